This is an optimization exercise on Yosys and OpenROAD, whose aim is small area, a short achievable clock period and few clock cycles, not a production implementation.
At most, simulation tests tie the RTL to the original design; equivalence was not proved.
The runs stand in the order in which they began. Some may have run side by side, so a run need not build on the results above it, and the first need not be the original design.
The series may have gaps, and a smaller design here may also do less where the tests do not look.
The RTL of runs 1 to 13, 16 to 27, 30, 34, 38 and 39 was laid out without a check of its function.

[flow/config.mk]
export PLATFORM = sky130hd
export DESIGN_NAME = tpb_codec
export DESIGN_NICKNAME = tpb_codec
export VERILOG_FILES = /design/flow/design.v
export SDC_FILE = /design/flow/constraint.sdc
export NUM_CORES = 8
export LEC_CHECK = 0
export CAP_MARGIN = 20
export CORE_MARGIN = 2
export CORE_UTILIZATION = 40
export SLEW_MARGIN = 20
[flow/design.v]
module tpb_codec (
    input  wire        clk,
    input  wire        rst,         
    input  wire        cmd_valid,
    output wire        cmd_ready,
    input  wire [31:0] cmd_word,
    input  wire [63:0] cmd_opd,
    input  wire [15:0] cmd_flen,
    input  wire        frm_valid,
    output wire        frm_ready,
    input  wire [7:0]  frm_data,
    output reg         rsp_valid,
    output reg  [7:0]  rsp_status,
    output reg  [63:0] rsp_res
);
    localparam [7:0] ST_OK          = 8'h00;
    localparam [7:0] ST_BAD_SYNC    = 8'h01;
    localparam [7:0] ST_BAD_SIZE    = 8'h02;
    localparam [7:0] ST_BAD_PID     = 8'h03;
    localparam [7:0] ST_BAD_ADAPT   = 8'h04;
    localparam [7:0] ST_UNKNOWN_PKT = 8'h05;
    localparam [7:0] ST_BAD_OFFSET  = 8'h06;
    localparam [7:0] ST_ILLEGAL     = 8'h0D;
    localparam [7:0] OP_NOP         = 8'h00;
    localparam [7:0] OP_PKT_LOAD    = 8'h01;
    localparam [7:0] OP_PKT_VALID   = 8'h02;
    localparam [7:0] OP_PKT_RDB     = 8'h03;
    localparam [7:0] OP_PKT_WRB     = 8'h04;
    localparam [7:0] OP_PKT_CLASS   = 8'h05;
    localparam [7:0] OP_GET_TEI     = 8'h10;
    localparam [7:0] OP_SET_TEI     = 8'h11;
    localparam [7:0] OP_CLR_TEI     = 8'h12;
    localparam [7:0] OP_GET_PUSI    = 8'h13;
    localparam [7:0] OP_SET_PUSI    = 8'h14;
    localparam [7:0] OP_CLR_PUSI    = 8'h15;
    localparam [7:0] OP_GET_TP      = 8'h16;
    localparam [7:0] OP_SET_TP      = 8'h17;
    localparam [7:0] OP_CLR_TP      = 8'h18;
    localparam [7:0] OP_GET_PID     = 8'h20;
    localparam [7:0] OP_SET_PID     = 8'h21;
    localparam [7:0] OP_GET_TSC     = 8'h22;
    localparam [7:0] OP_SET_TSC     = 8'h23;
    localparam [7:0] OP_GET_AFC     = 8'h24;
    localparam [7:0] OP_SET_AFC     = 8'h25;
    localparam [7:0] OP_GET_CC      = 8'h26;
    localparam [7:0] OP_SET_CC      = 8'h27;
    localparam [7:0] OP_IS_NULL     = 8'h28;
    localparam [7:0] OP_HAS_AF      = 8'h30;
    localparam [7:0] OP_HAS_PL      = 8'h31;
    localparam [7:0] OP_GET_AFSLICE = 8'h32;
    localparam [7:0] OP_GET_PLSLICE = 8'h33;
    localparam [7:0] OP_HAS_PCR     = 8'h34;
    localparam [7:0] OP_GET_PCR     = 8'h35;
    localparam [7:0] OP_SET_PCR     = 8'h36;
    localparam [7:0] OP_CLR_PCR     = 8'h37;
    localparam [7:0] OP_SYS_RDERR   = 8'hF0;
    localparam [7:0] OP_SYS_CLRERR  = 8'hF1;
    localparam [7:0] OP_SYS_RESET   = 8'hF2;
    localparam PKT_SIZE = 188;
    reg [8*PKT_SIZE-1:0] pkt;
    reg [13:0]           err;
    localparam S_IDLE = 1'b0;
    localparam S_LOAD = 1'b1;
    reg       state;
    reg [7:0] load_cnt;    
    reg       load_ok;     
    assign cmd_ready = (state == S_IDLE);
    assign frm_ready = (state == S_LOAD);
    wire cmd_fire = cmd_valid & cmd_ready;
    wire frm_fire = frm_valid & frm_ready;
    wire [7:0]  op  = cmd_word[7:0];
    wire [7:0]  idx = cmd_word[15:8];
    wire [15:0] imm = cmd_word[31:16];
    wire fmt_f0_bad   = (idx != 8'd0) || (imm != 16'd0);
    wire fmt_fx_bad   = (imm != 16'd0);
    wire fmt_fm16_bad = (idx != 8'd0);
    wire fmt_fm4_bad  = (idx != 8'd0) || (imm[15:4] != 12'd0);
    wire fmt_fm2_bad  = (idx != 8'd0) || (imm[15:2] != 14'd0);
    wire fmt_fx8_bad  = (imm[15:8] != 8'd0);
    wire [7:0] pkt0 = pkt[8*0 +: 8];
    wire [7:0] pkt1 = pkt[8*1 +: 8];
    wire [7:0] pkt2 = pkt[8*2 +: 8];
    wire [7:0] pkt3 = pkt[8*3 +: 8];
    wire [7:0] pkt4 = pkt[8*4 +: 8];
    wire [7:0] pkt5 = pkt[8*5 +: 8];
    wire [7:0] pkt6 = pkt[8*6 +: 8];
    wire [7:0] pkt7 = pkt[8*7 +: 8];
    wire [7:0] pkt8 = pkt[8*8 +: 8];
    wire [7:0] pkt9 = pkt[8*9 +: 8];
    wire [7:0] pkt10 = pkt[8*10 +: 8];
    wire [7:0] pkt11 = pkt[8*11 +: 8];
    wire [1:0]  afc     = pkt3[5:4];
    wire        has_af  = afc[1];
    wire        has_pl  = afc[0];
    wire [7:0]  af_len  = pkt4;
    wire [12:0] pid     = {pkt1[4:0], pkt2};
    wire        has_pcr = has_af & pkt5[4];
    wire [32:0] pcr_base_rd = {pkt6, pkt7, pkt8, pkt9, pkt10[7]};
    wire [8:0]  pcr_ext_rd  = {pkt10[0], pkt11};
    wire [63:0] pcr_rd      = {31'd0, pcr_base_rd} * 64'd300 + {55'd0, pcr_ext_rd};
    wire [63:0] pcr_quot    = cmd_opd / 64'd300;
    wire [63:0] pcr_rem     = cmd_opd % 64'd300;
    wire [32:0] pcr_base_wr = pcr_quot[32:0];
    wire [8:0]  pcr_ext_wr  = pcr_rem[8:0];
    wire [7:0] af_win_len = (af_len > 8'd183) ? 8'd183 : af_len;
    wire [8:0] pl_start   = has_af ? (9'd5 + {1'b0, af_len}) : 9'd4;
    wire [8:0] pl_off     = (pl_start > 9'd188) ? 9'd188 : pl_start;
    wire [8:0] pl_len     = 9'd188 - pl_off;
    wire [7:0] rd_byte = pkt[8*idx +: 8];
    reg [7:0]            c_status;
    reg [63:0]           c_res;
    reg [8*PKT_SIZE-1:0] c_pkt;
    reg                  c_clr_err;
    reg                  c_start_load;
    always @* begin
        c_status     = ST_OK;
        c_res        = 64'd0;
        c_pkt        = pkt;
        c_clr_err    = 1'b0;
        c_start_load = 1'b0;
        case (op)
            OP_NOP: begin
                if (fmt_f0_bad) c_status = ST_ILLEGAL;
            end
            OP_PKT_LOAD: begin
                if (fmt_f0_bad)                 c_status = ST_ILLEGAL;
                else if (cmd_flen != PKT_SIZE)  c_status = ST_BAD_SIZE;
                else                            c_start_load = 1'b1;
            end
            OP_PKT_VALID: begin
                if (fmt_f0_bad)                          c_status = ST_ILLEGAL;
                else if (pkt0 != 8'h47)                  c_status = ST_BAD_SYNC;
                else if (has_af && (af_len > 8'd183))    c_status = ST_BAD_ADAPT;
            end
            OP_PKT_RDB: begin
                if (fmt_fx_bad)               c_status = ST_ILLEGAL;
                else if (idx >= PKT_SIZE)     c_status = ST_BAD_OFFSET;
                else                          c_res = {56'd0, rd_byte};
            end
            OP_PKT_WRB: begin
                if (fmt_fx8_bad)              c_status = ST_ILLEGAL;
                else if (idx >= PKT_SIZE)     c_status = ST_BAD_OFFSET;
                else                          c_pkt[8*idx +: 8] = imm[7:0];
            end
            OP_PKT_CLASS: begin
                if (fmt_f0_bad)               c_status = ST_ILLEGAL;
                else if (pkt0 == 8'h47)       c_res = 64'd0;
                else if (pkt0 == 8'h80)       c_res = 64'd1;
                else                          c_status = ST_UNKNOWN_PKT;
            end
            OP_GET_TEI, OP_GET_PUSI, OP_GET_TP: begin
                if (fmt_f0_bad) c_status = ST_ILLEGAL;
                else case (op)
                    OP_GET_TEI:  c_res = {63'd0, pkt1[7]};
                    OP_GET_PUSI: c_res = {63'd0, pkt1[6]};
                    default:     c_res = {63'd0, pkt1[5]};
                endcase
            end
            OP_SET_TEI, OP_CLR_TEI, OP_SET_PUSI, OP_CLR_PUSI, OP_SET_TP, OP_CLR_TP: begin
                if (fmt_f0_bad) c_status = ST_ILLEGAL;
                else case (op)
                    OP_SET_TEI:  c_pkt[8*1 + 7] = 1'b1;
                    OP_CLR_TEI:  c_pkt[8*1 + 7] = 1'b0;
                    OP_SET_PUSI: c_pkt[8*1 + 6] = 1'b1;
                    OP_CLR_PUSI: c_pkt[8*1 + 6] = 1'b0;
                    OP_SET_TP:   c_pkt[8*1 + 5] = 1'b1;
                    default:     c_pkt[8*1 + 5] = 1'b0;
                endcase
            end
            OP_GET_PID: begin
                if (fmt_f0_bad) c_status = ST_ILLEGAL;
                else            c_res = {51'd0, pid};
            end
            OP_SET_PID: begin
                if (fmt_fm16_bad)            c_status = ST_ILLEGAL;
                else if (imm > 16'h1FFF)     c_status = ST_BAD_PID;
                else begin
                    c_pkt[8*1 +: 5] = imm[12:8];
                    c_pkt[8*2 +: 8] = imm[7:0];
                end
            end
            OP_GET_TSC: begin
                if (fmt_f0_bad) c_status = ST_ILLEGAL;
                else            c_res = {62'd0, pkt3[7:6]};
            end
            OP_SET_TSC: begin
                if (fmt_fm2_bad) c_status = ST_ILLEGAL;
                else             c_pkt[8*3 + 6 +: 2] = imm[1:0];
            end
            OP_GET_AFC: begin
                if (fmt_f0_bad) c_status = ST_ILLEGAL;
                else            c_res = {62'd0, afc};
            end
            OP_SET_AFC: begin
                if (fmt_fm2_bad) c_status = ST_ILLEGAL;
                else             c_pkt[8*3 + 4 +: 2] = imm[1:0];
            end
            OP_GET_CC: begin
                if (fmt_f0_bad) c_status = ST_ILLEGAL;
                else            c_res = {60'd0, pkt3[3:0]};
            end
            OP_SET_CC: begin
                if (fmt_fm4_bad) c_status = ST_ILLEGAL;
                else             c_pkt[8*3 +: 4] = imm[3:0];
            end
            OP_IS_NULL: begin
                if (fmt_f0_bad) c_status = ST_ILLEGAL;
                else            c_res = {63'd0, (pid == 13'h1FFF)};
            end
            OP_HAS_AF: begin
                if (fmt_f0_bad) c_status = ST_ILLEGAL;
                else            c_res = {63'd0, has_af};
            end
            OP_HAS_PL: begin
                if (fmt_f0_bad) c_status = ST_ILLEGAL;
                else            c_res = {63'd0, has_pl};
            end
            OP_GET_AFSLICE: begin
                if (fmt_f0_bad)   c_status = ST_ILLEGAL;
                else if (has_af)  c_res = {48'd0, af_win_len, 8'd5};
            end
            OP_GET_PLSLICE: begin
                if (fmt_f0_bad)   c_status = ST_ILLEGAL;
                else if (has_pl)  c_res = {48'd0, pl_len[7:0], pl_off[7:0]};
            end
            OP_HAS_PCR: begin
                if (fmt_f0_bad) c_status = ST_ILLEGAL;
                else            c_res = {63'd0, has_pcr};
            end
            OP_GET_PCR: begin
                if (fmt_f0_bad)    c_status = ST_ILLEGAL;
                else if (has_pcr)  c_res = pcr_rd;
            end
            OP_SET_PCR: begin
                if (fmt_f0_bad) c_status = ST_ILLEGAL;
                else begin
                    if (!has_af) c_pkt[8*3 + 4 +: 2] = 2'b11;
                    if (pkt4 < 8'd7) c_pkt[8*4 +: 8] = 8'd7;
                    c_pkt[8*5 + 4]    = 1'b1;
                    c_pkt[8*6  +: 8]  = pcr_base_wr[32:25];
                    c_pkt[8*7  +: 8]  = pcr_base_wr[24:17];
                    c_pkt[8*8  +: 8]  = pcr_base_wr[16:9];
                    c_pkt[8*9  +: 8]  = pcr_base_wr[8:1];
                    c_pkt[8*10 +: 8]  = {pcr_base_wr[0], 6'b111111, pcr_ext_wr[8]};
                    c_pkt[8*11 +: 8]  = pcr_ext_wr[7:0];
                end
            end
            OP_CLR_PCR: begin
                if (fmt_f0_bad) c_status = ST_ILLEGAL;
                else if (has_af) begin
                    c_pkt[8*5 + 4]   = 1'b0;
                    c_pkt[8*6 +: 48] = 48'd0;
                end
            end
            OP_SYS_RDERR: begin
                if (fmt_f0_bad) c_status = ST_ILLEGAL;
                else            c_res = {50'd0, err};
            end
            OP_SYS_CLRERR: begin
                if (fmt_f0_bad) c_status = ST_ILLEGAL;
                else begin
                    c_res     = {50'd0, err};
                    c_clr_err = 1'b1;
                end
            end
            OP_SYS_RESET: begin
                if (fmt_f0_bad) c_status = ST_ILLEGAL;
                else begin
                    c_pkt     = {8*PKT_SIZE{1'b0}};
                    c_clr_err = 1'b1;
                end
            end
            default: c_status = ST_ILLEGAL;
        endcase
        if (c_status != ST_OK) begin
            c_res = 64'd0;
            c_pkt = pkt;
        end
    end
    function [13:0] err_bit;
        input [7:0] status;
        begin
            err_bit = (status == ST_OK) ? 14'd0 : (14'd1 << status[3:0]);
        end
    endfunction
    always @(posedge clk) begin
        if (rst) begin
            pkt        <= {8*PKT_SIZE{1'b0}};
            err        <= 14'd0;
            state      <= S_IDLE;
            load_cnt   <= 8'd0;
            load_ok    <= 1'b0;
            rsp_valid  <= 1'b0;
            rsp_status <= 8'd0;
            rsp_res    <= 64'd0;
        end else begin
            rsp_valid <= 1'b0;
            if (state == S_IDLE) begin
                if (cmd_fire) begin
                    if (c_start_load) begin
                        state    <= S_LOAD;
                        load_cnt <= 8'd0;
                        load_ok  <= 1'b0;
                    end else begin
                        pkt        <= c_pkt;
                        err        <= (c_clr_err ? 14'd0 : err) | err_bit(c_status);
                        rsp_valid  <= 1'b1;
                        rsp_status <= c_status;
                        rsp_res    <= c_res;
                    end
                end
            end else begin
                if (frm_fire) begin
                    if (load_cnt == 8'd0) begin
                        load_ok <= (frm_data == 8'h47);
                        if (frm_data == 8'h47) pkt[8*0 +: 8] <= frm_data;
                    end else if (load_ok) begin
                        pkt[8*load_cnt +: 8] <= frm_data;
                    end
                    load_cnt <= load_cnt + 8'd1;
                    if (load_cnt == PKT_SIZE - 1) begin
                        state      <= S_IDLE;
                        rsp_valid  <= 1'b1;
                        rsp_status <= load_ok ? ST_OK : ST_BAD_SYNC;
                        rsp_res    <= 64'd0;
                        if (!load_ok) err <= err | err_bit(ST_BAD_SYNC);
                    end
                end
            end
        end
    end
endmodule
[flow/run.sh]
#!/bin/bash
# synth_recipe.tcl (not shown) runs the flow's synth.tcl, then flattens the netlist and writes it again
# the make line also repeats each setting of config.mk as NAME=value (left out here)
make -C /OpenROAD-flow-scripts/flow DESIGN_CONFIG=/design/flow/config.mk WORK_HOME=/design/flow/orfs CLKGATE_MAP_FILE= SYNTH_SCRIPT=/design/flow/synth_recipe.tcl finish
[flow/constraint.sdc]
create_clock -name core_clock -period 70.0 [get_ports {clk}]
set_input_delay 14.0000 -clock core_clock [delete_from_list [all_inputs] [get_ports {clk}]]
set_output_delay 14.0000 -clock core_clock [all_outputs]
set_load 0.01 [all_outputs]
==> results of run 1 <==
worst paths after layout:
path | cells past startpoint | to | slack (ns)
setup / recovery | 159 | pkt[93]$_SDFFE_PP0P_ | 3.72
hold / removal | 2 | pkt[54]$_SDFFE_PP0P_ | 0.46
setup reg to reg | 44 | rsp_res[41]$_SDFFE_PP0P_ | 61.36
hold reg to reg | 2 | pkt[54]$_SDFFE_PP0P_ | 0.46
sequential cells by signal, indices dropped and copies added, names as in the netlist, named ones only:
signal	cells
rsp_res	43
state	1
pkt	1496
load_cnt	8
rsp_valid	1
load_ok	1
err	14
rsp_status	4
layout make-up:
class | instances | area (µm²) | share of cell area, %
Antenna cell | 16 | 40.04 | 0.03042
Clock buffer | 267 | 5396 | 4.100
Clock inverter | 55 | 603.1 | 0.4582
Inverter | 318 | 1216 | 0.9239
Multi-Input combinational cell | 11430 | 83710 | 63.60
Sequential cell | 1576 | 31550 | 23.97
Tap cell | 4100 | 5130 | 3.897
Timing Repair Buffer | 451 | 3976 | 3.021
critical path: cells and delay by family:
| family | cells | cell delay (ns) |
|---|---|---|
| compound gates | 99 | 31.94 |
| xor+xnor | 4 | 1.51 |
| buf+inv | 6 | 1.96 |
| mux | 18 | 6.40 |
| simple gates | 32 | 10.99 |
routing by layer:
layer  track usage, %  routed length, µm  share of wire (%)
met5                0                154              0.030
met4            15.52              28170                5.6
met3            7.741              62180                 12
met2            44.59             210900                 42
met1            42.30             205600                 41
placed cells by master (no fill, tap or decap), types with 221 or more instances in the layout:
| cell type | count |
|---|---|
| nor2_1 | 2085 |
| dfxtp_1 | 1575 |
| a22oi_1 | 1475 |
| o22ai_1 | 1282 |
| nand2_1 | 1190 |
| mux2i_1 | 715 |
| o21ai_0 | 589 |
| mux4_2 | 490 |
| a21oi_1 | 377 |
| inv_1 | 305 |
| buf_4 | 279 |
| xnor2_1 | 228 |
| nand3_1 | 221 |
kinds of logic (layout without fill, tap and decap cells):
logic type,count (synthesis),after routing
compound gates,5082,5082
xor+xnor,353,353
fa+ha+maj,205,205
buf+inv,1711,1091
flops,1576,1576
mux,1353,1353
other cells,1,41
simple gates,4408,4408
per-stage QoR:
| stage | util [%] | instance area [µm²] | std cells | hold WS (ns) | setup WS (ns) |
|---|---|---|---|---|---|
| CTS | 42.95 | 131300 | 18180 | 0.4552 | 1.866 |
| detailed placement | 40.99 | 125300 | 17860 | 0.4478 | 0.9633 |
| floorplan | - | 123000 | 14710 | 0.4286 | 12.36 |
| global route | 43.03 | 131600 | 18200 | 0.4886 | 0.003602 |
| finish | 43.04 | 131600 | 18210 | 0.4585 | 3.723 |
| global placement | 40.97 | 125300 | 17860 | 0.4415 | 1.047 |
what timing repair did:
action	4_1_cts	5_1_grt
setup buffers	0	3
resized for setup	0	13
endpoints found under the hold margin	0	0
setup endpoints to repair	0	10
==> metrics.csv, run 1 <==
metric,value,unit
synth_xor_area_share,2.893,%
cts_sinks,1576,
min_path_type,reg2reg,
synthMuxAreaShare,16.30,%
io_pins,199,
gr-usage-all-layers,30.84,%
synth_comb_area_leader,compound AO/OA/AOI/OAI gates,
critical_path.most_common_cell,mux2i_1,
cts_tree,built,
path_clk_slew,0.06,ns
synth_compound_area_share,30.08,%
fmax,15.09,MHz
die_area,311600,µm²
finalSetupViolations,0,
finalHoldViolCount,0,
hpwl,326.9,mm
syn_avg_cell_area,8.365,µm²
grt_max_degree,197,
max_cap_violations,0,
synth_area,122900,µm²
fin_crit_sh,94.68,%
totalWireLength,507.0,mm
avgRoutedWirePerCell,27.85,µm
crit_required,70.76,ns
grt_overflow,0,
worstSkewPairLatency,0.91,ns
ys_top_cells_by_count,"2101 x nor2_1, 1576 x dfxtp_1, 1475 x a22oi_1",
cp_slowest_cell,a2111oi_1,
slowest_delay,0.86,ns
ys_seq_elements,1576,
die_h,558.2,µm
vias_per_cell,6.813,
critPathKind,in2reg,
cts_root_buffer,clkbuf_16,
first_pass_iters,17,
port_buffers,173,
synth_edf_count,0,
min_from,pkt[54]$_SDFFE_PP0P_,
startpoint_type,input port,
drt_drc_violations_left,0,
fillCellCount,30510,
cts_max_level,4,
die_x,558.2,µm
max-clock-path-buffers,4,
vias,124100,
crit_path_start,cmd_opd[14],
synth_area_leaders,"dfxtp_1 26%, a22oi_1 9.0%, mux4_2 9.0%",
slew_headroom,16.52,%
rows,203,
period_needed,66.28,ns
synth_adder_area_share,2.402,%
numCtsBuffers,182,
cp.arrival,67.04,ns
ys_warn_count,1,
yosysTopAreaCell,dfxtp_1,
rsz0062_at_grt,false,
ant_nets,0,
synth_ff_type,dfxtp_1,
nets,14260,
gp_congestion,0.9723,
crit_path_end_kind,register,
final_layout_size_suffix_gt1_share,14.09,%
skew,0.08862,ns
grt_pass1_wl,749.1,mm
finalMaxSlewViolations,0,
synth_cells,14690,
r2r_start,pkt[75]$_SDFFE_PP0P_,
synth.distinct_cells,222,
outcome,timing/DRC/antenna clean,
synth_top_area_share,25.68,%
tightestPinTransition,1.246,ns
antenna_found_initial,34,
synthSimpleGateAreaFrac,15.95,%
coreArea,305800,µm²
cts_hold_buf,0,
yosysSeqAreaShare,25.68,%
async_reset_ff_share,0,%
crit_fanout,24,
synth.most_common_cell,nor2_1,
area_delta_synth_final,7.127,%
initial_core_util,40.18,%
grt_pass1_vias,113000,
drt_iter0_markers,18480,
fin_tns_setup,0,ns
Power of run 1 is not shown: default switching activity piles up to over one toggle a cycle in this logic, so the estimate is an artifact.
==> inputs of run 2 (changes only) <==
==> flow/design.v (replaced) <==
module tpb_codec (
    input  wire        clk,
    input  wire        rst,         
    input  wire        cmd_valid,
    output wire        cmd_ready,
    input  wire [31:0] cmd_word,
    input  wire [63:0] cmd_opd,
    input  wire [15:0] cmd_flen,
    input  wire        frm_valid,
    output wire        frm_ready,
    input  wire [7:0]  frm_data,
    output wire        rsp_valid,
    output wire [7:0]  rsp_status,
    output wire [63:0] rsp_res
);
    localparam [3:0] ST_OK          = 4'h0;
    localparam [3:0] ST_BAD_SYNC    = 4'h1;
    localparam [3:0] ST_BAD_SIZE    = 4'h2;
    localparam [3:0] ST_BAD_PID     = 4'h3;
    localparam [3:0] ST_BAD_ADAPT   = 4'h4;
    localparam [3:0] ST_UNKNOWN_PKT = 4'h5;
    localparam [3:0] ST_BAD_OFFSET  = 4'h6;
    localparam [3:0] ST_ILLEGAL     = 4'hD;
    localparam NR = 22;             
    localparam RL = 8;              
    localparam DIV_K   = 16;
    localparam DIV_PAD = 2;
    localparam DIV_CYC = 4;
    localparam XW      = DIV_PAD + 64;
    reg [7:0]  p [0:11];            
    reg [7:0]  ring [0:NR-1][0:RL-1];
    reg [2:0]  ph;                  
    reg [2:0]  dofs;                
    reg [6:0]  err;                 
    reg        rv_q;
    reg [3:0]  rs_q;
    reg [41:0] rr_q;
    reg        crdy_q;
    reg        frdy_q;
    reg        clr_q;
    reg [2:0]  ccnt;
    reg        in_load;
    reg [7:0]  tk;                  
    reg        fb_v;
    reg [7:0]  fb_d;
    reg        load_ok;
    reg        sp_pend;
    reg        sp_wr;
    reg [7:0]  a_idx;
    reg [7:0]  a_dat;
    reg           busy;
    reg [1:0]     ecnt;
    reg [XW-1:0]  xq;
    reg [6:0]     rem;
    assign cmd_ready  = crdy_q;
    assign frm_ready  = frdy_q;
    assign rsp_valid  = rv_q;
    assign rsp_status = {4'd0, rs_q};
    assign rsp_res    = {22'd0, rr_q};
    wire fire = cmd_valid & crdy_q;
    wire take = frm_valid & frdy_q;
    wire [1:0]  afc     = p[3][5:4];
    wire        has_af  = afc[1];
    wire        has_pl  = afc[0];
    wire [7:0]  af_len  = p[4];
    wire [12:0] pid     = {p[1][4:0], p[2]};
    wire        has_pcr = has_af & p[5][4];
    wire [32:0] pcr_base_rd = {p[6], p[7], p[8], p[9], p[10][7]};
    wire [8:0]  pcr_ext_rd  = {p[10][0], p[11]};
    wire [35:0] mt;
    wire [36:0] mt_c;
    assign mt[1:0] = pcr_base_rd[1:0];
    assign mt_c[2] = 1'b0;
    genvar gm;
    generate
        for (gm = 2; gm < 36; gm = gm + 1) begin : g_mt
            wire a, b;
            if (gm < 33) begin : in_a
                assign a = pcr_base_rd[gm];
            end else begin : no_a
                assign a = 1'b0;
            end
            if (gm < 35) begin : in_b
                assign b = pcr_base_rd[gm-2];
            end else begin : no_b
                assign b = 1'b0;
            end
            assign mt[gm]     = a ^ b ^ mt_c[gm];
            assign mt_c[gm+1] = (a & b) | (mt_c[gm] & (a ^ b));
        end
    endgenerate
    wire [6:0]  me = pcr_ext_rd[8:2];
    wire [39:0] mq;
    wire [40:0] mq_c;
    assign mq[3:0] = me[3:0];
    assign mq_c[4] = 1'b0;
    generate
        for (gm = 4; gm < 40; gm = gm + 1) begin : g_mq
            wire a, b;
            assign a = mt[gm-4];
            if (gm < 7) begin : in_b
                assign b = me[gm];
            end else begin : no_b
                assign b = 1'b0;
            end
            assign mq[gm]     = a ^ b ^ mq_c[gm];
            assign mq_c[gm+1] = (a & b) | (mq_c[gm] & (a ^ b));
        end
    endgenerate
    wire [39:0] mw;
    wire [40:0] mw_c;
    assign mw_c[0] = 1'b1;
    generate
        for (gm = 0; gm < 40; gm = gm + 1) begin : g_mw
            wire a, b;
            assign a = mq[gm];
            if (gm < 36) begin : in_b
                assign b = ~mt[gm];
            end else begin : no_b
                assign b = 1'b1;
            end
            assign mw[gm]     = a ^ b ^ mw_c[gm];
            assign mw_c[gm+1] = (a & b) | (mw_c[gm] & (a ^ b));
        end
    endgenerate
    wire [41:0] pcr_rd = {mw, pcr_ext_rd[1:0]};
    wire [7:0] af_win_len = (af_len > 8'd183) ? 8'd183 : af_len;
    wire [8:0] pl_start   = has_af ? (9'd5 + {1'b0, af_len}) : 9'd4;
    wire [8:0] pl_off     = (pl_start > 9'd188) ? 9'd188 : pl_start;
    wire [8:0] pl_len     = 9'd188 - pl_off;
    wire [3:0] st_validate = (p[0] != 8'h47) ? ST_BAD_SYNC :
                             (has_af && af_len > 8'd183) ? ST_BAD_ADAPT : ST_OK;
    wire [6:0] err_new;
    assign err_new[0] = rv_q && rs_q == ST_BAD_SYNC;
    assign err_new[1] = rv_q && rs_q == ST_BAD_SIZE;
    assign err_new[2] = rv_q && rs_q == ST_BAD_PID;
    assign err_new[3] = rv_q && rs_q == ST_BAD_ADAPT;
    assign err_new[4] = rv_q && rs_q == ST_UNKNOWN_PKT;
    assign err_new[5] = rv_q && rs_q == ST_BAD_OFFSET;
    assign err_new[6] = rv_q && rs_q == ST_ILLEGAL;
    wire [6:0]  err_eff  = err | err_new;
    wire [13:0] err_full = {err_eff[6], 6'd0, err_eff[5:0], 1'b0};
    wire [7:0]  op  = cmd_word[7:0];
    wire [7:0]  idx = cmd_word[15:8];
    wire [15:0] imm = cmd_word[31:16];
    wire idx_z  = (idx == 8'd0);
    wire imm_z  = (imm == 16'd0);
    wire f0_ok  = idx_z & imm_z;
    wire fx_ok  = imm_z;
    wire fx8_ok = (imm[15:8] == 8'd0);
    wire fm4_ok = idx_z & (imm[15:4] == 12'd0);
    wire fm2_ok = idx_z & (imm[15:2] == 14'd0);
    wire idx_ok = (idx < 8'd188);
    wire o00 = (op == 8'h00), o01 = (op == 8'h01), o02 = (op == 8'h02), o03 = (op == 8'h03);
    wire o04 = (op == 8'h04), o05 = (op == 8'h05);
    wire o10 = (op == 8'h10), o11 = (op == 8'h11), o12 = (op == 8'h12), o13 = (op == 8'h13);
    wire o14 = (op == 8'h14), o15 = (op == 8'h15), o16 = (op == 8'h16), o17 = (op == 8'h17);
    wire o18 = (op == 8'h18);
    wire o20 = (op == 8'h20), o21 = (op == 8'h21), o22 = (op == 8'h22), o23 = (op == 8'h23);
    wire o24 = (op == 8'h24), o25 = (op == 8'h25), o26 = (op == 8'h26), o27 = (op == 8'h27);
    wire o28 = (op == 8'h28);
    wire o30 = (op == 8'h30), o31 = (op == 8'h31), o32 = (op == 8'h32), o33 = (op == 8'h33);
    wire o34 = (op == 8'h34), o35 = (op == 8'h35), o36 = (op == 8'h36), o37 = (op == 8'h37);
    wire oF0 = (op == 8'hF0), oF1 = (op == 8'hF1), oF2 = (op == 8'hF2);
    wire of0 = o00 | o01 | o02 | o05 | o10 | o11 | o12 | o13 | o14 | o15 | o16 | o17 | o18 |
               o20 | o22 | o24 | o26 | o28 | o30 | o31 | o32 | o33 | o34 | o35 | o36 | o37 |
               oF0 | oF1 | oF2;
    wire legal = (of0 & f0_ok) | (o03 & fx_ok) | (o04 & fx8_ok) | (o21 & idx_z) |
                 (o27 & fm4_ok) | ((o23 | o25) & fm2_ok);
    wire ill = ~legal;
    wire flen_ok = (cmd_flen == 16'd188);
    wire L_load    = o01 & f0_ok & flen_ok;
    wire L_loadbad = o01 & f0_ok & ~flen_ok;
    wire L_val     = o02 & f0_ok;
    wire L_rdb     = o03 & fx_ok & idx_ok;
    wire L_wrb     = o04 & fx8_ok & idx_ok;
    wire L_offbad  = ((o03 & fx_ok) | (o04 & fx8_ok)) & ~idx_ok;
    wire L_cls     = o05 & f0_ok;
    wire L_pid     = o21 & idx_z & (imm[15:13] == 3'd0);
    wire L_pidbad  = o21 & idx_z & (imm[15:13] != 3'd0);
    wire L_tsc     = o23 & fm2_ok;
    wire L_afc     = o25 & fm2_ok;
    wire L_cc      = o27 & fm4_ok;
    wire L_pcr     = o36 & f0_ok;
    wire L_clrpcr  = o37 & f0_ok;
    wire L_clrerr  = oF1 & f0_ok;
    wire L_sysrst  = oF2 & f0_ok;
    wire L_tei_s = o11 & f0_ok, L_tei_c = o12 & f0_ok;
    wire L_pus_s = o14 & f0_ok, L_pus_c = o15 & f0_ok;
    wire L_tp_s  = o17 & f0_ok, L_tp_c  = o18 & f0_ok;
    wire cls_unk = (p[0] != 8'h47) & (p[0] != 8'h80);
    wire [3:0] f_st;
    assign f_st[0] = (L_val & st_validate[0]) | (L_cls & cls_unk) | L_pidbad | ill;
    assign f_st[1] = L_loadbad | L_offbad | L_pidbad;
    assign f_st[2] = (L_val & st_validate[2]) | (L_cls & cls_unk) | L_offbad | ill;
    assign f_st[3] = ill;
    wire [41:0] f_res =
        ({42{o05 & f0_ok & (p[0] == 8'h80)}}  & 42'd1) |
        ({42{o10 & f0_ok}} & {41'd0, p[1][7]}) |
        ({42{o13 & f0_ok}} & {41'd0, p[1][6]}) |
        ({42{o16 & f0_ok}} & {41'd0, p[1][5]}) |
        ({42{o20 & f0_ok}} & {29'd0, pid}) |
        ({42{o22 & f0_ok}} & {40'd0, p[3][7:6]}) |
        ({42{o24 & f0_ok}} & {40'd0, afc}) |
        ({42{o26 & f0_ok}} & {38'd0, p[3][3:0]}) |
        ({42{o28 & f0_ok}} & {41'd0, (pid == 13'h1FFF)}) |
        ({42{o30 & f0_ok}} & {41'd0, has_af}) |
        ({42{o31 & f0_ok}} & {41'd0, has_pl}) |
        ({42{o32 & f0_ok & has_af}} & {26'd0, af_win_len, 8'd5}) |
        ({42{o33 & f0_ok & has_pl}} & {26'd0, pl_len[7:0], pl_off[7:0]}) |
        ({42{o34 & f0_ok}} & {41'd0, has_pcr}) |
        ({42{o35 & f0_ok & has_pcr}} & pcr_rd) |
        ({42{(oF0 | oF1) & f0_ok}} & {28'd0, err_full});
    wire f_load = L_load;
    wire f_slow = L_rdb | L_wrb;
    wire [7:0] fidx  = tk - 8'd1;                   
    wire [7:0] waddr = fb_v ? fidx : a_idx;
    wire [7:0] wj    = waddr - 8'd12;
    wire [4:0] wring = wj[7:3];
    wire       w_static = (waddr < 8'd12);
    wire [2:0] need_ph = waddr[2:0] + dofs;
    wire       at_slot = (ph == need_ph);
    wire ld_w      = fb_v & ((fidx == 8'd0) ? (fb_d == 8'h47) : load_ok);
    wire sp_go     = sp_pend & (w_static | (at_slot & ~clr_q));
    wire bus_we    = ld_w | (sp_go & sp_wr);
    wire [7:0] wbus = fb_v ? fb_d : a_dat;
    wire [7:0] tap [0:NR-1];
    genvar gr;
    generate
        for (gr = 0; gr < NR; gr = gr + 1) begin : g_tap
            assign tap[gr] = ring[gr][0];
        end
    endgenerate
    reg [7:0] ring_rd;
    integer ri;
    always @* begin
        ring_rd = 8'd0;
        for (ri = 0; ri < NR; ri = ri + 1)
            if (wring == ri) ring_rd = ring_rd | tap[ri];
    end
    wire [7:0] static_rd = p[waddr[3:0]];
    wire [7:0] rd_byte   = w_static ? static_rd : ring_rd;
    reg [6:0]       st_r;
    reg [DIV_K-1:0] st_q;
    reg [7:0]       st_t;
    integer si;
    always @* begin
        st_r = rem;
        for (si = 0; si < DIV_K; si = si + 1) begin
            st_t = {st_r, xq[XW-1-si]};
            if (st_t >= 8'd75) begin
                st_r = st_t - 8'd75;
                st_q[DIV_K-1-si] = 1'b1;
            end else begin
                st_r = st_t[6:0];
                st_q[DIV_K-1-si] = 1'b0;
            end
        end
    end
    wire [XW-1:0] xq_next  = {xq[XW-DIV_K-1:0], st_q};
    wire          div_last = busy & (ecnt == DIV_CYC - 1);
    wire [32:0]   base_wr  = xq_next[32:0];
    wire [8:0]    ext_wr   = {st_r, xq_next[XW-1:XW-2]};
    wire f_fire    = fire;
    wire clr_first = clr_q & (ccnt == 3'd0);
    wire rsp_fast  = f_fire & ~f_load & ~f_slow;
    integer bi, rr, pp;
    always @(posedge clk) begin
        for (rr = 0; rr < NR; rr = rr + 1) begin
            for (pp = 0; pp < RL - 1; pp = pp + 1)
                ring[rr][pp] <= ring[rr][pp + 1];
            if (clr_q)
                ring[rr][RL-1] <= 8'd0;
            else if (bus_we && !w_static && wring == rr)
                ring[rr][RL-1] <= wbus;
            else
                ring[rr][RL-1] <= ring[rr][0];
        end
        for (bi = 0; bi < 12; bi = bi + 1)
            if (bus_we && w_static && waddr[3:0] == bi) p[bi] <= wbus;
        if (div_last) begin
            p[6]  <= base_wr[32:25];
            p[7]  <= base_wr[24:17];
            p[8]  <= base_wr[16:9];
            p[9]  <= base_wr[8:1];
            p[10] <= {base_wr[0], 6'b111111, ext_wr[8]};
            p[11] <= ext_wr[7:0];
        end
        if (clr_first)
            for (bi = 0; bi < 12; bi = bi + 1) p[bi] <= 8'd0;
        if (fire) begin
            if (L_tei_s) p[1][7] <= 1'b1;
            if (L_tei_c) p[1][7] <= 1'b0;
            if (L_pus_s) p[1][6] <= 1'b1;
            if (L_pus_c) p[1][6] <= 1'b0;
            if (L_tp_s)  p[1][5] <= 1'b1;
            if (L_tp_c)  p[1][5] <= 1'b0;
            if (L_pid) begin
                p[1][4:0] <= imm[12:8];
                p[2]      <= imm[7:0];
            end
            if (L_tsc) p[3][7:6] <= imm[1:0];
            if (L_afc) p[3][5:4] <= imm[1:0];
            if (L_cc)  p[3][3:0] <= imm[3:0];
            if (L_pcr) begin
                if (!has_af) p[3][5:4] <= 2'b11;
                if (p[4] < 8'd7) p[4] <= 8'd7;
                p[5][4] <= 1'b1;
            end
            if (L_clrpcr && has_af) begin
                p[5][4] <= 1'b0;
                p[6] <= 8'd0; p[7] <= 8'd0; p[8] <= 8'd0;
                p[9] <= 8'd0; p[10] <= 8'd0; p[11] <= 8'd0;
            end
        end
        ph <= ph + 3'd1;
        if (busy) begin
            xq  <= xq_next;
            rem <= st_r;
            ecnt <= ecnt + 2'd1;
            if (div_last) busy <= 1'b0;
        end else begin
            xq  <= {{DIV_PAD{1'b0}}, cmd_opd};
            rem <= 7'd0;
            ecnt <= 2'd0;
            if (fire && L_pcr) busy <= 1'b1;
        end
        if (!sp_pend) begin
            a_idx <= idx;
            a_dat <= imm[7:0];
            sp_wr <= op[2];
            if (f_fire && f_slow) sp_pend <= 1'b1;
        end else if (sp_go) begin
            sp_pend <= 1'b0;
        end
        fb_d <= frm_data;
        fb_v <= take & in_load;
        if (take & in_load) tk <= tk + 8'd1;
        if (f_fire && f_load) in_load <= 1'b1;
        if (fb_v && fidx == 8'd0) load_ok <= (fb_d == 8'h47);
        if (in_load && take && tk == 8'd187) begin
            in_load <= 1'b0;
        end
        if (!in_load) tk <= 8'd0;
        if (ld_w && fidx == 8'd12) dofs <= ph - 3'd4;    
        if (clr_q) begin
            ccnt <= ccnt + 3'd1;
            if (ccnt == 3'd7) clr_q <= 1'b0;
        end
        if (fire && L_sysrst) begin
            clr_q <= 1'b1;
            ccnt  <= 3'd0;
        end
        if (fire && (L_clrerr || L_sysrst))
            err <= 7'd0;
        else
            err <= err_eff;
        rv_q <= 1'b0;
        if (in_load) begin
            rs_q <= load_ok ? ST_OK : ST_BAD_SYNC;
            rr_q <= 42'd0;
            if (take && tk == 8'd187) rv_q <= 1'b1;
        end else if (sp_pend) begin
            rs_q <= ST_OK;
            rr_q <= sp_wr ? 42'd0 : {34'd0, rd_byte};
            if (sp_go) rv_q <= 1'b1;
        end else begin
            rs_q <= f_st;
            rr_q <= f_res;
            if (rsp_fast) rv_q <= 1'b1;
        end
        crdy_q <= ~((fire & (L_pcr | L_sysrst)) | (busy & ~div_last));
        frdy_q <= frdy_next;
        if (rst) begin
            ph      <= 3'd0;
            dofs    <= 3'd0;
            err     <= 7'd0;
            rv_q    <= 1'b0;
            crdy_q  <= 1'b0;
            frdy_q  <= 1'b0;
            clr_q   <= 1'b1;
            ccnt    <= 3'd0;
            in_load <= 1'b0;
            tk      <= 8'd0;
            fb_v    <= 1'b0;
            load_ok <= 1'b0;
            sp_pend <= 1'b0;
            busy    <= 1'b0;
        end
    end
    reg frdy_next;
    reg [7:0] tk_n;
    reg [2:0] dofs_n;
    reg       ok_n;
    always @* begin
        tk_n   = (take & in_load) ? tk + 8'd1 : tk;
        ok_n   = (fb_v && fidx == 8'd0) ? (fb_d == 8'h47) : load_ok;
        dofs_n = (ld_w && fidx == 8'd12) ? ph - 3'd4 : dofs;
        frdy_next = 1'b0;
        if (in_load | (f_fire & f_load)) begin
            if (tk_n >= 8'd188 || (take && tk == 8'd187))
                frdy_next = 1'b0;
            else if (tk_n <= 8'd12 || !ok_n || (take && tk == 8'd12))
                frdy_next = 1'b1;
            else
                frdy_next = ~clr_q & (ph + 3'd2 == tk_n[2:0] + dofs_n);
        end
    end
endmodule
--- a/flow/config.mk
+++ b/flow/config.mk
@@ -5,6 +5,7 @@
 export SDC_FILE = /design/flow/constraint.sdc
 export NUM_CORES = 8
 export LEC_CHECK = 0
+export ABC_AREA = 1
 export CAP_MARGIN = 20
 export CORE_MARGIN = 2
 export CORE_UTILIZATION = 40
==> run 2 against run 1 <==
Utilization grew 4.1 points; setup slack gained 49 ns; sequential share of layout area grew 32 points; final cell count shrank 63%; first-iteration DRC count shrank 87%; synthesized cell count shrank 67%; still clean; global-route usage shrank 12 points; non-clock buffer count shrank 244.
==> metrics.csv, run 2 <==
metric,value,unit,change
cts_root_buffer,clkbuf_16,,unchanged
skew,0.05013,ns,was 0.08862 ns
slew_headroom,25.79,%,was 16.52%
synth_top_area_share,65.29,%,was 25.68%
drt_drc_violations_left,0,,unchanged
hpwl,86.73,mm,was 326.9 mm
yosysTopAreaCell,dfxtp_1,,unchanged
critPathKind,in2reg,,unchanged
port_buffers,172,,was 173
path_clk_slew,0.06,ns,about the same
max-clock-path-buffers,3,,was 4
io_pins,199,,unchanged
fin_tns_setup,0,ns,unchanged
fillCellCount,11660,,was 30510
largest_reg_flops,1408,,was 1496
ys_warn_count,3,,was 1
grt_pass1_vias,31420,,was 113000
cts_hold_buf,0,,unchanged
die_h,361.3,µm,was 558.2 µm
nets,5285,,was 14260
ys_seq_elements,1683,,was 1576
crit_fanout,28,,was 24
worst_r2r_path_depth,139,,was 44
rows,131,,was 203
finalHoldViolCount,0,,unchanged
final_cells,6807,,was 18210
cp_top_family,buffers and inverters,,was compound AO/OA/AOI/OAI gates
final_layout_size_suffix_gt1_share,10.36,%,was 14.09%
ctsResizeCount,0,,unchanged
numCtsBuffers,157,,was 182
finalSetupViolations,0,,unchanged
synth_area_leaders,"dfxtp_1 65%, nand2_1 4.2%, inv_1 3.7%",,"was dfxtp_1 26%, a22oi_1 9.0%, mux4_2 9.0%"
min_path_type,reg2reg,,unchanged
first_pass_iters,7,,was 17
largest-register,ring,,was pkt
die_x,361.3,µm,was 558.2 µm
vias_per_cell,4.784,,was 6.813
grt_max_degree,101,,was 197
final_cell_mix,"1664 x dfxtp_1, 578 x nand2_1, 500 x inv_1",,"was 2085 x nor2_1, 1575 x dfxtp_1, 1475 x a22oi_1"
dp.cells,6522,,was 17860
totalWireLength,126.0,mm,was 507.0 mm
grt_pass1_wl,190.9,mm,was 749.1 mm
area_delta_synth_final,17.48,%,was 7.127%
period_needed,17.40,ns,was 66.28 ns
fmax,57.48,MHz,was 15.09 MHz
final_common_cell,dfxtp_1,,was nor2_1
die_area,130600,µm²,was 311600 µm²
crit_path_start,cmd_word[30],,was cmd_opd[14]
critical_path.most_common_cell,inv_1,,was mux2i_1
worstSkewPairLatency,0.79,ns,was 0.91 ns
drt_iter0_markers,2491,,was 18480
synth_area,51080,µm²,was 122900 µm²
synth.distinct_cells,67,,was 222
finalMaxSlewViolations,0,,unchanged
syn_avg_cell_area,10.66,µm²,was 8.365 µm²
r2r_start,xq[65]$_SDFF_PN0_,,was pkt[75]$_SDFFE_PP0P_
synth_cells,4793,,was 14690
r2r_slack,53.04,ns,was 61.36 ns
timing.hold.ws,0.2979,ns,was 0.4585 ns
regToRegEndpoint,p[11][6]$_DFF_P_,,was rsp_res[41]$_SDFFE_PP0P_
max_cap_violations,0,,unchanged
cts_max_level,4,,unchanged
gr-usage-all-layers,19.12,%,was 30.84%
gp_congestion,0.9413,,was 0.9723
ff_latch_area,33870,µm²,was 31550 µm²
cts_tree,built,,unchanged
initial_core_util,40.16,%,was 40.18%
cts_sinks,1683,,was 1576
cp.arrival,18.04,ns,was 67.04 ns
outcome,timing/DRC/antenna clean,,unchanged
yosysSeqAreaShare,66.29,%,was 25.68%
antenna_found_initial,3,,was 34
coreArea,127200,µm²,was 305800 µm²
final_util,47.18,%,was 43.04%
reg.largest.list,"ring: 1408 flops, p: 96 flops, xq: 66 flops",,"was pkt: 1496 flops, rsp_res: 43 flops, err: 14 flops"
rsz0062_at_grt,false,,unchanged
synth_ff_type,dfxtp_1,,unchanged
fin_crit_sh,24.85,%,was 94.68%
cp_slowest_cell,nor2_1,,was a2111oi_1
slowest_delay,0.59,ns,was 0.86 ns
ys_top_cells_by_count,"1666 x dfxtp_1, 578 x nand2_1, 506 x inv_1",,"was 2101 x nor2_1, 1576 x dfxtp_1, 1475 x a22oi_1"
grt_overflow,0,,unchanged
path_cells,"clkdlybuf4s50_1, nor2_1, inv_1, nor2_1, inv_1, nor4_1, inv_1, nor3_1, inv_1, nor2_1, inv_1, nor2_1, inv_1, nor2_1, inv_1, nor2_1, a31oi_2, buf_4, inv_1, a21oi_1, o21ai_0, inv_1",,
crit_required,70.65,ns,was 70.76 ns
worst-path-buf-inv,11,,was 6
crit_cells,22,,was 159
crit_path_end,p[6][7]$_DFF_P_,,was pkt[93]$_SDFFE_PP0P_
crit_path_end_kind,register,,unchanged
ant_nets,0,,unchanged
multiInputGateArea,14580,µm²,was 83710 µm²
tightestPinTransition,1.106,ns,was 1.246 ns
avgRoutedWirePerCell,18.51,µm,was 27.85 µm
async_reset_ff_share,0,%,unchanged
cts_setup_buffers,0,,unchanged
synth.most_common_cell,dfxtp_1,,was nor2_1
synth_edf_count,17,,was 0
startpoint_type,input port,,unchanged
vias,32570,,was 124100
run 2: cell types whose count changed in the layout (fill, tap and decap cells not counted), moves of 195 or more:
cell / before / now
nor2_1: 2085 / 268
a22oi_1: 1475 / 4
o22ai_1: 1282 / 49
mux2i_1: 715 / 0
nand2_1: 1190 / 578
mux4_2: 490 / 0
o21ai_0: 589 / 263
buf_4: 279 / 34
xnor2_1: 228 / 15
inv_1: 305 / 500
run 2: cells by family (layout without fill, tap and decap cells):
family / count (synthesis) / in the layout / synth area share (%)
AO/OA/AOI/OAI: 844 / 844 / 9.749
XOR/XNOR: 80 / 80 / 1.658
adder cells (fa/ha/maj): 142 / 142 / 4.507
other: 1 / 27 / 0.007342
AND/OR/NAND/NOR: 1344 / 1344 / 12.39
flip-flops: 1683 / 1683 / 66.29
buffers and inverters: 699 / 1025 / 5.396
run 2: routing by layer:
metal  up-vias  share of wire, %  global-route usage, %
li1      15930                 -                      -
met1     15560                47                  26.74
met2       867                45                  30.11
met3       208               5.7                  3.265
met4         0               2.8                  6.103
met5         -                 0                      0
run 2: worst min path at each step:
| stage | start | to | cells past startpoint |
|---|---|---|---|
| 3_5_place_dp | ring[137][6]$_DFF_P_ | ring[136][6]$_DFF_P_ | 0 |
| 3_3_place_gp | ring[36][1]$_DFF_P_ | ring[35][1]$_DFF_P_ | 0 |
| 4_1_cts | ring[92][5]$_DFF_P_ | ring[91][5]$_DFF_P_ | 0 |
| 2_1_floorplan | ring[1][0]$_DFF_P_ | ring[0][0]$_DFF_P_ | 0 |
| 5_1_grt | ring[90][1]$_DFF_P_ | ring[89][1]$_DFF_P_ | 0 |
| 6_report | ring[98][6]$_DFF_P_ | ring[97][6]$_DFF_P_ | 0 |
run 2: area by class of cell:
cell class                 instances  share of cell area [%]
clock inverter                    57                   1.462
inverter                         534                   3.344
timing repair buffer             207                   3.328
tap                             1662                   3.465
sequential                      1683                   56.44
clock buffer                     227                   7.658
multi-input combinational       2436                   24.30
antenna                            1                0.004170
run 2: through the flow:
stage	instance area (µm²)	setup slack (ns)
final	60010	52.60
after global routing	60010	51.13
after CTS	60010	52.69
after detailed placement	54530	51.89
after global placement	54530	51.90
after floorplan	51170	53.77
Power of run 2 is not shown: the default activity estimate is doubtful for this run.
==> inputs of run 3 (changes only) <==
==> flow/design.v (replaced) <==
module tpb_codec (
    input  wire        clk,
    input  wire        rst,         
    input  wire        cmd_valid,
    output wire        cmd_ready,
    input  wire [31:0] cmd_word,
    input  wire [63:0] cmd_opd,
    input  wire [15:0] cmd_flen,
    input  wire        frm_valid,
    output wire        frm_ready,
    input  wire [7:0]  frm_data,
    output wire        rsp_valid,
    output wire [7:0]  rsp_status,
    output wire [63:0] rsp_res
);
    localparam [3:0] ST_OK          = 4'h0;
    localparam [3:0] ST_BAD_SYNC    = 4'h1;
    localparam [3:0] ST_BAD_SIZE    = 4'h2;
    localparam [3:0] ST_BAD_PID     = 4'h3;
    localparam [3:0] ST_BAD_ADAPT   = 4'h4;
    localparam [3:0] ST_UNKNOWN_PKT = 4'h5;
    localparam [3:0] ST_BAD_OFFSET  = 4'h6;
    localparam [3:0] ST_ILLEGAL     = 4'hD;
    localparam NR = 22;             
    localparam RL = 8;              
    localparam DIV_K   = 8;
    localparam DIV_PAD = 2;
    localparam DIV_CYC = 8;
    localparam XW      = DIV_PAD + 64;
    reg [7:0]  p [0:11];            
    reg [7:0]  ring [0:NR-1][0:RL-1];
    reg [2:0]  ph;                  
    reg [2:0]  dofs;                
    reg [6:0]  err;                 
    reg        rv_q;
    reg [3:0]  rs_q;
    reg [41:0] rr_q;
    reg        crdy_q;
    reg        frdy_q;
    reg        clr_q;
    reg [2:0]  ccnt;
    reg        in_load;
    reg [7:0]  tk;                  
    reg        fb_v;
    reg [7:0]  fb_d;
    reg        load_ok;
    reg        sp_pend;
    reg        sp_wr;
    reg [7:0]  a_idx;
    reg [7:0]  a_dat;
    reg           busy;
    reg [2:0]     ecnt;
    reg [XW-1:0]  xq;
    reg [6:0]     rem;
    assign cmd_ready  = crdy_q;
    assign frm_ready  = frdy_q;
    assign rsp_valid  = rv_q;
    assign rsp_status = {4'd0, rs_q};
    assign rsp_res    = {22'd0, rr_q};
    wire fire = cmd_valid & crdy_q;
    wire take = frm_valid & frdy_q;
    wire [1:0]  afc     = p[3][5:4];
    wire        has_af  = afc[1];
    wire        has_pl  = afc[0];
    wire [7:0]  af_len  = p[4];
    wire [12:0] pid     = {p[1][4:0], p[2]};
    wire        has_pcr = has_af & p[5][4];
    wire [41:0] pcr_rd;
    tpb_mul300 u_mul (
        .base ({p[6], p[7], p[8], p[9], p[10][7]}),
        .ext  ({p[10][0], p[11]}),
        .res  (pcr_rd)
    );
    wire [7:0] af_win_len = (af_len > 8'd183) ? 8'd183 : af_len;
    wire [8:0] pl_start   = has_af ? (9'd5 + {1'b0, af_len}) : 9'd4;
    wire [8:0] pl_off     = (pl_start > 9'd188) ? 9'd188 : pl_start;
    wire [8:0] pl_len     = 9'd188 - pl_off;
    wire [3:0] st_validate = (p[0] != 8'h47) ? ST_BAD_SYNC :
                             (has_af && af_len > 8'd183) ? ST_BAD_ADAPT : ST_OK;
    wire cls_unk = (p[0] != 8'h47) & (p[0] != 8'h80);
    wire cls_80  = (p[0] == 8'h80);
    wire [6:0] err_new;
    assign err_new[0] = rv_q && rs_q == ST_BAD_SYNC;
    assign err_new[1] = rv_q && rs_q == ST_BAD_SIZE;
    assign err_new[2] = rv_q && rs_q == ST_BAD_PID;
    assign err_new[3] = rv_q && rs_q == ST_BAD_ADAPT;
    assign err_new[4] = rv_q && rs_q == ST_UNKNOWN_PKT;
    assign err_new[5] = rv_q && rs_q == ST_BAD_OFFSET;
    assign err_new[6] = rv_q && rs_q == ST_ILLEGAL;
    wire [6:0]  err_eff  = err | err_new;
    wire [7:0] fidx  = tk - 8'd1;                   
    wire [7:0] waddr = fb_v ? fidx : a_idx;
    wire [7:0] wj    = waddr - 8'd12;
    wire [4:0] wring = wj[7:3];
    wire       w_static = (waddr < 8'd12);
    wire       at_slot = (ph == waddr[2:0] + dofs);
    wire ld_w      = fb_v & ((fidx == 8'd0) ? (fb_d == 8'h47) : load_ok);
    wire sp_go     = sp_pend & (w_static | (at_slot & ~clr_q));
    wire bus_we    = ld_w | (sp_go & sp_wr);
    wire [7:0] wbus = fb_v ? fb_d : a_dat;
    wire [7:0] rbus = clr_q ? 8'd0 : wbus;
    wire       rwe  = bus_we & ~w_static;
    reg [7:0] ring_rd;
    integer ri;
    always @* begin
        ring_rd = 8'd0;
        for (ri = 0; ri < NR; ri = ri + 1)
            if (wring == ri) ring_rd = ring_rd | ring[ri][0];
    end
    wire [7:0] static_rd = p[waddr[3:0]];
    wire [7:0] rd_byte   = w_static ? static_rd : ring_rd;
    wire [6:0]       st_r;
    wire [DIV_K-1:0] st_q;
    tpb_divstep #(.K(DIV_K)) u_div (
        .rem_in  (rem),
        .bits    (xq[XW-1:XW-DIV_K]),
        .rem_out (st_r),
        .q       (st_q)
    );
    wire [XW-1:0] xq_next  = {xq[XW-DIV_K-1:0], st_q};
    wire          div_last = busy & (ecnt == DIV_CYC - 1);
    wire [32:0]   base_wr  = xq_next[32:0];
    wire [8:0]    ext_wr   = {st_r, xq_next[XW-1:XW-2]};
    wire clr_first = clr_q & (ccnt == 3'd0);
    reg [7:0] pn [0:11];
    integer bi;
    always @* begin
        for (bi = 0; bi < 12; bi = bi + 1) begin
            pn[bi] = p[bi];
            if (bus_we && w_static && waddr[3:0] == bi) pn[bi] = wbus;
        end
        if (div_last) begin
            pn[6]  = base_wr[32:25];
            pn[7]  = base_wr[24:17];
            pn[8]  = base_wr[16:9];
            pn[9]  = base_wr[8:1];
            pn[10] = {base_wr[0], 6'b111111, ext_wr[8]};
            pn[11] = ext_wr[7:0];
        end
        if (clr_first)
            for (bi = 0; bi < 12; bi = bi + 1) pn[bi] = 8'd0;
    end
    wire [95:0] p_cur  = {p[11], p[10], p[9], p[8], p[7], p[6], p[5], p[4], p[3], p[2], p[1], p[0]};
    wire [95:0] p_slow = {pn[11], pn[10], pn[9], pn[8], pn[7], pn[6], pn[5], pn[4], pn[3], pn[2], pn[1], pn[0]};
    wire [95:0] p_d;
    wire        o_rv_d;
    wire [3:0]  o_rs_d;
    wire [41:0] o_rr_d;
    wire        L_load, L_slow, L_pcr, L_sysrst;
    wire [6:0]  err_d;
    wire        crdy_d;
    tpb_fast u_fast (
        .fire        (fire),
        .cmd_word    (cmd_word),
        .cmd_flen    (cmd_flen),
        .p_cur       (p_cur),
        .p_slow      (p_slow),
        .st_validate (st_validate),
        .cls_unk     (cls_unk),
        .cls_80      (cls_80),
        .af_win_len  (af_win_len),
        .pl_len      (pl_len[7:0]),
        .pl_off      (pl_off[7:0]),
        .pcr_rd      (pcr_rd),
        .err_eff     (err_eff),
        .in_load     (in_load),
        .load_done   (in_load & take & (tk == 8'd187)),
        .load_ok     (load_ok),
        .sp_pend     (sp_pend),
        .sp_go       (sp_go),
        .sp_wr       (sp_wr),
        .rd_byte     (rd_byte),
        .crdy_hold   (busy & ~div_last),
        .p_d         (p_d),
        .err_d       (err_d),
        .crdy_d      (crdy_d),
        .rv_d        (o_rv_d),
        .rs_d        (o_rs_d),
        .rr_d        (o_rr_d),
        .L_load      (L_load),
        .L_slow      (L_slow),
        .L_pcr       (L_pcr),
        .L_sysrst    (L_sysrst)
    );
    integer rr, pp;
    always @(posedge clk) begin
        for (rr = 0; rr < NR; rr = rr + 1) begin
            for (pp = 0; pp < RL - 1; pp = pp + 1)
                ring[rr][pp] <= ring[rr][pp + 1];
            if (clr_q || (rwe && wring == rr))
                ring[rr][RL-1] <= rbus;
            else
                ring[rr][RL-1] <= ring[rr][0];
        end
        for (bi = 0; bi < 12; bi = bi + 1)
            p[bi] <= p_d[8*bi +: 8];
        ph <= ph + 3'd1;
        if (busy) begin
            xq  <= xq_next;
            rem <= st_r;
            ecnt <= ecnt + 3'd1;
            if (div_last) busy <= 1'b0;
        end else begin
            xq  <= {{DIV_PAD{1'b0}}, cmd_opd};
            rem <= 7'd0;
            ecnt <= 3'd0;
            if (fire && L_pcr) busy <= 1'b1;
        end
        if (!sp_pend) begin
            a_idx <= cmd_word[15:8];
            a_dat <= cmd_word[23:16];
            sp_wr <= cmd_word[2];
            if (fire && L_slow) sp_pend <= 1'b1;
        end else if (sp_go) begin
            sp_pend <= 1'b0;
        end
        fb_d <= frm_data;
        fb_v <= take & in_load;
        if (take & in_load) tk <= tk1;
        if (fire && L_load) in_load <= 1'b1;
        if (fb_v && fidx == 8'd0) load_ok <= (fb_d == 8'h47);
        if (in_load && take && tk == 8'd187) in_load <= 1'b0;
        if (!in_load) tk <= 8'd0;
        if (ld_w && fidx == 8'd12) dofs <= ph - 3'd4;    
        if (clr_q) begin
            ccnt <= ccnt + 3'd1;
            if (ccnt == 3'd7) clr_q <= 1'b0;
        end
        if (fire && L_sysrst) begin
            clr_q <= 1'b1;
            ccnt  <= 3'd0;
        end
        err <= err_d;
        rv_q <= o_rv_d;
        rs_q <= o_rs_d;
        rr_q <= o_rr_d;
        crdy_q <= crdy_d;
        frdy_q <= frdy_next;
        if (rst) begin
            ph      <= 3'd0;
            dofs    <= 3'd0;
            err     <= 7'd0;
            rv_q    <= 1'b0;
            crdy_q  <= 1'b0;
            frdy_q  <= 1'b0;
            clr_q   <= 1'b1;
            ccnt    <= 3'd0;
            in_load <= 1'b0;
            tk      <= 8'd0;
            fb_v    <= 1'b0;
            load_ok <= 1'b0;
            sp_pend <= 1'b0;
            busy    <= 1'b0;
        end
    end
    wire [7:0] tk1    = tk + 8'd1;
    wire       ok_n   = (fb_v && fidx == 8'd0) ? (fb_d == 8'h47) : load_ok;
    wire [2:0] dofs_n = (ld_w && fidx == 8'd12) ? ph - 3'd4 : dofs;
    wire [2:0] ph2    = ph + 3'd2;
    wire fr_b = in_load & (tk < 8'd188) &
                ((tk <= 8'd12) | ~ok_n | (~clr_q & (ph2 == tk[2:0] + dofs_n)));
    wire fr_a = in_load & (tk < 8'd187) &
                ((tk <= 8'd12) | ~ok_n | (~clr_q & (ph2 == tk1[2:0] + dofs_n)));
    wire frdy_next = (fire & L_load) | (take ? fr_a : fr_b);
endmodule
module tpb_fast (
    input  wire        fire,
    input  wire [31:0] cmd_word,
    input  wire [15:0] cmd_flen,
    input  wire [95:0] p_cur,
    input  wire [95:0] p_slow,
    input  wire [3:0]  st_validate,
    input  wire        cls_unk,
    input  wire        cls_80,
    input  wire [7:0]  af_win_len,
    input  wire [7:0]  pl_len,
    input  wire [7:0]  pl_off,
    input  wire [41:0] pcr_rd,
    input  wire [6:0]  err_eff,
    input  wire        in_load,
    input  wire        load_done,
    input  wire        load_ok,
    input  wire        sp_pend,
    input  wire        sp_go,
    input  wire        sp_wr,
    input  wire [7:0]  rd_byte,
    input  wire        crdy_hold,
    output reg  [95:0] p_d,
    output wire [6:0]  err_d,
    output wire        crdy_d,
    output reg         rv_d,
    output reg  [3:0]  rs_d,
    output reg  [41:0] rr_d,
    output wire        L_load,
    output wire        L_slow,
    output wire        L_pcr,
    output wire        L_sysrst
);
    wire [7:0]  op  = cmd_word[7:0];
    wire [7:0]  idx = cmd_word[15:8];
    wire [15:0] imm = cmd_word[31:16];
    wire [7:0] p0 = p_cur[7:0],   p1 = p_cur[15:8],  p3 = p_cur[31:24];
    wire [7:0] p2 = p_cur[23:16], p4 = p_cur[39:32], p5 = p_cur[47:40];
    wire       has_af  = p3[5];
    wire       has_pl  = p3[4];
    wire       has_pcr = has_af & p5[4];
    wire [12:0] pid    = {p1[4:0], p2};
    wire idx_z  = (idx == 8'd0);
    wire imm_z  = (imm == 16'd0);
    wire f0_ok  = idx_z & imm_z;
    wire fx_ok  = imm_z;
    wire fx8_ok = (imm[15:8] == 8'd0);
    wire fm4_ok = idx_z & (imm[15:4] == 12'd0);
    wire fm2_ok = idx_z & (imm[15:2] == 14'd0);
    wire idx_ok = (idx < 8'd188);
    wire o00 = (op == 8'h00), o01 = (op == 8'h01), o02 = (op == 8'h02), o03 = (op == 8'h03);
    wire o04 = (op == 8'h04), o05 = (op == 8'h05);
    wire o10 = (op == 8'h10), o11 = (op == 8'h11), o12 = (op == 8'h12), o13 = (op == 8'h13);
    wire o14 = (op == 8'h14), o15 = (op == 8'h15), o16 = (op == 8'h16), o17 = (op == 8'h17);
    wire o18 = (op == 8'h18);
    wire o20 = (op == 8'h20), o21 = (op == 8'h21), o22 = (op == 8'h22), o23 = (op == 8'h23);
    wire o24 = (op == 8'h24), o25 = (op == 8'h25), o26 = (op == 8'h26), o27 = (op == 8'h27);
    wire o28 = (op == 8'h28);
    wire o30 = (op == 8'h30), o31 = (op == 8'h31), o32 = (op == 8'h32), o33 = (op == 8'h33);
    wire o34 = (op == 8'h34), o35 = (op == 8'h35), o36 = (op == 8'h36), o37 = (op == 8'h37);
    wire oF0 = (op == 8'hF0), oF1 = (op == 8'hF1), oF2 = (op == 8'hF2);
    wire of0 = o00 | o01 | o02 | o05 | o10 | o11 | o12 | o13 | o14 | o15 | o16 | o17 | o18 |
               o20 | o22 | o24 | o26 | o28 | o30 | o31 | o32 | o33 | o34 | o35 | o36 | o37 |
               oF0 | oF1 | oF2;
    wire legal = (of0 & f0_ok) | (o03 & fx_ok) | (o04 & fx8_ok) | (o21 & idx_z) |
                 (o27 & fm4_ok) | ((o23 | o25) & fm2_ok);
    wire ill = ~legal;
    wire flen_ok = (cmd_flen == 16'd188);
    assign L_load    = o01 & f0_ok & flen_ok;
    wire L_loadbad   = o01 & f0_ok & ~flen_ok;
    wire L_val       = o02 & f0_ok;
    wire L_rdb       = o03 & fx_ok & idx_ok;
    wire L_wrb       = o04 & fx8_ok & idx_ok;
    assign L_slow    = L_rdb | L_wrb;
    wire L_offbad    = ((o03 & fx_ok) | (o04 & fx8_ok)) & ~idx_ok;
    wire L_cls       = o05 & f0_ok;
    wire L_pid       = o21 & idx_z & (imm[15:13] == 3'd0);
    wire L_pidbad    = o21 & idx_z & (imm[15:13] != 3'd0);
    wire L_tsc       = o23 & fm2_ok;
    wire L_afc       = o25 & fm2_ok;
    wire L_cc        = o27 & fm4_ok;
    assign L_pcr     = o36 & f0_ok;
    wire L_clrpcr    = o37 & f0_ok & has_af;
    wire L_clrerr    = oF1 & f0_ok;
    assign L_sysrst  = oF2 & f0_ok;
    wire L_tei_s = o11 & f0_ok, L_tei_c = o12 & f0_ok;
    wire L_pus_s = o14 & f0_ok, L_pus_c = o15 & f0_ok;
    wire L_tp_s  = o17 & f0_ok, L_tp_c  = o18 & f0_ok;
    wire [3:0] f_st;
    assign f_st[0] = (L_val & st_validate[0]) | (L_cls & cls_unk) | L_pidbad | ill;
    assign f_st[1] = L_loadbad | L_offbad | L_pidbad;
    assign f_st[2] = (L_val & st_validate[2]) | (L_cls & cls_unk) | L_offbad | ill;
    assign f_st[3] = ill;
    wire [13:0] err_full = {err_eff[6], 6'd0, err_eff[5:0], 1'b0};
    wire [41:0] f_res =
        ({42{L_cls & cls_80}} & 42'd1) |
        ({42{o10 & f0_ok}} & {41'd0, p1[7]}) |
        ({42{o13 & f0_ok}} & {41'd0, p1[6]}) |
        ({42{o16 & f0_ok}} & {41'd0, p1[5]}) |
        ({42{o20 & f0_ok}} & {29'd0, pid}) |
        ({42{o22 & f0_ok}} & {40'd0, p3[7:6]}) |
        ({42{o24 & f0_ok}} & {40'd0, p3[5:4]}) |
        ({42{o26 & f0_ok}} & {38'd0, p3[3:0]}) |
        ({42{o28 & f0_ok}} & {41'd0, (pid == 13'h1FFF)}) |
        ({42{o30 & f0_ok}} & {41'd0, has_af}) |
        ({42{o31 & f0_ok}} & {41'd0, has_pl}) |
        ({42{o32 & f0_ok & has_af}} & {26'd0, af_win_len, 8'd5}) |
        ({42{o33 & f0_ok & has_pl}} & {26'd0, pl_len, pl_off}) |
        ({42{o34 & f0_ok}} & {41'd0, has_pcr}) |
        ({42{o35 & f0_ok & has_pcr}} & pcr_rd) |
        ({42{(oF0 | oF1) & f0_ok}} & {28'd0, err_full});
    assign err_d  = (fire & (L_clrerr | L_sysrst)) ? 7'd0 : err_eff;
    assign crdy_d = ~((fire & (L_pcr | L_sysrst)) | crdy_hold);
    always @* begin
        if (in_load) begin
            rv_d = load_done;
            rs_d = load_ok ? 4'h0 : 4'h1;
            rr_d = 42'd0;
        end else if (sp_pend) begin
            rv_d = sp_go;
            rs_d = 4'h0;
            rr_d = sp_wr ? 42'd0 : {34'd0, rd_byte};
        end else begin
            rv_d = fire & ~L_load & ~L_slow;
            rs_d = f_st;
            rr_d = f_res;
        end
    end
    always @* begin
        p_d = p_slow;
        if (fire) begin
            if (L_tei_s) p_d[15] = 1'b1;
            if (L_tei_c) p_d[15] = 1'b0;
            if (L_pus_s) p_d[14] = 1'b1;
            if (L_pus_c) p_d[14] = 1'b0;
            if (L_tp_s)  p_d[13] = 1'b1;
            if (L_tp_c)  p_d[13] = 1'b0;
            if (L_pid) begin
                p_d[12:8]  = imm[12:8];
                p_d[23:16] = imm[7:0];
            end
            if (L_tsc) p_d[31:30] = imm[1:0];
            if (L_afc) p_d[29:28] = imm[1:0];
            if (L_cc)  p_d[27:24] = imm[3:0];
            if (L_pcr) begin
                if (!has_af) p_d[29:28] = 2'b11;
                if (p4 < 8'd7) p_d[39:32] = 8'd7;
                p_d[44] = 1'b1;
            end
            if (L_clrpcr) begin
                p_d[44]    = 1'b0;
                p_d[95:48] = 48'd0;
            end
        end
    end
endmodule
module tpb_mul300 (
    input  wire [32:0] base,
    input  wire [8:0]  ext,
    output wire [41:0] res
);
    wire [35:0] mt;
    wire [36:0] mt_c;
    assign mt[1:0] = base[1:0];
    assign mt_c[2] = 1'b0;
    genvar gm;
    generate
        for (gm = 2; gm < 36; gm = gm + 1) begin : g_mt
            wire a, b;
            if (gm < 33) begin : in_a
                assign a = base[gm];
            end else begin : no_a
                assign a = 1'b0;
            end
            if (gm < 35) begin : in_b
                assign b = base[gm-2];
            end else begin : no_b
                assign b = 1'b0;
            end
            assign mt[gm]     = a ^ b ^ mt_c[gm];
            assign mt_c[gm+1] = (a & b) | (mt_c[gm] & (a ^ b));
        end
    endgenerate
    wire [6:0]  me = ext[8:2];
    wire [39:0] mq;
    wire [40:0] mq_c;
    assign mq[3:0] = me[3:0];
    assign mq_c[4] = 1'b0;
    generate
        for (gm = 4; gm < 40; gm = gm + 1) begin : g_mq
            wire a, b;
            assign a = mt[gm-4];
            if (gm < 7) begin : in_b
                assign b = me[gm];
            end else begin : no_b
                assign b = 1'b0;
            end
            assign mq[gm]     = a ^ b ^ mq_c[gm];
            assign mq_c[gm+1] = (a & b) | (mq_c[gm] & (a ^ b));
        end
    endgenerate
    wire [39:0] mw;
    wire [40:0] mw_c;
    assign mw_c[0] = 1'b1;
    generate
        for (gm = 0; gm < 40; gm = gm + 1) begin : g_mw
            wire a, b;
            assign a = mq[gm];
            if (gm < 36) begin : in_b
                assign b = ~mt[gm];
            end else begin : no_b
                assign b = 1'b1;
            end
            assign mw[gm]     = a ^ b ^ mw_c[gm];
            assign mw_c[gm+1] = (a & b) | (mw_c[gm] & (a ^ b));
        end
    endgenerate
    assign res = {mw, ext[1:0]};
endmodule
module tpb_divstep #(parameter K = 16) (
    input  wire [6:0]   rem_in,
    input  wire [K-1:0] bits,
    output reg  [6:0]   rem_out,
    output reg  [K-1:0] q
);
    reg [7:0] t;
    integer i;
    always @* begin
        rem_out = rem_in;
        for (i = 0; i < K; i = i + 1) begin
            t = {rem_out, bits[K-1-i]};
            if (t >= 8'd75) begin
                rem_out = t - 8'd75;
                q[K-1-i] = 1'b1;
            end else begin
                rem_out = t[6:0];
                q[K-1-i] = 1'b0;
            end
        end
    end
endmodule
--- a/flow/config.mk
+++ b/flow/config.mk
@@ -10,3 +10,4 @@
 export CORE_MARGIN = 2
 export CORE_UTILIZATION = 40
 export SLEW_MARGIN = 20
+export SYNTH_HIERARCHICAL = 1
==> run 3 against run 2 <==
Sequential share of layout area is 0.78 points lower; die area is 1.4% higher; count of clock-buffer cells in the layout is 5 lower; synthesized cell count is 9.4% higher; non-clock buffer count is 11 lower; setup slack better by 0.19 ns; fmax is 1.1% higher; hold slack worse by 0.022 ns; first-iteration DRC count is 7.0% higher; routed wire length is 0.64% lower; global-route usage is 0.30 points lower; highest routed layer is now met5.
==> metrics.csv, run 3 <==
metric,value,unit,change
grt_pass1_wl,190.5,mm,was 190.9 mm
synth_top_area_share,64.43,%,was 65.29%
fmax,58.13,MHz,was 57.48 MHz
holdPathStages,0,,unchanged
area_delta_synth_final,17.55,%,was 17.48%
crit_required,70.71,ns,was 70.65 ns
die_x,363.8,µm,was 361.3 µm
multiInputGateArea,14820,µm²,was 14580 µm²
numCtsBuffers,161,,was 157
ctsResizeCount,0,,unchanged
synth_area_leaders,"dfxtp_1 64%, nand2_1 8.7%, inv_1 4.3%",,"was dfxtp_1 65%, nand2_1 4.2%, inv_1 3.7%"
first_pass_iters,6,,was 7
fin_ws,52.80,ns,was 52.60 ns
min_to,ring[172][4]$_DFF_P_,,was ring[97][6]$_DFF_P_
vias_per_cell,4.594,,was 4.784
ys_seq_elements,1684,,was 1683
cts_root_buffer,clkbuf_16,,unchanged
max_cap_violations,0,,unchanged
slowest_delay,0.48,ns,was 0.59 ns
largest_reg_flops,1408,,unchanged
cts_max_level,4,,unchanged
ff_latch_area,33880,µm²,was 33870 µm²
io_pins,199,,unchanged
ys_warn_count,12,,was 3
fillCellCount,11920,,was 11660
crit_path_end_kind,register,,unchanged
worst_r2r_path_depth,47,,was 139
reg.largest.list,"ring: 1408 flops, p: 96 flops, xq: 66 flops",,unchanged
worstSkewPairLatency,0.78,ns,was 0.79 ns
synth_cells,5243,,was 4793
gr-usage-all-layers,18.82,%,was 19.12%
synth.most_common_cell,dfxtp_1,,unchanged
syn_avg_cell_area,9.878,µm²,was 10.66 µm²
final_layout_size_suffix_gt1_share,9.156,%,was 10.36%
finalSetupViolations,0,,unchanged
min_from,ring[173][4]$_DFF_P_,,was ring[98][6]$_DFF_P_
cts_setup_buffers,0,,unchanged
gp_congestion,0.9425,,was 0.9413
cts_hold_buf,0,,unchanged
initial_core_util,40.15,%,was 40.16%
skew,0.05206,ns,was 0.05013 ns
synth_area,51790,µm²,was 51080 µm²
crit_fanout,5,,was 28
totalWireLength,125.2,mm,was 126.0 mm
final_common_cell,dfxtp_1,,unchanged
min_path_type,reg2reg,,unchanged
tightestPinTransition,1.070,ns,was 1.106 ns
synth_ff_type,dfxtp_1,,unchanged
grt_max_degree,84,,was 101
slew_headroom,27.93,%,was 25.79%
coreArea,129000,µm²,was 127200 µm²
yosysTopAreaCell,dfxtp_1,,unchanged
largest-register,ring,,unchanged
fin_crit_sh,24.58,%,was 24.85%
rsz0062_at_grt,false,,unchanged
vias,33700,,was 32570
regToRegEndpoint,rr_q[41]$_DFF_P_,,was p[11][6]$_DFF_P_
grt_overflow,0,,unchanged
async_reset_ff_share,0,%,unchanged
finalHoldViolCount,0,,unchanged
ant_nets,0,,unchanged
outcome,timing/DRC/antenna clean,,unchanged
critical_path.most_common_cell,fa_1,,was inv_1
path_clk_slew,0.06,ns,about the same
fin_tns_setup,0,ns,unchanged
r2r_start,p[10][7]$_DFF_P_,,was xq[65]$_SDFF_PN0_
drt_drc_violations_left,0,,unchanged
die_h,363.8,µm,was 361.3 µm
grt_pass1_vias,32260,,was 31420
r2r_slack,52.80,ns,was 53.04 ns
max-clock-path-buffers,3,,unchanged
yosysSeqAreaShare,65.42,%,was 66.29%
timing.hold.ws,0.2760,ns,was 0.2979 ns
nets,5720,,was 5285
die_area,132400,µm²,was 130600 µm²
cp_slowest_cell,fa_1,,was nor2_1
antenna_found_initial,6,,was 3
port_buffers,172,,unchanged
finalMaxSlewViolations,0,,unchanged
cts_sinks,1684,,was 1683
startpoint_type,register,,was input port
avgRoutedWirePerCell,17.07,µm,was 18.51 µm
synth_edf_count,17,,unchanged
final_cell_mix,"1666 x dfxtp_1, 1192 x nand2_1, 590 x inv_1",,"was 1664 x dfxtp_1, 578 x nand2_1, 500 x inv_1"
hpwl,86.83,mm,was 86.73 mm
critPathKind,reg2reg,,was in2reg
crit_path_start,p[10][7]$_DFF_P_,,was cmd_word[30]
place_ws,52.72,ns,was 51.89 ns
cts_tree,built,,unchanged
cp.arrival,17.91,ns,was 18.04 ns
drt_iter0_markers,2665,,was 2491
synth.distinct_cells,62,,was 67
period_needed,17.20,ns,was 17.40 ns
rows,132,,was 131
ys_top_cells_by_count,"1667 x dfxtp_1, 1194 x nand2_1, 591 x inv_1",,"was 1666 x dfxtp_1, 578 x nand2_1, 506 x inv_1"
run 3: cell types whose count changed in the layout (fill, tap and decap cells not counted), moves of 31 or more:
| cell | before | now |
|---|---|---|
| nand2_1 | 578 | 1192 |
| a21oi_1 | 332 | 115 |
| nand3_1 | 244 | 422 |
| o21ai_0 | 263 | 127 |
| inv_1 | 500 | 590 |
| nor2_1 | 268 | 346 |
| nand2_2 | 92 | 52 |
| o22ai_1 | 49 | 9 |
| nor2_2 | 4 | 39 |
| a221oi_1 | 49 | 18 |
run 3: worst max path at each step:
stage                  endpoint  slack (ns)  depth (start not counted)
2_1_floorplan  rr_q[41]$_DFF_P_       53.40                         47
3_3_place_gp   rr_q[41]$_DFF_P_       52.81                         47
3_5_place_dp   rr_q[40]$_DFF_P_       52.72                         45
4_1_cts        rr_q[40]$_DFF_P_       52.70                         45
5_1_grt        rr_q[41]$_DFF_P_       52.09                         46
6_report       rr_q[41]$_DFF_P_       52.80                         47
run 3: cell type report:
type,count,area share (%)
Sequential cell,1684,55.66
Multi-Input combinational cell,2791,24.34
Clock buffer,222,7.407
Inverter,626,3.864
Tap cell,1742,3.580
Timing Repair Buffer,196,3.124
Clock inverter,73,2.024
Antenna cell,1,0.004110
run 3: cells by family after synthesis:
logic type	synth area share, %
XOR/XNOR	0.7948
flip-flops	65.42
other	0.007240
buffers and inverters	6.242
adder cells (fa/ha/maj)	4.315
AO/OA/AOI/OAI	4.232
multiplexers	0.3261
AND/OR/NAND/NOR	18.66
run 3: worst max-delay path, delay by kind of cell, from the launching register on:
| kind | cells | cell delay [ns] |
|---|---|---|
| adder cells (fa/ha/maj) | 38 | 16.12 |
| buffers and inverters | 5 | 0.32 |
| flip-flops | 1 | 0.45 |
| AND/OR/NAND/NOR | 4 | 0.25 |
run 3: modules after synthesis, one instance, submodules excluded, excerpt:
module	cells inside	flip-flops and latches
tpb_fast	666	0
tpb_mul300	257	0
tpb_codec	4005	1684
run 3: routing by layer:
metal | GRT usage [%] | share of wire, % | wire length [µm]
met5 | 0 | 0.053 | 66
met4 | 6.338 | 2.9 | 3616
met3 | 3.966 | 5.8 | 7323
met2 | 28.32 | 43 | 53980
met1 | 26.79 | 48 | 60220
run 3: through the flow:
stage	utilization [%]	instance area (µm²)	instances
after CTS	47.19	60870	7333
final	47.20	60880	7335
after global routing	47.20	60880	7335
after global placement	42.74	55130	7038
after detailed placement	42.74	55130	7038
after floorplan	-	51890	5268
Power of run 3 is not shown: the default activity estimate is doubtful for this run.
## Run 4: large edit since run 3, in outline
flow/design.v: 506 -> 949 lines; modules unchanged: 1
  tpb_codec: edited, 265 -> 271 lines, not shown
  tpb_dec: new, 71 lines, not shown
  tpb_fast: edited, 156 -> 126 lines, not shown
  tpb_mul300: edited, 63 -> 459 lines, shown in part
==> module tpb_mul300 as of run 4, first 34 of 459 lines <==
module tpb_mul300 (
    input  wire [32:0] base,
    input  wire [8:0]  ext,
    output wire [41:0] res
);
    wire [33:0] at_p, at_g, at_s;
    wire [34:0] at_c;
    assign at_p[0] = base[2] ^ base[0];
    assign at_g[0] = base[2] & base[0];
    assign at_p[1] = base[3] ^ base[1];
    assign at_g[1] = base[3] & base[1];
    assign at_p[2] = base[4] ^ base[2];
    assign at_g[2] = base[4] & base[2];
    assign at_p[3] = base[5] ^ base[3];
    assign at_g[3] = base[5] & base[3];
    assign at_p[4] = base[6] ^ base[4];
    assign at_g[4] = base[6] & base[4];
    assign at_p[5] = base[7] ^ base[5];
    assign at_g[5] = base[7] & base[5];
    assign at_p[6] = base[8] ^ base[6];
    assign at_g[6] = base[8] & base[6];
    assign at_p[7] = base[9] ^ base[7];
    assign at_g[7] = base[9] & base[7];
    assign at_p[8] = base[10] ^ base[8];
    assign at_g[8] = base[10] & base[8];
    assign at_p[9] = base[11] ^ base[9];
    assign at_g[9] = base[11] & base[9];
    assign at_p[10] = base[12] ^ base[10];
    assign at_g[10] = base[12] & base[10];
    assign at_p[11] = base[13] ^ base[11];
    assign at_g[11] = base[13] & base[11];
    assign at_p[12] = base[14] ^ base[12];
    assign at_g[12] = base[14] & base[12];
    assign at_p[13] = base[15] ^ base[13];
==> run 4 against run 3 <==
Design area rose by 0.86%; first-iteration DRC count shrank 17%; setup slack better by 1.3 ns; still clean; hold slack better by 0.026 ns; via count is 0.76% higher; clock skew shrank 0.0029 ns; utilization increased by 0.22 points; flip-flop and latch count unchanged; sequential share of layout area is 0.47 points lower; critical path type is now reg2out; count of clock-buffer cells in the layout fell by 4; final cell count grew 0.76%.
==> metrics.csv, run 4 <==
metric,value,unit,change
skew,0.04914,ns,was 0.05206 ns
synth_cells,5289,,was 5243
yosysSeqAreaShare,64.97,%,was 65.42%
ys_warn_count,12,,unchanged
fin_crit_sh,22.73,%,was 24.58%
totalWireLength,121.8,mm,was 125.2 mm
first_pass_iters,5,,was 6
area_delta_synth_final,17.75,%,was 17.55%
tightestPinTransition,1.069,ns,was 1.070 ns
worstSkewPairLatency,0.80,ns,was 0.78 ns
period_needed,15.91,ns,was 17.20 ns
slowest_delay,0.60,ns,was 0.48 ns
startpoint_type,register,,unchanged
ff_latch_area,33880,µm²,unchanged
path_clk_slew,0.06,ns,about the same
largest_reg_flops,1408,,unchanged
drt_drc_violations_left,0,,unchanged
cp_top_family,buffers and inverters,,was adder cells
final_common_cell,dfxtp_1,,unchanged
grt_overflow,0,,unchanged
grt_max_degree,81,,was 84
async_reset_ff_share,0,%,unchanged
synth.most_common_cell,dfxtp_1,,unchanged
port_buffers,172,,unchanged
die_area,133300,µm²,was 132400 µm²
io_pins,199,,unchanged
reg.largest.list,"ring: 1408 flops, p: 96 flops, xq: 66 flops",,unchanged
worst-path-buf-inv,1,,was 5
synth_area,52150,µm²,was 51790 µm²
vias_per_cell,4.594,,about the same
r2r_slack,56.99,ns,was 52.80 ns
drt_iter0_markers,2205,,was 2665
path_cells,clkdlybuf4s50_1,,
syn_avg_cell_area,9.860,µm²,was 9.878 µm²
finalHoldViolCount,0,,unchanged
cp_slowest_cell,clkdlybuf4s50_1,,was fa_1
gr-usage-all-layers,18.12,%,was 18.82%
ys_top_cells_by_count,"1667 x dfxtp_1, 1190 x nand2_1, 563 x inv_1",,"was 1667 x dfxtp_1, 1194 x nand2_1, 591 x inv_1"
cp.arrival,1.91,ns,was 17.91 ns
slew_headroom,28.49,%,was 27.93%
hpwl,84.30,mm,was 86.83 mm
die_h,365.1,µm,was 363.8 µm
largest-register,ring,,unchanged
ctsResizeCount,0,,unchanged
min_path_type,reg2reg,,unchanged
synth_ff_type,dfxtp_1,,unchanged
antenna_found_initial,0,,was 6
outcome,timing/DRC/antenna clean,,unchanged
max-clock-path-buffers,3,,unchanged
crit_path_end_kind,output port,,was register
cts_hold_buf,0,,unchanged
die_x,365.1,µm,was 363.8 µm
synth.distinct_cells,64,,was 62
cts_setup_buffers,0,,unchanged
initial_core_util,40.27,%,was 40.15%
critPathKind,reg2out,,was reg2reg
cts_tree,built,,unchanged
coreArea,129500,µm²,was 129000 µm²
rsz0062_at_grt,false,,unchanged
synth_top_area_share,64.00,%,was 64.43%
cts_max_level,4,,unchanged
synth_area_leaders,"dfxtp_1 64%, nand2_1 8.6%, inv_1 4.1%",,"was dfxtp_1 64%, nand2_1 8.7%, inv_1 4.3%"
rows,132,,unchanged
nets,5782,,was 5720
final_cell_mix,"1666 x dfxtp_1, 1189 x nand2_1, 562 x inv_1",,"was 1666 x dfxtp_1, 1192 x nand2_1, 590 x inv_1"
avgRoutedWirePerCell,16.47,µm,was 17.07 µm
finalMaxSlewViolations,0,,unchanged
final_layout_size_suffix_gt1_share,9.506,%,was 9.156%
vias,33960,,was 33700
crit_required,56.00,ns,was 70.71 ns
grt_pass1_wl,186.0,mm,was 190.5 mm
antenna_cells,0,,was 1
fmax,62.84,MHz,was 58.13 MHz
yosysTopAreaCell,dfxtp_1,,unchanged
synth_edf_count,17,,unchanged
cts_root_buffer,clkbuf_16,,unchanged
ys_seq_elements,1684,,unchanged
fillCellCount,12040,,was 11920
gp_congestion,0.9200,,was 0.9425
crit_fanout,5,,unchanged
ant_nets,0,,unchanged
cts_sinks,1684,,unchanged
multiInputGateArea,15250,µm²,was 14820 µm²
finalSetupViolations,0,,unchanged
grt_pass1_vias,32590,,was 32260
fin_tns_setup,0,ns,unchanged
numCtsBuffers,162,,was 161
max_cap_violations,0,,unchanged
run 4: area by class of cell:
class | count | area share [%]
repair buffers | 204 | 3.195
multi-input cells | 2860 | 24.83
clock inverters | 83 | 2.054
flip-flops and latches | 1684 | 55.18
inverters | 600 | 3.680
clock buffers | 218 | 7.503
well taps | 1742 | 3.550
run 4: final timing paths:
path                            start             endpoint  depth (start not counted)
setup / recovery      rv_q$_SDFF_PP0_            rsp_valid                          1
hold / removal    ring[58][2]$_DFF_P_  ring[57][2]$_DFF_P_                          0
setup reg to reg     p[10][7]$_DFF_P_     rr_q[41]$_DFF_P_                         47
hold reg to reg   ring[58][2]$_DFF_P_  ring[57][2]$_DFF_P_                          0
run 4: cells by family after synthesis:
group	count (synthesis)	synth area share [%]
simple gates	2178	18.50
flops	1684	64.97
buf+inv	770	6.037
compound gates	444	4.952
fa+ha+maj	146	4.280
xor+xnor	57	1.058
mux	9	0.1944
other cells	1	0.007191
run 4: metal layers:
metal / up-vias / share of wire [%] / GRT usage, %
met1: 15850 / 48 / 25.39
met4: 0 / 2.8 / 6.536
met5: - / 0 / 0
li1: 17010 / - / -
met2: 882 / 43 / 27.96
met3: 213 / 5.5 / 3.312
run 4: Yosys stat by module (local to each module, per instance), excerpt:
module      times used  cell area (µm²)
tpb_codec            1            44320
tpb_fast             1             2068
tpb_dec              1            887.1
tpb_mul300           1             2940
run 4: through the flow:
stage	std cells	area (µm²)	util, %	setup slack [ns]	hold WS (ns)
floorplan	5314	52240	-	54.44	0.3096
global placement	7090	55530	42.89	53.39	0.3096
detailed placement	7090	55530	42.89	53.36	0.3121
CTS	7391	61400	47.42	53.98	0.3047
global route	7391	61400	47.42	53.97	0.3076
finish	7391	61400	47.42	54.09	0.3022
Power of run 4 is not shown: the default activity estimate is doubtful for this run.
==> inputs of run 5 (changes only) <==
--- a/flow/design.v
+++ b/flow/design.v
@@ -21,16 +21,16 @@
     localparam [3:0] ST_UNKNOWN_PKT = 4'h5;
     localparam [3:0] ST_BAD_OFFSET  = 4'h6;
     localparam [3:0] ST_ILLEGAL     = 4'hD;
-    localparam NR = 22;             
-    localparam RL = 8;              
+    localparam NR = 11;             
+    localparam RL = 16;             
     localparam DIV_K   = 8;
     localparam DIV_PAD = 2;
     localparam DIV_CYC = 8;
     localparam XW      = DIV_PAD + 64;
     reg [7:0]  p [0:11];            
     reg [7:0]  ring [0:NR-1][0:RL-1];
-    reg [2:0]  ph;                  
-    reg [2:0]  dofs;                
+    reg [3:0]  ph;                  
+    reg [3:0]  dofs;                
     reg [6:0]  err;                 
     reg        rv_q;
     reg [3:0]  rs_q;
@@ -38,7 +38,7 @@
     reg        crdy_q;
     reg        frdy_q;
     reg        clr_q;
-    reg [2:0]  ccnt;
+    reg [3:0]  ccnt;
     reg        in_load;
     reg [7:0]  tk;                  
     reg        fb_v;
@@ -48,6 +48,9 @@
     reg        sp_wr;
     reg [7:0]  a_idx;
     reg [7:0]  a_dat;
+    reg        w_pend;
+    reg [7:0]  w_idx;
+    reg [7:0]  w_dat;
     reg           busy;
     reg [2:0]     ecnt;
     reg [XW-1:0]  xq;
@@ -89,26 +92,31 @@
     assign err_new[6] = rv_q && rs_q == ST_ILLEGAL;
     wire [6:0]  err_eff  = err | err_new;
     wire [7:0] fidx  = tk - 8'd1;                   
-    wire [7:0] waddr = fb_v ? fidx : a_idx;
-    wire [7:0] wj    = waddr - 8'd12;
-    wire [4:0] wring = wj[7:3];
-    wire       w_static = (waddr < 8'd12);
-    wire       at_slot = (ph == waddr[2:0] + dofs);
-    wire ld_w      = fb_v & ((fidx == 8'd0) ? (fb_d == 8'h47) : load_ok);
-    wire sp_go     = sp_pend & (w_static | (at_slot & ~clr_q));
-    wire bus_we    = ld_w | (sp_go & sp_wr);
-    wire [7:0] wbus = fb_v ? fb_d : a_dat;
-    wire [7:0] rbus = clr_q ? 8'd0 : wbus;
-    wire       rwe  = bus_we & ~w_static;
+    wire       fb_static = (fidx < 8'd12);
+    wire       a_static  = (a_idx < 8'd12);
+    wire [7:0] raddr = w_pend ? w_idx : (fb_v ? fidx : a_idx);
+    wire [7:0] rj    = raddr - 8'd12;
+    wire [3:0] rring = rj[7:4];
+    wire [3:0] rslot = rj[3:0] + dofs;
+    wire       at_wr = (rslot == ph);                
+    wire       at_rd = (rslot[2:0] == ph[2:0]);      
+    wire ld_w  = fb_v & ((fidx == 8'd0) ? (fb_d == 8'h47) : load_ok);
+    wire w_go  = w_pend & at_wr & ~clr_q;
+    wire sp_go = sp_pend & ~w_pend & (a_static | (~clr_q & (sp_wr ? at_wr : at_rd)));
+    wire [7:0] saddr = fb_v ? fidx : a_idx;
+    wire       s_we  = fb_v ? (ld_w & fb_static) : (sp_go & sp_wr & a_static);
+    wire [7:0] sbus  = fb_v ? fb_d : a_dat;
+    wire       r_we  = w_go | (ld_w & ~fb_static) | (sp_go & sp_wr & ~a_static);
+    wire [7:0] rbus  = clr_q ? 8'd0 : (w_pend ? w_dat : (fb_v ? fb_d : a_dat));
     reg [7:0] ring_rd;
     integer ri;
     always @* begin
         ring_rd = 8'd0;
         for (ri = 0; ri < NR; ri = ri + 1)
-            if (wring == ri) ring_rd = ring_rd | ring[ri][0];
+            if (rring == ri) ring_rd = ring_rd | ((rslot[3] ^ ph[3]) ? ring[ri][8] : ring[ri][0]);
     end
-    wire [7:0] static_rd = p[waddr[3:0]];
-    wire [7:0] rd_byte   = w_static ? static_rd : ring_rd;
+    wire [7:0] static_rd = p[a_idx[3:0]];
+    wire [7:0] rd_byte   = a_static ? static_rd : ring_rd;
     wire [6:0]       st_r;
     wire [DIV_K-1:0] st_q;
     tpb_divstep #(.K(DIV_K)) u_div (
@@ -121,13 +129,13 @@
     wire          div_last = busy & (ecnt == DIV_CYC - 1);
     wire [32:0]   base_wr  = xq_next[32:0];
     wire [8:0]    ext_wr   = {st_r, xq_next[XW-1:XW-2]};
-    wire clr_first = clr_q & (ccnt == 3'd0);
+    wire clr_first = clr_q & (ccnt == 4'd0);
     reg [7:0] pn [0:11];
     integer bi;
     always @* begin
         for (bi = 0; bi < 12; bi = bi + 1) begin
             pn[bi] = p[bi];
-            if (bus_we && w_static && waddr[3:0] == bi) pn[bi] = wbus;
+            if (s_we && saddr[3:0] == bi) pn[bi] = sbus;
         end
         if (div_last) begin
             pn[6]  = base_wr[32:25];
@@ -149,7 +157,7 @@
     wire        L_load, L_slow, L_pcr, L_sysrst;
     wire [6:0]  err_d;
     wire        crdy_d;
-    wire [36:0] dl;
+    wire [37:0] dl;
     tpb_dec u_dec (
         .cmd_word    (cmd_word),
         .cmd_flen    (cmd_flen),
@@ -157,12 +165,14 @@
     );
     assign L_load   = dl[1];
     assign L_slow   = dl[4];
+    wire   wrb_now  = dl[37] & ~w_pend;
     assign L_pcr    = dl[12];
     assign L_sysrst = dl[15];
     tpb_fast u_fast (
         .fire        (fire),
         .imm         (cmd_word[31:16]),
         .dl          (dl),
+        .w_pend      (w_pend),
         .p_cur       (p_cur),
         .p_slow      (p_slow),
         .st_validate (st_validate),
@@ -193,14 +203,14 @@
         for (rr = 0; rr < NR; rr = rr + 1) begin
             for (pp = 0; pp < RL - 1; pp = pp + 1)
                 ring[rr][pp] <= ring[rr][pp + 1];
-            if (clr_q || (rwe && wring == rr))
+            if (clr_q || (r_we && rring == rr))
                 ring[rr][RL-1] <= rbus;
             else
                 ring[rr][RL-1] <= ring[rr][0];
         end
         for (bi = 0; bi < 12; bi = bi + 1)
             p[bi] <= p_d[8*bi +: 8];
-        ph <= ph + 3'd1;
+        ph <= ph + 4'd1;
         if (busy) begin
             xq  <= xq_next;
             rem <= st_r;
@@ -216,10 +226,17 @@
             a_idx <= cmd_word[15:8];
             a_dat <= cmd_word[23:16];
             sp_wr <= cmd_word[2];
-            if (fire && L_slow) sp_pend <= 1'b1;
+            if (fire && L_slow && !wrb_now) sp_pend <= 1'b1;
         end else if (sp_go) begin
             sp_pend <= 1'b0;
         end
+        if (!w_pend) begin
+            w_idx <= cmd_word[15:8];
+            w_dat <= cmd_word[23:16];
+            if (fire && wrb_now) w_pend <= 1'b1;
+        end else if (w_go) begin
+            w_pend <= 1'b0;
+        end
         fb_d <= frm_data;
         fb_v <= take & in_load;
         if (take & in_load) tk <= tk1;
@@ -227,14 +244,15 @@
         if (fb_v && fidx == 8'd0) load_ok <= (fb_d == 8'h47);
         if (in_load && take && tk == 8'd187) in_load <= 1'b0;
         if (!in_load) tk <= 8'd0;
-        if (ld_w && fidx == 8'd12) dofs <= ph - 3'd4;    
+        if (ld_w && fidx == 8'd12) dofs <= ph;           
         if (clr_q) begin
-            ccnt <= ccnt + 3'd1;
-            if (ccnt == 3'd7) clr_q <= 1'b0;
+            ccnt <= ccnt + 4'd1;
+            if (ccnt == 4'd15) clr_q <= 1'b0;
         end
         if (fire && L_sysrst) begin
-            clr_q <= 1'b1;
-            ccnt  <= 3'd0;
+            clr_q  <= 1'b1;
+            ccnt   <= 4'd0;
+            w_pend <= 1'b0;
         end
         err <= err_d;
         rv_q <= o_rv_d;
@@ -243,14 +261,15 @@
         crdy_q <= crdy_d;
         frdy_q <= frdy_next;
         if (rst) begin
-            ph      <= 3'd0;
-            dofs    <= 3'd0;
+            ph      <= 4'd0;
+            dofs    <= 4'd0;
             err     <= 7'd0;
             rv_q    <= 1'b0;
             crdy_q  <= 1'b0;
             frdy_q  <= 1'b0;
             clr_q   <= 1'b1;
-            ccnt    <= 3'd0;
+            ccnt    <= 4'd0;
+            w_pend  <= 1'b0;
             in_load <= 1'b0;
             tk      <= 8'd0;
             fb_v    <= 1'b0;
@@ -261,18 +280,23 @@
     end
     wire [7:0] tk1    = tk + 8'd1;
     wire       ok_n   = (fb_v && fidx == 8'd0) ? (fb_d == 8'h47) : load_ok;
-    wire [2:0] dofs_n = (ld_w && fidx == 8'd12) ? ph - 3'd4 : dofs;
-    wire [2:0] ph2    = ph + 3'd2;
+    wire [3:0] dofs_n = (ld_w && fidx == 8'd12) ? ph : dofs;
+    wire [3:0] ph2    = ph + 4'd2;
+    wire [7:0] tkj    = tk - 8'd12;
+    wire [7:0] tk1j   = tk - 8'd11;
+    wire       r_free = ~clr_q & ~w_pend;       
     wire fr_b = in_load & (tk < 8'd188) &
-                ((tk <= 8'd12) | ~ok_n | (~clr_q & (ph2 == tk[2:0] + dofs_n)));
+                ((tk < 8'd12) | ~ok_n |
+                 (r_free & ((tk == 8'd12) | (ph2 == tkj[3:0] + dofs_n))));
     wire fr_a = in_load & (tk < 8'd187) &
-                ((tk <= 8'd12) | ~ok_n | (~clr_q & (ph2 == tk1[2:0] + dofs_n)));
+                ((tk < 8'd11) | ~ok_n |
+                 (r_free & ((tk == 8'd11) | (tk == 8'd12) | (ph2 == tk1j[3:0] + dofs_n))));
     wire frdy_next = (fire & L_load) | (take ? fr_a : fr_b);
 endmodule
 module tpb_dec (
     input  wire [31:0] cmd_word,
     input  wire [15:0] cmd_flen,
-    output wire [36:0] dl
+    output wire [37:0] dl
 );
     wire [7:0]  op  = cmd_word[7:0];
     wire [7:0]  idx = cmd_word[15:8];
@@ -339,11 +363,13 @@
     assign dl[34] = o34 & f0_ok;
     assign dl[35] = o35 & f0_ok;
     assign dl[36] = (oF0 | oF1) & f0_ok;
+    assign dl[37] = o04 & fx8_ok & idx_ok & (idx >= 8'd12);   
 endmodule
 module tpb_fast (
     input  wire        fire,
     input  wire [15:0] imm,
-    input  wire [36:0] dl,           
+    input  wire [37:0] dl,           
+    input  wire        w_pend,
     input  wire [95:0] p_cur,
     input  wire [95:0] p_slow,
     input  wire [3:0]  st_validate,
@@ -433,7 +459,7 @@
             rs_d = 4'h0;
             rr_d = sp_wr ? 42'd0 : {34'd0, rd_byte};
         end else begin
-            rv_d = fire & ~L_load & ~L_slow;
+            rv_d = fire & ~L_load & ~(L_slow & ~(dl[37] & ~w_pend));
             rs_d = f_st;
             rr_d = f_res;
         end
==> run 5 against run 4 <==
Register-to-register slack worse by 0.07 ns; still clean; setup slack worse by 1.2 ns; routed wire length up 4.4%; highest routed layer unchanged; fmax down 6.9%; hold slack worse by 0.0064 ns.
==> metrics.csv, run 5 <==
metric,value,unit,change
outcome,timing/DRC/antenna clean,,unchanged
synth_xor_area_share,1.231,%,was 1.058%
final_layout_size_suffix_gt1_share,11.40,%,was 9.506%
r2r_start,p[10][7]$_DFF_P_,,unchanged
cts_sinks,1704,,was 1684
min_path_type,reg2reg,,unchanged
slew_headroom,26.16,%,was 28.49%
fin_tns_setup,0,ns,unchanged
grt_overflow,0,,unchanged
async_reset_ff_share,0,%,unchanged
synth.distinct_cells,74,,was 64
initial_core_util,40.15,%,was 40.27%
synth_cells,4851,,was 5289
hpwl,90.38,mm,was 84.30 mm
drt_drc_violations_left,0,,unchanged
worst_r2r_path_depth,47,,unchanged
ys_warn_count,12,,unchanged
totalWireLength,127.1,mm,was 121.8 mm
finalMaxSlewViolations,0,,unchanged
rows,132,,unchanged
synth.most_common_cell,dfxtp_1,,unchanged
synth_area_leaders,"dfxtp_1 65%, nand2_1 6.5%, inv_1 3.5%",,"was dfxtp_1 64%, nand2_1 8.6%, inv_1 4.1%"
ant_nets,0,,unchanged
critPathKind,in2reg,,was reg2out
fin_ws,52.91,ns,was 54.09 ns
largest_reg_flops,1408,,unchanged
synth_top_area_share,64.51,%,was 64.00%
tightestPinTransition,1.105,ns,was 1.069 ns
skew,0.04909,ns,was 0.04914 ns
rsz0062_at_grt,false,,unchanged
cts_root_buffer,clkbuf_16,,unchanged
area_delta_synth_final,16.75,%,was 17.75%
final_cells,6937,,was 7391
drt_iter0_markers,2413,,was 2205
regToRegEndpoint,rr_q[41]$_DFF_P_,,unchanged
worstSkewPairLatency,0.78,ns,was 0.80 ns
cp.arrival,17.78,ns,was 1.91 ns
dp.cells,6654,,was 7090
crit_path_end,rr_q[7]$_DFF_P_,,was rsp_valid
crit_path_end_kind,register,,was output port
ys_top_cells_by_count,"1671 x dfxtp_1, 892 x nand2_1, 486 x inv_1",,"was 1667 x dfxtp_1, 1190 x nand2_1, 563 x inv_1"
grt_max_degree,74,,was 81
io_pins,199,,unchanged
vias,31800,,was 33960
min_from,ring[93][5]$_DFF_P_,,was ring[58][2]$_DFF_P_
synth_ff_type,dfxtp_1,,unchanged
fmax,58.52,MHz,was 62.84 MHz
die_x,364.0,µm,was 365.1 µm
period_needed,17.09,ns,was 15.91 ns
final_common_cell,dfxtp_1,,unchanged
max_cap_violations,0,,unchanged
grt_pass1_wl,190.5,mm,was 186.0 mm
nets,5348,,was 5782
crit_path_start,cmd_word[10],,was rv_q$_SDFF_PP0_
synthMuxAreaShare,1.940,%,was 0.1943%
final_cell_mix,"1670 x dfxtp_1, 892 x nand2_1, 486 x inv_1",,"was 1666 x dfxtp_1, 1189 x nand2_1, 562 x inv_1"
antenna_found_initial,4,,was 0
gp_congestion,0.9834,,was 0.9200
final_util,46.87,%,was 47.42%
die_h,364.0,µm,was 365.1 µm
fillCellCount,12080,,was 12040
port_buffers,172,,unchanged
synth_comb_area_leader,simple AND/OR/NAND/NOR gates,,unchanged
finalHoldViolCount,0,,unchanged
largest-register,ring,,unchanged
crit_required,70.69,ns,was 56.00 ns
cts_setup_buffers,0,,unchanged
cts_hold_buf,0,,unchanged
synth_adder_area_share,4.498,%,was 4.280%
cts_max_level,4,,unchanged
yosysTopAreaCell,dfxtp_1,,unchanged
place_ws,52.19,ns,was 53.36 ns
r2r_slack,56.92,ns,was 56.99 ns
gr-usage-all-layers,19.19,%,was 18.12%
synthSimpleGateAreaFrac,13.64,%,was 18.50%
fin_crit_sh,24.41,%,was 22.73%
crit_fanout,28,,was 5
ys_seq_elements,1704,,was 1684
startpoint_type,input port,,was register
numCtsBuffers,156,,was 162
cts_tree,built,,unchanged
vias_per_cell,4.584,,was 4.594
path_clk_slew,0.06,ns,about the same
synth_area,51850,µm²,was 52150 µm²
finalSetupViolations,0,,unchanged
max-clock-path-buffers,3,,unchanged
reg.largest.list,"ring: 1408 flops, p: 96 flops, xq: 66 flops",,unchanged
synth_edf_count,33,,was 17
yosysSeqAreaShare,66.43,%,was 64.97%
first_pass_iters,6,,was 5
die_area,132500,µm²,was 133300 µm²
ctsResizeCount,0,,unchanged
avgRoutedWirePerCell,18.33,µm,was 16.47 µm
grt_pass1_vias,31150,,was 32590
coreArea,129200,µm²,was 129500 µm²
syn_avg_cell_area,10.69,µm²,was 9.860 µm²
synth_compound_area_share,6.744,%,was 4.952%
[run 5: cell types whose count changed after synthesis, moves of 16 or more]
| cell | delta |
|---|---|
| nand2_1 | -298 |
| nand3_1 | -193 |
| inv_1 | -77 |
| mux2_2 | +75 |
| nor2_1 | -73 |
| a21oi_1 | +57 |
| o21ai_0 | +25 |
| nand4_1 | -23 |
| nor2_2 | -20 |
| edfxtp_1 | +16 |
[run 5: metrics by stage]
step / hold WS (ns) / instance area, µm²
global route: 0.3038 / 60540
detailed placement: 0.3121 / 55170
finish: 0.2958 / 60540
CTS: 0.2940 / 60540
floorplan: 0.3096 / 51950
global placement: 0.3096 / 55170
[run 5: per-layer routing]
layer | vias to the layer above | share of wire (%) | global-route usage (%)
li1 | 15760 | - | -
met1 | 14900 | 46 | 25.63
met2 | 907 | 44 | 30.36
met3 | 240 | 5.8 | 3.883
met4 | 0 | 3.8 | 7.892
met5 | - | 0 | 0
[run 5: logic make-up (layout without fill, tap and decap cells)]
family | Yosys count | after routing
AOI/OAI and AO/OA | 577 | 577
muxes | 90 | 90
other | 1 | 27
buffers and inverters | 684 | 1002
DFF | 1704 | 1704
xor gates and xnor gates | 63 | 63
adders and majority gates | 154 | 154
and+or+nand+nor | 1578 | 1578
[run 5: layout make-up]
class                           count  area, µm²  area share, %
Tap cell                         1742       2180          3.600
Multi-Input combinational cell   2488      14650          24.20
Antenna cell                        1      2.502       0.004134
Clock inverter                     57      775.7          1.281
Sequential cell                  1704      34440          56.90
Clock buffer                      225       4587          7.577
Timing Repair Buffer              203       1954          3.228
Inverter                          517       1944          3.212
[run 5: worst min-delay path by stage]
| stage | slack [ns] | depth (start not counted) | to |
|---|---|---|---|
| after floorplan | 0.31 | 0 | ring[0][0]$_DFF_P_ |
| after global placement | 0.31 | 0 | ring[118][5]$_DFF_P_ |
| after detailed placement | 0.31 | 0 | ring[0][5]$_DFF_P_ |
| after CTS | 0.29 | 0 | ring[92][5]$_DFF_P_ |
| after global routing | 0.30 | 0 | ring[92][5]$_DFF_P_ |
| final | 0.30 | 0 | ring[92][5]$_DFF_P_ |
[run 5: critical path, cell delays in order]
cell and delay, ns:
clkdlybuf4s50_1 0.46, nor2_1 0.66, nand2_1 0.24, nor2_2 0.34, nand3_2 0.50, inv_2 0.22, nand2_4 0.09, nor3_1 0.28
nand3_4 0.33, clkinv_2 0.33, nand2_2 0.08, a211oi_2 0.21
[run 5: per-module statistics from Yosys (local to each module, per instance), excerpt]
module / cells / area (µm²) / times used
tpb_codec: 3519 / 44040 / 1
tpb_dec: 187 / 884.6 / 1
tpb_fast: 466 / 2048 / 1
tpb_mul300: 364 / 2940 / 1
Power of run 5 is not shown: the default activity estimate is doubtful for this run.
==> inputs of run 6 (changes only) <==
--- a/flow/config.mk
+++ b/flow/config.mk
@@ -9,5 +9,8 @@
 export CAP_MARGIN = 20
 export CORE_MARGIN = 2
 export CORE_UTILIZATION = 40
+export CTS_BUF_LIST = sky130_fd_sc_hd__clkbuf_16
+export CTS_CLUSTER_DIAMETER = 60
+export CTS_CLUSTER_SIZE = 24
 export SLEW_MARGIN = 20
 export SYNTH_HIERARCHICAL = 1
==> run 6 against run 5 <==
Still clean on timing, DRC and antenna; fmax down 0.15%; first-iteration DRC count up 3.4%; global-route usage down 0.37 points; final cell count down 1.9%; flip-flop and latch count unchanged; register-to-register slack worse by 0.05 ns.
==> metrics.csv, run 6 <==
metric,value,unit,change
nets,5292,,was 5348
die_x,364.0,µm,unchanged
numCtsBuffers,100,,was 156
rows,132,,unchanged
dp.cells,6654,,unchanged
final_cells,6803,,was 6937
largest-register,ring,,unchanged
cts_sinks,1704,,unchanged
ys_warn_count,12,,unchanged
min_path_type,reg2reg,,unchanged
fin_ws,52.89,ns,was 52.91 ns
tightestPinTransition,1.091,ns,was 1.105 ns
cts_max_level,3,,was 4
synth_ff_type,dfxtp_1,,unchanged
fmax,58.44,MHz,was 58.52 MHz
r2r_start,p[10][7]$_DFF_P_,,unchanged
die_area,132500,µm²,unchanged
max-clock-path-buffers,3,,unchanged
reg.largest.list,"ring: 1408 flops, p: 96 flops, xq: 66 flops",,unchanged
yosysTopAreaCell,dfxtp_1,,unchanged
largest_reg_flops,1408,,unchanged
die_h,364.0,µm,unchanged
ys_seq_elements,1704,,unchanged
rsz0062_at_grt,false,,unchanged
drt_iter0_markers,2495,,was 2413
finalMaxSlewViolations,0,,unchanged
startpoint_type,input port,,unchanged
initial_core_util,40.15,%,unchanged
min_from,ring[85][3]$_DFF_P_,,was ring[93][5]$_DFF_P_
vias_per_cell,4.637,,was 4.584
fin_crit_sh,24.45,%,was 24.41%
final_util,45.12,%,was 46.87%
final_layout_size_suffix_gt1_share,9.407,%,was 11.40%
gp_congestion,0.9834,,unchanged
final_common_cell,dfxtp_1,,unchanged
totalWireLength,125.2,mm,was 127.1 mm
cts_setup_buffers,0,,unchanged
vias,31540,,was 31800
synth.most_common_cell,dfxtp_1,,unchanged
fin_tns_setup,0,ns,unchanged
port_buffers,172,,unchanged
gr-usage-all-layers,18.82,%,was 19.19%
hpwl,90.38,mm,unchanged
period_needed,17.11,ns,was 17.09 ns
grt_max_degree,74,,unchanged
async_reset_ff_share,0,%,unchanged
skew,0.05838,ns,was 0.04909 ns
syn_avg_cell_area,10.69,µm²,unchanged
cts_tree,built,,unchanged
ant_nets,0,,unchanged
finalHoldViolCount,0,,unchanged
regToRegEndpoint,rr_q[41]$_DFF_P_,,unchanged
crit_path_end,rr_q[7]$_DFF_P_,,unchanged
path_clk_slew,0.09,ns,was 0.06 ns
synth.distinct_cells,74,,unchanged
cts_root_buffer,clkbuf_16,,unchanged
max_cap_violations,0,,unchanged
r2r_slack,56.87,ns,was 56.92 ns
yosysSeqAreaShare,66.43,%,unchanged
synth_area_leaders,"dfxtp_1 65%, nand2_1 6.5%, inv_1 3.5%",,unchanged
final_cell_mix,"1670 x dfxtp_1, 892 x nand2_1, 490 x inv_1",,"was 1670 x dfxtp_1, 892 x nand2_1, 486 x inv_1"
slew_headroom,27.12,%,was 26.16%
crit_path_start,cmd_word[10],,unchanged
io_pins,199,,unchanged
ctsResizeCount,0,,unchanged
drt_drc_violations_left,0,,unchanged
antenna_found_initial,6,,was 4
coreArea,129200,µm²,unchanged
first_pass_iters,6,,unchanged
crit_path_end_kind,register,,unchanged
finalSetupViolations,0,,unchanged
critPathKind,in2reg,,unchanged
synth_edf_count,33,,unchanged
synth_area,51850,µm²,unchanged
outcome,timing/DRC/antenna clean,,unchanged
synth_cells,4851,,unchanged
avgRoutedWirePerCell,18.40,µm,was 18.33 µm
cp.arrival,17.76,ns,was 17.78 ns
cts_hold_buf,0,,unchanged
crit_required,70.65,ns,was 70.69 ns
worst_r2r_path_depth,47,,unchanged
crit_fanout,28,,unchanged
ys_top_cells_by_count,"1671 x dfxtp_1, 892 x nand2_1, 486 x inv_1",,unchanged
grt_overflow,0,,unchanged
grt_pass1_vias,30340,,was 31150
place_ws,52.19,ns,unchanged
worstSkewPairLatency,0.74,ns,was 0.78 ns
area_delta_synth_final,12.39,%,was 16.75%
synth_top_area_share,64.51,%,unchanged
grt_pass1_wl,187.2,mm,was 190.5 mm
run 6: cell families after synthesis:
logic type / Yosys count / synth area share, %
flops: 1704 / 66.43
simple gates: 1578 / 13.64
buf+inv: 684 / 5.516
compound gates: 577 / 6.744
fa+ha+maj: 154 / 4.498
mux: 90 / 1.940
xor+xnor: 63 / 1.231
other cells: 1 / 0.007232
run 6: modules after synthesis (local to each module, per instance), excerpt:
module      flops+latches  cell area (µm²)  cells  times used
tpb_mul300              0             2940    364           1
tpb_dec                 0            884.6    187           1
tpb_codec            1704            44040   3519           1
tpb_fast                0             2048    466           1
run 6: stage by stage:
stage / instance area, µm² / hold WS, ns
after CTS: 58280 / 0.2765
final: 58280 / 0.2801
after floorplan: 51950 / 0.3096
after detailed placement: 55170 / 0.3121
after global routing: 58280 / 0.2787
after global placement: 55170 / 0.3096
run 6: per-layer routing:
layer / track usage (%) / share of wire, %
met1: 25.66 / 46
met2: 29.59 / 44
met3: 3.417 / 5.6
met5: 0 / 0
met4: 7.446 / 4.2
run 6: critical path, cell delays in order:
cell and delay [ns]:
clkdlybuf4s50_1 0.46, nor2_1 0.63, nand2_1 0.26, nor2_2 0.34, nand3_2 0.50, inv_2 0.22, nand2_4 0.09, nor3_1 0.28
nand3_4 0.33, clkinv_2 0.33, nand2_2 0.08, a211oi_2 0.21
run 6: cell type report:
type | count | area, µm²
multi-input cells | 2488 | 14650
clock buffers | 101 | 2527
flip-flops and latches | 1704 | 34440
repair buffers | 203 | 1954
clock inverters | 47 | 574.3
diodes | 1 | 2.502
fillers | 12310 | 70880
inverters | 517 | 1944
well taps | 1742 | 2180
run 6: how the worst min path moves through the flow:
stage	slack, ns	cells past startpoint	end
2_1_floorplan	0.31	0	ring[0][0]$_DFF_P_
3_3_place_gp	0.31	0	ring[118][5]$_DFF_P_
3_5_place_dp	0.31	0	ring[0][5]$_DFF_P_
4_1_cts	0.28	0	ring[84][3]$_DFF_P_
5_1_grt	0.28	0	ring[88][1]$_DFF_P_
6_report	0.28	0	ring[84][3]$_DFF_P_
Power of run 6 is not shown: the default activity estimate is doubtful for this run.
==> inputs of run 7 (changes only) <==
--- a/flow/design.v
+++ b/flow/design.v
@@ -157,47 +157,60 @@
     wire        L_load, L_slow, L_pcr, L_sysrst;
     wire [6:0]  err_d;
     wire        crdy_d;
+    wire [9:0]  fm;
+    wire [34:0] o;
     wire [37:0] dl;
-    tpb_dec u_dec (
-        .cmd_word    (cmd_word),
-        .cmd_flen    (cmd_flen),
-        .dl          (dl)
-    );
+    tpb_fmt u_fmt (.cmd_word(cmd_word), .cmd_flen(cmd_flen), .fm(fm));
+    tpb_opd u_opd (.op(cmd_word[7:0]), .o(o));
+    tpb_dec u_dec (.o(o), .fm(fm), .dl(dl));
     assign L_load   = dl[1];
     assign L_slow   = dl[4];
-    wire   wrb_now  = dl[37] & ~w_pend;
     assign L_pcr    = dl[12];
     assign L_sysrst = dl[15];
-    tpb_fast u_fast (
-        .fire        (fire),
-        .imm         (cmd_word[31:16]),
-        .dl          (dl),
-        .w_pend      (w_pend),
+    wire   wrb_now  = dl[37] & ~w_pend;
+    wire [41:0] res_m;
+    tpb_resmux u_res (
+        .o           (o),
         .p_cur       (p_cur),
-        .p_slow      (p_slow),
-        .st_validate (st_validate),
-        .cls_unk     (cls_unk),
         .cls_80      (cls_80),
         .af_win_len  (af_win_len),
         .pl_len      (pl_len[7:0]),
         .pl_off      (pl_off[7:0]),
         .pcr_rd      (pcr_rd),
         .err_eff     (err_eff),
+        .m           (res_m)
+    );
+    tpb_rsp u_rsp (
+        .fire        (fire),
+        .dl          (dl),
+        .f0_ok       (fm[1]),
+        .m           (res_m),
+        .st_validate (st_validate),
+        .cls_unk     (cls_unk),
         .in_load     (in_load),
         .load_done   (in_load & take & (tk == 8'd187)),
         .load_ok     (load_ok),
         .sp_pend     (sp_pend),
         .sp_go       (sp_go),
         .sp_wr       (sp_wr),
+        .w_pend      (w_pend),
         .rd_byte     (rd_byte),
-        .crdy_hold   (busy & ~div_last),
-        .p_d         (p_d),
-        .err_d       (err_d),
-        .crdy_d      (crdy_d),
         .rv_d        (o_rv_d),
         .rs_d        (o_rs_d),
         .rr_d        (o_rr_d)
     );
+    tpb_pw u_pw (
+        .fire        (fire),
+        .dl          (dl),
+        .imm         (cmd_word[31:16]),
+        .p_cur       (p_cur),
+        .p_slow      (p_slow),
+        .err_eff     (err_eff),
+        .crdy_hold   (busy & ~div_last),
+        .p_d         (p_d),
+        .err_d       (err_d),
+        .crdy_d      (crdy_d)
+    );
     integer rr, pp;
     always @(posedge clk) begin
         for (rr = 0; rr < NR; rr = rr + 1) begin
@@ -293,162 +306,163 @@
                  (r_free & ((tk == 8'd11) | (tk == 8'd12) | (ph2 == tk1j[3:0] + dofs_n))));
     wire frdy_next = (fire & L_load) | (take ? fr_a : fr_b);
 endmodule
-module tpb_dec (
+module tpb_fmt (
     input  wire [31:0] cmd_word,
     input  wire [15:0] cmd_flen,
-    output wire [37:0] dl
+    output wire [9:0]  fm
 );
-    wire [7:0]  op  = cmd_word[7:0];
     wire [7:0]  idx = cmd_word[15:8];
     wire [15:0] imm = cmd_word[31:16];
     wire idx_z  = (idx == 8'd0);
     wire imm_z  = (imm == 16'd0);
-    wire f0_ok  = idx_z & imm_z;
-    wire fx_ok  = imm_z;
-    wire fx8_ok = (imm[15:8] == 8'd0);
-    wire fm4_ok = idx_z & (imm[15:4] == 12'd0);
-    wire fm2_ok = idx_z & (imm[15:2] == 14'd0);
-    wire idx_ok = (idx < 8'd188);
-    wire o00 = (op == 8'h00), o01 = (op == 8'h01), o02 = (op == 8'h02), o03 = (op == 8'h03);
-    wire o04 = (op == 8'h04), o05 = (op == 8'h05);
-    wire o10 = (op == 8'h10), o11 = (op == 8'h11), o12 = (op == 8'h12), o13 = (op == 8'h13);
-    wire o14 = (op == 8'h14), o15 = (op == 8'h15), o16 = (op == 8'h16), o17 = (op == 8'h17);
-    wire o18 = (op == 8'h18);
-    wire o20 = (op == 8'h20), o21 = (op == 8'h21), o22 = (op == 8'h22), o23 = (op == 8'h23);
-    wire o24 = (op == 8'h24), o25 = (op == 8'h25), o26 = (op == 8'h26), o27 = (op == 8'h27);
-    wire o28 = (op == 8'h28);
-    wire o30 = (op == 8'h30), o31 = (op == 8'h31), o32 = (op == 8'h32), o33 = (op == 8'h33);
-    wire o34 = (op == 8'h34), o35 = (op == 8'h35), o36 = (op == 8'h36), o37 = (op == 8'h37);
-    wire oF0 = (op == 8'hF0), oF1 = (op == 8'hF1), oF2 = (op == 8'hF2);
-    wire of0 = o00 | o01 | o02 | o05 | o10 | o11 | o12 | o13 | o14 | o15 | o16 | o17 | o18 |
-               o20 | o22 | o24 | o26 | o28 | o30 | o31 | o32 | o33 | o34 | o35 | o36 | o37 |
-               oF0 | oF1 | oF2;
-    wire legal = (of0 & f0_ok) | (o03 & fx_ok) | (o04 & fx8_ok) | (o21 & idx_z) |
-                 (o27 & fm4_ok) | ((o23 | o25) & fm2_ok);
-    wire flen_ok = (cmd_flen == 16'd188);
+    assign fm[0] = idx_z;
+    assign fm[1] = idx_z & imm_z;                        
+    assign fm[2] = imm_z;                                
+    assign fm[3] = (imm[15:8] == 8'd0);                  
+    assign fm[4] = idx_z & (imm[15:4] == 12'd0);         
+    assign fm[5] = idx_z & (imm[15:2] == 14'd0);         
+    assign fm[6] = (idx < 8'd188);                       
+    assign fm[7] = (idx >= 8'd12);                       
+    assign fm[8] = (imm[15:13] == 3'd0);                 
+    assign fm[9] = (cmd_flen == 16'd188);
+endmodule
+module tpb_opd (
+    input  wire [7:0]  op,
+    output wire [34:0] o
+);
+    assign o[0] = (op == 8'h00);
+    assign o[1] = (op == 8'h01);
+    assign o[2] = (op == 8'h02);
+    assign o[3] = (op == 8'h03);
+    assign o[4] = (op == 8'h04);
+    assign o[5] = (op == 8'h05);
+    assign o[6] = (op == 8'h10);
+    assign o[7] = (op == 8'h11);
+    assign o[8] = (op == 8'h12);
+    assign o[9] = (op == 8'h13);
+    assign o[10] = (op == 8'h14);
+    assign o[11] = (op == 8'h15);
+    assign o[12] = (op == 8'h16);
+    assign o[13] = (op == 8'h17);
+    assign o[14] = (op == 8'h18);
+    assign o[15] = (op == 8'h20);
+    assign o[16] = (op == 8'h21);
+    assign o[17] = (op == 8'h22);
+    assign o[18] = (op == 8'h23);
+    assign o[19] = (op == 8'h24);
+    assign o[20] = (op == 8'h25);
+    assign o[21] = (op == 8'h26);
+    assign o[22] = (op == 8'h27);
+    assign o[23] = (op == 8'h28);
+    assign o[24] = (op == 8'h30);
+    assign o[25] = (op == 8'h31);
+    assign o[26] = (op == 8'h32);
+    assign o[27] = (op == 8'h33);
+    assign o[28] = (op == 8'h34);
+    assign o[29] = (op == 8'h35);
+    assign o[30] = (op == 8'h36);
+    assign o[31] = (op == 8'h37);
+    assign o[32] = (op == 8'hF0);
+    assign o[33] = (op == 8'hF1);
+    assign o[34] = (op == 8'hF2);
+endmodule
+module tpb_dec (
+    input  wire [34:0] o,
+    input  wire [9:0]  fm,
+    output wire [37:0] dl
+);
+    wire idx_z = fm[0], f0_ok = fm[1], fx_ok = fm[2], fx8_ok = fm[3];
+    wire fm4_ok = fm[4], fm2_ok = fm[5], idx_ok = fm[6], idx_ring = fm[7];
+    wire pid_ok = fm[8], flen_ok = fm[9];
+    wire of0 = o[0] | o[1] | o[2] | o[5] | o[6] | o[7] | o[8] | o[9] | o[10] | o[11] | o[12] | o[13] | o[14] | o[15] | o[17] | o[19] | o[21] | o[23] | o[24] | o[25] | o[26] | o[27] | o[28] | o[29] | o[30] | o[31] | o[32] | o[33] | o[34];
+    wire legal = (of0 & f0_ok) | (o[3] & fx_ok) | (o[4] & fx8_ok) | (o[16] & idx_z) |
+                 (o[22] & fm4_ok) | ((o[18] | o[20]) & fm2_ok);
     assign dl[0]  = ~legal;
-    assign dl[1]  = o01 & f0_ok & flen_ok;                   
-    assign dl[2]  = o01 & f0_ok & ~flen_ok;                  
-    assign dl[3]  = o02 & f0_ok;                             
-    assign dl[4]  = ((o03 & fx_ok) | (o04 & fx8_ok)) & idx_ok;    
-    assign dl[5]  = ((o03 & fx_ok) | (o04 & fx8_ok)) & ~idx_ok;   
-    assign dl[6]  = o05 & f0_ok;                             
-    assign dl[7]  = o21 & idx_z & (imm[15:13] == 3'd0);      
-    assign dl[8]  = o21 & idx_z & (imm[15:13] != 3'd0);      
-    assign dl[9]  = o23 & fm2_ok;                            
-    assign dl[10] = o25 & fm2_ok;                            
-    assign dl[11] = o27 & fm4_ok;                            
-    assign dl[12] = o36 & f0_ok;                             
-    assign dl[13] = o37 & f0_ok;                             
-    assign dl[14] = oF1 & f0_ok;                             
-    assign dl[15] = oF2 & f0_ok;                             
-    assign dl[16] = o11 & f0_ok;
-    assign dl[17] = o12 & f0_ok;
-    assign dl[18] = o14 & f0_ok;
-    assign dl[19] = o15 & f0_ok;
-    assign dl[20] = o17 & f0_ok;
-    assign dl[21] = o18 & f0_ok;
-    assign dl[22] = o10 & f0_ok;
-    assign dl[23] = o13 & f0_ok;
-    assign dl[24] = o16 & f0_ok;
-    assign dl[25] = o20 & f0_ok;
-    assign dl[26] = o22 & f0_ok;
-    assign dl[27] = o24 & f0_ok;
-    assign dl[28] = o26 & f0_ok;
-    assign dl[29] = o28 & f0_ok;
-    assign dl[30] = o30 & f0_ok;
-    assign dl[31] = o31 & f0_ok;
-    assign dl[32] = o32 & f0_ok;
-    assign dl[33] = o33 & f0_ok;
-    assign dl[34] = o34 & f0_ok;
-    assign dl[35] = o35 & f0_ok;
-    assign dl[36] = (oF0 | oF1) & f0_ok;
-    assign dl[37] = o04 & fx8_ok & idx_ok & (idx >= 8'd12);   
+    assign dl[1]  = o[1] & f0_ok & flen_ok;                  
+    assign dl[2]  = o[1] & f0_ok & ~flen_ok;                 
+    assign dl[3]  = o[2] & f0_ok;                            
+    assign dl[4]  = ((o[3] & fx_ok) | (o[4] & fx8_ok)) & idx_ok;    
+    assign dl[5]  = ((o[3] & fx_ok) | (o[4] & fx8_ok)) & ~idx_ok;   
+    assign dl[6]  = o[5] & f0_ok;                            
+    assign dl[7]  = o[16] & idx_z & pid_ok;                   
+    assign dl[8]  = o[16] & idx_z & ~pid_ok;                  
+    assign dl[9]  = o[18] & fm2_ok;                           
+    assign dl[10] = o[20] & fm2_ok;                           
+    assign dl[11] = o[22] & fm4_ok;                           
+    assign dl[12] = o[30] & f0_ok;                            
+    assign dl[13] = o[31] & f0_ok;                            
+    assign dl[14] = o[33] & f0_ok;                            
+    assign dl[15] = o[34] & f0_ok;                            
+    assign dl[16] = o[7] & f0_ok;
+    assign dl[17] = o[8] & f0_ok;
+    assign dl[18] = o[10] & f0_ok;
+    assign dl[19] = o[11] & f0_ok;
+    assign dl[20] = o[13] & f0_ok;
+    assign dl[21] = o[14] & f0_ok;
+    assign dl[36:22] = 15'd0;
+    assign dl[37] = o[4] & fx8_ok & idx_ok & idx_ring;       
 endmodule
-module tpb_fast (
-    input  wire        fire,
-    input  wire [15:0] imm,
-    input  wire [37:0] dl,           
-    input  wire        w_pend,
+module tpb_resmux (
+    input  wire [34:0] o,
     input  wire [95:0] p_cur,
-    input  wire [95:0] p_slow,
-    input  wire [3:0]  st_validate,
-    input  wire        cls_unk,
     input  wire        cls_80,
     input  wire [7:0]  af_win_len,
     input  wire [7:0]  pl_len,
     input  wire [7:0]  pl_off,
     input  wire [41:0] pcr_rd,
     input  wire [6:0]  err_eff,
+    output wire [41:0] m
+);
+    wire [7:0] p1 = p_cur[15:8], p2 = p_cur[23:16], p3 = p_cur[31:24], p5 = p_cur[47:40];
+    wire       has_af  = p3[5];
+    wire       has_pl  = p3[4];
+    wire       has_pcr = has_af & p5[4];
+    wire [12:0] pid    = {p1[4:0], p2};
+    wire [13:0] err_full = {err_eff[6], 6'd0, err_eff[5:0], 1'b0};
+    assign m =
+        ({42{o[5] & cls_80}} & 42'd1) |
+        ({42{o[6]}} & {41'd0, p1[7]}) |
+        ({42{o[9]}} & {41'd0, p1[6]}) |
+        ({42{o[12]}} & {41'd0, p1[5]}) |
+        ({42{o[15]}} & {29'd0, pid}) |
+        ({42{o[17]}} & {40'd0, p3[7:6]}) |
+        ({42{o[19]}} & {40'd0, p3[5:4]}) |
+        ({42{o[21]}} & {38'd0, p3[3:0]}) |
+        ({42{o[23]}} & {41'd0, (pid == 13'h1FFF)}) |
+        ({42{o[24]}} & {41'd0, has_af}) |
+        ({42{o[25]}} & {41'd0, has_pl}) |
+        ({42{o[26] & has_af}} & {26'd0, af_win_len, 8'd5}) |
+        ({42{o[27] & has_pl}} & {26'd0, pl_len, pl_off}) |
+        ({42{o[28]}} & {41'd0, has_pcr}) |
+        ({42{o[29] & has_pcr}} & pcr_rd) |
+        ({42{o[32] | o[33]}} & {28'd0, err_full});
+endmodule
+module tpb_rsp (
+    input  wire        fire,
+    input  wire [37:0] dl,
+    input  wire        f0_ok,
+    input  wire [41:0] m,
+    input  wire [3:0]  st_validate,
+    input  wire        cls_unk,
     input  wire        in_load,
     input  wire        load_done,
     input  wire        load_ok,
     input  wire        sp_pend,
     input  wire        sp_go,
     input  wire        sp_wr,
+    input  wire        w_pend,
     input  wire [7:0]  rd_byte,
-    input  wire        crdy_hold,
-    output reg  [95:0] p_d,
-    output wire [6:0]  err_d,
-    output wire        crdy_d,
     output reg         rv_d,
     output reg  [3:0]  rs_d,
     output reg  [41:0] rr_d
 );
-    wire [7:0] p0 = p_cur[7:0],   p1 = p_cur[15:8],  p3 = p_cur[31:24];
-    wire [7:0] p2 = p_cur[23:16], p4 = p_cur[39:32], p5 = p_cur[47:40];
-    wire       has_af  = p3[5];
-    wire       has_pl  = p3[4];
-    wire       has_pcr = has_af & p5[4];
-    wire [12:0] pid    = {p1[4:0], p2};
-    wire ill       = dl[0];
-    wire L_load    = dl[1];
-    wire L_loadbad = dl[2];
-    wire L_val     = dl[3];
-    wire L_slow    = dl[4];
-    wire L_offbad  = dl[5];
-    wire L_cls     = dl[6];
-    wire L_pid     = dl[7];
-    wire L_pidbad  = dl[8];
-    wire L_tsc     = dl[9];
-    wire L_afc     = dl[10];
-    wire L_cc      = dl[11];
-    wire L_pcr     = dl[12];
-    wire L_clrpcr  = dl[13] & has_af;
-    wire L_clrerr  = dl[14];
-    wire L_sysrst  = dl[15];
-    wire L_tei_s   = dl[16], L_tei_c = dl[17];
-    wire L_pus_s   = dl[18], L_pus_c = dl[19];
-    wire L_tp_s    = dl[20], L_tp_c  = dl[21];
-    wire s_tei = dl[22], s_pus = dl[23], s_tp = dl[24], s_pid = dl[25];
-    wire s_tsc = dl[26], s_afc = dl[27], s_cc = dl[28], s_null = dl[29];
-    wire s_haf = dl[30], s_hpl = dl[31];
-    wire s_afs = dl[32], s_pls = dl[33], s_hpcr = dl[34], s_gpcr = dl[35], s_err = dl[36];
+    wire ill = dl[0], L_load = dl[1], L_loadbad = dl[2], L_val = dl[3];
+    wire L_slow = dl[4], L_offbad = dl[5], L_cls = dl[6], L_pidbad = dl[8];
     wire [3:0] f_st;
     assign f_st[0] = (L_val & st_validate[0]) | (L_cls & cls_unk) | L_pidbad | ill;
     assign f_st[1] = L_loadbad | L_offbad | L_pidbad;
     assign f_st[2] = (L_val & st_validate[2]) | (L_cls & cls_unk) | L_offbad | ill;
     assign f_st[3] = ill;
-    wire [13:0] err_full = {err_eff[6], 6'd0, err_eff[5:0], 1'b0};
-    wire [41:0] f_res =
-        ({42{L_cls & cls_80}} & 42'd1) |
-        ({42{s_tei}} & {41'd0, p1[7]}) |
-        ({42{s_pus}} & {41'd0, p1[6]}) |
-        ({42{s_tp}}  & {41'd0, p1[5]}) |
-        ({42{s_pid}} & {29'd0, pid}) |
-        ({42{s_tsc}} & {40'd0, p3[7:6]}) |
-        ({42{s_afc}} & {40'd0, p3[5:4]}) |
-        ({42{s_cc}}  & {38'd0, p3[3:0]}) |
-        ({42{s_null}} & {41'd0, (pid == 13'h1FFF)}) |
-        ({42{s_haf}} & {41'd0, has_af}) |
-        ({42{s_hpl}} & {41'd0, has_pl}) |
-        ({42{s_afs & has_af}} & {26'd0, af_win_len, 8'd5}) |
-        ({42{s_pls & has_pl}} & {26'd0, pl_len, pl_off}) |
-        ({42{s_hpcr}} & {41'd0, has_pcr}) |
-        ({42{s_gpcr & has_pcr}} & pcr_rd) |
-        ({42{s_err}} & {28'd0, err_full});
-    assign err_d  = (fire & (L_clrerr | L_sysrst)) ? 7'd0 : err_eff;
-    assign crdy_d = ~((fire & (L_pcr | L_sysrst)) | crdy_hold);
     always @* begin
         if (in_load) begin
             rv_d = load_done;
@@ -461,9 +475,30 @@
         end else begin
             rv_d = fire & ~L_load & ~(L_slow & ~(dl[37] & ~w_pend));
             rs_d = f_st;
-            rr_d = f_res;
+            rr_d = {42{f0_ok}} & m;
         end
     end
+endmodule
+module tpb_pw (
+    input  wire        fire,
+    input  wire [37:0] dl,
+    input  wire [15:0] imm,
+    input  wire [95:0] p_cur,
+    input  wire [95:0] p_slow,
+    input  wire [6:0]  err_eff,
+    input  wire        crdy_hold,
+    output reg  [95:0] p_d,
+    output wire [6:0]  err_d,
+    output wire        crdy_d
+);
+    wire has_af = p_cur[29];
+    wire [7:0] p4 = p_cur[39:32];
+    wire L_pid = dl[7], L_tsc = dl[9], L_afc = dl[10], L_cc = dl[11];
+    wire L_pcr = dl[12], L_clrpcr = dl[13] & has_af, L_clrerr = dl[14], L_sysrst = dl[15];
+    wire L_tei_s = dl[16], L_tei_c = dl[17], L_pus_s = dl[18], L_pus_c = dl[19];
+    wire L_tp_s = dl[20], L_tp_c = dl[21];
+    assign err_d  = (fire & (L_clrerr | L_sysrst)) ? 7'd0 : err_eff;
+    assign crdy_d = ~((fire & (L_pcr | L_sysrst)) | crdy_hold);
     always @* begin
         p_d = p_slow;
         if (fire) begin
==> run 7 against run 6 <==
Still clean; fmax increased by 4.7%; hold slack improved by 0.019 ns; sequential share of layout area decreased by 0.29 points; largest cell class unchanged; utilization increased by 0.11 points; count of clock-buffer cells in the layout unchanged; clock skew increased by 0.022 ns; design area increased by 0.50%.
==> metrics.csv, run 7 <==
metric,value,unit,change
crit_fanout,17,,was 28
initial_core_util,40.27,%,was 40.15%
final_cells,6912,,was 6803
critical_path.most_common_cell,nand2_1,,
die_area,133200,µm²,was 132500 µm²
final_layout_size_suffix_gt1_share,8.783,%,was 9.407%
cts_sinks,1704,,unchanged
drt_drc_violations_left,0,,unchanged
finalHoldViolCount,0,,unchanged
finalSetupViolations,0,,unchanged
period_needed,16.34,ns,was 17.11 ns
final_common_cell,dfxtp_1,,unchanged
min_path_type,reg2reg,,unchanged
worst_r2r_path_depth,49,,was 47
grt_max_degree,85,,was 74
syn_avg_cell_area,10.51,µm²,was 10.69 µm²
grt_pass1_wl,182.0,mm,was 187.2 mm
ctsResizeCount,0,,unchanged
fmax,61.21,MHz,was 58.44 MHz
crit_required,70.60,ns,was 70.65 ns
cts_setup_buffers,0,,unchanged
critPathKind,in2reg,,unchanged
cts_hold_buf,0,,unchanged
rows,132,,unchanged
rsz0062_at_grt,false,,unchanged
outcome,timing/DRC/antenna clean,,unchanged
max_cap_violations,0,,unchanged
slew_headroom,26.20,%,was 27.12%
cp.arrival,16.94,ns,was 17.76 ns
numCtsBuffers,101,,was 100
ant_nets,0,,unchanged
path_clk_slew,0.09,ns,about the same
dp.cells,6759,,was 6654
fin_tns_setup,0,ns,unchanged
max-clock-path-buffers,3,,unchanged
worstSkewPairLatency,0.76,ns,was 0.74 ns
cp_slowest_cell,nor2_1,,unchanged
area_delta_synth_final,12.33,%,was 12.39%
path_cells,"clkdlybuf4s50_1, nor2_2, nand2_1, nor2_2, nand2_1, nor2_1, nand2_1, o21ai_0",,"was clkdlybuf4s50_1, nor2_1, nand2_1, nor2_2, nand3_2, inv_2, nand2_4, nor3_1, nand3_4, clkinv_2, nand2_2, a211oi_2"
io_pins,199,,unchanged
drt_iter0_markers,2407,,was 2495
crit_path_end_kind,register,,unchanged
vias,31490,,was 31540
regToRegEndpoint,rr_q[41]$_DFF_P_,,unchanged
holdPathStages,0,,unchanged
cts_root_buffer,clkbuf_16,,unchanged
nets,5398,,was 5292
fin_crit_sh,23.34,%,was 24.45%
avgRoutedWirePerCell,17.59,µm,was 18.40 µm
antenna_found_initial,4,,was 6
die_x,365.0,µm,was 364.0 µm
grt_overflow,0,,unchanged
first_pass_iters,5,,was 6
vias_per_cell,4.555,,was 4.637
cts_tree,built,,unchanged
synth_cells,4963,,was 4851
dpl_cell_area,55380,µm²,was 55170 µm²
hpwl,86.53,mm,was 90.38 mm
startpoint_type,input port,,unchanged
r2r_slack,56.77,ns,was 56.87 ns
finalMaxSlewViolations,0,,unchanged
cp_top_family,simple AND/OR/NAND/NOR gates,,unchanged
die_h,365.0,µm,was 364.0 µm
min_to,ring[86][4]$_DFF_P_,,was ring[84][3]$_DFF_P_
largest-register,ring,,unchanged
cts_max_level,3,,unchanged
slowest_delay,0.62,ns,was 0.63 ns
final_cell_mix,"1670 x dfxtp_1, 921 x nand2_1, 567 x inv_1",,"was 1670 x dfxtp_1, 892 x nand2_1, 490 x inv_1"
coreArea,129500,µm²,was 129200 µm²
ys_warn_count,13,,was 12
skew,0.08040,ns,was 0.05838 ns
gr-usage-all-layers,18.16,%,was 18.82%
r2r_start,p[10][7]$_DFF_P_,,unchanged
reg.largest.list,"ring: 1408 flops, p: 96 flops, xq: 66 flops",,unchanged
min_from,ring[87][4]$_DFF_P_,,was ring[85][3]$_DFF_P_
synth_area,52140,µm²,was 51850 µm²
largest_reg_flops,1408,,unchanged
port_buffers,172,,unchanged
tightestPinTransition,1.105,ns,was 1.091 ns
grt_pass1_vias,30080,,was 30340
worst-path-buf-inv,1,,was 3
totalWireLength,121.5,mm,was 125.2 mm
gp_congestion,0.9919,,was 0.9834
design_area,58570,µm²,was 58280 µm²
## run 7: per-layer routing
layer,wire (µm),GRT usage [%],up-vias
met5,11,0,-
met4,4580,6.778,2
met3,7095,3.629,225
met2,55400,29.63,831
met1,54460,23.81,14630
li1,-,-,15800
## run 7: layout make-up
class,instances,area (µm²)
fillers,12250,70920
flip-flops and latches,1704,34440
multi-input cells,2525,14610
clock buffers,101,2527
inverters,589,2215
well taps,1742,2180
repair buffers,199,1924
clock inverters,51,660.6
diodes,1,2.502
## run 7: worst max-delay path by stage
stage | slack [ns] | endpoint | depth (start not counted) | from
2_1_floorplan | 54.36 | ccnt[0]$_SDFFE_PP0P_ | 13 | cmd_word[30]
3_3_place_gp | 53.10 | p[2][2]$_DFF_P_ | 9 | cmd_word[12]
3_5_place_dp | 53.09 | p[2][0]$_DFF_P_ | 9 | cmd_word[12]
4_1_cts | 53.83 | p[2][1]$_DFF_P_ | 8 | cmd_word[12]
5_1_grt | 53.57 | p[2][1]$_DFF_P_ | 9 | cmd_word[12]
6_report | 53.66 | p[2][1]$_DFF_P_ | 8 | cmd_word[12]
## run 7: stage by stage
step                      worst slack, ns  utilization (%)  hold WS [ns]
after global routing                53.57            45.23        0.2980
after detailed placement            53.09            42.77        0.3121
final                               53.66            45.23        0.2992
after CTS                           53.83            45.23        0.2961
after global placement              53.10            42.77        0.3096
after floorplan                     54.36                -        0.3096
Power of run 7 is not shown: the default activity estimate is doubtful for this run.
==> inputs of run 8 (changes only) <==
==> flow/flow/run.sh (new file) <==
#!/bin/bash
# Layout flow: the standard flow (standard.sh, ORFS) with two settings
# that ORFS reads from the environment:
#  - BUFFER_PORTS_ARGS: the port buffers are sky130_fd_sc_hd__buf_2 cells
#    (every input and output port still gets its own buffer);
#  - CTS_ARGS: the clock tree is built as the standard flow builds it, but
#    without dummy load cells.
# The clock period, the SDC and every other step are the standard flow's.
set -euo pipefail
export BUFFER_PORTS_ARGS="-buffer_cell sky130_fd_sc_hd__buf_2"
export CTS_ARGS="-sink_clustering_enable -repair_clock_nets -dont_use_dummy_load -sink_clustering_size 24 -sink_clustering_max_diameter 60 -buf_list sky130_fd_sc_hd__clkbuf_16"
bash standard.sh > standard.log 2>&1
==> flow/standard.sh (new file) <==
#!/bin/bash
# synth_recipe.tcl (not shown) runs the flow's synth.tcl, then flattens the netlist and writes it again
# the make line also repeats each setting of config.mk as NAME=value (left out here)
make -C /OpenROAD-flow-scripts/flow DESIGN_CONFIG=/design/flow/config.mk WORK_HOME=/design/flow/orfs CLKGATE_MAP_FILE= SYNTH_SCRIPT=/design/flow/synth_recipe.tcl "${@:-finish}"
removed: flow/run.sh
==> run 8 against run 7 <==
Hold slack worse by 0.045 ns; flip-flop and latch count stayed put; critical path depth rose by 6; die area stayed put; sequential share of layout area increased by 1.6 points; design area down 2.6%; count of clock-buffer cells in the layout unchanged; synthesized cell count stayed put; setup slack gained 0.41 ns; largest cell class unchanged; highest routed layer unchanged.
==> metrics.csv, run 8 <==
metric,value,unit,change
largest-register,ring,,unchanged
startpoint_type,input port,,unchanged
grt_pass1_vias,30570,,was 30080
die_h,365.0,µm,unchanged
cts_max_level,3,,unchanged
cts_hold_buf,0,,unchanged
finalSetupViolations,0,,unchanged
path_clk_slew,0.08,ns,was 0.09 ns
crit_fanout,23,,was 17
hpwl,87.25,mm,was 86.53 mm
largest_reg_flops,1408,,unchanged
cts_root_buffer,clkbuf_16,,unchanged
die_x,365.0,µm,unchanged
nets,5400,,was 5398
first_pass_iters,6,,was 5
cts_tree,built,,unchanged
fillCellCount,12400,,was 12250
die_area,133200,µm²,unchanged
io_pins,199,,unchanged
totalWireLength,122.6,mm,was 121.5 mm
synth_area,52140,µm²,unchanged
gp_congestion,0.9917,,was 0.9919
vias,31610,,was 31490
max_cap_violations,0,,unchanged
worstSkewPairLatency,0.74,ns,was 0.76 ns
grt_max_degree,74,,was 85
cp.arrival,16.46,ns,was 16.94 ns
rows,132,,unchanged
cts_setup_buffers,0,,unchanged
ctsResizeCount,0,,unchanged
reg.largest.list,"ring: 1408 flops, p: 96 flops, xq: 66 flops",,unchanged
place_ws,53.46,ns,was 53.09 ns
fmax,62.78,MHz,was 61.21 MHz
coreArea,129500,µm²,unchanged
numCtsBuffers,101,,unchanged
tightestPinTransition,1.124,ns,was 1.105 ns
final_layout_size_suffix_gt1_share,11.46,%,was 8.783%
cts_sinks,1704,,unchanged
min_path_type,reg2reg,,unchanged
port_buffers,172,,unchanged
critical_path.most_common_cell,inv_1,,was nand2_1
worst_r2r_path_depth,48,,was 49
skew,0.09972,ns,was 0.08040 ns
gr-usage-all-layers,18.37,%,was 18.16%
drt_drc_violations_left,0,,unchanged
drt_iter0_markers,2453,,was 2407
initial_core_util,40.27,%,unchanged
crit_path_end,ccnt[0]$_SDFFE_PP0P_,,was p[2][1]$_DFF_P_
vias_per_cell,4.606,,was 4.555
crit_path_end_kind,register,,unchanged
crit_path_start,cmd_word[12],,unchanged
final_util,44.07,%,was 45.23%
fin_crit_sh,22.76,%,was 23.34%
timing.hold.ws,0.2540,ns,was 0.2992 ns
slowest_delay,0.46,ns,was 0.62 ns
syn_avg_cell_area,10.51,µm²,unchanged
avgRoutedWirePerCell,17.86,µm,was 17.59 µm
rsz0062_at_grt,false,,unchanged
grt_overflow,0,,unchanged
synth_cells,4963,,unchanged
outcome,timing/DRC/antenna clean,,unchanged
slew_headroom,24.48,%,was 26.20%
antenna_found_initial,6,,was 4
area_delta_synth_final,9.443,%,was 12.33%
critPathKind,in2reg,,unchanged
ant_nets,0,,unchanged
finalMaxSlewViolations,0,,unchanged
r2r_start,p[9][0]$_DFF_P_,,was p[10][7]$_DFF_P_
crit_required,70.53,ns,was 70.60 ns
path_cells,"buf_2, nor2_2, nand2_1, nor2_2, nand2_2, nor2_1, buf_4, nand2_1, inv_1, inv_1, o21ai_0, inv_1, o21ai_0, a21oi_1",,"was clkdlybuf4s50_1, nor2_2, nand2_1, nor2_2, nand2_1, nor2_1, nand2_1, o21ai_0"
regToRegEndpoint,rr_q[41]$_DFF_P_,,unchanged
ys_warn_count,13,,unchanged
finalHoldViolCount,0,,unchanged
period_needed,15.93,ns,was 16.34 ns
cp_slowest_cell,o21ai_0,,was nor2_1
fin_ws,54.07,ns,was 53.66 ns
grt_pass1_wl,184.2,mm,was 182.0 mm
r2r_slack,56.90,ns,was 56.77 ns
max-clock-path-buffers,3,,unchanged
fin_tns_setup,0,ns,unchanged
final_cell_mix,"1670 x dfxtp_1, 921 x nand2_1, 561 x inv_1",,"was 1670 x dfxtp_1, 921 x nand2_1, 567 x inv_1"
final_common_cell,dfxtp_1,,unchanged
[run 8: cell type report]
class                   count  area [µm²]  share of cell area [%]
flip-flops and latches   1704       34440                   60.36
multi-input cells        2525       14610                   25.61
clock buffers             101        2527                   4.429
inverters                 589        2215                   3.881
well taps                1742        2180                   3.820
repair buffers            201        1079                   1.890
diodes                      1       2.502                0.004385
[run 8: how the worst min path moves through the flow]
stage	cells past startpoint	slack, ns	end	startpoint
2_1_floorplan	0	0.31	ring[0][0]$_DFF_P_	ring[1][0]$_DFF_P_
3_3_place_gp	0	0.31	ring[100][6]$_DFF_P_	ring[101][6]$_DFF_P_
3_5_place_dp	0	0.31	ring[100][1]$_DFF_P_	ring[101][1]$_DFF_P_
4_1_cts	0	0.25	ring[65][1]$_DFF_P_	ring[66][1]$_DFF_P_
5_1_grt	0	0.27	ring[65][1]$_DFF_P_	ring[66][1]$_DFF_P_
6_report	0	0.25	ring[65][1]$_DFF_P_	ring[66][1]$_DFF_P_
[run 8: metal layers]
| metal | routed length, µm | GRT usage [%] |
|---|---|---|
| met1 | 55440 | 24.11 |
| met2 | 55710 | 29.94 |
| met3 | 6402 | 3.429 |
| met4 | 4988 | 7.214 |
| met5 | 47 | 0 |
[run 8: stage by stage]
| stage | instances | area, µm² |
|---|---|---|
| finish | 6863 | 57060 |
| global route | 6862 | 57060 |
| CTS | 6862 | 57060 |
| detailed placement | 6761 | 54530 |
| global placement | 6761 | 54530 |
| floorplan | 4988 | 52230 |
[run 8: worst max-delay path, delay by kind of cell]
family | cells | cell delay, ns
simple gates | 6 | 1.01
buf+inv | 5 | 0.81
compound gates | 3 | 0.62
Power of run 8 is not shown: the default activity estimate is doubtful for this run.
==> inputs of run 9 (changes only) <==
--- a/flow/design.v
+++ b/flow/design.v
@@ -52,6 +52,7 @@
     reg [7:0]  w_idx;
     reg [7:0]  w_dat;
     reg           busy;
+    reg           sysrst_q;         
     reg [2:0]     ecnt;
     reg [XW-1:0]  xq;
     reg [6:0]     rem;
@@ -156,7 +157,6 @@
     wire [41:0] o_rr_d;
     wire        L_load, L_slow, L_pcr, L_sysrst;
     wire [6:0]  err_d;
-    wire        crdy_d;
     wire [9:0]  fm;
     wire [34:0] o;
     wire [37:0] dl;
@@ -167,7 +167,6 @@
     assign L_slow   = dl[4];
     assign L_pcr    = dl[12];
     assign L_sysrst = dl[15];
-    wire   wrb_now  = dl[37] & ~w_pend;
     wire [41:0] res_m;
     tpb_resmux u_res (
         .o           (o),
@@ -206,10 +205,8 @@
         .p_cur       (p_cur),
         .p_slow      (p_slow),
         .err_eff     (err_eff),
-        .crdy_hold   (busy & ~div_last),
         .p_d         (p_d),
-        .err_d       (err_d),
-        .crdy_d      (crdy_d)
+        .err_d       (err_d)
     );
     integer rr, pp;
     always @(posedge clk) begin
@@ -224,45 +221,40 @@
         for (bi = 0; bi < 12; bi = bi + 1)
             p[bi] <= p_d[8*bi +: 8];
         ph <= ph + 4'd1;
+        busy <= busy_d;
         if (busy) begin
             xq  <= xq_next;
             rem <= st_r;
             ecnt <= ecnt + 3'd1;
-            if (div_last) busy <= 1'b0;
         end else begin
             xq  <= {{DIV_PAD{1'b0}}, cmd_opd};
             rem <= 7'd0;
             ecnt <= 3'd0;
-            if (fire && L_pcr) busy <= 1'b1;
         end
+        sp_pend <= sp_pend_d;
         if (!sp_pend) begin
             a_idx <= cmd_word[15:8];
             a_dat <= cmd_word[23:16];
             sp_wr <= cmd_word[2];
-            if (fire && L_slow && !wrb_now) sp_pend <= 1'b1;
-        end else if (sp_go) begin
-            sp_pend <= 1'b0;
         end
+        w_pend <= w_pend_d;
         if (!w_pend) begin
             w_idx <= cmd_word[15:8];
             w_dat <= cmd_word[23:16];
-            if (fire && wrb_now) w_pend <= 1'b1;
-        end else if (w_go) begin
-            w_pend <= 1'b0;
         end
         fb_d <= frm_data;
         fb_v <= take & in_load;
         if (take & in_load) tk <= tk1;
-        if (fire && L_load) in_load <= 1'b1;
+        in_load <= in_load_d;
         if (fb_v && fidx == 8'd0) load_ok <= (fb_d == 8'h47);
-        if (in_load && take && tk == 8'd187) in_load <= 1'b0;
         if (!in_load) tk <= 8'd0;
         if (ld_w && fidx == 8'd12) dofs <= ph;           
+        sysrst_q <= sysrst_d;
         if (clr_q) begin
             ccnt <= ccnt + 4'd1;
             if (ccnt == 4'd15) clr_q <= 1'b0;
         end
-        if (fire && L_sysrst) begin
+        if (sysrst_q) begin
             clr_q  <= 1'b1;
             ccnt   <= 4'd0;
             w_pend <= 1'b0;
@@ -272,7 +264,7 @@
         rs_q <= o_rs_d;
         rr_q <= o_rr_d;
         crdy_q <= crdy_d;
-        frdy_q <= frdy_next;
+        frdy_q <= frdy_d;
         if (rst) begin
             ph      <= 4'd0;
             dofs    <= 4'd0;
@@ -289,6 +281,7 @@
             load_ok <= 1'b0;
             sp_pend <= 1'b0;
             busy    <= 1'b0;
+            sysrst_q <= 1'b0;
         end
     end
     wire [7:0] tk1    = tk + 8'd1;
@@ -304,7 +297,34 @@
     wire fr_a = in_load & (tk < 8'd187) &
                 ((tk < 8'd11) | ~ok_n |
                  (r_free & ((tk == 8'd11) | (tk == 8'd12) | (ph2 == tk1j[3:0] + dofs_n))));
-    wire frdy_next = (fire & L_load) | (take ? fr_a : fr_b);
+    wire busy_d, sp_pend_d, w_pend_d, in_load_d, sysrst_d, crdy_d, frdy_d;
+    tpb_ctl u_ctl (
+        .fire       (fire),
+        .take       (take),
+        .L_load     (dl[1]),
+        .L_slow     (dl[4]),
+        .L_pcr      (dl[12]),
+        .L_sysrst   (dl[15]),
+        .L_wrbring  (dl[37]),
+        .busy       (busy),
+        .div_last   (div_last),
+        .sp_pend    (sp_pend),
+        .sp_go      (sp_go),
+        .w_pend     (w_pend),
+        .w_go       (w_go),
+        .in_load    (in_load),
+        .tk_last    (tk == 8'd187),
+        .fr_a       (fr_a),
+        .fr_b       (fr_b),
+        .sysrst_q   (sysrst_q),
+        .busy_d     (busy_d),
+        .sp_pend_d  (sp_pend_d),
+        .w_pend_d   (w_pend_d),
+        .in_load_d  (in_load_d),
+        .sysrst_d   (sysrst_d),
+        .crdy_d     (crdy_d),
+        .frdy_d     (frdy_d)
+    );
 endmodule
 module tpb_fmt (
     input  wire [31:0] cmd_word,
@@ -479,6 +499,42 @@
         end
     end
 endmodule
+module tpb_ctl (
+    input  wire fire,
+    input  wire take,
+    input  wire L_load,
+    input  wire L_slow,
+    input  wire L_pcr,
+    input  wire L_sysrst,
+    input  wire L_wrbring,
+    input  wire busy,
+    input  wire div_last,
+    input  wire sp_pend,
+    input  wire sp_go,
+    input  wire w_pend,
+    input  wire w_go,
+    input  wire in_load,
+    input  wire tk_last,
+    input  wire fr_a,
+    input  wire fr_b,
+    input  wire sysrst_q,
+    output wire busy_d,
+    output wire sp_pend_d,
+    output wire w_pend_d,
+    output wire in_load_d,
+    output wire sysrst_d,
+    output wire crdy_d,
+    output wire frdy_d
+);
+    wire wrb_now = L_wrbring & ~w_pend;
+    assign busy_d    = busy ? ~div_last : (fire & L_pcr);
+    assign sp_pend_d = sp_pend ? ~sp_go : (fire & L_slow & ~wrb_now);
+    assign w_pend_d  = w_pend ? ~w_go : (fire & wrb_now);
+    assign in_load_d = in_load ? ~(take & tk_last) : (fire & L_load);
+    assign sysrst_d  = fire & L_sysrst;
+    assign crdy_d    = ~((fire & (L_pcr | L_sysrst)) | (busy & ~div_last) | sysrst_q);
+    assign frdy_d    = (fire & L_load) | (take ? fr_a : fr_b);
+endmodule
 module tpb_pw (
     input  wire        fire,
     input  wire [37:0] dl,
@@ -486,10 +542,8 @@
     input  wire [95:0] p_cur,
     input  wire [95:0] p_slow,
     input  wire [6:0]  err_eff,
-    input  wire        crdy_hold,
     output reg  [95:0] p_d,
-    output wire [6:0]  err_d,
-    output wire        crdy_d
+    output wire [6:0]  err_d
 );
     wire has_af = p_cur[29];
     wire [7:0] p4 = p_cur[39:32];
@@ -498,7 +552,6 @@
     wire L_tei_s = dl[16], L_tei_c = dl[17], L_pus_s = dl[18], L_pus_c = dl[19];
     wire L_tp_s = dl[20], L_tp_c = dl[21];
     assign err_d  = (fire & (L_clrerr | L_sysrst)) ? 7'd0 : err_eff;
-    assign crdy_d = ~((fire & (L_pcr | L_sysrst)) | crdy_hold);
     always @* begin
         p_d = p_slow;
         if (fire) begin
==> run 9 against run 8 <==
Synthesized cell count grew 1.8%; hold slack lost 0.014 ns; non-clock buffer count is 3 higher; global-route usage decreased by 0.15 points; design area is 0.80% higher; register-to-register slack lost 0.06 ns; clock skew rose by 0.013 ns; setup slack improved by 0.42 ns; critical path depth down 13; flip-flop and latch count is 1 higher; die area up 0.68%; sequential share of layout area decreased by 0.44 points; highest routed layer unchanged.
==> metrics.csv, run 9 <==
metric,value,unit,change
crit_required,56.00,ns,was 70.53 ns
place_ws,53.89,ns,was 53.46 ns
final_common_cell,dfxtp_1,,unchanged
slew_headroom,30.52,%,was 24.48%
finalSetupViolations,0,,unchanged
nets,5493,,was 5400
cts_hold_buf,0,,unchanged
ys_warn_count,13,,unchanged
grt_pass1_vias,31350,,was 30570
first_pass_iters,5,,was 6
vias_per_cell,4.600,,was 4.606
finalHoldViolCount,0,,unchanged
outcome,timing/DRC/antenna clean,,unchanged
fin_ws,54.49,ns,was 54.07 ns
cts_sinks,1705,,was 1704
critPathKind,reg2out,,was in2reg
tightestPinTransition,1.040,ns,was 1.124 ns
grt.met2_usage,30.13,%,was 29.94%
final_layout_size_suffix_gt1_share,11.84,%,was 11.46%
gp_congestion,0.9224,,was 0.9917
min_path_type,reg2reg,,unchanged
dp.cells,6852,,was 6761
synth_area,52500,µm²,was 52140 µm²
busiest_layer,met2,,unchanged
die_x,366.3,µm,was 365.0 µm
fmax,64.46,MHz,was 62.78 MHz
die_area,134200,µm²,was 133200 µm²
numCtsBuffers,103,,was 101
reg.largest.list,"ring: 1408 flops, p: 96 flops, xq: 66 flops",,unchanged
final_cells,6958,,was 6863
final_cell_mix,"1671 x dfxtp_1, 857 x nand2_1, 570 x inv_1",,"was 1670 x dfxtp_1, 921 x nand2_1, 561 x inv_1"
vias,32010,,was 31610
totalWireLength,123.4,mm,was 122.6 mm
holdPathStages,0,,unchanged
cp.arrival,1.51,ns,was 16.46 ns
synth_cells,5050,,was 4963
path_cells,buf_2,,"was buf_2, nor2_2, nand2_1, nor2_2, nand2_2, nor2_1, buf_4, nand2_1, inv_1, inv_1, o21ai_0, inv_1, o21ai_0, a21oi_1"
syn_avg_cell_area,10.40,µm²,was 10.51 µm²
crit_cells,1,,was 14
slowest_delay,0.61,ns,was 0.46 ns
drt_drc_violations_left,0,,unchanged
largest_reg_flops,1408,,unchanged
ctsResizeCount,0,,unchanged
gr-usage-all-layers,18.21,%,was 18.37%
cts_setup_buffers,0,,unchanged
area_delta_synth_final,9.562,%,was 9.443%
initial_core_util,40.44,%,was 40.27%
coreArea,129800,µm²,was 129500 µm²
cts_max_level,3,,unchanged
period_needed,15.51,ns,was 15.93 ns
grt_pass1_wl,187.6,mm,was 184.2 mm
fin_crit_sh,22.16,%,was 22.76%
crit_fanout,1,,was 23
die_h,366.3,µm,was 365.0 µm
skew,0.1132,ns,was 0.09972 ns
hpwl,88.92,mm,was 87.25 mm
largest-register,ring,,unchanged
port_buffers,172,,unchanged
ant_nets,0,,unchanged
fillCellCount,12360,,was 12400
rsz0062_at_grt,false,,unchanged
drt_iter0_markers,2105,,was 2453
crit_path_end_kind,output port,,was register
path_clk_slew,0.09,ns,was 0.08 ns
fin_tns_setup,0,ns,unchanged
grt_overflow,0,,unchanged
cp_slowest_cell,dfxtp_1,,was o21ai_0
finalMaxSlewViolations,0,,unchanged
antenna_found_initial,12,,was 6
grt_max_degree,69,,was 74
avgRoutedWirePerCell,17.73,µm,was 17.86 µm
worst_r2r_path_depth,48,,unchanged
cp_top_family,flip-flops,,was simple AND/OR/NAND/NOR gates
worstSkewPairLatency,0.74,ns,about the same
cts_root_buffer,clkbuf_16,,unchanged
gr-usage-met3,3.152,%,was 3.429%
max-clock-path-buffers,3,,unchanged
rows,132,,unchanged
use_met1,24.07,%,was 24.11%
startpoint_type,register,,was input port
cts_tree,built,,unchanged
worst-path-buf-inv,1,,was 5
io_pins,199,,unchanged
max_cap_violations,0,,unchanged
[run 9: cell types whose count changed in the layout (fill, tap and decap cells not counted), sizes merged, moves of 8 or more]
cell    delta
a211oi     -9
a21oi     +40
a22oi      -8
nand2     -55
nand3     +43
nand4     +26
nor2      +97
o21ai     -93
o22ai     +12
or2       +22
[run 9: routing by layer]
layer | vias to the layer above | wire length [µm]
met5 | - | 34
met2 | 747 | 56720
met3 | 211 | 6110
met1 | 15030 | 56190
met4 | 6 | 4293
li1 | 16010 | -
[run 9: final timing paths]
kind / endpoint / startpoint / slack (ns)
setup / recovery: rsp_res[0] / rr_q[0]$_DFF_P_ / 54.49
hold / removal: ring[92][7]$_DFF_P_ / ring[93][7]$_DFF_P_ / 0.24
setup reg to reg: rr_q[41]$_DFF_P_ / p[9][0]$_DFF_P_ / 56.84
hold reg to reg: ring[92][7]$_DFF_P_ / ring[93][7]$_DFF_P_ / 0.24
[run 9: through the flow]
step / utilization [%] / hold WS, ns / cell area, µm²
2_1_floorplan: - / 0.3096 / 52590
3_3_place_gp: 42.31 / 0.3096 / 54930
3_5_place_dp: 42.32 / 0.3121 / 54930
4_1_cts: 44.30 / 0.2400 / 57510
5_1_grt: 44.30 / 0.2427 / 57510
6_report: 44.31 / 0.2397 / 57520
[run 9: area by class of cell]
cell class	count	area, µm²	area share, %
inverter	594	2235	3.885
sequential	1705	34460	59.92
multi-input combinational	2607	14950	26.00
tap	1742	2180	3.789
timing repair buffer	204	1101	1.914
clock buffer	103	2577	4.481
antenna	3	7.507	0.01305
Power of run 9 is not shown: the default activity estimate is doubtful for this run.
==> inputs of run 10 (changes only) <==
--- a/flow/config.mk
+++ b/flow/config.mk
@@ -12,5 +12,6 @@
 export CTS_BUF_LIST = sky130_fd_sc_hd__clkbuf_16
 export CTS_CLUSTER_DIAMETER = 60
 export CTS_CLUSTER_SIZE = 24
+export GPL_TIMING_DRIVEN = 1
 export SLEW_MARGIN = 20
 export SYNTH_HIERARCHICAL = 1
==> run 10 against run 9 <==
Die area unchanged; area after synthesis unchanged; global-route usage unchanged; design area unchanged; first-iteration DRC count unchanged.
==> metrics.csv, run 10 <==
metric,value,unit,change
grt_pass1_wl,187.6,mm,unchanged
cp.arrival,1.51,ns,about the same
synth_cells,5050,,unchanged
slew_headroom,30.52,%,unchanged
regToRegEndpoint,rr_q[41]$_DFF_P_,,unchanged
cts_sinks,1705,,unchanged
finalHoldViolCount,0,,unchanged
avgRoutedWirePerCell,17.73,µm,unchanged
fillCellCount,12360,,unchanged
ctsResizeCount,0,,unchanged
cts_setup_buffers,0,,unchanged
ff_latch_area,34460,µm²,unchanged
reg.largest.list,"ring: 1408 flops, p: 96 flops, xq: 66 flops",,unchanged
die_x,366.3,µm,unchanged
gr-usage-all-layers,18.21,%,unchanged
synth_area,52500,µm²,unchanged
port_buffers,172,,unchanged
timing.hold.ws,0.2397,ns,unchanged
nets,5493,,unchanged
rsz0062_at_grt,false,,unchanged
min_path_type,reg2reg,,unchanged
r2r_slack,56.84,ns,about the same
cts_root_buffer,clkbuf_16,,unchanged
worst_r2r_path_depth,48,,unchanged
die_area,134200,µm²,unchanged
path_clk_slew,0.09,ns,about the same
io_pins,199,,unchanged
cts_max_level,3,,unchanged
grt_max_degree,69,,unchanged
totalWireLength,123.4,mm,unchanged
finalMaxSlewViolations,0,,unchanged
ys_warn_count,13,,unchanged
fin_tns_setup,0,ns,unchanged
final_common_cell,dfxtp_1,,unchanged
syn_avg_cell_area,10.40,µm²,unchanged
crit_fanout,1,,unchanged
crit_cells,1,,unchanged
finalSetupViolations,0,,unchanged
period_needed,15.51,ns,unchanged
grt_overflow,0,,unchanged
initial_core_util,40.44,%,unchanged
crit_path_start,rr_q[0]$_DFF_P_,,unchanged
place_ws,53.89,ns,unchanged
area_delta_synth_final,9.562,%,unchanged
cp_slowest_cell,dfxtp_1,,unchanged
cts_hold_buf,0,,unchanged
coreArea,129800,µm²,unchanged
startpoint_type,register,,unchanged
hpwl,88.92,mm,unchanged
outcome,timing/DRC/antenna clean,,unchanged
largest-register,ring,,unchanged
max-clock-path-buffers,3,,unchanged
crit_path_end_kind,output port,,unchanged
worst-path-buf-inv,1,,unchanged
fmax,64.46,MHz,unchanged
dp.cells,6852,,unchanged
rows,132,,unchanged
crit_path_end,rsp_res[0],,unchanged
skew,0.1132,ns,unchanged
critPathKind,reg2out,,unchanged
largest_reg_flops,1408,,unchanged
vias,32010,,unchanged
gp_congestion,0.9224,,unchanged
worstSkewPairLatency,0.74,ns,about the same
fin_ws,54.49,ns,unchanged
slowest_delay,0.61,ns,about the same
crit_required,56.00,ns,about the same
drt_drc_violations_left,0,,unchanged
path_cells,buf_2,,unchanged
fin_crit_sh,22.16,%,unchanged
numCtsBuffers,103,,unchanged
drt_iter0_markers,2105,,unchanged
final_cells,6958,,unchanged
final_layout_size_suffix_gt1_share,11.84,%,unchanged
final_cell_mix,"1671 x dfxtp_1, 857 x nand2_1, 570 x inv_1",,unchanged
max_cap_violations,0,,unchanged
first_pass_iters,5,,unchanged
cts_tree,built,,unchanged
r2r_start,p[9][0]$_DFF_P_,,unchanged
cp_top_family,flip-flops,,unchanged
multiInputGateArea,14950,µm²,unchanged
die_h,366.3,µm,unchanged
grt_pass1_vias,31350,,unchanged
tightestPinTransition,1.040,ns,unchanged
ant_nets,0,,unchanged
vias_per_cell,4.600,,unchanged
antenna_found_initial,12,,unchanged
run 10: layout make-up:
type / instances / area share [%]
repair buffers: 204 / 1.914
inverters: 594 / 3.885
multi-input cells: 2607 / 26.00
well taps: 1742 / 3.789
clock buffers: 103 / 4.481
diodes: 3 / 0.01305
flip-flops and latches: 1705 / 59.92
run 10: worst min path at each step:
stage                                      end  slack [ns]  depth (start not counted)                  from
after CTS                  ring[92][7]$_DFF_P_        0.24                          0   ring[93][7]$_DFF_P_
after floorplan             ring[0][0]$_DFF_P_        0.31                          0    ring[1][0]$_DFF_P_
after global placement     ring[18][6]$_DFF_P_        0.31                          0   ring[19][6]$_DFF_P_
final                      ring[92][7]$_DFF_P_        0.24                          0   ring[93][7]$_DFF_P_
after detailed placement  ring[144][4]$_DFF_P_        0.31                          0  ring[145][4]$_DFF_P_
after global routing       ring[92][7]$_DFF_P_        0.24                          0   ring[93][7]$_DFF_P_
run 10: metrics by stage:
stage	util [%]	area, µm²
after global placement	42.31	54930
after detailed placement	42.32	54930
after global routing	44.30	57510
final	44.31	57520
after CTS	44.30	57510
after floorplan	-	52590
run 10: layer usage:
metal / up-vias / part of all wire, % / GRT usage [%]
li1: 16010 / - / -
met1: 15030 / 46 / 24.07
met2: 747 / 46 / 30.13
met3: 211 / 5.0 / 3.152
met4: 6 / 3.5 / 6.133
met5: - / 0.028 / 0
Power of run 10 is not shown: the default activity estimate is doubtful for this run.
==> inputs of run 11 (changes only) <==
--- a/flow/config.mk
+++ b/flow/config.mk
@@ -8,10 +8,9 @@
 export ABC_AREA = 1
 export CAP_MARGIN = 20
 export CORE_MARGIN = 2
-export CORE_UTILIZATION = 40
+export CORE_UTILIZATION = 60
 export CTS_BUF_LIST = sky130_fd_sc_hd__clkbuf_16
 export CTS_CLUSTER_DIAMETER = 60
 export CTS_CLUSTER_SIZE = 24
-export GPL_TIMING_DRIVEN = 1
 export SLEW_MARGIN = 20
 export SYNTH_HIERARCHICAL = 1
==> run 11 against run 10 <==
Still clean on timing, DRC and antenna; clock skew shrank 0.027 ns; global-route usage grew 7.4 points; critical path depth grew 8; fmax shrank 0.91%; final cell count shrank 8.4%; setup slack lost 0.14 ns; utilization grew 21 points; first-iteration DRC count grew 0.71%; routed wire length shrank 7.0%; critical path type is now in2reg.
==> metrics.csv, run 11 <==
metric,value,unit,change
grt_pass1_wl,176.1,mm,was 187.6 mm
finalMaxSlewViolations,0,,unchanged
cp.arrival,16.21,ns,was 1.51 ns
vias,31940,,was 32010
numCtsBuffers,102,,was 103
drt_iter0_markers,2120,,was 2105
grt_max_degree,69,,unchanged
slowest_delay,0.57,ns,was 0.61 ns
worst-path-buf-inv,2,,was 1
critPathKind,in2reg,,was reg2out
tightestPinTransition,1.131,ns,was 1.040 ns
crit_path_end_kind,register,,was output port
cts_max_level,3,,unchanged
largest-register,ring,,unchanged
finalHoldViolCount,0,,unchanged
die_x,299.8,µm,was 366.3 µm
largest_reg_flops,1408,,unchanged
cts_tree,built,,unchanged
fin_tns_setup,0,ns,unchanged
reg.largest.list,"ring: 1408 flops, p: 96 flops, xq: 66 flops",,unchanged
totalWireLength,114.7,mm,was 123.4 mm
final_common_cell,dfxtp_1,,unchanged
slew_headroom,24.34,%,was 30.52%
grt_overflow,0,,unchanged
fin_crit_sh,22.36,%,was 22.16%
first_pass_iters,6,,was 5
finalSetupViolations,0,,unchanged
cts_setup_buffers,0,,unchanged
rows,108,,was 132
skew,0.08617,ns,was 0.1132 ns
crit_required,70.55,ns,was 56.00 ns
max-clock-path-buffers,3,,unchanged
final_layout_size_suffix_gt1_share,11.78,%,was 11.84%
die_area,89880,µm²,was 134200 µm²
path_cells,"buf_2, inv_1, nor2_1, nand2_2, nor2_1, nand2_1, nor2_1, nand2_1, o21ai_0",,was buf_2
io_pins,199,,unchanged
worstSkewPairLatency,0.68,ns,was 0.74 ns
die_h,299.8,µm,was 366.3 µm
final_cell_mix,"1671 x dfxtp_1, 857 x nand2_1, 570 x inv_1",,unchanged
cts_sinks,1705,,unchanged
antenna_found_initial,10,,was 12
port_buffers,172,,unchanged
avgRoutedWirePerCell,17.99,µm,was 17.73 µm
rsz0062_at_grt,false,,unchanged
ys_warn_count,13,,unchanged
min_path_type,reg2reg,,unchanged
drt_drc_violations_left,0,,unchanged
vias_per_cell,5.009,,was 4.600
synth_cells,5050,,unchanged
gp_congestion,0.9977,,was 0.9224
ctsResizeCount,0,,unchanged
period_needed,15.65,ns,was 15.51 ns
cp_slowest_cell,nor2_1,,was dfxtp_1
nets,5492,,was 5493
fillCellCount,7075,,was 12360
path_clk_slew,0.09,ns,about the same
crit_fanout,17,,was 1
coreArea,86750,µm²,was 129800 µm²
max_cap_violations,0,,unchanged
grt_pass1_vias,30710,,was 31350
syn_avg_cell_area,10.40,µm²,unchanged
startpoint_type,input port,,was register
hpwl,81.41,mm,was 88.92 mm
cts_root_buffer,clkbuf_16,,unchanged
critical_path.most_common_cell,nor2_1,,
initial_core_util,60.51,%,was 40.44%
area_delta_synth_final,8.132,%,was 9.562%
cp_top_family,simple AND/OR/NAND/NOR gates,,was flip-flops
synth_area,52500,µm²,unchanged
cts_hold_buf,0,,unchanged
fmax,63.88,MHz,was 64.46 MHz
gr-usage-all-layers,25.60,%,was 18.21%
outcome,timing/DRC/antenna clean,,unchanged
ant_nets,0,,unchanged
run 11: worst register-to-register path: cells and delay by family, from the launching register on:
kind	cells	cell delay (ns)
flip-flops	1	0.46
buffers and inverters	9	0.53
XOR/XNOR	1	0.12
adder cells (fa/ha/maj)	27	10.74
AND/OR/NAND/NOR	12	1.22
run 11: through the flow:
step	instances	utilization, %	area [µm²]	hold slack, ns	worst slack [ns]
after global placement	6265	62.47	54190	0.3095	53.81
after global routing	6370	65.42	56750	0.2956	54.15
after detailed placement	6265	62.47	54190	0.3121	53.74
final	6376	65.44	56770	0.2857	54.35
after CTS	6367	65.41	56740	0.2814	54.44
after floorplan	5075	-	52590	0.3096	54.46
run 11: final cells by class:
class	instances	area [µm²]	area share, %
Inverter	594	2233	3.934
Antenna cell	9	22.52	0.03967
Multi-Input combinational cell	2607	14950	26.33
Sequential cell	1705	34460	60.71
Timing Repair Buffer	204	1101	1.940
Clock buffer	102	2552	4.496
Tap cell	1155	1445	2.546
run 11: layer usage:
metal | track usage, % | share of wire, %
met1 | 32.89 | 44
met2 | 42.82 | 47
met3 | 3.902 | 5.0
met4 | 11.68 | 4.6
met5 | 0 | 0.026
run 11: final timing paths:
kind                             from                   to  slack, ns  depth (start not counted)
setup / recovery          cmd_word[5]      p[2][3]$_DFF_P_      54.35                          9
hold / removal    ring[79][7]$_DFF_P_  ring[78][7]$_DFF_P_       0.29                          0
setup reg to reg     p[10][7]$_DFF_P_     rr_q[41]$_DFF_P_      56.89                         49
hold reg to reg   ring[79][7]$_DFF_P_  ring[78][7]$_DFF_P_       0.29                          0
Power of run 11 is not shown: the default activity estimate is doubtful for this run.
==> inputs of run 12 (changes only) <==
--- a/flow/design.v
+++ b/flow/design.v
@@ -45,7 +45,7 @@
     reg [7:0]  fb_d;
     reg        load_ok;
     reg        sp_pend;
-    reg        sp_wr;
+    reg [2:0]  a_op;                
     reg [7:0]  a_idx;
     reg [7:0]  a_dat;
     reg        w_pend;
@@ -95,6 +95,12 @@
     wire [7:0] fidx  = tk - 8'd1;                   
     wire       fb_static = (fidx < 8'd12);
     wire       a_static  = (a_idx < 8'd12);
+    wire       sp_rdb    = (a_op == 3'b000);    
+    wire       sp_wr     = (a_op == 3'b001);    
+    wire       sp_tsc    = (a_op == 3'b100);    
+    wire       sp_afc    = (a_op == 3'b101);    
+    wire       sp_clrpcr = (a_op == 3'b111);    
+    wire       sp_clrerr = (a_op == 3'b110);    
     wire [7:0] raddr = w_pend ? w_idx : (fb_v ? fidx : a_idx);
     wire [7:0] rj    = raddr - 8'd12;
     wire [3:0] rring = rj[7:4];
@@ -138,6 +144,18 @@
             pn[bi] = p[bi];
             if (s_we && saddr[3:0] == bi) pn[bi] = sbus;
         end
+        if (sp_go && sp_tsc) pn[3][7:6] = a_dat[1:0];
+        if (sp_go && sp_afc) pn[3][5:4] = a_dat[1:0];
+        if (sp_go && sp_clrpcr && p[3][5]) begin
+            pn[5][4] = 1'b0;
+            pn[6] = 8'd0; pn[7] = 8'd0; pn[8] = 8'd0;
+            pn[9] = 8'd0; pn[10] = 8'd0; pn[11] = 8'd0;
+        end
+        if (busy && ecnt == 3'd0) begin
+            if (!p[3][5]) pn[3][5:4] = 2'b11;
+            if (p[4] < 8'd7) pn[4] = 8'd7;
+            pn[5][4] = 1'b1;
+        end
         if (div_last) begin
             pn[6]  = base_wr[32:25];
             pn[7]  = base_wr[24:17];
@@ -156,7 +174,6 @@
     wire [3:0]  o_rs_d;
     wire [41:0] o_rr_d;
     wire        L_load, L_slow, L_pcr, L_sysrst;
-    wire [6:0]  err_d;
     wire [9:0]  fm;
     wire [34:0] o;
     wire [37:0] dl;
@@ -191,7 +208,9 @@
         .load_ok     (load_ok),
         .sp_pend     (sp_pend),
         .sp_go       (sp_go),
-        .sp_wr       (sp_wr),
+        .sp_rdb      (sp_rdb),
+        .sp_clrerr   (sp_clrerr),
+        .err_eff     (err_eff),
         .w_pend      (w_pend),
         .rd_byte     (rd_byte),
         .rv_d        (o_rv_d),
@@ -204,9 +223,7 @@
         .imm         (cmd_word[31:16]),
         .p_cur       (p_cur),
         .p_slow      (p_slow),
-        .err_eff     (err_eff),
-        .p_d         (p_d),
-        .err_d       (err_d)
+        .p_d         (p_d)
     );
     integer rr, pp;
     always @(posedge clk) begin
@@ -235,7 +252,7 @@
         if (!sp_pend) begin
             a_idx <= cmd_word[15:8];
             a_dat <= cmd_word[23:16];
-            sp_wr <= cmd_word[2];
+            a_op  <= {cmd_word[5], cmd_word[4], cmd_word[2]};
         end
         w_pend <= w_pend_d;
         if (!w_pend) begin
@@ -259,7 +276,10 @@
             ccnt   <= 4'd0;
             w_pend <= 1'b0;
         end
-        err <= err_d;
+        if (sysrst_q || (sp_go && sp_clrerr))
+            err <= 7'd0;
+        else
+            err <= err_eff;
         rv_q <= o_rv_d;
         rs_q <= o_rs_d;
         rr_q <= o_rr_d;
@@ -401,7 +421,8 @@
     assign dl[1]  = o[1] & f0_ok & flen_ok;                  
     assign dl[2]  = o[1] & f0_ok & ~flen_ok;                 
     assign dl[3]  = o[2] & f0_ok;                            
-    assign dl[4]  = ((o[3] & fx_ok) | (o[4] & fx8_ok)) & idx_ok;    
+    assign dl[4]  = ((((o[3] & fx_ok) | (o[4] & fx8_ok)) & idx_ok) |
+                     ((o[18] | o[20]) & fm2_ok) | ((o[31] | o[33]) & f0_ok));
     assign dl[5]  = ((o[3] & fx_ok) | (o[4] & fx8_ok)) & ~idx_ok;   
     assign dl[6]  = o[5] & f0_ok;                            
     assign dl[7]  = o[16] & idx_z & pid_ok;                   
@@ -455,7 +476,7 @@
         ({42{o[27] & has_pl}} & {26'd0, pl_len, pl_off}) |
         ({42{o[28]}} & {41'd0, has_pcr}) |
         ({42{o[29] & has_pcr}} & pcr_rd) |
-        ({42{o[32] | o[33]}} & {28'd0, err_full});
+        ({42{o[32]}} & {28'd0, err_full});
 endmodule
 module tpb_rsp (
     input  wire        fire,
@@ -469,7 +490,9 @@
     input  wire        load_ok,
     input  wire        sp_pend,
     input  wire        sp_go,
-    input  wire        sp_wr,
+    input  wire        sp_rdb,
+    input  wire        sp_clrerr,
+    input  wire [6:0]  err_eff,
     input  wire        w_pend,
     input  wire [7:0]  rd_byte,
     output reg         rv_d,
@@ -491,7 +514,8 @@
         end else if (sp_pend) begin
             rv_d = sp_go;
             rs_d = 4'h0;
-            rr_d = sp_wr ? 42'd0 : {34'd0, rd_byte};
+            rr_d = ({42{sp_rdb}} & {34'd0, rd_byte}) |
+                   ({42{sp_clrerr}} & {28'd0, err_eff[6], 6'd0, err_eff[5:0], 1'b0});
         end else begin
             rv_d = fire & ~L_load & ~(L_slow & ~(dl[37] & ~w_pend));
             rs_d = f_st;
@@ -541,17 +565,13 @@
     input  wire [15:0] imm,
     input  wire [95:0] p_cur,
     input  wire [95:0] p_slow,
-    input  wire [6:0]  err_eff,
-    output reg  [95:0] p_d,
-    output wire [6:0]  err_d
+    output reg  [95:0] p_d
 );
     wire has_af = p_cur[29];
     wire [7:0] p4 = p_cur[39:32];
-    wire L_pid = dl[7], L_tsc = dl[9], L_afc = dl[10], L_cc = dl[11];
-    wire L_pcr = dl[12], L_clrpcr = dl[13] & has_af, L_clrerr = dl[14], L_sysrst = dl[15];
+    wire L_pid = dl[7], L_cc = dl[11];
     wire L_tei_s = dl[16], L_tei_c = dl[17], L_pus_s = dl[18], L_pus_c = dl[19];
     wire L_tp_s = dl[20], L_tp_c = dl[21];
-    assign err_d  = (fire & (L_clrerr | L_sysrst)) ? 7'd0 : err_eff;
     always @* begin
         p_d = p_slow;
         if (fire) begin
@@ -565,18 +585,7 @@
                 p_d[12:8]  = imm[12:8];
                 p_d[23:16] = imm[7:0];
             end
-            if (L_tsc) p_d[31:30] = imm[1:0];
-            if (L_afc) p_d[29:28] = imm[1:0];
             if (L_cc)  p_d[27:24] = imm[3:0];
-            if (L_pcr) begin
-                if (!has_af) p_d[29:28] = 2'b11;
-                if (p4 < 8'd7) p_d[39:32] = 8'd7;
-                p_d[44] = 1'b1;
-            end
-            if (L_clrpcr) begin
-                p_d[44]    = 1'b0;
-                p_d[95:48] = 48'd0;
-            end
         end
     end
 endmodule
--- a/flow/config.mk
+++ b/flow/config.mk
@@ -8,7 +8,7 @@
 export ABC_AREA = 1
 export CAP_MARGIN = 20
 export CORE_MARGIN = 2
-export CORE_UTILIZATION = 60
+export CORE_UTILIZATION = 40
 export CTS_BUF_LIST = sky130_fd_sc_hd__clkbuf_16
 export CTS_CLUSTER_DIAMETER = 60
 export CTS_CLUSTER_SIZE = 24
==> run 12 against run 11 <==
Die area increased by 50%; design area increased by 1.2%; flip-flop and latch count increased by 2; clock skew increased by 0.060 ns; setup slack improved by 0.060 ns; still clean; global-route usage decreased by 7.8 points; fmax increased by 0.39%; hold slack got worse by 0.020 ns; utilization decreased by 22 points; highest routed layer unchanged; first-iteration DRC count increased by 9.1%; critical path depth increased by 6; final cell count increased by 8.0%.
==> metrics.csv, run 12 <==
metric,value,unit,change
numCtsBuffers,106,,was 102
crit_fanout,14,,was 17
synth_cells,5025,,was 5050
critPathKind,in2reg,,unchanged
initial_core_util,40.28,%,was 60.51%
ctsResizeCount,0,,unchanged
fmax,64.13,MHz,was 63.88 MHz
fillCellCount,12400,,was 7075
avgRoutedWirePerCell,17.59,µm,was 17.99 µm
cts_max_level,3,,unchanged
ant_nets,0,,unchanged
drt_drc_violations_left,0,,unchanged
die_x,367.6,µm,was 299.8 µm
hpwl,87.71,mm,was 81.41 mm
fin_tns_setup,0,ns,unchanged
die_h,367.6,µm,was 299.8 µm
finalMaxSlewViolations,0,,unchanged
dpl_cell_area,54770,µm²,was 54190 µm²
min_path_type,reg2reg,,unchanged
startpoint_type,input port,,unchanged
gp_congestion,0.9639,,was 0.9977
cts_tree,built,,unchanged
totalWireLength,121.2,mm,was 114.7 mm
rsz0062_at_grt,false,,unchanged
antenna_found_initial,11,,was 10
max_cap_violations,0,,unchanged
cp.arrival,16.20,ns,was 16.21 ns
slowest_delay,0.77,ns,was 0.57 ns
design_area,57450,µm²,was 56770 µm²
io_pins,199,,unchanged
synth_area,52890,µm²,was 52500 µm²
nets,5410,,was 5492
grt_max_degree,78,,was 69
syn_avg_cell_area,10.52,µm²,was 10.40 µm²
port_buffers,172,,unchanged
die_area,135100,µm²,was 89880 µm²
max-clock-path-buffers,3,,unchanged
final_util,43.76,%,was 65.44%
skew,0.1457,ns,was 0.08617 ns
final_layout_size_suffix_gt1_share,11.85,%,was 11.78%
drt_iter0_markers,2312,,was 2120
cts_root_buffer,clkbuf_16,,unchanged
ys_warn_count,13,,unchanged
area_delta_synth_final,8.633,%,was 8.132%
largest-register,ring,,unchanged
vias_per_cell,4.600,,was 5.009
slew_headroom,19.52,%,was 24.34%
path_cells,"buf_2, nor2_4, nand2_2, nor2_1, nor2_1, nand2_1, nor2_1, nand2_1, nor2_2, nor2_1, nor2_2, nor2_1, nand3_1, nand2_1, inv_1",,"was buf_2, inv_1, nor2_1, nand2_2, nor2_1, nand2_1, nor2_1, nand2_1, o21ai_0"
grt_pass1_wl,183.5,mm,was 176.1 mm
reg.largest.list,"ring: 1408 flops, p: 96 flops, xq: 66 flops",,unchanged
fin_crit_sh,22.28,%,was 22.36%
tightestPinTransition,1.199,ns,was 1.131 ns
finalHoldViolCount,0,,unchanged
cts_sinks,1707,,was 1705
grt_overflow,0,,unchanged
grt_pass1_vias,30610,,was 30710
vias,31690,,was 31940
outcome,timing/DRC/antenna clean,,unchanged
rows,133,,was 108
critical_path.most_common_cell,nor2_1,,unchanged
path_clk_slew,0.09,ns,about the same
crit_path_end_kind,register,,unchanged
dp.cells,6777,,was 6265
cp_slowest_cell,nor2_1,,unchanged
final_cells,6889,,was 6376
finalSetupViolations,0,,unchanged
coreArea,131300,µm²,was 86750 µm²
final_common_cell,dfxtp_1,,unchanged
first_pass_iters,5,,was 6
cts_hold_buf,0,,unchanged
gr-usage-all-layers,17.80,%,was 25.60%
cts_setup_buffers,0,,unchanged
final_cell_mix,"1671 x dfxtp_1, 942 x nand2_1, 530 x inv_1",,"was 1671 x dfxtp_1, 857 x nand2_1, 570 x inv_1"
largest_reg_flops,1408,,unchanged
crit_required,70.61,ns,was 70.55 ns
period_needed,15.59,ns,was 15.65 ns
worstSkewPairLatency,0.77,ns,was 0.68 ns
[run 12: final timing paths]
path | depth (start not counted) | startpoint | end | slack (ns)
setup / recovery | 15 | cmd_word[7] | rs_q[2]$_DFF_P_ | 54.41
hold / removal | 0 | ring[149][7]$_DFF_P_ | ring[148][7]$_DFF_P_ | 0.27
setup reg to reg | 49 | p[10][7]$_DFF_P_ | rr_q[41]$_DFF_P_ | 56.98
hold reg to reg | 0 | ring[149][7]$_DFF_P_ | ring[148][7]$_DFF_P_ | 0.27
[run 12: layout make-up]
type | instances | area [µm²] | share of cell area (%)
flip-flops and latches | 1707 | 34520 | 60.09
inverters | 554 | 2083 | 3.626
multi-input cells | 2565 | 14920 | 25.97
well taps | 1755 | 2196 | 3.822
repair buffers | 197 | 1061 | 1.847
clock buffers | 106 | 2653 | 4.617
diodes | 5 | 12.51 | 0.02178
[run 12: through the flow]
| stage | hold slack, ns | setup WS [ns] |
|---|---|---|
| finish | 0.2655 | 54.41 |
| global route | 0.2727 | 54.28 |
| CTS | 0.2670 | 54.45 |
| detailed placement | 0.3121 | 53.69 |
| global placement | 0.3097 | 53.59 |
| floorplan | 0.3096 | 54.68 |
[run 12: worst max-delay path, delay by kind of cell]
| family | cells | cell delay [ns] |
|---|---|---|
| buf+inv | 2 | 0.16 |
| simple gates | 13 | 2.03 |
[run 12: metal layers]
metal | vias to the layer above | track usage, % | part of all wire [%]
met1 | 14930 | 25.41 | 49
met4 | 2 | 5.541 | 2.9
met2 | 713 | 27.64 | 44
met5 | - | 0 | 0.011
met3 | 201 | 2.766 | 4.8
li1 | 15840 | - | -
Power of run 12 is not shown: the default activity estimate is doubtful for this run.
==> inputs of run 13 (changes only) <==
--- a/flow/flow/run.sh
+++ b/flow/flow/run.sh
@@ -8,5 +8,5 @@
 # The clock period, the SDC and every other step are the standard flow's.
 set -euo pipefail
 export BUFFER_PORTS_ARGS="-buffer_cell sky130_fd_sc_hd__buf_2"
-export CTS_ARGS="-sink_clustering_enable -repair_clock_nets -dont_use_dummy_load -sink_clustering_size 24 -sink_clustering_max_diameter 60 -buf_list sky130_fd_sc_hd__clkbuf_16"
+export CTS_ARGS="-sink_clustering_enable -repair_clock_nets -dont_use_dummy_load -sink_clustering_size 30 -sink_clustering_max_diameter 75 -buf_list sky130_fd_sc_hd__clkbuf_16"
 bash standard.sh > standard.log 2>&1
--- a/flow/config.mk
+++ b/flow/config.mk
@@ -10,7 +10,7 @@
 export CORE_MARGIN = 2
 export CORE_UTILIZATION = 40
 export CTS_BUF_LIST = sky130_fd_sc_hd__clkbuf_16
-export CTS_CLUSTER_DIAMETER = 60
-export CTS_CLUSTER_SIZE = 24
+export CTS_CLUSTER_DIAMETER = 75
+export CTS_CLUSTER_SIZE = 30
 export SLEW_MARGIN = 20
 export SYNTH_HIERARCHICAL = 1
==> run 13 against run 12 <==
Non-clock buffer count stayed put; design area is 1.0% lower; area after synthesis did not move; routed wire length decreased by 0.38%; global-route usage decreased by 0.093 points.
==> metrics.csv, run 13 <==
metric,value,unit,change
coreArea,131300,µm²,unchanged
die_h,367.6,µm,unchanged
drt_iter0_markers,2349,,was 2312
synth_area,52890,µm²,unchanged
first_pass_iters,7,,was 5
worstSkewPairLatency,0.73,ns,was 0.77 ns
skew,0.1094,ns,was 0.1457 ns
gp_congestion,0.9639,,unchanged
finalMaxSlewViolations,0,,unchanged
fillCellCount,12490,,was 12400
critPathKind,in2reg,,unchanged
fin_tns_setup,0,ns,unchanged
multiInputGateArea,14930,µm²,was 14920 µm²
rsz0062_at_grt,false,,unchanged
worst-path-buf-inv,2,,unchanged
ff_latch_area,34520,µm²,unchanged
vias,31580,,was 31690
crit_path_end_kind,register,,unchanged
ctsResizeCount,0,,unchanged
critical_path.most_common_cell,nor2_1,,unchanged
antenna_found_initial,9,,was 11
largest_reg_flops,1408,,unchanged
area_delta_synth_final,7.538,%,was 8.633%
gr-usage-all-layers,17.71,%,was 17.80%
port_buffers,172,,unchanged
grt_max_degree,78,,unchanged
max-clock-path-buffers,3,,unchanged
grt_overflow,0,,unchanged
cts_hold_buf,0,,unchanged
numCtsBuffers,83,,was 106
cts_sinks,1707,,unchanged
grt_pass1_vias,30320,,was 30610
drt_drc_violations_left,0,,unchanged
nets,5387,,was 5410
final_layout_size_suffix_gt1_share,11.50,%,was 11.85%
vias_per_cell,4.601,,was 4.600
die_x,367.6,µm,unchanged
path_clk_slew,0.10,ns,was 0.09 ns
final_cell_mix,"1671 x dfxtp_1, 942 x nand2_1, 530 x inv_1",,unchanged
final_common_cell,dfxtp_1,,unchanged
path_cells,"buf_2, nor2_4, nand2_2, nor2_1, nor2_1, nand2_1, nor2_1, nand2_1, nor2_2, nor2_1, nor2_2, nor2_1, nand3_1, nand2_1, inv_1",,unchanged
die_area,135100,µm²,unchanged
ant_nets,0,,unchanged
crit_required,70.56,ns,was 70.61 ns
fmax,63.80,MHz,was 64.13 MHz
ys_warn_count,13,,unchanged
cts_setup_buffers,0,,unchanged
initial_core_util,40.28,%,unchanged
cts_root_buffer,clkbuf_16,,unchanged
avgRoutedWirePerCell,17.59,µm,about the same
min_path_type,reg2reg,,unchanged
rows,133,,unchanged
finalSetupViolations,0,,unchanged
tightestPinTransition,1.086,ns,was 1.199 ns
io_pins,199,,unchanged
cp_top_family,simple AND/OR/NAND/NOR gates,,unchanged
cp_slowest_cell,nor2_1,,unchanged
largest-register,ring,,unchanged
totalWireLength,120.7,mm,was 121.2 mm
cts_max_level,3,,unchanged
cp.arrival,16.23,ns,was 16.20 ns
period_needed,15.67,ns,was 15.59 ns
synth_cells,5025,,unchanged
syn_avg_cell_area,10.52,µm²,unchanged
hpwl,87.71,mm,unchanged
outcome,timing/DRC/antenna clean,,unchanged
grt_pass1_wl,182.5,mm,was 183.5 mm
fin_crit_sh,22.39,%,was 22.28%
cts_tree,built,,unchanged
reg.largest.list,"ring: 1408 flops, p: 96 flops, xq: 66 flops",,unchanged
startpoint_type,input port,,unchanged
slowest_delay,0.79,ns,was 0.77 ns
max_cap_violations,0,,unchanged
finalHoldViolCount,0,,unchanged
slew_headroom,27.57,%,was 19.52%
crit_fanout,14,,unchanged
run 13: cell count changes in the layout (fill, tap and decap cells not counted), sizes merged:
cell	change
clkbuf	-23
diode	-4
run 13: through the flow:
| stage | instances | utilization (%) | setup slack [ns] | area, µm² | hold WS [ns] |
|---|---|---|---|---|---|
| after floorplan | 5050 | - | 54.68 | 52980 | 0.3096 |
| after global placement | 6777 | 41.71 | 53.59 | 54770 | 0.3097 |
| after detailed placement | 6777 | 41.71 | 53.69 | 54770 | 0.3121 |
| after CTS | 6860 | 43.29 | 54.40 | 56840 | 0.2522 |
| after global routing | 6861 | 43.31 | 54.21 | 56870 | 0.2473 |
| final | 6862 | 43.32 | 54.33 | 56870 | 0.2546 |
run 13: layout make-up:
cell class,count,share of cell area (%)
sequential,1707,60.71
clock buffer,83,3.652
multi-input combinational,2565,26.25
tap,1755,3.861
antenna,1,0.004400
timing repair buffer,197,1.866
inverter,554,3.663
run 13: worst paths after layout:
kind,start,end,slack (ns),depth (start not counted)
min reg2reg,ring[146][1]$_DFF_P_,ring[145][1]$_DFF_P_,0.25,0
max,cmd_word[7],rs_q[2]$_DFF_P_,54.33,15
max reg2reg,p[10][7]$_DFF_P_,rr_q[41]$_DFF_P_,57.01,49
min,ring[146][1]$_DFF_P_,ring[145][1]$_DFF_P_,0.25,0
run 13: worst reg2reg max path: cells and delay by family, from the launching register on:
kind,cells,cell delay (ns)
fa+ha+maj,27,10.60
flops,1,0.44
simple gates,12,1.20
buf+inv,9,0.55
xor+xnor,1,0.13
run 13: layer usage:
metal / GRT usage, % / share of wire, %
met5: 0 / 0.022
met2: 27.77 / 44
met1: 25.43 / 49
met3: 2.676 / 4.7
met4: 4.642 / 2.5
Power of run 13 is not shown: the default activity estimate is doubtful for this run.
==> inputs of run 14 (changes only) <==
--- a/flow/design.v
+++ b/flow/design.v
@@ -179,7 +179,9 @@
     wire [37:0] dl;
     tpb_fmt u_fmt (.cmd_word(cmd_word), .cmd_flen(cmd_flen), .fm(fm));
     tpb_opd u_opd (.op(cmd_word[7:0]), .o(o));
-    tpb_dec u_dec (.o(o), .fm(fm), .dl(dl));
+    wire        ill;
+    tpb_legal u_legal (.cmd_word(cmd_word), .ill(ill));
+    tpb_dec u_dec (.o(o), .fm(fm), .ill(ill), .dl(dl));
     assign L_load   = dl[1];
     assign L_slow   = dl[4];
     assign L_pcr    = dl[12];
@@ -255,6 +257,7 @@
             a_op  <= {cmd_word[5], cmd_word[4], cmd_word[2]};
         end
         w_pend <= w_pend_d;
+        if (fb_v && fidx == 8'd0 && fb_d == 8'h47) w_pend <= 1'b0;
         if (!w_pend) begin
             w_idx <= cmd_word[15:8];
             w_dat <= cmd_word[23:16];
@@ -406,18 +409,46 @@
     assign o[33] = (op == 8'hF1);
     assign o[34] = (op == 8'hF2);
 endmodule
+module tpb_legal (
+    input  wire [31:0] cmd_word,
+    output wire        ill
+);
+    wire [7:0]  op  = cmd_word[7:0];
+    wire [7:0]  idx = cmd_word[15:8];
+    wire [15:0] imm = cmd_word[31:16];
+    reg valid, n_idx, n_hi8, n_m4, n_2, n_lo2;
+    always @* begin
+        valid = 1'b1; n_idx = 1'b1; n_hi8 = 1'b1; n_m4 = 1'b1; n_2 = 1'b1; n_lo2 = 1'b1;
+        case (op)
+            8'h00, 8'h01, 8'h02, 8'h05, 8'h10, 8'h11, 8'h12, 8'h13, 8'h14, 8'h15,
+            8'h16, 8'h17, 8'h18, 8'h20, 8'h22, 8'h24, 8'h26, 8'h28, 8'h30, 8'h31,
+            8'h32, 8'h33, 8'h34, 8'h35, 8'h36, 8'h37, 8'hF0, 8'hF1, 8'hF2: ;    
+            8'h03: n_idx = 1'b0;                                               
+            8'h04: begin n_idx = 1'b0; n_m4 = 1'b0; n_2 = 1'b0; n_lo2 = 1'b0; end   
+            8'h21: begin n_hi8 = 1'b0; n_m4 = 1'b0; n_2 = 1'b0; n_lo2 = 1'b0; end   
+            8'h27: begin n_2 = 1'b0; n_lo2 = 1'b0; end                         
+            8'h23, 8'h25: n_lo2 = 1'b0;                                        
+            default: valid = 1'b0;
+        endcase
+    end
+    wire z_idx = (idx == 8'd0);
+    wire z_hi8 = (imm[15:8] == 8'd0);
+    wire z_m4  = (imm[7:4] == 4'd0);
+    wire z_2   = (imm[3:2] == 2'd0);
+    wire z_lo2 = (imm[1:0] == 2'd0);
+    assign ill = ~(valid & (z_idx | ~n_idx) & (z_hi8 | ~n_hi8) & (z_m4 | ~n_m4) &
+                   (z_2 | ~n_2) & (z_lo2 | ~n_lo2));
+endmodule
 module tpb_dec (
     input  wire [34:0] o,
     input  wire [9:0]  fm,
+    input  wire        ill,
     output wire [37:0] dl
 );
     wire idx_z = fm[0], f0_ok = fm[1], fx_ok = fm[2], fx8_ok = fm[3];
     wire fm4_ok = fm[4], fm2_ok = fm[5], idx_ok = fm[6], idx_ring = fm[7];
     wire pid_ok = fm[8], flen_ok = fm[9];
-    wire of0 = o[0] | o[1] | o[2] | o[5] | o[6] | o[7] | o[8] | o[9] | o[10] | o[11] | o[12] | o[13] | o[14] | o[15] | o[17] | o[19] | o[21] | o[23] | o[24] | o[25] | o[26] | o[27] | o[28] | o[29] | o[30] | o[31] | o[32] | o[33] | o[34];
-    wire legal = (of0 & f0_ok) | (o[3] & fx_ok) | (o[4] & fx8_ok) | (o[16] & idx_z) |
-                 (o[22] & fm4_ok) | ((o[18] | o[20]) & fm2_ok);
-    assign dl[0]  = ~legal;
+    assign dl[0]  = ill;
     assign dl[1]  = o[1] & f0_ok & flen_ok;                  
     assign dl[2]  = o[1] & f0_ok & ~flen_ok;                 
     assign dl[3]  = o[2] & f0_ok;                            
--- a/flow/flow/run.sh
+++ b/flow/flow/run.sh
@@ -8,5 +8,5 @@
 # The clock period, the SDC and every other step are the standard flow's.
 set -euo pipefail
 export BUFFER_PORTS_ARGS="-buffer_cell sky130_fd_sc_hd__buf_2"
-export CTS_ARGS="-sink_clustering_enable -repair_clock_nets -dont_use_dummy_load -sink_clustering_size 30 -sink_clustering_max_diameter 75 -buf_list sky130_fd_sc_hd__clkbuf_16"
+export CTS_ARGS="-sink_clustering_enable -repair_clock_nets -dont_use_dummy_load -sink_clustering_size 24 -sink_clustering_max_diameter 60 -buf_list sky130_fd_sc_hd__clkbuf_16"
 bash standard.sh > standard.log 2>&1
--- a/flow/config.mk
+++ b/flow/config.mk
@@ -10,7 +10,7 @@
 export CORE_MARGIN = 2
 export CORE_UTILIZATION = 40
 export CTS_BUF_LIST = sky130_fd_sc_hd__clkbuf_16
-export CTS_CLUSTER_DIAMETER = 75
-export CTS_CLUSTER_SIZE = 30
+export CTS_CLUSTER_DIAMETER = 60
+export CTS_CLUSTER_SIZE = 24
 export SLEW_MARGIN = 20
 export SYNTH_HIERARCHICAL = 1
==> run 14 against run 13 <==
Non-clock buffer count rose by 3; still clean on timing, DRC and antenna; largest cell class unchanged; area after synthesis rose by 0.29%; flip-flop and latch count did not move; global-route usage fell by 0.23 points; count of clock-buffer cells in the layout rose by 24.
==> metrics.csv, run 14 <==
metric,value,unit,change
vias,32280,,was 31580
synth_area,53040,µm²,was 52890 µm²
crit_required,56.00,ns,was 70.56 ns
largest_reg_flops,1408,,unchanged
worstSkewPairLatency,0.74,ns,was 0.73 ns
finalMaxSlewViolations,0,,unchanged
period_needed,15.46,ns,was 15.67 ns
crit_path_start,rs_q[3]$_DFF_P_,,was cmd_word[7]
dp.cells,6891,,was 6777
hpwl,86.46,mm,was 87.71 mm
slowest_delay,0.46,ns,was 0.79 ns
place_ws,53.96,ns,was 53.69 ns
min_from,ring[157][6]$_DFF_P_,,was ring[146][1]$_DFF_P_
outcome,timing/DRC/antenna clean,,unchanged
gr-usage-all-layers,17.48,%,was 17.71%
ff_latch_area,34520,µm²,unchanged
fmax,64.67,MHz,was 63.80 MHz
worst-path-buf-inv,1,,was 2
nets,5524,,was 5387
slew_headroom,28.03,%,was 27.57%
final_cells,6999,,was 6862
initial_core_util,40.35,%,was 40.28%
numCtsBuffers,107,,was 83
largest-register,ring,,unchanged
max_cap_violations,0,,unchanged
die_h,368.1,µm,was 367.6 µm
crit_path_end_kind,output port,,was register
worst_r2r_path_depth,48,,was 49
fin_ws,54.54,ns,was 54.33 ns
grt_max_degree,79,,was 78
tightestPinTransition,1.072,ns,was 1.086 ns
cts_max_level,3,,unchanged
cts_root_buffer,clkbuf_16,,unchanged
drt_iter0_markers,2424,,was 2349
finalSetupViolations,0,,unchanged
cts_sinks,1707,,unchanged
rsz0062_at_grt,false,,unchanged
coreArea,131500,µm²,was 131300 µm²
cp_top_family,flip-flops,,was simple AND/OR/NAND/NOR gates
cts_hold_buf,0,,unchanged
r2r_start,p[9][0]$_DFF_P_,,was p[10][7]$_DFF_P_
reg.largest.list,"ring: 1408 flops, p: 96 flops, xq: 66 flops",,unchanged
path_cells,buf_2,,"was buf_2, nor2_4, nand2_2, nor2_1, nor2_1, nand2_1, nor2_1, nand2_1, nor2_2, nor2_1, nor2_2, nor2_1, nand3_1, nand2_1, inv_1"
die_area,135500,µm²,was 135100 µm²
finalHoldViolCount,0,,unchanged
cp.arrival,1.46,ns,was 16.23 ns
startpoint_type,register,,was input port
die_x,368.1,µm,was 367.6 µm
antenna_found_initial,5,,was 9
fin_crit_sh,22.09,%,was 22.39%
multiInputGateArea,15120,µm²,was 14930 µm²
grt_overflow,0,,unchanged
drt_drc_violations_left,0,,unchanged
final_layout_size_suffix_gt1_share,11.48,%,was 11.50%
grt_pass1_wl,182.4,mm,was 182.5 mm
rows,133,,unchanged
final_common_cell,dfxtp_1,,unchanged
syn_avg_cell_area,10.33,µm²,was 10.52 µm²
r2r_slack,56.78,ns,was 57.01 ns
synth_cells,5133,,was 5025
regToRegEndpoint,rr_q[41]$_DFF_P_,,unchanged
fin_tns_setup,0,ns,unchanged
area_delta_synth_final,8.759,%,was 7.538%
ys_warn_count,14,,was 13
final_cell_mix,"1671 x dfxtp_1, 1024 x nand2_1, 528 x inv_1",,"was 1671 x dfxtp_1, 942 x nand2_1, 530 x inv_1"
crit_fanout,5,,was 14
critPathKind,reg2out,,was in2reg
max-clock-path-buffers,3,,unchanged
min_path_type,reg2reg,,unchanged
skew,0.1100,ns,was 0.1094 ns
crit_path_end,rsp_status[3],,was rs_q[2]$_DFF_P_
dpl_cell_area,55000,µm²,was 54770 µm²
gp_congestion,0.9627,,was 0.9639
vias_per_cell,4.611,,was 4.601
avgRoutedWirePerCell,17.13,µm,was 17.59 µm
path_clk_slew,0.09,ns,was 0.10 ns
io_pins,199,,unchanged
ant_nets,0,,unchanged
cp_slowest_cell,dfxtp_1,,was nor2_1
cts_setup_buffers,0,,unchanged
fillCellCount,12610,,was 12490
totalWireLength,119.9,mm,was 120.7 mm
grt_pass1_vias,31150,,was 30320
first_pass_iters,5,,was 7
port_buffers,172,,unchanged
design_area,57690,µm²,was 56870 µm²
cts_tree,built,,unchanged
ctsResizeCount,0,,unchanged
crit_cells,1,,was 15
-- run 14: final cells by class --
class / instances / share of cell area (%)
clock buffer: 107 / 4.642
sequential: 1707 / 59.85
timing repair buffer: 200 / 1.857
inverter: 557 / 3.629
antenna: 1 / 0.004338
multi-input combinational: 2672 / 26.21
tap: 1755 / 3.807
-- run 14: worst min-delay path by stage --
stage | end | cells after the start
final | ring[156][6]$_DFF_P_ | 0
after global routing | ring[158][6]$_DFF_P_ | 0
after CTS | ring[158][6]$_DFF_P_ | 0
after detailed placement | ring[107][7]$_DFF_P_ | 0
after global placement | ring[160][3]$_DFF_P_ | 0
after floorplan | ring[0][0]$_DFF_P_ | 0
-- run 14: per-stage QoR --
| stage | utilization [%] | hold WS, ns |
|---|---|---|
| after CTS | 43.88 | 0.2156 |
| after global placement | 41.84 | 0.3095 |
| after detailed placement | 41.84 | 0.3121 |
| after floorplan | - | 0.3096 |
| final | 43.88 | 0.2202 |
| after global routing | 43.88 | 0.2259 |
-- run 14: routing by layer --
layer | vias up | global-route usage (%) | wire, µm
li1 | 16140 | - | -
met1 | 15070 | 24.45 | 56820
met2 | 848 | 27.00 | 52040
met3 | 214 | 2.893 | 6724
met4 | 2 | 6.735 | 4325
met5 | - | 0 | 12
Testbench counts for the RTL of run 14, summed over its fixed seeds: cycles 41,912.
Power of run 14 is not shown: the default activity estimate is doubtful for this run.
==> inputs of run 15 (changes only) <==
--- a/flow/flow/run.sh
+++ b/flow/flow/run.sh
@@ -8,5 +8,5 @@
 # The clock period, the SDC and every other step are the standard flow's.
 set -euo pipefail
 export BUFFER_PORTS_ARGS="-buffer_cell sky130_fd_sc_hd__buf_2"
-export CTS_ARGS="-sink_clustering_enable -repair_clock_nets -dont_use_dummy_load -sink_clustering_size 24 -sink_clustering_max_diameter 60 -buf_list sky130_fd_sc_hd__clkbuf_16"
+export CTS_ARGS="-sink_clustering_enable -repair_clock_nets -dont_use_dummy_load -sink_clustering_size 30 -sink_clustering_max_diameter 75 -buf_list sky130_fd_sc_hd__clkbuf_16"
 bash standard.sh > standard.log 2>&1
--- a/flow/config.mk
+++ b/flow/config.mk
@@ -10,7 +10,7 @@
 export CORE_MARGIN = 2
 export CORE_UTILIZATION = 40
 export CTS_BUF_LIST = sky130_fd_sc_hd__clkbuf_16
-export CTS_CLUSTER_DIAMETER = 60
-export CTS_CLUSTER_SIZE = 24
+export CTS_CLUSTER_DIAMETER = 75
+export CTS_CLUSTER_SIZE = 30
 export SLEW_MARGIN = 20
 export SYNTH_HIERARCHICAL = 1
==> run 15 against run 14 <==
Still clean; count of clock-buffer cells in the layout decreased by 27; fmax barely moved; global-route usage down 0.076 points; via count fell by 0.24%; critical path depth unchanged; area after synthesis unchanged; register-to-register slack got worse by 0.03 ns; clock skew is essentially flat; die area unchanged; final cell count decreased by 0.39%; design area down 1.2%; critical path type unchanged; non-clock buffer count stayed put.
==> metrics.csv, run 15 <==
metric,value,unit,change
outcome,timing/DRC/antenna clean,,unchanged
startpoint_type,register,,unchanged
min_path_type,reg2reg,,unchanged
gr-usage-all-layers,17.41,%,was 17.48%
cts_root_buffer,clkbuf_16,,unchanged
largest-register,ring,,unchanged
path_clk_slew,0.10,ns,was 0.09 ns
first_pass_iters,6,,was 5
numCtsBuffers,80,,was 107
vias,32200,,was 32280
cts_hold_buf,0,,unchanged
nets,5497,,was 5524
finalSetupViolations,0,,unchanged
ys_warn_count,14,,unchanged
finalMaxSlewViolations,0,,unchanged
dp.cells,6891,,unchanged
cp_slowest_cell,dfxtp_1,,unchanged
r2r_start,p[9][0]$_DFF_P_,,unchanged
area_delta_synth_final,7.485,%,was 8.759%
initial_core_util,40.35,%,unchanged
die_h,368.1,µm,unchanged
cts_setup_buffers,0,,unchanged
vias_per_cell,4.618,,was 4.611
final_cells,6972,,was 6999
syn_avg_cell_area,10.33,µm²,unchanged
crit_fanout,5,,unchanged
fin_tns_setup,0,ns,unchanged
min_from,ring[39][0]$_DFF_P_,,was ring[157][6]$_DFF_P_
grt_pass1_wl,181.6,mm,was 182.4 mm
regToRegEndpoint,rr_q[41]$_DFF_P_,,unchanged
cts_tree,built,,unchanged
fmax,64.63,MHz,was 64.67 MHz
io_pins,199,,unchanged
worstSkewPairLatency,0.73,ns,was 0.74 ns
gp_congestion,0.9627,,unchanged
worst_r2r_path_depth,48,,unchanged
fillCellCount,12670,,was 12610
slowest_delay,0.47,ns,was 0.46 ns
reg.largest.list,"ring: 1408 flops, p: 96 flops, xq: 66 flops",,unchanged
cts_sinks,1707,,unchanged
grt_overflow,0,,unchanged
path_cells,buf_2,,unchanged
slew_headroom,28.81,%,was 28.03%
r2r_slack,56.75,ns,was 56.78 ns
rsz0062_at_grt,false,,unchanged
avgRoutedWirePerCell,17.15,µm,was 17.13 µm
fin_crit_sh,22.10,%,was 22.09%
hpwl,86.46,mm,unchanged
die_area,135500,µm²,unchanged
period_needed,15.47,ns,was 15.46 ns
min_to,ring[38][0]$_DFF_P_,,was ring[156][6]$_DFF_P_
final_layout_size_suffix_gt1_share,11.02,%,was 11.48%
skew,0.1105,ns,was 0.1100 ns
synth_cells,5133,,unchanged
tightestPinTransition,1.068,ns,was 1.072 ns
max_cap_violations,0,,unchanged
final_common_cell,dfxtp_1,,unchanged
grt_pass1_vias,30890,,was 31150
worst-path-buf-inv,1,,unchanged
drt_drc_violations_left,0,,unchanged
critPathKind,reg2out,,unchanged
ant_nets,0,,unchanged
grt_max_degree,79,,unchanged
largest_reg_flops,1408,,unchanged
cts_max_level,3,,unchanged
ctsResizeCount,0,,unchanged
port_buffers,172,,unchanged
drt_iter0_markers,2423,,was 2424
final_cell_mix,"1671 x dfxtp_1, 1024 x nand2_1, 528 x inv_1",,unchanged
die_x,368.1,µm,unchanged
crit_required,56.00,ns,about the same
cp.arrival,1.47,ns,was 1.46 ns
holdPathStages,0,,unchanged
rows,133,,unchanged
coreArea,131500,µm²,unchanged
totalWireLength,119.6,mm,was 119.9 mm
cp_top_family,flip-flops,,unchanged
max-clock-path-buffers,3,,unchanged
multiInputGateArea,15120,µm²,unchanged
ff_latch_area,34520,µm²,unchanged
synth_area,53040,µm²,unchanged
crit_path_end_kind,output port,,unchanged
antenna_found_initial,3,,was 5
finalHoldViolCount,0,,unchanged
run 15: per-layer routing:
metal  track usage (%)  up-vias  wire, µm
met5                 0        -         0
met4             6.648        0      4273
met3             2.540      210      6160
met2             26.95      824     52120
met1             24.53    15100     57000
li1                  -    16070         -
run 15: cell type report:
| cell class | instances | share of cell area, % |
|---|---|---|
| timing repair buffer | 200 | 1.879 |
| clock buffer | 80 | 3.512 |
| multi-input combinational | 2672 | 26.52 |
| sequential | 1707 | 60.56 |
| inverter | 557 | 3.672 |
| tap | 1755 | 3.852 |
| antenna | 1 | 0.004389 |
run 15: worst max-delay path by stage:
stage                                from          endpoint  slack (ns)  cells after the start
after floorplan              cmd_word[30]  rr_q[10]$_DFF_P_       54.79                      9
after global placement       cmd_word[12]   rv_q$_SDFF_PP0_       54.04                     16
after detailed placement     cmd_word[15]  rr_q[18]$_DFF_P_       53.96                      9
after CTS                 rs_q[3]$_DFF_P_     rsp_status[3]       54.50                      1
after global routing         cmd_word[12]   p[2][1]$_DFF_P_       54.46                      9
final                     rs_q[3]$_DFF_P_     rsp_status[3]       54.53                      1
run 15: per-stage QoR:
| stage | utilization [%] | worst slack (ns) | area, µm² | hold WS (ns) |
|---|---|---|---|---|
| after global routing | 43.37 | 54.46 | 57010 | 0.2647 |
| after detailed placement | 41.84 | 53.96 | 55000 | 0.3121 |
| final | 43.37 | 54.53 | 57010 | 0.2686 |
| after floorplan | - | 54.79 | 53130 | 0.3096 |
| after CTS | 43.36 | 54.50 | 57000 | 0.2662 |
| after global placement | 41.84 | 54.04 | 55000 | 0.3095 |
Power of run 15 is not shown: the default activity estimate is doubtful for this run.
--- run 16: outline of the changes from run 15 ---
flow/design.v: 1103 -> 1137 lines; modules unchanged: 2
  tpb_codec: edited, 351 -> 334 lines, not shown
  tpb_resmux: edited, 35 -> 35 lines, not shown
  tpb_rsp: edited, 45 -> 105 lines, shown in part
  tpb_ctl: edited, 36 -> 93 lines, not shown
  tpb_pw: edited, 30 -> 89 lines, not shown
  removed: tpb_fmt, tpb_opd, tpb_legal, tpb_dec
==> module tpb_rsp, changes in run 16, first 30 of 88 lines <==
@@ -1,7 +1,7 @@
 module tpb_rsp (
     input  wire        fire,
-    input  wire [37:0] dl,
-    input  wire        f0_ok,
+    input  wire [31:0] cmd_word,
+    input  wire [15:0] cmd_flen,
     input  wire [41:0] m,
     input  wire [3:0]  st_validate,
     input  wire        cls_unk,
@@ -19,8 +19,68 @@
     output reg  [3:0]  rs_d,
     output reg  [41:0] rr_d
 );
+    function [19:0] dec;
+        input [31:0] w;
+        input [15:0] flen;
+        reg [7:0] op, idx;
+        reg [15:0] imm;
+        reg valid, n_idx, n_hi8, n_m4, n_2, n_lo2;
+        reg z_idx, z_hi8, z_m4, z_2, z_lo2, f0, fx, fx8, fm4, fm2, ok, ring;
+        begin
+            op = w[7:0]; idx = w[15:8]; imm = w[31:16];
+            valid = 1'b1; n_idx = 1'b1; n_hi8 = 1'b1; n_m4 = 1'b1; n_2 = 1'b1; n_lo2 = 1'b1;
+            case (op)
+                8'h00, 8'h01, 8'h02, 8'h05, 8'h10, 8'h11, 8'h12, 8'h13, 8'h14, 8'h15,
+                8'h16, 8'h17, 8'h18, 8'h20, 8'h22, 8'h24, 8'h26, 8'h28, 8'h30, 8'h31,
+                8'h32, 8'h33, 8'h34, 8'h35, 8'h36, 8'h37, 8'hF0, 8'hF1, 8'hF2: ;
+                8'h03: n_idx = 1'b0;
+                8'h04: begin n_idx = 1'b0; n_m4 = 1'b0; n_2 = 1'b0; n_lo2 = 1'b0; end
==> run 16 against run 15 <==
Global-route usage rose by 0.83 points; register-to-register slack improved by 0.36 ns; clock skew rose by 0.0037 ns; non-clock buffer count fell by 2; critical path depth did not move; utilization fell by 0.26 points; first-iteration DRC count fell by 14%; critical endpoint is now rsp_status[2]; hold slack got worse by 0.039 ns; final cell count rose by 0.43%; area after synthesis rose by 1.0%.
==> metrics.csv, run 16 <==
metric,value,unit,change
reg.largest.list,"ring: 1408 flops, p: 96 flops, xq: 66 flops",,unchanged
final_cell_mix,"1671 x dfxtp_1, 856 x nand2_1, 512 x inv_1",,"was 1671 x dfxtp_1, 1024 x nand2_1, 528 x inv_1"
cts_root_buffer,clkbuf_16,,unchanged
r2r_start,p[10][7]$_DFF_P_,,was p[9][0]$_DFF_P_
fin_crit_sh,22.02,%,was 22.10%
grt_max_degree,82,,was 79
fin_tns_setup,0,ns,unchanged
cp_slowest_cell,dfxtp_1,,unchanged
grt_pass1_wl,190.2,mm,was 181.6 mm
cts_sinks,1707,,unchanged
synth.most_common_cell,dfxtp_1,,
cts_tree,built,,unchanged
syn_avg_cell_area,10.37,µm²,was 10.33 µm²
gr-usage-all-layers,18.23,%,was 17.41%
ys_warn_count,14,,unchanged
path_clk_slew,0.09,ns,was 0.10 ns
design_area,57460,µm²,was 57010 µm²
largest-register,ring,,unchanged
critPathKind,reg2out,,unchanged
final_layout_size_suffix_gt1_share,11.75,%,was 11.02%
outcome,timing/DRC/antenna clean,,unchanged
dpl_cell_area,55450,µm²,was 55000 µm²
crit_path_start,rs_q[2]$_DFF_P_,,was rs_q[3]$_DFF_P_
area_delta_synth_final,7.224,%,was 7.485%
dp.cells,6921,,was 6891
antenna_found_initial,5,,was 3
crit_path_end_kind,output port,,unchanged
vias_per_cell,4.633,,was 4.618
wl_met3,5.142,mm,was 6.160 mm
first_pass_iters,6,,unchanged
cp.arrival,1.42,ns,was 1.47 ns
worst-path-buf-inv,1,,unchanged
rows,134,,was 133
grt_pass1_vias,31420,,was 30890
wl_met1,58.56,mm,was 57.00 mm
crit_fanout,4,,was 5
drt_drc_violations_left,0,,unchanged
max-clock-path-buffers,3,,unchanged
largest_reg_flops,1408,,unchanged
coreArea,133300,µm²,was 131500 µm²
ant_nets,0,,unchanged
yosysTopAreaCell,dfxtp_1,,
fillCellCount,12770,,was 12670
wl_met2,57.39,mm,was 52.12 mm
die_x,370.0,µm,was 368.1 µm
vias,32440,,was 32200
grt_overflow,0,,unchanged
min_path_type,reg2reg,,unchanged
period_needed,15.42,ns,was 15.47 ns
cts_hold_buf,0,,unchanged
numCtsBuffers,80,,unchanged
totalWireLength,124.9,mm,was 119.6 mm
final_cells,7002,,was 6972
rsz0062_at_grt,false,,unchanged
synth_cells,5170,,was 5133
startpoint_type,register,,unchanged
synth_top_area_share,62.46,%,
synth.distinct_cells,70,,
tightestPinTransition,1.150,ns,was 1.068 ns
port_buffers,172,,unchanged
synth_edf_count,35,,
top_layer,met5,,was met4
ys_top_cells_by_count,"1672 x dfxtp_1, 857 x nand2_1, 514 x inv_1",,
synth_area,53590,µm²,was 53040 µm²
drt_iter0_markers,2089,,was 2423
slew_headroom,22.79,%,was 28.81%
cts_max_level,3,,unchanged
yosysSeqAreaShare,64.42,%,
path_cells,buf_2,,unchanged
finalHoldViolCount,0,,unchanged
worstSkewPairLatency,0.72,ns,was 0.73 ns
slowest_delay,0.44,ns,was 0.47 ns
min_from,ring[129][2]$_DFF_P_,,was ring[39][0]$_DFF_P_
final_common_cell,dfxtp_1,,unchanged
synth_ff_type,dfxtp_1,,
ys_seq_elements,1707,,
nets,5515,,was 5497
finalSetupViolations,0,,unchanged
ctsResizeCount,0,,unchanged
avgRoutedWirePerCell,17.83,µm,was 17.15 µm
finalMaxSlewViolations,0,,unchanged
fmax,64.86,MHz,was 64.63 MHz
initial_core_util,40.20,%,was 40.35%
gp_congestion,0.9427,,was 0.9627
die_h,370.0,µm,was 368.1 µm
async_reset_ff_share,0,%,
crit_required,56.00,ns,about the same
max_cap_violations,0,,unchanged
cp_top_family,flip-flops,,unchanged
skew,0.1142,ns,was 0.1105 ns
hpwl,91.62,mm,was 86.46 mm
io_pins,199,,unchanged
cts_setup_buffers,0,,unchanged
die_area,136900,µm²,was 135500 µm²
synth_area_leaders,"dfxtp_1 62%, nand2_1 6.0%, inv_1 3.6%",,
==> run 16: cell families after synthesis <==
logic type,count (synthesis),share of synthesized area (%)
adders and majority gates,156,4.399
and+or+nand+nor,1858,16.01
other,1,0.006998
DFF,1707,64.42
AOI/OAI and AO/OA,508,5.489
xor gates and xnor gates,63,1.142
buffers and inverters,788,6.673
muxes,89,1.852
==> run 16: final timing paths <==
path                            slack (ns)              endpoint  depth (start not counted)
worst max-delay path                 54.58         rsp_status[2]                          1
worst min-delay path                  0.23  ring[128][2]$_DFF_P_                          0
worst min register to register        0.23  ring[128][2]$_DFF_P_                          0
worst max register to register       57.11      rr_q[41]$_DFF_P_                         49
==> run 16: area by class of cell <==
| class | instances | area [µm²] | area share [%] |
|---|---|---|---|
| sequential | 1707 | 34520 | 60.09 |
| multi-input combinational | 2700 | 15600 | 27.15 |
| tap | 1768 | 2212 | 3.850 |
| inverter | 548 | 2062 | 3.589 |
| clock buffer | 80 | 2002 | 3.484 |
| timing repair buffer | 198 | 1056 | 1.838 |
| antenna | 1 | 2.502 | 0.004355 |
==> run 16: metal layers <==
layer	GRT usage, %	vias to the layer above
met5	0	-
met4	5.457	6
met3	2.648	174
met2	30.15	652
met1	24.67	15330
li1	-	16290
==> run 16: per-stage QoR <==
step | setup slack [ns] | utilization (%) | hold slack, ns
after floorplan | 54.95 | - | 0.3096
after global placement | 54.20 | 41.60 | 0.3095
after detailed placement | 54.14 | 41.60 | 0.3121
after CTS | 54.53 | 43.11 | 0.2288
after global routing | 54.51 | 43.11 | 0.2350
final | 54.58 | 43.11 | 0.2298
==> run 16: modules after synthesis (local to each module, per instance), excerpt <==
module	copies in the design	cells
tpb_rsp	1	304
tpb_ctl	1	111
tpb_codec	1	3640
tpb_mul300	1	370
tpb_resmux	1	242
tpb_pw	1	188
Power of run 16 is not shown: the default activity estimate is doubtful for this run.
==> inputs of run 17 (changes only) <==
--- a/flow/design.v
+++ b/flow/design.v
@@ -137,20 +137,19 @@
     wire [32:0]   base_wr  = xq_next[32:0];
     wire [8:0]    ext_wr   = {st_r, xq_next[XW-1:XW-2]};
     wire clr_first = clr_q & (ccnt == 4'd0);
+    wire clr_pcr   = sp_go & sp_clrpcr & p[3][5];
+    wire [7:0] s_val = (clr_first | clr_pcr) ? 8'd0 : sbus;
     reg [7:0] pn [0:11];
     integer bi;
     always @* begin
         for (bi = 0; bi < 12; bi = bi + 1) begin
             pn[bi] = p[bi];
-            if (s_we && saddr[3:0] == bi) pn[bi] = sbus;
+            if (clr_first || (s_we && saddr[3:0] == bi) || (clr_pcr && bi >= 6))
+                pn[bi] = s_val;
         end
         if (sp_go && sp_tsc) pn[3][7:6] = a_dat[1:0];
         if (sp_go && sp_afc) pn[3][5:4] = a_dat[1:0];
-        if (sp_go && sp_clrpcr && p[3][5]) begin
-            pn[5][4] = 1'b0;
-            pn[6] = 8'd0; pn[7] = 8'd0; pn[8] = 8'd0;
-            pn[9] = 8'd0; pn[10] = 8'd0; pn[11] = 8'd0;
-        end
+        if (clr_pcr) pn[5][4] = 1'b0;
         if (busy && ecnt == 3'd0) begin
             if (!p[3][5]) pn[3][5:4] = 2'b11;
             if (p[4] < 8'd7) pn[4] = 8'd7;
@@ -164,8 +163,6 @@
             pn[10] = {base_wr[0], 6'b111111, ext_wr[8]};
             pn[11] = ext_wr[7:0];
         end
-        if (clr_first)
-            for (bi = 0; bi < 12; bi = bi + 1) pn[bi] = 8'd0;
     end
     wire [95:0] p_cur  = {p[11], p[10], p[9], p[8], p[7], p[6], p[5], p[4], p[3], p[2], p[1], p[0]};
     wire [95:0] p_slow = {pn[11], pn[10], pn[9], pn[8], pn[7], pn[6], pn[5], pn[4], pn[3], pn[2], pn[1], pn[0]};
==> run 17 against run 16 <==
Global-route usage shrank 0.11 points; largest cell class unchanged; highest routed layer is now met4; design area is essentially flat; non-clock buffer count is 6 higher; still clean on timing, DRC and antenna; critical endpoint is now rsp_valid; final cell count increased by 0.39%.
==> metrics.csv, run 17 <==
metric,value,unit,change
path_clk_slew,0.10,ns,was 0.09 ns
avgRoutedWirePerCell,17.74,µm,was 17.83 µm
async_reset_ff_share,0,%,unchanged
finalHoldViolCount,0,,unchanged
multiInputGateArea,15470,µm²,was 15600 µm²
synth_ff_type,dfxtp_1,,unchanged
cts_root_buffer,clkbuf_16,,unchanged
drt_iter0_markers,2057,,was 2089
yosysSeqAreaShare,64.57,%,was 64.42%
drt_drc_violations_left,0,,unchanged
synth.distinct_cells,66,,was 70
crit_required,56.00,ns,about the same
slowest_delay,0.54,ns,was 0.44 ns
cts_max_level,3,,unchanged
ff_latch_area,34520,µm²,unchanged
final_cell_mix,"1671 x dfxtp_1, 927 x nand2_1, 513 x inv_1",,"was 1671 x dfxtp_1, 856 x nand2_1, 512 x inv_1"
crit_path_end_kind,output port,,unchanged
yosysTopAreaCell,dfxtp_1,,unchanged
fillCellCount,12800,,was 12770
critPathKind,reg2out,,unchanged
rows,134,,unchanged
final_layout_size_suffix_gt1_share,11.71,%,was 11.75%
fin_tns_setup,0,ns,unchanged
io_pins,199,,unchanged
final_cells,7029,,was 7002
synth_edf_count,35,,unchanged
design_area,57440,µm²,was 57460 µm²
grt_pass1_wl,189.4,mm,was 190.2 mm
largest_reg_flops,1408,,unchanged
first_pass_iters,5,,was 6
cp_top_family,flip-flops,,unchanged
crit_fanout,4,,unchanged
ant_nets,0,,unchanged
reg.largest.list,"ring: 1408 flops, p: 96 flops, xq: 66 flops",,unchanged
outcome,timing/DRC/antenna clean,,unchanged
ys_warn_count,14,,unchanged
ys_top_cells_by_count,"1672 x dfxtp_1, 928 x nand2_1, 515 x inv_1",,"was 1672 x dfxtp_1, 857 x nand2_1, 514 x inv_1"
grt_pass1_vias,31400,,was 31420
vias_per_cell,4.617,,was 4.633
slew_headroom,26.17,%,was 22.79%
cts_setup_buffers,0,,unchanged
startpoint_type,register,,unchanged
totalWireLength,124.7,mm,was 124.9 mm
gr-usage-all-layers,18.12,%,was 18.23%
finalMaxSlewViolations,0,,unchanged
grt_overflow,0,,unchanged
antenna_found_initial,3,,was 5
dp.cells,6945,,was 6921
fmax,64.38,MHz,was 64.86 MHz
final_util,43.15,%,was 43.11%
cp.arrival,1.53,ns,was 1.42 ns
path_cells,buf_2,,unchanged
tightestPinTransition,1.099,ns,was 1.150 ns
grt_max_degree,76,,was 82
synth_top_area_share,62.60,%,was 62.46%
hpwl,91.13,mm,was 91.62 mm
port_buffers,172,,unchanged
cts_tree,built,,unchanged
synth_cells,5186,,was 5170
ctsResizeCount,0,,unchanged
worstSkewPairLatency,0.69,ns,was 0.72 ns
cts_hold_buf,0,,unchanged
ys_seq_elements,1707,,unchanged
cp_slowest_cell,dfxtp_1,,unchanged
vias,32450,,was 32440
max-clock-path-buffers,3,,unchanged
cts_sinks,1707,,unchanged
skew,0.08601,ns,was 0.1142 ns
numCtsBuffers,83,,was 80
final_common_cell,dfxtp_1,,unchanged
syn_avg_cell_area,10.31,µm²,was 10.37 µm²
finalSetupViolations,0,,unchanged
max_cap_violations,0,,unchanged
synth_area,53470,µm²,was 53590 µm²
nets,5542,,was 5515
synth_area_leaders,"dfxtp_1 63%, nand2_1 6.5%, inv_1 3.6%",,"was dfxtp_1 62%, nand2_1 6.0%, inv_1 3.6%"
synth.most_common_cell,dfxtp_1,,unchanged
die_x,369.6,µm,was 370.0 µm
coreArea,133100,µm²,was 133300 µm²
largest-register,ring,,unchanged
min_path_type,reg2reg,,unchanged
die_h,369.6,µm,was 370.0 µm
die_area,136600,µm²,was 136900 µm²
rsz0062_at_grt,false,,unchanged
initial_core_util,40.16,%,was 40.20%
dpl_cell_area,55360,µm²,was 55450 µm²
worst-path-buf-inv,1,,unchanged
fin_crit_sh,22.19,%,was 22.02%
period_needed,15.53,ns,was 15.42 ns
area_delta_synth_final,7.432,%,was 7.224%
gp_congestion,0.9549,,was 0.9427
-- run 17: changes by cell type in the layout (fill, tap and decap cells not counted), moves of 6 or more --
cell      previous run  this run
nand3_2             13         7
or2_0               25         1
o21ai_0             89       157
nand2_1            856       927
mux2_2              81        88
buf_4               26        32
nand3_1            322       381
nor2_1             355       376
o21ai_1             63        31
o211ai_1            29        18
a21oi_1            229       104
-- run 17: layout make-up --
cell class              instances  share of cell area (%)
repair buffers                204                   1.917
diodes                          1                0.004357
flip-flops and latches       1707                   60.11
inverters                     545                   3.568
clock buffers                  83                   3.616
multi-input cells            2721                   26.94
well taps                    1768                   3.851
-- run 17: cell families (layout without fill, tap and decap cells) --
kind of cell,after synthesis,in the layout,synth area share (%)
flops,1707,1707,64.57
simple gates,1967,1967,16.59
mux,92,92,1.928
xor+xnor,67,67,1.259
fa+ha+maj,156,156,4.409
compound gates,413,413,4.542
other cells,1,27,0.007014
buf+inv,783,832,6.691
-- run 17: per-stage QoR --
stage	hold WS (ns)	worst slack, ns
global placement	0.3096	54.20
CTS	0.2577	54.46
detailed placement	0.3121	54.18
floorplan	0.3096	54.95
global route	0.2655	54.46
finish	0.2549	54.47
-- run 17: per-module statistics from Yosys, one instance, submodules excluded, a selection --
module / times used / flip-flops and latches
tpb_codec: 1 / 1707
tpb_resmux: 1 / 0
tpb_ctl: 1 / 0
tpb_rsp: 1 / 0
tpb_pw: 1 / 0
tpb_mul300: 1 / 0
-- run 17: routing by layer --
layer  vias to the layer above  share of wire [%]  global-route usage [%]
met2                       723                 46                   29.77
met1                     15250                 47                   24.43
met4                         0                3.2                   6.207
met5                         -                  0                       0
met3                       191                4.5                   2.542
li1                      16280                  -                       -
-- run 17: path summary, 6_finish.rpt --
| check | start | endpoint | slack, ns | depth (start not counted) |
|---|---|---|---|---|
| setup / recovery | rv_q$_SDFF_PP0_ | rsp_valid | 54.47 | 1 |
| hold / removal | ring[150][0]$_DFF_P_ | ring[149][0]$_DFF_P_ | 0.25 | 0 |
| setup reg to reg | p[9][0]$_DFF_P_ | rr_q[41]$_DFF_P_ | 57.04 | 48 |
| hold reg to reg | ring[150][0]$_DFF_P_ | ring[149][0]$_DFF_P_ | 0.25 | 0 |
Power of run 17 is not shown: the default activity estimate is doubtful for this run.
## Run 18: large edit since run 17, in outline
flow/design.v: 1134 -> 1100 lines; modules unchanged: 2
  tpb_codec: edited, 331 -> 348 lines, shown in part
  tpb_fmt: new, 20 lines, not shown
  tpb_opd: new, 40 lines, not shown
  tpb_legal: new, 30 lines, not shown
  tpb_dec: new, 35 lines, not shown
  tpb_resmux: edited, 35 -> 35 lines, not shown
  tpb_rsp: edited, 105 -> 45 lines, not shown
  tpb_ctl: edited, 93 -> 36 lines, not shown
  tpb_pw: edited, 89 -> 30 lines, not shown
==> module tpb_codec, changes in run 18, first 34 of 59 lines <==
@@ -170,9 +170,22 @@
     wire        o_rv_d;
     wire [3:0]  o_rs_d;
     wire [41:0] o_rr_d;
+    wire        L_load, L_slow, L_pcr, L_sysrst;
+    wire [9:0]  fm;
+    wire [34:0] o;
+    wire [37:0] dl;
+    tpb_fmt u_fmt (.cmd_word(cmd_word), .cmd_flen(cmd_flen), .fm(fm));
+    tpb_opd u_opd (.op(cmd_word[7:0]), .o(o));
+    wire        ill;
+    tpb_legal u_legal (.cmd_word(cmd_word), .ill(ill));
+    tpb_dec u_dec (.o(o), .fm(fm), .ill(ill), .dl(dl));
+    assign L_load   = dl[1];
+    assign L_slow   = dl[4];
+    assign L_pcr    = dl[12];
+    assign L_sysrst = dl[15];
     wire [41:0] res_m;
     tpb_resmux u_res (
-        .op          (cmd_word[7:0]),
+        .o           (o),
         .p_cur       (p_cur),
         .cls_80      (cls_80),
         .af_win_len  (af_win_len),
@@ -184,8 +197,8 @@
     );
     tpb_rsp u_rsp (
         .fire        (fire),
-        .cmd_word    (cmd_word),
-        .cmd_flen    (cmd_flen),
+        .dl          (dl),
+        .f0_ok       (fm[1]),
         .m           (res_m),
         .st_validate (st_validate),
==> run 18 against run 17 <==
Still clean; area after synthesis decreased by 0.78%; count of clock-buffer cells in the layout stayed put; clock skew is 0.031 ns higher; sequential share of layout area up 0.53 points; first-iteration DRC count is 10% higher; die area decreased by 0.77%; global-route usage fell by 0.90 points; synthesized cell count shrank 2.2%; design area shrank 0.88%; non-clock buffer count is 14 lower; routed wire length down 5.8%; hold slack better by 0.012 ns.
==> metrics.csv, run 18 <==
metric,value,unit,change
grt_pass1_vias,29780,,was 31400
period_needed,15.46,ns,was 15.53 ns
area_delta_synth_final,7.318,%,was 7.432%
path_clk_slew,0.10,ns,about the same
fin_tns_setup,0,ns,unchanged
finalMaxSlewViolations,0,,unchanged
cp_slowest_cell,dfxtp_1,,unchanged
die_x,368.2,µm,was 369.6 µm
worst-path-buf-inv,1,,unchanged
min_from,ring[50][6]$_DFF_P_,,was ring[150][0]$_DFF_P_
grt_max_degree,81,,was 76
totalWireLength,117.5,mm,was 124.7 mm
path_cells,buf_2,,unchanged
gr-usage-all-layers,17.22,%,was 18.12%
synth_cells,5071,,was 5186
grt_pass1_wl,177.9,mm,was 189.4 mm
cp_top_family,flip-flops,,unchanged
first_pass_iters,6,,was 5
coreArea,131600,µm²,was 133100 µm²
critPathKind,reg2out,,unchanged
min_path_type,reg2reg,,unchanged
crit_path_end_kind,output port,,unchanged
ctsResizeCount,0,,unchanged
grt_overflow,0,,unchanged
finalSetupViolations,0,,unchanged
drt_iter0_markers,2269,,was 2057
initial_core_util,40.30,%,was 40.16%
synth_area,53050,µm²,was 53470 µm²
hpwl,86.33,mm,was 91.13 mm
slowest_delay,0.58,ns,was 0.54 ns
crit_required,56.00,ns,about the same
rows,133,,was 134
worst_r2r_path_depth,48,,unchanged
max-clock-path-buffers,3,,unchanged
cts_sinks,1707,,unchanged
drt_drc_violations_left,0,,unchanged
cts_max_level,3,,unchanged
tightestPinTransition,1.188,ns,was 1.099 ns
crit_fanout,4,,unchanged
die_area,135600,µm²,was 136600 µm²
port_buffers,172,,unchanged
cp.arrival,1.46,ns,was 1.53 ns
io_pins,199,,unchanged
nets,5433,,was 5542
avgRoutedWirePerCell,17.01,µm,was 17.74 µm
outcome,timing/DRC/antenna clean,,unchanged
max_cap_violations,0,,unchanged
cts_setup_buffers,0,,unchanged
vias_per_cell,4.525,,was 4.617
skew,0.1167,ns,was 0.08601 ns
cts_hold_buf,0,,unchanged
fin_crit_sh,22.09,%,was 22.19%
final_common_cell,dfxtp_1,,unchanged
worstSkewPairLatency,0.73,ns,was 0.69 ns
numCtsBuffers,83,,unchanged
largest_reg_flops,1408,,unchanged
final_layout_size_suffix_gt1_share,12.17,%,was 11.71%
largest-register,ring,,unchanged
holdPathStages,0,,unchanged
antenna_found_initial,0,,was 3
cts_root_buffer,clkbuf_16,,unchanged
fmax,64.68,MHz,was 64.38 MHz
startpoint_type,register,,unchanged
crit_path_start,rs_q[1]$_DFF_P_,,was rv_q$_SDFF_PP0_
vias,31260,,was 32450
finalHoldViolCount,0,,unchanged
gp_congestion,0.9249,,was 0.9549
crit_cells,1,,unchanged
syn_avg_cell_area,10.46,µm²,was 10.31 µm²
final_cell_mix,"1671 x dfxtp_1, 1058 x nand2_1, 504 x inv_1",,"was 1671 x dfxtp_1, 927 x nand2_1, 513 x inv_1"
reg.largest.list,"ring: 1408 flops, p: 96 flops, xq: 66 flops",,unchanged
die_h,368.2,µm,was 369.6 µm
cts_tree,built,,unchanged
r2r_start,p[9][0]$_DFF_P_,,unchanged
ant_nets,0,,unchanged
slew_headroom,20.54,%,was 26.17%
ys_warn_count,14,,unchanged
rsz0062_at_grt,false,,unchanged
## run 18: cell type report
class	count	area (µm²)
Fill cell	12530	74700
Sequential cell	1707	34520
Multi-Input combinational cell	2632	15100
Tap cell	1755	2196
Clock buffer	83	2077
Inverter	540	2037
Timing Repair Buffer	190	996.0
Antenna cell	1	2.502
## run 18: through the flow
step / util [%] / worst slack, ns / std cells / hold WS (ns) / cell area, µm²
global placement: 41.67 / 54.00 / 6824 / 0.3095 / 54850
floorplan: - / 54.79 / 5096 / 0.3096 / 53140
finish: 43.25 / 54.54 / 6908 / 0.2672 / 56930
CTS: 43.25 / 54.50 / 6907 / 0.2616 / 56930
detailed placement: 41.67 / 53.98 / 6824 / 0.3121 / 54850
global route: 43.25 / 54.38 / 6907 / 0.2586 / 56930
## run 18: worst paths after layout
check                             end  slack, ns
hold reg to reg   ring[49][6]$_DFF_P_       0.27
hold / removal    ring[49][6]$_DFF_P_       0.27
setup / recovery        rsp_status[1]      54.54
setup reg to reg     rr_q[41]$_DFF_P_      56.94
## run 18: metal layers
metal | global-route usage, % | share of wire (%) | vias to the layer above
li1 | - | - | 15780
met1 | 25.11 | 50 | 14620
met2 | 25.87 | 42 | 725
met3 | 3.241 | 5.7 | 136
met4 | 4.929 | 2.5 | 0
met5 | 0 | 0 | -
Power of run 18 is not shown: the default activity estimate is doubtful for this run.
==> inputs of run 19 (changes only) <==
--- a/flow/design.v
+++ b/flow/design.v
@@ -75,10 +75,15 @@
         .ext  ({p[10][0], p[11]}),
         .res  (pcr_rd)
     );
-    wire [7:0] af_win_len = (af_len > 8'd183) ? 8'd183 : af_len;
-    wire [8:0] pl_start   = has_af ? (9'd5 + {1'b0, af_len}) : 9'd4;
-    wire [8:0] pl_off     = (pl_start > 9'd188) ? 9'd188 : pl_start;
-    wire [8:0] pl_len     = 9'd188 - pl_off;
+    wire [7:0] af_win_len;
+    wire [8:0] pl_off, pl_len;
+    tpb_fields u_fields (
+        .af_len     (af_len),
+        .has_af     (has_af),
+        .af_win_len (af_win_len),
+        .pl_off     (pl_off),
+        .pl_len     (pl_len)
+    );
     wire [3:0] st_validate = (p[0] != 8'h47) ? ST_BAD_SYNC :
                              (has_af && af_len > 8'd183) ? ST_BAD_ADAPT : ST_OK;
     wire cls_unk = (p[0] != 8'h47) & (p[0] != 8'h80);
@@ -122,7 +127,15 @@
         for (ri = 0; ri < NR; ri = ri + 1)
             if (rring == ri) ring_rd = ring_rd | ((rslot[3] ^ ph[3]) ? ring[ri][8] : ring[ri][0]);
     end
-    wire [7:0] static_rd = p[a_idx[3:0]];
+    reg [7:0] static_rd;
+    always @* begin
+        case (a_idx[3:0])
+            4'd0: static_rd = p[0];   4'd1: static_rd = p[1];   4'd2: static_rd = p[2];
+            4'd3: static_rd = p[3];   4'd4: static_rd = p[4];   4'd5: static_rd = p[5];
+            4'd6: static_rd = p[6];   4'd7: static_rd = p[7];   4'd8: static_rd = p[8];
+            4'd9: static_rd = p[9];   4'd10: static_rd = p[10]; default: static_rd = p[11];
+        endcase
+    end
     wire [7:0] rd_byte   = a_static ? static_rd : ring_rd;
     wire [6:0]       st_r;
     wire [DIV_K-1:0] st_q;
@@ -307,16 +320,14 @@
     wire [7:0] tk1    = tk + 8'd1;
     wire       ok_n   = (fb_v && fidx == 8'd0) ? (fb_d == 8'h47) : load_ok;
     wire [3:0] dofs_n = (ld_w && fidx == 8'd12) ? ph : dofs;
-    wire [3:0] ph2    = ph + 4'd2;
-    wire [7:0] tkj    = tk - 8'd12;
-    wire [7:0] tk1j   = tk - 8'd11;
+    wire [3:0] al     = ph + 4'd14 - dofs_n;
     wire       r_free = ~clr_q & ~w_pend;       
     wire fr_b = in_load & (tk < 8'd188) &
                 ((tk < 8'd12) | ~ok_n |
-                 (r_free & ((tk == 8'd12) | (ph2 == tkj[3:0] + dofs_n))));
+                 (r_free & ((tk == 8'd12) | (tk[3:0] == al))));
     wire fr_a = in_load & (tk < 8'd187) &
                 ((tk < 8'd11) | ~ok_n |
-                 (r_free & ((tk == 8'd11) | (tk == 8'd12) | (ph2 == tk1j[3:0] + dofs_n))));
+                 (r_free & ((tk == 8'd11) | (tk == 8'd12) | (tk[3:0] + 4'd1 == al))));
     wire busy_d, sp_pend_d, w_pend_d, in_load_d, sysrst_d, crdy_d, frdy_d;
     tpb_ctl u_ctl (
         .fire       (fire),
@@ -617,6 +628,20 @@
         end
     end
 endmodule
+module tpb_fields (
+    input  wire [7:0] af_len,
+    input  wire       has_af,
+    output wire [7:0] af_win_len,
+    output wire [8:0] pl_off,
+    output wire [8:0] pl_len
+);
+    wire       l_big = (af_len >= 8'd183);
+    wire [7:0] l_p5  = af_len + 8'd5;           
+    wire [7:0] l_m   = 8'd183 - af_len;         
+    assign af_win_len = (af_len > 8'd183) ? 8'd183 : af_len;
+    assign pl_off = has_af ? (l_big ? 9'd188 : {1'b0, l_p5}) : 9'd4;
+    assign pl_len = has_af ? (l_big ? 9'd0 : {1'b0, l_m}) : 9'd184;
+endmodule
 module tpb_mul300 (
     input  wire [32:0] base,
     input  wire [8:0]  ext,
==> run 19 against run 18 <==
Critical path type is now in2reg; routed wire length grew 1.2%; flip-flop and latch count stayed put; utilization decreased by 0.058 points; non-clock buffer count rose by 9; sequential share of layout area grew 0.24 points; count of clock-buffer cells in the layout decreased by 5; clock skew shrank 0.0018 ns; global-route usage is 0.26 points higher; still clean; area after synthesis down 0.30%; hold slack worse by 0.043 ns; die area fell by 0.29%; highest routed layer is now met5; first-iteration DRC count increased by 0.31%.
==> metrics.csv, run 19 <==
metric,value,unit,change
r2r_slack,56.80,ns,was 56.94 ns
max_cap_violations,0,,unchanged
skew,0.1149,ns,was 0.1167 ns
fin_tns_setup,0,ns,unchanged
startpoint_type,input port,,was register
initial_core_util,40.29,%,was 40.30%
finalMaxSlewViolations,0,,unchanged
cts_tree,built,,unchanged
first_pass_iters,6,,unchanged
cp_top_family,simple AND/OR/NAND/NOR gates,,was flip-flops
critPathKind,in2reg,,was reg2out
period_needed,15.45,ns,was 15.46 ns
avgRoutedWirePerCell,16.89,µm,was 17.01 µm
crit_required,70.51,ns,was 56.00 ns
worst-path-buf-inv,1,,unchanged
antenna_found_initial,5,,was 0
coreArea,131300,µm²,was 131600 µm²
cts_sinks,1707,,unchanged
vias_per_cell,4.587,,was 4.525
largest_reg_flops,1408,,unchanged
min_path_type,reg2reg,,unchanged
slew_headroom,18.35,%,was 20.54%
cts_setup_buffers,0,,unchanged
worstSkewPairLatency,0.72,ns,was 0.73 ns
synth_area,52890,µm²,was 53050 µm²
rows,133,,unchanged
critical_path.most_common_cell,nand2_1,,
rsz0062_at_grt,false,,unchanged
numCtsBuffers,78,,was 83
cts_root_buffer,clkbuf_16,,unchanged
ctsResizeCount,0,,unchanged
ys_warn_count,14,,unchanged
crit_path_end_kind,register,,was output port
fin_crit_sh,22.07,%,was 22.09%
totalWireLength,118.9,mm,was 117.5 mm
synth_cells,5215,,was 5071
vias,32280,,was 31260
nets,5554,,was 5433
outcome,timing/DRC/antenna clean,,unchanged
path_clk_slew,0.09,ns,was 0.10 ns
gr-usage-met3,2.241,%,was 3.241%
grt_pass1_wl,182.9,mm,was 177.9 mm
ant_nets,0,,unchanged
busiest_layer,met2,,unchanged
cts_max_level,3,,unchanged
final_common_cell,dfxtp_1,,unchanged
drt_iter0_markers,2276,,was 2269
die_area,135200,µm²,was 135600 µm²
cts_hold_buf,0,,unchanged
grt_max_degree,78,,was 81
cp.arrival,15.95,ns,was 1.46 ns
slowest_delay,0.68,ns,was 0.58 ns
cp_slowest_cell,nor2_1,,was dfxtp_1
grt_overflow,0,,unchanged
grt_pass1_vias,31160,,was 29780
die_x,367.6,µm,was 368.2 µm
hpwl,83.98,mm,was 86.33 mm
path_cells,"buf_2, nor2_2, nand2_1, nor2_2, nand2_1, nor2_1, nand2_4, nand2_1, o21ai_0",,was buf_2
area_delta_synth_final,7.222,%,was 7.318%
crit_fanout,17,,was 4
fillCellCount,12580,,was 12530
drt_drc_violations_left,0,,unchanged
largest-register,ring,,unchanged
use_met1,23.62,%,was 25.11%
gp_congestion,1.012,,was 0.9249
reg.largest.list,"ring: 1408 flops, p: 96 flops, xq: 66 flops",,unchanged
io_pins,199,,unchanged
final_layout_size_suffix_gt1_share,9.964,%,was 12.17%
syn_avg_cell_area,10.14,µm²,was 10.46 µm²
finalSetupViolations,0,,unchanged
finalHoldViolCount,0,,unchanged
grt.met2_usage,28.48,%,was 25.87%
fmax,64.74,MHz,was 64.68 MHz
die_h,367.6,µm,was 368.2 µm
gr-usage-all-layers,17.48,%,was 17.22%
port_buffers,172,,unchanged
max-clock-path-buffers,3,,unchanged
final_cell_mix,"1671 x dfxtp_1, 1134 x nand2_1, 483 x inv_1",,"was 1671 x dfxtp_1, 1058 x nand2_1, 504 x inv_1"
tightestPinTransition,1.215,ns,was 1.188 ns
## run 19: cell type report
| type | count | area (µm²) | area share (%) |
|---|---|---|---|
| Tap cell | 1755 | 2196 | 3.872 |
| Antenna cell | 3 | 7.507 | 0.01324 |
| Inverter | 509 | 1914 | 3.375 |
| Clock buffer | 78 | 1952 | 3.442 |
| Timing Repair Buffer | 199 | 1064 | 1.875 |
| Multi-Input combinational cell | 2786 | 15060 | 26.55 |
| Sequential cell | 1707 | 34520 | 60.88 |
## run 19: path summary, 6_finish.rpt
check                       from                  end  depth (start not counted)
max                 cmd_word[12]      p[2][2]$_DFF_P_                          9
min          ring[28][5]$_DFF_P_  ring[27][5]$_DFF_P_                          0
max reg2reg     p[10][7]$_DFF_P_     rr_q[41]$_DFF_P_                         49
min reg2reg  ring[28][5]$_DFF_P_  ring[27][5]$_DFF_P_                          0
## run 19: through the flow
| stage | cells | setup slack, ns | utilization, % | cell area [µm²] | hold WS [ns] |
|---|---|---|---|---|---|
| 2_1_floorplan | 5240 | 54.79 | - | 52990 | 0.3096 |
| 3_3_place_gp | 6956 | 53.99 | 41.70 | 54750 | 0.3097 |
| 3_5_place_dp | 6956 | 53.95 | 41.70 | 54750 | 0.3121 |
| 4_1_cts | 7034 | 54.60 | 43.19 | 56710 | 0.2184 |
| 5_1_grt | 7034 | 54.37 | 43.19 | 56710 | 0.2288 |
| 6_report | 7037 | 54.55 | 43.19 | 56710 | 0.2238 |
## run 19: worst register-to-register path: cells and delay by family, from the launching register on
kind	cells	cell delay, ns
adder cells (fa/ha/maj)	27	10.75
AND/OR/NAND/NOR	12	1.16
buffers and inverters	9	0.58
flip-flops	1	0.48
XOR/XNOR	1	0.14
## run 19: metal layers
metal,share of wire [%],wire length [µm],vias to the layer above
met5,0.011,13,-
met4,3.6,4326,2
met3,4.6,5423,204
met2,45,53530,771
met1,47,55580,15010
li1,-,-,16290
Power of run 19 is not shown: the default activity estimate is doubtful for this run.
==> inputs of run 20 (changes only) <==
--- a/flow/flow/run.sh
+++ b/flow/flow/run.sh
@@ -8,5 +8,5 @@
 # The clock period, the SDC and every other step are the standard flow's.
 set -euo pipefail
 export BUFFER_PORTS_ARGS="-buffer_cell sky130_fd_sc_hd__buf_2"
-export CTS_ARGS="-sink_clustering_enable -repair_clock_nets -dont_use_dummy_load -sink_clustering_size 30 -sink_clustering_max_diameter 75 -buf_list sky130_fd_sc_hd__clkbuf_16"
+export CTS_ARGS="-sink_clustering_enable -repair_clock_nets -dont_use_dummy_load -sink_clustering_size 14 -sink_clustering_max_diameter 45 -buf_list sky130_fd_sc_hd__clkbuf_8"
 bash standard.sh > standard.log 2>&1
--- a/flow/config.mk
+++ b/flow/config.mk
@@ -9,8 +9,8 @@
 export CAP_MARGIN = 20
 export CORE_MARGIN = 2
 export CORE_UTILIZATION = 40
-export CTS_BUF_LIST = sky130_fd_sc_hd__clkbuf_16
-export CTS_CLUSTER_DIAMETER = 75
-export CTS_CLUSTER_SIZE = 30
+export CTS_BUF_LIST = sky130_fd_sc_hd__clkbuf_8
+export CTS_CLUSTER_DIAMETER = 45
+export CTS_CLUSTER_SIZE = 14
 export SLEW_MARGIN = 20
 export SYNTH_HIERARCHICAL = 1
==> run 20 against run 19 <==
Non-clock buffer count stayed put; count of clock-buffer cells in the layout is 86 higher; setup slack worse by 0.15 ns; clock skew is 0.0033 ns lower; hold slack better by 0.040 ns; fmax is 0.94% lower; highest routed layer unchanged; global-route usage is 0.33 points higher; flip-flop and latch count stayed put; largest cell class unchanged; utilization is 0.23 points higher; first-iteration DRC count is 8.3% lower; routed wire length is 1.2% higher.
==> metrics.csv, run 20 <==
metric,value,unit,change
outcome,timing/DRC/antenna clean,,unchanged
die_h,367.6,µm,unchanged
io_pins,199,,unchanged
area_delta_synth_final,7.794,%,was 7.222%
period_needed,15.59,ns,was 15.45 ns
final_cell_mix,"1671 x dfxtp_1, 1134 x nand2_1, 483 x inv_1",,unchanged
rsz0062_at_grt,false,,unchanged
skew,0.1115,ns,was 0.1149 ns
crit_required,56.00,ns,was 70.51 ns
timing.hold.ws,0.2634,ns,was 0.2238 ns
max-clock-path-buffers,3,,unchanged
worst-path-buf-inv,1,,unchanged
dpl_cell_area,54750,µm²,unchanged
final_layout_size_suffix_gt1_share,11.41,%,was 9.964%
synth_cells,5215,,unchanged
ctsResizeCount,0,,unchanged
nets,5640,,was 5554
cts_setup_buffers,0,,unchanged
die_x,367.6,µm,unchanged
crit_cells,1,,was 9
finalHoldViolCount,0,,unchanged
syn_avg_cell_area,10.14,µm²,unchanged
crit_path_end,rsp_status[3],,was p[2][2]$_DFF_P_
cts_root_buffer,clkbuf_8,,was clkbuf_16
critPathKind,reg2out,,was in2reg
avgRoutedWirePerCell,16.90,µm,was 16.89 µm
crit_fanout,5,,was 17
numCtsBuffers,164,,was 78
regToRegEndpoint,rr_q[41]$_DFF_P_,,unchanged
port_buffers,172,,unchanged
fillCellCount,12600,,was 12580
largest-register,ring,,unchanged
design_area,57020,µm²,was 56710 µm²
vias_per_cell,4.601,,was 4.587
min_path_type,reg2reg,,unchanged
fin_tns_setup,0,ns,unchanged
cts_tree,built,,unchanged
slew_headroom,20.25,%,was 18.35%
ant_nets,0,,unchanged
slowest_delay,0.52,ns,was 0.68 ns
cts_hold_buf,0,,unchanged
r2r_start,p[10][7]$_DFF_P_,,unchanged
first_pass_iters,5,,was 6
startpoint_type,register,,was input port
crit_path_start,rs_q[3]$_DFF_P_,,was cmd_word[12]
fin_crit_sh,22.27,%,was 22.07%
max_cap_violations,0,,unchanged
cp_slowest_cell,dfxtp_1,,was nor2_1
gp_congestion,1.012,,unchanged
totalWireLength,120.3,mm,was 118.9 mm
grt_pass1_wl,185.3,mm,was 182.9 mm
rows,133,,unchanged
largest_reg_flops,1408,,unchanged
worst_r2r_path_depth,49,,unchanged
hpwl,83.98,mm,unchanged
grt_overflow,0,,unchanged
drt_iter0_markers,2088,,was 2276
reg.largest.list,"ring: 1408 flops, p: 96 flops, xq: 66 flops",,unchanged
worstSkewPairLatency,0.89,ns,was 0.72 ns
finalMaxSlewViolations,0,,unchanged
crit_path_end_kind,output port,,was register
fmax,64.14,MHz,was 64.74 MHz
grt_pass1_vias,31930,,was 31160
grt_max_degree,78,,unchanged
min_from,ring[22][1]$_DFF_P_,,was ring[28][5]$_DFF_P_
initial_core_util,40.29,%,unchanged
synth_area,52890,µm²,unchanged
finalSetupViolations,0,,unchanged
drt_drc_violations_left,0,,unchanged
path_cells,buf_2,,"was buf_2, nor2_2, nand2_1, nor2_2, nand2_1, nor2_1, nand2_4, nand2_1, o21ai_0"
coreArea,131300,µm²,unchanged
final_common_cell,dfxtp_1,,unchanged
cp.arrival,1.59,ns,was 15.95 ns
cts_max_level,4,,was 3
die_area,135200,µm²,unchanged
path_clk_slew,0.09,ns,about the same
vias,32770,,was 32280
ys_warn_count,14,,unchanged
cp_top_family,flip-flops,,was simple AND/OR/NAND/NOR gates
r2r_slack,56.77,ns,was 56.80 ns
gr-usage-all-layers,17.80,%,was 17.48%
antenna_found_initial,6,,was 5
tightestPinTransition,1.187,ns,was 1.215 ns
cts_sinks,1707,,unchanged
-- run 20: layer usage --
metal | global-route usage (%) | vias to the layer above | part of all wire [%]
met2 | 28.44 | 892 | 45
li1 | - | 16440 | -
met3 | 3.301 | 277 | 5.3
met1 | 23.55 | 15150 | 46
met5 | 0 | - | 0.016
met4 | 7.724 | 4 | 4.0
-- run 20: cell type report --
class                      count  area (µm²)  area share [%]
sequential                  1707       34520           60.55
multi-input combinational   2786       15060           26.41
clock buffer                 164        2257           3.959
tap                         1755        2196           3.851
inverter                     509        1914           3.358
timing repair buffer         199        1064           1.865
antenna                        2       5.005        0.008778
-- run 20: per-stage QoR --
| step | setup slack (ns) | utilization (%) | std cells |
|---|---|---|---|
| 2_1_floorplan | 54.79 | - | 5240 |
| 3_3_place_gp | 53.99 | 41.70 | 6956 |
| 3_5_place_dp | 53.95 | 41.70 | 6956 |
| 4_1_cts | 54.34 | 43.42 | 7120 |
| 5_1_grt | 54.38 | 43.42 | 7121 |
| 6_report | 54.41 | 43.43 | 7122 |
-- run 20: worst min-delay path by stage --
stage	endpoint	slack, ns	depth (start not counted)
after global routing	ring[0][2]$_DFF_P_	0.27	0
after detailed placement	ring[112][6]$_DFF_P_	0.31	0
after global placement	ring[26][1]$_DFF_P_	0.31	0
final	ring[21][1]$_DFF_P_	0.26	0
after floorplan	ring[0][0]$_DFF_P_	0.31	0
after CTS	ring[68][5]$_DFF_P_	0.26	0
Power of run 20 is not shown: the default activity estimate is doubtful for this run.
==> inputs of run 21 (changes only) <==
--- a/flow/flow/run.sh
+++ b/flow/flow/run.sh
@@ -8,5 +8,5 @@
 # The clock period, the SDC and every other step are the standard flow's.
 set -euo pipefail
 export BUFFER_PORTS_ARGS="-buffer_cell sky130_fd_sc_hd__buf_2"
-export CTS_ARGS="-sink_clustering_enable -repair_clock_nets -dont_use_dummy_load -sink_clustering_size 14 -sink_clustering_max_diameter 45 -buf_list sky130_fd_sc_hd__clkbuf_8"
+export CTS_ARGS="-sink_clustering_enable -repair_clock_nets -dont_use_dummy_load -sink_clustering_size 18 -sink_clustering_max_diameter 50 -buf_list sky130_fd_sc_hd__clkbuf_8"
 bash standard.sh > standard.log 2>&1
--- a/flow/config.mk
+++ b/flow/config.mk
@@ -10,7 +10,7 @@
 export CORE_MARGIN = 2
 export CORE_UTILIZATION = 40
 export CTS_BUF_LIST = sky130_fd_sc_hd__clkbuf_8
-export CTS_CLUSTER_DIAMETER = 45
-export CTS_CLUSTER_SIZE = 14
+export CTS_CLUSTER_DIAMETER = 50
+export CTS_CLUSTER_SIZE = 18
 export SLEW_MARGIN = 20
 export SYNTH_HIERARCHICAL = 1
==> run 21 against run 20 <==
Count of clock-buffer cells in the layout down 25; via count is 0.32% lower; fmax hardly changed; routed wire length decreased by 0.44%; non-clock buffer count unchanged; register-to-register slack improved by 0.03 ns; flip-flop and latch count did not move; critical path depth unchanged; design area fell by 0.60%; largest cell class unchanged; highest routed layer unchanged.
==> metrics.csv, run 21 <==
metric,value,unit,change
final_layout_size_suffix_gt1_share,10.99,%,was 11.41%
crit_fanout,5,,unchanged
startpoint_type,register,,unchanged
ctsResizeCount,0,,unchanged
grt_overflow,0,,unchanged
crit_path_end_kind,output port,,unchanged
fin_tns_setup,0,ns,unchanged
reg.largest.list,"ring: 1408 flops, p: 96 flops, xq: 66 flops",,unchanged
numCtsBuffers,139,,was 164
grt_max_degree,78,,unchanged
avgRoutedWirePerCell,16.88,µm,was 16.90 µm
vias,32660,,was 32770
synth_area,52890,µm²,unchanged
syn_avg_cell_area,10.14,µm²,unchanged
ant_nets,0,,unchanged
cts_hold_buf,0,,unchanged
largest_reg_flops,1408,,unchanged
rows,133,,unchanged
drt_drc_violations_left,0,,unchanged
design_area,56670,µm²,was 57020 µm²
final_cell_mix,"1671 x dfxtp_1, 1134 x nand2_1, 483 x inv_1",,unchanged
worst-path-buf-inv,1,,unchanged
drt_iter0_markers,2156,,was 2088
synth_cells,5215,,unchanged
fin_crit_sh,22.27,%,about the same
max-clock-path-buffers,3,,unchanged
die_x,367.6,µm,unchanged
die_area,135200,µm²,unchanged
cts_sinks,1707,,unchanged
rsz0062_at_grt,false,,unchanged
finalHoldViolCount,0,,unchanged
cts_tree,built,,unchanged
totalWireLength,119.8,mm,was 120.3 mm
worstSkewPairLatency,0.86,ns,was 0.89 ns
port_buffers,172,,unchanged
ys_warn_count,14,,unchanged
finalSetupViolations,0,,unchanged
max_cap_violations,0,,unchanged
cts_max_level,4,,unchanged
finalMaxSlewViolations,0,,unchanged
initial_core_util,40.29,%,unchanged
outcome,timing/DRC/antenna clean,,unchanged
r2r_slack,56.80,ns,was 56.77 ns
cts_root_buffer,clkbuf_8,,unchanged
die_h,367.6,µm,unchanged
cp_top_family,flip-flops,,unchanged
path_clk_slew,0.10,ns,was 0.09 ns
area_delta_synth_final,7.149,%,was 7.794%
hpwl,83.98,mm,unchanged
vias_per_cell,4.601,,about the same
min_path_type,reg2reg,,unchanged
io_pins,199,,unchanged
cts_setup_buffers,0,,unchanged
cp_slowest_cell,dfxtp_1,,unchanged
grt_pass1_wl,184.1,mm,was 185.3 mm
period_needed,15.59,ns,about the same
first_pass_iters,6,,was 5
final_common_cell,dfxtp_1,,unchanged
gr-usage-all-layers,17.70,%,was 17.80%
fillCellCount,12610,,was 12600
largest-register,ring,,unchanged
final_util,43.16,%,was 43.43%
tightestPinTransition,1.204,ns,was 1.187 ns
antenna_found_initial,7,,was 6
crit_required,56.00,ns,about the same
nets,5615,,was 5640
fmax,64.13,MHz,was 64.14 MHz
path_cells,buf_2,,unchanged
slowest_delay,0.52,ns,about the same
slew_headroom,19.09,%,was 20.25%
cp.arrival,1.59,ns,about the same
gp_congestion,1.012,,unchanged
coreArea,131300,µm²,unchanged
grt_pass1_vias,31560,,was 31930
skew,0.1298,ns,was 0.1115 ns
dpl_cell_area,54750,µm²,unchanged
critPathKind,reg2out,,unchanged
==> run 21: changes by cell type in the layout (fill, tap and decap cells not counted), sizes merged <==
| cell | delta |
|---|---|
| diode | +1 |
| clkbuf | -25 |
==> run 21: final timing paths <==
check / from / to / cells past startpoint
worst max-delay path: rs_q[3]$_DFF_P_ / rsp_status[3] / 1
worst min-delay path: ring[39][7]$_DFF_P_ / ring[38][7]$_DFF_P_ / 0
worst min register to register: ring[39][7]$_DFF_P_ / ring[38][7]$_DFF_P_ / 0
worst max register to register: p[10][7]$_DFF_P_ / rr_q[41]$_DFF_P_ / 49
==> run 21: cell type report <==
cell class                      count  area, µm²  area share [%]
Multi-Input combinational cell   2786      15060           26.57
Tap cell                         1755       2196           3.875
Sequential cell                  1707      34520           60.92
Timing Repair Buffer              199       1064           1.877
Clock buffer                      139       1913           3.376
Inverter                          509       1914           3.378
Antenna cell                        3      7.507         0.01325
==> run 21: worst register-to-register path: cells and delay by family, from the launching register on <==
family / cells / cell delay [ns]
adder cells (fa/ha/maj): 27 / 10.70
XOR/XNOR: 1 / 0.14
flip-flops: 1 / 0.48
buffers and inverters: 9 / 0.58
AND/OR/NAND/NOR: 12 / 1.18
==> run 21: metal layers <==
metal	global-route usage, %	vias up	share of wire, %
li1	-	16390	-
met2	28.28	851	45
met5	0	-	0.0092
met4	7.566	2	3.9
met3	2.938	251	4.8
met1	23.66	15170	47
==> run 21: through the flow <==
stage	cells	hold slack, ns	setup slack, ns
after floorplan	5240	0.3096	54.79
after global placement	6956	0.3097	53.99
after detailed placement	6956	0.3121	53.95
after CTS	7095	0.2269	54.34
after global routing	7098	0.2423	54.35
final	7098	0.2357	54.41
Power of run 21 is not shown: the default activity estimate is doubtful for this run.
==> inputs of run 22 (changes only) <==
--- a/flow/flow/run.sh
+++ b/flow/flow/run.sh
@@ -8,5 +8,5 @@
 # The clock period, the SDC and every other step are the standard flow's.
 set -euo pipefail
 export BUFFER_PORTS_ARGS="-buffer_cell sky130_fd_sc_hd__buf_2"
-export CTS_ARGS="-sink_clustering_enable -repair_clock_nets -dont_use_dummy_load -sink_clustering_size 18 -sink_clustering_max_diameter 50 -buf_list sky130_fd_sc_hd__clkbuf_8"
+export CTS_ARGS="-sink_clustering_enable -repair_clock_nets -dont_use_dummy_load -sink_clustering_size 28 -sink_clustering_max_diameter 70 -buf_list \"sky130_fd_sc_hd__clkbuf_8 sky130_fd_sc_hd__clkbuf_16\""
 bash standard.sh > standard.log 2>&1
--- a/flow/config.mk
+++ b/flow/config.mk
@@ -9,8 +9,8 @@
 export CAP_MARGIN = 20
 export CORE_MARGIN = 2
 export CORE_UTILIZATION = 40
-export CTS_BUF_LIST = sky130_fd_sc_hd__clkbuf_8
-export CTS_CLUSTER_DIAMETER = 50
-export CTS_CLUSTER_SIZE = 18
+export CTS_BUF_LIST = sky130_fd_sc_hd__clkbuf_8 sky130_fd_sc_hd__clkbuf_16
+export CTS_CLUSTER_DIAMETER = 70
+export CTS_CLUSTER_SIZE = 28
 export SLEW_MARGIN = 20
 export SYNTH_HIERARCHICAL = 1
==> run 22 against run 21 <==
Count of clock-buffer cells in the layout down 55; fmax grew 1.1%; via count is 0.72% lower; setup slack improved by 0.17 ns; critical endpoint unchanged; area after synthesis is the same; hold slack improved by 0.014 ns.
==> metrics.csv, run 22 <==
metric,value,unit,change
first_pass_iters,7,,was 6
final_layout_size_suffix_gt1_share,10.07,%,was 10.99%
nets,5560,,was 5615
numCtsBuffers,84,,was 139
drt_iter0_markers,2128,,was 2156
startpoint_type,register,,unchanged
syn_avg_cell_area,10.14,µm²,unchanged
r2r_start,p[10][7]$_DFF_P_,,unchanged
worstSkewPairLatency,0.74,ns,was 0.86 ns
finalSetupViolations,0,,unchanged
min_from,ring[150][2]$_DFF_P_,,was ring[39][7]$_DFF_P_
worst_r2r_path_depth,49,,unchanged
path_clk_slew,0.10,ns,about the same
synth_cells,5215,,unchanged
worst-path-buf-inv,1,,unchanged
cp.arrival,1.42,ns,was 1.59 ns
ant_nets,0,,unchanged
regToRegEndpoint,rr_q[41]$_DFF_P_,,unchanged
crit_path_start,rs_q[3]$_DFF_P_,,unchanged
rows,133,,unchanged
fin_tns_setup,0,ns,unchanged
totalWireLength,118.9,mm,was 119.8 mm
rsz0062_at_grt,false,,unchanged
ctsResizeCount,0,,unchanged
grt_pass1_wl,182.7,mm,was 184.1 mm
die_area,135200,µm²,unchanged
die_x,367.6,µm,unchanged
holdPathStages,0,,unchanged
slew_headroom,22.36,%,was 19.09%
drt_drc_violations_left,0,,unchanged
outcome,timing/DRC/antenna clean,,unchanged
critPathKind,reg2out,,unchanged
initial_core_util,40.29,%,unchanged
final_cell_mix,"1671 x dfxtp_1, 1134 x nand2_1, 483 x inv_1",,unchanged
avgRoutedWirePerCell,16.88,µm,about the same
gp_congestion,1.012,,unchanged
grt_pass1_vias,31140,,was 31560
r2r_slack,56.84,ns,was 56.80 ns
max-clock-path-buffers,3,,unchanged
synth_area,52890,µm²,unchanged
fillCellCount,12560,,was 12610
antenna_found_initial,5,,was 7
cts_root_buffer,clkbuf_16,,was clkbuf_8
crit_path_end_kind,output port,,unchanged
vias,32430,,was 32660
fin_crit_sh,22.03,%,was 22.27%
path_cells,buf_2,,unchanged
period_needed,15.42,ns,was 15.59 ns
cts_hold_buf,0,,unchanged
cts_tree,built,,unchanged
coreArea,131300,µm²,unchanged
final_common_cell,dfxtp_1,,unchanged
vias_per_cell,4.604,,was 4.601
ys_warn_count,14,,unchanged
finalHoldViolCount,0,,unchanged
crit_fanout,5,,unchanged
min_to,ring[149][2]$_DFF_P_,,was ring[38][7]$_DFF_P_
cp_slowest_cell,dfxtp_1,,unchanged
slowest_delay,0.54,ns,was 0.52 ns
port_buffers,172,,unchanged
finalMaxSlewViolations,0,,unchanged
gr-usage-all-layers,17.48,%,was 17.70%
cts_sinks,1707,,unchanged
skew,0.1080,ns,was 0.1298 ns
cp_top_family,flip-flops,,unchanged
die_h,367.6,µm,unchanged
tightestPinTransition,1.156,ns,was 1.204 ns
io_pins,199,,unchanged
fmax,64.83,MHz,was 64.13 MHz
cts_setup_buffers,0,,unchanged
area_delta_synth_final,7.506,%,was 7.149%
reg.largest.list,"ring: 1408 flops, p: 96 flops, xq: 66 flops",,unchanged
largest_reg_flops,1408,,unchanged
hpwl,83.98,mm,unchanged
min_path_type,reg2reg,,unchanged
grt_max_degree,78,,unchanged
crit_required,56.00,ns,about the same
max_cap_violations,0,,unchanged
cts_max_level,3,,was 4
grt_overflow,0,,unchanged
largest-register,ring,,unchanged
==> run 22: metal layers <==
layer,routed length [µm],global-route usage (%)
met4,4725,6.676
met5,11,0
met1,55450,23.65
met2,53080,28.19
met3,5628,2.599
==> run 22: final cells by class <==
cell class	instances	area [µm²]	area share [%]
tap	1755	2196	3.862
antenna	3	7.507	0.01320
clock buffer	84	2102	3.697
inverter	509	1914	3.367
sequential	1707	34520	60.71
multi-input combinational	2786	15060	26.48
timing repair buffer	199	1064	1.870
==> run 22: how the worst max path moves through the flow <==
stage	slack [ns]	cells after the start	endpoint
after floorplan	54.79	9	rr_q[10]$_DFF_P_
after global placement	53.99	12	rr_q[0]$_DFF_P_
after detailed placement	53.95	9	p[2][2]$_DFF_P_
after CTS	54.58	1	rsp_status[3]
after global routing	54.39	10	rr_q[1]$_DFF_P_
final	54.58	1	rsp_status[3]
==> run 22: through the flow <==
stage          worst slack (ns)  util (%)  instance area (µm²)  hold slack, ns  std cells
6_report                  54.58     43.31                56860          0.2499       7043
5_1_grt                   54.39     43.30                56860          0.2554       7040
4_1_cts                   54.58     43.30                56860          0.2565       7040
3_5_place_dp              53.95     41.70                54750          0.3121       6956
3_3_place_gp              53.99     41.70                54750          0.3097       6956
2_1_floorplan             54.79         -                52990          0.3096       5240
Power of run 22 is not shown: the default activity estimate is doubtful for this run.
==> inputs of run 23 (changes only) <==
--- a/flow/design.v
+++ b/flow/design.v
@@ -183,22 +183,9 @@
     wire        o_rv_d;
     wire [3:0]  o_rs_d;
     wire [41:0] o_rr_d;
-    wire        L_load, L_slow, L_pcr, L_sysrst;
-    wire [9:0]  fm;
-    wire [34:0] o;
-    wire [37:0] dl;
-    tpb_fmt u_fmt (.cmd_word(cmd_word), .cmd_flen(cmd_flen), .fm(fm));
-    tpb_opd u_opd (.op(cmd_word[7:0]), .o(o));
-    wire        ill;
-    tpb_legal u_legal (.cmd_word(cmd_word), .ill(ill));
-    tpb_dec u_dec (.o(o), .fm(fm), .ill(ill), .dl(dl));
-    assign L_load   = dl[1];
-    assign L_slow   = dl[4];
-    assign L_pcr    = dl[12];
-    assign L_sysrst = dl[15];
     wire [41:0] res_m;
     tpb_resmux u_res (
-        .o           (o),
+        .op          (cmd_word[7:0]),
         .p_cur       (p_cur),
         .cls_80      (cls_80),
         .af_win_len  (af_win_len),
@@ -208,35 +195,6 @@
         .err_eff     (err_eff),
         .m           (res_m)
     );
-    tpb_rsp u_rsp (
-        .fire        (fire),
-        .dl          (dl),
-        .f0_ok       (fm[1]),
-        .m           (res_m),
-        .st_validate (st_validate),
-        .cls_unk     (cls_unk),
-        .in_load     (in_load),
-        .load_done   (in_load & take & (tk == 8'd187)),
-        .load_ok     (load_ok),
-        .sp_pend     (sp_pend),
-        .sp_go       (sp_go),
-        .sp_rdb      (sp_rdb),
-        .sp_clrerr   (sp_clrerr),
-        .err_eff     (err_eff),
-        .w_pend      (w_pend),
-        .rd_byte     (rd_byte),
-        .rv_d        (o_rv_d),
-        .rs_d        (o_rs_d),
-        .rr_d        (o_rr_d)
-    );
-    tpb_pw u_pw (
-        .fire        (fire),
-        .dl          (dl),
-        .imm         (cmd_word[31:16]),
-        .p_cur       (p_cur),
-        .p_slow      (p_slow),
-        .p_d         (p_d)
-    );
     integer rr, pp;
     always @(posedge clk) begin
         for (rr = 0; rr < NR; rr = rr + 1) begin
@@ -329,101 +287,100 @@
                 ((tk < 8'd11) | ~ok_n |
                  (r_free & ((tk == 8'd11) | (tk == 8'd12) | (tk[3:0] + 4'd1 == al))));
     wire busy_d, sp_pend_d, w_pend_d, in_load_d, sysrst_d, crdy_d, frdy_d;
-    tpb_ctl u_ctl (
-        .fire       (fire),
-        .take       (take),
-        .L_load     (dl[1]),
-        .L_slow     (dl[4]),
-        .L_pcr      (dl[12]),
-        .L_sysrst   (dl[15]),
-        .L_wrbring  (dl[37]),
-        .busy       (busy),
-        .div_last   (div_last),
-        .sp_pend    (sp_pend),
-        .sp_go      (sp_go),
-        .w_pend     (w_pend),
-        .w_go       (w_go),
-        .in_load    (in_load),
-        .tk_last    (tk == 8'd187),
-        .fr_a       (fr_a),
-        .fr_b       (fr_b),
-        .sysrst_q   (sysrst_q),
-        .busy_d     (busy_d),
-        .sp_pend_d  (sp_pend_d),
-        .w_pend_d   (w_pend_d),
-        .in_load_d  (in_load_d),
-        .sysrst_d   (sysrst_d),
-        .crdy_d     (crdy_d),
-        .frdy_d     (frdy_d)
+    tpb_cmd u_cmd (
+        .fire        (fire),
+        .take        (take),
+        .cmd_word    (cmd_word),
+        .cmd_flen    (cmd_flen),
+        .m           (res_m),
+        .st_validate (st_validate),
+        .cls_unk     (cls_unk),
+        .in_load     (in_load),
+        .load_done   (in_load & take & (tk == 8'd187)),
+        .load_ok     (load_ok),
+        .sp_pend     (sp_pend),
+        .sp_go       (sp_go),
+        .sp_rdb      (sp_rdb),
+        .sp_clrerr   (sp_clrerr),
+        .err_eff     (err_eff),
+        .w_pend      (w_pend),
+        .w_go        (w_go),
+        .rd_byte     (rd_byte),
+        .busy        (busy),
+        .div_last    (div_last),
+        .tk_last     (tk == 8'd187),
+        .fr_a        (fr_a),
+        .fr_b        (fr_b),
+        .sysrst_q    (sysrst_q),
+        .p_slow      (p_slow),
+        .rv_d        (o_rv_d),
+        .rs_d        (o_rs_d),
+        .rr_d        (o_rr_d),
+        .busy_d      (busy_d),
+        .sp_pend_d   (sp_pend_d),
+        .w_pend_d    (w_pend_d),
+        .in_load_d   (in_load_d),
+        .sysrst_d    (sysrst_d),
+        .crdy_d      (crdy_d),
+        .frdy_d      (frdy_d),
+        .p_d         (p_d)
     );
 endmodule
-module tpb_fmt (
+module tpb_cmd (
+    input  wire        fire,
+    input  wire        take,
     input  wire [31:0] cmd_word,
     input  wire [15:0] cmd_flen,
-    output wire [9:0]  fm
-);
-    wire [7:0]  idx = cmd_word[15:8];
-    wire [15:0] imm = cmd_word[31:16];
-    wire idx_z  = (idx == 8'd0);
-    wire imm_z  = (imm == 16'd0);
-    assign fm[0] = idx_z;
-    assign fm[1] = idx_z & imm_z;                        
-    assign fm[2] = imm_z;                                
-    assign fm[3] = (imm[15:8] == 8'd0);                  
-    assign fm[4] = idx_z & (imm[15:4] == 12'd0);         
-    assign fm[5] = idx_z & (imm[15:2] == 14'd0);         
-    assign fm[6] = (idx < 8'd188);                       
-    assign fm[7] = (idx >= 8'd12);                       
-    assign fm[8] = (imm[15:13] == 3'd0);                 
-    assign fm[9] = (cmd_flen == 16'd188);
-endmodule
-module tpb_opd (
-    input  wire [7:0]  op,
-    output wire [34:0] o
-);
-    assign o[0] = (op == 8'h00);
-    assign o[1] = (op == 8'h01);
-    assign o[2] = (op == 8'h02);
-    assign o[3] = (op == 8'h03);
-    assign o[4] = (op == 8'h04);
-    assign o[5] = (op == 8'h05);
-    assign o[6] = (op == 8'h10);
-    assign o[7] = (op == 8'h11);
-    assign o[8] = (op == 8'h12);
-    assign o[9] = (op == 8'h13);
-    assign o[10] = (op == 8'h14);
-    assign o[11] = (op == 8'h15);
-    assign o[12] = (op == 8'h16);
-    assign o[13] = (op == 8'h17);
-    assign o[14] = (op == 8'h18);
-    assign o[15] = (op == 8'h20);
-    assign o[16] = (op == 8'h21);
-    assign o[17] = (op == 8'h22);
-    assign o[18] = (op == 8'h23);
-    assign o[19] = (op == 8'h24);
-    assign o[20] = (op == 8'h25);
-    assign o[21] = (op == 8'h26);
-    assign o[22] = (op == 8'h27);
-    assign o[23] = (op == 8'h28);
-    assign o[24] = (op == 8'h30);
-    assign o[25] = (op == 8'h31);
-    assign o[26] = (op == 8'h32);
-    assign o[27] = (op == 8'h33);
-    assign o[28] = (op == 8'h34);
-    assign o[29] = (op == 8'h35);
-    assign o[30] = (op == 8'h36);
-    assign o[31] = (op == 8'h37);
-    assign o[32] = (op == 8'hF0);
-    assign o[33] = (op == 8'hF1);
-    assign o[34] = (op == 8'hF2);
-endmodule
-module tpb_legal (
-    input  wire [31:0] cmd_word,
-    output wire        ill
+    input  wire [41:0] m,            
+    input  wire [3:0]  st_validate,
+    input  wire        cls_unk,
+    input  wire        in_load,
+    input  wire        load_done,
+    input  wire        load_ok,
+    input  wire        sp_pend,
+    input  wire        sp_go,
+    input  wire        sp_rdb,
+    input  wire        sp_clrerr,
+    input  wire [6:0]  err_eff,
+    input  wire        w_pend,
+    input  wire        w_go,
+    input  wire [7:0]  rd_byte,
+    input  wire        busy,
+    input  wire        div_last,
+    input  wire        tk_last,
+    input  wire        fr_a,
+    input  wire        fr_b,
+    input  wire        sysrst_q,
+    input  wire [95:0] p_slow,
+    output reg         rv_d,
+    output reg  [3:0]  rs_d,
+    output reg  [41:0] rr_d,
+    output wire        busy_d,
+    output wire        sp_pend_d,
+    output wire        w_pend_d,
+    output wire        in_load_d,
+    output wire        sysrst_d,
+    output wire        crdy_d,
+    output wire        frdy_d,
+    output reg  [95:0] p_d
 );
     wire [7:0]  op  = cmd_word[7:0];
     wire [7:0]  idx = cmd_word[15:8];
     wire [15:0] imm = cmd_word[31:16];
+    wire z_idx = (idx == 8'd0);
+    wire z_hi8 = (imm[15:8] == 8'd0);
+    wire z_m4  = (imm[7:4] == 4'd0);
+    wire z_2   = (imm[3:2] == 2'd0);
+    wire z_lo2 = (imm[1:0] == 2'd0);
+    wire f0_ok  = z_idx & z_hi8 & z_m4 & z_2 & z_lo2;
+    wire fx_ok  = z_hi8 & z_m4 & z_2 & z_lo2;
+    wire fx8_ok = z_hi8;
+    wire fm4_ok = z_idx & z_hi8 & z_m4;
+    wire fm2_ok = z_idx & z_hi8 & z_m4 & z_2;
+    wire idx_ok = (idx < 8'd188);
+    wire idx_ring = (idx >= 8'd12);
+    wire pid_ok = (imm[15:13] == 3'd0);
+    wire flen_ok = (cmd_flen == 16'd188);
     reg valid, n_idx, n_hi8, n_m4, n_2, n_lo2;
     always @* begin
         valid = 1'b1; n_idx = 1'b1; n_hi8 = 1'b1; n_m4 = 1'b1; n_2 = 1'b1; n_lo2 = 1'b1;
@@ -439,107 +396,26 @@
             default: valid = 1'b0;
         endcase
     end
-    wire z_idx = (idx == 8'd0);
-    wire z_hi8 = (imm[15:8] == 8'd0);
-    wire z_m4  = (imm[7:4] == 4'd0);
-    wire z_2   = (imm[3:2] == 2'd0);
-    wire z_lo2 = (imm[1:0] == 2'd0);
-    assign ill = ~(valid & (z_idx | ~n_idx) & (z_hi8 | ~n_hi8) & (z_m4 | ~n_m4) &
-                   (z_2 | ~n_2) & (z_lo2 | ~n_lo2));
-endmodule
-module tpb_dec (
-    input  wire [34:0] o,
-    input  wire [9:0]  fm,
-    input  wire        ill,
-    output wire [37:0] dl
-);
-    wire idx_z = fm[0], f0_ok = fm[1], fx_ok = fm[2], fx8_ok = fm[3];
-    wire fm4_ok = fm[4], fm2_ok = fm[5], idx_ok = fm[6], idx_ring = fm[7];
-    wire pid_ok = fm[8], flen_ok = fm[9];
-    assign dl[0]  = ill;
-    assign dl[1]  = o[1] & f0_ok & flen_ok;                  
-    assign dl[2]  = o[1] & f0_ok & ~flen_ok;                 
-    assign dl[3]  = o[2] & f0_ok;                            
-    assign dl[4]  = ((((o[3] & fx_ok) | (o[4] & fx8_ok)) & idx_ok) |
-                     ((o[18] | o[20]) & fm2_ok) | ((o[31] | o[33]) & f0_ok));
-    assign dl[5]  = ((o[3] & fx_ok) | (o[4] & fx8_ok)) & ~idx_ok;   
-    assign dl[6]  = o[5] & f0_ok;                            
-    assign dl[7]  = o[16] & idx_z & pid_ok;                   
-    assign dl[8]  = o[16] & idx_z & ~pid_ok;                  
-    assign dl[9]  = o[18] & fm2_ok;                           
-    assign dl[10] = o[20] & fm2_ok;                           
-    assign dl[11] = o[22] & fm4_ok;                           
-    assign dl[12] = o[30] & f0_ok;                            
-    assign dl[13] = o[31] & f0_ok;                            
-    assign dl[14] = o[33] & f0_ok;                            
-    assign dl[15] = o[34] & f0_ok;                            
-    assign dl[16] = o[7] & f0_ok;
-    assign dl[17] = o[8] & f0_ok;
-    assign dl[18] = o[10] & f0_ok;
-    assign dl[19] = o[11] & f0_ok;
-    assign dl[20] = o[13] & f0_ok;
-    assign dl[21] = o[14] & f0_ok;
-    assign dl[36:22] = 15'd0;
-    assign dl[37] = o[4] & fx8_ok & idx_ok & idx_ring;       
-endmodule
-module tpb_resmux (
-    input  wire [34:0] o,
-    input  wire [95:0] p_cur,
-    input  wire        cls_80,
-    input  wire [7:0]  af_win_len,
-    input  wire [7:0]  pl_len,
-    input  wire [7:0]  pl_off,
-    input  wire [41:0] pcr_rd,
-    input  wire [6:0]  err_eff,
-    output wire [41:0] m
-);
-    wire [7:0] p1 = p_cur[15:8], p2 = p_cur[23:16], p3 = p_cur[31:24], p5 = p_cur[47:40];
-    wire       has_af  = p3[5];
-    wire       has_pl  = p3[4];
-    wire       has_pcr = has_af & p5[4];
-    wire [12:0] pid    = {p1[4:0], p2};
-    wire [13:0] err_full = {err_eff[6], 6'd0, err_eff[5:0], 1'b0};
-    assign m =
-        ({42{o[5] & cls_80}} & 42'd1) |
-        ({42{o[6]}} & {41'd0, p1[7]}) |
-        ({42{o[9]}} & {41'd0, p1[6]}) |
-        ({42{o[12]}} & {41'd0, p1[5]}) |
-        ({42{o[15]}} & {29'd0, pid}) |
-        ({42{o[17]}} & {40'd0, p3[7:6]}) |
-        ({42{o[19]}} & {40'd0, p3[5:4]}) |
-        ({42{o[21]}} & {38'd0, p3[3:0]}) |
-        ({42{o[23]}} & {41'd0, (pid == 13'h1FFF)}) |
-        ({42{o[24]}} & {41'd0, has_af}) |
-        ({42{o[25]}} & {41'd0, has_pl}) |
-        ({42{o[26] & has_af}} & {26'd0, af_win_len, 8'd5}) |
-        ({42{o[27] & has_pl}} & {26'd0, pl_len, pl_off}) |
-        ({42{o[28]}} & {41'd0, has_pcr}) |
-        ({42{o[29] & has_pcr}} & pcr_rd) |
-        ({42{o[32]}} & {28'd0, err_full});
-endmodule
-module tpb_rsp (
-    input  wire        fire,
-    input  wire [37:0] dl,
-    input  wire        f0_ok,
-    input  wire [41:0] m,
-    input  wire [3:0]  st_validate,
-    input  wire        cls_unk,
-    input  wire        in_load,
-    input  wire        load_done,
-    input  wire        load_ok,
-    input  wire        sp_pend,
-    input  wire        sp_go,
-    input  wire        sp_rdb,
-    input  wire        sp_clrerr,
-    input  wire [6:0]  err_eff,
-    input  wire        w_pend,
-    input  wire [7:0]  rd_byte,
-    output reg         rv_d,
-    output reg  [3:0]  rs_d,
-    output reg  [41:0] rr_d
-);
-    wire ill = dl[0], L_load = dl[1], L_loadbad = dl[2], L_val = dl[3];
-    wire L_slow = dl[4], L_offbad = dl[5], L_cls = dl[6], L_pidbad = dl[8];
+    wire ill = ~(valid & (z_idx | ~n_idx) & (z_hi8 | ~n_hi8) & (z_m4 | ~n_m4) &
+                 (z_2 | ~n_2) & (z_lo2 | ~n_lo2));
+    wire L_load    = (op == 8'h01) & f0_ok & flen_ok;       
+    wire L_loadbad = (op == 8'h01) & f0_ok & ~flen_ok;      
+    wire L_val     = (op == 8'h02) & f0_ok;                 
+    wire L_rw      = ((op == 8'h03) & fx_ok) | ((op == 8'h04) & fx8_ok);
+    wire L_slow    = (L_rw & idx_ok) | (((op == 8'h23) | (op == 8'h25)) & fm2_ok) |
+                     (((op == 8'h37) | (op == 8'hF1)) & f0_ok);
+    wire L_offbad  = L_rw & ~idx_ok;                        
+    wire L_cls     = (op == 8'h05) & f0_ok;                 
+    wire L_pid     = (op == 8'h21) & z_idx & pid_ok;        
+    wire L_pidbad  = (op == 8'h21) & z_idx & ~pid_ok;       
+    wire L_cc      = (op == 8'h27) & fm4_ok;                
+    wire L_pcr     = (op == 8'h36) & f0_ok;                 
+    wire L_sysrst  = (op == 8'hF2) & f0_ok;                 
+    wire L_tei_s   = (op == 8'h11) & f0_ok, L_tei_c = (op == 8'h12) & f0_ok;
+    wire L_pus_s   = (op == 8'h14) & f0_ok, L_pus_c = (op == 8'h15) & f0_ok;
+    wire L_tp_s    = (op == 8'h17) & f0_ok, L_tp_c  = (op == 8'h18) & f0_ok;
+    wire L_wrbring = (op == 8'h04) & fx8_ok & idx_ok & idx_ring;    
+    wire wrb_now   = L_wrbring & ~w_pend;
     wire [3:0] f_st;
     assign f_st[0] = (L_val & st_validate[0]) | (L_cls & cls_unk) | L_pidbad | ill;
     assign f_st[1] = L_loadbad | L_offbad | L_pidbad;
@@ -556,40 +432,11 @@
             rr_d = ({42{sp_rdb}} & {34'd0, rd_byte}) |
                    ({42{sp_clrerr}} & {28'd0, err_eff[6], 6'd0, err_eff[5:0], 1'b0});
         end else begin
-            rv_d = fire & ~L_load & ~(L_slow & ~(dl[37] & ~w_pend));
+            rv_d = fire & ~L_load & ~(L_slow & ~wrb_now);
             rs_d = f_st;
             rr_d = {42{f0_ok}} & m;
         end
     end
-endmodule
-module tpb_ctl (
-    input  wire fire,
-    input  wire take,
-    input  wire L_load,
-    input  wire L_slow,
-    input  wire L_pcr,
-    input  wire L_sysrst,
-    input  wire L_wrbring,
-    input  wire busy,
-    input  wire div_last,
-    input  wire sp_pend,
-    input  wire sp_go,
-    input  wire w_pend,
-    input  wire w_go,
-    input  wire in_load,
-    input  wire tk_last,
-    input  wire fr_a,
-    input  wire fr_b,
-    input  wire sysrst_q,
-    output wire busy_d,
-    output wire sp_pend_d,
-    output wire w_pend_d,
-    output wire in_load_d,
-    output wire sysrst_d,
-    output wire crdy_d,
-    output wire frdy_d
-);
-    wire wrb_now = L_wrbring & ~w_pend;
     assign busy_d    = busy ? ~div_last : (fire & L_pcr);
     assign sp_pend_d = sp_pend ? ~sp_go : (fire & L_slow & ~wrb_now);
     assign w_pend_d  = w_pend ? ~w_go : (fire & wrb_now);
@@ -597,20 +444,6 @@
     assign sysrst_d  = fire & L_sysrst;
     assign crdy_d    = ~((fire & (L_pcr | L_sysrst)) | (busy & ~div_last) | sysrst_q);
     assign frdy_d    = (fire & L_load) | (take ? fr_a : fr_b);
-endmodule
-module tpb_pw (
-    input  wire        fire,
-    input  wire [37:0] dl,
-    input  wire [15:0] imm,
-    input  wire [95:0] p_cur,
-    input  wire [95:0] p_slow,
-    output reg  [95:0] p_d
-);
-    wire has_af = p_cur[29];
-    wire [7:0] p4 = p_cur[39:32];
-    wire L_pid = dl[7], L_cc = dl[11];
-    wire L_tei_s = dl[16], L_tei_c = dl[17], L_pus_s = dl[18], L_pus_c = dl[19];
-    wire L_tp_s = dl[20], L_tp_c = dl[21];
     always @* begin
         p_d = p_slow;
         if (fire) begin
@@ -628,6 +461,41 @@
         end
     end
 endmodule
+module tpb_resmux (
+    input  wire [7:0]  op,
+    input  wire [95:0] p_cur,
+    input  wire        cls_80,
+    input  wire [7:0]  af_win_len,
+    input  wire [7:0]  pl_len,
+    input  wire [7:0]  pl_off,
+    input  wire [41:0] pcr_rd,
+    input  wire [6:0]  err_eff,
+    output wire [41:0] m
+);
+    wire [7:0] p1 = p_cur[15:8], p2 = p_cur[23:16], p3 = p_cur[31:24], p5 = p_cur[47:40];
+    wire       has_af  = p3[5];
+    wire       has_pl  = p3[4];
+    wire       has_pcr = has_af & p5[4];
+    wire [12:0] pid    = {p1[4:0], p2};
+    wire [13:0] err_full = {err_eff[6], 6'd0, err_eff[5:0], 1'b0};
+    assign m =
+        ({42{(op == 8'h05) & cls_80}} & 42'd1) |
+        ({42{(op == 8'h10)}} & {41'd0, p1[7]}) |
+        ({42{(op == 8'h13)}} & {41'd0, p1[6]}) |
+        ({42{(op == 8'h16)}} & {41'd0, p1[5]}) |
+        ({42{(op == 8'h20)}} & {29'd0, pid}) |
+        ({42{(op == 8'h22)}} & {40'd0, p3[7:6]}) |
+        ({42{(op == 8'h24)}} & {40'd0, p3[5:4]}) |
+        ({42{(op == 8'h26)}} & {38'd0, p3[3:0]}) |
+        ({42{(op == 8'h28)}} & {41'd0, (pid == 13'h1FFF)}) |
+        ({42{(op == 8'h30)}} & {41'd0, has_af}) |
+        ({42{(op == 8'h31)}} & {41'd0, has_pl}) |
+        ({42{(op == 8'h32) & has_af}} & {26'd0, af_win_len, 8'd5}) |
+        ({42{(op == 8'h33) & has_pl}} & {26'd0, pl_len, pl_off}) |
+        ({42{(op == 8'h34)}} & {41'd0, has_pcr}) |
+        ({42{(op == 8'h35) & has_pcr}} & pcr_rd) |
+        ({42{(op == 8'hF0)}} & {28'd0, err_full});
+endmodule
 module tpb_fields (
     input  wire [7:0] af_len,
     input  wire       has_af,
--- a/flow/flow/run.sh
+++ b/flow/flow/run.sh
@@ -8,5 +8,5 @@
 # The clock period, the SDC and every other step are the standard flow's.
 set -euo pipefail
 export BUFFER_PORTS_ARGS="-buffer_cell sky130_fd_sc_hd__buf_2"
-export CTS_ARGS="-sink_clustering_enable -repair_clock_nets -dont_use_dummy_load -sink_clustering_size 28 -sink_clustering_max_diameter 70 -buf_list \"sky130_fd_sc_hd__clkbuf_8 sky130_fd_sc_hd__clkbuf_16\""
+export CTS_ARGS="-sink_clustering_enable -repair_clock_nets -dont_use_dummy_load -sink_clustering_size 30 -sink_clustering_max_diameter 75 -buf_list sky130_fd_sc_hd__clkbuf_16"
 bash standard.sh > standard.log 2>&1
--- a/flow/config.mk
+++ b/flow/config.mk
@@ -9,8 +9,8 @@
 export CAP_MARGIN = 20
 export CORE_MARGIN = 2
 export CORE_UTILIZATION = 40
-export CTS_BUF_LIST = sky130_fd_sc_hd__clkbuf_8 sky130_fd_sc_hd__clkbuf_16
-export CTS_CLUSTER_DIAMETER = 70
-export CTS_CLUSTER_SIZE = 28
+export CTS_BUF_LIST = sky130_fd_sc_hd__clkbuf_16
+export CTS_CLUSTER_DIAMETER = 75
+export CTS_CLUSTER_SIZE = 30
 export SLEW_MARGIN = 20
 export SYNTH_HIERARCHICAL = 1
==> run 23 against run 22 <==
Area after synthesis up 0.78%; via count up 0.97%; die area up 0.77%; synthesized cell count up 1.0%; final cell count up 0.58%; setup slack worse by 0.091 ns; hold slack better by 0.024 ns; clock skew up 0.0012 ns; count of clock-buffer cells in the layout down 5; sequential share of layout area down 0.23 points; non-clock buffer count down 4; first-iteration DRC count up 2.6%; critical endpoint is now p[2][6]$_DFF_P_; largest cell class unchanged.
==> metrics.csv, run 23 <==
metric,value,unit,change
synth_area,53300,µm²,was 52890 µm²
grt_pass1_vias,31500,,was 31140
finalSetupViolations,0,,unchanged
cp.arrival,16.03,ns,was 1.42 ns
rows,133,,unchanged
fin_tns_setup,0,ns,unchanged
drt_iter0_markers,2183,,was 2128
crit_path_start,cmd_word[2],,was rs_q[3]$_DFF_P_
hpwl,91.08,mm,was 83.98 mm
min_path_type,reg2reg,,unchanged
r2r_slack,56.91,ns,was 56.84 ns
fillCellCount,12670,,was 12560
grt_overflow,0,,unchanged
ctsResizeCount,0,,unchanged
cts_max_level,3,,unchanged
ff_latch_area,34520,µm²,unchanged
holdPathStages,0,,unchanged
rsz0062_at_grt,false,,unchanged
grt_max_degree,67,,was 78
coreArea,131800,µm²,was 131300 µm²
worst_r2r_path_depth,49,,unchanged
worstSkewPairLatency,0.73,ns,was 0.74 ns
fin_crit_sh,22.16,%,was 22.03%
cts_hold_buf,0,,unchanged
fmax,64.45,MHz,was 64.83 MHz
tightestPinTransition,1.087,ns,was 1.156 ns
skew,0.1091,ns,was 0.1080 ns
final_cell_mix,"1671 x dfxtp_1, 1226 x nand2_1, 448 x inv_1",,"was 1671 x dfxtp_1, 1134 x nand2_1, 483 x inv_1"
cts_setup_buffers,0,,unchanged
max_cap_violations,0,,unchanged
numCtsBuffers,79,,was 84
finalMaxSlewViolations,0,,unchanged
critPathKind,in2reg,,was reg2out
period_needed,15.51,ns,was 15.42 ns
startpoint_type,input port,,was register
min_to,ring[36][4]$_DFF_P_,,was ring[149][2]$_DFF_P_
regToRegEndpoint,rr_q[41]$_DFF_P_,,unchanged
die_area,136200,µm²,was 135200 µm²
reg.largest.list,"ring: 1408 flops, p: 96 flops, xq: 66 flops",,unchanged
die_h,369.1,µm,was 367.6 µm
path_clk_slew,0.10,ns,about the same
crit_path_end_kind,register,,was output port
area_delta_synth_final,7.089,%,was 7.506%
vias,32740,,was 32430
cts_root_buffer,clkbuf_16,,unchanged
ant_nets,0,,unchanged
final_common_cell,dfxtp_1,,unchanged
crit_required,70.51,ns,was 56.00 ns
antenna_found_initial,12,,was 5
syn_avg_cell_area,10.12,µm²,was 10.14 µm²
port_buffers,172,,unchanged
cts_sinks,1707,,unchanged
nets,5600,,was 5560
cts_tree,built,,unchanged
max-clock-path-buffers,3,,unchanged
totalWireLength,126.4,mm,was 118.9 mm
gr-usage-all-layers,18.50,%,was 17.48%
avgRoutedWirePerCell,17.85,µm,was 16.88 µm
final_layout_size_suffix_gt1_share,10.23,%,was 10.07%
die_x,369.1,µm,was 367.6 µm
gp_congestion,0.9380,,was 1.012
initial_core_util,40.44,%,was 40.29%
crit_fanout,20,,was 5
slew_headroom,27.16,%,was 22.36%
r2r_start,p[10][7]$_DFF_P_,,unchanged
io_pins,199,,unchanged
multiInputGateArea,15490,µm²,was 15060 µm²
largest_reg_flops,1408,,unchanged
min_from,ring[37][4]$_DFF_P_,,was ring[150][2]$_DFF_P_
ys_warn_count,12,,was 14
drt_drc_violations_left,0,,unchanged
finalHoldViolCount,0,,unchanged
first_pass_iters,5,,was 7
largest-register,ring,,unchanged
synth_cells,5268,,was 5215
vias_per_cell,4.622,,was 4.604
outcome,timing/DRC/antenna clean,,unchanged
grt_pass1_wl,191.6,mm,was 182.7 mm
==> run 23: through the flow <==
| stage | util [%] | std cells | hold slack [ns] | setup slack, ns | area, µm² |
|---|---|---|---|---|---|
| 6_report | 43.31 | 7084 | 0.2742 | 54.49 | 57080 |
| 2_1_floorplan | - | 5293 | 0.3096 | 54.82 | 53400 |
| 3_3_place_gp | 41.80 | 7001 | 0.3096 | 53.88 | 55100 |
| 5_1_grt | 43.31 | 7083 | 0.2606 | 54.40 | 57080 |
| 3_5_place_dp | 41.80 | 7001 | 0.3121 | 53.88 | 55100 |
| 4_1_cts | 43.30 | 7080 | 0.2685 | 54.54 | 57070 |
==> run 23: how the worst max path moves through the flow <==
stage | to | slack, ns
finish | p[2][6]$_DFF_P_ | 54.49
global placement | in_load$_SDFF_PP0_ | 53.88
detailed placement | p[1][3]$_DFF_P_ | 53.88
floorplan | in_load$_SDFF_PP0_ | 54.82
global route | in_load$_SDFF_PP0_ | 54.40
CTS | rsp_valid | 54.54
==> run 23: metal layers <==
| metal | share of wire [%] | global-route usage, % |
|---|---|---|
| met5 | 0.032 | 0 |
| met4 | 4.2 | 7.347 |
| met3 | 4.6 | 3.173 |
| met2 | 46 | 31.01 |
| met1 | 45 | 23.67 |
==> run 23: area by class of cell <==
class | instances | area share, %
multi-input cells | 2855 | 27.14
inverters | 489 | 3.237
well taps | 1755 | 3.847
flip-flops and latches | 1707 | 60.48
clock buffers | 79 | 3.463
diodes | 4 | 0.01754
repair buffers | 195 | 1.810
==> run 23: worst max-delay path: stages <==
cell,delay (ns)
buf_2,0.16
inv_1,0.10
nand2_1,0.10
nor2_2,0.22
nand2_2,0.13
nor2_2,0.14
nand2_1,0.63
mux2_4,0.53
Power of run 23 is not shown: the default activity estimate is doubtful for this run.
==> inputs of run 24 (changes only) <==
--- a/flow/design.v
+++ b/flow/design.v
@@ -120,12 +120,15 @@
     wire [7:0] sbus  = fb_v ? fb_d : a_dat;
     wire       r_we  = w_go | (ld_w & ~fb_static) | (sp_go & sp_wr & ~a_static);
     wire [7:0] rbus  = clr_q ? 8'd0 : (w_pend ? w_dat : (fb_v ? fb_d : a_dat));
+    wire       rd_hi = rslot[3] ^ ph[3];           
     reg [7:0] ring_rd;
     integer ri;
     always @* begin
         ring_rd = 8'd0;
-        for (ri = 0; ri < NR; ri = ri + 1)
-            if (rring == ri) ring_rd = ring_rd | ((rslot[3] ^ ph[3]) ? ring[ri][8] : ring[ri][0]);
+        for (ri = 0; ri < NR; ri = ri + 1) begin
+            ring_rd = ring_rd | ({8{(rring == ri) & ~rd_hi}} & ring[ri][0])
+                              | ({8{(rring == ri) &  rd_hi}} & ring[ri][8]);
+        end
     end
     reg [7:0] static_rd;
     always @* begin
==> run 24 against run 23 <==
Highest routed layer unchanged; hold slack got worse by 0.027 ns; register-to-register slack got worse by 0.20 ns; routed wire length decreased by 5.8%.
==> metrics.csv, run 24 <==
metric,value,unit,change
startpoint_type,input port,,unchanged
slowest_delay,0.33,ns,was 0.63 ns
cts_setup_buffers,0,,unchanged
largest-register,ring,,unchanged
cp.arrival,16.19,ns,was 16.03 ns
fmax,63.80,MHz,was 64.45 MHz
final_common_cell,dfxtp_1,,unchanged
skew,0.08440,ns,was 0.1091 ns
synth_area,52320,µm²,was 53300 µm²
outcome,timing/DRC/antenna clean,,unchanged
fillCellCount,12530,,was 12670
io_pins,199,,unchanged
ant_nets,0,,unchanged
finalHoldViolCount,0,,unchanged
cts_sinks,1707,,unchanged
cts_hold_buf,0,,unchanged
area_delta_synth_final,7.320,%,was 7.089%
finalMaxSlewViolations,0,,unchanged
coreArea,129600,µm²,was 131800 µm²
path_clk_slew,0.10,ns,about the same
port_buffers,172,,unchanged
crit_required,70.51,ns,about the same
max_cap_violations,0,,unchanged
slew_headroom,22.56,%,was 27.16%
gp_congestion,0.9455,,was 0.9380
rsz0062_at_grt,false,,unchanged
die_area,133700,µm²,was 136200 µm²
ys_warn_count,12,,unchanged
reg.largest.list,"ring: 1408 flops, p: 96 flops, xq: 66 flops",,unchanged
tightestPinTransition,1.153,ns,was 1.087 ns
hpwl,88.03,mm,was 91.08 mm
largest_reg_flops,1408,,unchanged
period_needed,15.67,ns,was 15.51 ns
numCtsBuffers,78,,was 79
totalWireLength,119.1,mm,was 126.4 mm
drt_iter0_markers,2299,,was 2183
grt_max_degree,83,,was 67
initial_core_util,40.36,%,was 40.44%
min_path_type,reg2reg,,unchanged
vias,31880,,was 32740
avgRoutedWirePerCell,17.23,µm,was 17.85 µm
grt_pass1_vias,30190,,was 31500
gr-usage-all-layers,17.80,%,was 18.50%
finalSetupViolations,0,,unchanged
critPathKind,in2reg,,unchanged
antenna_found_initial,8,,was 12
rows,132,,was 133
first_pass_iters,5,,unchanged
nets,5442,,was 5600
fin_tns_setup,0,ns,unchanged
grt_overflow,0,,unchanged
r2r_slack,56.71,ns,was 56.91 ns
cts_root_buffer,clkbuf_16,,unchanged
synth_cells,5085,,was 5268
fin_crit_sh,22.39,%,was 22.16%
die_x,365.7,µm,was 369.1 µm
drt_drc_violations_left,0,,unchanged
final_cell_mix,"1671 x dfxtp_1, 946 x nand2_1, 472 x inv_1",,"was 1671 x dfxtp_1, 1226 x nand2_1, 448 x inv_1"
worstSkewPairLatency,0.70,ns,was 0.73 ns
path_cells,"buf_2, inv_1, nand2_1, nor2_2, nand3_2, nor2_4, nand2_4, clkinv_4, nand2_2, o22a_1",,"was buf_2, inv_1, nand2_1, nor2_2, nand2_2, nor2_2, nand2_1, mux2_4"
crit_path_end_kind,register,,unchanged
max-clock-path-buffers,3,,unchanged
ctsResizeCount,0,,unchanged
final_layout_size_suffix_gt1_share,9.754,%,was 10.23%
cp_slowest_cell,nor2_2,,was nand2_1
cts_tree,built,,unchanged
cts_max_level,3,,unchanged
die_h,365.7,µm,was 369.1 µm
vias_per_cell,4.614,,was 4.622
crit_fanout,36,,was 20
syn_avg_cell_area,10.29,µm²,was 10.12 µm²
grt_pass1_wl,180.1,mm,was 191.6 mm
[run 24: path summary, 6_finish.rpt]
check / start / to / depth (start not counted)
min: ring[51][1]$_DFF_P_ / ring[50][1]$_DFF_P_ / 0
max reg2reg: p[9][0]$_DFF_P_ / rr_q[41]$_DFF_P_ / 48
max: cmd_word[14] / p[1][5]$_DFF_P_ / 10
min reg2reg: ring[51][1]$_DFF_P_ / ring[50][1]$_DFF_P_ / 0
[run 24: worst max-delay path: cells and delay by family]
family	cells	cell delay, ns
AND/OR/NAND/NOR	6	1.45
buffers and inverters	3	0.49
AO/OA/AOI/OAI	1	0.23
[run 24: per-stage QoR]
stage	hold slack [ns]	worst slack, ns	instances	area [µm²]	util, %
after floorplan	0.3096	54.82	5110	52410	-
after global placement	0.3095	53.78	6830	54180	41.79
after detailed placement	0.3121	53.79	6830	54180	41.79
after CTS	0.2551	54.44	6908	56130	43.29
after global routing	0.2541	54.30	6909	56150	43.31
final	0.2473	54.33	6910	56150	43.31
[run 24: area by class of cell]
class | count | area [µm²] | share of cell area (%)
multi-input combinational | 2684 | 14530 | 25.88
timing repair buffer | 197 | 1074 | 1.912
sequential | 1707 | 34520 | 61.49
antenna | 1 | 2.502 | 0.004457
clock buffer | 78 | 1952 | 3.476
tap | 1742 | 2180 | 3.882
inverter | 501 | 1886 | 3.358
[run 24: per-layer routing]
metal / GRT usage, % / up-vias / share of wire (%)
li1: - / 15970 / -
met1: 24.20 / 14850 / 46
met2: 28.37 / 849 / 44
met4: 7.012 / 8 / 4.4
met5: 0 / - / 0.037
met3: 2.841 / 209 / 5.1
Power of run 24 is not shown: the default activity estimate is doubtful for this run.
## Run 25: large edit since run 24, in outline
flow/design.v: 996 -> 1087 lines; modules unchanged: 0
  tpb_codec: edited, 331 -> 816 lines, shown in part
  tpb_fmt: new, 20 lines, not shown
  tpb_opd: new, 40 lines, not shown
  tpb_legal: new, 30 lines, not shown
  tpb_dec: new, 35 lines, not shown
  tpb_resmux: edited, 35 -> 35 lines, not shown
  tpb_rsp: new, 45 lines, not shown
  tpb_ctl: new, 36 lines, not shown
  tpb_pw: new, 30 lines, not shown
  removed: tpb_cmd, tpb_fields, tpb_mul300, tpb_divstep
==> module tpb_codec, changes in run 25, first 32 of 664 lines <==
@@ -69,21 +69,469 @@
     wire [7:0]  af_len  = p[4];
     wire [12:0] pid     = {p[1][4:0], p[2]};
     wire        has_pcr = has_af & p[5][4];
-    wire [41:0] pcr_rd;
-    tpb_mul300 u_mul (
-        .base ({p[6], p[7], p[8], p[9], p[10][7]}),
-        .ext  ({p[10][0], p[11]}),
-        .res  (pcr_rd)
-    );
-    wire [7:0] af_win_len;
-    wire [8:0] pl_off, pl_len;
-    tpb_fields u_fields (
-        .af_len     (af_len),
-        .has_af     (has_af),
-        .af_win_len (af_win_len),
-        .pl_off     (pl_off),
-        .pl_len     (pl_len)
-    );
+    wire [32:0] base = {p[6], p[7], p[8], p[9], p[10][7]};
+    wire [8:0]  ext  = {p[10][0], p[11]};
+    wire [41:0] res;
+    wire [33:0] at_p, at_g, at_s;
+    wire [34:0] at_c;
+    assign at_p[0] = base[2] ^ base[0];
+    assign at_g[0] = base[2] & base[0];
+    assign at_p[1] = base[3] ^ base[1];
+    assign at_g[1] = base[3] & base[1];
+    assign at_p[2] = base[4] ^ base[2];
+    assign at_g[2] = base[4] & base[2];
+    assign at_p[3] = base[5] ^ base[3];
+    assign at_g[3] = base[5] & base[3];
==> run 25 against run 24 <==
Utilization up 0.085 points; area after synthesis down 2.3%; global-route usage about the same; critical path type unchanged; flip-flop and latch count unchanged.
==> metrics.csv, run 25 <==
metric,value,unit,change
cts_sinks,1707,,unchanged
crit_cells,9,,was 10
syn_avg_cell_area,10.38,µm²,was 10.29 µm²
area_delta_synth_final,7.996,%,was 7.320%
max_cap_violations,0,,unchanged
cp_slowest_cell,nor2_1,,was nor2_2
final_cell_mix,"1671 x dfxtp_1, 977 x nand2_1, 531 x inv_1",,"was 1671 x dfxtp_1, 946 x nand2_1, 472 x inv_1"
finalSetupViolations,0,,unchanged
worstSkewPairLatency,0.70,ns,about the same
skew,0.09920,ns,was 0.08440 ns
cts_root_buffer,clkbuf_16,,unchanged
vias,30990,,was 31880
die_area,130600,µm²,was 133700 µm²
worst_r2r_path_depth,52,,was 48
final_layout_size_suffix_gt1_share,8.729,%,was 9.754%
die_h,361.5,µm,was 365.7 µm
numCtsBuffers,79,,was 78
port_buffers,172,,unchanged
vias_per_cell,4.630,,was 4.614
cts_max_level,3,,unchanged
synth_area,51110,µm²,was 52320 µm²
startpoint_type,input port,,unchanged
critPathKind,in2reg,,unchanged
initial_core_util,40.18,%,was 40.36%
avgRoutedWirePerCell,17.55,µm,was 17.23 µm
die_x,361.5,µm,was 365.7 µm
slew_headroom,23.07,%,was 22.56%
cp_top_family,simple AND/OR/NAND/NOR gates,,unchanged
slowest_delay,0.69,ns,was 0.33 ns
cts_tree,built,,unchanged
rsz0062_at_grt,false,,unchanged
finalMaxSlewViolations,0,,unchanged
grt_overflow,0,,unchanged
finalHoldViolCount,0,,unchanged
max-clock-path-buffers,3,,unchanged
final_common_cell,dfxtp_1,,unchanged
path_clk_slew,0.10,ns,about the same
coreArea,127200,µm²,was 129600 µm²
crit_required,70.55,ns,was 70.51 ns
largest_reg_flops,1408,,unchanged
ys_warn_count,13,,was 12
period_needed,15.97,ns,was 15.67 ns
worst-path-buf-inv,2,,was 3
drt_iter0_markers,2489,,was 2299
reg.largest.list,"ring: 1408 flops, p: 96 flops, xq: 66 flops",,unchanged
holdPathStages,0,,unchanged
grt_pass1_vias,29030,,was 30190
fin_tns_setup,0,ns,unchanged
fmax,62.62,MHz,was 63.80 MHz
cts_hold_buf,0,,unchanged
grt_max_degree,68,,was 83
outcome,timing/DRC/antenna clean,,unchanged
largest-register,ring,,unchanged
tightestPinTransition,1.142,ns,was 1.153 ns
drt_drc_violations_left,0,,unchanged
path_cells,"buf_2, nor2_2, nand2_1, nor2_2, nand2_2, nor2_1, buf_4, nand2_2, nor2_1",,"was buf_2, inv_1, nand2_1, nor2_2, nand3_2, nor2_4, nand2_4, clkinv_4, nand2_2, o22a_1"
min_path_type,reg2reg,,unchanged
crit_fanout,33,,was 36
nets,5304,,was 5442
antenna_found_initial,4,,was 8
grt_pass1_wl,176.4,mm,was 180.1 mm
cts_setup_buffers,0,,unchanged
io_pins,199,,unchanged
totalWireLength,117.5,mm,was 119.1 mm
crit_path_end_kind,register,,unchanged
first_pass_iters,6,,was 5
synth_cells,4926,,was 5085
gp_congestion,0.9883,,was 0.9455
fin_crit_sh,22.81,%,was 22.39%
ant_nets,0,,unchanged
gr-usage-all-layers,17.83,%,was 17.80%
rows,131,,was 132
cp.arrival,16.52,ns,was 16.19 ns
ctsResizeCount,0,,unchanged
hpwl,86.04,mm,was 88.03 mm
run 25: final timing paths:
kind                                           from                   to  slack, ns
worst max register to register      p[9][0]$_DFF_P_     rr_q[41]$_DFF_P_      56.97
worst min register to register  ring[31][2]$_DFF_P_  ring[30][2]$_DFF_P_       0.24
worst min-delay path            ring[31][2]$_DFF_P_  ring[30][2]$_DFF_P_       0.24
worst max-delay path                   cmd_word[12]     rr_q[29]$_DFF_P_      54.03
run 25: final cells by class:
type                    instances  area, µm²
diodes                          2      5.005
fillers                     12190      72000
inverters                     550       2066
well taps                    1662       2079
repair buffers                213       1169
multi-input cells            2480      13370
flip-flops and latches       1707      34520
clock buffers                  79       1977
run 25: per-layer routing:
| metal | vias to the layer above | track usage, % | part of all wire, % |
|---|---|---|---|
| li1 | 15440 | - | - |
| met1 | 14520 | 24.89 | 47 |
| met2 | 838 | 27.53 | 43 |
| met3 | 185 | 3.823 | 6.6 |
| met4 | 0 | 5.613 | 3.1 |
| met5 | - | 0 | 0 |
run 25: worst register-to-register path: cells and delay by family, from the launching register on:
kind	cells	cell delay (ns)
AOI/OAI and AO/OA	6	1.10
and+or+nand+nor	10	0.96
xor gates and xnor gates	2	0.53
adders and majority gates	25	9.11
DFF	1	0.59
buffers and inverters	9	0.64
run 25: per-stage QoR:
step | cell area [µm²] | utilization [%] | setup slack (ns) | hold slack [ns] | std cells
floorplan | 51200 | - | 54.79 | 0.3096 | 4951
global route | 55190 | 43.39 | 53.73 | 0.2329 | 6691
finish | 55190 | 43.39 | 54.03 | 0.2385 | 6693
global placement | 53190 | 41.82 | 53.49 | 0.3096 | 6611
detailed placement | 53190 | 41.82 | 53.46 | 0.3121 | 6611
CTS | 55160 | 43.37 | 54.13 | 0.2326 | 6690
Power of run 25 is not shown: the default activity estimate is doubtful for this run.
==> inputs of run 26 (changes only) <==
--- a/flow/design.v
+++ b/flow/design.v
@@ -643,7 +643,7 @@
     wire        L_load, L_slow, L_pcr, L_sysrst;
     wire [9:0]  fm;
     wire [34:0] o;
-    wire [37:0] dl;
+    wire [22:0] dl;
     tpb_fmt u_fmt (.cmd_word(cmd_word), .cmd_flen(cmd_flen), .fm(fm));
     tpb_opd u_opd (.op(cmd_word[7:0]), .o(o));
     wire        ill;
@@ -667,6 +667,7 @@
     );
     tpb_rsp u_rsp (
         .fire        (fire),
+        .ill         (ill),
         .dl          (dl),
         .f0_ok       (fm[1]),
         .m           (res_m),
@@ -686,14 +687,15 @@
         .rs_d        (o_rs_d),
         .rr_d        (o_rr_d)
     );
+    wire [19:0] pw_d;
     tpb_pw u_pw (
         .fire        (fire),
         .dl          (dl),
         .imm         (cmd_word[31:16]),
-        .p_cur       (p_cur),
-        .p_slow      (p_slow),
-        .p_d         (p_d)
+        .p_slow      (p_slow[27:8]),
+        .p_d         (pw_d)
     );
+    assign p_d = {p_slow[95:28], pw_d, p_slow[7:0]};
     integer rr, pp;
     always @(posedge clk) begin
         for (rr = 0; rr < NR; rr = rr + 1) begin
@@ -793,7 +795,7 @@
         .L_slow     (dl[4]),
         .L_pcr      (dl[12]),
         .L_sysrst   (dl[15]),
-        .L_wrbring  (dl[37]),
+        .L_wrbring  (dl[22]),
         .busy       (busy),
         .div_last   (div_last),
         .sp_pend    (sp_pend),
@@ -908,12 +910,12 @@
     input  wire [34:0] o,
     input  wire [9:0]  fm,
     input  wire        ill,
-    output wire [37:0] dl
+    output wire [22:0] dl
 );
     wire idx_z = fm[0], f0_ok = fm[1], fx_ok = fm[2], fx8_ok = fm[3];
     wire fm4_ok = fm[4], fm2_ok = fm[5], idx_ok = fm[6], idx_ring = fm[7];
     wire pid_ok = fm[8], flen_ok = fm[9];
-    assign dl[0]  = ill;
+    assign dl[0]  = 1'b0;                                   
     assign dl[1]  = o[1] & f0_ok & flen_ok;                  
     assign dl[2]  = o[1] & f0_ok & ~flen_ok;                 
     assign dl[3]  = o[2] & f0_ok;                            
@@ -936,8 +938,7 @@
     assign dl[19] = o[11] & f0_ok;
     assign dl[20] = o[13] & f0_ok;
     assign dl[21] = o[14] & f0_ok;
-    assign dl[36:22] = 15'd0;
-    assign dl[37] = o[4] & fx8_ok & idx_ok & idx_ring;       
+    assign dl[22] = o[4] & fx8_ok & idx_ok & idx_ring;       
 endmodule
 module tpb_resmux (
     input  wire [34:0] o,
@@ -976,7 +977,8 @@
 endmodule
 module tpb_rsp (
     input  wire        fire,
-    input  wire [37:0] dl,
+    input  wire        ill,
+    input  wire [22:0] dl,
     input  wire        f0_ok,
     input  wire [41:0] m,
     input  wire [3:0]  st_validate,
@@ -995,7 +997,7 @@
     output reg  [3:0]  rs_d,
     output reg  [41:0] rr_d
 );
-    wire ill = dl[0], L_load = dl[1], L_loadbad = dl[2], L_val = dl[3];
+    wire L_load = dl[1], L_loadbad = dl[2], L_val = dl[3];
     wire L_slow = dl[4], L_offbad = dl[5], L_cls = dl[6], L_pidbad = dl[8];
     wire [3:0] f_st;
     assign f_st[0] = (L_val & st_validate[0]) | (L_cls & cls_unk) | L_pidbad | ill;
@@ -1013,7 +1015,7 @@
             rr_d = ({42{sp_rdb}} & {34'd0, rd_byte}) |
                    ({42{sp_clrerr}} & {28'd0, err_eff[6], 6'd0, err_eff[5:0], 1'b0});
         end else begin
-            rv_d = fire & ~L_load & ~(L_slow & ~(dl[37] & ~w_pend));
+            rv_d = fire & ~L_load & ~(L_slow & ~(dl[22] & ~w_pend));
             rs_d = f_st;
             rr_d = {42{f0_ok}} & m;
         end
@@ -1057,31 +1059,28 @@
 endmodule
 module tpb_pw (
     input  wire        fire,
-    input  wire [37:0] dl,
+    input  wire [22:0] dl,
     input  wire [15:0] imm,
-    input  wire [95:0] p_cur,
-    input  wire [95:0] p_slow,
-    output reg  [95:0] p_d
+    input  wire [19:0] p_slow,       
+    output reg  [19:0] p_d
 );
-    wire has_af = p_cur[29];
-    wire [7:0] p4 = p_cur[39:32];
     wire L_pid = dl[7], L_cc = dl[11];
     wire L_tei_s = dl[16], L_tei_c = dl[17], L_pus_s = dl[18], L_pus_c = dl[19];
     wire L_tp_s = dl[20], L_tp_c = dl[21];
     always @* begin
         p_d = p_slow;
         if (fire) begin
-            if (L_tei_s) p_d[15] = 1'b1;
-            if (L_tei_c) p_d[15] = 1'b0;
-            if (L_pus_s) p_d[14] = 1'b1;
-            if (L_pus_c) p_d[14] = 1'b0;
-            if (L_tp_s)  p_d[13] = 1'b1;
-            if (L_tp_c)  p_d[13] = 1'b0;
+            if (L_tei_s) p_d[7] = 1'b1;
+            if (L_tei_c) p_d[7] = 1'b0;
+            if (L_pus_s) p_d[6] = 1'b1;
+            if (L_pus_c) p_d[6] = 1'b0;
+            if (L_tp_s)  p_d[5] = 1'b1;
+            if (L_tp_c)  p_d[5] = 1'b0;
             if (L_pid) begin
-                p_d[12:8]  = imm[12:8];
-                p_d[23:16] = imm[7:0];
+                p_d[4:0]  = imm[12:8];
+                p_d[15:8] = imm[7:0];
             end
-            if (L_cc)  p_d[27:24] = imm[3:0];
+            if (L_cc)  p_d[19:16] = imm[3:0];
         end
     end
 endmodule
==> run 26 against run 25 <==
Still clean; utilization grew 0.63 points; fmax grew 3.3%; hold slack lost 0.020 ns; critical path depth shrank 8; final cell count shrank 2.6%; critical endpoint is now rsp_status[1]; largest cell class unchanged.
==> metrics.csv, run 26 <==
metric,value,unit,change
max-clock-path-buffers,3,,unchanged
multiInputGateArea,12840,µm²,was 13370 µm²
max_cap_violations,0,,unchanged
reg.largest.list,"ring: 1408 flops, p: 96 flops, xq: 66 flops",,unchanged
cts_sinks,1707,,unchanged
grt_overflow,0,,unchanged
hpwl,80.69,mm,was 86.04 mm
final_cell_mix,"1612 x dfxtp_1, 888 x nand2_1, 527 x inv_1",,"was 1671 x dfxtp_1, 977 x nand2_1, 531 x inv_1"
r2r_start,p[10][7]$_DFFE_PP_,,was p[9][0]$_DFF_P_
vias,29790,,was 30990
gr-usage-all-layers,17.05,%,was 17.83%
crit_required,56.00,ns,was 70.55 ns
cts_setup_buffers,0,,unchanged
crit_fanout,4,,was 33
dpl_cell_area,53180,µm²,was 53190 µm²
min_to,ring[166][2]$_DFF_P_,,was ring[30][2]$_DFF_P_
finalHoldViolCount,0,,unchanged
initial_core_util,40.26,%,was 40.18%
largest-register,ring,,unchanged
slowest_delay,0.54,ns,was 0.69 ns
min_from,ring[167][2]$_DFF_P_,,was ring[31][2]$_DFF_P_
die_x,359.5,µm,was 361.5 µm
cp.arrival,1.45,ns,was 16.52 ns
final_layout_size_suffix_gt1_share,9.054,%,was 8.729%
antenna_found_initial,1,,was 4
io_pins,199,,unchanged
grt_max_degree,77,,was 68
drt_drc_violations_left,0,,unchanged
final_common_cell,dfxtp_1,,unchanged
gp_congestion,0.9377,,was 0.9883
cp_slowest_cell,dfxtp_1,,was nor2_1
path_clk_slew,0.10,ns,about the same
rsz0062_at_grt,false,,unchanged
grt_pass1_wl,169.0,mm,was 176.4 mm
cts_max_level,3,,unchanged
numCtsBuffers,84,,was 79
worstSkewPairLatency,0.72,ns,was 0.70 ns
outcome,timing/DRC/antenna clean,,unchanged
path_cells,buf_2,,"was buf_2, nor2_2, nand2_1, nor2_2, nand2_2, nor2_1, buf_4, nand2_2, nor2_1"
fin_crit_sh,22.08,%,was 22.81%
nets,5146,,was 5304
holdPathStages,0,,unchanged
crit_path_end_kind,output port,,was register
syn_avg_cell_area,10.79,µm²,was 10.38 µm²
cts_tree,built,,unchanged
synth_area,50560,µm²,was 51110 µm²
avgRoutedWirePerCell,16.99,µm,was 17.55 µm
period_needed,15.45,ns,was 15.97 ns
finalMaxSlewViolations,0,,unchanged
slew_headroom,20.92,%,was 23.07%
fin_tns_setup,0,ns,unchanged
coreArea,125600,µm²,was 127200 µm²
cts_root_buffer,clkbuf_16,,unchanged
port_buffers,172,,unchanged
design_area,55280,µm²,was 55190 µm²
synth_cells,4686,,was 4926
vias_per_cell,4.568,,was 4.630
fmax,64.71,MHz,was 62.62 MHz
startpoint_type,register,,was input port
die_h,359.5,µm,was 361.5 µm
first_pass_iters,6,,unchanged
skew,0.1219,ns,was 0.09920 ns
area_delta_synth_final,9.345,%,was 7.996%
worst-path-buf-inv,1,,was 2
worst_r2r_path_depth,56,,was 52
die_area,129300,µm²,was 130600 µm²
cts_hold_buf,0,,unchanged
ant_nets,0,,unchanged
drt_iter0_markers,2085,,was 2489
antenna_cells,0,,was 2
tightestPinTransition,1.186,ns,was 1.142 ns
r2r_slack,56.95,ns,was 56.97 ns
place_ws,53.96,ns,was 53.46 ns
ff_latch_area,35110,µm²,was 34520 µm²
critPathKind,reg2out,,was in2reg
fillCellCount,11890,,was 12190
rows,130,,was 131
cp_top_family,flip-flops,,was simple AND/OR/NAND/NOR gates
crit_cells,1,,was 9
min_path_type,reg2reg,,unchanged
grt_pass1_vias,28810,,was 29030
totalWireLength,110.8,mm,was 117.5 mm
regToRegEndpoint,rr_q[41]$_DFF_P_,,unchanged
largest_reg_flops,1408,,unchanged
fin_ws,54.55,ns,was 54.03 ns
ys_warn_count,13,,unchanged
ctsResizeCount,0,,unchanged
finalSetupViolations,0,,unchanged
[run 26: layout make-up]
class                      count  area share [%]
sequential                  1707           63.52
multi-input combinational   2328           23.22
inverter                     547           3.718
timing repair buffer         205           2.005
tap                         1650           3.734
clock buffer                  84           3.802
[run 26: per-stage QoR]
stage / std cells / util [%] / hold WS [ns]
final: 6521 / 44.03 / 0.2185
after global routing: 6521 / 44.03 / 0.2074
after floorplan: 4711 / - / 0.3096
after global placement: 6437 / 42.35 / 0.3097
after CTS: 6521 / 44.02 / 0.2165
after detailed placement: 6437 / 42.35 / 0.3121
[run 26: worst max path at each step]
stage | start | to | slack (ns)
after floorplan | cmd_word[30] | rr_q[10]$_DFF_P_ | 54.79
after global placement | cmd_word[12] | p[2][3]$_DFF_P_ | 54.02
after detailed placement | cmd_word[12] | rr_q[34]$_DFF_P_ | 53.96
after CTS | rs_q[2]$_DFF_P_ | rsp_status[2] | 54.51
after global routing | cmd_word[12] | rr_q[16]$_DFF_P_ | 54.45
final | rs_q[1]$_DFF_P_ | rsp_status[1] | 54.55
[run 26: per-layer routing]
metal  part of all wire, %  GRT usage (%)  vias up  routed length (µm)
met1                    48          24.04    13950               53510
met4                   2.8          5.767        2                3135
met3                   4.8          2.331      165                5262
met2                    44          26.95      703               48860
li1                      -              -    14970                   -
met5                 0.012              0        -                  13
Power of run 26 is not shown: the default activity estimate is doubtful for this run.
==> inputs of run 27 (changes only) <==
--- a/flow/config.mk
+++ b/flow/config.mk
@@ -12,5 +12,5 @@
 export CTS_BUF_LIST = sky130_fd_sc_hd__clkbuf_16
 export CTS_CLUSTER_DIAMETER = 75
 export CTS_CLUSTER_SIZE = 30
-export SLEW_MARGIN = 20
+export SLEW_MARGIN = 70
 export SYNTH_HIERARCHICAL = 1
==> run 27 against run 26 <==
Fmax increased by 0.36%; die area unchanged; largest cell class unchanged; clock skew decreased by 0.0086 ns; register-to-register slack improved by 0.03 ns.
==> metrics.csv, run 27 <==
metric,value,unit,change
largest_reg_flops,1408,,unchanged
fin_crit_sh,22.00,%,was 22.08%
grt_pass1_vias,28860,,was 28810
wl_met3,5.630,mm,was 5.262 mm
gp_congestion,0.9377,,unchanged
worstSkewPairLatency,0.72,ns,about the same
top_layer,met5,,unchanged
die_h,359.5,µm,unchanged
cts_max_level,3,,unchanged
ys_warn_count,13,,unchanged
port_buffers,172,,unchanged
crit_fanout,4,,unchanged
critPathKind,reg2out,,unchanged
wl_met1,52.71,mm,was 53.51 mm
cts_tree,built,,unchanged
finalMaxSlewViolations,0,,unchanged
crit_required,56.00,ns,about the same
first_pass_iters,6,,unchanged
cp_top_family,flip-flops,,unchanged
final_util,44.42,%,was 44.03%
cts_setup_buffers,0,,unchanged
finalHoldViolCount,0,,unchanged
grt_pass1_wl,168.9,mm,was 169.0 mm
outcome,timing/DRC/antenna clean,,unchanged
rsz0062_at_grt,false,,unchanged
slowest_delay,0.56,ns,was 0.54 ns
final_cells,6538,,was 6521
antenna_found_initial,1,,unchanged
max_cap_violations,0,,unchanged
fmax,64.94,MHz,was 64.71 MHz
wl_met2,49.26,mm,was 48.86 mm
synth_area,50560,µm²,unchanged
gr-usage-all-layers,17.01,%,was 17.05%
cts_root_buffer,clkbuf_16,,unchanged
cp_slowest_cell,dfxtp_1,,unchanged
drt_iter0_markers,2017,,was 2085
vias,29930,,was 29790
synth_cells,4686,,unchanged
r2r_slack,56.98,ns,was 56.95 ns
final_cell_mix,"1604 x dfxtp_1, 877 x nand2_1, 519 x inv_1",,"was 1612 x dfxtp_1, 888 x nand2_1, 527 x inv_1"
skew,0.1133,ns,was 0.1219 ns
nets,5161,,was 5146
io_pins,199,,unchanged
min_path_type,reg2reg,,unchanged
die_x,359.5,µm,unchanged
coreArea,125600,µm²,unchanged
largest-register,ring,,unchanged
dp.cells,6451,,was 6437
ctsResizeCount,0,,unchanged
ant_nets,0,,unchanged
avgRoutedWirePerCell,16.91,µm,was 16.99 µm
fin_tns_setup,0,ns,unchanged
area_delta_synth_final,10.32,%,was 9.345%
finalSetupViolations,0,,unchanged
die_area,129300,µm²,unchanged
startpoint_type,register,,unchanged
period_needed,15.40,ns,was 15.45 ns
cts_hold_buf,0,,unchanged
grt_overflow,0,,unchanged
hpwl,80.86,mm,was 80.69 mm
reg.largest.list,"ring: 1408 flops, p: 96 flops, xq: 66 flops",,unchanged
grt_max_degree,77,,unchanged
rows,130,,unchanged
crit_path_end_kind,output port,,unchanged
final_common_cell,dfxtp_1,,unchanged
totalWireLength,110.6,mm,was 110.8 mm
syn_avg_cell_area,10.79,µm²,unchanged
vias_per_cell,4.577,,was 4.568
drt_drc_violations_left,0,,unchanged
path_clk_slew,0.10,ns,about the same
max-clock-path-buffers,3,,unchanged
cts_sinks,1707,,unchanged
cp.arrival,1.40,ns,was 1.45 ns
path_cells,buf_2,,unchanged
final_layout_size_suffix_gt1_share,10.77,%,was 9.054%
worst-path-buf-inv,1,,unchanged
numCtsBuffers,81,,was 84
initial_core_util,40.26,%,unchanged
-- run 27: stage by stage --
| stage | hold slack, ns | cell area (µm²) | worst slack (ns) |
|---|---|---|---|
| floorplan | 0.3096 | 50650 | 54.79 |
| global placement | 0.3097 | 53180 | 54.02 |
| detailed placement | 0.3121 | 53640 | 54.05 |
| CTS | 0.2619 | 55670 | 54.57 |
| global route | 0.2682 | 55770 | 54.55 |
| finish | 0.2674 | 55780 | 54.60 |
-- run 27: layout make-up --
type,instances,area (µm²)
multi-input combinational,2328,13200
fill,11810,69790
sequential,1707,35130
clock buffer,81,2027
tap,1650,2064
antenna,2,5.005
inverter,547,2061
timing repair buffer,223,1294
-- run 27: worst paths after layout --
check                            start              endpoint  depth (start not counted)
setup / recovery       rs_q[2]$_DFF_P_         rsp_status[2]                          1
hold / removal    ring[117][5]$_DFF_P_  ring[116][5]$_DFF_P_                          0
setup reg to reg    p[10][7]$_DFFE_PP_      rr_q[41]$_DFF_P_                         56
hold reg to reg   ring[117][5]$_DFF_P_  ring[116][5]$_DFF_P_                          0
-- run 27: per-layer routing --
metal / up-vias / track usage, %
li1: 15010 / -
met3: 167 / 2.302
met2: 712 / 27.22
met5: - / 0
met1: 14040 / 23.92
met4: 2 / 5.207
Power of run 27 is not shown: the default activity estimate is doubtful for this run.
==> inputs of run 28 (changes only) <==
--- a/flow/design.v
+++ b/flow/design.v
@@ -655,7 +655,7 @@
     assign L_sysrst = dl[15];
     wire [41:0] res_m;
     tpb_resmux u_res (
-        .o           (o),
+        .op          (cmd_word[7:0]),
         .p_cur       (p_cur),
         .cls_80      (cls_80),
         .af_win_len  (af_win_len),
@@ -669,7 +669,7 @@
         .fire        (fire),
         .ill         (ill),
         .dl          (dl),
-        .f0_ok       (fm[1]),
+        .idx_imm     (cmd_word[31:8]),
         .m           (res_m),
         .st_validate (st_validate),
         .cls_unk     (cls_unk),
@@ -690,8 +690,7 @@
     wire [19:0] pw_d;
     tpb_pw u_pw (
         .fire        (fire),
-        .dl          (dl),
-        .imm         (cmd_word[31:16]),
+        .cmd_word    (cmd_word),
         .p_slow      (p_slow[27:8]),
         .p_d         (pw_d)
     );
@@ -941,7 +940,7 @@
     assign dl[22] = o[4] & fx8_ok & idx_ok & idx_ring;       
 endmodule
 module tpb_resmux (
-    input  wire [34:0] o,
+    input  wire [7:0]  op,
     input  wire [95:0] p_cur,
     input  wire        cls_80,
     input  wire [7:0]  af_win_len,
@@ -958,28 +957,28 @@
     wire [12:0] pid    = {p1[4:0], p2};
     wire [13:0] err_full = {err_eff[6], 6'd0, err_eff[5:0], 1'b0};
     assign m =
-        ({42{o[5] & cls_80}} & 42'd1) |
-        ({42{o[6]}} & {41'd0, p1[7]}) |
-        ({42{o[9]}} & {41'd0, p1[6]}) |
-        ({42{o[12]}} & {41'd0, p1[5]}) |
-        ({42{o[15]}} & {29'd0, pid}) |
-        ({42{o[17]}} & {40'd0, p3[7:6]}) |
-        ({42{o[19]}} & {40'd0, p3[5:4]}) |
-        ({42{o[21]}} & {38'd0, p3[3:0]}) |
-        ({42{o[23]}} & {41'd0, (pid == 13'h1FFF)}) |
-        ({42{o[24]}} & {41'd0, has_af}) |
-        ({42{o[25]}} & {41'd0, has_pl}) |
-        ({42{o[26] & has_af}} & {26'd0, af_win_len, 8'd5}) |
-        ({42{o[27] & has_pl}} & {26'd0, pl_len, pl_off}) |
-        ({42{o[28]}} & {41'd0, has_pcr}) |
-        ({42{o[29] & has_pcr}} & pcr_rd) |
-        ({42{o[32]}} & {28'd0, err_full});
+        ({42{(op == 8'h05) & cls_80}} & 42'd1) |
+        ({42{(op == 8'h10)}} & {41'd0, p1[7]}) |
+        ({42{(op == 8'h13)}} & {41'd0, p1[6]}) |
+        ({42{(op == 8'h16)}} & {41'd0, p1[5]}) |
+        ({42{(op == 8'h20)}} & {29'd0, pid}) |
+        ({42{(op == 8'h22)}} & {40'd0, p3[7:6]}) |
+        ({42{(op == 8'h24)}} & {40'd0, p3[5:4]}) |
+        ({42{(op == 8'h26)}} & {38'd0, p3[3:0]}) |
+        ({42{(op == 8'h28)}} & {41'd0, (pid == 13'h1FFF)}) |
+        ({42{(op == 8'h30)}} & {41'd0, has_af}) |
+        ({42{(op == 8'h31)}} & {41'd0, has_pl}) |
+        ({42{(op == 8'h32) & has_af}} & {26'd0, af_win_len, 8'd5}) |
+        ({42{(op == 8'h33) & has_pl}} & {26'd0, pl_len, pl_off}) |
+        ({42{(op == 8'h34)}} & {41'd0, has_pcr}) |
+        ({42{(op == 8'h35) & has_pcr}} & pcr_rd) |
+        ({42{(op == 8'hF0)}} & {28'd0, err_full});
 endmodule
 module tpb_rsp (
     input  wire        fire,
     input  wire        ill,
     input  wire [22:0] dl,
-    input  wire        f0_ok,
+    input  wire [23:0] idx_imm,      
     input  wire [41:0] m,
     input  wire [3:0]  st_validate,
     input  wire        cls_unk,
@@ -999,6 +998,7 @@
 );
     wire L_load = dl[1], L_loadbad = dl[2], L_val = dl[3];
     wire L_slow = dl[4], L_offbad = dl[5], L_cls = dl[6], L_pidbad = dl[8];
+    wire f0_ok = (idx_imm == 24'd0);
     wire [3:0] f_st;
     assign f_st[0] = (L_val & st_validate[0]) | (L_cls & cls_unk) | L_pidbad | ill;
     assign f_st[1] = L_loadbad | L_offbad | L_pidbad;
@@ -1059,14 +1059,19 @@
 endmodule
 module tpb_pw (
     input  wire        fire,
-    input  wire [22:0] dl,
-    input  wire [15:0] imm,
+    input  wire [31:0] cmd_word,
     input  wire [19:0] p_slow,       
     output reg  [19:0] p_d
 );
-    wire L_pid = dl[7], L_cc = dl[11];
-    wire L_tei_s = dl[16], L_tei_c = dl[17], L_pus_s = dl[18], L_pus_c = dl[19];
-    wire L_tp_s = dl[20], L_tp_c = dl[21];
+    wire [7:0]  op  = cmd_word[7:0];
+    wire [15:0] imm = cmd_word[31:16];
+    wire z_idx = (cmd_word[15:8] == 8'd0);
+    wire f0    = z_idx & (imm == 16'd0);
+    wire L_pid   = (op == 8'h21) & z_idx & (imm[15:13] == 3'd0);
+    wire L_cc    = (op == 8'h27) & z_idx & (imm[15:4] == 12'd0);
+    wire L_tei_s = (op == 8'h11) & f0, L_tei_c = (op == 8'h12) & f0;
+    wire L_pus_s = (op == 8'h14) & f0, L_pus_c = (op == 8'h15) & f0;
+    wire L_tp_s  = (op == 8'h17) & f0, L_tp_c  = (op == 8'h18) & f0;
     always @* begin
         p_d = p_slow;
         if (fire) begin
--- a/flow/config.mk
+++ b/flow/config.mk
@@ -12,5 +12,5 @@
 export CTS_BUF_LIST = sky130_fd_sc_hd__clkbuf_16
 export CTS_CLUSTER_DIAMETER = 75
 export CTS_CLUSTER_SIZE = 30
-export SLEW_MARGIN = 70
+export SLEW_MARGIN = 20
 export SYNTH_HIERARCHICAL = 1
==> run 28 against run 27 <==
Critical path type unchanged; first-iteration DRC count is 20% higher; synthesized cell count is 2.1% higher; global-route usage is 0.97 points higher; critical path depth stayed put; still clean; area after synthesis is 1.2% higher; hold slack better by 0.036 ns; non-clock buffer count is 9 lower; fmax is 0.59% higher.
==> metrics.csv, run 28 <==
metric,value,unit,change
outcome,timing/DRC/antenna clean,,unchanged
reg.largest.list,"ring: 1408 flops, p: 96 flops, xq: 66 flops",,unchanged
grt_overflow,0,,unchanged
cts_hold_buf,0,,unchanged
nets,5239,,was 5161
finalSetupViolations,0,,unchanged
rsz0062_at_grt,false,,unchanged
crit_required,56.00,ns,about the same
first_pass_iters,6,,unchanged
grt_pass1_wl,179.1,mm,was 168.9 mm
totalWireLength,118.7,mm,was 110.6 mm
max-clock-path-buffers,3,,unchanged
final_common_cell,dfxtp_1,,unchanged
worstSkewPairLatency,0.69,ns,was 0.72 ns
dpl_cell_area,53870,µm²,was 53640 µm²
cts_tree,built,,unchanged
hpwl,86.14,mm,was 80.86 mm
antenna_found_initial,11,,was 1
rows,131,,was 130
die_area,130800,µm²,was 129300 µm²
drt_drc_violations_left,0,,unchanged
cts_sinks,1707,,unchanged
final_util,43.82,%,was 44.42%
slowest_delay,0.41,ns,was 0.56 ns
die_h,361.7,µm,was 359.5 µm
cts_setup_buffers,0,,unchanged
die_x,361.7,µm,was 359.5 µm
final_cell_mix,"1612 x dfxtp_1, 927 x nand2_1, 507 x inv_1",,"was 1604 x dfxtp_1, 877 x nand2_1, 519 x inv_1"
finalMaxSlewViolations,0,,unchanged
ctsResizeCount,0,,unchanged
syn_avg_cell_area,10.70,µm²,was 10.79 µm²
startpoint_type,register,,unchanged
initial_core_util,40.24,%,was 40.26%
tightestPinTransition,1.159,ns,
place_ws,54.20,ns,was 54.05 ns
port_buffers,172,,unchanged
vias,30730,,was 29930
worst-path-buf-inv,1,,unchanged
path_clk_slew,0.10,ns,about the same
max_cap_violations,0,,unchanged
fmax,65.32,MHz,was 64.94 MHz
ys_warn_count,13,,unchanged
finalHoldViolCount,0,,unchanged
grt_max_degree,64,,was 77
largest-register,ring,,unchanged
gr-usage-all-layers,17.98,%,was 17.01%
min_path_type,reg2reg,,unchanged
skew,0.1307,ns,was 0.1133 ns
path_cells,buf_2,,unchanged
crit_path_end_kind,output port,,unchanged
area_delta_synth_final,8.903,%,was 10.32%
ant_nets,0,,unchanged
final_layout_size_suffix_gt1_share,10.31,%,was 10.77%
cp.arrival,1.31,ns,was 1.40 ns
period_needed,15.31,ns,was 15.40 ns
slew_headroom,22.24,%,
r2r_start,p[10][7]$_DFFE_PP_,,unchanged
cts_max_level,3,,unchanged
cts_root_buffer,clkbuf_16,,unchanged
avgRoutedWirePerCell,17.89,µm,was 16.91 µm
gp_congestion,0.9223,,was 0.9377
crit_path_start,rs_q[3]$_DFF_P_,,was rs_q[2]$_DFF_P_
grt_pass1_vias,29710,,was 28860
synth_area,51180,µm²,was 50560 µm²
io_pins,199,,unchanged
fin_crit_sh,21.87,%,was 22.00%
design_area,55740,µm²,was 55780 µm²
fin_ws,54.69,ns,was 54.60 ns
coreArea,127200,µm²,was 125600 µm²
fin_tns_setup,0,ns,unchanged
numCtsBuffers,73,,was 81
critPathKind,reg2out,,unchanged
drt_iter0_markers,2415,,was 2017
cp_top_family,flip-flops,,unchanged
min_from,ring[18][0]$_DFF_P_,,was ring[117][5]$_DFF_P_
synth_cells,4784,,was 4686
vias_per_cell,4.633,,was 4.577
crit_fanout,5,,was 4
cp_slowest_cell,dfxtp_1,,unchanged
largest_reg_flops,1408,,unchanged
-- run 28: changes by cell type in the layout (fill, tap and decap cells not counted), sizes merged, moves of 8 or more --
| cell | delta |
|---|---|
| clkbuf | -8 |
| nand4 | +9 |
| mux2i | -10 |
| nand2 | +44 |
| buf | -9 |
| inv | -17 |
| o211ai | -20 |
| a221oi | -10 |
| mux2 | +9 |
| nor2 | -9 |
| o21ai | +72 |
| a21oi | -16 |
| nand3 | +21 |
-- run 28: area by class of cell --
type                    count  area, µm²
inverters                 532       1998
diodes                      7      17.52
fillers                 12080      71450
clock buffers              73       1827
multi-input cells        2438      13510
repair buffers            214       1189
flip-flops and latches   1707      35110
well taps                1662       2079
-- run 28: per-stage QoR --
| step | hold WS (ns) | instances |
|---|---|---|
| floorplan | 0.3096 | 4809 |
| global placement | 0.3096 | 6552 |
| detailed placement | 0.3121 | 6552 |
| CTS | 0.2977 | 6625 |
| global route | 0.3013 | 6627 |
| finish | 0.3039 | 6633 |
-- run 28: layer usage --
layer  global-route usage (%)  part of all wire [%]  vias to the layer above
met2                    28.78                    44                      746
met4                    7.843                   4.8                        2
li1                         -                     -                    15350
met5                        0                0.0093                        -
met1                    23.90                    45                    14400
met3                    3.163                   5.5                      239
-- run 28: path summary, 6_finish.rpt --
check	end	slack [ns]	cells after the start
setup / recovery	rsp_status[3]	54.69	1
hold / removal	ring[17][0]$_DFF_P_	0.30	0
setup reg to reg	rr_q[41]$_DFF_P_	56.83	55
hold reg to reg	ring[17][0]$_DFF_P_	0.30	0
Testbench counts for the RTL of run 28, summed over its fixed seeds: cycles 41,912.
Power of run 28 is not shown: the default activity estimate is doubtful for this run.
==> inputs of run 29 (changes only) <==
--- a/flow/config.mk
+++ b/flow/config.mk
@@ -12,5 +12,6 @@
 export CTS_BUF_LIST = sky130_fd_sc_hd__clkbuf_16
 export CTS_CLUSTER_DIAMETER = 75
 export CTS_CLUSTER_SIZE = 30
+export PLACE_DENSITY = 0.8
 export SLEW_MARGIN = 20
 export SYNTH_HIERARCHICAL = 1
==> run 29 against run 28 <==
Via count rose by 2.7%; die area is the same; non-clock buffer count is 13 lower.
==> metrics.csv, run 29 <==
metric,value,unit,change
multiInputGateArea,13500,µm²,was 13510 µm²
critPathKind,reg2out,,unchanged
first_pass_iters,6,,unchanged
totalWireLength,119.5,mm,was 118.7 mm
ff_latch_area,35110,µm²,unchanged
numCtsBuffers,73,,unchanged
rsz0062_at_grt,false,,unchanged
synth_cells,4784,,unchanged
cts_tree,built,,unchanged
io_pins,199,,unchanged
vias_per_cell,4.771,,was 4.633
startpoint_type,register,,unchanged
min_from,ring[3][6]$_DFF_P_,,was ring[18][0]$_DFF_P_
worstSkewPairLatency,0.69,ns,about the same
coreArea,127200,µm²,unchanged
drt_iter0_markers,2560,,was 2415
die_h,361.7,µm,unchanged
grt_overflow,0,,unchanged
cp_slowest_cell,dfxtp_1,,unchanged
path_cells,buf_2,,unchanged
largest-register,ring,,unchanged
final_common_cell,dfxtp_1,,unchanged
port_buffers,172,,unchanged
vias,31570,,was 30730
period_needed,15.30,ns,was 15.31 ns
cp.arrival,1.30,ns,was 1.31 ns
rows,131,,unchanged
fmax,65.36,MHz,was 65.32 MHz
tightestPinTransition,1.291,ns,was 1.159 ns
fillCellCount,11620,,was 12080
cts_root_buffer,clkbuf_16,,unchanged
cts_setup_buffers,0,,unchanged
synth_area,51180,µm²,unchanged
skew,0.09187,ns,was 0.1307 ns
gp_congestion,0.9582,,was 0.9223
syn_avg_cell_area,10.70,µm²,unchanged
cp_top_family,flip-flops,,unchanged
min_path_type,reg2reg,,unchanged
worst-path-buf-inv,1,,unchanged
cts_sinks,1707,,unchanged
gr-usage-all-layers,17.91,%,was 17.98%
nets,5226,,was 5239
crit_fanout,1,,was 5
r2r_start,p[10][7]$_DFFE_PP_,,unchanged
finalMaxSlewViolations,0,,unchanged
die_area,130800,µm²,unchanged
path_clk_slew,0.10,ns,about the same
slowest_delay,0.48,ns,was 0.41 ns
crit_required,56.00,ns,about the same
grt_max_degree,76,,was 64
grt_pass1_wl,180.1,mm,was 179.1 mm
reg.largest.list,"ring: 1408 flops, p: 96 flops, xq: 66 flops",,unchanged
crit_path_end_kind,output port,,unchanged
antenna_found_initial,7,,was 11
crit_path_start,rr_q[13]$_DFF_P_,,was rs_q[3]$_DFF_P_
fin_tns_setup,0,ns,unchanged
dpl_cell_area,53770,µm²,was 53870 µm²
cts_max_level,3,,unchanged
outcome,timing/DRC/antenna clean,,unchanged
final_cell_mix,"1612 x dfxtp_1, 928 x nand2_1, 507 x inv_1",,"was 1612 x dfxtp_1, 927 x nand2_1, 507 x inv_1"
design_area,55620,µm²,was 55740 µm²
finalSetupViolations,0,,unchanged
hpwl,86.11,mm,was 86.14 mm
slew_headroom,13.92,%,was 22.24%
die_x,361.7,µm,unchanged
final_layout_size_suffix_gt1_share,10.04,%,was 10.31%
largest_reg_flops,1408,,unchanged
ys_warn_count,13,,unchanged
avgRoutedWirePerCell,18.06,µm,was 17.89 µm
drt_drc_violations_left,0,,unchanged
area_delta_synth_final,8.673,%,was 8.903%
max_cap_violations,0,,unchanged
finalHoldViolCount,0,,unchanged
max-clock-path-buffers,3,,unchanged
fin_crit_sh,21.86,%,was 21.87%
initial_core_util,40.24,%,unchanged
grt_pass1_vias,30910,,was 29710
cts_hold_buf,0,,unchanged
ctsResizeCount,0,,unchanged
ant_nets,0,,unchanged
[run 29: final cells by class]
cell class / instances / share of cell area (%)
Multi-Input combinational cell: 2438 / 24.28
Antenna cell: 3 / 0.01350
Tap cell: 1662 / 3.739
Sequential cell: 1707 / 63.13
Inverter: 532 / 3.592
Clock buffer: 73 / 3.284
Timing Repair Buffer: 201 / 1.962
[run 29: through the flow]
step | hold slack (ns) | instances | util (%) | setup WS [ns]
6_report | 0.2766 | 6616 | 43.73 | 54.70
4_1_cts | 0.2788 | 6612 | 43.71 | 54.68
3_5_place_dp | 0.3121 | 6539 | 42.27 | 54.23
3_3_place_gp | 0.3095 | 6539 | 42.27 | 54.26
2_1_floorplan | 0.3096 | 4809 | - | 54.84
5_1_grt | 0.2795 | 6614 | 43.73 | 54.65
[run 29: path summary, 6_finish.rpt]
| check | endpoint | slack [ns] | cells past startpoint |
|---|---|---|---|
| hold reg to reg | ring[2][6]$_DFF_P_ | 0.28 | 0 |
| hold / removal | ring[2][6]$_DFF_P_ | 0.28 | 0 |
| setup / recovery | rsp_res[13] | 54.70 | 1 |
| setup reg to reg | rr_q[41]$_DFF_P_ | 56.80 | 55 |
[run 29: per-layer routing]
metal / vias to the layer above / share of wire (%) / GRT usage [%]
met5: - / 0.020 / 0
met4: 4 / 3.9 / 6.658
met3: 272 / 6.6 / 3.400
met2: 1035 / 46 / 29.64
met1: 14930 / 43 / 23.30
li1: 15320 / - / -
Power of run 29 is not shown: the default activity estimate is doubtful for this run.
==> inputs of run 30 (changes only) <==
--- a/flow/design.v
+++ b/flow/design.v
@@ -23,9 +23,9 @@
     localparam [3:0] ST_ILLEGAL     = 4'hD;
     localparam NR = 11;             
     localparam RL = 16;             
-    localparam DIV_K   = 8;
-    localparam DIV_PAD = 2;
-    localparam DIV_CYC = 8;
+    localparam DIV_K   = 11;
+    localparam DIV_PAD = 4;
+    localparam DIV_CYC = 6;
     localparam XW      = DIV_PAD + 64;
     reg [7:0]  p [0:11];            
     reg [7:0]  ring [0:NR-1][0:RL-1];
@@ -51,8 +51,8 @@
     reg        w_pend;
     reg [7:0]  w_idx;
     reg [7:0]  w_dat;
-    reg           busy;
     reg           sysrst_q;         
+    reg           busy;
     reg [2:0]     ecnt;
     reg [XW-1:0]  xq;
     reg [6:0]     rem;
--- a/flow/config.mk
+++ b/flow/config.mk
@@ -12,6 +12,5 @@
 export CTS_BUF_LIST = sky130_fd_sc_hd__clkbuf_16
 export CTS_CLUSTER_DIAMETER = 75
 export CTS_CLUSTER_SIZE = 30
-export PLACE_DENSITY = 0.8
 export SLEW_MARGIN = 20
 export SYNTH_HIERARCHICAL = 1
==> run 30 against run 29 <==
Register-to-register slack improved by 0.17 ns; synthesized cell count is 0.27% higher; highest routed layer unchanged; still clean on timing, DRC and antenna; die area increased by 0.79%; fmax decreased by 0.74%; global-route usage shrank 0.34 points.
==> metrics.csv, run 30 <==
metric,value,unit,change
skew,0.1157,ns,was 0.09187 ns
cts_root_buffer,clkbuf_16,,unchanged
die_x,363.1,µm,was 361.7 µm
synth_area,51590,µm²,was 51180 µm²
fmax,64.88,MHz,was 65.36 MHz
final_common_cell,dfxtp_1,,unchanged
cp.arrival,1.41,ns,was 1.30 ns
ctsResizeCount,0,,unchanged
crit_fanout,4,,was 1
gr-usage-all-layers,17.58,%,was 17.91%
gp_congestion,1.045,,was 0.9582
grt_pass1_vias,29270,,was 30910
max-clock-path-buffers,3,,unchanged
grt_pass1_wl,175.5,mm,was 180.1 mm
antenna_found_initial,4,,was 7
drt_iter0_markers,1910,,was 2560
final_cell_mix,"1614 x dfxtp_1, 905 x nand2_1, 512 x inv_1",,"was 1612 x dfxtp_1, 928 x nand2_1, 507 x inv_1"
place_ws,54.05,ns,was 54.23 ns
vias,30740,,was 31570
r2r_start,p[10][7]$_DFFE_PP_,,unchanged
first_pass_iters,5,,was 6
port_buffers,172,,unchanged
coreArea,127800,µm²,was 127200 µm²
worst-path-buf-inv,1,,unchanged
largest-register,ring,,unchanged
period_needed,15.41,ns,was 15.30 ns
rsz0062_at_grt,false,,unchanged
fillCellCount,12110,,was 11620
cp_slowest_cell,dfxtp_1,,unchanged
final_layout_size_suffix_gt1_share,10.58,%,was 10.04%
numCtsBuffers,80,,was 73
crit_path_start,rv_q$_SDFF_PP0_,,was rr_q[13]$_DFF_P_
crit_required,56.00,ns,about the same
die_h,363.1,µm,was 361.7 µm
cts_sinks,1709,,was 1707
rows,131,,unchanged
drt_drc_violations_left,0,,unchanged
critPathKind,reg2out,,unchanged
fin_tns_setup,0,ns,unchanged
slew_headroom,28.61,%,was 13.92%
worstSkewPairLatency,0.74,ns,was 0.69 ns
totalWireLength,116.1,mm,was 119.5 mm
fin_crit_sh,22.02,%,was 21.86%
finalHoldViolCount,0,,unchanged
cts_max_level,3,,unchanged
grt_max_degree,62,,was 76
cts_tree,built,,unchanged
ant_nets,0,,unchanged
min_path_type,reg2reg,,unchanged
grt_overflow,0,,unchanged
slowest_delay,0.40,ns,was 0.48 ns
nets,5268,,was 5226
syn_avg_cell_area,10.76,µm²,was 10.70 µm²
die_area,131900,µm²,was 130800 µm²
reg.largest.list,"ring: 1408 flops, p: 96 flops, xq: 68 flops",,"was ring: 1408 flops, p: 96 flops, xq: 66 flops"
ys_warn_count,13,,unchanged
largest_reg_flops,1408,,unchanged
cp_top_family,flip-flops,,unchanged
cts_setup_buffers,0,,unchanged
fin_ws,54.59,ns,was 54.70 ns
area_delta_synth_final,9.194,%,was 8.673%
max_cap_violations,0,,unchanged
cts_hold_buf,0,,unchanged
outcome,timing/DRC/antenna clean,,unchanged
io_pins,199,,unchanged
finalMaxSlewViolations,0,,unchanged
finalSetupViolations,0,,unchanged
startpoint_type,register,,unchanged
path_clk_slew,0.11,ns,was 0.10 ns
synth_cells,4797,,was 4784
vias_per_cell,4.620,,was 4.771
min_from,ring[92][7]$_DFF_P_,,was ring[3][6]$_DFF_P_
crit_path_end_kind,output port,,unchanged
initial_core_util,40.35,%,was 40.24%
path_cells,buf_2,,unchanged
tightestPinTransition,1.064,ns,was 1.291 ns
hpwl,85.77,mm,was 86.11 mm
avgRoutedWirePerCell,17.45,µm,was 18.06 µm
==> run 30: worst reg2reg max path, delay by kind of cell (launching register included) <==
kind                       cells  cell delay [ns]
xor gates and xnor gates       1             0.16
DFF                            1             0.50
adders and majority gates     26             8.90
and+or+nand+nor               12             1.35
buffers and inverters         10             0.62
AOI/OAI and AO/OA              7             1.41
==> run 30: final timing paths <==
kind              slack (ns)  cells after the start             endpoint
setup / recovery       54.59                      1            rsp_valid
hold / removal          0.28                      0  ring[91][7]$_DFF_P_
setup reg to reg       56.97                     56     rr_q[41]$_DFF_P_
hold reg to reg         0.28                      0  ring[91][7]$_DFF_P_
==> run 30: layout make-up <==
class	count	area, µm²	share of cell area (%)
diodes	2	5.005	0.008884
multi-input cells	2450	13880	24.64
flip-flops and latches	1709	35160	62.40
well taps	1662	2079	3.691
inverters	536	2014	3.576
repair buffers	215	1196	2.123
clock buffers	80	2002	3.554
==> run 30: layer usage <==
| metal | vias up | GRT usage [%] | share of wire (%) |
|---|---|---|---|
| met1 | 14440 | 24.95 | 49 |
| met5 | - | 0 | 0.020 |
| met2 | 684 | 27.37 | 44 |
| li1 | 15410 | - | - |
| met3 | 201 | 2.698 | 4.2 |
| met4 | 4 | 5.842 | 3.3 |
==> run 30: per-stage QoR <==
step                      instances  utilization, %  hold WS [ns]  area (µm²)
after CTS                      6650           44.04        0.2687       56300
after floorplan                4822               -        0.3096       51690
after global placement         6569           42.46        0.3095       54290
final                          6654           44.06        0.2801       56340
after global routing           6652           44.06        0.2809       56330
after detailed placement       6570           42.47        0.3121       54300
Power of run 30 is not shown: the default activity estimate is doubtful for this run.
==> inputs of run 31 (changes only) <==
--- a/flow/design.v
+++ b/flow/design.v
@@ -23,9 +23,9 @@
     localparam [3:0] ST_ILLEGAL     = 4'hD;
     localparam NR = 11;             
     localparam RL = 16;             
-    localparam DIV_K   = 11;
-    localparam DIV_PAD = 4;
-    localparam DIV_CYC = 6;
+    localparam DIV_K   = 8;
+    localparam DIV_PAD = 2;
+    localparam DIV_CYC = 8;
     localparam XW      = DIV_PAD + 64;
     reg [7:0]  p [0:11];            
     reg [7:0]  ring [0:NR-1][0:RL-1];
--- a/flow/config.mk
+++ b/flow/config.mk
@@ -12,5 +12,6 @@
 export CTS_BUF_LIST = sky130_fd_sc_hd__clkbuf_16
 export CTS_CLUSTER_DIAMETER = 75
 export CTS_CLUSTER_SIZE = 30
+export PLACE_DENSITY = 0.9
 export SLEW_MARGIN = 20
 export SYNTH_HIERARCHICAL = 1
==> run 31 against run 30 <==
Area after synthesis shrank 0.79%; global-route usage grew 0.99 points; non-clock buffer count shrank 10; critical path depth is the same; clock skew shrank 0.028 ns; critical path type unchanged; critical endpoint is now rsp_res[0]; synthesized cell count shrank 0.27%; register-to-register slack lost 0.47 ns.
==> metrics.csv, run 31 <==
metric,value,unit,change
outcome,timing/DRC/antenna clean,,unchanged
design_area,55620,µm²,was 56340 µm²
critPathKind,reg2out,,unchanged
max-clock-path-buffers,3,,unchanged
reg.largest.list,"ring: 1408 flops, p: 96 flops, xq: 66 flops",,"was ring: 1408 flops, p: 96 flops, xq: 68 flops"
cts_sinks,1707,,was 1709
worstSkewPairLatency,0.66,ns,was 0.74 ns
max_cap_violations,0,,unchanged
final_util,43.73,%,was 44.06%
cts_root_buffer,clkbuf_16,,unchanged
ff_latch_area,35110,µm²,was 35160 µm²
ant_nets,0,,unchanged
rows,131,,unchanged
largest-register,ring,,unchanged
finalMaxSlewViolations,0,,unchanged
multiInputGateArea,13510,µm²,was 13880 µm²
fmax,65.55,MHz,was 64.88 MHz
grt_pass1_wl,187.2,mm,was 175.5 mm
grt_max_degree,77,,was 62
drt_iter0_markers,2794,,was 1910
fin_crit_sh,21.80,%,was 22.02%
crit_path_end_kind,output port,,unchanged
gp_congestion,0.9758,,was 1.045
drt_drc_violations_left,0,,unchanged
coreArea,127200,µm²,was 127800 µm²
first_pass_iters,6,,was 5
slowest_delay,0.47,ns,was 0.40 ns
cp.arrival,1.26,ns,was 1.41 ns
startpoint_type,register,,unchanged
io_pins,199,,unchanged
worst-path-buf-inv,1,,unchanged
cts_tree,built,,unchanged
antenna_found_initial,2,,was 4
cts_setup_buffers,0,,unchanged
die_h,361.7,µm,was 363.1 µm
vias,32240,,was 30740
grt_pass1_vias,32160,,was 29270
slew_headroom,16.21,%,was 28.61%
fin_tns_setup,0,ns,unchanged
grt_overflow,0,,unchanged
syn_avg_cell_area,10.70,µm²,was 10.76 µm²
port_buffers,172,,unchanged
period_needed,15.26,ns,was 15.41 ns
fillCellCount,11270,,was 12110
avgRoutedWirePerCell,18.90,µm,was 17.45 µm
top_layer,met4,,was met5
crit_fanout,1,,was 4
nets,5229,,was 5268
skew,0.08719,ns,was 0.1157 ns
cp_slowest_cell,dfxtp_1,,unchanged
numCtsBuffers,72,,was 80
synth_cells,4784,,was 4797
dpl_cell_area,53790,µm²,was 54300 µm²
die_area,130800,µm²,was 131900 µm²
hpwl,88.52,mm,was 85.77 mm
ctsResizeCount,0,,unchanged
finalSetupViolations,0,,unchanged
final_layout_size_suffix_gt1_share,10.07,%,was 10.58%
gr-usage-all-layers,18.56,%,was 17.58%
crit_required,56.00,ns,about the same
area_delta_synth_final,8.661,%,was 9.194%
ys_warn_count,13,,unchanged
rsz0062_at_grt,false,,unchanged
final_common_cell,dfxtp_1,,unchanged
final_cell_mix,"1612 x dfxtp_1, 928 x nand2_1, 507 x inv_1",,"was 1614 x dfxtp_1, 905 x nand2_1, 512 x inv_1"
totalWireLength,125.1,mm,was 116.1 mm
cp_top_family,flip-flops,,unchanged
die_x,361.7,µm,was 363.1 µm
timing.hold.ws,0.2782,ns,was 0.2801 ns
synth_area,51180,µm²,was 51590 µm²
vias_per_cell,4.873,,was 4.620
wl_met2,59.89,mm,was 50.69 mm
finalHoldViolCount,0,,unchanged
cts_hold_buf,0,,unchanged
cts_max_level,3,,unchanged
min_path_type,reg2reg,,unchanged
initial_core_util,40.24,%,was 40.35%
path_clk_slew,0.10,ns,was 0.11 ns
largest_reg_flops,1408,,unchanged
path_cells,buf_2,,unchanged
wl_met1,50.82,mm,was 56.72 mm
wl_met3,8.104,mm,was 4.823 mm
tightestPinTransition,1.225,ns,was 1.064 ns
[run 31: changes by cell type in the layout (fill, tap and decap cells not counted), moves of 14 or more]
cell,before,now
o211ai_1,51,30
nand2_1,905,928
a21oi_1,152,138
xor2_1,56,33
o21ai_0,163,195
nand3_1,172,199
[run 31: metrics by stage]
stage          setup WS [ns]  cells
3_3_place_gp           54.28   6543
3_5_place_dp           54.13   6543
6_report               54.74   6617
5_1_grt                54.52   6616
4_1_cts                54.70   6615
2_1_floorplan          54.84   4809
[run 31: cell type report]
cell class | count | area share (%)
multi-input cells | 2438 | 24.28
flip-flops and latches | 1707 | 63.14
clock buffers | 72 | 3.240
well taps | 1662 | 3.739
inverters | 532 | 3.593
diodes | 1 | 0.004499
repair buffers | 205 | 2.002
[run 31: final timing paths]
| check | startpoint | to | slack (ns) | depth (start not counted) |
|---|---|---|---|---|
| worst min-delay path | ring[22][7]$_DFF_P_ | ring[21][7]$_DFF_P_ | 0.28 | 0 |
| worst max register to register | p[10][7]$_DFFE_PP_ | rr_q[41]$_DFF_P_ | 56.50 | 56 |
| worst max-delay path | rr_q[0]$_DFF_P_ | rsp_res[0] | 54.74 | 1 |
| worst min register to register | ring[22][7]$_DFF_P_ | ring[21][7]$_DFF_P_ | 0.28 | 0 |
[run 31: worst register-to-register path, delay by kind of cell, from the launching register on]
family	cells	cell delay (ns)
simple gates	11	1.13
buf+inv	11	0.79
flops	1	0.49
fa+ha+maj	27	9.59
xor+xnor	1	0.14
compound gates	6	1.32
[run 31: per-layer routing]
| layer | vias up | GRT usage, % |
|---|---|---|
| met5 | - | 0 |
| met4 | 0 | 8.137 |
| met3 | 313 | 2.956 |
| met2 | 1259 | 32.11 |
| met1 | 15350 | 22.85 |
| li1 | 15320 | - |
Testbench counts for the RTL of run 31, summed over its fixed seeds: cycles 41,912.
Power of run 31 is not shown: the default activity estimate is doubtful for this run.
==> inputs of run 32 (changes only) <==
--- a/flow/config.mk
+++ b/flow/config.mk
@@ -8,10 +8,10 @@
 export ABC_AREA = 1
 export CAP_MARGIN = 20
 export CORE_MARGIN = 2
-export CORE_UTILIZATION = 40
+export CORE_UTILIZATION = 55
 export CTS_BUF_LIST = sky130_fd_sc_hd__clkbuf_16
 export CTS_CLUSTER_DIAMETER = 75
 export CTS_CLUSTER_SIZE = 30
-export PLACE_DENSITY = 0.9
+export PLACE_DENSITY = 0.8
 export SLEW_MARGIN = 20
 export SYNTH_HIERARCHICAL = 1
==> run 32 against run 31 <==
Count of clock-buffer cells in the layout grew 1; synthesized cell count unchanged; global-route usage is 6.1 points higher; utilization rose by 16 points; register-to-register slack improved by 0.26 ns; non-clock buffer count is 2 lower.
==> metrics.csv, run 32 <==
metric,value,unit,change
nets,5228,,was 5229
final_cell_mix,"1612 x dfxtp_1, 928 x nand2_1, 507 x inv_1",,unchanged
vias_per_cell,5.099,,was 4.873
path_clk_slew,0.11,ns,was 0.10 ns
die_x,309.1,µm,was 361.7 µm
area_delta_synth_final,7.674,%,was 8.661%
cp_top_family,flip-flops,,unchanged
rows,111,,was 131
die_h,309.1,µm,was 361.7 µm
fin_tns_setup,0,ns,unchanged
tightestPinTransition,1.158,ns,was 1.225 ns
grt_max_degree,66,,was 77
reg.largest.list,"ring: 1408 flops, p: 96 flops, xq: 66 flops",,unchanged
totalWireLength,118.4,mm,was 125.1 mm
drt_drc_violations_left,0,,unchanged
initial_core_util,55.67,%,was 40.24%
grt_pass1_wl,178.7,mm,was 187.2 mm
port_buffers,172,,unchanged
ys_warn_count,13,,unchanged
crit_required,56.00,ns,about the same
final_common_cell,dfxtp_1,,unchanged
vias,31600,,was 32240
numCtsBuffers,73,,was 72
outcome,timing/DRC/antenna clean,,unchanged
crit_cells,1,,unchanged
cts_sinks,1707,,unchanged
max_cap_violations,0,,unchanged
io_pins,199,,unchanged
largest-register,ring,,unchanged
worst-path-buf-inv,1,,unchanged
critPathKind,reg2out,,unchanged
first_pass_iters,6,,unchanged
grt_overflow,0,,unchanged
path_cells,buf_2,,unchanged
coreArea,91940,µm²,was 127200 µm²
ant_nets,0,,unchanged
cts_tree,built,,unchanged
fmax,64.74,MHz,was 65.55 MHz
worst_r2r_path_depth,55,,was 56
startpoint_type,register,,unchanged
cts_setup_buffers,0,,unchanged
slowest_delay,0.57,ns,was 0.47 ns
final_layout_size_suffix_gt1_share,10.16,%,was 10.07%
ctsResizeCount,0,,unchanged
finalMaxSlewViolations,0,,unchanged
finalSetupViolations,0,,unchanged
slew_headroom,20.78,%,was 16.21%
syn_avg_cell_area,10.70,µm²,unchanged
drt_iter0_markers,2835,,was 2794
gp_congestion,0.9854,,was 0.9758
cp_slowest_cell,dfxtp_1,,unchanged
cts_hold_buf,0,,unchanged
worstSkewPairLatency,0.68,ns,was 0.66 ns
cp.arrival,1.45,ns,was 1.26 ns
holdPathStages,0,,unchanged
rsz0062_at_grt,false,,unchanged
crit_fanout,1,,unchanged
hpwl,83.87,mm,was 88.52 mm
die_area,95520,µm²,was 130800 µm²
fin_crit_sh,22.07,%,was 21.80%
grt_pass1_vias,30830,,was 32160
cts_root_buffer,clkbuf_16,,unchanged
gr-usage-all-layers,24.70,%,was 18.56%
synth_area,51180,µm²,unchanged
max-clock-path-buffers,3,,unchanged
antenna_cells,0,,was 1
largest_reg_flops,1408,,unchanged
min_path_type,reg2reg,,unchanged
cts_max_level,3,,unchanged
crit_path_end_kind,output port,,unchanged
synth_cells,4784,,unchanged
skew,0.1011,ns,was 0.08719 ns
finalHoldViolCount,0,,unchanged
period_needed,15.45,ns,was 15.26 ns
avgRoutedWirePerCell,19.11,µm,was 18.90 µm
antenna_found_initial,5,,was 2
[run 32: cell type report]
type | instances | area (µm²)
Multi-Input combinational cell | 2438 | 13520
Inverter | 532 | 1998
Fill cell | 7370 | 36830
Timing Repair Buffer | 203 | 1094
Tap cell | 1243 | 1555
Clock buffer | 73 | 1827
Sequential cell | 1707 | 35110
[run 32: worst paths after layout]
| check | startpoint | to | slack (ns) |
|---|---|---|---|
| hold / removal | ring[162][0]$_DFF_P_ | ring[161][0]$_DFF_P_ | 0.25 |
| setup reg to reg | p[10][7]$_DFFE_PP_ | rr_q[41]$_DFF_P_ | 56.76 |
| setup / recovery | rr_q[0]$_DFF_P_ | rsp_res[0] | 54.55 |
| hold reg to reg | ring[162][0]$_DFF_P_ | ring[161][0]$_DFF_P_ | 0.25 |
[run 32: metrics by stage]
step / area [µm²] / hold slack, ns / setup slack [ns] / utilization, % / cells
6_report: 55110 / 0.2522 / 54.55 / 59.94 / 6196
5_1_grt: 55110 / 0.2356 / 54.46 / 59.94 / 6196
4_1_cts: 55090 / 0.2397 / 54.52 / 59.92 / 6196
3_5_place_dp: 53260 / 0.3121 / 54.25 / 57.93 / 6123
3_3_place_gp: 53260 / 0.3096 / 54.31 / 57.93 / 6123
2_1_floorplan: 51280 / 0.3096 / 54.84 / - / 4809
[run 32: per-layer routing]
layer	GRT usage, %	share of wire [%]	vias to the layer above	wire [µm]
met2	40.98	46	1050	55030
met1	31.69	42	14900	50150
met3	3.789	5.9	302	6944
li1	-	-	15340	-
met4	12.03	5.3	4	6230
met5	0	0.019	-	23
Power of run 32 is not shown: the default activity estimate is doubtful for this run.
==> inputs of run 33 (changes only) <==
--- a/flow/config.mk
+++ b/flow/config.mk
@@ -8,7 +8,7 @@
 export ABC_AREA = 1
 export CAP_MARGIN = 20
 export CORE_MARGIN = 2
-export CORE_UTILIZATION = 55
+export CORE_UTILIZATION = 40
 export CTS_BUF_LIST = sky130_fd_sc_hd__clkbuf_16
 export CTS_CLUSTER_DIAMETER = 75
 export CTS_CLUSTER_SIZE = 30
==> run 33 against run 32 <==
Global-route usage down 7.0 points; sequential share of layout area decreased by 0.58 points; clock skew down 0.013 ns; critical endpoint is now rsp_status[3]; routed wire length barely moved; first-iteration DRC count shrank 9.6%; still clean.
==> metrics.csv, run 33 <==
metric,value,unit,change
final_layout_size_suffix_gt1_share,10.10,%,was 10.16%
first_pass_iters,6,,unchanged
startpoint_type,register,,unchanged
port_buffers,172,,unchanged
grt_max_degree,77,,was 66
max_cap_violations,0,,unchanged
dp.cells,6541,,was 6123
cts_tree,built,,unchanged
r2r_start,p[10][7]$_DFFE_PP_,,unchanged
totalWireLength,118.4,mm,about the same
grt_pass1_wl,179.2,mm,was 178.7 mm
finalSetupViolations,0,,unchanged
io_pins,199,,unchanged
r2r_slack,56.55,ns,was 56.76 ns
synth_cells,4784,,unchanged
avgRoutedWirePerCell,17.89,µm,was 19.11 µm
final_cells,6616,,was 6196
worstSkewPairLatency,0.68,ns,about the same
rsz0062_at_grt,false,,unchanged
final_util,43.73,%,was 59.94%
skew,0.08794,ns,was 0.1011 ns
drt_iter0_markers,2564,,was 2835
cts_max_level,3,,unchanged
period_needed,15.28,ns,was 15.45 ns
drt_drc_violations_left,0,,unchanged
antenna_found_initial,3,,was 5
final_cell_mix,"1612 x dfxtp_1, 928 x nand2_1, 507 x inv_1",,unchanged
cts_root_buffer,clkbuf_16,,unchanged
crit_fanout,5,,was 1
die_area,130800,µm²,was 95520 µm²
reg.largest.list,"ring: 1408 flops, p: 96 flops, xq: 66 flops",,unchanged
synth_area,51180,µm²,unchanged
dpl_cell_area,53770,µm²,was 53260 µm²
cts_setup_buffers,0,,unchanged
initial_core_util,40.24,%,was 55.67%
critPathKind,reg2out,,unchanged
ys_warn_count,13,,unchanged
crit_path_start,rs_q[3]$_DFF_P_,,was rr_q[0]$_DFF_P_
finalMaxSlewViolations,0,,unchanged
ff_latch_area,35110,µm²,unchanged
ant_nets,0,,unchanged
outcome,timing/DRC/antenna clean,,unchanged
ctsResizeCount,0,,unchanged
crit_path_end_kind,output port,,unchanged
grt_pass1_vias,31080,,was 30830
worst-path-buf-inv,1,,unchanged
vias_per_cell,4.759,,was 5.099
cp_top_family,flip-flops,,unchanged
max-clock-path-buffers,3,,unchanged
fin_tns_setup,0,ns,unchanged
tightestPinTransition,1.072,ns,was 1.158 ns
hpwl,85.17,mm,was 83.87 mm
fillCellCount,11530,,was 7370
cp.arrival,1.28,ns,was 1.45 ns
die_x,361.7,µm,was 309.1 µm
gp_congestion,0.9792,,was 0.9854
final_common_cell,dfxtp_1,,unchanged
finalHoldViolCount,0,,unchanged
crit_required,56.00,ns,about the same
syn_avg_cell_area,10.70,µm²,unchanged
area_delta_synth_final,8.661,%,was 7.674%
vias,31490,,was 31600
path_cells,buf_2,,unchanged
multiInputGateArea,13500,µm²,was 13520 µm²
cts_sinks,1707,,unchanged
numCtsBuffers,73,,unchanged
nets,5227,,was 5228
min_from,ring[141][2]$_DFF_P_,,was ring[162][0]$_DFF_P_
fin_crit_sh,21.83,%,was 22.07%
fmax,65.43,MHz,was 64.74 MHz
largest-register,ring,,unchanged
largest_reg_flops,1408,,unchanged
coreArea,127200,µm²,was 91940 µm²
cts_hold_buf,0,,unchanged
design_area,55620,µm²,was 55110 µm²
min_path_type,reg2reg,,unchanged
rows,131,,was 111
die_h,361.7,µm,was 309.1 µm
slew_headroom,26.68,%,was 20.78%
gr-usage-all-layers,17.74,%,was 24.70%
cp_slowest_cell,dfxtp_1,,unchanged
slowest_delay,0.46,ns,was 0.57 ns
grt_overflow,0,,unchanged
path_clk_slew,0.11,ns,about the same
[run 33: area by class of cell]
class | instances | area share, %
Tap cell | 1662 | 3.739
Sequential cell | 1707 | 63.14
Clock buffer | 73 | 3.285
Inverter | 532 | 3.595
Antenna cell | 2 | 0.008999
Multi-Input combinational cell | 2438 | 24.28
Timing Repair Buffer | 202 | 1.953
[run 33: worst paths after layout]
check                    endpoint  depth (start not counted)
max                 rsp_status[3]                          1
min          ring[140][2]$_DFF_P_                          0
max reg2reg      rr_q[41]$_DFF_P_                         55
min reg2reg  ring[140][2]$_DFF_P_                          0
[run 33: through the flow]
step	hold slack (ns)	worst slack [ns]
6_report	0.2750	54.72
4_1_cts	0.2783	54.68
2_1_floorplan	0.3096	54.84
3_3_place_gp	0.3096	54.26
5_1_grt	0.2797	54.69
3_5_place_dp	0.3121	54.21
[run 33: metal layers]
| layer | track usage [%] | part of all wire, % | vias to the layer above |
|---|---|---|---|
| met3 | 3.050 | 6.0 | 268 |
| met2 | 29.13 | 46 | 1039 |
| li1 | - | - | 15330 |
| met4 | 7.729 | 4.9 | 0 |
| met5 | 0 | 0 | - |
| met1 | 23.01 | 44 | 14850 |
Power of run 33 is not shown: the default activity estimate is doubtful for this run.
==> inputs of run 34 (changes only) <==
--- a/flow/design.v
+++ b/flow/design.v
@@ -37,12 +37,10 @@
     reg [41:0] rr_q;
     reg        crdy_q;
     reg        frdy_q;
-    reg        clr_q;
-    reg [3:0]  ccnt;
+    reg        clr_q;               
     reg        in_load;
     reg [7:0]  tk;                  
-    reg        fb_v;
-    reg [7:0]  fb_d;
+    reg        fb_v;                
     reg        load_ok;
     reg        sp_pend;
     reg [2:0]  a_op;                
@@ -560,14 +558,14 @@
     wire [3:0] rslot = rj[3:0] + dofs;
     wire       at_wr = (rslot == ph);                
     wire       at_rd = (rslot[2:0] == ph[2:0]);      
-    wire ld_w  = fb_v & ((fidx == 8'd0) ? (fb_d == 8'h47) : load_ok);
+    wire ld_w  = fb_v & ((fidx == 8'd0) ? (a_dat == 8'h47) : load_ok);
     wire w_go  = w_pend & at_wr & ~clr_q;
     wire sp_go = sp_pend & ~w_pend & (a_static | (~clr_q & (sp_wr ? at_wr : at_rd)));
     wire [7:0] saddr = fb_v ? fidx : a_idx;
     wire       s_we  = fb_v ? (ld_w & fb_static) : (sp_go & sp_wr & a_static);
-    wire [7:0] sbus  = fb_v ? fb_d : a_dat;
+    wire [7:0] sbus  = a_dat;
     wire       r_we  = w_go | (ld_w & ~fb_static) | (sp_go & sp_wr & ~a_static);
-    wire [7:0] rbus  = clr_q ? 8'd0 : (w_pend ? w_dat : (fb_v ? fb_d : a_dat));
+    wire [7:0] rbus  = clr_q ? 8'd0 : (w_pend ? w_dat : a_dat);
     reg [7:0] ring_rd;
     integer ri;
     always @* begin
@@ -606,7 +604,7 @@
     wire          div_last = busy & (ecnt == DIV_CYC - 1);
     wire [32:0]   base_wr  = xq_next[32:0];
     wire [8:0]    ext_wr   = {st_r, xq_next[XW-1:XW-2]};
-    wire clr_first = clr_q & (ccnt == 4'd0);
+    wire clr_first = clr_q & (ph == 4'd0);
     wire clr_pcr   = sp_go & sp_clrpcr & p[3][5];
     wire [7:0] s_val = (clr_first | clr_pcr) ? 8'd0 : sbus;
     reg [7:0] pn [0:11];
@@ -721,30 +719,26 @@
         sp_pend <= sp_pend_d;
         if (!sp_pend) begin
             a_idx <= cmd_word[15:8];
-            a_dat <= cmd_word[23:16];
+            a_dat <= in_load ? frm_data : cmd_word[23:16];
             a_op  <= {cmd_word[5], cmd_word[4], cmd_word[2]};
         end
         w_pend <= w_pend_d;
-        if (fb_v && fidx == 8'd0 && fb_d == 8'h47) w_pend <= 1'b0;
+        if (fb_v && fidx == 8'd0 && a_dat == 8'h47) w_pend <= 1'b0;
         if (!w_pend) begin
             w_idx <= cmd_word[15:8];
             w_dat <= cmd_word[23:16];
         end
-        fb_d <= frm_data;
         fb_v <= take & in_load;
         if (take & in_load) tk <= tk1;
         in_load <= in_load_d;
-        if (fb_v && fidx == 8'd0) load_ok <= (fb_d == 8'h47);
+        if (fb_v && fidx == 8'd0) load_ok <= (a_dat == 8'h47);
         if (!in_load) tk <= 8'd0;
         if (ld_w && fidx == 8'd12) dofs <= ph;           
         sysrst_q <= sysrst_d;
-        if (clr_q) begin
-            ccnt <= ccnt + 4'd1;
-            if (ccnt == 4'd15) clr_q <= 1'b0;
-        end
+        if (clr_q && ph == 4'd15) clr_q <= 1'b0;
         if (sysrst_q) begin
             clr_q  <= 1'b1;
-            ccnt   <= 4'd0;
+            ph     <= 4'd0;
             w_pend <= 1'b0;
         end
         if (sysrst_q || (sp_go && sp_clrerr))
@@ -764,7 +758,6 @@
             crdy_q  <= 1'b0;
             frdy_q  <= 1'b0;
             clr_q   <= 1'b1;
-            ccnt    <= 4'd0;
             w_pend  <= 1'b0;
             in_load <= 1'b0;
             tk      <= 8'd0;
@@ -776,7 +769,7 @@
         end
     end
     wire [7:0] tk1    = tk + 8'd1;
-    wire       ok_n   = (fb_v && fidx == 8'd0) ? (fb_d == 8'h47) : load_ok;
+    wire       ok_n   = (fb_v && fidx == 8'd0) ? (a_dat == 8'h47) : load_ok;
     wire [3:0] dofs_n = (ld_w && fidx == 8'd12) ? ph : dofs;
     wire [3:0] al     = ph + 4'd14 - dofs_n;
     wire       r_free = ~clr_q & ~w_pend;       
==> run 34 against run 33 <==
Design area is 0.18% lower; sequential share of layout area shrank 0.32 points; global-route usage hardly changed; die area shrank 0.38%; area after synthesis shrank 0.39%; still clean on timing, DRC and antenna.
==> metrics.csv, run 34 <==
metric,value,unit,change
outcome,timing/DRC/antenna clean,,unchanged
nets,5245,,was 5227
io_pins,199,,unchanged
max-clock-path-buffers,3,,unchanged
startpoint_type,register,,unchanged
grt_pass1_vias,30660,,was 31080
final_cell_mix,"1600 x dfxtp_1, 961 x nand2_1, 541 x inv_1",,"was 1612 x dfxtp_1, 928 x nand2_1, 507 x inv_1"
fin_tns_setup,0,ns,unchanged
finalMaxSlewViolations,0,,unchanged
fin_crit_sh,22.12,%,was 21.83%
cp.arrival,1.48,ns,was 1.28 ns
cts_root_buffer,clkbuf_16,,unchanged
antenna_found_initial,3,,unchanged
rsz0062_at_grt,false,,unchanged
avgRoutedWirePerCell,17.83,µm,was 17.89 µm
port_buffers,172,,unchanged
r2r_start,p[9][1]$_DFFE_PP_,,was p[10][7]$_DFFE_PP_
cp_top_family,flip-flops,,unchanged
final_layout_size_suffix_gt1_share,10.10,%,about the same
crit_cells,1,,unchanged
crit_path_start,rr_q[2]$_DFF_P_,,was rs_q[3]$_DFF_P_
syn_avg_cell_area,10.65,µm²,was 10.70 µm²
totalWireLength,118.0,mm,was 118.4 mm
finalSetupViolations,0,,unchanged
crit_path_end_kind,output port,,unchanged
vias,31430,,was 31490
ant_nets,0,,unchanged
regToRegEndpoint,rr_q[41]$_DFF_P_,,unchanged
ctsResizeCount,0,,unchanged
final_common_cell,dfxtp_1,,unchanged
finalHoldViolCount,0,,unchanged
period_needed,15.48,ns,was 15.28 ns
grt_pass1_wl,177.9,mm,was 179.2 mm
drt_iter0_markers,2455,,was 2564
path_clk_slew,0.10,ns,was 0.11 ns
tightestPinTransition,1.267,ns,was 1.072 ns
worstSkewPairLatency,0.70,ns,was 0.68 ns
drt_drc_violations_left,0,,unchanged
synth_cells,4789,,was 4784
cts_setup_buffers,0,,unchanged
die_area,130300,µm²,was 130800 µm²
grt_max_degree,56,,was 77
holdPathStages,0,,unchanged
gr-usage-all-layers,17.72,%,was 17.74%
cts_hold_buf,0,,unchanged
numCtsBuffers,76,,was 73
crit_fanout,1,,was 5
largest_reg_flops,1408,,unchanged
r2r_slack,56.60,ns,was 56.55 ns
crit_path_end,rsp_res[2],,was rsp_status[3]
initial_core_util,40.45,%,was 40.24%
first_pass_iters,7,,was 6
fmax,64.59,MHz,was 65.43 MHz
die_x,361.0,µm,was 361.7 µm
rows,130,,was 131
cts_max_level,3,,unchanged
vias_per_cell,4.746,,was 4.759
crit_required,56.00,ns,about the same
reg.largest.list,"ring: 1408 flops, p: 96 flops, xq: 66 flops",,unchanged
max_cap_violations,0,,unchanged
cp_slowest_cell,dfxtp_1,,unchanged
ys_warn_count,13,,unchanged
worst_r2r_path_depth,55,,unchanged
slowest_delay,0.61,ns,was 0.46 ns
largest-register,ring,,unchanged
critPathKind,reg2out,,unchanged
slew_headroom,13.34,%,was 26.68%
worst-path-buf-inv,1,,unchanged
min_path_type,reg2reg,,unchanged
cts_tree,built,,unchanged
skew,0.1172,ns,was 0.08794 ns
grt_overflow,0,,unchanged
path_cells,buf_2,,unchanged
hpwl,85.84,mm,was 85.17 mm
gp_congestion,0.9448,,was 0.9792
cts_sinks,1695,,was 1707
synth_area,50990,µm²,was 51180 µm²
die_h,361.0,µm,was 361.7 µm
area_delta_synth_final,8.884,%,was 8.661%
coreArea,126100,µm²,was 127200 µm²
## run 34: changes by cell type in the layout (fill, tap and decap cells not counted), moves of 12 or more
cell      previous run  this run
a21oi_1            137        98
nand2_1            928       961
o21ai_0            195       179
o211ai_1            30        45
dfxtp_1           1612      1600
nand3_1            199       175
nor2_1             299       318
inv_1              507       541
o22ai_1             22        10
## run 34: area by class of cell
| cell class | instances | area (µm²) |
|---|---|---|
| diodes | 1 | 2.502 |
| fillers | 11290 | 70540 |
| clock buffers | 76 | 1902 |
| flip-flops and latches | 1695 | 34870 |
| inverters | 568 | 2132 |
| well taps | 1650 | 2064 |
| multi-input cells | 2431 | 13460 |
| repair buffers | 201 | 1079 |
## run 34: metal layers
| layer | wire (µm) | up-vias | part of all wire, % | track usage [%] |
|---|---|---|---|---|
| li1 | - | 15300 | - | - |
| met1 | 52210 | 14930 | 44 | 23.36 |
| met2 | 54700 | 961 | 46 | 29.32 |
| met3 | 6113 | 239 | 5.2 | 2.411 |
| met4 | 5008 | 2 | 4.2 | 7.334 |
| met5 | 16 | - | 0.014 | 0 |
## run 34: through the flow
stage / cells / area, µm² / setup slack, ns / util (%) / hold slack [ns]
after floorplan: 4814 / 51080 / 54.83 / - / 0.3096
after global placement: 6545 / 53590 / 54.18 / 42.51 / 0.3095
after detailed placement: 6545 / 53600 / 54.18 / 42.52 / 0.3121
after CTS: 6621 / 55510 / 54.51 / 44.03 / 0.2603
after global routing: 6621 / 55510 / 54.51 / 44.04 / 0.2495
final: 6622 / 55510 / 54.52 / 44.04 / 0.2591
## run 34: worst min path at each step
stage	start	endpoint	slack, ns
after global routing	ring[170][3]$_DFF_P_	ring[169][3]$_DFF_P_	0.25
final	ring[172][3]$_DFF_P_	ring[171][3]$_DFF_P_	0.26
after detailed placement	ring[126][0]$_DFF_P_	ring[125][0]$_DFF_P_	0.31
after floorplan	ring[1][0]$_DFF_P_	ring[0][0]$_DFF_P_	0.31
after global placement	ring[23][4]$_DFF_P_	ring[22][4]$_DFF_P_	0.31
after CTS	ring[172][3]$_DFF_P_	ring[171][3]$_DFF_P_	0.26
## run 34: worst register-to-register path: cells and delay by family, from the launching register on
family                   cells  cell delay [ns]
AND/OR/NAND/NOR             11             1.11
AO/OA/AOI/OAI                6             1.27
flip-flops                   1             0.44
adder cells (fa/ha/maj)     26             9.36
buffers and inverters       10             0.67
XOR/XNOR                     2             0.45
Power of run 34 is not shown: the default activity estimate is doubtful for this run.
==> inputs of run 35 (changes only) <==
--- a/flow/design.v
+++ b/flow/design.v
@@ -543,8 +543,7 @@
     assign err_new[5] = rv_q && rs_q == ST_BAD_OFFSET;
     assign err_new[6] = rv_q && rs_q == ST_ILLEGAL;
     wire [6:0]  err_eff  = err | err_new;
-    wire [7:0] fidx  = tk - 8'd1;                   
-    wire       fb_static = (fidx < 8'd12);
+    wire [7:0] fidx  = a_idx;
     wire       a_static  = (a_idx < 8'd12);
     wire       sp_rdb    = (a_op == 3'b000);    
     wire       sp_wr     = (a_op == 3'b001);    
@@ -552,7 +551,7 @@
     wire       sp_afc    = (a_op == 3'b101);    
     wire       sp_clrpcr = (a_op == 3'b111);    
     wire       sp_clrerr = (a_op == 3'b110);    
-    wire [7:0] raddr = w_pend ? w_idx : (fb_v ? fidx : a_idx);
+    wire [7:0] raddr = w_pend ? w_idx : a_idx;
     wire [7:0] rj    = raddr - 8'd12;
     wire [3:0] rring = rj[7:4];
     wire [3:0] rslot = rj[3:0] + dofs;
@@ -561,10 +560,10 @@
     wire ld_w  = fb_v & ((fidx == 8'd0) ? (a_dat == 8'h47) : load_ok);
     wire w_go  = w_pend & at_wr & ~clr_q;
     wire sp_go = sp_pend & ~w_pend & (a_static | (~clr_q & (sp_wr ? at_wr : at_rd)));
-    wire [7:0] saddr = fb_v ? fidx : a_idx;
-    wire       s_we  = fb_v ? (ld_w & fb_static) : (sp_go & sp_wr & a_static);
+    wire [7:0] saddr = a_idx;
+    wire       s_we  = fb_v ? (ld_w & a_static) : (sp_go & sp_wr & a_static);
     wire [7:0] sbus  = a_dat;
-    wire       r_we  = w_go | (ld_w & ~fb_static) | (sp_go & sp_wr & ~a_static);
+    wire       r_we  = w_go | (ld_w & ~a_static) | (sp_go & sp_wr & ~a_static);
     wire [7:0] rbus  = clr_q ? 8'd0 : (w_pend ? w_dat : a_dat);
     reg [7:0] ring_rd;
     integer ri;
@@ -718,7 +717,7 @@
         end
         sp_pend <= sp_pend_d;
         if (!sp_pend) begin
-            a_idx <= cmd_word[15:8];
+            a_idx <= in_load ? tk : cmd_word[15:8];
             a_dat <= in_load ? frm_data : cmd_word[23:16];
             a_op  <= {cmd_word[5], cmd_word[4], cmd_word[2]};
         end
==> run 35 against run 34 <==
Register-to-register slack lost 0.06 ns; setup slack worse by 0.080 ns; die area shrank 0.53%; count of clock-buffer cells in the layout fell by 5; global-route usage rose by 0.25 points; final cell count down 0.33%.
==> metrics.csv, run 35 <==
metric,value,unit,change
gr-usage-all-layers,17.97,%,was 17.72%
io_pins,199,,unchanged
outcome,timing/DRC/antenna clean,,unchanged
cts_max_level,3,,unchanged
grt_max_degree,66,,was 56
ys_warn_count,13,,unchanged
cp_slowest_cell,dfxtp_1,,unchanged
worstSkewPairLatency,0.65,ns,was 0.70 ns
die_h,360.1,µm,was 361.0 µm
final_layout_size_suffix_gt1_share,9.780,%,was 10.10%
reg.largest.list,"ring: 1408 flops, p: 96 flops, xq: 66 flops",,unchanged
drt_drc_violations_left,0,,unchanged
grt_pass1_wl,179.3,mm,was 177.9 mm
cts_root_buffer,clkbuf_16,,unchanged
fillCellCount,11370,,was 11290
max-clock-path-buffers,3,,unchanged
area_delta_synth_final,8.465,%,was 8.884%
min_path_type,reg2reg,,unchanged
fin_tns_setup,0,ns,unchanged
initial_core_util,40.33,%,was 40.45%
nets,5221,,was 5245
worst-path-buf-inv,1,,unchanged
grt_pass1_vias,30380,,was 30660
period_needed,15.56,ns,was 15.48 ns
fmax,64.26,MHz,was 64.59 MHz
final_cell_mix,"1600 x dfxtp_1, 1062 x nand2_1, 491 x inv_1",,"was 1600 x dfxtp_1, 961 x nand2_1, 541 x inv_1"
gp_congestion,0.9547,,was 0.9448
final_common_cell,dfxtp_1,,unchanged
port_buffers,172,,unchanged
rsz0062_at_grt,false,,unchanged
cp.arrival,1.56,ns,was 1.48 ns
slew_headroom,23.39,%,was 13.34%
largest_reg_flops,1408,,unchanged
wl_met3,7.191,mm,was 6.113 mm
die_area,129600,µm²,was 130300 µm²
wl_met2,55.06,mm,was 54.70 mm
cp_top_family,flip-flops,,unchanged
synth_cells,4783,,was 4789
cts_tree,built,,unchanged
ff_latch_area,34870,µm²,unchanged
tightestPinTransition,1.145,ns,was 1.267 ns
die_x,360.1,µm,was 361.0 µm
multiInputGateArea,13340,µm²,was 13460 µm²
startpoint_type,register,,unchanged
coreArea,125700,µm²,was 126100 µm²
crit_required,56.00,ns,about the same
drt_iter0_markers,2404,,was 2455
vias,31050,,was 31430
rows,130,,unchanged
finalSetupViolations,0,,unchanged
skew,0.08576,ns,was 0.1172 ns
cts_hold_buf,0,,unchanged
syn_avg_cell_area,10.60,µm²,was 10.65 µm²
largest-register,ring,,unchanged
cts_setup_buffers,0,,unchanged
hpwl,86.17,mm,was 85.84 mm
path_cells,buf_2,,unchanged
max_cap_violations,0,,unchanged
wl_met1,52.21,mm,about the same
vias_per_cell,4.705,,was 4.746
crit_path_end_kind,output port,,unchanged
first_pass_iters,6,,was 7
fin_crit_sh,22.23,%,was 22.12%
synth_area,50710,µm²,was 50990 µm²
numCtsBuffers,71,,was 76
antenna_found_initial,9,,was 3
cts_sinks,1695,,unchanged
path_clk_slew,0.10,ns,about the same
crit_fanout,1,,unchanged
avgRoutedWirePerCell,17.96,µm,was 17.83 µm
ctsResizeCount,0,,unchanged
slowest_delay,0.68,ns,was 0.61 ns
totalWireLength,118.5,mm,was 118.0 mm
grt_overflow,0,,unchanged
finalMaxSlewViolations,0,,unchanged
finalHoldViolCount,0,,unchanged
ant_nets,0,,unchanged
critPathKind,reg2out,,unchanged
top_layer,met5,,unchanged
-- run 35: path summary, 6_finish.rpt --
path	from	slack [ns]	depth (start not counted)	to
max reg2reg	p[10][7]$_DFFE_PP_	56.54	55	rr_q[40]$_DFF_P_
min	ring[60][2]$_DFF_P_	0.27	0	ring[59][2]$_DFF_P_
max	rr_q[2]$_DFF_P_	54.44	1	rsp_res[2]
min reg2reg	ring[60][2]$_DFF_P_	0.27	0	ring[59][2]$_DFF_P_
-- run 35: final cells by class --
| type | count | share of cell area (%) |
|---|---|---|
| Clock buffer | 71 | 3.230 |
| Inverter | 518 | 3.537 |
| Tap cell | 1650 | 3.753 |
| Antenna cell | 1 | 0.004549 |
| Multi-Input combinational cell | 2474 | 24.25 |
| Sequential cell | 1695 | 63.40 |
| Timing Repair Buffer | 191 | 1.824 |
-- run 35: per-layer routing --
layer / track usage [%] / vias to the layer above
li1: - / 15170
met1: 23.74 / 14720
met2: 29.91 / 925
met3: 3.108 / 226
met4: 5.726 / 8
met5: 0 / -
-- run 35: per-stage QoR --
step,util (%),instances,setup slack (ns),instance area [µm²],hold slack [ns]
finish,43.75,6600,54.44,55000,0.2665
global route,43.74,6599,54.41,55000,0.2784
CTS,43.74,6599,54.47,55000,0.2658
detailed placement,42.33,6528,54.22,53220,0.3121
global placement,42.33,6528,54.22,53220,0.3096
floorplan,-,4808,54.84,50810,0.3096
Testbench counts for the RTL of run 35, summed over its fixed seeds: cycles 41,912.
Power of run 35 is not shown: the default activity estimate is doubtful for this run.
==> inputs of run 36 (changes only) <==
--- a/flow/config.mk
+++ b/flow/config.mk
@@ -12,6 +12,5 @@
 export CTS_BUF_LIST = sky130_fd_sc_hd__clkbuf_16
 export CTS_CLUSTER_DIAMETER = 75
 export CTS_CLUSTER_SIZE = 30
-export PLACE_DENSITY = 0.8
 export SLEW_MARGIN = 20
 export SYNTH_HIERARCHICAL = 1
==> run 36 against run 35 <==
Still clean on timing, DRC and antenna; register-to-register slack improved by 0.22 ns; routed wire length is 2.6% lower; final cell count up 0.30%; flip-flop and latch count did not move; setup slack improved by 0.015 ns; area after synthesis is the same; fmax barely moved; design area is 0.56% higher; utilization up 0.24 points; hold slack got worse by 0.020 ns; count of clock-buffer cells in the layout grew 9; largest cell class unchanged.
==> metrics.csv, run 36 <==
metric,value,unit,change
first_pass_iters,5,,was 6
slew_headroom,16.04,%,was 23.39%
hpwl,84.79,mm,was 86.17 mm
cp_top_family,flip-flops,,unchanged
gr-usage-all-layers,17.54,%,was 17.97%
ys_warn_count,13,,unchanged
critPathKind,reg2out,,unchanged
io_pins,199,,unchanged
area_delta_synth_final,9.072,%,was 8.465%
grt_overflow,0,,unchanged
drt_iter0_markers,2144,,was 2404
port_buffers,172,,unchanged
regToRegEndpoint,rr_q[41]$_DFF_P_,,was rr_q[40]$_DFF_P_
min_path_type,reg2reg,,unchanged
vias_per_cell,4.572,,was 4.705
vias,30260,,was 31050
worstSkewPairLatency,0.70,ns,was 0.65 ns
r2r_slack,56.76,ns,was 56.54 ns
cp.arrival,1.55,ns,was 1.56 ns
crit_required,56.00,ns,about the same
r2r_start,p[10][7]$_DFFE_PP_,,unchanged
initial_core_util,40.33,%,unchanged
nets,5236,,was 5221
cts_setup_buffers,0,,unchanged
finalMaxSlewViolations,0,,unchanged
syn_avg_cell_area,10.60,µm²,unchanged
rsz0062_at_grt,false,,unchanged
tightestPinTransition,1.255,ns,was 1.145 ns
holdPathStages,0,,unchanged
skew,0.1193,ns,was 0.08576 ns
numCtsBuffers,80,,was 71
worst-path-buf-inv,1,,unchanged
coreArea,125700,µm²,unchanged
max-clock-path-buffers,3,,unchanged
fmax,64.32,MHz,was 64.26 MHz
fillCellCount,11930,,was 11370
final_cell_mix,"1600 x dfxtp_1, 1062 x nand2_1, 491 x inv_1",,unchanged
wl_met1,53.63,mm,was 52.21 mm
avgRoutedWirePerCell,17.43,µm,was 17.96 µm
antenna_found_initial,6,,was 9
cp_slowest_cell,dfxtp_1,,unchanged
die_x,360.1,µm,unchanged
crit_path_end_kind,output port,,unchanged
fin_crit_sh,22.21,%,was 22.23%
die_h,360.1,µm,unchanged
cts_root_buffer,clkbuf_16,,unchanged
period_needed,15.55,ns,was 15.56 ns
ant_nets,0,,unchanged
wl_met3,5.203,mm,was 7.191 mm
cts_max_level,3,,unchanged
wl_met2,51.80,mm,was 55.06 mm
grt_pass1_wl,173.3,mm,was 179.3 mm
crit_fanout,1,,unchanged
path_cells,buf_2,,unchanged
totalWireLength,115.4,mm,was 118.5 mm
finalHoldViolCount,0,,unchanged
worst_r2r_path_depth,56,,was 55
final_common_cell,dfxtp_1,,unchanged
synth_cells,4783,,unchanged
finalSetupViolations,0,,unchanged
drt_drc_violations_left,0,,unchanged
cts_sinks,1695,,unchanged
largest-register,ring,,unchanged
grt_max_degree,67,,was 66
rows,130,,unchanged
largest_reg_flops,1408,,unchanged
top_layer,met5,,unchanged
ctsResizeCount,0,,unchanged
synth_area,50710,µm²,unchanged
cts_tree,built,,unchanged
startpoint_type,register,,unchanged
final_layout_size_suffix_gt1_share,10.05,%,was 9.780%
outcome,timing/DRC/antenna clean,,unchanged
max_cap_violations,0,,unchanged
min_to,ring[21][2]$_DFF_P_,,was ring[59][2]$_DFF_P_
slowest_delay,0.62,ns,was 0.68 ns
cts_hold_buf,0,,unchanged
die_area,129600,µm²,unchanged
fin_tns_setup,0,ns,unchanged
path_clk_slew,0.10,ns,about the same
reg.largest.list,"ring: 1408 flops, p: 96 flops, xq: 66 flops",,unchanged
grt_pass1_vias,28850,,was 30380
gp_congestion,0.9964,,was 0.9547
min_from,ring[22][2]$_DFF_P_,,was ring[60][2]$_DFF_P_
## run 36: area by class of cell
type / count / area (µm²) / area share (%)
flip-flops and latches: 1695 / 34870 / 63.05
well taps: 1650 / 2064 / 3.732
multi-input cells: 2474 / 13340 / 24.12
repair buffers: 197 / 1066 / 1.927
clock buffers: 80 / 2002 / 3.619
diodes: 6 / 15.01 / 0.02715
inverters: 518 / 1947 / 3.520
## run 36: how the worst max path moves through the flow
stage / end / start / slack [ns] / cells after the start
3_5_place_dp: rr_q[2]$_DFF_P_ / cmd_word[5] / 54.18 / 11
3_3_place_gp: rv_q$_SDFF_PP0_ / cmd_word[30] / 54.24 / 15
2_1_floorplan: rv_q$_SDFF_PP0_ / cmd_word[30] / 54.84 / 14
4_1_cts: rsp_res[0] / rr_q[0]$_DFF_P_ / 54.47 / 1
5_1_grt: rsp_res[1] / rr_q[1]$_DFF_P_ / 54.47 / 1
6_report: rsp_res[0] / rr_q[0]$_DFF_P_ / 54.45 / 1
## run 36: metal layers
metal,vias up,track usage (%)
met5,-,0
li1,15210,-
met4,2,7.472
met3,208,2.587
met2,653,27.93
met1,14190,23.79
## run 36: through the flow
| step | setup WS (ns) | util [%] | std cells | instance area [µm²] | hold WS [ns] |
|---|---|---|---|---|---|
| after floorplan | 54.84 | - | 4808 | 50810 | 0.3096 |
| after global placement | 54.24 | 42.36 | 6532 | 53260 | 0.3095 |
| after detailed placement | 54.18 | 42.39 | 6534 | 53290 | 0.3121 |
| after CTS | 54.47 | 43.98 | 6614 | 55300 | 0.2468 |
| after global routing | 54.47 | 43.99 | 6618 | 55310 | 0.2438 |
| final | 54.45 | 43.99 | 6620 | 55310 | 0.2461 |
Power of run 36 is not shown: the default activity estimate is doubtful for this run.
==> inputs of run 37 (changes only) <==
==> flow/flow/run.sh (replaced) <==
#!/bin/bash
# Layout flow: the standard flow (standard.sh, ORFS) with settings that
# ORFS reads from the environment:
#  - BUFFER_PORTS_ARGS: the port buffers are sky130_fd_sc_hd__buf_2 cells
#    (every input and output port still gets its own buffer);
#  - CTS_ARGS: the clock tree uses clkbuf_16 and the sink clustering of
#    config.mk's CTS_* settings, without dummy load cells;
#  - PRE_DETAIL_PLACE_TCL: flow/outflops.tcl gives the flip-flops that drive
#    the output port buffers a stronger drive (dfxtp_4).
# The clock period, the SDC and every other step are the standard flow's.
set -euo pipefail
here=$(pwd)
export BUFFER_PORTS_ARGS="-buffer_cell sky130_fd_sc_hd__buf_2"
export CTS_ARGS="-sink_clustering_enable -repair_clock_nets -dont_use_dummy_load -sink_clustering_size 30 -sink_clustering_max_diameter 75 -buf_list sky130_fd_sc_hd__clkbuf_16"
export PRE_DETAIL_PLACE_TCL="$here/flow/outflops.tcl"
bash standard.sh > standard.log 2>&1
==> flow/flow/outflops.tcl (new file) <==
# Upsize the flip-flops that drive the output ports (through their port
# buffers) from dfxtp_1 to dfxtp_4: the same registers and cell type, a
# stronger drive for the wire to the port buffer. Run before detailed
# placement, which then legalizes the wider cells.
set block [ord::get_db_block]
set db [ord::get_db]
set m4 [$db findMaster sky130_fd_sc_hd__dfxtp_4]
set n 0
foreach bterm [$block getBTerms] {
  if {[$bterm getIoType] != "OUTPUT"} { continue }
  set net [$bterm getNet]
  if {$net == "NULL"} { continue }
  foreach it [$net getITerms] {
    if {![$it isOutputSignal]} { continue }
    set buf [$it getInst]
    set a [$buf findITerm A]
    if {$a == "NULL"} { continue }
    set n2 [$a getNet]
    if {$n2 == "NULL"} { continue }
    foreach it2 [$n2 getITerms] {
      if {![$it2 isOutputSignal]} { continue }
      set drv [$it2 getInst]
      if {[[$drv getMaster] getName] == "sky130_fd_sc_hd__dfxtp_1"} {
        $drv swapMaster $m4
        incr n
      }
    }
  }
}
puts "outflops.tcl: upsized $n output flip-flops to dfxtp_4"
--- a/flow/config.mk
+++ b/flow/config.mk
@@ -12,5 +12,6 @@
 export CTS_BUF_LIST = sky130_fd_sc_hd__clkbuf_16
 export CTS_CLUSTER_DIAMETER = 75
 export CTS_CLUSTER_SIZE = 30
+export PLACE_DENSITY = 0.8
 export SLEW_MARGIN = 20
 export SYNTH_HIERARCHICAL = 1
==> run 37 against run 36 <==
Still clean on timing, DRC and antenna; critical path depth unchanged; sequential share of layout area grew 0.50 points; via count increased by 3.1%; fmax is 1.9% higher; clock skew decreased by 0.060 ns; count of clock-buffer cells in the layout decreased by 10; final cell count down 0.30%; register-to-register slack lost 0.23 ns; non-clock buffer count decreased by 5; utilization down 0.11 points; synthesized cell count is the same; critical path type unchanged; critical endpoint is now rsp_res[1].
==> metrics.csv, run 37 <==
metric,value,unit,change
syn_avg_cell_area,10.60,µm²,unchanged
numCtsBuffers,70,,was 80
area_delta_synth_final,8.789,%,was 9.072%
cts_hold_buf,0,,unchanged
nets,5221,,was 5236
critPathKind,reg2out,,unchanged
crit_required,56.00,ns,about the same
finalSetupViolations,0,,unchanged
grt_pass1_wl,180.4,mm,was 173.3 mm
grt_max_degree,66,,was 67
max-clock-path-buffers,3,,unchanged
worst_r2r_path_depth,55,,was 56
gr-usage-all-layers,18.02,%,was 17.54%
worstSkewPairLatency,0.64,ns,was 0.70 ns
reg.largest.list,"ring: 1408 flops, p: 96 flops, xq: 66 flops",,unchanged
holdPathStages,0,,unchanged
wl_met2,55.23,mm,was 51.80 mm
wl_met3,6.746,mm,was 5.203 mm
cts_root_buffer,clkbuf_16,,unchanged
top_layer,met5,,unchanged
path_cells,buf_2,,unchanged
ant_nets,0,,unchanged
first_pass_iters,6,,was 5
fin_crit_sh,21.78,%,was 22.21%
grt_pass1_vias,30500,,was 28850
die_h,360.1,µm,unchanged
min_path_type,reg2reg,,unchanged
worst-path-buf-inv,1,,unchanged
period_needed,15.25,ns,was 15.55 ns
rsz0062_at_grt,false,,unchanged
tightestPinTransition,1.205,ns,was 1.255 ns
synth_area,50710,µm²,unchanged
crit_path_end_kind,output port,,unchanged
vias_per_cell,4.727,,was 4.572
path_clk_slew,0.10,ns,about the same
hpwl,86.23,mm,was 84.79 mm
largest-register,ring,,unchanged
die_x,360.1,µm,unchanged
final_common_cell,dfxtp_1,,unchanged
fillCellCount,11420,,was 11930
drt_iter0_markers,2482,,was 2144
slew_headroom,19.34,%,was 16.04%
final_layout_size_suffix_gt1_share,10.75,%,was 10.05%
vias,31200,,was 30260
finalHoldViolCount,0,,unchanged
cp_top_family,flip-flops,,unchanged
die_area,129600,µm²,unchanged
finalMaxSlewViolations,0,,unchanged
max_cap_violations,0,,unchanged
slowest_delay,0.45,ns,was 0.62 ns
final_cell_mix,"1551 x dfxtp_1, 1062 x nand2_1, 491 x inv_1",,"was 1600 x dfxtp_1, 1062 x nand2_1, 491 x inv_1"
synth_cells,4783,,unchanged
ys_warn_count,13,,unchanged
antenna_found_initial,8,,was 6
cp.arrival,1.25,ns,was 1.55 ns
cts_tree,built,,unchanged
grt_overflow,0,,unchanged
gp_congestion,0.9547,,was 0.9964
cp_slowest_cell,dfxtp_4,,was dfxtp_1
fmax,65.58,MHz,was 64.32 MHz
drt_drc_violations_left,0,,unchanged
crit_fanout,2,,was 1
initial_core_util,40.33,%,unchanged
avgRoutedWirePerCell,18.04,µm,was 17.43 µm
fin_tns_setup,0,ns,unchanged
port_buffers,172,,unchanged
cts_max_level,3,,unchanged
cts_sinks,1695,,unchanged
coreArea,125700,µm²,unchanged
totalWireLength,119.0,mm,was 115.4 mm
io_pins,199,,unchanged
largest_reg_flops,1408,,unchanged
skew,0.05879,ns,was 0.1193 ns
r2r_slack,56.53,ns,was 56.76 ns
rows,130,,unchanged
outcome,timing/DRC/antenna clean,,unchanged
cts_setup_buffers,0,,unchanged
startpoint_type,register,,unchanged
wl_met1,52.86,mm,was 53.63 mm
ctsResizeCount,0,,unchanged
crit_cells,1,,unchanged
## run 37: final cells by class
class / count / area [µm²] / share of cell area, %
flip-flops and latches: 1695 / 35060 / 63.55
multi-input cells: 2474 / 13330 / 24.17
well taps: 1650 / 2064 / 3.742
inverters: 518 / 1946 / 3.527
clock buffers: 70 / 1752 / 3.175
repair buffers: 192 / 1011 / 1.833
diodes: 1 / 2.502 / 0.004536
## run 37: metal layers
layer	up-vias	GRT usage (%)
met1	14840	24.11
met2	941	29.86
met5	-	0
met3	222	2.676
li1	15190	-
met4	4	5.948
## run 37: path summary, 6_finish.rpt
kind,end,startpoint
max reg2reg,rr_q[41]$_DFF_P_,p[10][7]$_DFFE_PP_
min reg2reg,ring[16][6]$_DFF_P_,ring[17][6]$_DFF_P_
min,ring[16][6]$_DFF_P_,ring[17][6]$_DFF_P_
max,rsp_res[1],rr_q[1]$_DFF_P_
## run 37: metrics by stage
step / hold slack [ns] / utilization, % / std cells / area [µm²] / setup WS [ns]
after floorplan: 0.3096 / - / 4808 / 50810 / 54.84
after global placement: 0.3096 / 42.33 / 6528 / 53220 / 54.22
after detailed placement: 0.3121 / 42.48 / 6528 / 53410 / 54.23
after CTS: 0.2952 / 43.87 / 6598 / 55160 / 54.73
after global routing: 0.2950 / 43.88 / 6600 / 55170 / 54.67
final: 0.2944 / 43.88 / 6600 / 55170 / 54.75
Power of run 37 is not shown: the default activity estimate is doubtful for this run.
==> inputs of run 38 (changes only) <==
--- a/flow/design.v
+++ b/flow/design.v
@@ -39,7 +39,6 @@
     reg        frdy_q;
     reg        clr_q;               
     reg        in_load;
-    reg [7:0]  tk;                  
     reg        fb_v;                
     reg        load_ok;
     reg        sp_pend;
@@ -544,6 +543,7 @@
     assign err_new[6] = rv_q && rs_q == ST_ILLEGAL;
     wire [6:0]  err_eff  = err | err_new;
     wire [7:0] fidx  = a_idx;
+    wire [7:0] tk    = a_idx + {7'd0, fb_v};
     wire       a_static  = (a_idx < 8'd12);
     wire       sp_rdb    = (a_op == 3'b000);    
     wire       sp_wr     = (a_op == 3'b001);    
@@ -728,10 +728,8 @@
             w_dat <= cmd_word[23:16];
         end
         fb_v <= take & in_load;
-        if (take & in_load) tk <= tk1;
         in_load <= in_load_d;
         if (fb_v && fidx == 8'd0) load_ok <= (a_dat == 8'h47);
-        if (!in_load) tk <= 8'd0;
         if (ld_w && fidx == 8'd12) dofs <= ph;           
         sysrst_q <= sysrst_d;
         if (clr_q && ph == 4'd15) clr_q <= 1'b0;
@@ -759,7 +757,6 @@
             clr_q   <= 1'b1;
             w_pend  <= 1'b0;
             in_load <= 1'b0;
-            tk      <= 8'd0;
             fb_v    <= 1'b0;
             load_ok <= 1'b0;
             sp_pend <= 1'b0;
@@ -767,7 +764,6 @@
             sysrst_q <= 1'b0;
         end
     end
-    wire [7:0] tk1    = tk + 8'd1;
     wire       ok_n   = (fb_v && fidx == 8'd0) ? (a_dat == 8'h47) : load_ok;
     wire [3:0] dofs_n = (ld_w && fidx == 8'd12) ? ph : dofs;
     wire [3:0] al     = ph + 4'd14 - dofs_n;
==> run 38 against run 37 <==
Fmax is 0.89% lower; via count unchanged; sequential share of layout area barely moved; clock skew grew 0.060 ns; count of clock-buffer cells in the layout up 4; synthesized cell count down 0.46%; area after synthesis shrank 0.75%; largest cell class unchanged; highest routed layer unchanged.
==> metrics.csv, run 38 <==
metric,value,unit,change
timing.hold.ws,0.2315,ns,was 0.2944 ns
nets,5204,,was 5221
drt_iter0_markers,2562,,was 2482
worstSkewPairLatency,0.71,ns,was 0.64 ns
crit_path_end_kind,register,,was output port
totalWireLength,119.9,mm,was 119.0 mm
coreArea,125200,µm²,was 125700 µm²
path_clk_slew,0.11,ns,was 0.10 ns
synth_area,50330,µm²,was 50710 µm²
fin_crit_sh,21.98,%,was 21.78%
die_x,358.7,µm,was 360.1 µm
critPathKind,in2reg,,was reg2out
cts_max_level,3,,unchanged
reg.largest.list,"ring: 1408 flops, p: 96 flops, xq: 66 flops",,unchanged
final_util,43.87,%,was 43.88%
cts_tree,built,,unchanged
cts_setup_buffers,0,,unchanged
finalSetupViolations,0,,unchanged
cp.arrival,15.88,ns,was 1.25 ns
port_buffers,172,,unchanged
outcome,timing/DRC/antenna clean,,unchanged
grt_overflow,0,,unchanged
grt_pass1_vias,30340,,was 30500
cts_root_buffer,clkbuf_16,,unchanged
ctsResizeCount,0,,unchanged
dpl_cell_area,53040,µm²,was 53410 µm²
antenna_found_initial,7,,was 8
syn_avg_cell_area,10.57,µm²,was 10.60 µm²
ant_nets,0,,unchanged
final_cell_mix,"1543 x dfxtp_1, 1112 x nand2_1, 485 x inv_1",,"was 1551 x dfxtp_1, 1062 x nand2_1, 491 x inv_1"
first_pass_iters,5,,was 6
drt_drc_violations_left,0,,unchanged
cts_hold_buf,0,,unchanged
largest-register,ring,,unchanged
cts_sinks,1687,,was 1695
numCtsBuffers,74,,was 70
ys_warn_count,13,,unchanged
skew,0.1192,ns,was 0.05879 ns
max-clock-path-buffers,3,,unchanged
slew_headroom,21.62,%,was 19.34%
r2r_slack,56.69,ns,was 56.53 ns
design_area,54950,µm²,was 55170 µm²
grt_pass1_wl,180.2,mm,was 180.4 mm
final_layout_size_suffix_gt1_share,10.37,%,was 10.75%
max_cap_violations,0,,unchanged
fmax,64.99,MHz,was 65.58 MHz
die_area,128700,µm²,was 129600 µm²
fin_tns_setup,0,ns,unchanged
avgRoutedWirePerCell,18.22,µm,was 18.04 µm
area_delta_synth_final,9.168,%,was 8.789%
rows,130,,unchanged
final_common_cell,dfxtp_1,,unchanged
grt_max_degree,68,,was 66
min_path_type,reg2reg,,unchanged
rsz0062_at_grt,false,,unchanged
finalMaxSlewViolations,0,,unchanged
period_needed,15.39,ns,was 15.25 ns
largest_reg_flops,1408,,unchanged
tightestPinTransition,1.165,ns,was 1.205 ns
initial_core_util,40.19,%,was 40.33%
gr-usage-all-layers,18.46,%,was 18.02%
vias_per_cell,4.739,,was 4.727
io_pins,199,,unchanged
crit_required,70.49,ns,was 56.00 ns
die_h,358.7,µm,was 360.1 µm
finalHoldViolCount,0,,unchanged
gp_congestion,0.9800,,was 0.9547
synth_cells,4761,,was 4783
crit_fanout,7,,was 2
startpoint_type,input port,,was register
vias,31200,,unchanged
hpwl,86.64,mm,was 86.23 mm
[run 38: cell count changes in the layout (fill, tap and decap cells not counted), moves of 8 or more]
cell | previous run | this run
nand2_2 | 71 | 54
nand3_1 | 164 | 145
dfxtp_1 | 1551 | 1543
nand2_4 | 25 | 14
nor2_1 | 294 | 282
a221oi_1 | 31 | 23
nor3_1 | 37 | 24
nand2_1 | 1062 | 1112
[run 38: per-layer routing]
| layer | part of all wire, % | global-route usage [%] |
|---|---|---|
| met3 | 5.4 | 2.579 |
| met1 | 44 | 24.21 |
| met4 | 3.7 | 6.483 |
| met5 | 0.052 | 0 |
| met2 | 47 | 31.17 |
[run 38: cell type report]
class                   count  area [µm²]
diodes                      3       7.507
clock buffers              74        1852
fillers                 11410       70300
inverters                 512        1922
multi-input cells        2463       13150
flip-flops and latches   1687       34900
well taps                1650        2064
repair buffers            194        1051
[run 38: path summary, 6_finish.rpt]
path	startpoint	end	cells after the start
min	ring[45][1]$_DFF_P_	ring[44][1]$_DFF_P_	0
max	cmd_word[20]	rv_q$_SDFF_PP0_	15
max reg2reg	p[10][7]$_DFFE_PP_	rr_q[41]$_DFF_P_	53
min reg2reg	ring[45][1]$_DFF_P_	ring[44][1]$_DFF_P_	0
[run 38: critical path: stages]
cell and delay, ns:
buf_2 0.14, inv_1 0.06, nand2_1 0.05, nor2_1 0.42
nand3_1 0.22, nor2_1 0.38, nand2_1 0.09, nand2_1 0.08
nor2_1 0.04, nand2_1 0.06, o21ai_0 0.08, nand4_1 0.10
nand3_1 0.07, inv_1 0.05, nor2_1 0.03
[run 38: metrics by stage]
stage / instances / worst slack (ns)
final: 6583 / 54.61
after global routing: 6580 / 54.31
after CTS: 6578 / 54.63
after detailed placement: 6504 / 53.97
after global placement: 6504 / 53.94
after floorplan: 4786 / 54.83
Power of run 38 is not shown: the default activity estimate is doubtful for this run.
==> inputs of run 39 (changes only) <==
--- a/flow/design.v
+++ b/flow/design.v
@@ -651,6 +651,7 @@
     assign L_pcr    = dl[12];
     assign L_sysrst = dl[15];
     wire [41:0] res_m;
+    wire        rv_fast;
     tpb_resmux u_res (
         .op          (cmd_word[7:0]),
         .p_cur       (p_cur),
@@ -663,7 +664,7 @@
         .m           (res_m)
     );
     tpb_rsp u_rsp (
-        .fire        (fire),
+        .rv_fast     (rv_fast),
         .ill         (ill),
         .dl          (dl),
         .idx_imm     (cmd_word[31:8]),
@@ -778,11 +779,8 @@
     tpb_ctl u_ctl (
         .fire       (fire),
         .take       (take),
-        .L_load     (dl[1]),
-        .L_slow     (dl[4]),
-        .L_pcr      (dl[12]),
-        .L_sysrst   (dl[15]),
-        .L_wrbring  (dl[22]),
+        .cmd_word   (cmd_word),
+        .cmd_flen   (cmd_flen),
         .busy       (busy),
         .div_last   (div_last),
         .sp_pend    (sp_pend),
@@ -800,7 +798,8 @@
         .in_load_d  (in_load_d),
         .sysrst_d   (sysrst_d),
         .crdy_d     (crdy_d),
-        .frdy_d     (frdy_d)
+        .frdy_d     (frdy_d),
+        .rv_fast    (rv_fast)
     );
 endmodule
 module tpb_fmt (
@@ -963,7 +962,7 @@
         ({42{(op == 8'hF0)}} & {28'd0, err_full});
 endmodule
 module tpb_rsp (
-    input  wire        fire,
+    input  wire        rv_fast,      
     input  wire        ill,
     input  wire [22:0] dl,
     input  wire [23:0] idx_imm,      
@@ -1003,20 +1002,17 @@
             rr_d = ({42{sp_rdb}} & {34'd0, rd_byte}) |
                    ({42{sp_clrerr}} & {28'd0, err_eff[6], 6'd0, err_eff[5:0], 1'b0});
         end else begin
-            rv_d = fire & ~L_load & ~(L_slow & ~(dl[22] & ~w_pend));
+            rv_d = rv_fast;
             rs_d = f_st;
             rr_d = {42{f0_ok}} & m;
         end
     end
 endmodule
 module tpb_ctl (
-    input  wire fire,
-    input  wire take,
-    input  wire L_load,
-    input  wire L_slow,
-    input  wire L_pcr,
-    input  wire L_sysrst,
-    input  wire L_wrbring,
+    input  wire        fire,
+    input  wire        take,
+    input  wire [31:0] cmd_word,
+    input  wire [15:0] cmd_flen,
     input  wire busy,
     input  wire div_last,
     input  wire sp_pend,
@@ -1034,9 +1030,28 @@
     output wire in_load_d,
     output wire sysrst_d,
     output wire crdy_d,
-    output wire frdy_d
+    output wire frdy_d,
+    output wire rv_fast              
 );
+    wire [7:0]  op  = cmd_word[7:0];
+    wire [7:0]  idx = cmd_word[15:8];
+    wire [15:0] imm = cmd_word[31:16];
+    wire z_idx  = (idx == 8'd0);
+    wire z_hi8  = (imm[15:8] == 8'd0);
+    wire z_lo8  = (imm[7:0] == 8'd0);
+    wire f0     = z_idx & z_hi8 & z_lo8;
+    wire fm2    = z_idx & z_hi8 & (imm[7:2] == 6'd0);
+    wire idx_ok = (idx < 8'd188);
+    wire L_load    = (op == 8'h01) & f0 & (cmd_flen == 16'd188);
+    wire L_pcr     = (op == 8'h36) & f0;
+    wire L_sysrst  = (op == 8'hF2) & f0;
+    wire L_rdb     = (op == 8'h03) & z_hi8 & z_lo8 & idx_ok;
+    wire L_wrb     = (op == 8'h04) & z_hi8 & idx_ok;
+    wire L_wrbring = L_wrb & (idx >= 8'd12);
+    wire L_slow    = L_rdb | L_wrb | (((op == 8'h23) | (op == 8'h25)) & fm2) |
+                     (((op == 8'h37) | (op == 8'hF1)) & f0);
     wire wrb_now = L_wrbring & ~w_pend;
+    assign rv_fast = fire & ~L_load & ~(L_slow & ~wrb_now);
     assign busy_d    = busy ? ~div_last : (fire & L_pcr);
     assign sp_pend_d = sp_pend ? ~sp_go : (fire & L_slow & ~wrb_now);
     assign w_pend_d  = w_pend ? ~w_go : (fire & wrb_now);
==> run 39 against run 38 <==
Still clean; die area increased by 0.71%; global-route usage is 0.80 points lower; synthesized cell count increased by 1.4%; hold slack better by 0.028 ns; non-clock buffer count did not move; flip-flop and latch count is the same; critical path depth is 14 lower; final cell count is 1.1% higher; critical path type is now reg2out; critical endpoint is now rsp_res[6]; largest cell class unchanged.
==> metrics.csv, run 39 <==
metric,value,unit,change
drt_drc_violations_left,0,,unchanged
fin_ws,54.75,ns,was 54.61 ns
first_pass_iters,7,,was 5
worst-path-buf-inv,1,,was 3
tightestPinTransition,1.161,ns,was 1.165 ns
die_h,360.0,µm,was 358.7 µm
die_x,360.0,µm,was 358.7 µm
ctsResizeCount,0,,unchanged
die_area,129600,µm²,was 128700 µm²
initial_core_util,40.32,%,was 40.19%
largest_reg_flops,1408,,unchanged
antenna_found_initial,7,,unchanged
crit_fanout,1,,was 7
io_pins,199,,unchanged
slew_headroom,22.33,%,was 21.62%
grt_pass1_vias,31010,,was 30340
finalHoldViolCount,0,,unchanged
fin_crit_sh,21.79,%,was 21.98%
cp_top_family,flip-flops,,was simple AND/OR/NAND/NOR gates
startpoint_type,register,,was input port
fmax,65.56,MHz,was 64.99 MHz
timing.hold.ws,0.2596,ns,was 0.2315 ns
vias,31410,,was 31200
path_cells,buf_2,,"was buf_2, inv_1, nand2_1, nor2_1, nand3_1, nor2_1, nand2_1, nand2_1, nor2_1, nand2_1, o21ai_0, nand4_1, nand3_1, inv_1, nor2_1"
coreArea,125700,µm²,was 125200 µm²
avgRoutedWirePerCell,17.54,µm,was 18.22 µm
worstSkewPairLatency,0.67,ns,was 0.71 ns
grt_pass1_wl,177.0,mm,was 180.2 mm
grt_max_degree,69,,was 68
gr-usage-all-layers,17.66,%,was 18.46%
period_needed,15.25,ns,was 15.39 ns
finalSetupViolations,0,,unchanged
rows,130,,unchanged
totalWireLength,116.8,mm,was 119.9 mm
syn_avg_cell_area,10.51,µm²,was 10.57 µm²
worst_r2r_path_depth,56,,was 53
fin_tns_setup,0,ns,unchanged
gp_congestion,0.9761,,was 0.9800
path_clk_slew,0.10,ns,was 0.11 ns
synth_area,50700,µm²,was 50330 µm²
synth_cells,4826,,was 4761
critPathKind,reg2out,,was in2reg
largest-register,ring,,unchanged
area_delta_synth_final,9.149,%,was 9.168%
crit_required,56.00,ns,was 70.49 ns
cts_root_buffer,clkbuf_16,,unchanged
cts_tree,built,,unchanged
rsz0062_at_grt,false,,unchanged
cts_max_level,3,,unchanged
ant_nets,0,,unchanged
port_buffers,172,,unchanged
crit_path_end_kind,output port,,was register
crit_cells,1,,was 15
final_layout_size_suffix_gt1_share,10.66,%,was 10.37%
vias_per_cell,4.718,,was 4.739
numCtsBuffers,75,,was 74
drt_iter0_markers,2387,,was 2562
place_ws,54.19,ns,was 53.97 ns
final_cell_mix,"1543 x dfxtp_1, 1099 x nand2_1, 494 x inv_1",,"was 1543 x dfxtp_1, 1112 x nand2_1, 485 x inv_1"
reg.largest.list,"ring: 1408 flops, p: 96 flops, xq: 66 flops",,unchanged
grt_overflow,0,,unchanged
nets,5276,,was 5204
max-clock-path-buffers,3,,unchanged
min_path_type,reg2reg,,unchanged
cp.arrival,1.25,ns,was 15.88 ns
cts_setup_buffers,0,,unchanged
max_cap_violations,0,,unchanged
holdPathStages,0,,unchanged
outcome,timing/DRC/antenna clean,,unchanged
ys_warn_count,13,,unchanged
skew,0.08203,ns,was 0.1192 ns
final_common_cell,dfxtp_1,,unchanged
hpwl,83.74,mm,was 86.64 mm
cts_sinks,1687,,unchanged
cp_slowest_cell,dfxtp_4,,was nor2_1
finalMaxSlewViolations,0,,unchanged
cts_hold_buf,0,,unchanged
slowest_delay,0.45,ns,was 0.42 ns
-- run 39: final timing paths --
check	start	to	slack, ns
max	rr_q[6]$_DFF_P_	rsp_res[6]	54.75
min	ring[162][4]$_DFF_P_	ring[161][4]$_DFF_P_	0.26
max reg2reg	p[10][7]$_DFFE_PP_	rr_q[41]$_DFF_P_	56.39
min reg2reg	ring[162][4]$_DFF_P_	ring[161][4]$_DFF_P_	0.26
-- run 39: through the flow --
step	cells	instance area, µm²	util, %
after detailed placement	6577	53440	42.51
after global placement	6576	53260	42.36
after CTS	6652	55320	44.00
final	6658	55340	44.01
after global routing	6655	55330	44.00
after floorplan	4851	50790	-
-- run 39: area by class of cell --
cell class / instances / area, µm²
fillers: 11330 / 70400
flip-flops and latches: 1687 / 34900
multi-input cells: 2522 / 13480
well taps: 1650 / 2064
inverters: 524 / 1968
clock buffers: 75 / 1877
repair buffers: 194 / 1035
diodes: 6 / 15.01
-- run 39: routing by layer --
metal | track usage (%) | up-vias | wire length [µm]
met1 | 22.43 | 14840 | 50000
li1 | - | 15350 | -
met2 | 29.32 | 935 | 54190
met5 | 0 | - | 0
met4 | 9.021 | 0 | 6269
met3 | 2.532 | 283 | 6318
Power of run 39 is not shown: the default activity estimate is doubtful for this run.

[what the ideal ports hide]
The results above use ideal ports. As a check the final layouts listed here were re-extracted and re-timed, cells and wires unchanged.
Step 1: set_driving_cell puts a clkbuf_16 on clk and a buf_2 on each other input, an assumption about the parent block.
Step 2 adds t to the input delays and takes it off the output delays; t is the mean of the earliest and latest rising clock arrival at the registers after step 1. Input paths then give back, and output paths get back, about the clock's delay inside the block.
a / b / c = ideal / step 1 / step 2; a / b = the first two.
run | t (ns) | setup WS [ns] | worst setup path after step 2
run 1 | 0.969 | 3.723 / 3.805 / 2.836 | input to register
run 2 | 0.829 | 52.603 / 52.652 / 51.823 | input to register
run 3 | 0.841 | 52.797 / 52.797 / 52.797 | register to register
run 4 | 0.847 | 54.086 / 54.015 / 53.348 | input to register
run 5 | 0.834 | 52.913 / 52.957 / 52.124 | input to register
run 6 | 0.789 | 52.888 / 52.937 / 52.148 | input to register
run 7 | 0.786 | 53.663 / 53.713 / 52.927 | input to register
run 8 | 0.750 | 54.071 / 54.118 / 53.368 | input to register
run 9 | 0.758 | 54.488 / 54.418 / 53.734 | input to register
run 10 | 0.758 | 54.488 / 54.418 / 53.734 | input to register
run 11 | 0.713 | 54.345 / 54.392 / 53.679 | input to register
run 12 | 0.768 | 54.406 / 54.456 / 53.688 | input to register
run 13 | 0.737 | 54.325 / 54.374 / 53.637 | input to register
run 14 | 0.764 | 54.538 / 54.466 / 53.961 | input to register
run 15 | 0.726 | 54.528 / 54.457 / 53.940 | input to register
run 16 | 0.732 | 54.583 / 54.511 / 54.080 | input to register
run 17 | 0.725 | 54.468 / 54.395 / 54.160 | input to register
run 18 | 0.747 | 54.539 / 54.459 / 53.852 | input to register
run 19 | 0.729 | 54.554 / 54.587 / 53.878 | input to register
run 20 | 0.923 | 54.408 / 54.329 / 53.928 | input to register
run 21 | 0.886 | 54.408 / 54.328 / 53.946 | input to register
run 22 | 0.737 | 54.576 / 54.505 / 53.915 | input to register
run 23 | 0.756 | 54.485 / 54.477 / 53.721 | input to register
run 24 | 0.729 | 54.325 / 54.324 / 53.595 | input to register
run 25 | 0.722 | 54.030 / 54.077 / 53.356 | input to register
run 26 | 0.732 | 54.546 / 54.467 / 53.948 | input to register
run 27 | 0.730 | 54.601 / 54.523 / 53.996 | input to register
run 28 | 0.695 | 54.691 / 54.624 / 54.014 | input to register
run 29 | 0.703 | 54.699 / 54.641 / 54.144 | input to register
run 30 | 0.756 | 54.586 / 54.508 / 54.101 | input to register
run 31 | 0.682 | 54.743 / 54.682 / 54.109 | input to register
run 32 | 0.708 | 54.553 / 54.480 / 54.196 | input to register
run 33 | 0.695 | 54.718 / 54.656 / 54.158 | input to register
run 34 | 0.712 | 54.519 / 54.442 / 54.110 | input to register
run 35 | 0.682 | 54.439 / 54.375 / 54.239 | input to register
run 36 | 0.733 | 54.454 / 54.376 / 54.190 | input to register
run 37 | 0.684 | 54.751 / 54.682 / 54.220 | input to register
run 38 | 0.720 | 54.614 / 54.623 / 53.945 | input to register
run 39 | 0.709 | 54.747 / 54.666 / 54.153 | input to register
After both steps every run listed still meets setup and hold. The setup slack of run 1, which loses most, moves by +0.082 ns with the drivers and by -0.887 ns with both steps.
